This design comes from an exercise in tuning for small area, a short achievable clock period and few clock cycles on the open sky130 flow, not from production work.
At most, simulation tests tie the RTL to the original design; equivalence was not proved.
Order is by start time. A run may have started before the one above it ended, and the first run may already hold edits.
Some runs may be left out. An edit can pass the tests and still lose a function that they never use.
For runs 9 and 11, only the layout was checked, not whether the RTL still works.
Power figures rest on the tool's default switching activity, not on a simulated workload.

`flow/design.v`:
```
module bsac_lag (
    input  wire        clk,
    input  wire        rst,
    input  wire        in_valid,
    output wire        in_ready,
    input  wire [31:0] in_data,
    input  wire [6:0]  in_min_period,
    output wire        out_valid,
    input  wire        out_ready,
    output wire [6:0]  out_lag,
    output wire [6:0]  out_best_lag,
    output wire [8:0]  out_best_value,
    output wire [8:0]  out_global_max,
    output wire        out_err
);
    localparam [2:0] S_LOAD   = 3'd0,
                     S_CORR   = 3'd1,
                     S_MAXDIV = 3'd2,
                     S_MDWAIT = 3'd3,
                     S_DCHK   = 3'd4,
                     S_CHECK  = 3'd5,
                     S_OUT    = 3'd6;
    reg [2:0]   state;
    reg [2:0]   beat;
    reg         dv_busy;
    reg [255:0] pk;
    reg [255:0] sh;
    reg [6:0]   mp;
    reg [6:0]   lag;
    reg [4:0]   lane;
    reg [8:0]   acc;
    reg [8:0]   curve [0:127];
    reg [8:0]   gmax;
    reg [8:0]   bval;
    reg [6:0]   blag;
    reg [6:0]   rlag;
    reg         rerr;
    reg [6:0]   div_d;
    reg [6:0]   k;
    reg [13:0]  num;
    reg         first_k;
    reg [3:0]   dv_cnt;
    reg [13:0]  dv_num;
    reg [6:0]   dv_den;
    reg [7:0]   dv_rem;
    reg [13:0]  dv_quo;
    function [3:0] popcount8;
        input [7:0] v;
        integer n;
        begin
            popcount8 = 4'd0;
            for (n = 0; n < 8; n = n + 1)
                popcount8 = popcount8 + {3'd0, v[n]};
        end
    endfunction
    wire [7:0] lane_hi   = {~lane, 3'b111};           
    wire [7:0] lane_a    = pk[lane_hi -: 8];
    wire [7:0] lane_s    = sh[lane_hi -: 8];
    wire [8:0] acc_nxt   = acc + {5'd0, popcount8(lane_a ^ lane_s)};
    wire [4:0] last_lane = ~{1'b0, lag[6:3]};          
    wire       load_beat = (state == S_LOAD) && in_valid;
    wire       load_last = load_beat && (beat == 3'd7);
    wire       lag_done  = (state == S_CORR) && (lane == last_lane);
    wire       corr_done = lag_done && (lag == 7'd127);
    wire [8:0]  rem_sh  = {dv_rem, dv_num[13]};
    wire        rem_ge  = rem_sh >= {2'd0, dv_den};
    wire [7:0]  rem_nxt = rem_ge ? rem_sh[7:0] - {1'b0, dv_den} : rem_sh[7:0];
    wire [13:0] quo_nxt = {dv_quo[12:0], rem_ge};
    wire [8:0]  cq      = curve[dv_quo[6:0]];
    wire        below   = ({cq, 4'd0} + {2'd0, cq, 2'd0}) <= ({4'd0, gmax} + {3'd0, gmax, 1'b0});
    wire        chk_done = (state == S_CHECK) && !dv_busy;
    wire        chk_next = chk_done && below && (k + 7'd1 != div_d);
    wire [13:0] num_nxt  = num + {7'd0, blag};
    reg         dv_start;
    reg [13:0]  dv_start_num;
    reg [6:0]   dv_start_den;
    always @(*) begin
        dv_start     = 1'b0;
        dv_start_num = {7'd0, blag};
        dv_start_den = div_d;
        if (state == S_MAXDIV) begin
            dv_start     = 1'b1;
            dv_start_den = mp;
        end else if (state == S_DCHK && div_d != 7'd1) begin
            dv_start     = 1'b1;
        end else if (chk_next) begin
            dv_start     = 1'b1;
            dv_start_num = num_nxt;
        end
    end
    assign in_ready       = (state == S_LOAD);
    assign out_valid      = (state == S_OUT);
    assign out_lag        = rlag;
    assign out_best_lag   = blag;
    assign out_best_value = bval;
    assign out_global_max = gmax;
    assign out_err        = rerr;
    always @(posedge clk) begin
        if (rst) begin
            state   <= S_LOAD;
            beat    <= 3'd0;
            dv_busy <= 1'b0;
        end else begin
            if (dv_start)
                dv_busy <= 1'b1;
            else if (dv_busy && dv_cnt == 4'd0)
                dv_busy <= 1'b0;
            case (state)
            S_LOAD: begin
                if (in_valid) begin
                    beat <= beat + 3'd1;
                    if (beat == 3'd7)
                        state <= S_CORR;
                end
            end
            S_CORR: begin
                if (corr_done)
                    state <= (mp == 7'd0) ? S_OUT : S_MAXDIV;
            end
            S_MAXDIV: state <= S_MDWAIT;
            S_MDWAIT: begin
                if (!dv_busy)
                    state <= S_DCHK;
            end
            S_DCHK: state <= (div_d == 7'd1) ? S_OUT : S_CHECK;
            S_CHECK: begin
                if (chk_done) begin
                    if (!below)
                        state <= S_DCHK;
                    else if (k + 7'd1 == div_d)
                        state <= S_OUT;
                end
            end
            S_OUT: begin
                if (out_ready) begin
                    beat  <= 3'd0;
                    state <= S_LOAD;
                end
            end
            default: state <= S_LOAD;
            endcase
        end
    end
    always @(posedge clk) begin
        if (dv_start) begin
            dv_cnt <= 4'd13;
            dv_num <= dv_start_num;
            dv_den <= dv_start_den;
            dv_rem <= 8'd0;
            dv_quo <= 14'd0;
        end else if (dv_busy) begin
            dv_rem <= rem_nxt;
            dv_quo <= quo_nxt;
            dv_num <= {dv_num[12:0], 1'b0};
            dv_cnt <= dv_cnt - 4'd1;
        end
        if (load_beat) begin
            pk <= {pk[223:0], in_data};
            sh <= {pk[223:0], in_data};
        end else if (lag_done) begin
            sh <= {sh[254:0], 1'b0};
        end
        if (load_last) begin
            mp   <= in_min_period;
            lag  <= 7'd0;
            lane <= 5'd0;
            acc  <= 9'd0;
            gmax <= 9'd0;
        end
        if (lag_done) begin
            curve[lag] <= acc_nxt;
            acc  <= 9'd0;
            lane <= 5'd0;
            lag  <= lag + 7'd1;
            if (acc_nxt > gmax)
                gmax <= acc_nxt;
            if (lag == mp || (lag > mp && acc_nxt < bval)) begin
                bval <= acc_nxt;
                blag <= lag;
            end
        end else if (state == S_CORR) begin
            acc  <= acc_nxt;
            lane <= lane + 5'd1;
        end
        if (corr_done) begin
            rerr <= (mp == 7'd0);
            if (mp == 7'd0)
                rlag <= 7'd0;
        end
        if (state == S_MDWAIT && !dv_busy)
            div_d <= dv_quo[6:0];
        if (state == S_DCHK) begin
            if (div_d == 7'd1)
                rlag <= blag;
            k       <= 7'd1;
            num     <= {7'd0, blag};
            first_k <= 1'b1;
        end
        if (chk_done) begin
            if (first_k)
                rlag <= dv_quo[6:0];
            first_k <= 1'b0;
            if (!below)
                div_d <= div_d - 7'd1;
        end
        if (chk_next) begin
            k   <= k + 7'd1;
            num <= num_nxt;
        end
    end
endmodule
```
`flow/run.sh`:
```
#!/bin/bash
# synth_recipe.tcl (not shown) runs the flow's synth.tcl, then flattens the netlist and writes it again
# the make line also repeats each setting of config.mk as NAME=value (left out here)
make -C /OpenROAD-flow-scripts/flow DESIGN_CONFIG=/design/flow/config.mk WORK_HOME=/design/flow/orfs CLKGATE_MAP_FILE= SYNTH_SCRIPT=/design/flow/synth_recipe.tcl finish
```
`flow/config.mk`:
```
export PLATFORM = sky130hd
export DESIGN_NAME = bsac_lag
export DESIGN_NICKNAME = bsac_lag
export VERILOG_FILES = /design/flow/design.v
export SDC_FILE = /design/flow/constraint.sdc
export NUM_CORES = 4
export LEC_CHECK = 0
export CAP_MARGIN = 20
export CORE_MARGIN = 2
export CORE_UTILIZATION = 40
export PLACE_DENSITY = 0.6
export SLEW_MARGIN = 20
```
`flow/constraint.sdc`:
```
create_clock -name core_clock -period 10.0 [get_ports {clk}]
set_input_delay 2.0000 -clock core_clock [delete_from_list [all_inputs] [get_ports {clk}]]
set_output_delay 2.0000 -clock core_clock [all_outputs]
set_load 0.01 [all_outputs]
```
==> reports/results.txt, run 1 <==
Crit path max fanout - 55
Drt pass-1 iters - 25
Min Tclk post-route - 8.49 ns
Most used flip-flop cell after synthesis - edfxtp_1
Setup TNS - 0 ns
Final hold violations - 0
Crit path from - lane[0]$_SDFFE_PP0P_
Die width - 439 µm
Vias in the first global route - 39,816
Root buf cell - clkbuf_16
Placer congestion estimate - 0.826
Hpwl dp - 114,000 µm
Drt via density - 5.50
Cts-stage hold buffer count - 0
Cell row count - 159
EDFF count, synth - 1,737
H-tree level count - 4
Setup slack after placement - 1.52 ns
Register Area - 0.0536 mm²
Min setup slack post-route - 1.51 ns
Port Buffers - 77
# IOs - 78
Routed len/inst - 25.2 µm
Fin crit share - 0.849
Worst EP required - 10.72 ns
Mapped Area - 0.0756 mm²
Clk latency of the worst-skew pair - 0.85 ns
Largest net degree at the start of global routing - 161
Vias - 39,230
Syn Inst Count - 4,351
RR Startpoint - lane[0]$_SDFFE_PP0P_
Total gr overflow - 0
CTS sink count - 1,808
Initial antenna violation count - 2
Area of the multi-input gates - 0.0209 mm²
Dpl cell area - 0.0795 mm²
First-pass GRT wire length - 268,000 µm
Most frequent cells in the layout - edfxtp_1, nand2_1, mux4_2
Outcome - complete, no violations
Worst path slowest cell - dfxtp_4
Area added between synthesis and finish - 13.4%
Slew headroom - 0.252
Post-CTS Repair Setup Buffers - 0
MaxCap Viol Count - 0
CP startpoint kind - register
Fillers - 16,065
Hold Crit Class - register to register
Maximum buffer depth of the clock tree - 3
Die height - 439 µm
Worst Max-Slew Pin Slew - 1.12 ns
Synth async-reset ratio - 0
Drc violations - 0
Clk_skew - 0.0651 ns
Placed insts - 6,787
Crit path DAT - 9.21 ns
GRT Total Usage - 0.187
Fin area - 0.0857 mm²
Cell Count, Final, Fillers Out - 7,137
Hold Startpoint - pk[207]$_DFFE_PP_
Routed wire length - 180,000 µm
Largest area contributor in the netlist - edfxtp_1
Setup crit end kind - register
Starting Density - 0.402
Top achievable clock speed - 118 MHz
Setup Viol. Count Final - 0
Crit-path cells - buf_12 > mux4_2 > mux4_2 > xnor2_1 > a21oi_1 > fa_1 > fa_1 > fa_1 > inv_1 > fa_1 > fa_1 > nor2b_1 > o21ai_0 > nand2b_1 > nand3_1 > xnor2_4 > buf_4 > ha_1 > o21a_1 > o21ai_1 > mux2_2
Commonest non-fill, non-tap cell in the layout - edfxtp_1
Cell seen most often among critical-path stages - fa_1
Synthesized area per cell - 17.4 µm²
CTS tree - done
Critical path type - register to register
CTS Buf Count - 185
Core area - 0.188 mm²
Area fraction of the dominant cell type after synthesis - 0.690
Syn. warnings - 1
Drt initial violations - 3,895
Top cells by area, synth - edfxtp_1, mux4_2, nand2_1
Sequential share of the synthesized area - 0.709
Layout cell share with drive strength beyond 1 - 0.206
Final Max Tran Viols - 0
Post-layout nets - 4,614
Synth unique cells - 76
Die area - 0.192 mm²
Post-cts resize count - 0
CP max stage delay - 0.72 ns
Clock Pin Slew Worst Setup and Hold Paths - 0.06 ns
FF+latch count, synth - 1,808
Antenna viol nets, final - 0
RSZ-0062 raised after global routing - no
## per-stage QoR
stage / hold WS [ns] / utilization
3_3_place_gp: 0.457 / 0.423
6_report: 0.453 / 0.456
3_5_place_dp: 0.460 / 0.423
2_1_floorplan: 0.444 / -
4_1_cts: 0.446 / 0.456
5_1_grt: 0.457 / 0.456
## Yosys cell counts, types with 16 or more instances
library cell / number
inv_1: 70
nand2_1: 871
clkbuf_1: 137
mux2i_1: 40
a21oi_1: 56
buf_2: 24
nand3_1: 41
xnor2_1: 41
ha_1: 80
edfxtp_1: 1737
nor2b_1: 21
xor2_1: 31
buf_4: 16
nor2_1: 242
mux2_2: 42
buf_1: 37
o21ai_0: 41
mux4_2: 498
dfxtp_1: 71
## critical path: cells and delay by family, from the launching register on
kind / cells / cell delay (ns)
adder cells (fa/ha/maj): 6 / 2.86
flip-flops: 1 / 0.72
XOR/XNOR: 2 / 0.66
buffers and inverters: 3 / 0.92
multiplexers: 3 / 1.48
AND/OR/NAND/NOR: 3 / 0.64
AO/OA/AOI/OAI: 4 / 1.04
## layout make-up
cell class | count | share of cell area
Antenna cell | 2 | 0.0000584
Inverter | 73 | 0.00337
Timing Repair Buffer | 172 | 0.0197
Clock buffer | 214 | 0.0553
Multi-Input combinational cell | 2242 | 0.244
Tap cell | 2495 | 0.0364
Sequential cell | 1808 | 0.626
Clock inverter | 131 | 0.0157
## final timing paths
check,endpoint,depth (start not counted),slack (ns)
setup / recovery,gmax[5]$_DFF_P_,21,1.51
hold / removal,pk[239]$_DFFE_PP_,0,0.45
setup reg to reg,gmax[5]$_DFF_P_,21,1.51
hold reg to reg,pk[239]$_DFFE_PP_,0,0.45
## kinds of logic after synthesis
| kind of cell | Yosys count | synth area share |
|---|---|---|
| AO/OA/AOI/OAI | 229 | 0.0202 |
| XOR/XNOR | 72 | 0.00834 |
| adder cells (fa/ha/maj) | 89 | 0.0156 |
| buffers and inverters | 301 | 0.0175 |
| flip-flops | 1808 | 0.709 |
| multiplexers | 585 | 0.161 |
| AND/OR/NAND/NOR | 1267 | 0.0684 |
## state kept, by name (all words and copies together) (netlist names), 8 cells and up, named ones only
| signal | cells |
|---|---|
| dv_rem | 8 |
| acc | 9 |
| num | 14 |
| dv_num | 14 |
| pk | 256 |
| gmax | 9 |
| sh | 256 |
| bval | 9 |
| curve | 1152 |
## metal layers
layer  share of wire  global-route usage  up-vias
li1                -                   -    17214
met1            0.44               0.266    20574
met2            0.48               0.302     1213
met3           0.058              0.0271      229
met4           0.023              0.0520        0
met5               0                   0        -
Testbench counts, summed over its fixed seeds: cycles 469,647.
Power of run 1 is not shown: the default activity estimate is doubtful for this run.
==> inputs of run 2 (changes only) <==
==> flow/design.v (replaced) <==
module bsac_lag (
    input  wire        clk,
    input  wire        rst,
    input  wire        in_valid,
    output wire        in_ready,
    input  wire [31:0] in_data,
    input  wire [6:0]  in_min_period,
    output wire        out_valid,
    input  wire        out_ready,
    output wire [6:0]  out_lag,
    output wire [6:0]  out_best_lag,
    output wire [8:0]  out_best_value,
    output wire [8:0]  out_global_max,
    output wire        out_err
);
    localparam integer E   = 4;      
    localparam integer LE  = 2;     
    localparam integer LAT = 3;    
    localparam integer GAP = 2;        
    localparam [6:0]   LASTW = 7'd127 - E + 7'd1;
    reg        have;       
    reg [2:0]  beat;
    reg        busy;       
    reg        is_sw;      
    reg        is_gap;
    reg        is_st;      
    reg [1:0]  gapc;
    reg [LAT-1:0] tv;      
    reg        rv;         
    reg        hgo;        
    reg [1:0]  hs;         
    reg        ov;         
    localparam [1:0] H_IDLE = 2'd0, H_W1 = 2'd1, H_RUN = 2'd2, H_CHK = 2'd3;
    reg [255:0] pk;
    reg [255:0] sh;
    reg [6:0]   mp_ld;     
    reg [6:0]   mp;        
    reg [6:0]   ij;        
    reg [LAT-1:0] tm;      
    reg [6:0]   tj [0:LAT-1];
    wire        in_rdy  = !have && !is_sw && !is_gap && !is_st;
    wire        beat_ok = in_valid && in_rdy;
    wire [255:0] pk_nxt = beat_ok ? {pk[223:0], in_data} : pk;
    wire [6:0]  bl;
    wire        hact    = (hs != H_IDLE);
    wire        st_stop = hact && (ij >= bl);
    wire        iss_v   = is_sw || (is_st && !st_stop);
    wire [255:0] pkm;
    genvar gb;
    generate
        for (gb = 0; gb < 32; gb = gb + 1) begin : g_mask
            if (gb < 15) begin : g_m
                assign pkm[8*gb +: 8] = pk[8*gb +: 8] & {8{gb[3:0] >= ij[6:3]}};
            end else begin : g_n
                assign pkm[8*gb +: 8] = pk[8*gb +: 8];
            end
        end
    endgenerate
    wire [8:0] cv [0:E-1];
    genvar ge;
    generate
        for (ge = 0; ge < E; ge = ge + 1) begin : g_eng
            wire [255:0] she = sh << ge;
            bsac_popcnt u_pc (.clk(clk), .x(pkm ^ she), .c(cv[ge]));
        end
    endgenerate
    integer li;
    always @(posedge clk) begin
        tm[0] <= is_st;
        tj[0] <= ij;
        for (li = 1; li < LAT; li = li + 1) begin
            tm[li] <= tm[li-1];
            tj[li] <= tj[li-1];
        end
    end
    wire       c_v = tv[LAT-1];
    wire       c_m = tm[LAT-1];
    wire [6:0] c_j = tj[LAT-1];
    reg [8:0]  g;
    reg [8:0]  bv;
    reg [6:0]  blr;
    assign bl = blr;
    reg [9:0]  g34;            
    reg [127:0] pass;
    reg [7:0]  dl;             
    reg [8:0]  rmax, rmin;
    reg [LE:0] ridx;
    reg        rany;
    reg [6:0]  rj;
    reg [8:0]  wmax, wmin;
    reg [LE:0] widx;
    reg        wany;
    integer we;
    always @(*) begin
        wmax = cv[0];
        wmin = 9'h1ff;
        widx = 0;
        wany = 1'b0;
        for (we = 0; we < E; we = we + 1) begin
            if (cv[we] > wmax)
                wmax = cv[we];
            if ({1'b0, c_j} + we >= {1'b0, mp} && (!wany || cv[we] < wmin)) begin
                wmin = cv[we];
                widx = we;
                wany = 1'b1;
            end
        end
    end
    wire [E-1:0] pbit;
    generate
        for (ge = 0; ge < E; ge = ge + 1) begin : g_pass
            wire [10:0] c5 = {2'b0, cv[ge]} + {cv[ge], 2'b0};
            assign pbit[ge] = c5 <= {1'b0, g34};
        end
    endgenerate
    integer pw;
    always @(posedge clk) begin
        g34 <= ({1'b0, g} + {g, 1'b0}) >> 2;
        rmax <= wmax;
        rmin <= wmin;
        ridx <= widx;
        rany <= wany;
        rj   <= c_j;
        if (c_v && c_m) begin
            for (pw = 0; pw < 128 / E; pw = pw + 1)
                if (c_j[6:LE] == pw)
                    pass[pw*E +: E] <= pbit;
            dl <= {1'b0, c_j} + E;
        end
        if (is_sw && ij == 7'd0)
            dl <= 8'd0;
        if (rv) begin
            if (rj == 7'd0) begin
                g   <= rmax;
                bv  <= rany ? rmin : 9'h1ff;
                blr <= rj + ridx;
            end else begin
                if (rmax > g)
                    g <= rmax;
                if (rany && rmin < bv) begin
                    bv  <= rmin;
                    blr <= rj + ridx;
                end
            end
        end
    end
    reg [6:0]  d;          
    reg [6:0]  ed;         
    reg [6:0]  qq;         
    reg [6:0]  rr;         
    reg [6:0]  k;
    reg [6:0]  tgt;        
    reg [6:0]  racc;       
    reg [1:0]  hc;         
    reg [6:0]  rlag;
    reg        rerr;
    reg        ds_act;
    reg [6:0]  ds_d;
    function [7:0] dstep;   
        input [6:0] rem;
        input       nb;
        input [6:0] dd;
        reg   [7:0] rs;
        begin
            rs = {rem, nb};
            if (rs >= {1'b0, dd})
                dstep = {1'b1, 7'd0} | (rs - {1'b0, dd});
            else
                dstep = {1'b0, rs[6:0]};
        end
    endfunction
    reg        di_v, di_f;
    reg [6:0]  di_d;
    reg        a_v, a_f;
    reg [6:0]  a_d, a_r;
    reg [3:0]  a_q;
    reg        b_v, b_f;
    reg [6:0]  b_d, b_r;
    reg [5:0]  b_q;
    reg        dv_ov, dv_f;
    reg [6:0]  dv_dd, dv_r, dv_q;
    reg [7:0]  st6, st5, st4, st3, st2, st1, st0;
    always @(*) begin
        st6 = dstep(7'd0,       bl[6], di_d);
        st5 = dstep(st6[6:0],   bl[5], di_d);
        st4 = dstep(st5[6:0],   bl[4], di_d);
        st3 = dstep(st4[6:0],   bl[3], di_d);
        st2 = dstep(a_r,        bl[2], a_d);
        st1 = dstep(st2[6:0],   bl[1], a_d);
        st0 = dstep(b_r,        bl[0], b_d);
    end
    always @(posedge clk) begin
        a_f <= di_f;
        a_d <= di_d;
        a_r <= st3[6:0];
        a_q <= {st6[7], st5[7], st4[7], st3[7]};
        b_f <= a_f;
        b_d <= a_d;
        b_r <= st1[6:0];
        b_q <= {a_q, st2[7], st1[7]};
        dv_f  <= b_f;
        dv_dd <= b_d;
        dv_r  <= st0[6:0];
        dv_q  <= {b_q, st0[7]};
    end
    wire       covered  = {1'b0, tgt} < dl;
    wire       pok      = pass[tgt];
    wire       qcovered = {1'b0, dv_q} < dl;
    wire       qpok     = pass[dv_q];
    wire       qhit     = dv_ov && !dv_f && dv_dd == ed;
    wire [7:0] rsum     = {1'b0, racc} + {1'b0, rr};
    wire       rcy      = rsum >= {1'b0, d};
    reg        fin;
    reg [6:0]  fin_lag;
    always @(*) begin
        fin = 1'b0;
        fin_lag = bl;
        if (hgo && mp == 7'd0) begin
            fin = 1'b1;
            fin_lag = 7'd0;
        end
        case (hs)
        H_W1: if (dv_ov && dv_f && dv_q <= 7'd1) fin = 1'b1;
        H_RUN: if (qhit && qcovered && !qpok && ed == 7'd2) fin = 1'b1;
        H_CHK: if (covered) begin
            if (pok) begin
                if (k + 7'd1 == d) begin
                    fin = 1'b1;
                    fin_lag = qq;
                end
            end else if (d == 7'd2) begin
                fin = 1'b1;
            end
        end
        default: ;
        endcase
    end
    reg        ds_rs;
    reg [6:0]  ds_rd;
    always @(*) begin
        ds_rs = 1'b0;
        ds_rd = dv_q;
        case (hs)
        H_W1: if (dv_ov && dv_f) ds_rs = 1'b1;
        H_RUN: if (qhit && !(qcovered && !qpok)) begin
            ds_rs = 1'b1;
            ds_rd = ed - 7'd1;
        end
        H_CHK: if (covered && !pok && hc == 2'd3) begin
            ds_rs = 1'b1;
            ds_rd = d - 7'd1;
        end
        default: ;
        endcase
    end
    always @(posedge clk) begin
        di_f <= hgo;
        di_d <= hgo ? mp : ds_d;
        if (ds_rs)
            ds_d <= ds_rd;
        else if (ds_act)
            ds_d <= ds_d - 7'd1;
        case (hs)
        H_W1: if (dv_ov && dv_f) ed <= dv_q;
        H_RUN: if (qhit) begin
            if (qcovered && !qpok) begin
                ed <= ed - 7'd1;
            end else begin
                qq   <= dv_q;
                rr   <= dv_r;
                tgt  <= dv_q;
                racc <= dv_r;
                k    <= 7'd1;
                d    <= ed;
                hc   <= 2'd0;
            end
        end
        H_CHK: begin
            if (hc != 2'd3)
                hc <= hc + 2'd1;
            if (covered) begin
                if (pok) begin
                    k <= k + 7'd1;
                    if (rcy) begin
                        racc <= rsum[6:0] - d;
                        tgt  <= tgt + qq + 7'd1;
                    end else begin
                        racc <= rsum[6:0];
                        tgt  <= tgt + qq;
                    end
                end else begin
                    ed <= d - 7'd1;
                end
            end
        end
        default: ;
        endcase
        if (fin) begin
            rlag <= fin_lag;
            rerr <= (mp == 7'd0);
        end
        if (beat_ok && beat == 3'd7)
            mp_ld <= in_min_period;
    end
    wire start = have && !busy && !ov;
    always @(posedge clk) begin
        pk <= pk_nxt;
        if (iss_v)
            sh <= sh << E;
        else
            sh <= pk_nxt;
        if (start)
            mp <= mp_ld;
        if (start)
            ij <= 7'd0;
        else if (is_sw && ij == LASTW)
            ij <= 7'd0;
        else if (iss_v)
            ij <= ij + E;
    end
    always @(posedge clk) begin
        if (rst) begin
            have   <= 1'b0;
            beat   <= 3'd0;
            busy   <= 1'b0;
            is_sw  <= 1'b0;
            is_gap <= 1'b0;
            is_st  <= 1'b0;
            gapc   <= 2'd0;
            tv     <= {LAT{1'b0}};
            rv     <= 1'b0;
            hgo    <= 1'b0;
            hs     <= H_IDLE;
            ov     <= 1'b0;
            ds_act <= 1'b0;
            di_v   <= 1'b0;
            a_v    <= 1'b0;
            b_v    <= 1'b0;
            dv_ov  <= 1'b0;
        end else begin
            if (beat_ok) begin
                beat <= beat + 3'd1;
                if (beat == 3'd7)
                    have <= 1'b1;
            end
            if (start) begin
                have  <= 1'b0;
                busy  <= 1'b1;
                is_sw <= 1'b1;
            end
            if (is_sw && ij == LASTW) begin
                is_sw  <= 1'b0;
                is_gap <= 1'b1;
                gapc   <= 2'd0;
            end
            if (is_gap) begin
                gapc <= gapc + 2'd1;
                if (gapc == GAP - 1) begin
                    is_gap <= 1'b0;
                    is_st  <= 1'b1;
                end
            end
            if (is_st && (st_stop || ij == LASTW))
                is_st <= 1'b0;
            tv <= {tv[LAT-2:0], iss_v};
            rv  <= c_v && !c_m;
            hgo <= rv && rj == LASTW;
            di_v  <= (hgo && mp != 7'd0) || (ds_act && !ds_rs);
            a_v   <= di_v;
            b_v   <= a_v;
            dv_ov <= b_v;
            if (ds_rs)
                ds_act <= (ds_rd >= 7'd2);
            else if (ds_act && ds_d == 7'd2)
                ds_act <= 1'b0;
            if (hgo && !fin)
                hs <= H_W1;
            case (hs)
            H_W1: if (dv_ov && dv_f && !fin) hs <= H_RUN;
            H_RUN: if (qhit && !(qcovered && !qpok)) hs <= H_CHK;
            H_CHK: if (covered && !pok && !fin) hs <= H_RUN;
            default: ;
            endcase
            if (fin) begin
                hs     <= H_IDLE;
                ds_act <= 1'b0;
                busy  <= 1'b0;
                is_st <= 1'b0;
                ov    <= 1'b1;
            end
            if (ov && out_ready)
                ov <= 1'b0;
        end
    end
    assign in_ready       = in_rdy;
    assign out_valid      = ov;
    assign out_lag        = rlag;
    assign out_best_lag   = blr;
    assign out_best_value = bv;
    assign out_global_max = g;
    assign out_err        = rerr;
endmodule
module bsac_popcnt (input wire clk, input wire [255:0] x, output reg [8:0] c);
    wire s1;
    wire k2;
    wire s3;
    wire k4;
    wire s5;
    wire k6;
    wire s7;
    wire k8;
    wire s9;
    wire k10;
    wire s11;
    wire k12;
    wire s13;
    wire k14;
    wire s15;
    wire k16;
    wire s17;
    wire k18;
    wire s19;
    wire k20;
    wire s21;
    wire k22;
    wire s23;
    wire k24;
    wire s25;
    wire k26;
    wire s27;
    wire k28;
    wire s29;
    wire k30;
    wire s31;
    wire k32;
    wire s33;
    wire k34;
    wire s35;
    wire k36;
    wire s37;
    wire k38;
    wire s39;
    wire k40;
    wire s41;
    wire k42;
    wire s43;
    wire k44;
    wire s45;
    wire k46;
    wire s47;
    wire k48;
    wire s49;
    wire k50;
    wire s51;
    wire k52;
    wire s53;
    wire k54;
    wire s55;
    wire k56;
    wire s57;
    wire k58;
    wire s59;
    wire k60;
    wire s61;
    wire k62;
    wire s63;
    wire k64;
    wire s65;
    wire k66;
    wire s67;
    wire k68;
    wire s69;
    wire k70;
    wire s71;
    wire k72;
    wire s73;
    wire k74;
    wire s75;
    wire k76;
    wire s77;
    wire k78;
    wire s79;
    wire k80;
    wire s81;
    wire k82;
    wire s83;
    wire k84;
    wire s85;
    wire k86;
    wire s87;
    wire k88;
    wire s89;
    wire k90;
    wire s91;
    wire k92;
    wire s93;
    wire k94;
    wire s95;
    wire k96;
    wire s97;
    wire k98;
    wire s99;
    wire k100;
    wire s101;
    wire k102;
    wire s103;
    wire k104;
    wire s105;
    wire k106;
    wire s107;
    wire k108;
    wire s109;
    wire k110;
    wire s111;
    wire k112;
    wire s113;
    wire k114;
    wire s115;
    wire k116;
    wire s117;
    wire k118;
    wire s119;
    wire k120;
    wire s121;
    wire k122;
    wire s123;
    wire k124;
    wire s125;
    wire k126;
    wire s127;
    wire k128;
    wire s129;
    wire k130;
    wire s131;
    wire k132;
    wire s133;
    wire k134;
    wire s135;
    wire k136;
    wire s137;
    wire k138;
    wire s139;
    wire k140;
    wire s141;
    wire k142;
    wire s143;
    wire k144;
    wire s145;
    wire k146;
    wire s147;
    wire k148;
    wire s149;
    wire k150;
    wire s151;
    wire k152;
    wire s153;
    wire k154;
    wire s155;
    wire k156;
    wire s157;
    wire k158;
    wire s159;
    wire k160;
    wire s161;
    wire k162;
    wire s163;
    wire k164;
    wire s165;
    wire k166;
    wire s167;
    wire k168;
    wire s169;
    wire k170;
    wire s171;
    wire k172;
    wire s173;
    wire k174;
    wire s175;
    wire k176;
    wire s177;
    wire k178;
    wire s179;
    wire k180;
    wire s181;
    wire k182;
    wire s183;
    wire k184;
    wire s185;
    wire k186;
    wire s187;
    wire k188;
    wire s189;
    wire k190;
    wire s191;
    wire k192;
    wire s193;
    wire k194;
    wire s195;
    wire k196;
    wire s197;
    wire k198;
    wire s199;
    wire k200;
    wire s201;
    wire k202;
    wire s203;
    wire k204;
    wire s205;
    wire k206;
    wire s207;
    wire k208;
    wire s209;
    wire k210;
    wire s211;
    wire k212;
    wire s213;
    wire k214;
    wire s215;
    wire k216;
    wire s217;
    wire k218;
    wire s219;
    wire k220;
    wire s221;
    wire k222;
    wire s223;
    wire k224;
    wire s225;
    wire k226;
    wire s227;
    wire k228;
    wire s229;
    wire k230;
    wire s231;
    wire k232;
    wire s233;
    wire k234;
    wire s235;
    wire k236;
    wire s237;
    wire k238;
    wire s239;
    wire k240;
    wire s241;
    wire k242;
    wire s243;
    wire k244;
    wire s245;
    wire k246;
    wire s247;
    wire k248;
    wire s249;
    wire k250;
    wire s251;
    wire k252;
    wire s253;
    wire k254;
    wire s255;
    wire k256;
    wire s257;
    wire k258;
    wire s259;
    wire k260;
    wire s261;
    wire k262;
    wire s263;
    wire k264;
    wire s265;
    wire k266;
    wire s267;
    wire k268;
    wire s269;
    wire k270;
    wire s271;
    wire k272;
    wire s273;
    wire k274;
    wire s275;
    wire k276;
    wire s277;
    wire k278;
    wire s279;
    wire k280;
    wire s281;
    wire k282;
    wire s283;
    wire k284;
    wire s285;
    wire k286;
    wire s287;
    wire k288;
    wire s289;
    wire k290;
    wire s291;
    wire k292;
    wire s293;
    wire k294;
    wire s295;
    wire k296;
    wire s297;
    wire k298;
    wire s299;
    wire k300;
    wire s301;
    wire k302;
    wire s303;
    wire k304;
    wire s305;
    wire k306;
    wire s307;
    wire k308;
    wire s309;
    wire k310;
    wire s311;
    wire k312;
    wire s313;
    wire k314;
    wire s315;
    wire k316;
    wire s317;
    wire k318;
    wire s319;
    wire k320;
    wire s321;
    wire k322;
    wire s323;
    wire k324;
    wire s325;
    wire k326;
    wire s327;
    wire k328;
    wire s329;
    wire k330;
    wire s331;
    wire k332;
    wire s333;
    wire k334;
    wire s335;
    wire k336;
    wire s337;
    wire k338;
    wire s339;
    wire k340;
    wire s341;
    wire k342;
    wire s343;
    wire k344;
    wire s345;
    wire k346;
    wire s347;
    wire k348;
    wire s349;
    wire k350;
    wire s351;
    wire k352;
    wire s353;
    wire k354;
    wire s355;
    wire k356;
    wire s357;
    wire k358;
    wire s359;
    wire k360;
    wire s361;
    wire k362;
    wire s363;
    wire k364;
    wire s365;
    wire k366;
    wire s367;
    wire k368;
    wire s369;
    wire k370;
    wire s371;
    wire k372;
    wire s373;
    wire k374;
    wire s375;
    wire k376;
    wire s377;
    wire k378;
    wire s379;
    wire k380;
    wire s381;
    wire k382;
    wire s383;
    wire k384;
    wire s385;
    wire k386;
    wire s387;
    wire k388;
    wire s389;
    wire k390;
    wire s391;
    wire k392;
    wire s393;
    wire k394;
    wire s395;
    wire k396;
    wire s397;
    wire k398;
    wire s399;
    wire k400;
    wire s401;
    wire k402;
    wire s403;
    wire k404;
    wire s405;
    wire k406;
    wire s407;
    wire k408;
    wire s409;
    wire k410;
    wire s411;
    wire k412;
    reg r413;
    reg r414;
    reg r415;
    reg r416;
    reg r417;
    reg r418;
    reg r419;
    reg r420;
    reg r421;
    reg r422;
    reg r423;
    reg r424;
    reg r425;
    reg r426;
    reg r427;
    reg r428;
    reg r429;
    reg r430;
    reg r431;
    reg r432;
    reg r433;
    reg r434;
    reg r435;
    reg r436;
    reg r437;
    reg r438;
    reg r439;
    reg r440;
    reg r441;
    reg r442;
    reg r443;
    reg r444;
    reg r445;
    reg r446;
    reg r447;
    reg r448;
    reg r449;
    reg r450;
    reg r451;
    reg r452;
    reg r453;
    reg r454;
    reg r455;
    reg r456;
    reg r457;
    reg r458;
    reg r459;
    reg r460;
    reg r461;
    reg r462;
    reg r463;
    reg r464;
    reg r465;
    wire s466;
    wire k467;
    wire s468;
    wire k469;
    wire s470;
    wire k471;
    wire s472;
    wire k473;
    wire s474;
    wire k475;
    wire s476;
    wire k477;
    wire s478;
    wire k479;
    wire s480;
    wire k481;
    wire s482;
    wire k483;
    wire s484;
    wire k485;
    wire s486;
    wire k487;
    wire s488;
    wire k489;
    wire s490;
    wire k491;
    wire s492;
    wire k493;
    wire s494;
    wire k495;
    wire s496;
    wire k497;
    wire s498;
    wire k499;
    wire s500;
    wire k501;
    wire s502;
    wire k503;
    wire s504;
    wire k505;
    wire s506;
    wire k507;
    wire s508;
    wire k509;
    wire s510;
    wire k511;
    wire s512;
    wire k513;
    wire s514;
    wire k515;
    wire s516;
    wire k517;
    wire s518;
    wire k519;
    wire s520;
    wire k521;
    wire s522;
    wire k523;
    wire s524;
    wire k525;
    wire s526;
    wire k527;
    wire s528;
    wire k529;
    wire s530;
    wire k531;
    wire s532;
    wire k533;
    wire s534;
    wire k535;
    wire s536;
    wire k537;
    wire s538;
    wire k539;
    wire s540;
    wire k541;
    wire s542;
    wire k543;
    wire s544;
    wire k545;
    wire s546;
    wire k547;
    wire s548;
    wire k549;
    reg r550;
    reg r551;
    reg r552;
    reg r553;
    reg r554;
    reg r555;
    reg r556;
    reg r557;
    reg r558;
    reg r559;
    reg r560;
    reg r561;
    reg r562;
    reg r563;
    reg r564;
    reg r565;
    reg r566;
    wire s567;
    wire k568;
    wire s569;
    wire k570;
    wire s571;
    wire k572;
    assign {k2, s1} = {1'b0,x[0]} + {1'b0,x[1]} + {1'b0,x[2]};
    assign {k4, s3} = {1'b0,x[3]} + {1'b0,x[4]} + {1'b0,x[5]};
    assign {k6, s5} = {1'b0,x[6]} + {1'b0,x[7]} + {1'b0,x[8]};
    assign {k8, s7} = {1'b0,x[9]} + {1'b0,x[10]} + {1'b0,x[11]};
    assign {k10, s9} = {1'b0,x[12]} + {1'b0,x[13]} + {1'b0,x[14]};
    assign {k12, s11} = {1'b0,x[15]} + {1'b0,x[16]} + {1'b0,x[17]};
    assign {k14, s13} = {1'b0,x[18]} + {1'b0,x[19]} + {1'b0,x[20]};
    assign {k16, s15} = {1'b0,x[21]} + {1'b0,x[22]} + {1'b0,x[23]};
    assign {k18, s17} = {1'b0,x[24]} + {1'b0,x[25]} + {1'b0,x[26]};
    assign {k20, s19} = {1'b0,x[27]} + {1'b0,x[28]} + {1'b0,x[29]};
    assign {k22, s21} = {1'b0,x[30]} + {1'b0,x[31]} + {1'b0,x[32]};
    assign {k24, s23} = {1'b0,x[33]} + {1'b0,x[34]} + {1'b0,x[35]};
    assign {k26, s25} = {1'b0,x[36]} + {1'b0,x[37]} + {1'b0,x[38]};
    assign {k28, s27} = {1'b0,x[39]} + {1'b0,x[40]} + {1'b0,x[41]};
    assign {k30, s29} = {1'b0,x[42]} + {1'b0,x[43]} + {1'b0,x[44]};
    assign {k32, s31} = {1'b0,x[45]} + {1'b0,x[46]} + {1'b0,x[47]};
    assign {k34, s33} = {1'b0,x[48]} + {1'b0,x[49]} + {1'b0,x[50]};
    assign {k36, s35} = {1'b0,x[51]} + {1'b0,x[52]} + {1'b0,x[53]};
    assign {k38, s37} = {1'b0,x[54]} + {1'b0,x[55]} + {1'b0,x[56]};
    assign {k40, s39} = {1'b0,x[57]} + {1'b0,x[58]} + {1'b0,x[59]};
    assign {k42, s41} = {1'b0,x[60]} + {1'b0,x[61]} + {1'b0,x[62]};
    assign {k44, s43} = {1'b0,x[63]} + {1'b0,x[64]} + {1'b0,x[65]};
    assign {k46, s45} = {1'b0,x[66]} + {1'b0,x[67]} + {1'b0,x[68]};
    assign {k48, s47} = {1'b0,x[69]} + {1'b0,x[70]} + {1'b0,x[71]};
    assign {k50, s49} = {1'b0,x[72]} + {1'b0,x[73]} + {1'b0,x[74]};
    assign {k52, s51} = {1'b0,x[75]} + {1'b0,x[76]} + {1'b0,x[77]};
    assign {k54, s53} = {1'b0,x[78]} + {1'b0,x[79]} + {1'b0,x[80]};
    assign {k56, s55} = {1'b0,x[81]} + {1'b0,x[82]} + {1'b0,x[83]};
    assign {k58, s57} = {1'b0,x[84]} + {1'b0,x[85]} + {1'b0,x[86]};
    assign {k60, s59} = {1'b0,x[87]} + {1'b0,x[88]} + {1'b0,x[89]};
    assign {k62, s61} = {1'b0,x[90]} + {1'b0,x[91]} + {1'b0,x[92]};
    assign {k64, s63} = {1'b0,x[93]} + {1'b0,x[94]} + {1'b0,x[95]};
    assign {k66, s65} = {1'b0,x[96]} + {1'b0,x[97]} + {1'b0,x[98]};
    assign {k68, s67} = {1'b0,x[99]} + {1'b0,x[100]} + {1'b0,x[101]};
    assign {k70, s69} = {1'b0,x[102]} + {1'b0,x[103]} + {1'b0,x[104]};
    assign {k72, s71} = {1'b0,x[105]} + {1'b0,x[106]} + {1'b0,x[107]};
    assign {k74, s73} = {1'b0,x[108]} + {1'b0,x[109]} + {1'b0,x[110]};
    assign {k76, s75} = {1'b0,x[111]} + {1'b0,x[112]} + {1'b0,x[113]};
    assign {k78, s77} = {1'b0,x[114]} + {1'b0,x[115]} + {1'b0,x[116]};
    assign {k80, s79} = {1'b0,x[117]} + {1'b0,x[118]} + {1'b0,x[119]};
    assign {k82, s81} = {1'b0,x[120]} + {1'b0,x[121]} + {1'b0,x[122]};
    assign {k84, s83} = {1'b0,x[123]} + {1'b0,x[124]} + {1'b0,x[125]};
    assign {k86, s85} = {1'b0,x[126]} + {1'b0,x[127]} + {1'b0,x[128]};
    assign {k88, s87} = {1'b0,x[129]} + {1'b0,x[130]} + {1'b0,x[131]};
    assign {k90, s89} = {1'b0,x[132]} + {1'b0,x[133]} + {1'b0,x[134]};
    assign {k92, s91} = {1'b0,x[135]} + {1'b0,x[136]} + {1'b0,x[137]};
    assign {k94, s93} = {1'b0,x[138]} + {1'b0,x[139]} + {1'b0,x[140]};
    assign {k96, s95} = {1'b0,x[141]} + {1'b0,x[142]} + {1'b0,x[143]};
    assign {k98, s97} = {1'b0,x[144]} + {1'b0,x[145]} + {1'b0,x[146]};
    assign {k100, s99} = {1'b0,x[147]} + {1'b0,x[148]} + {1'b0,x[149]};
    assign {k102, s101} = {1'b0,x[150]} + {1'b0,x[151]} + {1'b0,x[152]};
    assign {k104, s103} = {1'b0,x[153]} + {1'b0,x[154]} + {1'b0,x[155]};
    assign {k106, s105} = {1'b0,x[156]} + {1'b0,x[157]} + {1'b0,x[158]};
    assign {k108, s107} = {1'b0,x[159]} + {1'b0,x[160]} + {1'b0,x[161]};
    assign {k110, s109} = {1'b0,x[162]} + {1'b0,x[163]} + {1'b0,x[164]};
    assign {k112, s111} = {1'b0,x[165]} + {1'b0,x[166]} + {1'b0,x[167]};
    assign {k114, s113} = {1'b0,x[168]} + {1'b0,x[169]} + {1'b0,x[170]};
    assign {k116, s115} = {1'b0,x[171]} + {1'b0,x[172]} + {1'b0,x[173]};
    assign {k118, s117} = {1'b0,x[174]} + {1'b0,x[175]} + {1'b0,x[176]};
    assign {k120, s119} = {1'b0,x[177]} + {1'b0,x[178]} + {1'b0,x[179]};
    assign {k122, s121} = {1'b0,x[180]} + {1'b0,x[181]} + {1'b0,x[182]};
    assign {k124, s123} = {1'b0,x[183]} + {1'b0,x[184]} + {1'b0,x[185]};
    assign {k126, s125} = {1'b0,x[186]} + {1'b0,x[187]} + {1'b0,x[188]};
    assign {k128, s127} = {1'b0,x[189]} + {1'b0,x[190]} + {1'b0,x[191]};
    assign {k130, s129} = {1'b0,x[192]} + {1'b0,x[193]} + {1'b0,x[194]};
    assign {k132, s131} = {1'b0,x[195]} + {1'b0,x[196]} + {1'b0,x[197]};
    assign {k134, s133} = {1'b0,x[198]} + {1'b0,x[199]} + {1'b0,x[200]};
    assign {k136, s135} = {1'b0,x[201]} + {1'b0,x[202]} + {1'b0,x[203]};
    assign {k138, s137} = {1'b0,x[204]} + {1'b0,x[205]} + {1'b0,x[206]};
    assign {k140, s139} = {1'b0,x[207]} + {1'b0,x[208]} + {1'b0,x[209]};
    assign {k142, s141} = {1'b0,x[210]} + {1'b0,x[211]} + {1'b0,x[212]};
    assign {k144, s143} = {1'b0,x[213]} + {1'b0,x[214]} + {1'b0,x[215]};
    assign {k146, s145} = {1'b0,x[216]} + {1'b0,x[217]} + {1'b0,x[218]};
    assign {k148, s147} = {1'b0,x[219]} + {1'b0,x[220]} + {1'b0,x[221]};
    assign {k150, s149} = {1'b0,x[222]} + {1'b0,x[223]} + {1'b0,x[224]};
    assign {k152, s151} = {1'b0,x[225]} + {1'b0,x[226]} + {1'b0,x[227]};
    assign {k154, s153} = {1'b0,x[228]} + {1'b0,x[229]} + {1'b0,x[230]};
    assign {k156, s155} = {1'b0,x[231]} + {1'b0,x[232]} + {1'b0,x[233]};
    assign {k158, s157} = {1'b0,x[234]} + {1'b0,x[235]} + {1'b0,x[236]};
    assign {k160, s159} = {1'b0,x[237]} + {1'b0,x[238]} + {1'b0,x[239]};
    assign {k162, s161} = {1'b0,x[240]} + {1'b0,x[241]} + {1'b0,x[242]};
    assign {k164, s163} = {1'b0,x[243]} + {1'b0,x[244]} + {1'b0,x[245]};
    assign {k166, s165} = {1'b0,x[246]} + {1'b0,x[247]} + {1'b0,x[248]};
    assign {k168, s167} = {1'b0,x[249]} + {1'b0,x[250]} + {1'b0,x[251]};
    assign {k170, s169} = {1'b0,x[252]} + {1'b0,x[253]} + {1'b0,x[254]};
    assign {k172, s171} = {1'b0,s1} + {1'b0,s3} + {1'b0,s5};
    assign {k174, s173} = {1'b0,s7} + {1'b0,s9} + {1'b0,s11};
    assign {k176, s175} = {1'b0,s13} + {1'b0,s15} + {1'b0,s17};
    assign {k178, s177} = {1'b0,s19} + {1'b0,s21} + {1'b0,s23};
    assign {k180, s179} = {1'b0,s25} + {1'b0,s27} + {1'b0,s29};
    assign {k182, s181} = {1'b0,s31} + {1'b0,s33} + {1'b0,s35};
    assign {k184, s183} = {1'b0,s37} + {1'b0,s39} + {1'b0,s41};
    assign {k186, s185} = {1'b0,s43} + {1'b0,s45} + {1'b0,s47};
    assign {k188, s187} = {1'b0,s49} + {1'b0,s51} + {1'b0,s53};
    assign {k190, s189} = {1'b0,s55} + {1'b0,s57} + {1'b0,s59};
    assign {k192, s191} = {1'b0,s61} + {1'b0,s63} + {1'b0,s65};
    assign {k194, s193} = {1'b0,s67} + {1'b0,s69} + {1'b0,s71};
    assign {k196, s195} = {1'b0,s73} + {1'b0,s75} + {1'b0,s77};
    assign {k198, s197} = {1'b0,s79} + {1'b0,s81} + {1'b0,s83};
    assign {k200, s199} = {1'b0,s85} + {1'b0,s87} + {1'b0,s89};
    assign {k202, s201} = {1'b0,s91} + {1'b0,s93} + {1'b0,s95};
    assign {k204, s203} = {1'b0,s97} + {1'b0,s99} + {1'b0,s101};
    assign {k206, s205} = {1'b0,s103} + {1'b0,s105} + {1'b0,s107};
    assign {k208, s207} = {1'b0,s109} + {1'b0,s111} + {1'b0,s113};
    assign {k210, s209} = {1'b0,s115} + {1'b0,s117} + {1'b0,s119};
    assign {k212, s211} = {1'b0,s121} + {1'b0,s123} + {1'b0,s125};
    assign {k214, s213} = {1'b0,s127} + {1'b0,s129} + {1'b0,s131};
    assign {k216, s215} = {1'b0,s133} + {1'b0,s135} + {1'b0,s137};
    assign {k218, s217} = {1'b0,s139} + {1'b0,s141} + {1'b0,s143};
    assign {k220, s219} = {1'b0,s145} + {1'b0,s147} + {1'b0,s149};
    assign {k222, s221} = {1'b0,s151} + {1'b0,s153} + {1'b0,s155};
    assign {k224, s223} = {1'b0,s157} + {1'b0,s159} + {1'b0,s161};
    assign {k226, s225} = {1'b0,s163} + {1'b0,s165} + {1'b0,s167};
    assign {k228, s227} = {1'b0,s169} + {1'b0,x[255]};
    assign {k230, s229} = {1'b0,k2} + {1'b0,k4} + {1'b0,k6};
    assign {k232, s231} = {1'b0,k8} + {1'b0,k10} + {1'b0,k12};
    assign {k234, s233} = {1'b0,k14} + {1'b0,k16} + {1'b0,k18};
    assign {k236, s235} = {1'b0,k20} + {1'b0,k22} + {1'b0,k24};
    assign {k238, s237} = {1'b0,k26} + {1'b0,k28} + {1'b0,k30};
    assign {k240, s239} = {1'b0,k32} + {1'b0,k34} + {1'b0,k36};
    assign {k242, s241} = {1'b0,k38} + {1'b0,k40} + {1'b0,k42};
    assign {k244, s243} = {1'b0,k44} + {1'b0,k46} + {1'b0,k48};
    assign {k246, s245} = {1'b0,k50} + {1'b0,k52} + {1'b0,k54};
    assign {k248, s247} = {1'b0,k56} + {1'b0,k58} + {1'b0,k60};
    assign {k250, s249} = {1'b0,k62} + {1'b0,k64} + {1'b0,k66};
    assign {k252, s251} = {1'b0,k68} + {1'b0,k70} + {1'b0,k72};
    assign {k254, s253} = {1'b0,k74} + {1'b0,k76} + {1'b0,k78};
    assign {k256, s255} = {1'b0,k80} + {1'b0,k82} + {1'b0,k84};
    assign {k258, s257} = {1'b0,k86} + {1'b0,k88} + {1'b0,k90};
    assign {k260, s259} = {1'b0,k92} + {1'b0,k94} + {1'b0,k96};
    assign {k262, s261} = {1'b0,k98} + {1'b0,k100} + {1'b0,k102};
    assign {k264, s263} = {1'b0,k104} + {1'b0,k106} + {1'b0,k108};
    assign {k266, s265} = {1'b0,k110} + {1'b0,k112} + {1'b0,k114};
    assign {k268, s267} = {1'b0,k116} + {1'b0,k118} + {1'b0,k120};
    assign {k270, s269} = {1'b0,k122} + {1'b0,k124} + {1'b0,k126};
    assign {k272, s271} = {1'b0,k128} + {1'b0,k130} + {1'b0,k132};
    assign {k274, s273} = {1'b0,k134} + {1'b0,k136} + {1'b0,k138};
    assign {k276, s275} = {1'b0,k140} + {1'b0,k142} + {1'b0,k144};
    assign {k278, s277} = {1'b0,k146} + {1'b0,k148} + {1'b0,k150};
    assign {k280, s279} = {1'b0,k152} + {1'b0,k154} + {1'b0,k156};
    assign {k282, s281} = {1'b0,k158} + {1'b0,k160} + {1'b0,k162};
    assign {k284, s283} = {1'b0,k164} + {1'b0,k166} + {1'b0,k168};
    assign {k286, s285} = {1'b0,s171} + {1'b0,s173} + {1'b0,s175};
    assign {k288, s287} = {1'b0,s177} + {1'b0,s179} + {1'b0,s181};
    assign {k290, s289} = {1'b0,s183} + {1'b0,s185} + {1'b0,s187};
    assign {k292, s291} = {1'b0,s189} + {1'b0,s191} + {1'b0,s193};
    assign {k294, s293} = {1'b0,s195} + {1'b0,s197} + {1'b0,s199};
    assign {k296, s295} = {1'b0,s201} + {1'b0,s203} + {1'b0,s205};
    assign {k298, s297} = {1'b0,s207} + {1'b0,s209} + {1'b0,s211};
    assign {k300, s299} = {1'b0,s213} + {1'b0,s215} + {1'b0,s217};
    assign {k302, s301} = {1'b0,s219} + {1'b0,s221} + {1'b0,s223};
    assign {k304, s303} = {1'b0,s225} + {1'b0,s227};
    assign {k306, s305} = {1'b0,k172} + {1'b0,k174} + {1'b0,k176};
    assign {k308, s307} = {1'b0,k178} + {1'b0,k180} + {1'b0,k182};
    assign {k310, s309} = {1'b0,k184} + {1'b0,k186} + {1'b0,k188};
    assign {k312, s311} = {1'b0,k190} + {1'b0,k192} + {1'b0,k194};
    assign {k314, s313} = {1'b0,k196} + {1'b0,k198} + {1'b0,k200};
    assign {k316, s315} = {1'b0,k202} + {1'b0,k204} + {1'b0,k206};
    assign {k318, s317} = {1'b0,k208} + {1'b0,k210} + {1'b0,k212};
    assign {k320, s319} = {1'b0,k214} + {1'b0,k216} + {1'b0,k218};
    assign {k322, s321} = {1'b0,k220} + {1'b0,k222} + {1'b0,k224};
    assign {k324, s323} = {1'b0,k226} + {1'b0,k228} + {1'b0,s229};
    assign {k326, s325} = {1'b0,s231} + {1'b0,s233} + {1'b0,s235};
    assign {k328, s327} = {1'b0,s237} + {1'b0,s239} + {1'b0,s241};
    assign {k330, s329} = {1'b0,s243} + {1'b0,s245} + {1'b0,s247};
    assign {k332, s331} = {1'b0,s249} + {1'b0,s251} + {1'b0,s253};
    assign {k334, s333} = {1'b0,s255} + {1'b0,s257} + {1'b0,s259};
    assign {k336, s335} = {1'b0,s261} + {1'b0,s263} + {1'b0,s265};
    assign {k338, s337} = {1'b0,s267} + {1'b0,s269} + {1'b0,s271};
    assign {k340, s339} = {1'b0,s273} + {1'b0,s275} + {1'b0,s277};
    assign {k342, s341} = {1'b0,s279} + {1'b0,s281} + {1'b0,s283};
    assign {k344, s343} = {1'b0,k230} + {1'b0,k232} + {1'b0,k234};
    assign {k346, s345} = {1'b0,k236} + {1'b0,k238} + {1'b0,k240};
    assign {k348, s347} = {1'b0,k242} + {1'b0,k244} + {1'b0,k246};
    assign {k350, s349} = {1'b0,k248} + {1'b0,k250} + {1'b0,k252};
    assign {k352, s351} = {1'b0,k254} + {1'b0,k256} + {1'b0,k258};
    assign {k354, s353} = {1'b0,k260} + {1'b0,k262} + {1'b0,k264};
    assign {k356, s355} = {1'b0,k266} + {1'b0,k268} + {1'b0,k270};
    assign {k358, s357} = {1'b0,k272} + {1'b0,k274} + {1'b0,k276};
    assign {k360, s359} = {1'b0,k278} + {1'b0,k280} + {1'b0,k282};
    assign {k362, s361} = {1'b0,s285} + {1'b0,s287} + {1'b0,s289};
    assign {k364, s363} = {1'b0,s291} + {1'b0,s293} + {1'b0,s295};
    assign {k366, s365} = {1'b0,s297} + {1'b0,s299} + {1'b0,s301};
    assign {k368, s367} = {1'b0,k286} + {1'b0,k288} + {1'b0,k290};
    assign {k370, s369} = {1'b0,k292} + {1'b0,k294} + {1'b0,k296};
    assign {k372, s371} = {1'b0,k298} + {1'b0,k300} + {1'b0,k302};
    assign {k374, s373} = {1'b0,k304} + {1'b0,s305} + {1'b0,s307};
    assign {k376, s375} = {1'b0,s309} + {1'b0,s311} + {1'b0,s313};
    assign {k378, s377} = {1'b0,s315} + {1'b0,s317} + {1'b0,s319};
    assign {k380, s379} = {1'b0,s321} + {1'b0,s323} + {1'b0,s325};
    assign {k382, s381} = {1'b0,s327} + {1'b0,s329} + {1'b0,s331};
    assign {k384, s383} = {1'b0,s333} + {1'b0,s335} + {1'b0,s337};
    assign {k386, s385} = {1'b0,s339} + {1'b0,s341} + {1'b0,k170};
    assign {k388, s387} = {1'b0,k306} + {1'b0,k308} + {1'b0,k310};
    assign {k390, s389} = {1'b0,k312} + {1'b0,k314} + {1'b0,k316};
    assign {k392, s391} = {1'b0,k318} + {1'b0,k320} + {1'b0,k322};
    assign {k394, s393} = {1'b0,k324} + {1'b0,k326} + {1'b0,k328};
    assign {k396, s395} = {1'b0,k330} + {1'b0,k332} + {1'b0,k334};
    assign {k398, s397} = {1'b0,k336} + {1'b0,k338} + {1'b0,k340};
    assign {k400, s399} = {1'b0,k342} + {1'b0,s343} + {1'b0,s345};
    assign {k402, s401} = {1'b0,s347} + {1'b0,s349} + {1'b0,s351};
    assign {k404, s403} = {1'b0,s353} + {1'b0,s355} + {1'b0,s357};
    assign {k406, s405} = {1'b0,s359} + {1'b0,k284};
    assign {k408, s407} = {1'b0,k344} + {1'b0,k346} + {1'b0,k348};
    assign {k410, s409} = {1'b0,k350} + {1'b0,k352} + {1'b0,k354};
    assign {k412, s411} = {1'b0,k356} + {1'b0,k358} + {1'b0,k360};
    assign {k467, s466} = {1'b0,r413} + {1'b0,r414} + {1'b0,r415};
    assign {k469, s468} = {1'b0,r417} + {1'b0,r418} + {1'b0,r419};
    assign {k471, s470} = {1'b0,r420} + {1'b0,r421} + {1'b0,r422};
    assign {k473, s472} = {1'b0,r423} + {1'b0,r424} + {1'b0,r425};
    assign {k475, s474} = {1'b0,r426} + {1'b0,r427} + {1'b0,r428};
    assign {k477, s476} = {1'b0,r430} + {1'b0,r431} + {1'b0,r432};
    assign {k479, s478} = {1'b0,r433} + {1'b0,r434} + {1'b0,r435};
    assign {k481, s480} = {1'b0,r436} + {1'b0,r437} + {1'b0,r438};
    assign {k483, s482} = {1'b0,r439} + {1'b0,r440} + {1'b0,r441};
    assign {k485, s484} = {1'b0,r442} + {1'b0,r443} + {1'b0,r444};
    assign {k487, s486} = {1'b0,r445} + {1'b0,r446} + {1'b0,r447};
    assign {k489, s488} = {1'b0,r448} + {1'b0,r449};
    assign {k491, s490} = {1'b0,r450} + {1'b0,r451} + {1'b0,r452};
    assign {k493, s492} = {1'b0,r453} + {1'b0,r454} + {1'b0,r455};
    assign {k495, s494} = {1'b0,r456} + {1'b0,r457} + {1'b0,r458};
    assign {k497, s496} = {1'b0,r459} + {1'b0,r460} + {1'b0,r461};
    assign {k499, s498} = {1'b0,r463} + {1'b0,r464} + {1'b0,r465};
    assign {k501, s500} = {1'b0,k467} + {1'b0,s468} + {1'b0,s470};
    assign {k503, s502} = {1'b0,s472} + {1'b0,s474} + {1'b0,r429};
    assign {k505, s504} = {1'b0,k469} + {1'b0,k471} + {1'b0,k473};
    assign {k507, s506} = {1'b0,k475} + {1'b0,s476} + {1'b0,s478};
    assign {k509, s508} = {1'b0,s480} + {1'b0,s482} + {1'b0,s484};
    assign {k511, s510} = {1'b0,s486} + {1'b0,s488};
    assign {k513, s512} = {1'b0,k477} + {1'b0,k479} + {1'b0,k481};
    assign {k515, s514} = {1'b0,k483} + {1'b0,k485} + {1'b0,k487};
    assign {k517, s516} = {1'b0,k489} + {1'b0,s490} + {1'b0,s492};
    assign {k519, s518} = {1'b0,s494} + {1'b0,s496} + {1'b0,r462};
    assign {k521, s520} = {1'b0,k491} + {1'b0,k493} + {1'b0,k495};
    assign {k523, s522} = {1'b0,k497} + {1'b0,s498};
    assign {k525, s524} = {1'b0,k501} + {1'b0,k503} + {1'b0,s504};
    assign {k527, s526} = {1'b0,s506} + {1'b0,s508} + {1'b0,s510};
    assign {k529, s528} = {1'b0,k505} + {1'b0,k507} + {1'b0,k509};
    assign {k531, s530} = {1'b0,k511} + {1'b0,s512} + {1'b0,s514};
    assign {k533, s532} = {1'b0,s516} + {1'b0,s518};
    assign {k535, s534} = {1'b0,k513} + {1'b0,k515} + {1'b0,k517};
    assign {k537, s536} = {1'b0,k519} + {1'b0,s520} + {1'b0,s522};
    assign {k539, s538} = {1'b0,k521} + {1'b0,k523} + {1'b0,k499};
    assign {k541, s540} = {1'b0,k525} + {1'b0,k527} + {1'b0,s528};
    assign {k543, s542} = {1'b0,s530} + {1'b0,s532};
    assign {k545, s544} = {1'b0,k529} + {1'b0,k531} + {1'b0,k533};
    assign {k547, s546} = {1'b0,s534} + {1'b0,s536};
    assign {k549, s548} = {1'b0,k535} + {1'b0,k537} + {1'b0,s538};
    assign {k568, s567} = {1'b0,r558} + {1'b0,r559} + {1'b0,r560};
    assign {k570, s569} = {1'b0,r562} + {1'b0,r563} + {1'b0,r564};
    assign {k572, s571} = {1'b0,k570} + {1'b0,r565} + {1'b0,r566};
    always @(posedge clk) begin
        r413 <= s361;
        r414 <= s363;
        r415 <= s365;
        r416 <= s303;
        r417 <= k362;
        r418 <= k364;
        r419 <= k366;
        r420 <= s367;
        r421 <= s369;
        r422 <= s371;
        r423 <= s373;
        r424 <= s375;
        r425 <= s377;
        r426 <= s379;
        r427 <= s381;
        r428 <= s383;
        r429 <= s385;
        r430 <= k368;
        r431 <= k370;
        r432 <= k372;
        r433 <= k374;
        r434 <= k376;
        r435 <= k378;
        r436 <= k380;
        r437 <= k382;
        r438 <= k384;
        r439 <= k386;
        r440 <= s387;
        r441 <= s389;
        r442 <= s391;
        r443 <= s393;
        r444 <= s395;
        r445 <= s397;
        r446 <= s399;
        r447 <= s401;
        r448 <= s403;
        r449 <= s405;
        r450 <= k388;
        r451 <= k390;
        r452 <= k392;
        r453 <= k394;
        r454 <= k396;
        r455 <= k398;
        r456 <= k400;
        r457 <= k402;
        r458 <= k404;
        r459 <= k406;
        r460 <= s407;
        r461 <= s409;
        r462 <= s411;
        r463 <= k408;
        r464 <= k410;
        r465 <= k412;
        r550 <= s466;
        r551 <= r416;
        r552 <= s500;
        r553 <= s502;
        r554 <= s524;
        r555 <= s526;
        r556 <= s540;
        r557 <= s542;
        r558 <= k541;
        r559 <= k543;
        r560 <= s544;
        r561 <= s546;
        r562 <= k545;
        r563 <= k547;
        r564 <= s548;
        r565 <= k549;
        r566 <= k539;
    end
    wire [8:0] ra = {1'b0, k572, s571, k568, s567, r556, r554, r552, r550};
    wire [8:0] rb = {1'b0, 1'b0, 1'b0, s569, r561, r557, r555, r553, r551};
    always @(posedge clk) c <= ra + rb;
endmodule
==> reports/results.txt, run 2 <==
Starting Density - 0.402
Reg2Reg Capture Point - a_r[2]$_DFF_P_
Top achievable clock speed - 121 MHz
Synthesized area per cell - 10.2 µm²
Final hold violations - 0
Most frequent cells in the layout - nand2_1, fa_1, dfxtp_1
Drt initial violations - 3,740
Commonest non-fill, non-tap cell in the layout - nand2_1
Cell seen most often among critical-path stages - a21oi_1
Die area - 0.204 mm²
First-pass GRT wire length - 347,000 µm
Clk latency of the worst-skew pair - 0.81 ns
Total gr overflow - 0
Biggest regs - pk (256), sh (256), pass (128)
Port Buffers - 77
Fillers - 18,743
Setup crit end kind - register
Hold depth - 0
Synth unique cells - 85
Area added between synthesis and finish - 9.04%
EDFF count, synth - 233
Crit path from - di_d[2]$_DFF_P_
Crit path max fanout - 9
Area of the multi-input gates - 0.0482 mm²
Die width - 451 µm
Syn. warnings - 4
Routed len/inst - 22.3 µm
Hold Crit Class - register to register
Post-cts resize count - 0
Crit path to - a_r[2]$_DFF_P_
Largest area contributor in the netlist - fa_1
# IOs - 78
Top cells by area, synth - fa_1, dfxtp_1, edfxtp_1
H-tree level count - 4
Antenna viol nets, final - 0
Area fraction of the dominant cell type after synthesis - 0.247
Initial antenna violation count - 5
Slew headroom - 0.258
CTS tree - done
Most frequent cell after synthesis - nand2_1
CTS Buf Count - 141
Placed insts - 10,070
Setup TNS - 0 ns
RSZ-0062 raised after global routing - no
Cell Count, Final, Fillers Out - 10,327
Worst R2R Path Depth - 30
Worst Max-Slew Pin Slew - 1.11 ns
Outcome - complete, no violations
Critical path type - register to register
CP startpoint kind - register
Worst EP required - 10.69 ns
Maximum buffer depth of the clock tree - 3
GRT Total Usage - 0.227
Most used flip-flop cell after synthesis - dfxtp_1
Largest net degree at the start of global routing - 148
Final Max Tran Viols - 0
Vias - 51,267
Post-CTS Repair Setup Buffers - 0
Clock Pin Slew Worst Setup and Hold Paths - 0.06 ns
Worst path slowest cell - or4_4
Drc violations - 0
Mapped Area - 0.0801 mm²
Setup Viol. Count Final - 0
Cell row count - 164
Crit path DAT - 8.98 ns
Sequential share of the synthesized area - 0.333
FF+latch count, synth - 1,217
Cts-stage hold buffer count - 0
Clk_skew - 0.0432 ns
Post-layout nets - 8,889
Most frequent cells after synthesis - nand2_1, fa_1, dfxtp_1
Placer congestion estimate - 0.943
Syn Inst Count - 7,872
CP max stage delay - 0.55 ns
MaxCap Viol Count - 0
Die height - 451 µm
RR Startpoint - di_d[2]$_DFF_P_
Hpwl dp - 187,000 µm
Fin crit share - 0.829
Routed wire length - 230,000 µm
CTS sink count - 1,217
Root buf cell - clkbuf_16
Vias in the first global route - 54,060
Synth async-reset ratio - 0
Drt via density - 4.96
Min Tclk post-route - 8.29 ns
Layout cell share with drive strength beyond 1 - 0.0529
Drt pass-1 iters - 6
Register Area - 0.0267 mm²
Reg-to-reg setup timing slack - 1.71 ns
Core area - 0.199 mm²
-- run 2: cell types whose count changed in the layout (fill, tap and decap cells not counted), sizes merged, moves of 223 or more --
cell	previous run	this run
xor2	31	457
ha	80	303
inv	75	817
fa	9	986
mux4	498	47
edfxtp	1737	233
nand2	871	1751
xnor2	41	697
dfxtp	71	984
-- run 2: cell type report --
cell class | count | area share
antenna | 1 | 0.0000287
clock buffer | 187 | 0.0459
clock inverter | 69 | 0.0108
inverter | 801 | 0.0344
multi-input combinational | 5276 | 0.552
sequential | 1217 | 0.306
tap | 2656 | 0.0381
timing repair buffer | 120 | 0.0127
-- run 2: worst max-delay path: cells and delay by family, from the launching register on --
family / cells / cell delay [ns]
AO/OA/AOI/OAI: 18 / 4.33
adder cells (fa/ha/maj): 3 / 1.26
flip-flops: 1 / 0.32
multiplexers: 2 / 0.74
AND/OR/NAND/NOR: 7 / 1.51
-- run 2: how the worst min path moves through the flow --
| stage | end | start |
|---|---|---|
| detailed placement | a_f$_DFF_P_ | di_f$_DFF_P_ |
| CTS | g_eng[0].u_pc.r551$_DFF_P_ | g_eng[0].u_pc.r416$_DFF_P_ |
| floorplan | a_f$_DFF_P_ | di_f$_DFF_P_ |
| global placement | a_f$_DFF_P_ | di_f$_DFF_P_ |
| global route | g_eng[0].u_pc.r551$_DFF_P_ | g_eng[0].u_pc.r416$_DFF_P_ |
| finish | g_eng[0].u_pc.r551$_DFF_P_ | g_eng[0].u_pc.r416$_DFF_P_ |
-- run 2: logic make-up (layout without fill, tap and decap cells) --
family | count (synthesis) | in the layout | share of synthesized area
compound gates | 472 | 472 | 0.0395
xor+xnor | 1154 | 1154 | 0.126
fa+ha+maj | 1289 | 1289 | 0.294
buf+inv | 1379 | 1177 | 0.0652
flops | 1217 | 1217 | 0.333
mux | 169 | 169 | 0.0291
other cells | 0 | 1 | 0
simple gates | 2192 | 2192 | 0.113
-- run 2: layer usage --
layer | global-route usage | part of all wire | vias to the layer above
met2 | 0.381 | 0.48 | 1402
met4 | 0.0836 | 0.040 | 0
met5 | 0 | 0 | -
li1 | - | - | 23574
met3 | 0.0291 | 0.051 | 348
met1 | 0.300 | 0.43 | 25943
-- run 2: metrics by stage --
| step | hold slack [ns] | instance area (µm²) | setup WS, ns | util |
|---|---|---|---|---|
| detailed placement | 0.313 | 82300 | 1.66 | 0.413 |
| finish | 0.311 | 87300 | 1.71 | 0.438 |
| floorplan | 0.310 | 80100 | 2.64 | - |
| CTS | 0.316 | 87300 | 1.65 | 0.438 |
| global route | 0.317 | 87300 | 0.946 | 0.438 |
| global placement | 0.311 | 82300 | 1.71 | 0.413 |
Testbench counts for the RTL of run 2, summed over its fixed seeds: cycles 8,754.
Power of run 2 is not shown: default switching activity piles up to over one toggle a cycle in this logic, so the estimate is an artifact.
==> inputs of run 3 (changes only) <==
--- a/flow/design.v
+++ b/flow/design.v
@@ -31,6 +31,7 @@
     reg [1:0]  hs;         
     reg        ov;         
     localparam [1:0] H_IDLE = 2'd0, H_W1 = 2'd1, H_RUN = 2'd2, H_CHK = 2'd3;
+    reg [255:0] nb;        
     reg [255:0] pk;
     reg [255:0] sh;
     reg [6:0]   mp_ld;     
@@ -38,9 +39,8 @@
     reg [6:0]   ij;        
     reg [LAT-1:0] tm;      
     reg [6:0]   tj [0:LAT-1];
-    wire        in_rdy  = !have && !is_sw && !is_gap && !is_st;
+    wire        in_rdy  = !have;
     wire        beat_ok = in_valid && in_rdy;
-    wire [255:0] pk_nxt = beat_ok ? {pk[223:0], in_data} : pk;
     wire [6:0]  bl;
     wire        hact    = (hs != H_IDLE);
     wire        st_stop = hact && (ij >= bl);
@@ -127,7 +127,7 @@
                     pass[pw*E +: E] <= pbit;
             dl <= {1'b0, c_j} + E;
         end
-        if (is_sw && ij == 7'd0)
+        if (is_gap)
             dl <= 8'd0;
         if (rv) begin
             if (rj == 7'd0) begin
@@ -169,8 +169,8 @@
                 dstep = {1'b0, rs[6:0]};
         end
     endfunction
-    reg        di_v, di_f;
-    reg [6:0]  di_d;
+    wire       di_v, di_f;
+    wire [6:0] di_d;
     reg        a_v, a_f;
     reg [6:0]  a_d, a_r;
     reg [3:0]  a_q;
@@ -235,6 +235,9 @@
         default: ;
         endcase
     end
+    assign di_f = hgo;
+    assign di_d = hgo ? mp : ds_d;
+    assign di_v = (hgo && mp != 7'd0) || (ds_act && !ds_rs);
     reg        ds_rs;
     reg [6:0]  ds_rd;
     always @(*) begin
@@ -254,8 +257,6 @@
         endcase
     end
     always @(posedge clk) begin
-        di_f <= hgo;
-        di_d <= hgo ? mp : ds_d;
         if (ds_rs)
             ds_d <= ds_rd;
         else if (ds_act)
@@ -302,13 +303,29 @@
         if (beat_ok && beat == 3'd7)
             mp_ld <= in_min_period;
     end
-    wire start = have && !busy && !ov;
+    reg        pre;        
+    reg        dn;         
+    reg [6:0]  o_lag, o_bl;
+    reg [8:0]  o_bv, o_g;
+    reg        o_err;
+    wire copy  = dn && !ov;
+    wire start = have && !busy && (!dn || !ov);
     always @(posedge clk) begin
-        pk <= pk_nxt;
+        if (beat_ok)
+            nb <= {nb[223:0], in_data};
+        if (start)
+            pk <= nb;
         if (iss_v)
             sh <= sh << E;
         else
-            sh <= pk_nxt;
+            sh <= pk;
+        if (copy) begin
+            o_lag <= rlag;
+            o_err <= rerr;
+            o_bl  <= blr;
+            o_bv  <= bv;
+            o_g   <= g;
+        end
         if (start)
             mp <= mp_ld;
         if (start)
@@ -333,7 +350,8 @@
             hs     <= H_IDLE;
             ov     <= 1'b0;
             ds_act <= 1'b0;
-            di_v   <= 1'b0;
+            pre    <= 1'b0;
+            dn     <= 1'b0;
             a_v    <= 1'b0;
             b_v    <= 1'b0;
             dv_ov  <= 1'b0;
@@ -343,11 +361,13 @@
                 if (beat == 3'd7)
                     have <= 1'b1;
             end
+            pre <= start;
             if (start) begin
                 have  <= 1'b0;
                 busy  <= 1'b1;
-                is_sw <= 1'b1;
             end
+            if (pre)
+                is_sw <= 1'b1;
             if (is_sw && ij == LASTW) begin
                 is_sw  <= 1'b0;
                 is_gap <= 1'b1;
@@ -365,7 +385,6 @@
             tv <= {tv[LAT-2:0], iss_v};
             rv  <= c_v && !c_m;
             hgo <= rv && rj == LASTW;
-            di_v  <= (hgo && mp != 7'd0) || (ds_act && !ds_rs);
             a_v   <= di_v;
             b_v   <= a_v;
             dv_ov <= b_v;
@@ -386,19 +405,23 @@
                 ds_act <= 1'b0;
                 busy  <= 1'b0;
                 is_st <= 1'b0;
-                ov    <= 1'b1;
+                dn    <= 1'b1;
             end
             if (ov && out_ready)
                 ov <= 1'b0;
+            if (copy) begin
+                dn <= 1'b0;
+                ov <= 1'b1;
+            end
         end
     end
     assign in_ready       = in_rdy;
     assign out_valid      = ov;
-    assign out_lag        = rlag;
-    assign out_best_lag   = blr;
-    assign out_best_value = bv;
-    assign out_global_max = g;
-    assign out_err        = rerr;
+    assign out_lag        = o_lag;
+    assign out_best_lag   = o_bl;
+    assign out_best_value = o_bv;
+    assign out_global_max = o_g;
+    assign out_err        = o_err;
 endmodule
 module bsac_popcnt (input wire clk, input wire [255:0] x, output reg [8:0] c);
     wire s1;
--- a/flow/config.mk
+++ b/flow/config.mk
@@ -9,4 +9,5 @@
 export CORE_MARGIN = 2
 export CORE_UTILIZATION = 40
 export PLACE_DENSITY = 0.6
+export SETUP_SLACK_MARGIN = 5
 export SLEW_MARGIN = 20
==> reports/results.txt, run 3 <==
Outcome - complete, no violations
Cell row count - 171
Syn. warnings - 4
Fillers - 19,404
Most frequent cell after synthesis - fa_1
CTS sink count - 1,499
Layout cell share with drive strength beyond 1 - 0.128
Core area - 0.218 mm²
# IOs - 78
Largest net degree at the start of global routing - 165
Biggest regs - nb (256), pk (256), sh (256)
Die area - 0.223 mm²
H-tree level count - 4
Register Area - 0.0378 mm²
Port Buffers - 77
PwrDens - 217 mW/mm²
Hpwl dp - 187,000 µm
CTS Buf Count - 167
Setup TNS - 0 ns
Min Tclk post-route - 6.62 ns
Slew headroom - 0.115
Final hold violations - 0
Placer congestion estimate - 0.905
Critical path type - register to register
Vias in the first global route - 51,439
GRT Total Usage - 0.213
CP startpoint kind - register
Synth unique cells - 79
Fin crit share - 0.662
Vias - 47,731
Total gr overflow - 0
MaxCap Viol Count - 0
Synth async-reset ratio - 0
Area of the multi-input gates - 0.0458 mm²
Worst EP required - 10.62 ns
Fin area - 0.0979 mm²
Crit path max fanout - 7
Most frequent cells after synthesis - fa_1, inv_1, edfxtp_1
Routed len/inst - 24.4 µm
Leakage dissipation - 38.5 nW
Routed wire length - 235,000 µm
First-pass GRT wire length - 348,000 µm
Maximum buffer depth of the clock tree - 3
Initial antenna violation count - 8
Starting Density - 0.403
Hold Crit Class - register to register
Root buf cell - clkbuf_16
Clock Pin Slew Worst Setup and Hold Paths - 0.07 ns
CTS tree - done
Cts-stage hold buffer count - 0
Drc violations - 0
Clk_skew - 0.0683 ns
Antenna viol nets, final - 0
Cell seen most often among critical-path stages - o21a_1
Max VDD drop - 0.210 mV
Setup Viol. Count Final - 0
Most used flip-flop cell after synthesis - edfxtp_1
Final Max Tran Viols - 0
Pwr Total - 0.0213 W
Commonest non-fill, non-tap cell in the layout - fa_1
Mapped Area - 0.0878 mm²
Final Util - 0.450
Most frequent cells in the layout - fa_1, edfxtp_1, inv_1
EDFF count, synth - 778
Setup crit end kind - register
Syn Inst Count - 6,781
Clk latency of the worst-skew pair - 0.83 ns
Post-layout nets - 7,966
CP max stage delay - 0.39 ns
Die width - 472 µm
RSZ-0062 raised after global routing - yes
Drt pass-1 iters - 6
Area added between synthesis and finish - 11.5%
Synthesized area per cell - 12.9 µm²
Worst path slowest cell - o31a_4
Drt initial violations - 3,433
Crit path DAT - 7.25 ns
Largest area contributor in the netlist - edfxtp_1
Area fraction of the dominant cell type after synthesis - 0.266
Top cells by area, synth - edfxtp_1, fa_1, dfxtp_1
FF+latch count, synth - 1,499
Die height - 472 µm
Drt via density - 4.95
Worst Max-Slew Pin Slew - 1.33 ns
Top achievable clock speed - 151 MHz
Dpl cell area - 0.0908 mm²
Sequential share of the synthesized area - 0.431
==> run 3: logic make-up (layout without fill, tap and decap cells) <==
group | Yosys count | count (layout) | share of synthesized area
buffers and inverters | 1293 | 1292 | 0.0560
xor gates and xnor gates | 1150 | 1150 | 0.115
AOI/OAI and AO/OA | 472 | 472 | 0.0359
and+or+nand+nor | 665 | 666 | 0.0365
DFF | 1499 | 1499 | 0.431
adders and majority gates | 1288 | 1288 | 0.268
other | 0 | 2 | 0
muxes | 414 | 414 | 0.0582
==> run 3: metal layers <==
metal	up-vias	wire length, µm	GRT usage	part of all wire
li1	21502	-	-	-
met1	24830	104000	0.291	0.44
met2	1141	114000	0.356	0.48
met3	258	10900	0.0283	0.046
met4	0	6390	0.0569	0.027
met5	-	0	0	0
==> run 3: final timing paths <==
kind,from,to,slack [ns],cells after the start
setup / recovery,g_eng[1].u_pc.c[1]$_DFF_P_,rmax[7]$_DFF_P_,3.38,34
hold / removal,tj[1][4]$_DFF_P_,tj[2][4]$_DFF_P_,0.31,0
setup reg to reg,g_eng[1].u_pc.c[1]$_DFF_P_,rmax[7]$_DFF_P_,3.38,34
hold reg to reg,tj[1][4]$_DFF_P_,tj[2][4]$_DFF_P_,0.31,0
==> run 3: repair_timing <==
item	in CTS	in global routing
cloned	1	0
resized for setup	77	25
setup buffers	68	17
hold endpoints to repair	0	0
pin swaps	26	24
endpoints found under the setup margin	44	40
==> run 3: layout make-up <==
class                   count  area share
diodes                      2   0.0000511
flip-flops and latches   1499       0.386
well taps                2854      0.0365
clock inverters            92      0.0126
repair buffers            193      0.0178
inverters                 784      0.0301
multi-input cells        3990       0.468
clock buffers             223      0.0485
==> run 3: stage by stage <==
step | setup WS, ns | hold slack, ns | std cells
after floorplan | 3.43 | 0.310 | 6781
after global placement | 1.98 | 0.311 | 9234
after detailed placement | 1.96 | 0.312 | 9234
after CTS | 3.40 | 0.310 | 9618
after global routing | 3.06 | 0.316 | 9636
final | 3.38 | 0.306 | 9637
==> run 3: report_power, final <==
part	internal [W]	total, W	switching, W
Combinational	0.00302	0.00683	0.00382
Sequential	0.00730	0.00785	0.000551
Clock	0.00386	0.00659	0.00272
Total	0.0142	0.0213	0.00709
==> run 3: worst max-delay path, delay by kind of cell, from the launching register on <==
family | cells | cell delay, ns
multiplexers | 2 | 0.53
adder cells (fa/ha/maj) | 3 | 0.65
flip-flops | 1 | 0.36
buffers and inverters | 3 | 0.41
AND/OR/NAND/NOR | 4 | 0.63
AO/OA/AOI/OAI | 22 | 3.85
Testbench counts for the RTL of run 3, summed over its fixed seeds: cycles 7,793.
==> inputs of run 4 (changes only) <==
--- a/flow/design.v
+++ b/flow/design.v
@@ -18,19 +18,22 @@
     localparam integer LAT = 3;    
     localparam integer GAP = 2;        
     localparam [6:0]   LASTW = 7'd127 - E + 7'd1;
+    localparam [1:0] H_IDLE = 2'd0, H_W1 = 2'd1, H_RUN = 2'd2, H_CHK = 2'd3;
     reg        have;       
     reg [2:0]  beat;
     reg        busy;       
+    reg        pre;        
     reg        is_sw;      
     reg        is_gap;
     reg        is_st;      
+    reg        iss;        
     reg [1:0]  gapc;
     reg [LAT-1:0] tv;      
     reg        rv;         
     reg        hgo;        
     reg [1:0]  hs;         
+    reg        dn;         
     reg        ov;         
-    localparam [1:0] H_IDLE = 2'd0, H_W1 = 2'd1, H_RUN = 2'd2, H_CHK = 2'd3;
     reg [255:0] nb;        
     reg [255:0] pk;
     reg [255:0] sh;
@@ -39,12 +42,9 @@
     reg [6:0]   ij;        
     reg [LAT-1:0] tm;      
     reg [6:0]   tj [0:LAT-1];
+    reg [E-1:0] tf [0:LAT-1];   
     wire        in_rdy  = !have;
     wire        beat_ok = in_valid && in_rdy;
-    wire [6:0]  bl;
-    wire        hact    = (hs != H_IDLE);
-    wire        st_stop = hact && (ij >= bl);
-    wire        iss_v   = is_sw || (is_st && !st_stop);
     wire [255:0] pkm;
     genvar gb;
     generate
@@ -57,54 +57,57 @@
         end
     endgenerate
     wire [8:0] cv [0:E-1];
+    wire [E-1:0] iflag;
     genvar ge;
     generate
         for (ge = 0; ge < E; ge = ge + 1) begin : g_eng
             wire [255:0] she = sh << ge;
             bsac_popcnt u_pc (.clk(clk), .x(pkm ^ she), .c(cv[ge]));
+            assign iflag[ge] = ({1'b0, ij} + ge) >= {1'b0, mp};
         end
     endgenerate
     integer li;
     always @(posedge clk) begin
         tm[0] <= is_st;
         tj[0] <= ij;
+        tf[0] <= iflag;
         for (li = 1; li < LAT; li = li + 1) begin
             tm[li] <= tm[li-1];
             tj[li] <= tj[li-1];
+            tf[li] <= tf[li-1];
         end
     end
-    wire       c_v = tv[LAT-1];
-    wire       c_m = tm[LAT-1];
-    wire [6:0] c_j = tj[LAT-1];
+    wire         c_v = tv[LAT-1];
+    wire         c_m = tm[LAT-1];
+    wire [6:0]   c_j = tj[LAT-1];
+    wire [E-1:0] c_f = tf[LAT-1];
     reg [8:0]  g;
     reg [8:0]  bv;
     reg [6:0]  blr;
-    assign bl = blr;
+    wire [6:0] bl = blr;
     reg [9:0]  g34;            
     reg [127:0] pass;
     reg [7:0]  dl;             
-    reg [8:0]  rmax, rmin;
-    reg [LE:0] ridx;
-    reg        rany;
+    localparam integer NP = E / 2;
+    reg [8:0]  pmax [0:NP-1];
+    reg [8:0]  pmin [0:NP-1];
+    reg [LE:0] pidx [0:NP-1];
+    reg [NP-1:0] pany;
     reg [6:0]  rj;
-    reg [8:0]  wmax, wmin;
-    reg [LE:0] widx;
-    reg        wany;
-    integer we;
-    always @(*) begin
-        wmax = cv[0];
-        wmin = 9'h1ff;
-        widx = 0;
-        wany = 1'b0;
-        for (we = 0; we < E; we = we + 1) begin
-            if (cv[we] > wmax)
-                wmax = cv[we];
-            if ({1'b0, c_j} + we >= {1'b0, mp} && (!wany || cv[we] < wmin)) begin
-                wmin = cv[we];
-                widx = we;
-                wany = 1'b1;
+    integer pe;
+    always @(posedge clk) begin
+        for (pe = 0; pe < NP; pe = pe + 1) begin
+            pmax[pe] <= (cv[2*pe+1] > cv[2*pe]) ? cv[2*pe+1] : cv[2*pe];
+            pany[pe] <= c_f[2*pe] || c_f[2*pe+1];
+            if (c_f[2*pe] && (!c_f[2*pe+1] || cv[2*pe] <= cv[2*pe+1])) begin
+                pmin[pe] <= cv[2*pe];
+                pidx[pe] <= 2 * pe;
+            end else begin
+                pmin[pe] <= cv[2*pe+1];
+                pidx[pe] <= 2 * pe + 1;
             end
         end
+        rj <= c_j;
     end
     wire [E-1:0] pbit;
     generate
@@ -113,14 +116,14 @@
             assign pbit[ge] = c5 <= {1'b0, g34};
         end
     endgenerate
+    wire       m0  = pany[0] && pmin[0] < bv;
+    wire       m1  = (NP > 1) && pany[NP-1] && pmin[NP-1] < bv &&
+                     (!m0 || pmin[NP-1] < pmin[0]);
+    wire       x0  = pmax[0] > g && (NP == 1 || pmax[0] >= pmax[NP-1]);
+    wire       x1  = (NP > 1) && pmax[NP-1] > g && pmax[NP-1] > pmax[0];
     integer pw;
     always @(posedge clk) begin
         g34 <= ({1'b0, g} + {g, 1'b0}) >> 2;
-        rmax <= wmax;
-        rmin <= wmin;
-        ridx <= widx;
-        rany <= wany;
-        rj   <= c_j;
         if (c_v && c_m) begin
             for (pw = 0; pw < 128 / E; pw = pw + 1)
                 if (c_j[6:LE] == pw)
@@ -129,18 +132,20 @@
         end
         if (is_gap)
             dl <= 8'd0;
-        if (rv) begin
-            if (rj == 7'd0) begin
-                g   <= rmax;
-                bv  <= rany ? rmin : 9'h1ff;
-                blr <= rj + ridx;
-            end else begin
-                if (rmax > g)
-                    g <= rmax;
-                if (rany && rmin < bv) begin
-                    bv  <= rmin;
-                    blr <= rj + ridx;
-                end
+        if (pre) begin
+            g  <= 9'd0;
+            bv <= 9'h1ff;
+        end else if (rv) begin
+            if (x1)
+                g <= pmax[NP-1];
+            else if (x0)
+                g <= pmax[0];
+            if (m1) begin
+                bv  <= pmin[NP-1];
+                blr <= rj + pidx[NP-1];
+            end else if (m0) begin
+                bv  <= pmin[0];
+                blr <= rj + pidx[0];
             end
         end
     end
@@ -152,64 +157,74 @@
     reg [6:0]  tgt;        
     reg [6:0]  racc;       
     reg [1:0]  hc;         
+    reg        cph;        
+    reg        pk_r, cv_r;
     reg [6:0]  rlag;
     reg        rerr;
     reg        ds_act;
     reg [6:0]  ds_d;
     function [7:0] dstep;   
         input [6:0] rem;
-        input       nb;
+        input       nbit;
         input [6:0] dd;
-        reg   [7:0] rs;
+        reg   [8:0] df;
         begin
-            rs = {rem, nb};
-            if (rs >= {1'b0, dd})
-                dstep = {1'b1, 7'd0} | (rs - {1'b0, dd});
+            df = {1'b0, rem, nbit} - {2'b0, dd};
+            if (!df[8])
+                dstep = {1'b1, df[6:0]};
             else
-                dstep = {1'b0, rs[6:0]};
+                dstep = {1'b0, rem[5:0], nbit};
         end
     endfunction
     wire       di_v, di_f;
     wire [6:0] di_d;
     reg        a_v, a_f;
     reg [6:0]  a_d, a_r;
-    reg [3:0]  a_q;
+    reg [2:0]  a_q;
     reg        b_v, b_f;
     reg [6:0]  b_d, b_r;
-    reg [5:0]  b_q;
-    reg        dv_ov, dv_f;
+    reg [4:0]  b_q;
+    reg        dv_ov, dv_f, dv_pk, dv_cv;
     reg [6:0]  dv_dd, dv_r, dv_q;
     reg [7:0]  st6, st5, st4, st3, st2, st1, st0;
     always @(*) begin
         st6 = dstep(7'd0,       bl[6], di_d);
         st5 = dstep(st6[6:0],   bl[5], di_d);
         st4 = dstep(st5[6:0],   bl[4], di_d);
-        st3 = dstep(st4[6:0],   bl[3], di_d);
-        st2 = dstep(a_r,        bl[2], a_d);
-        st1 = dstep(st2[6:0],   bl[1], a_d);
-        st0 = dstep(b_r,        bl[0], b_d);
+        st3 = dstep(a_r,        bl[3], a_d);
+        st2 = dstep(st3[6:0],   bl[2], a_d);
+        st1 = dstep(b_r,        bl[1], b_d);
+        st0 = dstep(st1[6:0],   bl[0], b_d);
     end
+    wire [3:0] pk4 = pass[{b_q, 2'b00} +: 4];
+    wire [3:0] cv4;
+    genvar gq;
+    generate
+        for (gq = 0; gq < 4; gq = gq + 1) begin : g_cv4
+            assign cv4[gq] = {1'b0, b_q, gq[1:0]} < dl;
+        end
+    endgenerate
     always @(posedge clk) begin
         a_f <= di_f;
         a_d <= di_d;
-        a_r <= st3[6:0];
-        a_q <= {st6[7], st5[7], st4[7], st3[7]};
+        a_r <= st4[6:0];
+        a_q <= {st6[7], st5[7], st4[7]};
         b_f <= a_f;
         b_d <= a_d;
-        b_r <= st1[6:0];
-        b_q <= {a_q, st2[7], st1[7]};
+        b_r <= st2[6:0];
+        b_q <= {a_q, st3[7], st2[7]};
         dv_f  <= b_f;
         dv_dd <= b_d;
         dv_r  <= st0[6:0];
-        dv_q  <= {b_q, st0[7]};
+        dv_q  <= {b_q, st1[7], st0[7]};
+        dv_pk <= pk4[{st1[7], st0[7]}];
+        dv_cv <= cv4[{st1[7], st0[7]}];
     end
-    wire       covered  = {1'b0, tgt} < dl;
-    wire       pok      = pass[tgt];
-    wire       qcovered = {1'b0, dv_q} < dl;
-    wire       qpok     = pass[dv_q];
-    wire       qhit     = dv_ov && !dv_f && dv_dd == ed;
-    wire [7:0] rsum     = {1'b0, racc} + {1'b0, rr};
-    wire       rcy      = rsum >= {1'b0, d};
+    wire       qhit  = dv_ov && !dv_f && dv_dd == ed;
+    wire       qfail = qhit && dv_cv && !dv_pk;
+    wire [7:0] rsum  = {1'b0, racc} + {1'b0, rr};
+    wire       rcy   = rsum >= {1'b0, d};
+    wire       cdec  = (hs == H_CHK) && cph && cv_r;    
     reg        fin;
     reg [6:0]  fin_lag;
     always @(*) begin
@@ -221,9 +236,9 @@
         end
         case (hs)
         H_W1: if (dv_ov && dv_f && dv_q <= 7'd1) fin = 1'b1;
-        H_RUN: if (qhit && qcovered && !qpok && ed == 7'd2) fin = 1'b1;
-        H_CHK: if (covered) begin
-            if (pok) begin
+        H_RUN: if (qfail && ed == 7'd2) fin = 1'b1;
+        H_CHK: if (cdec) begin
+            if (pk_r) begin
                 if (k + 7'd1 == d) begin
                     fin = 1'b1;
                     fin_lag = qq;
@@ -235,9 +250,6 @@
         default: ;
         endcase
     end
-    assign di_f = hgo;
-    assign di_d = hgo ? mp : ds_d;
-    assign di_v = (hgo && mp != 7'd0) || (ds_act && !ds_rs);
     reg        ds_rs;
     reg [6:0]  ds_rd;
     always @(*) begin
@@ -245,26 +257,31 @@
         ds_rd = dv_q;
         case (hs)
         H_W1: if (dv_ov && dv_f) ds_rs = 1'b1;
-        H_RUN: if (qhit && !(qcovered && !qpok)) begin
+        H_RUN: if (qhit && !qfail) begin
             ds_rs = 1'b1;
             ds_rd = ed - 7'd1;
         end
-        H_CHK: if (covered && !pok && hc == 2'd3) begin
+        H_CHK: if (cdec && !pk_r && hc == 2'd3) begin
             ds_rs = 1'b1;
             ds_rd = d - 7'd1;
         end
         default: ;
         endcase
     end
+    assign di_f = hgo;
+    assign di_d = hgo ? mp : ds_d;
+    assign di_v = (hgo && mp != 7'd0) || (ds_act && !ds_rs);
     always @(posedge clk) begin
         if (ds_rs)
             ds_d <= ds_rd;
         else if (ds_act)
             ds_d <= ds_d - 7'd1;
+        pk_r <= pass[tgt];
+        cv_r <= {1'b0, tgt} < dl;
         case (hs)
         H_W1: if (dv_ov && dv_f) ed <= dv_q;
         H_RUN: if (qhit) begin
-            if (qcovered && !qpok) begin
+            if (qfail) begin
                 ed <= ed - 7'd1;
             end else begin
                 qq   <= dv_q;
@@ -274,13 +291,15 @@
                 k    <= 7'd1;
                 d    <= ed;
                 hc   <= 2'd0;
+                cph  <= 1'b0;
             end
         end
         H_CHK: begin
             if (hc != 2'd3)
                 hc <= hc + 2'd1;
-            if (covered) begin
-                if (pok) begin
+            cph <= !cph;
+            if (cdec) begin
+                if (pk_r) begin
                     k <= k + 7'd1;
                     if (rcy) begin
                         racc <= rsum[6:0] - d;
@@ -303,19 +322,22 @@
         if (beat_ok && beat == 3'd7)
             mp_ld <= in_min_period;
     end
-    reg        pre;        
-    reg        dn;         
     reg [6:0]  o_lag, o_bl;
     reg [8:0]  o_bv, o_g;
     reg        o_err;
     wire copy  = dn && !ov;
     wire start = have && !busy && (!dn || !ov);
+    wire iss_nx = pre ||
+                  (is_sw && ij != LASTW) ||
+                  (is_gap && gapc == GAP - 1) ||
+                  (is_st && iss && ij != LASTW && !fin &&
+                   !((hs != H_IDLE) && ({1'b0, ij} + E >= {1'b0, bl})));
     always @(posedge clk) begin
         if (beat_ok)
             nb <= {nb[223:0], in_data};
         if (start)
             pk <= nb;
-        if (iss_v)
+        if (iss)
             sh <= sh << E;
         else
             sh <= pk;
@@ -328,11 +350,9 @@
         end
         if (start)
             mp <= mp_ld;
-        if (start)
+        if (!iss || (is_sw && ij == LASTW))
             ij <= 7'd0;
-        else if (is_sw && ij == LASTW)
-            ij <= 7'd0;
-        else if (iss_v)
+        else
             ij <= ij + E;
     end
     always @(posedge clk) begin
@@ -340,18 +360,19 @@
             have   <= 1'b0;
             beat   <= 3'd0;
             busy   <= 1'b0;
+            pre    <= 1'b0;
             is_sw  <= 1'b0;
             is_gap <= 1'b0;
             is_st  <= 1'b0;
+            iss    <= 1'b0;
             gapc   <= 2'd0;
             tv     <= {LAT{1'b0}};
             rv     <= 1'b0;
             hgo    <= 1'b0;
             hs     <= H_IDLE;
+            dn     <= 1'b0;
             ov     <= 1'b0;
             ds_act <= 1'b0;
-            pre    <= 1'b0;
-            dn     <= 1'b0;
             a_v    <= 1'b0;
             b_v    <= 1'b0;
             dv_ov  <= 1'b0;
@@ -363,9 +384,10 @@
             end
             pre <= start;
             if (start) begin
-                have  <= 1'b0;
-                busy  <= 1'b1;
+                have <= 1'b0;
+                busy <= 1'b1;
             end
+            iss <= iss_nx;
             if (pre)
                 is_sw <= 1'b1;
             if (is_sw && ij == LASTW) begin
@@ -380,9 +402,9 @@
                     is_st  <= 1'b1;
                 end
             end
-            if (is_st && (st_stop || ij == LASTW))
+            if (is_st && !iss_nx)
                 is_st <= 1'b0;
-            tv <= {tv[LAT-2:0], iss_v};
+            tv  <= {tv[LAT-2:0], iss};
             rv  <= c_v && !c_m;
             hgo <= rv && rj == LASTW;
             a_v   <= di_v;
@@ -396,16 +418,15 @@
                 hs <= H_W1;
             case (hs)
             H_W1: if (dv_ov && dv_f && !fin) hs <= H_RUN;
-            H_RUN: if (qhit && !(qcovered && !qpok)) hs <= H_CHK;
-            H_CHK: if (covered && !pok && !fin) hs <= H_RUN;
+            H_RUN: if (qhit && !qfail) hs <= H_CHK;
+            H_CHK: if (cdec && !pk_r && !fin) hs <= H_RUN;
             default: ;
             endcase
             if (fin) begin
                 hs     <= H_IDLE;
                 ds_act <= 1'b0;
-                busy  <= 1'b0;
-                is_st <= 1'b0;
-                dn    <= 1'b1;
+                busy   <= 1'b0;
+                dn     <= 1'b1;
             end
             if (ov && out_ready)
                 ov <= 1'b0;
==> reports/results.txt, run 4 <==
Die area - 0.225 mm²
Routed wire length - 233,000 µm
Slew headroom - 0.246
Metal2 WL - 110,000 µm
Synth async-reset ratio - 0
Area added between synthesis and finish - 10.8%
Drt pass-1 iters - 5
Int Power - 0.0121 W
H-tree level count - 4
Port Buffers - 77
Crit path DAT - 5.57 ns
GRT Total Usage - 0.210
Crit path max fanout - 15
WL met3 - 11,500 µm
Fillers - 19,884
Root buf cell - clkbuf_16
Highest metal used - met4
Starting Density - 0.403
Vias - 47,887
RSZ-0062 raised after global routing - no
Worst Max-Slew Pin Slew - 1.12 ns
Core area - 0.220 mm²
Hold Crit Class - register to register
EDFF count, synth - 761
CP delay by family, top - adder cells
Top cells by area, synth - edfxtp_1, fa_1, dfxtp_1
Total gr overflow - 0
Commonest non-fill, non-tap cell in the layout - fa_1
Outcome - complete, no violations
Die width - 475 µm
Die height - 475 µm
Final Util - 0.446
Crit-path cells - o31ai_1 > nand2_1 > xor2_1 > fa_1 > fa_1 > inv_1 > fa_1 > inv_1 > fa_1 > inv_1
CP max stage delay - 1.04 ns
PwrDens - 171 mW/mm²
CP startpoint kind - register
Sw Ratio - 0.278
Synthesized area per cell - 13.0 µm²
Synth unique cells - 75
Placer congestion estimate - 0.949
Worst EP required - 10.72 ns
Largest net degree at the start of global routing - 143
Critical path type - register to register
Routed len/inst - 24.0 µm
Clock power frac - 0.396
Post-layout nets - 7,948
Setup TNS - 0 ns
Setup Viol. Count Final - 0
Syn Inst Count - 6,804
Cell row count - 172
Most frequent cells after synthesis - fa_1, inv_1, dfxtp_1
FF+latch count, synth - 1,534
Combinational share of power - 0.158
Vias in the first global route - 50,864
Max VDD drop - 0.208 mV
Top achievable clock speed - 206 MHz
Mapped Area - 0.0886 mm²
MaxCap Viol Count - 0
Most frequent cells in the layout - fa_1, inv_1, dfxtp_1
Sequential share of the synthesized area - 0.433
Worst path slowest cell - o31ai_1
Hpwl dp - 187,000 µm
NetSw - 0.00466 W
# IOs - 78
Area fraction of the dominant cell type after synthesis - 0.258
Min Tclk post-route - 4.86 ns
CTS Buf Count - 170
Clk latency of the worst-skew pair - 0.84 ns
Layout cell share with drive strength beyond 1 - 0.116
CTS sink count - 1,534
Syn. warnings - 12
Most used flip-flop cell after synthesis - dfxtp_1
Cts-stage hold buffer count - 0
Most frequent cell after synthesis - fa_1
Cell seen most often among critical-path stages - fa_1
Fin crit share - 0.486
Clock Pin Slew Worst Setup and Hold Paths - 0.06 ns
Final Max Tran Viols - 0
Leakage dissipation - 38.8 nW
Final hold violations - 0
Crit path buffers/inverters - 3
Biggest regs - nb (256), pk (256), sh (256)
Drc violations - 0
Maximum buffer depth of the clock tree - 3
Drt initial violations - 3,799
First-pass GRT wire length - 345,000 µm
Clk_skew - 0.0513 ns
CTS tree - done
Met1 wire length - 104,000 µm
Drt via density - 4.92
Largest area contributor in the netlist - edfxtp_1
Setup crit end kind - register
Seq pwr share - 0.446
Antenna viol nets, final - 0
Initial antenna violation count - 7
-- run 4: changes by cell type in the layout (fill, tap and decap cells not counted), sizes merged, moves of 27 or more --
cell / before / now
mux4: 48 / 76
xor2: 418 / 453
buf: 116 / 63
xnor2: 732 / 696
dfxtp: 721 / 773
inv: 798 / 825
mux2i: 81 / 51
nor2: 184 / 154
-- run 4: cell families (layout without fill, tap and decap cells) --
| kind of cell | Yosys count | after routing | synth area share |
|---|---|---|---|
| flops | 1534 | 1534 | 0.433 |
| buf+inv | 1308 | 1266 | 0.0557 |
| fa+ha+maj | 1290 | 1290 | 0.266 |
| xor+xnor | 1151 | 1151 | 0.114 |
| simple gates | 615 | 615 | 0.0329 |
| compound gates | 479 | 479 | 0.0355 |
| mux | 426 | 426 | 0.0631 |
| other cells | 1 | 6 | 0.0000423 |
-- run 4: area by class of cell --
class | count | area (µm²) | share of cell area
timing repair buffer | 143 | 1430 | 0.0146
clock buffer | 226 | 4890 | 0.0498
tap | 2958 | 3700 | 0.0377
antenna | 4 | 10.0 | 0.000102
clock inverter | 94 | 1100 | 0.0112
inverter | 803 | 3010 | 0.0307
sequential | 1534 | 38300 | 0.391
multi-input combinational | 3963 | 45700 | 0.465
-- run 4: metal layers --
layer / vias to the layer above / track usage
met3: 291 / 0.0280
met1: 24720 / 0.295
met2: 1308 / 0.339
met4: 0 / 0.0629
met5: - / 0
li1: 21568 / -
-- run 4: repair_timing --
action                     4_1_cts  5_1_grt
pin swaps                        9       19
gates resized for setup         24       30
hold endpoints to repair         0        0
setup buffers                   18       13
cloned                           1        2
setup endpoints to repair        9       24
-- run 4: final timing paths --
check,from,end,slack [ns],cells past startpoint
worst min-delay path,a_f$_DFF_P_,b_f$_DFF_P_,0.32,0
worst max register to register,ij[5]$_SDFF_PP0_,g_eng[1].u_pc.r413$_DFF_P_,5.14,10
worst min register to register,a_f$_DFF_P_,b_f$_DFF_P_,0.32,0
worst max-delay path,ij[5]$_SDFF_PP0_,g_eng[1].u_pc.r413$_DFF_P_,5.14,10
-- run 4: power groups by stage --
stage	clock network, W	registers (W)	logic, W
after floorplan	0	0.00742	0.00190
after global placement	0	0.00761	0.00257
after detailed placement	0	0.00761	0.00264
after CTS	0.00677	0.00748	0.00266
after global routing	0.00702	0.00751	0.00301
final	0.00663	0.00748	0.00265
-- run 4: worst register-to-register path, delay by kind of cell, from the launching register on --
family / cells / cell delay [ns]
simple gates: 1 / 0.39
flops: 1 / 0.60
compound gates: 1 / 1.05
buf+inv: 3 / 0.20
fa+ha+maj: 4 / 2.26
xor+xnor: 1 / 0.26
-- run 4: stage by stage --
step	hold slack, ns	power [W]	cell area [µm²]	worst slack (ns)	std cells
finish	0.319	0.0168	98100	5.14	9725
global route	0.321	0.0175	98100	4.99	9722
CTS	0.323	0.0169	97800	5.02	9705
detailed placement	0.312	0.0102	91500	4.08	9366
global placement	0.310	0.0102	91500	4.05	9366
floorplan	0.310	0.00932	88600	5.09	6805
Testbench counts for the RTL of run 4, summed over its fixed seeds: cycles 8,120.
==> inputs of run 5 (changes only) <==
--- a/flow/config.mk
+++ b/flow/config.mk
@@ -5,6 +5,7 @@
 export SDC_FILE = /design/flow/constraint.sdc
 export NUM_CORES = 4
 export LEC_CHECK = 0
+export ABC_CLOCK_PERIOD_IN_PS = 4000
 export CAP_MARGIN = 20
 export CORE_MARGIN = 2
 export CORE_UTILIZATION = 40
==> reports/results.txt, run 5 <==
Outcome - complete, no violations
Clock Pin Slew Worst Setup and Hold Paths - 0.06 ns
Fin crit share - 0.486
Drc violations - 0
Crit path max fanout - 15
Crit path DAT - 5.57 ns
Synthesized area per cell - 13.0 µm²
H-tree level count - 4
Largest net degree at the start of global routing - 143
Die height - 475 µm
Setup TNS - 0 ns
Most used flip-flop cell after synthesis - dfxtp_1
Setup Viol. Count Final - 0
Top achievable clock speed - 206 MHz
Drt pass-1 iters - 5
Syn Inst Count - 6,804
# IOs - 78
Biggest regs - nb (256), pk (256), sh (256)
Max VDD drop - 0.208 mV
Crit path buffers/inverters - 3
Sequential share of the synthesized area - 0.433
Pwr Total - 0.0168 W
CTS tree - done
Setup crit end kind - register
Hold_ws - 0.319 ns
Maximum buffer depth of the clock tree - 3
Root buf cell - clkbuf_16
Hold Crit Class - register to register
Commonest non-fill, non-tap cell in the layout - fa_1
Vias - 47,887
Mapped Area - 0.0886 mm²
Die area - 0.225 mm²
Area fraction of the dominant cell type after synthesis - 0.258
Critical path type - register to register
Most frequent cell after synthesis - fa_1
Final hold violations - 0
Clk latency of the worst-skew pair - 0.84 ns
Worst Max-Slew Pin Slew - 1.12 ns
Syn. warnings - 12
Hpwl dp - 187,000 µm
Min Tclk post-route - 4.86 ns
RSZ-0062 raised after global routing - no
Crit-path cells - o31ai_1 > nand2_1 > xor2_1 > fa_1 > fa_1 > inv_1 > fa_1 > inv_1 > fa_1 > inv_1
CP startpoint kind - register
CP delay by family, top - adder cells
Post-layout nets - 7,948
Drt via density - 4.92
CP max stage delay - 1.04 ns
Routed wire length - 233,000 µm
Area added between synthesis and finish - 10.8%
Initial antenna violation count - 7
Layout cell share with drive strength beyond 1 - 0.116
First-pass GRT wire length - 345,000 µm
Synth unique cells - 75
EDFF count, synth - 761
Slew headroom - 0.246
Total gr overflow - 0
Top cells by area, synth - edfxtp_1, fa_1, dfxtp_1
Port Buffers - 77
Largest area contributor in the netlist - edfxtp_1
GRT Total Usage - 0.210
Core area - 0.220 mm²
FF+latch count, synth - 1,534
PwrDens - 171 mW/mm²
Cell seen most often among critical-path stages - fa_1
Clk_skew - 0.0513 ns
CTS Buf Count - 170
Placer congestion estimate - 0.949
Vias in the first global route - 50,864
Worst EP required - 10.72 ns
CTS sink count - 1,534
Most frequent cells in the layout - fa_1, inv_1, dfxtp_1
Most frequent cells after synthesis - fa_1, inv_1, dfxtp_1
MaxCap Viol Count - 0
Die width - 475 µm
Final Max Tran Viols - 0
Synth async-reset ratio - 0
Antenna viol nets, final - 0
Drt initial violations - 3,799
Worst path slowest cell - o31ai_1
Fillers - 19,884
Cell row count - 172
Leakage dissipation - 38.8 nW
Routed len/inst - 24.0 µm
Starting Density - 0.403
Cts-stage hold buffer count - 0
run 5: cell counts in the layout (fill, tap and decap cells not counted):
No cell type changed its count.
run 5: final timing paths:
check,start,to,slack (ns),depth (start not counted)
max reg2reg,ij[5]$_SDFF_PP0_,g_eng[1].u_pc.r413$_DFF_P_,5.14,10
min reg2reg,a_f$_DFF_P_,b_f$_DFF_P_,0.32,0
min,a_f$_DFF_P_,b_f$_DFF_P_,0.32,0
max,ij[5]$_SDFF_PP0_,g_eng[1].u_pc.r413$_DFF_P_,5.14,10
run 5: area by class of cell:
class / count / area [µm²] / area share
multi-input cells: 3963 / 45700 / 0.465
flip-flops and latches: 1534 / 38300 / 0.391
clock buffers: 226 / 4890 / 0.0498
well taps: 2958 / 3700 / 0.0377
inverters: 803 / 3010 / 0.0307
repair buffers: 143 / 1430 / 0.0146
clock inverters: 94 / 1100 / 0.0112
diodes: 4 / 10.0 / 0.000102
run 5: layer usage:
metal	global-route usage	vias to the layer above	routed length [µm]
li1	-	21568	-
met1	0.295	24720	104000
met2	0.339	1308	110000
met3	0.0280	291	11500
met4	0.0629	0	7250
met5	0	-	0
run 5: worst reg2reg max path: cells and delay by family (launching register included):
| kind | cells | cell delay [ns] |
|---|---|---|
| buffers and inverters | 3 | 0.20 |
| adders and majority gates | 4 | 2.26 |
| DFF | 1 | 0.60 |
| and+or+nand+nor | 1 | 0.39 |
| AOI/OAI and AO/OA | 1 | 1.05 |
| xor gates and xnor gates | 1 | 0.26 |
run 5: kinds of logic after synthesis:
family / after synthesis / share of synthesized area
mux: 426 / 0.0631
compound gates: 479 / 0.0355
simple gates: 615 / 0.0329
other cells: 1 / 0.0000423
flops: 1534 / 0.433
xor+xnor: 1151 / 0.114
fa+ha+maj: 1290 / 0.266
buf+inv: 1308 / 0.0557
run 5: power breakdown:
group          internal (W)  switching [W]
sequential          0.00711       0.000364
combinational       0.00112        0.00153
clock               0.00386        0.00277
total                0.0121        0.00466
run 5: timing repair:
action	CTS	global route
cloned	1	2
setup endpoints to repair	9	24
setup buffers	18	13
resized for setup	24	30
pin swaps	9	19
run 5: through the flow:
| step | util | cells | setup WS, ns | instance area (µm²) |
|---|---|---|---|---|
| 3_3_place_gp | 0.416 | 9366 | 4.05 | 91500 |
| 5_1_grt | 0.446 | 9722 | 4.99 | 98100 |
| 4_1_cts | 0.444 | 9705 | 5.02 | 97800 |
| 2_1_floorplan | - | 6805 | 5.09 | 88600 |
| 6_report | 0.446 | 9725 | 5.14 | 98100 |
| 3_5_place_dp | 0.416 | 9366 | 4.08 | 91500 |
==> inputs of run 6 (changes only) <==
--- a/flow/design.v
+++ b/flow/design.v
@@ -18,7 +18,7 @@
     localparam integer LAT = 3;    
     localparam integer GAP = 2;        
     localparam [6:0]   LASTW = 7'd127 - E + 7'd1;
-    localparam [1:0] H_IDLE = 2'd0, H_W1 = 2'd1, H_RUN = 2'd2, H_CHK = 2'd3;
+    localparam [1:0] H_IDLE = 2'd0, H_RUN = 2'd2, H_CHK = 2'd3;
     reg        have;       
     reg [2:0]  beat;
     reg        busy;       
@@ -43,7 +43,10 @@
     reg [LAT-1:0] tm;      
     reg [6:0]   tj [0:LAT-1];
     reg [E-1:0] tf [0:LAT-1];   
-    wire        in_rdy  = !have;
+    reg         lk;        
+    reg         st_v, st_last;
+    reg [31:0]  st_d;
+    wire        in_rdy  = !lk;
     wire        beat_ok = in_valid && in_rdy;
     wire [255:0] pkm;
     genvar gb;
@@ -156,87 +159,91 @@
     reg [6:0]  k;
     reg [6:0]  tgt;        
     reg [6:0]  racc;       
-    reg [1:0]  hc;         
+    reg [2:0]  hc;         
     reg        cph;        
     reg        pk_r, cv_r;
     reg [6:0]  rlag;
     reg        rerr;
+    reg [2:0]  mpl;        
     reg        ds_act;
     reg [6:0]  ds_d;
-    function [7:0] dstep;   
+    reg [8:0]  ds_d3;      
+    function [8:0] r4step;
         input [6:0] rem;
-        input       nbit;
+        input [1:0] nn;
         input [6:0] dd;
-        reg   [8:0] df;
+        input [8:0] d3;        
+        reg   [9:0] rr4, t1, t2, t3;
         begin
-            df = {1'b0, rem, nbit} - {2'b0, dd};
-            if (!df[8])
-                dstep = {1'b1, df[6:0]};
+            rr4 = {1'b0, rem, nn};
+            t1 = rr4 - {3'b0, dd};
+            t2 = rr4 - {2'b0, dd, 1'b0};
+            t3 = rr4 - {1'b0, d3};
+            if (!t3[9])
+                r4step = {2'd3, t3[6:0]};
+            else if (!t2[9])
+                r4step = {2'd2, t2[6:0]};
+            else if (!t1[9])
+                r4step = {2'd1, t1[6:0]};
             else
-                dstep = {1'b0, rem[5:0], nbit};
+                r4step = {2'd0, rr4[6:0]};
         end
     endfunction
-    wire       di_v, di_f;
-    wire [6:0] di_d;
-    reg        a_v, a_f;
-    reg [6:0]  a_d, a_r;
+    reg        a_v, b_v;
+    reg [6:0]  a_d, a_r, b_d, b_r;
+    reg [8:0]  a_d3, b_d3;
     reg [2:0]  a_q;
-    reg        b_v, b_f;
-    reg [6:0]  b_d, b_r;
     reg [4:0]  b_q;
-    reg        dv_ov, dv_f, dv_pk, dv_cv;
+    reg        dv_ov, dv_pk, dv_cv, dv_lt;
     reg [6:0]  dv_dd, dv_r, dv_q;
-    reg [7:0]  st6, st5, st4, st3, st2, st1, st0;
-    always @(*) begin
-        st6 = dstep(7'd0,       bl[6], di_d);
-        st5 = dstep(st6[6:0],   bl[5], di_d);
-        st4 = dstep(st5[6:0],   bl[4], di_d);
-        st3 = dstep(a_r,        bl[3], a_d);
-        st2 = dstep(st3[6:0],   bl[2], a_d);
-        st1 = dstep(b_r,        bl[1], b_d);
-        st0 = dstep(st1[6:0],   bl[0], b_d);
-    end
+    wire       q6 = bl[6] && ds_d == 7'd1;
+    wire [8:0] sa = r4step({6'd0, bl[6] && !q6}, bl[5:4], ds_d, ds_d3);
+    wire [8:0] sb = r4step(a_r, bl[3:2], a_d, a_d3);
+    wire [8:0] sc = r4step(b_r, bl[1:0], b_d, b_d3);
     wire [3:0] pk4 = pass[{b_q, 2'b00} +: 4];
-    wire [3:0] cv4;
+    wire [3:0] cv4, lt4;
     genvar gq;
     generate
-        for (gq = 0; gq < 4; gq = gq + 1) begin : g_cv4
+        for (gq = 0; gq < 4; gq = gq + 1) begin : g_q4
             assign cv4[gq] = {1'b0, b_q, gq[1:0]} < dl;
+            assign lt4[gq] = {b_q, gq[1:0]} < mp;
         end
     endgenerate
     always @(posedge clk) begin
-        a_f <= di_f;
-        a_d <= di_d;
-        a_r <= st4[6:0];
-        a_q <= {st6[7], st5[7], st4[7]};
-        b_f <= a_f;
-        b_d <= a_d;
-        b_r <= st2[6:0];
-        b_q <= {a_q, st3[7], st2[7]};
-        dv_f  <= b_f;
+        a_d  <= ds_d;
+        a_d3 <= ds_d3;
+        a_r  <= sa[6:0];
+        a_q  <= {q6, sa[8:7]};
+        b_d  <= a_d;
+        b_d3 <= a_d3;
+        b_r  <= sb[6:0];
+        b_q  <= {a_q, sb[8:7]};
         dv_dd <= b_d;
-        dv_r  <= st0[6:0];
-        dv_q  <= {b_q, st1[7], st0[7]};
-        dv_pk <= pk4[{st1[7], st0[7]}];
-        dv_cv <= cv4[{st1[7], st0[7]}];
+        dv_r  <= sc[6:0];
+        dv_q  <= {b_q, sc[8:7]};
+        dv_pk <= pk4[sc[8:7]];
+        dv_cv <= cv4[sc[8:7]];
+        dv_lt <= lt4[sc[8:7]];
     end
-    wire       qhit  = dv_ov && !dv_f && dv_dd == ed;
-    wire       qfail = qhit && dv_cv && !dv_pk;
+    wire       qhit  = dv_ov && dv_dd == ed;
+    wire       qskip = qhit && (dv_lt || (dv_cv && !dv_pk));
     wire [7:0] rsum  = {1'b0, racc} + {1'b0, rr};
     wire       rcy   = rsum >= {1'b0, d};
     wire       cdec  = (hs == H_CHK) && cph && cv_r;    
+    wire       hshort = {1'b0, bl} < {mp, 1'b0};        
+    wire [6:0] d0    = bl >> mpl;
     reg        fin;
     reg [6:0]  fin_lag;
     always @(*) begin
         fin = 1'b0;
         fin_lag = bl;
-        if (hgo && mp == 7'd0) begin
+        if (hgo && (mp == 7'd0 || hshort)) begin
             fin = 1'b1;
-            fin_lag = 7'd0;
+            if (mp == 7'd0)
+                fin_lag = 7'd0;
         end
         case (hs)
-        H_W1: if (dv_ov && dv_f && dv_q <= 7'd1) fin = 1'b1;
-        H_RUN: if (qfail && ed == 7'd2) fin = 1'b1;
+        H_RUN: if (qskip && ed == 7'd2) fin = 1'b1;
         H_CHK: if (cdec) begin
             if (pk_r) begin
                 if (k + 7'd1 == d) begin
@@ -254,34 +261,37 @@
     reg [6:0]  ds_rd;
     always @(*) begin
         ds_rs = 1'b0;
-        ds_rd = dv_q;
+        ds_rd = d0;
+        if (hgo && mp != 7'd0 && !hshort)
+            ds_rs = 1'b1;
         case (hs)
-        H_W1: if (dv_ov && dv_f) ds_rs = 1'b1;
-        H_RUN: if (qhit && !qfail) begin
+        H_RUN: if (qhit && !qskip) begin
             ds_rs = 1'b1;
             ds_rd = ed - 7'd1;
         end
-        H_CHK: if (cdec && !pk_r && hc == 2'd3) begin
+        H_CHK: if (cdec && !pk_r && hc >= 3'd3) begin
             ds_rs = 1'b1;
             ds_rd = d - 7'd1;
         end
         default: ;
         endcase
     end
-    assign di_f = hgo;
-    assign di_d = hgo ? mp : ds_d;
-    assign di_v = (hgo && mp != 7'd0) || (ds_act && !ds_rs);
+    wire di_v = ds_act && !ds_rs;
     always @(posedge clk) begin
-        if (ds_rs)
-            ds_d <= ds_rd;
-        else if (ds_act)
-            ds_d <= ds_d - 7'd1;
+        if (ds_rs) begin
+            ds_d  <= ds_rd;
+            ds_d3 <= {2'b0, ds_rd} + {1'b0, ds_rd, 1'b0};
+        end else if (ds_act) begin
+            ds_d  <= ds_d - 7'd1;
+            ds_d3 <= ds_d3 - 9'd3;
+        end
         pk_r <= pass[tgt];
         cv_r <= {1'b0, tgt} < dl;
+        if (hgo)
+            ed <= d0;
         case (hs)
-        H_W1: if (dv_ov && dv_f) ed <= dv_q;
         H_RUN: if (qhit) begin
-            if (qfail) begin
+            if (qskip) begin
                 ed <= ed - 7'd1;
             end else begin
                 qq   <= dv_q;
@@ -290,13 +300,13 @@
                 racc <= dv_r;
                 k    <= 7'd1;
                 d    <= ed;
-                hc   <= 2'd0;
+                hc   <= 3'd0;
                 cph  <= 1'b0;
             end
         end
         H_CHK: begin
-            if (hc != 2'd3)
-                hc <= hc + 2'd1;
+            if (!hc[2])
+                hc <= hc + 3'd1;
             cph <= !cph;
             if (cdec) begin
                 if (pk_r) begin
@@ -333,8 +343,9 @@
                   (is_st && iss && ij != LASTW && !fin &&
                    !((hs != H_IDLE) && ({1'b0, ij} + E >= {1'b0, bl})));
     always @(posedge clk) begin
-        if (beat_ok)
-            nb <= {nb[223:0], in_data};
+        st_d <= in_data;
+        if (st_v)
+            nb <= {nb[223:0], st_d};
         if (start)
             pk <= nb;
         if (iss)
@@ -348,8 +359,11 @@
             o_bv  <= bv;
             o_g   <= g;
         end
-        if (start)
-            mp <= mp_ld;
+        if (start) begin
+            mp  <= mp_ld;
+            mpl <= mp_ld[6] ? 3'd6 : mp_ld[5] ? 3'd5 : mp_ld[4] ? 3'd4 :
+                   mp_ld[3] ? 3'd3 : mp_ld[2] ? 3'd2 : mp_ld[1] ? 3'd1 : 3'd0;
+        end
         if (!iss || (is_sw && ij == LASTW))
             ij <= 7'd0;
         else
@@ -358,6 +372,9 @@
     always @(posedge clk) begin
         if (rst) begin
             have   <= 1'b0;
+            lk     <= 1'b0;
+            st_v   <= 1'b0;
+            st_last <= 1'b0;
             beat   <= 3'd0;
             busy   <= 1'b0;
             pre    <= 1'b0;
@@ -377,14 +394,19 @@
             b_v    <= 1'b0;
             dv_ov  <= 1'b0;
         end else begin
+            st_v    <= beat_ok;
+            st_last <= beat_ok && beat == 3'd7;
             if (beat_ok) begin
                 beat <= beat + 3'd1;
                 if (beat == 3'd7)
-                    have <= 1'b1;
+                    lk <= 1'b1;
             end
+            if (st_last)
+                have <= 1'b1;
             pre <= start;
             if (start) begin
                 have <= 1'b0;
+                lk   <= 1'b0;
                 busy <= 1'b1;
             end
             iss <= iss_nx;
@@ -415,10 +437,9 @@
             else if (ds_act && ds_d == 7'd2)
                 ds_act <= 1'b0;
             if (hgo && !fin)
-                hs <= H_W1;
+                hs <= H_RUN;
             case (hs)
-            H_W1: if (dv_ov && dv_f && !fin) hs <= H_RUN;
-            H_RUN: if (qhit && !qfail) hs <= H_CHK;
+            H_RUN: if (qhit && !qskip) hs <= H_CHK;
             H_CHK: if (cdec && !pk_r && !fin) hs <= H_RUN;
             default: ;
             endcase
@@ -805,58 +826,58 @@
     wire k358;
     wire s359;
     wire k360;
-    wire s361;
-    wire k362;
-    wire s363;
-    wire k364;
-    wire s365;
-    wire k366;
-    wire s367;
-    wire k368;
-    wire s369;
-    wire k370;
-    wire s371;
-    wire k372;
-    wire s373;
-    wire k374;
-    wire s375;
-    wire k376;
-    wire s377;
-    wire k378;
-    wire s379;
-    wire k380;
-    wire s381;
-    wire k382;
-    wire s383;
-    wire k384;
-    wire s385;
-    wire k386;
-    wire s387;
-    wire k388;
-    wire s389;
-    wire k390;
-    wire s391;
-    wire k392;
-    wire s393;
-    wire k394;
-    wire s395;
-    wire k396;
-    wire s397;
-    wire k398;
-    wire s399;
-    wire k400;
-    wire s401;
-    wire k402;
-    wire s403;
-    wire k404;
-    wire s405;
-    wire k406;
-    wire s407;
-    wire k408;
-    wire s409;
-    wire k410;
-    wire s411;
-    wire k412;
+    reg r361;
+    reg r362;
+    reg r363;
+    reg r364;
+    reg r365;
+    reg r366;
+    reg r367;
+    reg r368;
+    reg r369;
+    reg r370;
+    reg r371;
+    reg r372;
+    reg r373;
+    reg r374;
+    reg r375;
+    reg r376;
+    reg r377;
+    reg r378;
+    reg r379;
+    reg r380;
+    reg r381;
+    reg r382;
+    reg r383;
+    reg r384;
+    reg r385;
+    reg r386;
+    reg r387;
+    reg r388;
+    reg r389;
+    reg r390;
+    reg r391;
+    reg r392;
+    reg r393;
+    reg r394;
+    reg r395;
+    reg r396;
+    reg r397;
+    reg r398;
+    reg r399;
+    reg r400;
+    reg r401;
+    reg r402;
+    reg r403;
+    reg r404;
+    reg r405;
+    reg r406;
+    reg r407;
+    reg r408;
+    reg r409;
+    reg r410;
+    reg r411;
+    reg r412;
     reg r413;
     reg r414;
     reg r415;
@@ -883,140 +904,168 @@
     reg r436;
     reg r437;
     reg r438;
-    reg r439;
-    reg r440;
-    reg r441;
-    reg r442;
-    reg r443;
-    reg r444;
-    reg r445;
-    reg r446;
-    reg r447;
-    reg r448;
-    reg r449;
-    reg r450;
-    reg r451;
-    reg r452;
-    reg r453;
-    reg r454;
-    reg r455;
-    reg r456;
-    reg r457;
-    reg r458;
-    reg r459;
-    reg r460;
-    reg r461;
-    reg r462;
-    reg r463;
-    reg r464;
-    reg r465;
-    wire s466;
-    wire k467;
-    wire s468;
-    wire k469;
-    wire s470;
-    wire k471;
-    wire s472;
-    wire k473;
-    wire s474;
-    wire k475;
-    wire s476;
-    wire k477;
-    wire s478;
-    wire k479;
-    wire s480;
-    wire k481;
-    wire s482;
-    wire k483;
-    wire s484;
-    wire k485;
-    wire s486;
-    wire k487;
-    wire s488;
-    wire k489;
-    wire s490;
-    wire k491;
-    wire s492;
-    wire k493;
-    wire s494;
-    wire k495;
-    wire s496;
-    wire k497;
-    wire s498;
-    wire k499;
-    wire s500;
-    wire k501;
-    wire s502;
-    wire k503;
-    wire s504;
-    wire k505;
-    wire s506;
-    wire k507;
-    wire s508;
-    wire k509;
-    wire s510;
-    wire k511;
-    wire s512;
-    wire k513;
-    wire s514;
-    wire k515;
-    wire s516;
-    wire k517;
-    wire s518;
-    wire k519;
-    wire s520;
-    wire k521;
-    wire s522;
-    wire k523;
-    wire s524;
-    wire k525;
-    wire s526;
-    wire k527;
-    wire s528;
-    wire k529;
-    wire s530;
-    wire k531;
-    wire s532;
-    wire k533;
-    wire s534;
-    wire k535;
-    wire s536;
-    wire k537;
-    wire s538;
-    wire k539;
-    wire s540;
-    wire k541;
-    wire s542;
-    wire k543;
-    wire s544;
-    wire k545;
-    wire s546;
-    wire k547;
-    wire s548;
-    wire k549;
-    reg r550;
-    reg r551;
-    reg r552;
-    reg r553;
-    reg r554;
-    reg r555;
-    reg r556;
-    reg r557;
-    reg r558;
-    reg r559;
-    reg r560;
-    reg r561;
-    reg r562;
-    reg r563;
-    reg r564;
+    wire s439;
+    wire k440;
+    wire s441;
+    wire k442;
+    wire s443;
+    wire k444;
+    wire s445;
+    wire k446;
+    wire s447;
+    wire k448;
+    wire s449;
+    wire k450;
+    wire s451;
+    wire k452;
+    wire s453;
+    wire k454;
+    wire s455;
+    wire k456;
+    wire s457;
+    wire k458;
+    wire s459;
+    wire k460;
+    wire s461;
+    wire k462;
+    wire s463;
+    wire k464;
+    wire s465;
+    wire k466;
+    wire s467;
+    wire k468;
+    wire s469;
+    wire k470;
+    wire s471;
+    wire k472;
+    wire s473;
+    wire k474;
+    wire s475;
+    wire k476;
+    wire s477;
+    wire k478;
+    wire s479;
+    wire k480;
+    wire s481;
+    wire k482;
+    wire s483;
+    wire k484;
+    wire s485;
+    wire k486;
+    wire s487;
+    wire k488;
+    wire s489;
+    wire k490;
+    wire s491;
+    wire k492;
+    wire s493;
+    wire k494;
+    wire s495;
+    wire k496;
+    wire s497;
+    wire k498;
+    wire s499;
+    wire k500;
+    wire s501;
+    wire k502;
+    wire s503;
+    wire k504;
+    wire s505;
+    wire k506;
+    wire s507;
+    wire k508;
+    wire s509;
+    wire k510;
+    wire s511;
+    wire k512;
+    wire s513;
+    wire k514;
+    wire s515;
+    wire k516;
+    wire s517;
+    wire k518;
+    wire s519;
+    wire k520;
+    wire s521;
+    wire k522;
+    wire s523;
+    wire k524;
+    wire s525;
+    wire k526;
+    wire s527;
+    wire k528;
+    wire s529;
+    wire k530;
+    wire s531;
+    wire k532;
+    wire s533;
+    wire k534;
+    wire s535;
+    wire k536;
+    wire s537;
+    wire k538;
+    wire s539;
+    wire k540;
+    wire s541;
+    wire k542;
+    wire s543;
+    wire k544;
+    wire s545;
+    wire k546;
+    wire s547;
+    wire k548;
+    wire s549;
+    wire k550;
+    wire s551;
+    wire k552;
+    wire s553;
+    wire k554;
+    wire s555;
+    wire k556;
+    wire s557;
+    wire k558;
+    wire s559;
+    wire k560;
+    wire s561;
+    wire k562;
+    wire s563;
+    wire k564;
     reg r565;
     reg r566;
-    wire s567;
-    wire k568;
-    wire s569;
-    wire k570;
-    wire s571;
-    wire k572;
+    reg r567;
+    reg r568;
+    reg r569;
+    reg r570;
+    reg r571;
+    reg r572;
+    reg r573;
+    reg r574;
+    reg r575;
+    reg r576;
+    reg r577;
+    reg r578;
+    reg r579;
+    reg r580;
+    reg r581;
+    reg r582;
+    reg r583;
+    reg r584;
+    wire s585;
+    wire k586;
+    wire s587;
+    wire k588;
+    wire s589;
+    wire k590;
+    wire s591;
+    wire k592;
+    wire s593;
+    wire k594;
+    wire s595;
+    wire k596;
+    wire s597;
+    wire k598;
+    wire s599;
+    wire k600;
     assign {k2, s1} = {1'b0,x[0]} + {1'b0,x[1]} + {1'b0,x[2]};
     assign {k4, s3} = {1'b0,x[3]} + {1'b0,x[4]} + {1'b0,x[5]};
     assign {k6, s5} = {1'b0,x[6]} + {1'b0,x[7]} + {1'b0,x[8]};
@@ -1197,150 +1246,178 @@
     assign {k356, s355} = {1'b0,k266} + {1'b0,k268} + {1'b0,k270};
     assign {k358, s357} = {1'b0,k272} + {1'b0,k274} + {1'b0,k276};
     assign {k360, s359} = {1'b0,k278} + {1'b0,k280} + {1'b0,k282};
-    assign {k362, s361} = {1'b0,s285} + {1'b0,s287} + {1'b0,s289};
-    assign {k364, s363} = {1'b0,s291} + {1'b0,s293} + {1'b0,s295};
-    assign {k366, s365} = {1'b0,s297} + {1'b0,s299} + {1'b0,s301};
-    assign {k368, s367} = {1'b0,k286} + {1'b0,k288} + {1'b0,k290};
-    assign {k370, s369} = {1'b0,k292} + {1'b0,k294} + {1'b0,k296};
-    assign {k372, s371} = {1'b0,k298} + {1'b0,k300} + {1'b0,k302};
-    assign {k374, s373} = {1'b0,k304} + {1'b0,s305} + {1'b0,s307};
-    assign {k376, s375} = {1'b0,s309} + {1'b0,s311} + {1'b0,s313};
-    assign {k378, s377} = {1'b0,s315} + {1'b0,s317} + {1'b0,s319};
-    assign {k380, s379} = {1'b0,s321} + {1'b0,s323} + {1'b0,s325};
-    assign {k382, s381} = {1'b0,s327} + {1'b0,s329} + {1'b0,s331};
-    assign {k384, s383} = {1'b0,s333} + {1'b0,s335} + {1'b0,s337};
-    assign {k386, s385} = {1'b0,s339} + {1'b0,s341} + {1'b0,k170};
-    assign {k388, s387} = {1'b0,k306} + {1'b0,k308} + {1'b0,k310};
-    assign {k390, s389} = {1'b0,k312} + {1'b0,k314} + {1'b0,k316};
-    assign {k392, s391} = {1'b0,k318} + {1'b0,k320} + {1'b0,k322};
-    assign {k394, s393} = {1'b0,k324} + {1'b0,k326} + {1'b0,k328};
-    assign {k396, s395} = {1'b0,k330} + {1'b0,k332} + {1'b0,k334};
-    assign {k398, s397} = {1'b0,k336} + {1'b0,k338} + {1'b0,k340};
-    assign {k400, s399} = {1'b0,k342} + {1'b0,s343} + {1'b0,s345};
-    assign {k402, s401} = {1'b0,s347} + {1'b0,s349} + {1'b0,s351};
-    assign {k404, s403} = {1'b0,s353} + {1'b0,s355} + {1'b0,s357};
-    assign {k406, s405} = {1'b0,s359} + {1'b0,k284};
-    assign {k408, s407} = {1'b0,k344} + {1'b0,k346} + {1'b0,k348};
-    assign {k410, s409} = {1'b0,k350} + {1'b0,k352} + {1'b0,k354};
-    assign {k412, s411} = {1'b0,k356} + {1'b0,k358} + {1'b0,k360};
-    assign {k467, s466} = {1'b0,r413} + {1'b0,r414} + {1'b0,r415};
-    assign {k469, s468} = {1'b0,r417} + {1'b0,r418} + {1'b0,r419};
-    assign {k471, s470} = {1'b0,r420} + {1'b0,r421} + {1'b0,r422};
-    assign {k473, s472} = {1'b0,r423} + {1'b0,r424} + {1'b0,r425};
-    assign {k475, s474} = {1'b0,r426} + {1'b0,r427} + {1'b0,r428};
-    assign {k477, s476} = {1'b0,r430} + {1'b0,r431} + {1'b0,r432};
-    assign {k479, s478} = {1'b0,r433} + {1'b0,r434} + {1'b0,r435};
-    assign {k481, s480} = {1'b0,r436} + {1'b0,r437} + {1'b0,r438};
-    assign {k483, s482} = {1'b0,r439} + {1'b0,r440} + {1'b0,r441};
-    assign {k485, s484} = {1'b0,r442} + {1'b0,r443} + {1'b0,r444};
-    assign {k487, s486} = {1'b0,r445} + {1'b0,r446} + {1'b0,r447};
-    assign {k489, s488} = {1'b0,r448} + {1'b0,r449};
-    assign {k491, s490} = {1'b0,r450} + {1'b0,r451} + {1'b0,r452};
-    assign {k493, s492} = {1'b0,r453} + {1'b0,r454} + {1'b0,r455};
-    assign {k495, s494} = {1'b0,r456} + {1'b0,r457} + {1'b0,r458};
-    assign {k497, s496} = {1'b0,r459} + {1'b0,r460} + {1'b0,r461};
-    assign {k499, s498} = {1'b0,r463} + {1'b0,r464} + {1'b0,r465};
-    assign {k501, s500} = {1'b0,k467} + {1'b0,s468} + {1'b0,s470};
-    assign {k503, s502} = {1'b0,s472} + {1'b0,s474} + {1'b0,r429};
-    assign {k505, s504} = {1'b0,k469} + {1'b0,k471} + {1'b0,k473};
-    assign {k507, s506} = {1'b0,k475} + {1'b0,s476} + {1'b0,s478};
-    assign {k509, s508} = {1'b0,s480} + {1'b0,s482} + {1'b0,s484};
-    assign {k511, s510} = {1'b0,s486} + {1'b0,s488};
-    assign {k513, s512} = {1'b0,k477} + {1'b0,k479} + {1'b0,k481};
-    assign {k515, s514} = {1'b0,k483} + {1'b0,k485} + {1'b0,k487};
-    assign {k517, s516} = {1'b0,k489} + {1'b0,s490} + {1'b0,s492};
-    assign {k519, s518} = {1'b0,s494} + {1'b0,s496} + {1'b0,r462};
-    assign {k521, s520} = {1'b0,k491} + {1'b0,k493} + {1'b0,k495};
-    assign {k523, s522} = {1'b0,k497} + {1'b0,s498};
-    assign {k525, s524} = {1'b0,k501} + {1'b0,k503} + {1'b0,s504};
-    assign {k527, s526} = {1'b0,s506} + {1'b0,s508} + {1'b0,s510};
-    assign {k529, s528} = {1'b0,k505} + {1'b0,k507} + {1'b0,k509};
-    assign {k531, s530} = {1'b0,k511} + {1'b0,s512} + {1'b0,s514};
-    assign {k533, s532} = {1'b0,s516} + {1'b0,s518};
-    assign {k535, s534} = {1'b0,k513} + {1'b0,k515} + {1'b0,k517};
-    assign {k537, s536} = {1'b0,k519} + {1'b0,s520} + {1'b0,s522};
-    assign {k539, s538} = {1'b0,k521} + {1'b0,k523} + {1'b0,k499};
-    assign {k541, s540} = {1'b0,k525} + {1'b0,k527} + {1'b0,s528};
-    assign {k543, s542} = {1'b0,s530} + {1'b0,s532};
-    assign {k545, s544} = {1'b0,k529} + {1'b0,k531} + {1'b0,k533};
-    assign {k547, s546} = {1'b0,s534} + {1'b0,s536};
-    assign {k549, s548} = {1'b0,k535} + {1'b0,k537} + {1'b0,s538};
-    assign {k568, s567} = {1'b0,r558} + {1'b0,r559} + {1'b0,r560};
-    assign {k570, s569} = {1'b0,r562} + {1'b0,r563} + {1'b0,r564};
-    assign {k572, s571} = {1'b0,k570} + {1'b0,r565} + {1'b0,r566};
+    assign {k440, s439} = {1'b0,r361} + {1'b0,r362} + {1'b0,r363};
+    assign {k442, s441} = {1'b0,r364} + {1'b0,r365} + {1'b0,r366};
+    assign {k444, s443} = {1'b0,r367} + {1'b0,r368} + {1'b0,r369};
+    assign {k446, s445} = {1'b0,r371} + {1'b0,r372} + {1'b0,r373};
+    assign {k448, s447} = {1'b0,r374} + {1'b0,r375} + {1'b0,r376};
+    assign {k450, s449} = {1'b0,r377} + {1'b0,r378} + {1'b0,r379};
+    assign {k452, s451} = {1'b0,r380} + {1'b0,r381} + {1'b0,r382};
+    assign {k454, s453} = {1'b0,r383} + {1'b0,r384} + {1'b0,r385};
+    assign {k456, s455} = {1'b0,r386} + {1'b0,r387} + {1'b0,r388};
+    assign {k458, s457} = {1'b0,r389} + {1'b0,r390} + {1'b0,r391};
+    assign {k460, s459} = {1'b0,r392} + {1'b0,r393} + {1'b0,r394};
+    assign {k462, s461} = {1'b0,r395} + {1'b0,r396} + {1'b0,r397};
+    assign {k464, s463} = {1'b0,r398} + {1'b0,r399} + {1'b0,r400};
+    assign {k466, s465} = {1'b0,r401} + {1'b0,r402} + {1'b0,r403};
+    assign {k468, s467} = {1'b0,r404} + {1'b0,r405} + {1'b0,r406};
+    assign {k470, s469} = {1'b0,r407} + {1'b0,r408} + {1'b0,r409};
+    assign {k472, s471} = {1'b0,r410} + {1'b0,r411} + {1'b0,r412};
+    assign {k474, s473} = {1'b0,r413} + {1'b0,r414} + {1'b0,r415};
+    assign {k476, s475} = {1'b0,r416} + {1'b0,r417} + {1'b0,r418};
+    assign {k478, s477} = {1'b0,r419} + {1'b0,r420} + {1'b0,r421};
+    assign {k480, s479} = {1'b0,r422} + {1'b0,r423} + {1'b0,r424};
+    assign {k482, s481} = {1'b0,r425} + {1'b0,r426} + {1'b0,r427};
+    assign {k484, s483} = {1'b0,r428} + {1'b0,r429};
+    assign {k486, s485} = {1'b0,r430} + {1'b0,r431} + {1'b0,r432};
+    assign {k488, s487} = {1'b0,r433} + {1'b0,r434} + {1'b0,r435};
+    assign {k490, s489} = {1'b0,r436} + {1'b0,r437} + {1'b0,r438};
+    assign {k492, s491} = {1'b0,s439} + {1'b0,s441} + {1'b0,s443};
+    assign {k494, s493} = {1'b0,k440} + {1'b0,k442} + {1'b0,k444};
+    assign {k496, s495} = {1'b0,s445} + {1'b0,s447} + {1'b0,s449};
+    assign {k498, s497} = {1'b0,s451} + {1'b0,s453} + {1'b0,s455};
+    assign {k500, s499} = {1'b0,s457} + {1'b0,s459} + {1'b0,s461};
+    assign {k502, s501} = {1'b0,k446} + {1'b0,k448} + {1'b0,k450};
+    assign {k504, s503} = {1'b0,k452} + {1'b0,k454} + {1'b0,k456};
+    assign {k506, s505} = {1'b0,k458} + {1'b0,k460} + {1'b0,k462};
+    assign {k508, s507} = {1'b0,k464} + {1'b0,s465} + {1'b0,s467};
+    assign {k510, s509} = {1'b0,s469} + {1'b0,s471} + {1'b0,s473};
+    assign {k512, s511} = {1'b0,s475} + {1'b0,s477} + {1'b0,s479};
+    assign {k514, s513} = {1'b0,s481} + {1'b0,s483};
+    assign {k516, s515} = {1'b0,k466} + {1'b0,k468} + {1'b0,k470};
+    assign {k518, s517} = {1'b0,k472} + {1'b0,k474} + {1'b0,k476};
+    assign {k520, s519} = {1'b0,k478} + {1'b0,k480} + {1'b0,k482};
+    assign {k522, s521} = {1'b0,k484} + {1'b0,s485} + {1'b0,s487};
+    assign {k524, s523} = {1'b0,k486} + {1'b0,k488} + {1'b0,k490};
+    assign {k526, s525} = {1'b0,k492} + {1'b0,s493} + {1'b0,s495};
+    assign {k528, s527} = {1'b0,s497} + {1'b0,s499} + {1'b0,s463};
+    assign {k530, s529} = {1'b0,k494} + {1'b0,k496} + {1'b0,k498};
+    assign {k532, s531} = {1'b0,k500} + {1'b0,s501} + {1'b0,s503};
+    assign {k534, s533} = {1'b0,s505} + {1'b0,s507} + {1'b0,s509};
+    assign {k536, s535} = {1'b0,s511} + {1'b0,s513};
+    assign {k538, s537} = {1'b0,k502} + {1'b0,k504} + {1'b0,k506};
+    assign {k540, s539} = {1'b0,k508} + {1'b0,k510} + {1'b0,k512};
+    assign {k542, s541} = {1'b0,k514} + {1'b0,s515} + {1'b0,s517};
+    assign {k544, s543} = {1'b0,s519} + {1'b0,s521} + {1'b0,s489};
+    assign {k546, s545} = {1'b0,k516} + {1'b0,k518} + {1'b0,k520};
+    assign {k548, s547} = {1'b0,k522} + {1'b0,s523};
+    assign {k550, s549} = {1'b0,k526} + {1'b0,k528} + {1'b0,s529};
+    assign {k552, s551} = {1'b0,s531} + {1'b0,s533} + {1'b0,s535};
+    assign {k554, s553} = {1'b0,k530} + {1'b0,k532} + {1'b0,k534};
+    assign {k556, s555} = {1'b0,k536} + {1'b0,s537} + {1'b0,s539};
+    assign {k558, s557} = {1'b0,s541} + {1'b0,s543};
+    assign {k560, s559} = {1'b0,k538} + {1'b0,k540} + {1'b0,k542};
+    assign {k562, s561} = {1'b0,k544} + {1'b0,s545} + {1'b0,s547};
+    assign {k564, s563} = {1'b0,k546} + {1'b0,k548} + {1'b0,k524};
+    assign {k586, s585} = {1'b0,r571} + {1'b0,r572} + {1'b0,r573};
+    assign {k588, s587} = {1'b0,r574} + {1'b0,r575};
+    assign {k590, s589} = {1'b0,r576} + {1'b0,r577} + {1'b0,r578};
+    assign {k592, s591} = {1'b0,r579} + {1'b0,r580};
+    assign {k594, s593} = {1'b0,r581} + {1'b0,r582} + {1'b0,r583};
+    assign {k596, s595} = {1'b0,k586} + {1'b0,k588} + {1'b0,s589};
+    assign {k598, s597} = {1'b0,k590} + {1'b0,k592} + {1'b0,s593};
+    assign {k600, s599} = {1'b0,k598} + {1'b0,k594} + {1'b0,r584};
     always @(posedge clk) begin
-        r413 <= s361;
-        r414 <= s363;
-        r415 <= s365;
-        r416 <= s303;
-        r417 <= k362;
-        r418 <= k364;
-        r419 <= k366;
-        r420 <= s367;
-        r421 <= s369;
-        r422 <= s371;
-        r423 <= s373;
-        r424 <= s375;
-        r425 <= s377;
-        r426 <= s379;
-        r427 <= s381;
-        r428 <= s383;
-        r429 <= s385;
-        r430 <= k368;
-        r431 <= k370;
-        r432 <= k372;
-        r433 <= k374;
-        r434 <= k376;
-        r435 <= k378;
-        r436 <= k380;
-        r437 <= k382;
-        r438 <= k384;
-        r439 <= k386;
-        r440 <= s387;
-        r441 <= s389;
-        r442 <= s391;
-        r443 <= s393;
-        r444 <= s395;
-        r445 <= s397;
-        r446 <= s399;
-        r447 <= s401;
-        r448 <= s403;
-        r449 <= s405;
-        r450 <= k388;
-        r451 <= k390;
-        r452 <= k392;
-        r453 <= k394;
-        r454 <= k396;
-        r455 <= k398;
-        r456 <= k400;
-        r457 <= k402;
-        r458 <= k404;
-        r459 <= k406;
-        r460 <= s407;
-        r461 <= s409;
-        r462 <= s411;
-        r463 <= k408;
-        r464 <= k410;
-        r465 <= k412;
-        r550 <= s466;
-        r551 <= r416;
-        r552 <= s500;
-        r553 <= s502;
-        r554 <= s524;
-        r555 <= s526;
-        r556 <= s540;
-        r557 <= s542;
-        r558 <= k541;
-        r559 <= k543;
-        r560 <= s544;
-        r561 <= s546;
-        r562 <= k545;
-        r563 <= k547;
-        r564 <= s548;
-        r565 <= k549;
-        r566 <= k539;
+        r361 <= s285;
+        r362 <= s287;
+        r363 <= s289;
+        r364 <= s291;
+        r365 <= s293;
+        r366 <= s295;
+        r367 <= s297;
+        r368 <= s299;
+        r369 <= s301;
+        r370 <= s303;
+        r371 <= k286;
+        r372 <= k288;
+        r373 <= k290;
+        r374 <= k292;
+        r375 <= k294;
+        r376 <= k296;
+        r377 <= k298;
+        r378 <= k300;
+        r379 <= k302;
+        r380 <= k304;
+        r381 <= s305;
+        r382 <= s307;
+        r383 <= s309;
+        r384 <= s311;
+        r385 <= s313;
+        r386 <= s315;
+        r387 <= s317;
+        r388 <= s319;
+        r389 <= s321;
+        r390 <= s323;
+        r391 <= s325;
+        r392 <= s327;
+        r393 <= s329;
+        r394 <= s331;
+        r395 <= s333;
+        r396 <= s335;
+        r397 <= s337;
+        r398 <= s339;
+        r399 <= s341;
+        r400 <= k170;
+        r401 <= k306;
+        r402 <= k308;
+        r403 <= k310;
+        r404 <= k312;
+        r405 <= k314;
+        r406 <= k316;
+        r407 <= k318;
+        r408 <= k320;
+        r409 <= k322;
+        r410 <= k324;
+        r411 <= k326;
+        r412 <= k328;
+        r413 <= k330;
+        r414 <= k332;
+        r415 <= k334;
+        r416 <= k336;
+        r417 <= k338;
+        r418 <= k340;
+        r419 <= k342;
+        r420 <= s343;
+        r421 <= s345;
+        r422 <= s347;
+        r423 <= s349;
+        r424 <= s351;
+        r425 <= s353;
+        r426 <= s355;
+        r427 <= s357;
+        r428 <= s359;
+        r429 <= k284;
+        r430 <= k344;
+        r431 <= k346;
+        r432 <= k348;
+        r433 <= k350;
+        r434 <= k352;
+        r435 <= k354;
+        r436 <= k356;
+        r437 <= k358;
+        r438 <= k360;
+        r565 <= s491;
+        r566 <= r370;
+        r567 <= s525;
+        r568 <= s527;
+        r569 <= s549;
+        r570 <= s551;
+        r571 <= k550;
+        r572 <= k552;
+        r573 <= s553;
+        r574 <= s555;
+        r575 <= s557;
+        r576 <= k554;
+        r577 <= k556;
+        r578 <= k558;
+        r579 <= s559;
+        r580 <= s561;
+        r581 <= k560;
+        r582 <= k562;
+        r583 <= s563;
+        r584 <= k564;
     end
-    wire [8:0] ra = {1'b0, k572, s571, k568, s567, r556, r554, r552, r550};
-    wire [8:0] rb = {1'b0, 1'b0, 1'b0, s569, r561, r557, r555, r553, r551};
+    wire [8:0] ra = {1'b0, k600, s599, k596, s595, s585, r569, r567, r565};
+    wire [8:0] rb = {1'b0, 1'b0, 1'b0, s597, s591, s587, r570, r568, r566};
     always @(posedge clk) c <= ra + rb;
 endmodule
--- a/flow/config.mk
+++ b/flow/config.mk
@@ -5,7 +5,6 @@
 export SDC_FILE = /design/flow/constraint.sdc
 export NUM_CORES = 4
 export LEC_CHECK = 0
-export ABC_CLOCK_PERIOD_IN_PS = 4000
 export CAP_MARGIN = 20
 export CORE_MARGIN = 2
 export CORE_UTILIZATION = 40
==> reports/results.txt, run 6 <==
Outcome - complete, no violations
RR Startpoint - ij[4]$_SDFF_PP0_
Routed wire length - 250,000 µm
Setup TNS - 0 ns
Syn. warnings - 12
RSZ-0062 raised after global routing - no
WHS Endpoint - tf[2][3]$_DFF_P_
Post-layout nets - 8,607
Worst Max-Slew Pin Slew - 1.17 ns
Most frequent cell after synthesis - inv_1
Layout cell share with drive strength beyond 1 - 0.100
MaxCap Viol Count - 0
Drt initial violations - 3,802
Area fraction of the dominant cell type after synthesis - 0.244
H-tree level count - 4
CTS sink count - 1,710
Cts-stage hold buffer count - 0
Largest area contributor in the netlist - edfxtp_1
Int Power - 0.0127 W
Initial antenna violation count - 12
CP startpoint kind - register
Total gr overflow - 0
Leakage dissipation - 42.1 nW
Die height - 490 µm
Min Tclk post-route - 4.45 ns
Setup Viol. Count Final - 0
Root buf cell - clkbuf_16
Crit path max fanout - 11
Drt via density - 4.88
Biggest regs - nb (256), pk (256), sh (256)
Critical path type - register to register
Syn Inst Count - 7,439
Clock Pin Slew Worst Setup and Hold Paths - 0.06 ns
Mapped Area - 0.0944 mm²
Commonest non-fill, non-tap cell in the layout - inv_1
CTS Buf Count - 185
Area added between synthesis and finish - 10.1%
Clock power frac - 0.416
Fin area - 0.104 mm²
Vias in the first global route - 54,981
Hold depth - 0
Fillers - 21,126
Setup crit end kind - register
Antenna viol nets, final - 0
Placer congestion estimate - 0.928
CTS tree - done
Area of the multi-input gates - 0.0464 mm²
Fin crit share - 0.445
Worst R2R Path Depth - 8
Combinational share of power - 0.124
Clk latency of the worst-skew pair - 0.87 ns
GRT Total Usage - 0.212
Synth async-reset ratio - 0
Clk_skew - 0.0637 ns
Crit path DAT - 5.14 ns
Most used flip-flop cell after synthesis - dfxtp_1
Cell row count - 178
Core area - 0.235 mm²
Die area - 0.240 mm²
Hold Startpoint - tf[1][3]$_DFF_P_
FF+latch count, synth - 1,710
Hold Crit Class - register to register
Max VDD drop - 0.142 mV
Post-cts resize count - 0
Final hold violations - 0
Sequential share of the synthesized area - 0.444
Drc violations - 0
Hpwl dp - 203,000 µm
Reg2Reg Capture Point - g_eng[3].u_pc.r390$_DFF_P_
Synth unique cells - 81
Starting Density - 0.402
# IOs - 78
Register Area - 0.0419 mm²
Slew headroom - 0.210
Port Buffers - 77
Top achievable clock speed - 225 MHz
Dpl cell area - 0.0975 mm²
Synthesized area per cell - 12.7 µm²
First-pass GRT wire length - 371,000 µm
Reg-to-reg setup timing slack - 5.55 ns
Most frequent cells after synthesis - inv_1, fa_1, dfxtp_1
PwrDens - 166 mW/mm²
NetSw - 0.00451 W
Post-CTS Repair Setup Buffers - 0
Sw Ratio - 0.262
Worst EP required - 10.69 ns
Drt pass-1 iters - 5
Maximum buffer depth of the clock tree - 3
Most frequent cells in the layout - inv_1, fa_1, dfxtp_1
Vias - 51,489
Routed len/inst - 23.7 µm
Final Max Tran Viols - 0
Seq pwr share - 0.460
Largest net degree at the start of global routing - 129
Top cells by area, synth - edfxtp_1, fa_1, dfxtp_1
Die width - 490 µm
EDFF count, synth - 767
-- run 6: cell types whose count changed in the layout (fill, tap and decap cells not counted), sizes merged, moves of 13 or more --
cell    delta
nor2b     +13
inv      +299
a211oi    +21
dfxtp    +170
xnor2     -24
buf       -30
nand2     +47
xor2      +29
a22oi     -16
clkbuf    +21
ha        +34
o211ai    -25
o21ai     +40
-- run 6: metrics by stage --
| stage | hold slack [ns] | utilization | instances | total power (W) | worst slack [ns] |
|---|---|---|---|---|---|
| 2_1_floorplan | 0.310 | - | 7439 | 0.00947 | 5.02 |
| 3_3_place_gp | 0.312 | 0.415 | 10199 | 0.0101 | 5.58 |
| 3_5_place_dp | 0.312 | 0.415 | 10199 | 0.0102 | 5.61 |
| 4_1_cts | 0.326 | 0.442 | 10548 | 0.0174 | 5.59 |
| 5_1_grt | 0.333 | 0.442 | 10549 | 0.0180 | 5.23 |
| 6_report | 0.325 | 0.442 | 10555 | 0.0172 | 5.55 |
-- run 6: final cells by class --
| cell class | instances | share of cell area |
|---|---|---|
| flip-flops and latches | 1710 | 0.403 |
| inverters | 1107 | 0.0400 |
| multi-input cells | 4122 | 0.447 |
| well taps | 3150 | 0.0379 |
| clock buffers | 249 | 0.0498 |
| diodes | 7 | 0.000169 |
| repair buffers | 110 | 0.0100 |
| clock inverters | 100 | 0.0120 |
-- run 6: critical path, stage by stage, from the launching register on --
cell and delay [ns]:
dfxtp_1 0.55, or2_2 0.51, nor3_1 0.87, nand2_1 0.42
xor2_1 0.26, fa_1 0.47, fa_1 0.64, inv_1 0.09
fa_1 0.47
-- run 6: layer usage --
layer  global-route usage  wire, µm
met5                    0        27
met4               0.0570      6310
met3               0.0289     12300
met2                0.348    120000
met1                0.294    111000
-- run 6: kinds of logic after synthesis --
| family | count (synthesis) | share of synthesized area |
|---|---|---|
| flip-flops | 1710 | 0.444 |
| buffers and inverters | 1607 | 0.0642 |
| adder cells (fa/ha/maj) | 1328 | 0.255 |
| XOR/XNOR | 1157 | 0.108 |
| AND/OR/NAND/NOR | 698 | 0.0351 |
| AO/OA/AOI/OAI | 523 | 0.0360 |
| multiplexers | 416 | 0.0579 |
-- run 6: power groups by stage --
stage / registers (W) / clock network (W) / logic (W)
2_1_floorplan: 0.00793 / 0 / 0.00154
3_3_place_gp: 0.00806 / 0 / 0.00205
3_5_place_dp: 0.00806 / 0 / 0.00213
4_1_cts: 0.00791 / 0.00733 / 0.00214
5_1_grt: 0.00793 / 0.00759 / 0.00243
6_report: 0.00791 / 0.00716 / 0.00214
-- run 6: worst max-delay path by stage --
| stage | startpoint | end | cells past startpoint |
|---|---|---|---|
| 2_1_floorplan | ov$_SDFFE_PP0P_ | mp[0]$_DFFE_PP_ | 2 |
| 3_3_place_gp | ij[4]$_SDFF_PP0_ | g_eng[3].u_pc.r390$_DFF_P_ | 8 |
| 3_5_place_dp | ed[3]$_DFF_P_ | ds_d3[7]$_DFFE_PP_ | 15 |
| 4_1_cts | ij[4]$_SDFF_PP0_ | g_eng[3].u_pc.r390$_DFF_P_ | 8 |
| 5_1_grt | ed[3]$_DFF_P_ | ds_d3[7]$_DFFE_PP_ | 15 |
| 6_report | ij[4]$_SDFF_PP0_ | g_eng[3].u_pc.r390$_DFF_P_ | 8 |
Testbench counts for the RTL of run 6, summed over its fixed seeds: cycles 8,173.
==> inputs of run 7 (changes only) <==
--- a/flow/design.v
+++ b/flow/design.v
@@ -40,6 +40,7 @@
     reg [6:0]   mp_ld;     
     reg [6:0]   mp;        
     reg [6:0]   ij;        
+    reg [14:0]  mk;        
     reg [LAT-1:0] tm;      
     reg [6:0]   tj [0:LAT-1];
     reg [E-1:0] tf [0:LAT-1];   
@@ -53,7 +54,7 @@
     generate
         for (gb = 0; gb < 32; gb = gb + 1) begin : g_mask
             if (gb < 15) begin : g_m
-                assign pkm[8*gb +: 8] = pk[8*gb +: 8] & {8{gb[3:0] >= ij[6:3]}};
+                assign pkm[8*gb +: 8] = pk[8*gb +: 8] & {8{mk[gb]}};
             end else begin : g_n
                 assign pkm[8*gb +: 8] = pk[8*gb +: 8];
             end
@@ -168,6 +169,8 @@
     reg        ds_act;
     reg [6:0]  ds_d;
     reg [8:0]  ds_d3;      
+    reg [8:0]  e3;         
+    reg [8:0]  d3r;        
     function [8:0] r4step;
         input [6:0] rem;
         input [1:0] nn;
@@ -259,19 +262,24 @@
     end
     reg        ds_rs;
     reg [6:0]  ds_rd;
+    reg [8:0]  ds_rd3;
+    wire [8:0] d0x3 = {2'b0, d0} + {1'b0, d0, 1'b0};
     always @(*) begin
         ds_rs = 1'b0;
         ds_rd = d0;
+        ds_rd3 = d0x3;
         if (hgo && mp != 7'd0 && !hshort)
             ds_rs = 1'b1;
         case (hs)
         H_RUN: if (qhit && !qskip) begin
             ds_rs = 1'b1;
             ds_rd = ed - 7'd1;
+            ds_rd3 = e3 - 9'd3;
         end
         H_CHK: if (cdec && !pk_r && hc >= 3'd3) begin
             ds_rs = 1'b1;
             ds_rd = d - 7'd1;
+            ds_rd3 = d3r - 9'd3;
         end
         default: ;
         endcase
@@ -280,20 +288,24 @@
     always @(posedge clk) begin
         if (ds_rs) begin
             ds_d  <= ds_rd;
-            ds_d3 <= {2'b0, ds_rd} + {1'b0, ds_rd, 1'b0};
+            ds_d3 <= ds_rd3;
         end else if (ds_act) begin
             ds_d  <= ds_d - 7'd1;
             ds_d3 <= ds_d3 - 9'd3;
         end
         pk_r <= pass[tgt];
         cv_r <= {1'b0, tgt} < dl;
-        if (hgo)
+        if (hgo) begin
             ed <= d0;
+            e3 <= d0x3;
+        end
         case (hs)
         H_RUN: if (qhit) begin
             if (qskip) begin
                 ed <= ed - 7'd1;
+                e3 <= e3 - 9'd3;
             end else begin
+                d3r  <= e3;
                 qq   <= dv_q;
                 rr   <= dv_r;
                 tgt  <= dv_q;
@@ -320,6 +332,7 @@
                     end
                 end else begin
                     ed <= d - 7'd1;
+                    e3 <= d3r - 9'd3;
                 end
             end
         end
@@ -342,6 +355,8 @@
                   (is_gap && gapc == GAP - 1) ||
                   (is_st && iss && ij != LASTW && !fin &&
                    !((hs != H_IDLE) && ({1'b0, ij} + E >= {1'b0, bl})));
+    wire [6:0] ij_nx = (!iss || (is_sw && ij == LASTW)) ? 7'd0 : ij + E;
+    integer mb;
     always @(posedge clk) begin
         st_d <= in_data;
         if (st_v)
@@ -364,10 +379,9 @@
             mpl <= mp_ld[6] ? 3'd6 : mp_ld[5] ? 3'd5 : mp_ld[4] ? 3'd4 :
                    mp_ld[3] ? 3'd3 : mp_ld[2] ? 3'd2 : mp_ld[1] ? 3'd1 : 3'd0;
         end
-        if (!iss || (is_sw && ij == LASTW))
-            ij <= 7'd0;
-        else
-            ij <= ij + E;
+        ij <= ij_nx;
+        for (mb = 0; mb < 15; mb = mb + 1)
+            mk[mb] <= mb >= ij_nx[6:3];
     end
     always @(posedge clk) begin
         if (rst) begin
==> reports/results.txt, run 7 <==
Outcome - complete, no violations
CTS Buf Count - 188
Antenna viol nets, final - 0
Cell row count - 179
Top achievable clock speed - 245 MHz
Final Max Tran Viols - 0
Vias in the first global route - 55,747
Syn. warnings - 12
Hold Crit Class - register to register
Root buf cell - clkbuf_16
Initial antenna violation count - 10
Clk_skew - 0.0813 ns
Core area - 0.238 mm²
Most frequent cells in the layout - inv_1, fa_1, dfxtp_1
Most frequent cell after synthesis - inv_1
Die area - 0.243 mm²
Crit path from - rr[0]$_DFFE_PP_
Leakage dissipation - 42.9 nW
Layout cell share with drive strength beyond 1 - 0.101
Worst R2R Path Depth - 14
Post-CTS Repair Setup Buffers - 0
Crit path DAT - 4.68 ns
Min Tclk post-route - 4.08 ns
Setup crit end kind - register
H-tree level count - 4
Crit path to - racc[0]$_DFFE_PP_
Combinational share of power - 0.123
Reg2Reg Capture Point - racc[0]$_DFFE_PP_
Starting Density - 0.402
Seq pwr share - 0.464
Die width - 493 µm
Drt pass-1 iters - 6
Area fraction of the dominant cell type after synthesis - 0.243
Worst Max-Slew Pin Slew - 1.11 ns
Fin crit share - 0.408
Synth async-reset ratio - 0
Die height - 493 µm
Top cells by area, synth - edfxtp_1, fa_1, dfxtp_1
Sequential share of the synthesized area - 0.445
CTS sink count - 1,743
Hpwl dp - 202,000 µm
First-pass GRT wire length - 374,000 µm
Most frequent cells after synthesis - inv_1, fa_1, dfxtp_1
Reg-to-reg setup timing slack - 5.92 ns
Largest area contributor in the netlist - edfxtp_1
Synthesized area per cell - 12.7 µm²
CTS tree - done
Sw Ratio - 0.263
RSZ-0062 raised after global routing - no
Post-layout nets - 8,703
Clk latency of the worst-skew pair - 0.86 ns
Synth unique cells - 69
# IOs - 78
NetSw - 0.00456 W
Routed len/inst - 23.6 µm
Commonest non-fill, non-tap cell in the layout - inv_1
Area added between synthesis and finish - 10.1%
Setup Viol. Count Final - 0
Drt initial violations - 3,870
Syn Inst Count - 7,543
RR Startpoint - rr[0]$_DFFE_PP_
Critical path type - register to register
FF+latch count, synth - 1,743
Crit path max fanout - 9
Mapped Area - 0.0958 mm²
Cts-stage hold buffer count - 0
Biggest regs - nb (256), pk (256), sh (256)
Vias - 52,424
GRT Total Usage - 0.209
PwrDens - 164 mW/mm²
Most used flip-flop cell after synthesis - dfxtp_1
Post-cts resize count - 0
Final Util - 0.443
Dpl cell area - 0.0990 mm²
MaxCap Viol Count - 0
Int Power - 0.0127 W
Setup TNS - 0 ns
Largest net degree at the start of global routing - 147
Slew headroom - 0.260
Fin area - 0.105 mm²
Placed insts - 10,315
Routed wire length - 252,000 µm
Placer congestion estimate - 0.923
Worst EP required - 10.60 ns
EDFF count, synth - 776
Clock power frac - 0.413
CP startpoint kind - register
Total gr overflow - 0
Drc violations - 0
Port Buffers - 77
Final hold violations - 0
Max VDD drop - 0.155 mV
Cell Count, Final, Fillers Out - 10,675
Clock Pin Slew Worst Setup and Hold Paths - 0.06 ns
Maximum buffer depth of the clock tree - 3
Fillers - 21,546
Drt via density - 4.91
-- run 7: cell count changes after synthesis, sizes merged, moves of 18 or more --
cell / previous run / this run
o221ai: 5 / 25
xnor2: 672 / 621
nand2: 259 / 241
buf: 145 / 168
dfxtp: 943 / 967
nor2: 153 / 135
xor2: 482 / 545
a21oi: 134 / 155
-- run 7: per-stage QoR --
stage / total power, W / setup WS, ns / hold slack [ns]
final: 0.0173 / 5.92 / 0.291
after global routing: 0.0181 / 5.59 / 0.312
after CTS: 0.0175 / 5.87 / 0.297
after detailed placement: 0.0103 / 5.87 / 0.312
after global placement: 0.0102 / 5.79 / 0.312
after floorplan: 0.00957 / 5.02 / 0.310
-- run 7: area by class of cell --
class	instances	area (µm²)	share of cell area
Multi-Input combinational cell	4175	47100	0.447
Sequential cell	1743	42700	0.405
Clock buffer	265	5420	0.0515
Inverter	1119	4200	0.0398
Tap cell	3167	3960	0.0376
Timing Repair Buffer	111	1060	0.0101
Clock inverter	92	1010	0.00955
Antenna cell	3	7.51	0.0000712
-- run 7: how the worst min path moves through the flow --
stage	start	end	depth (start not counted)
2_1_floorplan	a_q[0]$_SDFF_PN1_	b_q[2]$_DFF_P_	0
3_3_place_gp	g_eng[3].u_pc.r370$_DFF_P_	g_eng[3].u_pc.r566$_DFF_P_	0
3_5_place_dp	tf[1][1]$_DFF_P_	tf[2][1]$_DFF_P_	0
4_1_cts	tj[0][2]$_DFF_P_	tj[1][2]$_DFF_P_	0
5_1_grt	tj[0][2]$_DFF_P_	tj[1][2]$_DFF_P_	0
6_report	tj[0][2]$_DFF_P_	tj[1][2]$_DFF_P_	0
-- run 7: logic make-up after synthesis --
logic type               count (synthesis)  share of synthesized area
XOR/XNOR                              1168                      0.107
flip-flops                            1743                      0.445
adder cells (fa/ha/maj)               1322                      0.250
AND/OR/NAND/NOR                        677                     0.0340
AO/OA/AOI/OAI                          567                     0.0386
multiplexers                           441                     0.0605
buffers and inverters                 1625                     0.0640
-- run 7: layer usage --
metal | up-vias | global-route usage | part of all wire
li1 | 23699 | - | -
met1 | 27049 | 0.290 | 0.45
met2 | 1366 | 0.336 | 0.47
met3 | 308 | 0.0350 | 0.055
met4 | 2 | 0.0589 | 0.028
met5 | - | 0 | 0.000052
-- run 7: power by group through the flow --
stage,logic (W),registers [W],clock network [W]
2_1_floorplan,0.00153,0.00804,0
3_3_place_gp,0.00206,0.00819,0
3_5_place_dp,0.00212,0.00819,0
4_1_cts,0.00214,0.00803,0.00729
5_1_grt,0.00244,0.00805,0.00758
6_report,0.00213,0.00803,0.00715
-- run 7: critical path: stages (launching register included) --
cell and delay [ns]:
edfxtp_1 0.38, ha_1 0.25, fa_1 0.41, a21o_1 0.20
a21oi_1 0.23, o21bai_1 0.10, a21oi_1 0.19, xnor2_1 0.16
ha_1 0.29, nand4_1 0.10, o21ai_0 0.09, a21oi_1 0.45
nand2_1 0.47, mux2i_1 0.23, mux2_2 0.28
Testbench counts for the RTL of run 7, summed over its fixed seeds: cycles 8,173.
==> inputs of run 8 (changes only) <==
--- a/flow/design.v
+++ b/flow/design.v
@@ -840,58 +840,58 @@
     wire k358;
     wire s359;
     wire k360;
-    reg r361;
-    reg r362;
-    reg r363;
-    reg r364;
-    reg r365;
-    reg r366;
-    reg r367;
-    reg r368;
-    reg r369;
-    reg r370;
-    reg r371;
-    reg r372;
-    reg r373;
-    reg r374;
-    reg r375;
-    reg r376;
-    reg r377;
-    reg r378;
-    reg r379;
-    reg r380;
-    reg r381;
-    reg r382;
-    reg r383;
-    reg r384;
-    reg r385;
-    reg r386;
-    reg r387;
-    reg r388;
-    reg r389;
-    reg r390;
-    reg r391;
-    reg r392;
-    reg r393;
-    reg r394;
-    reg r395;
-    reg r396;
-    reg r397;
-    reg r398;
-    reg r399;
-    reg r400;
-    reg r401;
-    reg r402;
-    reg r403;
-    reg r404;
-    reg r405;
-    reg r406;
-    reg r407;
-    reg r408;
-    reg r409;
-    reg r410;
-    reg r411;
-    reg r412;
+    wire s361;
+    wire k362;
+    wire s363;
+    wire k364;
+    wire s365;
+    wire k366;
+    wire s367;
+    wire k368;
+    wire s369;
+    wire k370;
+    wire s371;
+    wire k372;
+    wire s373;
+    wire k374;
+    wire s375;
+    wire k376;
+    wire s377;
+    wire k378;
+    wire s379;
+    wire k380;
+    wire s381;
+    wire k382;
+    wire s383;
+    wire k384;
+    wire s385;
+    wire k386;
+    wire s387;
+    wire k388;
+    wire s389;
+    wire k390;
+    wire s391;
+    wire k392;
+    wire s393;
+    wire k394;
+    wire s395;
+    wire k396;
+    wire s397;
+    wire k398;
+    wire s399;
+    wire k400;
+    wire s401;
+    wire k402;
+    wire s403;
+    wire k404;
+    wire s405;
+    wire k406;
+    wire s407;
+    wire k408;
+    wire s409;
+    wire k410;
+    wire s411;
+    wire k412;
     reg r413;
     reg r414;
     reg r415;
@@ -918,168 +918,140 @@
     reg r436;
     reg r437;
     reg r438;
-    wire s439;
-    wire k440;
-    wire s441;
-    wire k442;
-    wire s443;
-    wire k444;
-    wire s445;
-    wire k446;
-    wire s447;
-    wire k448;
-    wire s449;
-    wire k450;
-    wire s451;
-    wire k452;
-    wire s453;
-    wire k454;
-    wire s455;
-    wire k456;
-    wire s457;
-    wire k458;
-    wire s459;
-    wire k460;
-    wire s461;
-    wire k462;
-    wire s463;
-    wire k464;
-    wire s465;
-    wire k466;
-    wire s467;
-    wire k468;
-    wire s469;
-    wire k470;
-    wire s471;
-    wire k472;
-    wire s473;
-    wire k474;
-    wire s475;
-    wire k476;
-    wire s477;
-    wire k478;
-    wire s479;
-    wire k480;
-    wire s481;
-    wire k482;
-    wire s483;
-    wire k484;
-    wire s485;
-    wire k486;
-    wire s487;
-    wire k488;
-    wire s489;
-    wire k490;
-    wire s491;
-    wire k492;
-    wire s493;
-    wire k494;
-    wire s495;
-    wire k496;
-    wire s497;
-    wire k498;
-    wire s499;
-    wire k500;
-    wire s501;
-    wire k502;
-    wire s503;
-    wire k504;
-    wire s505;
-    wire k506;
-    wire s507;
-    wire k508;
-    wire s509;
-    wire k510;
-    wire s511;
-    wire k512;
-    wire s513;
-    wire k514;
-    wire s515;
-    wire k516;
-    wire s517;
-    wire k518;
-    wire s519;
-    wire k520;
-    wire s521;
-    wire k522;
-    wire s523;
-    wire k524;
-    wire s525;
-    wire k526;
-    wire s527;
-    wire k528;
-    wire s529;
-    wire k530;
-    wire s531;
-    wire k532;
-    wire s533;
-    wire k534;
-    wire s535;
-    wire k536;
-    wire s537;
-    wire k538;
-    wire s539;
-    wire k540;
-    wire s541;
-    wire k542;
-    wire s543;
-    wire k544;
-    wire s545;
-    wire k546;
-    wire s547;
-    wire k548;
-    wire s549;
-    wire k550;
-    wire s551;
-    wire k552;
-    wire s553;
-    wire k554;
-    wire s555;
-    wire k556;
-    wire s557;
-    wire k558;
-    wire s559;
-    wire k560;
-    wire s561;
-    wire k562;
-    wire s563;
-    wire k564;
+    reg r439;
+    reg r440;
+    reg r441;
+    reg r442;
+    reg r443;
+    reg r444;
+    reg r445;
+    reg r446;
+    reg r447;
+    reg r448;
+    reg r449;
+    reg r450;
+    reg r451;
+    reg r452;
+    reg r453;
+    reg r454;
+    reg r455;
+    reg r456;
+    reg r457;
+    reg r458;
+    reg r459;
+    reg r460;
+    reg r461;
+    reg r462;
+    reg r463;
+    reg r464;
+    reg r465;
+    wire s466;
+    wire k467;
+    wire s468;
+    wire k469;
+    wire s470;
+    wire k471;
+    wire s472;
+    wire k473;
+    wire s474;
+    wire k475;
+    wire s476;
+    wire k477;
+    wire s478;
+    wire k479;
+    wire s480;
+    wire k481;
+    wire s482;
+    wire k483;
+    wire s484;
+    wire k485;
+    wire s486;
+    wire k487;
+    wire s488;
+    wire k489;
+    wire s490;
+    wire k491;
+    wire s492;
+    wire k493;
+    wire s494;
+    wire k495;
+    wire s496;
+    wire k497;
+    wire s498;
+    wire k499;
+    wire s500;
+    wire k501;
+    wire s502;
+    wire k503;
+    wire s504;
+    wire k505;
+    wire s506;
+    wire k507;
+    wire s508;
+    wire k509;
+    wire s510;
+    wire k511;
+    wire s512;
+    wire k513;
+    wire s514;
+    wire k515;
+    wire s516;
+    wire k517;
+    wire s518;
+    wire k519;
+    wire s520;
+    wire k521;
+    wire s522;
+    wire k523;
+    wire s524;
+    wire k525;
+    wire s526;
+    wire k527;
+    wire s528;
+    wire k529;
+    wire s530;
+    wire k531;
+    wire s532;
+    wire k533;
+    wire s534;
+    wire k535;
+    wire s536;
+    wire k537;
+    wire s538;
+    wire k539;
+    wire s540;
+    wire k541;
+    wire s542;
+    wire k543;
+    wire s544;
+    wire k545;
+    wire s546;
+    wire k547;
+    wire s548;
+    wire k549;
+    reg r550;
+    reg r551;
+    reg r552;
+    reg r553;
+    reg r554;
+    reg r555;
+    reg r556;
+    reg r557;
+    reg r558;
+    reg r559;
+    reg r560;
+    reg r561;
+    reg r562;
+    reg r563;
+    reg r564;
     reg r565;
     reg r566;
-    reg r567;
-    reg r568;
-    reg r569;
-    reg r570;
-    reg r571;
-    reg r572;
-    reg r573;
-    reg r574;
-    reg r575;
-    reg r576;
-    reg r577;
-    reg r578;
-    reg r579;
-    reg r580;
-    reg r581;
-    reg r582;
-    reg r583;
-    reg r584;
-    wire s585;
-    wire k586;
-    wire s587;
-    wire k588;
-    wire s589;
-    wire k590;
-    wire s591;
-    wire k592;
-    wire s593;
-    wire k594;
-    wire s595;
-    wire k596;
-    wire s597;
-    wire k598;
-    wire s599;
-    wire k600;
+    wire s567;
+    wire k568;
+    wire s569;
+    wire k570;
+    wire s571;
+    wire k572;
     assign {k2, s1} = {1'b0,x[0]} + {1'b0,x[1]} + {1'b0,x[2]};
     assign {k4, s3} = {1'b0,x[3]} + {1'b0,x[4]} + {1'b0,x[5]};
     assign {k6, s5} = {1'b0,x[6]} + {1'b0,x[7]} + {1'b0,x[8]};
@@ -1260,178 +1232,150 @@
     assign {k356, s355} = {1'b0,k266} + {1'b0,k268} + {1'b0,k270};
     assign {k358, s357} = {1'b0,k272} + {1'b0,k274} + {1'b0,k276};
     assign {k360, s359} = {1'b0,k278} + {1'b0,k280} + {1'b0,k282};
-    assign {k440, s439} = {1'b0,r361} + {1'b0,r362} + {1'b0,r363};
-    assign {k442, s441} = {1'b0,r364} + {1'b0,r365} + {1'b0,r366};
-    assign {k444, s443} = {1'b0,r367} + {1'b0,r368} + {1'b0,r369};
-    assign {k446, s445} = {1'b0,r371} + {1'b0,r372} + {1'b0,r373};
-    assign {k448, s447} = {1'b0,r374} + {1'b0,r375} + {1'b0,r376};
-    assign {k450, s449} = {1'b0,r377} + {1'b0,r378} + {1'b0,r379};
-    assign {k452, s451} = {1'b0,r380} + {1'b0,r381} + {1'b0,r382};
-    assign {k454, s453} = {1'b0,r383} + {1'b0,r384} + {1'b0,r385};
-    assign {k456, s455} = {1'b0,r386} + {1'b0,r387} + {1'b0,r388};
-    assign {k458, s457} = {1'b0,r389} + {1'b0,r390} + {1'b0,r391};
-    assign {k460, s459} = {1'b0,r392} + {1'b0,r393} + {1'b0,r394};
-    assign {k462, s461} = {1'b0,r395} + {1'b0,r396} + {1'b0,r397};
-    assign {k464, s463} = {1'b0,r398} + {1'b0,r399} + {1'b0,r400};
-    assign {k466, s465} = {1'b0,r401} + {1'b0,r402} + {1'b0,r403};
-    assign {k468, s467} = {1'b0,r404} + {1'b0,r405} + {1'b0,r406};
-    assign {k470, s469} = {1'b0,r407} + {1'b0,r408} + {1'b0,r409};
-    assign {k472, s471} = {1'b0,r410} + {1'b0,r411} + {1'b0,r412};
-    assign {k474, s473} = {1'b0,r413} + {1'b0,r414} + {1'b0,r415};
-    assign {k476, s475} = {1'b0,r416} + {1'b0,r417} + {1'b0,r418};
-    assign {k478, s477} = {1'b0,r419} + {1'b0,r420} + {1'b0,r421};
-    assign {k480, s479} = {1'b0,r422} + {1'b0,r423} + {1'b0,r424};
-    assign {k482, s481} = {1'b0,r425} + {1'b0,r426} + {1'b0,r427};
-    assign {k484, s483} = {1'b0,r428} + {1'b0,r429};
-    assign {k486, s485} = {1'b0,r430} + {1'b0,r431} + {1'b0,r432};
-    assign {k488, s487} = {1'b0,r433} + {1'b0,r434} + {1'b0,r435};
-    assign {k490, s489} = {1'b0,r436} + {1'b0,r437} + {1'b0,r438};
-    assign {k492, s491} = {1'b0,s439} + {1'b0,s441} + {1'b0,s443};
-    assign {k494, s493} = {1'b0,k440} + {1'b0,k442} + {1'b0,k444};
-    assign {k496, s495} = {1'b0,s445} + {1'b0,s447} + {1'b0,s449};
-    assign {k498, s497} = {1'b0,s451} + {1'b0,s453} + {1'b0,s455};
-    assign {k500, s499} = {1'b0,s457} + {1'b0,s459} + {1'b0,s461};
-    assign {k502, s501} = {1'b0,k446} + {1'b0,k448} + {1'b0,k450};
-    assign {k504, s503} = {1'b0,k452} + {1'b0,k454} + {1'b0,k456};
-    assign {k506, s505} = {1'b0,k458} + {1'b0,k460} + {1'b0,k462};
-    assign {k508, s507} = {1'b0,k464} + {1'b0,s465} + {1'b0,s467};
-    assign {k510, s509} = {1'b0,s469} + {1'b0,s471} + {1'b0,s473};
-    assign {k512, s511} = {1'b0,s475} + {1'b0,s477} + {1'b0,s479};
-    assign {k514, s513} = {1'b0,s481} + {1'b0,s483};
-    assign {k516, s515} = {1'b0,k466} + {1'b0,k468} + {1'b0,k470};
-    assign {k518, s517} = {1'b0,k472} + {1'b0,k474} + {1'b0,k476};
-    assign {k520, s519} = {1'b0,k478} + {1'b0,k480} + {1'b0,k482};
-    assign {k522, s521} = {1'b0,k484} + {1'b0,s485} + {1'b0,s487};
-    assign {k524, s523} = {1'b0,k486} + {1'b0,k488} + {1'b0,k490};
-    assign {k526, s525} = {1'b0,k492} + {1'b0,s493} + {1'b0,s495};
-    assign {k528, s527} = {1'b0,s497} + {1'b0,s499} + {1'b0,s463};
-    assign {k530, s529} = {1'b0,k494} + {1'b0,k496} + {1'b0,k498};
-    assign {k532, s531} = {1'b0,k500} + {1'b0,s501} + {1'b0,s503};
-    assign {k534, s533} = {1'b0,s505} + {1'b0,s507} + {1'b0,s509};
-    assign {k536, s535} = {1'b0,s511} + {1'b0,s513};
-    assign {k538, s537} = {1'b0,k502} + {1'b0,k504} + {1'b0,k506};
-    assign {k540, s539} = {1'b0,k508} + {1'b0,k510} + {1'b0,k512};
-    assign {k542, s541} = {1'b0,k514} + {1'b0,s515} + {1'b0,s517};
-    assign {k544, s543} = {1'b0,s519} + {1'b0,s521} + {1'b0,s489};
-    assign {k546, s545} = {1'b0,k516} + {1'b0,k518} + {1'b0,k520};
-    assign {k548, s547} = {1'b0,k522} + {1'b0,s523};
-    assign {k550, s549} = {1'b0,k526} + {1'b0,k528} + {1'b0,s529};
-    assign {k552, s551} = {1'b0,s531} + {1'b0,s533} + {1'b0,s535};
-    assign {k554, s553} = {1'b0,k530} + {1'b0,k532} + {1'b0,k534};
-    assign {k556, s555} = {1'b0,k536} + {1'b0,s537} + {1'b0,s539};
-    assign {k558, s557} = {1'b0,s541} + {1'b0,s543};
-    assign {k560, s559} = {1'b0,k538} + {1'b0,k540} + {1'b0,k542};
-    assign {k562, s561} = {1'b0,k544} + {1'b0,s545} + {1'b0,s547};
-    assign {k564, s563} = {1'b0,k546} + {1'b0,k548} + {1'b0,k524};
-    assign {k586, s585} = {1'b0,r571} + {1'b0,r572} + {1'b0,r573};
-    assign {k588, s587} = {1'b0,r574} + {1'b0,r575};
-    assign {k590, s589} = {1'b0,r576} + {1'b0,r577} + {1'b0,r578};
-    assign {k592, s591} = {1'b0,r579} + {1'b0,r580};
-    assign {k594, s593} = {1'b0,r581} + {1'b0,r582} + {1'b0,r583};
-    assign {k596, s595} = {1'b0,k586} + {1'b0,k588} + {1'b0,s589};
-    assign {k598, s597} = {1'b0,k590} + {1'b0,k592} + {1'b0,s593};
-    assign {k600, s599} = {1'b0,k598} + {1'b0,k594} + {1'b0,r584};
+    assign {k362, s361} = {1'b0,s285} + {1'b0,s287} + {1'b0,s289};
+    assign {k364, s363} = {1'b0,s291} + {1'b0,s293} + {1'b0,s295};
+    assign {k366, s365} = {1'b0,s297} + {1'b0,s299} + {1'b0,s301};
+    assign {k368, s367} = {1'b0,k286} + {1'b0,k288} + {1'b0,k290};
+    assign {k370, s369} = {1'b0,k292} + {1'b0,k294} + {1'b0,k296};
+    assign {k372, s371} = {1'b0,k298} + {1'b0,k300} + {1'b0,k302};
+    assign {k374, s373} = {1'b0,k304} + {1'b0,s305} + {1'b0,s307};
+    assign {k376, s375} = {1'b0,s309} + {1'b0,s311} + {1'b0,s313};
+    assign {k378, s377} = {1'b0,s315} + {1'b0,s317} + {1'b0,s319};
+    assign {k380, s379} = {1'b0,s321} + {1'b0,s323} + {1'b0,s325};
+    assign {k382, s381} = {1'b0,s327} + {1'b0,s329} + {1'b0,s331};
+    assign {k384, s383} = {1'b0,s333} + {1'b0,s335} + {1'b0,s337};
+    assign {k386, s385} = {1'b0,s339} + {1'b0,s341} + {1'b0,k170};
+    assign {k388, s387} = {1'b0,k306} + {1'b0,k308} + {1'b0,k310};
+    assign {k390, s389} = {1'b0,k312} + {1'b0,k314} + {1'b0,k316};
+    assign {k392, s391} = {1'b0,k318} + {1'b0,k320} + {1'b0,k322};
+    assign {k394, s393} = {1'b0,k324} + {1'b0,k326} + {1'b0,k328};
+    assign {k396, s395} = {1'b0,k330} + {1'b0,k332} + {1'b0,k334};
+    assign {k398, s397} = {1'b0,k336} + {1'b0,k338} + {1'b0,k340};
+    assign {k400, s399} = {1'b0,k342} + {1'b0,s343} + {1'b0,s345};
+    assign {k402, s401} = {1'b0,s347} + {1'b0,s349} + {1'b0,s351};
+    assign {k404, s403} = {1'b0,s353} + {1'b0,s355} + {1'b0,s357};
+    assign {k406, s405} = {1'b0,s359} + {1'b0,k284};
+    assign {k408, s407} = {1'b0,k344} + {1'b0,k346} + {1'b0,k348};
+    assign {k410, s409} = {1'b0,k350} + {1'b0,k352} + {1'b0,k354};
+    assign {k412, s411} = {1'b0,k356} + {1'b0,k358} + {1'b0,k360};
+    assign {k467, s466} = {1'b0,r413} + {1'b0,r414} + {1'b0,r415};
+    assign {k469, s468} = {1'b0,r417} + {1'b0,r418} + {1'b0,r419};
+    assign {k471, s470} = {1'b0,r420} + {1'b0,r421} + {1'b0,r422};
+    assign {k473, s472} = {1'b0,r423} + {1'b0,r424} + {1'b0,r425};
+    assign {k475, s474} = {1'b0,r426} + {1'b0,r427} + {1'b0,r428};
+    assign {k477, s476} = {1'b0,r430} + {1'b0,r431} + {1'b0,r432};
+    assign {k479, s478} = {1'b0,r433} + {1'b0,r434} + {1'b0,r435};
+    assign {k481, s480} = {1'b0,r436} + {1'b0,r437} + {1'b0,r438};
+    assign {k483, s482} = {1'b0,r439} + {1'b0,r440} + {1'b0,r441};
+    assign {k485, s484} = {1'b0,r442} + {1'b0,r443} + {1'b0,r444};
+    assign {k487, s486} = {1'b0,r445} + {1'b0,r446} + {1'b0,r447};
+    assign {k489, s488} = {1'b0,r448} + {1'b0,r449};
+    assign {k491, s490} = {1'b0,r450} + {1'b0,r451} + {1'b0,r452};
+    assign {k493, s492} = {1'b0,r453} + {1'b0,r454} + {1'b0,r455};
+    assign {k495, s494} = {1'b0,r456} + {1'b0,r457} + {1'b0,r458};
+    assign {k497, s496} = {1'b0,r459} + {1'b0,r460} + {1'b0,r461};
+    assign {k499, s498} = {1'b0,r463} + {1'b0,r464} + {1'b0,r465};
+    assign {k501, s500} = {1'b0,k467} + {1'b0,s468} + {1'b0,s470};
+    assign {k503, s502} = {1'b0,s472} + {1'b0,s474} + {1'b0,r429};
+    assign {k505, s504} = {1'b0,k469} + {1'b0,k471} + {1'b0,k473};
+    assign {k507, s506} = {1'b0,k475} + {1'b0,s476} + {1'b0,s478};
+    assign {k509, s508} = {1'b0,s480} + {1'b0,s482} + {1'b0,s484};
+    assign {k511, s510} = {1'b0,s486} + {1'b0,s488};
+    assign {k513, s512} = {1'b0,k477} + {1'b0,k479} + {1'b0,k481};
+    assign {k515, s514} = {1'b0,k483} + {1'b0,k485} + {1'b0,k487};
+    assign {k517, s516} = {1'b0,k489} + {1'b0,s490} + {1'b0,s492};
+    assign {k519, s518} = {1'b0,s494} + {1'b0,s496} + {1'b0,r462};
+    assign {k521, s520} = {1'b0,k491} + {1'b0,k493} + {1'b0,k495};
+    assign {k523, s522} = {1'b0,k497} + {1'b0,s498};
+    assign {k525, s524} = {1'b0,k501} + {1'b0,k503} + {1'b0,s504};
+    assign {k527, s526} = {1'b0,s506} + {1'b0,s508} + {1'b0,s510};
+    assign {k529, s528} = {1'b0,k505} + {1'b0,k507} + {1'b0,k509};
+    assign {k531, s530} = {1'b0,k511} + {1'b0,s512} + {1'b0,s514};
+    assign {k533, s532} = {1'b0,s516} + {1'b0,s518};
+    assign {k535, s534} = {1'b0,k513} + {1'b0,k515} + {1'b0,k517};
+    assign {k537, s536} = {1'b0,k519} + {1'b0,s520} + {1'b0,s522};
+    assign {k539, s538} = {1'b0,k521} + {1'b0,k523} + {1'b0,k499};
+    assign {k541, s540} = {1'b0,k525} + {1'b0,k527} + {1'b0,s528};
+    assign {k543, s542} = {1'b0,s530} + {1'b0,s532};
+    assign {k545, s544} = {1'b0,k529} + {1'b0,k531} + {1'b0,k533};
+    assign {k547, s546} = {1'b0,s534} + {1'b0,s536};
+    assign {k549, s548} = {1'b0,k535} + {1'b0,k537} + {1'b0,s538};
+    assign {k568, s567} = {1'b0,r558} + {1'b0,r559} + {1'b0,r560};
+    assign {k570, s569} = {1'b0,r562} + {1'b0,r563} + {1'b0,r564};
+    assign {k572, s571} = {1'b0,k570} + {1'b0,r565} + {1'b0,r566};
     always @(posedge clk) begin
-        r361 <= s285;
-        r362 <= s287;
-        r363 <= s289;
-        r364 <= s291;
-        r365 <= s293;
-        r366 <= s295;
-        r367 <= s297;
-        r368 <= s299;
-        r369 <= s301;
-        r370 <= s303;
-        r371 <= k286;
-        r372 <= k288;
-        r373 <= k290;
-        r374 <= k292;
-        r375 <= k294;
-        r376 <= k296;
-        r377 <= k298;
-        r378 <= k300;
-        r379 <= k302;
-        r380 <= k304;
-        r381 <= s305;
-        r382 <= s307;
-        r383 <= s309;
-        r384 <= s311;
-        r385 <= s313;
-        r386 <= s315;
-        r387 <= s317;
-        r388 <= s319;
-        r389 <= s321;
-        r390 <= s323;
-        r391 <= s325;
-        r392 <= s327;
-        r393 <= s329;
-        r394 <= s331;
-        r395 <= s333;
-        r396 <= s335;
-        r397 <= s337;
-        r398 <= s339;
-        r399 <= s341;
-        r400 <= k170;
-        r401 <= k306;
-        r402 <= k308;
-        r403 <= k310;
-        r404 <= k312;
-        r405 <= k314;
-        r406 <= k316;
-        r407 <= k318;
-        r408 <= k320;
-        r409 <= k322;
-        r410 <= k324;
-        r411 <= k326;
-        r412 <= k328;
-        r413 <= k330;
-        r414 <= k332;
-        r415 <= k334;
-        r416 <= k336;
-        r417 <= k338;
-        r418 <= k340;
-        r419 <= k342;
-        r420 <= s343;
-        r421 <= s345;
-        r422 <= s347;
-        r423 <= s349;
-        r424 <= s351;
-        r425 <= s353;
-        r426 <= s355;
-        r427 <= s357;
-        r428 <= s359;
-        r429 <= k284;
-        r430 <= k344;
-        r431 <= k346;
-        r432 <= k348;
-        r433 <= k350;
-        r434 <= k352;
-        r435 <= k354;
-        r436 <= k356;
-        r437 <= k358;
-        r438 <= k360;
-        r565 <= s491;
-        r566 <= r370;
-        r567 <= s525;
-        r568 <= s527;
-        r569 <= s549;
-        r570 <= s551;
-        r571 <= k550;
-        r572 <= k552;
-        r573 <= s553;
-        r574 <= s555;
-        r575 <= s557;
-        r576 <= k554;
-        r577 <= k556;
-        r578 <= k558;
-        r579 <= s559;
-        r580 <= s561;
-        r581 <= k560;
-        r582 <= k562;
-        r583 <= s563;
-        r584 <= k564;
+        r413 <= s361;
+        r414 <= s363;
+        r415 <= s365;
+        r416 <= s303;
+        r417 <= k362;
+        r418 <= k364;
+        r419 <= k366;
+        r420 <= s367;
+        r421 <= s369;
+        r422 <= s371;
+        r423 <= s373;
+        r424 <= s375;
+        r425 <= s377;
+        r426 <= s379;
+        r427 <= s381;
+        r428 <= s383;
+        r429 <= s385;
+        r430 <= k368;
+        r431 <= k370;
+        r432 <= k372;
+        r433 <= k374;
+        r434 <= k376;
+        r435 <= k378;
+        r436 <= k380;
+        r437 <= k382;
+        r438 <= k384;
+        r439 <= k386;
+        r440 <= s387;
+        r441 <= s389;
+        r442 <= s391;
+        r443 <= s393;
+        r444 <= s395;
+        r445 <= s397;
+        r446 <= s399;
+        r447 <= s401;
+        r448 <= s403;
+        r449 <= s405;
+        r450 <= k388;
+        r451 <= k390;
+        r452 <= k392;
+        r453 <= k394;
+        r454 <= k396;
+        r455 <= k398;
+        r456 <= k400;
+        r457 <= k402;
+        r458 <= k404;
+        r459 <= k406;
+        r460 <= s407;
+        r461 <= s409;
+        r462 <= s411;
+        r463 <= k408;
+        r464 <= k410;
+        r465 <= k412;
+        r550 <= s466;
+        r551 <= r416;
+        r552 <= s500;
+        r553 <= s502;
+        r554 <= s524;
+        r555 <= s526;
+        r556 <= s540;
+        r557 <= s542;
+        r558 <= k541;
+        r559 <= k543;
+        r560 <= s544;
+        r561 <= s546;
+        r562 <= k545;
+        r563 <= k547;
+        r564 <= s548;
+        r565 <= k549;
+        r566 <= k539;
     end
-    wire [8:0] ra = {1'b0, k600, s599, k596, s595, s585, r569, r567, r565};
-    wire [8:0] rb = {1'b0, 1'b0, 1'b0, s597, s591, s587, r570, r568, r566};
+    wire [8:0] ra = {1'b0, k572, s571, k568, s567, r556, r554, r552, r550};
+    wire [8:0] rb = {1'b0, 1'b0, 1'b0, s569, r561, r557, r555, r553, r551};
     always @(posedge clk) c <= ra + rb;
 endmodule
==> reports/results.txt, run 8 <==
Outcome - complete, no violations
Reg2Reg Capture Point - ds_d3[7]$_DFFE_PP_
MaxCap Viol Count - 0
Drt pass-1 iters - 5
Syn. warnings - 12
GRT Total Usage - 0.210
PwrDens - 162 mW/mm²
Die area - 0.235 mm²
RR Startpoint - mpl[1]$_SDFFCE_PP1P_
Die width - 485 µm
# IOs - 78
Critical path type - register to output pin
Hold_ws - 0.307 ns
Crit path buffers/inverters - 1
CTS sink count - 1,631
Syn Inst Count - 7,194
Layout cell share with drive strength beyond 1 - 0.107
Clk_skew - 0.0683 ns
Largest area contributor in the netlist - edfxtp_1
Total gr overflow - 0
Reg-to-reg setup timing slack - 6.14 ns
Slew headroom - 0.244
Area added between synthesis and finish - 10.3%
CTS Buf Count - 182
RSZ-0062 raised after global routing - no
Synthesized area per cell - 12.8 µm²
Commonest non-fill, non-tap cell in the layout - fa_1
Drt via density - 5.00
Fin crit share - 0.394
CP delay by family, top - buffers and inverters
Mapped Area - 0.0924 mm²
FF+latch count, synth - 1,631
Fin area - 0.102 mm²
EDFF count, synth - 776
Core area - 0.230 mm²
CP max stage delay - 0.59 ns
Top cells by area, synth - edfxtp_1, fa_1, dfxtp_1
Setup TNS - 0 ns
Crit-path cells - clkdlybuf4s50_1
Setup crit end kind - output pin
Drc violations - 0
Hold Crit Class - register to register
Antenna viol nets, final - 0
Root buf cell - clkbuf_16
Cell row count - 176
Area fraction of the dominant cell type after synthesis - 0.252
Worst EP required - 8.00 ns
Final Max Tran Viols - 0
Worst Max-Slew Pin Slew - 1.13 ns
Initial antenna violation count - 7
Fillers - 20,804
Drt initial violations - 3,833
Hpwl dp - 198,000 µm
Placer congestion estimate - 0.924
CTS tree - done
Leakage dissipation - 40.2 nW
Most used flip-flop cell after synthesis - dfxtp_1
Clock Pin Slew Worst Setup and Hold Paths - 0.06 ns
Final hold violations - 0
Crit path depth - 1
Crit path to - out_best_lag[2]
Crit path DAT - 1.94 ns
Synth unique cells - 75
Sequential share of the synthesized area - 0.437
Most frequent cell after synthesis - fa_1
Vias in the first global route - 54,092
Max VDD drop - 0.163 mV
Crit path from - o_bl[2]$_DFFE_PP_
H-tree level count - 4
Post-CTS Repair Setup Buffers - 0
Min Tclk post-route - 3.94 ns
Dpl cell area - 0.0954 mm²
Setup Viol. Count Final - 0
Port Buffers - 77
Vias - 50,942
Maximum buffer depth of the clock tree - 3
First-pass GRT wire length - 362,000 µm
Most frequent cells in the layout - fa_1, dfxtp_1, inv_1
Clk latency of the worst-skew pair - 0.86 ns
Crit path max fanout - 1
Worst R2R Path Depth - 13
CP startpoint kind - register
Post-layout nets - 8,358
Cts-stage hold buffer count - 0
Largest net degree at the start of global routing - 169
Routed len/inst - 24.1 µm
Post-cts resize count - 0
Die height - 485 µm
Most frequent cells after synthesis - fa_1, dfxtp_1, inv_1
Top achievable clock speed - 254 MHz
Biggest regs - nb (256), pk (256), sh (256)
Starting Density - 0.402
Routed wire length - 246,000 µm
Synth async-reset ratio - 0
Worst path slowest cell - clkdlybuf4s50_1
-- run 8: changes by cell type in the layout (fill, tap and decap cells not counted), sizes merged, moves of 13 or more --
cell / change
and2: -15
clkbuf: -41
clkinv: +14
dfxtp: -112
inv: -297
mux2i: +13
nand2: +27
nor2: +65
o21ai: +26
xor2: -17
-- run 8: cells by family (layout without fill, tap and decap cells) --
group / Yosys count / after routing / share of synthesized area
compound gates: 558 / 558 / 0.0388
xor+xnor: 1162 / 1162 / 0.110
fa+ha+maj: 1322 / 1322 / 0.259
buf+inv: 1314 / 1275 / 0.0538
flops: 1631 / 1631 / 0.437
mux: 440 / 440 / 0.0616
other cells: 0 / 8 / 0
simple gates: 767 / 767 / 0.0388
-- run 8: report_power, final --
| part | internal (W) | switching (W) |
|---|---|---|
| clock | 0.00401 | 0.00303 |
| combinational | 0.000851 | 0.00109 |
| sequential | 0.00732 | 0.000265 |
| total | 0.0122 | 0.00438 |
-- run 8: per-stage QoR --
stage | setup slack [ns] | cells | util | power, W
floorplan | 5.02 | 7194 | - | 0.00903
global placement | 6.07 | 9832 | 0.415 | 0.00962
detailed placement | 6.23 | 9832 | 0.415 | 0.00967
CTS | 6.01 | 10178 | 0.443 | 0.0167
global route | 5.94 | 10182 | 0.443 | 0.0173
finish | 6.06 | 10189 | 0.443 | 0.0166
-- run 8: metal layers --
metal | track usage | wire length, µm | vias to the layer above
li1 | - | - | 22951
met1 | 0.290 | 108000 | 26318
met2 | 0.343 | 117000 | 1372
met3 | 0.0322 | 13000 | 301
met4 | 0.0593 | 7140 | 0
met5 | 0 | 0 | -
-- run 8: worst min-delay path by stage --
stage,start,end,cells past startpoint
3_3_place_gp,tj[0][2]$_DFF_P_,tj[1][2]$_DFF_P_,0
6_report,tj[1][5]$_DFF_P_,tj[2][5]$_DFF_P_,0
4_1_cts,tj[1][5]$_DFF_P_,tj[2][5]$_DFF_P_,0
5_1_grt,tj[1][5]$_DFF_P_,tj[2][5]$_DFF_P_,0
3_5_place_dp,a_q[1]$_SDFF_PN1_,b_q[3]$_DFF_P_,0
2_1_floorplan,a_q[0]$_SDFF_PN1_,b_q[2]$_DFF_P_,0
-- run 8: final cells by class --
class | instances | area [µm²] | area share
clock inverters | 122 | 1440 | 0.0141
multi-input cells | 4249 | 47100 | 0.462
inverters | 816 | 3060 | 0.0301
diodes | 8 | 20.0 | 0.000196
flip-flops and latches | 1631 | 40400 | 0.397
well taps | 3026 | 3790 | 0.0371
clock buffers | 224 | 5000 | 0.0491
repair buffers | 113 | 1090 | 0.0107
Testbench counts for the RTL of run 8, summed over its fixed seeds: cycles 8,173.
==> inputs of run 9 (changes only) <==
--- a/flow/design.v
+++ b/flow/design.v
@@ -230,8 +230,11 @@
     end
     wire       qhit  = dv_ov && dv_dd == ed;
     wire       qskip = qhit && (dv_lt || (dv_cv && !dv_pk));
+    reg  [7:0] rrd;        
+    reg  [6:0] qq1;        
     wire [7:0] rsum  = {1'b0, racc} + {1'b0, rr};
-    wire       rcy   = rsum >= {1'b0, d};
+    wire [7:0] rsmd  = {1'b0, racc} + rrd;
+    wire       rcy   = !rsmd[7];
     wire       cdec  = (hs == H_CHK) && cph && cv_r;    
     wire       hshort = {1'b0, bl} < {mp, 1'b0};        
     wire [6:0] d0    = bl >> mpl;
@@ -307,6 +310,8 @@
             end else begin
                 d3r  <= e3;
                 qq   <= dv_q;
+                qq1  <= dv_q + 7'd1;
+                rrd  <= {1'b0, dv_r} - {1'b0, ed};
                 rr   <= dv_r;
                 tgt  <= dv_q;
                 racc <= dv_r;
@@ -324,8 +329,8 @@
                 if (pk_r) begin
                     k <= k + 7'd1;
                     if (rcy) begin
-                        racc <= rsum[6:0] - d;
-                        tgt  <= tgt + qq + 7'd1;
+                        racc <= rsmd[6:0];
+                        tgt  <= tgt + qq1;
                     end else begin
                         racc <= rsum[6:0];
                         tgt  <= tgt + qq;
==> flow/flow/run.sh (new file) <==
#!/bin/bash
# The standard layout (standard.sh, the ORFS flow from synthesis to the
# final layout), with sky130_fd_sc_hd__buf_4 as the cell that buffers each
# input and output port instead of the flow's default choice.
set -e
export BUFFER_PORTS_ARGS="-buffer_cell sky130_fd_sc_hd__buf_4"
bash standard.sh > standard.log 2>&1
==> flow/standard.sh (new file) <==
#!/bin/bash
# synth_recipe.tcl (not shown) runs the flow's synth.tcl, then flattens the netlist and writes it again
# the make line also repeats each setting of config.mk as NAME=value (left out here)
make -C /OpenROAD-flow-scripts/flow DESIGN_CONFIG=/design/flow/config.mk WORK_HOME=/design/flow/orfs CLKGATE_MAP_FILE= SYNTH_SCRIPT=/design/flow/synth_recipe.tcl "${@:-finish}"
removed: flow/run.sh
==> reports/results.txt, run 9 <==
Outcome - complete, no violations
Vias in the first global route - 54,973
Reg2Reg Capture Point - tgt[6]$_DFFE_PP_
Final hold violations - 0
GRT Total Usage - 0.212
CTS sink count - 1,646
Core area - 0.232 mm²
Largest area contributor in the netlist - edfxtp_1
Total gr overflow - 0
Die height - 487 µm
Area fraction of the dominant cell type after synthesis - 0.255
Most frequent cells after synthesis - fa_1, dfxtp_1, inv_1
RR Startpoint - racc[1]$_DFFE_PP_
Hold Crit Class - register to register
Setup crit end kind - register
Routed wire length - 250,000 µm
Reg-to-reg setup timing slack - 5.90 ns
Min Tclk post-route - 4.10 ns
Clk latency of the worst-skew pair - 0.85 ns
Antenna viol nets, final - 0
Most frequent cells in the layout - fa_1, dfxtp_1, inv_1
Setup TNS - 0 ns
Top cells by area, synth - edfxtp_1, fa_1, dfxtp_1
Commonest non-fill, non-tap cell in the layout - fa_1
Post-cts resize count - 0
Drt initial violations - 3,585
CTS tree - done
Mapped Area - 0.0931 mm²
Syn Inst Count - 7,182
Crit path max fanout - 5
Register Area - 0.0409 mm²
Final Util - 0.440
Worst Max-Slew Pin Slew - 1.24 ns
Cell row count - 177
Worst R2R Path Depth - 15
Most used flip-flop cell after synthesis - dfxtp_1
EDFF count, synth - 791
Sequential share of the synthesized area - 0.439
Top achievable clock speed - 244 MHz
Drt pass-1 iters - 5
Layout cell share with drive strength beyond 1 - 0.116
Setup Viol. Count Final - 0
MaxCap Viol Count - 0
First-pass GRT wire length - 368,000 µm
Root buf cell - clkbuf_16
Drt via density - 5.02
Clock Pin Slew Worst Setup and Hold Paths - 0.06 ns
Die width - 487 µm
Slew headroom - 0.171
Synthesized area per cell - 13.0 µm²
Clk_skew - 0.0665 ns
FF+latch count, synth - 1,646
# IOs - 78
Port Buffers - 77
Fin crit share - 0.410
Crit path from - racc[1]$_DFFE_PP_
CTS Buf Count - 177
Routed len/inst - 24.5 µm
Drc violations - 0
PwrDens - 161 mW/mm²
Synth unique cells - 79
Fillers - 20,891
Final Max Tran Viols - 0
Die area - 0.237 mm²
Starting Density - 0.401
Area added between synthesis and finish - 9.76%
RSZ-0062 raised after global routing - no
Biggest regs - nb (256), pk (256), sh (256)
Initial antenna violation count - 11
Largest net degree at the start of global routing - 134
Max VDD drop - 0.159 mV
Dpl cell area - 0.0960 mm²
Syn. warnings - 12
Hpwl dp - 202,000 µm
Placer congestion estimate - 0.922
Crit path to - tgt[6]$_DFFE_PP_
H-tree level count - 4
Critical path type - register to register
Most frequent cell after synthesis - fa_1
Hold Startpoint - g_eng[2].u_pc.r416$_DFF_P_
Maximum buffer depth of the clock tree - 3
Fin area - 0.102 mm²
Leakage dissipation - 40.5 nW
Cts-stage hold buffer count - 0
Vias - 51,052
Post-CTS Repair Setup Buffers - 0
Worst EP required - 10.55 ns
CP startpoint kind - register
Crit path DAT - 4.65 ns
Post-layout nets - 8,338
Area of the multi-input gates - 0.0473 mm²
Synth async-reset ratio - 0
==> run 9: metal layers <==
layer,vias up,global-route usage,wire [µm]
li1,22934,-,-
met1,26407,0.279,106000
met2,1362,0.361,123000
met3,349,0.0298,11800
met4,0,0.0692,8870
met5,-,0,0
==> run 9: how the worst min path moves through the flow <==
stage | slack, ns | cells past startpoint | end
6_report | 0.29 | 0 | g_eng[2].u_pc.r551$_DFF_P_
5_1_grt | 0.30 | 0 | g_eng[2].u_pc.r551$_DFF_P_
4_1_cts | 0.29 | 0 | g_eng[2].u_pc.r551$_DFF_P_
3_5_place_dp | 0.31 | 0 | b_q[2]$_DFF_P_
3_3_place_gp | 0.31 | 0 | tj[2][2]$_DFF_P_
2_1_floorplan | 0.31 | 0 | b_q[2]$_DFF_P_
==> run 9: cell type report <==
type	count	share of cell area
repair buffers	109	0.00837
diodes	6	0.000147
multi-input cells	4193	0.463
clock buffers	224	0.0481
inverters	839	0.0308
clock inverters	111	0.0130
well taps	3043	0.0372
flip-flops and latches	1646	0.400
==> run 9: where the power goes <==
part	internal, W	switching [W]
Sequential	0.00740	0.000258
Clock	0.00399	0.00293
Combinational	0.000773	0.00108
==> run 9: stage by stage <==
| stage | setup WS, ns | cells | hold WS, ns | power [W] |
|---|---|---|---|---|
| 2_1_floorplan | 5.02 | 7182 | 0.310 | 0.00898 |
| 5_1_grt | 5.62 | 10165 | 0.304 | 0.0171 |
| 6_report | 5.90 | 10171 | 0.291 | 0.0164 |
| 3_5_place_dp | 5.87 | 9829 | 0.312 | 0.00965 |
| 3_3_place_gp | 5.77 | 9829 | 0.310 | 0.00959 |
| 4_1_cts | 5.92 | 10164 | 0.291 | 0.0166 |
==> run 9: cell families after synthesis <==
family / synth area share
flops: 0.439
simple gates: 0.0356
compound gates: 0.0398
mux: 0.0629
fa+ha+maj: 0.258
buf+inv: 0.0545
xor+xnor: 0.110
==> run 9: worst max-delay path, cell delays in order, from the launching register on <==
cell	delay, ns
edfxtp_1	0.42
ha_1	0.32
a21oi_1	0.21
o211ai_1	0.16
o41ai_1	0.33
xnor2_1	0.34
mux2_2	0.41
ha_1	0.21
fa_1	0.40
a21o_1	0.18
a21oi_1	0.22
o21bai_1	0.09
a21oi_1	0.19
xnor2_1	0.16
xnor2_1	0.14
o21ai_0	0.09
==> inputs of run 10 (changes only) <==
--- a/flow/design.v
+++ b/flow/design.v
@@ -160,7 +160,6 @@
     reg [6:0]  k;
     reg [6:0]  tgt;        
     reg [6:0]  racc;       
-    reg [2:0]  hc;         
     reg        cph;        
     reg        pk_r, cv_r;
     reg [6:0]  rlag;
@@ -169,8 +168,6 @@
     reg        ds_act;
     reg [6:0]  ds_d;
     reg [8:0]  ds_d3;      
-    reg [8:0]  e3;         
-    reg [8:0]  d3r;        
     function [8:0] r4step;
         input [6:0] rem;
         input [1:0] nn;
@@ -212,7 +209,8 @@
             assign lt4[gq] = {b_q, gq[1:0]} < mp;
         end
     endgenerate
-    always @(posedge clk) begin
+    wire       stall = (hs == H_CHK);
+    always @(posedge clk) if (!stall) begin
         a_d  <= ds_d;
         a_d3 <= ds_d3;
         a_r  <= sa[6:0];
@@ -263,52 +261,26 @@
         default: ;
         endcase
     end
-    reg        ds_rs;
-    reg [6:0]  ds_rd;
-    reg [8:0]  ds_rd3;
-    wire [8:0] d0x3 = {2'b0, d0} + {1'b0, d0, 1'b0};
-    always @(*) begin
-        ds_rs = 1'b0;
-        ds_rd = d0;
-        ds_rd3 = d0x3;
-        if (hgo && mp != 7'd0 && !hshort)
-            ds_rs = 1'b1;
-        case (hs)
-        H_RUN: if (qhit && !qskip) begin
-            ds_rs = 1'b1;
-            ds_rd = ed - 7'd1;
-            ds_rd3 = e3 - 9'd3;
-        end
-        H_CHK: if (cdec && !pk_r && hc >= 3'd3) begin
-            ds_rs = 1'b1;
-            ds_rd = d - 7'd1;
-            ds_rd3 = d3r - 9'd3;
-        end
-        default: ;
-        endcase
-    end
-    wire di_v = ds_act && !ds_rs;
+    wire       ds_rs = hgo && mp != 7'd0 && !hshort;
+    wire [8:0] d0x3  = {2'b0, d0} + {1'b0, d0, 1'b0};
+    wire di_v = ds_act && !ds_rs && !stall;
     always @(posedge clk) begin
         if (ds_rs) begin
-            ds_d  <= ds_rd;
-            ds_d3 <= ds_rd3;
-        end else if (ds_act) begin
+            ds_d  <= d0;
+            ds_d3 <= d0x3;
+        end else if (ds_act && !stall) begin
             ds_d  <= ds_d - 7'd1;
             ds_d3 <= ds_d3 - 9'd3;
         end
         pk_r <= pass[tgt];
         cv_r <= {1'b0, tgt} < dl;
-        if (hgo) begin
+        if (hgo)
             ed <= d0;
-            e3 <= d0x3;
-        end
         case (hs)
         H_RUN: if (qhit) begin
             if (qskip) begin
                 ed <= ed - 7'd1;
-                e3 <= e3 - 9'd3;
             end else begin
-                d3r  <= e3;
                 qq   <= dv_q;
                 qq1  <= dv_q + 7'd1;
                 rrd  <= {1'b0, dv_r} - {1'b0, ed};
@@ -317,13 +289,10 @@
                 racc <= dv_r;
                 k    <= 7'd1;
                 d    <= ed;
-                hc   <= 3'd0;
                 cph  <= 1'b0;
             end
         end
         H_CHK: begin
-            if (!hc[2])
-                hc <= hc + 3'd1;
             cph <= !cph;
             if (cdec) begin
                 if (pk_r) begin
@@ -337,7 +306,6 @@
                     end
                 end else begin
                     ed <= d - 7'd1;
-                    e3 <= d3r - 9'd3;
                 end
             end
         end
@@ -448,12 +416,14 @@
             tv  <= {tv[LAT-2:0], iss};
             rv  <= c_v && !c_m;
             hgo <= rv && rj == LASTW;
-            a_v   <= di_v;
-            b_v   <= a_v;
-            dv_ov <= b_v;
+            if (!stall) begin
+                a_v   <= di_v;
+                b_v   <= a_v;
+                dv_ov <= b_v;
+            end
             if (ds_rs)
-                ds_act <= (ds_rd >= 7'd2);
-            else if (ds_act && ds_d == 7'd2)
+                ds_act <= 1'b1;
+            else if (ds_act && ds_d == 7'd2 && !stall)
                 ds_act <= 1'b0;
             if (hgo && !fin)
                 hs <= H_RUN;
==> flow/run.sh (new file) <==
#!/bin/bash
# synth_recipe.tcl (not shown) runs the flow's synth.tcl, then flattens the netlist and writes it again
# the make line also repeats each setting of config.mk as NAME=value (left out here)
make -C /OpenROAD-flow-scripts/flow DESIGN_CONFIG=/design/flow/config.mk WORK_HOME=/design/flow/orfs CLKGATE_MAP_FILE= SYNTH_SCRIPT=/design/flow/synth_recipe.tcl finish
removed: flow/flow/run.sh
removed: flow/standard.sh
==> reports/results.txt, run 10 <==
Total gr overflow - 0
Clk latency of the worst-skew pair - 0.84 ns
Die width - 485 µm
# IOs - 78
Vias in the first global route - 53,165
RSZ-0062 raised after global routing - no
Metal2 WL - 113,000 µm
Most frequent cells after synthesis - fa_1, edfxtp_1, inv_1
Top cells by area, synth - edfxtp_1, fa_1, dfxtp_1
Cts-stage hold buffer count - 0
Post-layout nets - 8,198
Worst Max-Slew Pin Slew - 1.25 ns
Cell Count, Final, Fillers Out - 10,007
Setup Viol. Count Final - 0
CTS tree - done
Clk_skew - 0.0507 ns
Largest net degree at the start of global routing - 136
Hpwl dp - 194,000 µm
CP delay by family, top - compound AO/OA/AOI/OAI gates
Slew headroom - 0.170
Most frequent cells in the layout - fa_1, edfxtp_1, inv_1
Synth async-reset ratio - 0
PwrDens - 163 mW/mm²
Leakage dissipation - 40.1 nW
GRT Total Usage - 0.207
Placer congestion estimate - 0.924
Routed len/inst - 24.0 µm
Fin crit share - 0.436
Starting Density - 0.402
Antenna viol nets, final - 0
Syn Inst Count - 7,044
Drt pass-1 iters - 6
Crit path DAT - 4.94 ns
Initial antenna violation count - 18
CP startpoint kind - register
Crit path from - racc[1]$_DFFE_PP_
Min Tclk post-route - 4.36 ns
Setup crit end kind - register
CP max stage delay - 0.43 ns
FF+latch count, synth - 1,625
Layout cell share with drive strength beyond 1 - 0.103
WL met3 - 11,400 µm
Vias - 49,623
Crit-path cells - ha_1 > a21oi_1 > o211ai_1 > o41ai_1 > xnor2_1 > buf_4 > mux2_2 > ha_1 > fa_1 > a21o_1 > a21oi_1 > o21bai_1 > a21oi_1 > xnor2_1 > xnor2_1 > o21ai_0
Drt via density - 4.96
Dpl cell area - 0.0956 mm²
Syn. warnings - 12
Most frequent cell after synthesis - fa_1
Cell row count - 176
Worst EP required - 10.58 ns
Routed wire length - 241,000 µm
Sequential share of the synthesized area - 0.444
First-pass GRT wire length - 358,000 µm
Largest area contributor in the netlist - edfxtp_1
Hold Startpoint - tj[1][5]$_DFF_P_
Synthesized area per cell - 13.1 µm²
Hold Crit Class - register to register
Drt initial violations - 3,942
Placed insts - 9,676
Highest metal used - met4
Core area - 0.230 mm²
Port Buffers - 77
Die area - 0.235 mm²
Area fraction of the dominant cell type after synthesis - 0.278
Fin area - 0.102 mm²
CTS Buf Count - 177
Top achievable clock speed - 229 MHz
Outcome - complete, no violations
Post-cts resize count - 0
Final hold violations - 0
Synth unique cells - 74
Critical path type - register to register
Mapped Area - 0.0926 mm²
Final Max Tran Viols - 0
Setup TNS - 0 ns
Most used flip-flop cell after synthesis - edfxtp_1
Maximum buffer depth of the clock tree - 3
RR Startpoint - racc[1]$_DFFE_PP_
H-tree level count - 4
MaxCap Viol Count - 0
Clock Pin Slew Worst Setup and Hold Paths - 0.06 ns
Met1 wire length - 108,000 µm
Worst path slowest cell - edfxtp_1
Max VDD drop - 0.141 mV
Biggest regs - nb (256), pk (256), sh (256)
Commonest non-fill, non-tap cell in the layout - fa_1
Root buf cell - clkbuf_16
Die height - 485 µm
Crit path max fanout - 19
Area added between synthesis and finish - 9.86%
Drc violations - 0
EDFF count, synth - 857
Crit path buffers/inverters - 1
CTS sink count - 1,625
Post-CTS Repair Setup Buffers - 0
## run 10: worst paths after layout
kind / slack [ns] / cells past startpoint / to
hold reg to reg: 0.31 / 0 / tj[2][5]$_DFF_P_
setup reg to reg: 5.64 / 16 / tgt[6]$_DFFE_PP_
setup / recovery: 5.64 / 16 / tgt[6]$_DFFE_PP_
hold / removal: 0.31 / 0 / tj[2][5]$_DFF_P_
## run 10: area by class of cell
class                           instances  area, µm²
Sequential cell                      1625      41100
Multi-Input combinational cell       4090      46500
Tap cell                             3026       3790
Clock buffer                          240       5000
Clock inverter                         89       1100
Antenna cell                            2       5.00
Inverter                              824       3100
Timing Repair Buffer                  111       1060
Fill cell                           20599     128000
## run 10: cell families (layout without fill, tap and decap cells)
logic type                 after synthesis  in the layout  synth area share
DFF                                   1625           1625             0.444
buffers and inverters                 1329           1264            0.0542
adders and majority gates             1326           1326             0.260
xor gates and xnor gates              1162           1162             0.110
and+or+nand+nor                        667            667            0.0344
AOI/OAI and AO/OA                      493            493            0.0347
muxes                                  442            442            0.0629
other                                    0              2                 0
## run 10: stage by stage
step | power [W] | hold slack (ns) | setup slack, ns | util
floorplan | 0.00922 | 0.310 | 5.02 | -
global placement | 0.00989 | 0.312 | 5.59 | 0.415
detailed placement | 0.00995 | 0.312 | 5.68 | 0.415
CTS | 0.0168 | 0.319 | 5.69 | 0.442
global route | 0.0174 | 0.330 | 5.43 | 0.442
finish | 0.0166 | 0.307 | 5.64 | 0.442
## run 10: power by group
group	total, W	internal (W)	switching (W)
combinational	0.00217	0.000955	0.00122
clock	0.00682	0.00398	0.00284
sequential	0.00763	0.00735	0.000282
## run 10: layer usage
| layer | track usage | vias up |
|---|---|---|
| met3 | 0.0247 | 327 |
| li1 | - | 22408 |
| met5 | 0 | - |
| met1 | 0.291 | 25591 |
| met2 | 0.330 | 1297 |
| met4 | 0.0737 | 0 |
Testbench counts for the RTL of run 10, summed over its fixed seeds: cycles 8,041.
==> inputs of run 11 (changes only) <==
--- a/flow/design.v
+++ b/flow/design.v
@@ -261,10 +261,17 @@
         default: ;
         endcase
     end
-    wire       ds_rs = hgo && mp != 7'd0 && !hshort;
+    wire       lastm = rv && rj == LASTW;
+    wire       sps   = lastm && mp != 7'd0 && d0 >= 7'd2;
+    reg        sp, chg;
+    wire       ds_rs = sps || (hgo && mp != 7'd0 && !hshort && (chg || !sp));
     wire [8:0] d0x3  = {2'b0, d0} + {1'b0, d0, 1'b0};
     wire di_v = ds_act && !ds_rs && !stall;
     always @(posedge clk) begin
+        if (lastm) begin
+            sp  <= sps;
+            chg <= m0 || m1;
+        end
         if (ds_rs) begin
             ds_d  <= d0;
             ds_d3 <= d0x3;
==> flow/flow/run.sh (new file) <==
#!/bin/bash
# The standard layout (standard.sh: ORFS from synthesis to the final
# layout, unchanged clock and constraints) with two changes to how it is made:
#  - each input and output port is buffered with sky130_fd_sc_hd__buf_4
#    instead of the flow's default buffer choice;
#  - timing repair aims for 6.5 ns of setup slack instead of 5 ns.
set -e
export BUFFER_PORTS_ARGS="-buffer_cell sky130_fd_sc_hd__buf_4"
sed 's/SETUP_SLACK_MARGIN=[0-9.]*/SETUP_SLACK_MARGIN=6.5/' standard.sh > standard_m.sh
bash standard_m.sh > standard.log 2>&1
==> flow/standard.sh (new file) <==
#!/bin/bash
# synth_recipe.tcl (not shown) runs the flow's synth.tcl, then flattens the netlist and writes it again
# the make line also repeats each setting of config.mk as NAME=value (left out here)
make -C /OpenROAD-flow-scripts/flow DESIGN_CONFIG=/design/flow/config.mk WORK_HOME=/design/flow/orfs CLKGATE_MAP_FILE= SYNTH_SCRIPT=/design/flow/synth_recipe.tcl "${@:-finish}"
removed: flow/run.sh
==> reports/results.txt, run 11 <==
Drc violations - 0
Xor-xnor portion of the synthesized cell area - 0.110
Biggest regs - nb (256), pk (256), sh (256)
Top achievable clock speed - 274 MHz
Fin crit share - 0.365
Worst Max-Slew Pin Slew - 1.04 ns
Critical path type - register to register
Min setup slack post-route - 6.35 ns
Final hold violations - 0
Drt initial violations - 3,883
Antenna viol nets, final - 0
Fillers - 20,595
Setup Viol. Count Final - 0
Post-synthesis compound-gate area fraction - 0.0324
FF+latch count, synth - 1,627
Drt via density - 4.94
CP max stage delay - 0.40 ns
NetSw - 0.00448 W
# IOs - 78
Multiplexer share of the synthesized area - 0.0619
Routed wire length - 241,000 µm
Worst path slowest cell - edfxtp_1
Drt pass-1 iters - 6
First-pass GRT wire length - 360,000 µm
Outcome - complete, no violations
Int Power - 0.0123 W
Cell row count - 176
Syn. warnings - 12
Mapped Area - 0.0926 mm²
H-tree level count - 4
Min Tclk post-route - 3.65 ns
Synth async-reset ratio - 0
Seq pwr share - 0.458
Area of the multi-input gates - 0.0466 mm²
Register Area - 0.0412 mm²
Setup slack after placement - 5.91 ns
Sequential share of the synthesized area - 0.445
RSZ-0062 raised after global routing - yes
Total gr overflow - 0
Initial antenna violation count - 8
Largest net degree at the start of global routing - 137
CTS Buf Count - 181
Clk latency of the worst-skew pair - 0.85 ns
Slew headroom - 0.305
Clock Pin Slew Worst Setup and Hold Paths - 0.06 ns
Leakage dissipation - 40.4 nW
Combinational share of power - 0.127
Hold Crit Class - register to register
Most frequent cell after synthesis - fa_1
Crit-path cells - ha_1 > a21oi_2 > o221ai_2 > o41ai_4 > xnor2_2 > buf_6 > mux2_4 > ha_4 > fa_2 > a21oi_2 > nor2_1 > nor2_1 > o21bai_1 > a21oi_2 > xnor2_1 > xnor2_1 > o21ai_0
Crit path max fanout - 4
Synthesized area per cell - 13.1 µm²
Most frequent cells in the layout - fa_1, edfxtp_1, inv_1
Cell seen most often among critical-path stages - a21oi_2
Post-layout nets - 8,278
Area fraction of the dominant cell type after synthesis - 0.279
Hpwl dp - 194,000 µm
Commonest non-fill, non-tap cell in the layout - fa_1
Maximum buffer depth of the clock tree - 3
Die height - 485 µm
Simple-Gate Fraction of Synth Area - 0.0353
Crit path DAT - 4.24 ns
Vias - 49,810
Final Max Tran Viols - 0
Top cells by area, synth - edfxtp_1, fa_1, dfxtp_1
Most frequent cells after synthesis - fa_1, edfxtp_1, inv_1
Area added between synthesis and finish - 10.3%
Adder-Cell Fraction of Synth Area - 0.261
Root buf cell - clkbuf_16
MaxCap Viol Count - 0
Clk_skew - 0.0734 ns
Die area - 0.235 mm²
Worst EP required - 10.59 ns
Synth unique cells - 69
Setup TNS - 0 ns
Setup crit end kind - register
Vias in the first global route - 53,621
CP startpoint kind - register
Die width - 485 µm
EDFF count, synth - 859
Cts-stage hold buffer count - 0
Largest family of logic cells by synthesized area - adder cells
Port Buffers - 77
Hold_ws - 0.316 ns
Routed len/inst - 23.9 µm
Placer congestion estimate - 0.920
PwrDens - 164 mW/mm²
Core area - 0.230 mm²
Worst R2R Path Depth - 17
Sw Ratio - 0.268
CTS sink count - 1,627
CTS tree - done
GRT Total Usage - 0.208
Largest area contributor in the netlist - edfxtp_1
Most used flip-flop cell after synthesis - edfxtp_1
Starting Density - 0.402
Final Util - 0.444
Clock power frac - 0.415
Hold depth - 0
Layout cell share with drive strength beyond 1 - 0.125
Pwr Total - 0.0167 W
Syn Inst Count - 7,088
Max VDD drop - 0.149 mV
run 11: cell count changes in the layout (fill, tap and decap cells not counted), moves of 16 or more:
cell / before / now
a21oi_1: 116 / 138
nor2_1: 141 / 160
o221ai_1: 26 / 8
nand2b_1: 28 / 44
o21ai_0: 115 / 136
mux2i_1: 73 / 56
buf_4: 31 / 115
o21a_1: 38 / 21
clkdlybuf4s50_1: 77 / 0
run 11: worst max-delay path, delay by kind of cell, from the launching register on:
kind	cells	cell delay, ns
xor gates and xnor gates	3	0.45
and+or+nand+nor	2	0.18
buffers and inverters	1	0.15
adders and majority gates	3	0.85
DFF	1	0.40
AOI/OAI and AO/OA	7	1.04
muxes	1	0.32
run 11: cell type report:
class,instances,area share
multi-input combinational,4122,0.456
sequential,1627,0.403
clock buffer,244,0.0512
tap,3026,0.0371
inverter,840,0.0309
clock inverter,100,0.0109
timing repair buffer,129,0.0102
antenna,2,0.0000490
run 11: path summary, 6_finish.rpt:
check	slack, ns	end	start
worst max register to register	6.35	tgt[6]$_DFFE_PP_	rrd[1]$_DFFE_PP_
worst min-delay path	0.32	tj[2][3]$_DFF_P_	tj[1][3]$_DFF_P_
worst min register to register	0.32	tj[2][3]$_DFF_P_	tj[1][3]$_DFF_P_
worst max-delay path	6.35	tgt[6]$_DFFE_PP_	rrd[1]$_DFFE_PP_
run 11: repair_timing:
action / 4_1_cts / 5_1_grt
endpoints found under the setup margin: 110 / 184
setup buffers: 7 / 12
resized for setup: 19 / 32
pin swaps: 4 / 1
run 11: per-layer routing:
layer / GRT usage / vias to the layer above / routed length [µm]
li1: - / 22523 / -
met1: 0.287 / 25622 / 106000
met2: 0.335 / 1346 / 114000
met3: 0.0302 / 319 / 12600
met4: 0.0698 / 0 / 8480
met5: 0 / - / 0
run 11: power groups by stage:
stage	clock network [W]	logic (W)	registers [W]
finish	0.00695	0.00213	0.00767
detailed placement	0	0.00212	0.00782
global route	0.00738	0.00244	0.00770
CTS	0.00710	0.00214	0.00768
global placement	0	0.00206	0.00782
floorplan	0	0.00151	0.00769
run 11: metrics by stage:
step	cells	instance area (µm²)
2_1_floorplan	7088	92700
3_3_place_gp	9724	95400
3_5_place_dp	9725	95400
4_1_cts	10076	102000
5_1_grt	10089	102000
6_report	10090	102000
run 11: logic make-up after synthesis:
| group | Yosys count |
|---|---|
| buf+inv | 1339 |
| xor+xnor | 1167 |
| flops | 1627 |
| mux | 434 |
| compound gates | 487 |
| fa+ha+maj | 1334 |
| simple gates | 700 |
==> inputs of run 12 (changes only) <==
--- a/flow/design.v
+++ b/flow/design.v
@@ -195,7 +195,7 @@
     reg [2:0]  a_q;
     reg [4:0]  b_q;
     reg        dv_ov, dv_pk, dv_cv, dv_lt;
-    reg [6:0]  dv_dd, dv_r, dv_q;
+    reg [6:0]  dv_r, dv_q;
     wire       q6 = bl[6] && ds_d == 7'd1;
     wire [8:0] sa = r4step({6'd0, bl[6] && !q6}, bl[5:4], ds_d, ds_d3);
     wire [8:0] sb = r4step(a_r, bl[3:2], a_d, a_d3);
@@ -209,7 +209,7 @@
             assign lt4[gq] = {b_q, gq[1:0]} < mp;
         end
     endgenerate
-    wire       stall = (hs == H_CHK);
+    reg        stall;      
     always @(posedge clk) if (!stall) begin
         a_d  <= ds_d;
         a_d3 <= ds_d3;
@@ -219,14 +219,14 @@
         b_d3 <= a_d3;
         b_r  <= sb[6:0];
         b_q  <= {a_q, sb[8:7]};
-        dv_dd <= b_d;
         dv_r  <= sc[6:0];
         dv_q  <= {b_q, sc[8:7]};
         dv_pk <= pk4[sc[8:7]];
         dv_cv <= cv4[sc[8:7]];
         dv_lt <= lt4[sc[8:7]];
     end
-    wire       qhit  = dv_ov && dv_dd == ed;
+    wire       qhit  = dv_ov;
+    reg        ed2, d2, klast;    
     wire       qskip = qhit && (dv_lt || (dv_cv && !dv_pk));
     reg  [7:0] rrd;        
     reg  [6:0] qq1;        
@@ -247,14 +247,14 @@
                 fin_lag = 7'd0;
         end
         case (hs)
-        H_RUN: if (qskip && ed == 7'd2) fin = 1'b1;
+        H_RUN: if (qskip && ed2) fin = 1'b1;
         H_CHK: if (cdec) begin
             if (pk_r) begin
-                if (k + 7'd1 == d) begin
+                if (klast) begin
                     fin = 1'b1;
                     fin_lag = qq;
                 end
-            end else if (d == 7'd2) begin
+            end else if (d2) begin
                 fin = 1'b1;
             end
         end
@@ -282,11 +282,13 @@
         pk_r <= pass[tgt];
         cv_r <= {1'b0, tgt} < dl;
         if (hgo)
-            ed <= d0;
+            ed  <= d0;
+            ed2 <= d0 == 7'd2;
         case (hs)
         H_RUN: if (qhit) begin
             if (qskip) begin
-                ed <= ed - 7'd1;
+                ed  <= ed - 7'd1;
+                ed2 <= ed == 7'd3;
             end else begin
                 qq   <= dv_q;
                 qq1  <= dv_q + 7'd1;
@@ -296,6 +298,8 @@
                 racc <= dv_r;
                 k    <= 7'd1;
                 d    <= ed;
+                d2   <= ed2;
+                klast <= ed2;
                 cph  <= 1'b0;
             end
         end
@@ -304,6 +308,7 @@
             if (cdec) begin
                 if (pk_r) begin
                     k <= k + 7'd1;
+                    klast <= k + 7'd2 == d;
                     if (rcy) begin
                         racc <= rsmd[6:0];
                         tgt  <= tgt + qq1;
@@ -312,7 +317,8 @@
                         tgt  <= tgt + qq;
                     end
                 end else begin
-                    ed <= d - 7'd1;
+                    ed  <= d - 7'd1;
+                    ed2 <= d == 7'd3;
                 end
             end
         end
@@ -381,6 +387,7 @@
             rv     <= 1'b0;
             hgo    <= 1'b0;
             hs     <= H_IDLE;
+            stall  <= 1'b0;
             dn     <= 1'b0;
             ov     <= 1'b0;
             ds_act <= 1'b0;
@@ -432,6 +439,8 @@
                 ds_act <= 1'b1;
             else if (ds_act && ds_d == 7'd2 && !stall)
                 ds_act <= 1'b0;
+            stall <= ((hs == H_RUN) && qhit && !qskip) ||
+                     ((hs == H_CHK) && !(cdec && !pk_r) && !fin);
             if (hgo && !fin)
                 hs <= H_RUN;
             case (hs)
==> reports/results.txt, run 12 <==
Simple-Gate Fraction of Synth Area - 0.0320
FF+latch count, synth - 1,624
Vias - 49,900
Layout cell share with drive strength beyond 1 - 0.125
RSZ-0062 raised after global routing - yes
Biggest regs - nb (256), pk (256), sh (256)
Cell row count - 176
Largest net degree at the start of global routing - 146
Most used flip-flop cell after synthesis - edfxtp_1
Setup TNS - 0 ns
Core area - 0.230 mm²
Largest family of logic cells by synthesized area - adder cells
Critical path type - register to register
Commonest non-fill, non-tap cell in the layout - fa_1
CTS Buf Count - 183
Starting Density - 0.402
Dpl cell area - 0.0953 mm²
H-tree level count - 4
Vias in the first global route - 53,575
Leakage dissipation - 40.6 nW
Worst EP required - 10.57 ns
Placed insts - 9,666
Drt initial violations - 3,962
Setup Viol. Count Final - 0
Mapped Area - 0.0925 mm²
Sequential share of the synthesized area - 0.444
Cell Count, Final, Fillers Out - 10,048
Routed len/inst - 24.4 µm
Setup crit end kind - register
Clk latency of the worst-skew pair - 0.84 ns
Initial antenna violation count - 11
Crit path max fanout - 4
Worst path slowest cell - edfxtp_1
Syn Inst Count - 7,028
Die height - 485 µm
Seq pwr share - 0.450
Most frequent cell after synthesis - fa_1
EDFF count, synth - 854
PwrDens - 166 mW/mm²
CP max stage delay - 0.39 ns
Die width - 485 µm
Cts-stage hold buffer count - 0
Final Max Tran Viols - 0
Combinational share of power - 0.127
Post-synthesis compound-gate area fraction - 0.0367
Top cells by area, synth - edfxtp_1, fa_1, dfxtp_1
Hpwl dp - 197,000 µm
Fin area - 0.102 mm²
Hold Crit Class - register to register
Adder-Cell Fraction of Synth Area - 0.261
Placer congestion estimate - 0.929
CTS tree - done
First-pass GRT wire length - 363,000 µm
Root buf cell - clkbuf_16
Drc violations - 0
Area added between synthesis and finish - 10.5%
# IOs - 78
Fillers - 20,730
Clock power frac - 0.422
Die area - 0.235 mm²
Fin crit share - 0.356
Maximum buffer depth of the clock tree - 3
Largest area contributor in the netlist - edfxtp_1
Clock Pin Slew Worst Setup and Hold Paths - 0.06 ns
GRT Total Usage - 0.210
Register Area - 0.0411 mm²
NetSw - 0.00446 W
Synthesized area per cell - 13.2 µm²
Int Power - 0.0125 W
Syn. warnings - 12
Outcome - complete, no violations
Most frequent cells in the layout - fa_1, edfxtp_1, inv_1
Multiplexer share of the synthesized area - 0.0627
Drt via density - 4.97
CP startpoint kind - register
Most frequent cells after synthesis - fa_1, edfxtp_1, inv_1
Area fraction of the dominant cell type after synthesis - 0.277
Crit path DAT - 4.13 ns
Sw Ratio - 0.262
Slew headroom - 0.255
Synth async-reset ratio - 0
Final hold violations - 0
Xor-xnor portion of the synthesized cell area - 0.109
Routed wire length - 245,000 µm
Post-layout nets - 8,233
Top achievable clock speed - 281 MHz
Synth unique cells - 77
Antenna viol nets, final - 0
Area of the multi-input gates - 0.0465 mm²
Worst Max-Slew Pin Slew - 1.12 ns
Clk_skew - 0.0663 ns
MaxCap Viol Count - 0
Port Buffers - 77
Min Tclk post-route - 3.56 ns
Total gr overflow - 0
Max VDD drop - 0.200 mV
Drt pass-1 iters - 5
CTS sink count - 1,624
Crit-path cells - ha_1 > a21o_1 > a41oi_2 > nand3_2 > nand2_4 > xnor2_4 > mux2_4 > ha_4 > fa_2 > a21o_1 > a21oi_2 > o21bai_1 > a21oi_2 > xor2_1 > xnor2_1 > o21ai_1
==> run 12: cell types whose count changed in the layout (fill, tap and decap cells not counted), sizes merged, moves of 14 or more <==
cell / delta
nor2: -51
xnor2: -31
nand2: -25
nand3: -19
and2: +18
xor2: +17
inv: -16
bufinv: +14
==> run 12: cell families (layout without fill, tap and decap cells) <==
| logic type | count (synthesis) | in the layout |
|---|---|---|
| flip-flops | 1624 | 1624 |
| adder cells (fa/ha/maj) | 1335 | 1335 |
| AO/OA/AOI/OAI | 525 | 525 |
| other | 0 | 5 |
| multiplexers | 444 | 444 |
| XOR/XNOR | 1153 | 1153 |
| AND/OR/NAND/NOR | 620 | 620 |
| buffers and inverters | 1327 | 1316 |
==> run 12: power groups by stage <==
stage | Clock, W | Combinational, W | Sequential (W)
after global placement | 0 | 0.00209 | 0.00780
after global routing | 0.00761 | 0.00247 | 0.00767
final | 0.00718 | 0.00217 | 0.00765
after floorplan | 0 | 0.00156 | 0.00765
after detailed placement | 0 | 0.00216 | 0.00780
after CTS | 0.00734 | 0.00218 | 0.00765
==> run 12: repair_timing <==
| item | CTS | global route |
|---|---|---|
| setup endpoints to repair | 55 | 43 |
| pin swaps | 11 | 2 |
| setup buffers | 17 | 13 |
| resized for setup | 20 | 19 |
| endpoints found under the hold margin | 0 | 0 |
==> run 12: cell type report <==
cell class              count  share of cell area
inverters                 834              0.0306
clock inverters           110              0.0144
well taps                3026              0.0370
flip-flops and latches   1624               0.402
multi-input cells        4077               0.455
repair buffers            135              0.0105
diodes                      5            0.000122
clock buffers             237              0.0500
==> run 12: critical path: cells and delay by family (launching register included) <==
kind	cells	cell delay [ns]
adders and majority gates	3	0.83
muxes	1	0.34
xor gates and xnor gates	3	0.48
AOI/OAI and AO/OA	7	1.03
DFF	1	0.39
and+or+nand+nor	2	0.24
==> run 12: worst paths after layout <==
path                 endpoint  depth (start not counted)  slack, ns         startpoint
max          tgt[6]$_DFFE_PP_                         16       6.44  racc[1]$_DFFE_PP_
min             tm[2]$_DFF_P_                          0       0.33      tm[1]$_DFF_P_
min reg2reg     tm[2]$_DFF_P_                          0       0.33      tm[1]$_DFF_P_
max reg2reg  tgt[6]$_DFFE_PP_                         16       6.44  racc[1]$_DFFE_PP_
==> run 12: routing by layer <==
metal / part of all wire / GRT usage
met5: 0 / 0
met4: 0.031 / 0.0634
met3: 0.050 / 0.0310
met1: 0.45 / 0.293
met2: 0.47 / 0.341
==> run 12: through the flow <==
stage / util / worst slack, ns / hold slack [ns] / power (W)
final: 0.445 / 6.44 / 0.325 / 0.0170
after detailed placement: 0.414 / 6.11 / 0.313 / 0.00996
after global routing: 0.445 / 6.24 / 0.333 / 0.0178
after floorplan: - / 5.02 / 0.310 / 0.00921
after CTS: 0.444 / 6.41 / 0.327 / 0.0172
after global placement: 0.414 / 6.03 / 0.314 / 0.00988
Testbench counts for the RTL of run 12, summed over its fixed seeds: cycles 7,984.
==> inputs of run 13 (changes only) <==
--- a/flow/design.v
+++ b/flow/design.v
@@ -16,7 +16,7 @@
     localparam integer E   = 4;      
     localparam integer LE  = 2;     
     localparam integer LAT = 3;    
-    localparam integer GAP = 2;        
+    localparam integer GAP = 1;        
     localparam [6:0]   LASTW = 7'd127 - E + 7'd1;
     localparam [1:0] H_IDLE = 2'd0, H_RUN = 2'd2, H_CHK = 2'd3;
     reg        have;       
@@ -89,7 +89,7 @@
     reg [8:0]  bv;
     reg [6:0]  blr;
     wire [6:0] bl = blr;
-    reg [9:0]  g34;            
+    wire [9:0] g34 = ({1'b0, g} + {g, 1'b0}) >> 2;    
     reg [127:0] pass;
     reg [7:0]  dl;             
     localparam integer NP = E / 2;
@@ -127,7 +127,6 @@
     wire       x1  = (NP > 1) && pmax[NP-1] > g && pmax[NP-1] > pmax[0];
     integer pw;
     always @(posedge clk) begin
-        g34 <= ({1'b0, g} + {g, 1'b0}) >> 2;
         if (c_v && c_m) begin
             for (pw = 0; pw < 128 / E; pw = pw + 1)
                 if (c_j[6:LE] == pw)
@@ -165,6 +164,7 @@
     reg [6:0]  rlag;
     reg        rerr;
     reg [2:0]  mpl;        
+    reg        mp2;        
     reg        ds_act;
     reg [6:0]  ds_d;
     reg [8:0]  ds_d3;      
@@ -235,7 +235,8 @@
     wire       rcy   = !rsmd[7];
     wire       cdec  = (hs == H_CHK) && cph && cv_r;    
     wire       hshort = {1'b0, bl} < {mp, 1'b0};        
-    wire [6:0] d0    = bl >> mpl;
+    wire [10:0] bl11 = {1'b0, bl, 3'b0} + {3'b0, bl, 1'b0} + {4'b0, bl};
+    wire [6:0] d0    = mp2 ? bl11 >> ({1'b0, mpl} + 4'd4) : bl >> mpl;
     reg        fin;
     reg [6:0]  fin_lag;
     always @(*) begin
@@ -364,6 +365,8 @@
             mp  <= mp_ld;
             mpl <= mp_ld[6] ? 3'd6 : mp_ld[5] ? 3'd5 : mp_ld[4] ? 3'd4 :
                    mp_ld[3] ? 3'd3 : mp_ld[2] ? 3'd2 : mp_ld[1] ? 3'd1 : 3'd0;
+            mp2 <= mp_ld[6] ? mp_ld[5] : mp_ld[5] ? mp_ld[4] : mp_ld[4] ? mp_ld[3] :
+                   mp_ld[3] ? mp_ld[2] : mp_ld[2] ? mp_ld[1] : mp_ld[1] ? mp_ld[0] : 1'b0;
         end
         ij <= ij_nx;
         for (mb = 0; mb < 15; mb = mb + 1)
==> reports/results.txt, run 13 <==
Die height - 487 µm
Syn. warnings - 12
First-pass GRT wire length - 367,000 µm
CP delay by family, top - compound AO/OA/AOI/OAI gates
Drt via density - 5.00
Most frequent cells in the layout - fa_1, edfxtp_1, inv_1
Core area - 0.232 mm²
Outcome - complete, no violations
Port Buffers - 77
Post-layout nets - 8,425
H-tree level count - 4
GRT busiest layer - met2
Post-synthesis compound-gate area fraction - 0.0381
Met1 usage - 0.295
Reg-to-reg setup timing slack - 5.50 ns
Die area - 0.237 mm²
Hpwl dp - 198,000 µm
Total gr overflow - 0
Commonest non-fill, non-tap cell in the layout - fa_1
Synthesized area per cell - 13.0 µm²
Hold Crit Class - register to register
Largest area contributor in the netlist - edfxtp_1
Worst path slowest cell - fa_1
Top achievable clock speed - 222 MHz
Area fraction of the dominant cell type after synthesis - 0.275
Synth async-reset ratio - 0
Routed len/inst - 24.3 µm
MaxCap Viol Count - 0
CP max stage delay - 0.48 ns
Synth unique cells - 78
Setup TNS - 0 ns
Simple-Gate Fraction of Synth Area - 0.0364
Drc violations - 0
Vias in the first global route - 54,505
Antenna viol nets, final - 0
Syn Inst Count - 7,157
GRT Total Usage - 0.211
EDFF count, synth - 855
Maximum buffer depth of the clock tree - 3
Vias - 51,146
Multiplexer share of the synthesized area - 0.0625
Crit path max fanout - 9
Drt pass-1 iters - 5
Largest net degree at the start of global routing - 153
Clk latency of the worst-skew pair - 0.85 ns
Reg2Reg Capture Point - ds_d3[7]$_DFFE_PP_
Fin crit share - 0.450
Cts-stage hold buffer count - 0
Setup Viol. Count Final - 0
RR Startpoint - blr[3]$_DFFE_PP_
Adder-Cell Fraction of Synth Area - 0.261
Die width - 487 µm
FF+latch count, synth - 1,617
# IOs - 78
Initial antenna violation count - 18
Crit-path cells - buf_6 > inv_6 > fa_1 > inv_2 > ha_4 > a41o_4 > o221a_4 > nor2_4 > mux2i_1 > a221o_1 > a31oi_4 > buf_4 > ha_2 > and3_4 > o211ai_1 > o22ai_2 > a31oi_4 > buf_12 > o21ai_4 > buf_12
Min Tclk post-route - 4.50 ns
Slew headroom - 0.178
Cell row count - 177
Clock Pin Slew Worst Setup and Hold Paths - 0.06 ns
Setup crit end kind - register
Most frequent cells after synthesis - fa_1, edfxtp_1, inv_1
Clk_skew - 0.0714 ns
Final hold violations - 0
CTS Buf Count - 178
GR Layer Usage met3 - 0.0285
Area added between synthesis and finish - 11.5%
Largest family of logic cells by synthesized area - adder cells
CP startpoint kind - register
Starting Density - 0.402
Mapped Area - 0.0932 mm²
Routed wire length - 249,000 µm
Final Max Tran Viols - 0
Biggest regs - nb (256), pk (256), sh (256)
Hold Startpoint - tf[1][3]$_DFF_P_
Leakage dissipation - 41.3 nW
Critical path type - register to register
GR Layer Usage met2 - 0.339
Worst EP required - 10.55 ns
Layout cell share with drive strength beyond 1 - 0.140
Worst R2R Path Depth - 20
Top cells by area, synth - edfxtp_1, fa_1, dfxtp_1
Crit path buffers/inverters - 6
WHS Endpoint - tf[2][3]$_DFF_P_
Sequential share of the synthesized area - 0.439
Xor-xnor portion of the synthesized cell area - 0.109
Most used flip-flop cell after synthesis - edfxtp_1
CTS sink count - 1,617
Most frequent cell after synthesis - fa_1
Hold depth - 0
Drt initial violations - 4,341
Placer congestion estimate - 0.907
CTS tree - done
Root buf cell - clkbuf_16
Max VDD drop - 0.145 mV
Hold_ws - 0.288 ns
RSZ-0062 raised after global routing - yes
PwrDens - 164 mW/mm²
Worst Max-Slew Pin Slew - 1.23 ns
Crit path DAT - 5.05 ns
run 13: cell count changes after synthesis, moves of 10 or more:
cell      delta
xnor2_1     +17
clkbuf_1    +18
nor2_1      +37
mux2i_1     -13
xor2_1      -15
and3_1      +19
a221oi_1    -10
nand3_1     +12
and2_1      -15
nand2_1     +26
a31oi_1     +15
run 13: per-stage QoR:
step	area, µm²	utilization	cells	power [W]	setup WS, ns
CTS	103000	0.445	10205	0.0170	5.60
global placement	96200	0.414	9808	0.00977	4.91
detailed placement	96200	0.414	9809	0.00985	4.85
floorplan	93400	-	7157	0.00915	5.00
global route	104000	0.448	10234	0.0177	5.39
finish	104000	0.448	10237	0.0170	5.50
run 13: logic make-up (layout without fill, tap and decap cells):
logic type / count (synthesis) / count (layout)
flops: 1617 / 1617
fa+ha+maj: 1347 / 1347
buf+inv: 1337 / 1368
xor+xnor: 1155 / 1155
simple gates: 713 / 713
compound gates: 549 / 551
mux: 439 / 439
other cells: 0 / 4
run 13: how the worst max path moves through the flow:
stage / start / end / depth (start not counted) / slack [ns]
2_1_floorplan: ov$_SDFFE_PP0P_ / mp2$_DFFE_PP_ / 2 / 5.00
3_3_place_gp: blr[3]$_DFFE_PP_ / ds_d3[5]$_DFFE_PP_ / 18 / 4.91
3_5_place_dp: blr[3]$_DFFE_PP_ / ds_d3[6]$_DFFE_PP_ / 17 / 4.85
4_1_cts: blr[3]$_DFFE_PP_ / ds_d3[7]$_DFFE_PP_ / 22 / 5.60
5_1_grt: blr[3]$_DFFE_PP_ / ds_d3[7]$_DFFE_PP_ / 20 / 5.39
6_report: blr[3]$_DFFE_PP_ / ds_d3[7]$_DFFE_PP_ / 20 / 5.50
run 13: cell type report:
class / count / area (µm²)
antenna: 4 / 10.0
sequential: 1617 / 41000
clock inverter: 98 / 1310
multi-input combinational: 4205 / 48000
clock buffer: 237 / 4920
tap: 3043 / 3810
fill: 20639 / 128000
inverter: 838 / 3150
timing repair buffer: 195 / 1800
run 13: report_power, final:
group	internal (W)	switching (W)
clock network	0.00407	0.00287
logic	0.00112	0.00136
registers	0.00732	0.000270
run 13: per-layer routing:
metal  share of wire  vias up
met5        0.000064        -
met4           0.034        2
met3           0.048      289
met2            0.47     1264
met1            0.45    26536
li1                -    23055
run 13: what timing repair did:
| item | CTS | global route |
|---|---|---|
| endpoints found under the setup margin | 191 | 264 |
| pin swaps | 28 | 43 |
| gates cloned | 5 | 2 |
| gates resized for setup | 89 | 77 |
| setup buffers | 56 | 26 |
Testbench counts for the RTL of run 13, summed over its fixed seeds: cycles 7,815.
==> inputs of run 14 (changes only) <==
--- a/flow/design.v
+++ b/flow/design.v
@@ -44,10 +44,7 @@
     reg [LAT-1:0] tm;      
     reg [6:0]   tj [0:LAT-1];
     reg [E-1:0] tf [0:LAT-1];   
-    reg         lk;        
-    reg         st_v, st_last;
-    reg [31:0]  st_d;
-    wire        in_rdy  = !lk;
+    wire        in_rdy  = !have;
     wire        beat_ok = in_valid && in_rdy;
     wire [255:0] pkm;
     genvar gb;
@@ -228,6 +225,9 @@
     wire       qhit  = dv_ov;
     reg        ed2, d2, klast;    
     wire       qskip = qhit && (dv_lt || (dv_cv && !dv_pk));
+    wire       qpass = dv_cv && dv_pk;           
+    wire [7:0] r2    = {dv_r, 1'b0};
+    wire       c2    = r2 >= {1'b0, ed};
     reg  [7:0] rrd;        
     reg  [6:0] qq1;        
     wire [7:0] rsum  = {1'b0, racc} + {1'b0, rr};
@@ -248,7 +248,14 @@
                 fin_lag = 7'd0;
         end
         case (hs)
-        H_RUN: if (qskip && ed2) fin = 1'b1;
+        H_RUN: if (qhit) begin
+            if (qskip && ed2)
+                fin = 1'b1;
+            if (!qskip && qpass && ed2) begin
+                fin = 1'b1;
+                fin_lag = dv_q;
+            end
+        end
         H_CHK: if (cdec) begin
             if (pk_r) begin
                 if (klast) begin
@@ -262,19 +269,22 @@
         default: ;
         endcase
     end
+    reg [6:0]  d0r;
+    reg        hgo2, chgp, chg;
     wire       lastm = rv && rj == LASTW;
-    wire       sps   = lastm && mp != 7'd0 && d0 >= 7'd2;
-    reg        sp, chg;
-    wire       ds_rs = sps || (hgo && mp != 7'd0 && !hshort && (chg || !sp));
-    wire [8:0] d0x3  = {2'b0, d0} + {1'b0, d0, 1'b0};
+    wire       sps   = lastm && mp != 7'd0;
+    wire       rsx   = hgo2 && chg && (hs == H_RUN);
+    wire       ds_rs = sps || rsx;
+    wire [8:0] d0x3  = {2'b0, d0r} + {1'b0, d0r, 1'b0};
     wire di_v = ds_act && !ds_rs && !stall;
     always @(posedge clk) begin
-        if (lastm) begin
-            sp  <= sps;
-            chg <= m0 || m1;
-        end
+        d0r <= d0;
+        if (rv)
+            chgp <= m0 || m1;
+        if (lastm)
+            chg <= m0 || m1 || chgp;
         if (ds_rs) begin
-            ds_d  <= d0;
+            ds_d  <= d0r;
             ds_d3 <= d0x3;
         end else if (ds_act && !stall) begin
             ds_d  <= ds_d - 7'd1;
@@ -282,9 +292,10 @@
         end
         pk_r <= pass[tgt];
         cv_r <= {1'b0, tgt} < dl;
-        if (hgo)
-            ed  <= d0;
-            ed2 <= d0 == 7'd2;
+        if (ds_rs) begin
+            ed  <= d0r;
+            ed2 <= d0r == 7'd2;
+        end
         case (hs)
         H_RUN: if (qhit) begin
             if (qskip) begin
@@ -295,13 +306,20 @@
                 qq1  <= dv_q + 7'd1;
                 rrd  <= {1'b0, dv_r} - {1'b0, ed};
                 rr   <= dv_r;
-                tgt  <= dv_q;
-                racc <= dv_r;
-                k    <= 7'd1;
                 d    <= ed;
                 d2   <= ed2;
-                klast <= ed2;
                 cph  <= 1'b0;
+                if (qpass) begin
+                    tgt   <= {dv_q[5:0], 1'b0} + {6'd0, c2};
+                    racc  <= c2 ? r2 - ed : r2[6:0];
+                    k     <= 7'd2;
+                    klast <= ed == 7'd3;
+                end else begin
+                    tgt   <= dv_q;
+                    racc  <= dv_r;
+                    k     <= 7'd1;
+                    klast <= ed2;
+                end
             end
         end
         H_CHK: begin
@@ -345,9 +363,8 @@
     wire [6:0] ij_nx = (!iss || (is_sw && ij == LASTW)) ? 7'd0 : ij + E;
     integer mb;
     always @(posedge clk) begin
-        st_d <= in_data;
-        if (st_v)
-            nb <= {nb[223:0], st_d};
+        if (beat_ok)
+            nb <= {nb[223:0], in_data};
         if (start)
             pk <= nb;
         if (iss)
@@ -375,9 +392,6 @@
     always @(posedge clk) begin
         if (rst) begin
             have   <= 1'b0;
-            lk     <= 1'b0;
-            st_v   <= 1'b0;
-            st_last <= 1'b0;
             beat   <= 3'd0;
             busy   <= 1'b0;
             pre    <= 1'b0;
@@ -389,6 +403,7 @@
             tv     <= {LAT{1'b0}};
             rv     <= 1'b0;
             hgo    <= 1'b0;
+            hgo2   <= 1'b0;
             hs     <= H_IDLE;
             stall  <= 1'b0;
             dn     <= 1'b0;
@@ -398,19 +413,14 @@
             b_v    <= 1'b0;
             dv_ov  <= 1'b0;
         end else begin
-            st_v    <= beat_ok;
-            st_last <= beat_ok && beat == 3'd7;
             if (beat_ok) begin
                 beat <= beat + 3'd1;
                 if (beat == 3'd7)
-                    lk <= 1'b1;
+                    have <= 1'b1;
             end
-            if (st_last)
-                have <= 1'b1;
             pre <= start;
             if (start) begin
                 have <= 1'b0;
-                lk   <= 1'b0;
                 busy <= 1'b1;
             end
             iss <= iss_nx;
@@ -433,7 +443,12 @@
             tv  <= {tv[LAT-2:0], iss};
             rv  <= c_v && !c_m;
             hgo <= rv && rj == LASTW;
-            if (!stall) begin
+            hgo2 <= hgo;
+            if (rsx) begin
+                a_v   <= 1'b0;
+                b_v   <= 1'b0;
+                dv_ov <= 1'b0;
+            end else if (!stall) begin
                 a_v   <= di_v;
                 b_v   <= a_v;
                 dv_ov <= b_v;
@@ -442,7 +457,7 @@
                 ds_act <= 1'b1;
             else if (ds_act && ds_d == 7'd2 && !stall)
                 ds_act <= 1'b0;
-            stall <= ((hs == H_RUN) && qhit && !qskip) ||
+            stall <= ((hs == H_RUN) && qhit && !qskip && !fin) ||
                      ((hs == H_CHK) && !(cdec && !pk_r) && !fin);
             if (hgo && !fin)
                 hs <= H_RUN;
==> reports/results.txt, run 14 <==
# IOs - 78
Post-synthesis compound-gate area fraction - 0.0406
Maximum buffer depth of the clock tree - 3
Synth async-reset ratio - 0
Most frequent cell after synthesis - fa_1
Drc violations - 0
Crit path DAT - 4.26 ns
Largest area contributor in the netlist - edfxtp_1
CP startpoint kind - register
Vias - 51,446
Max VDD drop - 0.174 mV
Clock power frac - 0.393
Int Power - 0.0125 W
Cts-stage hold buffer count - 0
Worst EP required - 10.57 ns
H-tree level count - 4
PwrDens - 167 mW/mm²
Largest net degree at the start of global routing - 166
Hold depth - 0
Sw Ratio - 0.273
Worst R2R Path Depth - 15
GRT Total Usage - 0.211
Antenna viol nets, final - 0
Most used flip-flop cell after synthesis - edfxtp_1
Starting Density - 0.403
Fillers - 20,487
Area added between synthesis and finish - 10.4%
Biggest regs - nb (256), pk (256), sh (256)
CP max stage delay - 0.42 ns
Total gr overflow - 0
Slew headroom - 0.297
MaxCap Viol Count - 0
Root buf cell - clkbuf_16
Min Tclk post-route - 3.69 ns
First-pass GRT wire length - 368,000 µm
Synth unique cells - 87
Clk_skew - 0.0569 ns
Area fraction of the dominant cell type after synthesis - 0.276
Mapped Area - 0.0930 mm²
Sequential share of the synthesized area - 0.434
Largest family of logic cells by synthesized area - adder cells
Leakage dissipation - 40.9 nW
Crit path max fanout - 4
Seq pwr share - 0.445
Routed len/inst - 24.3 µm
Hpwl dp - 198,000 µm
Die area - 0.236 mm²
Initial antenna violation count - 11
Post-layout nets - 8,415
Most frequent cells after synthesis - fa_1, edfxtp_1, inv_1
CTS Buf Count - 175
Port Buffers - 77
Syn Inst Count - 7,195
Drt via density - 5.04
NetSw - 0.00470 W
Cell seen most often among critical-path stages - a21oi_2
Cell row count - 176
Top cells by area, synth - edfxtp_1, fa_1, dfxtp_1
Fin crit share - 0.369
Layout cell share with drive strength beyond 1 - 0.126
Top achievable clock speed - 271 MHz
Drt pass-1 iters - 6
Crit-path cells - ha_1 > a21oi_2 > a2bb2oi_2 > a21oi_2 > xnor2_4 > mux2_4 > ha_4 > fa_2 > a21o_1 > a21oi_2 > o21bai_1 > a21oi_1 > xor2_1 > xnor2_1 > a21oi_1
Final hold violations - 0
Setup Viol. Count Final - 0
Adder-Cell Fraction of Synth Area - 0.262
Commonest non-fill, non-tap cell in the layout - fa_1
Core area - 0.231 mm²
Outcome - complete, no violations
Die width - 486 µm
Hold Crit Class - register to register
Worst path slowest cell - edfxtp_1
Placer congestion estimate - 0.936
Vias in the first global route - 54,825
RSZ-0062 raised after global routing - yes
Worst Max-Slew Pin Slew - 1.06 ns
CTS sink count - 1,590
Clk latency of the worst-skew pair - 0.83 ns
Setup TNS - 0 ns
Dpl cell area - 0.0958 mm²
Multiplexer share of the synthesized area - 0.0595
Routed wire length - 248,000 µm
Final Max Tran Viols - 0
Die height - 486 µm
CTS tree - done
FF+latch count, synth - 1,590
Syn. warnings - 12
Simple-Gate Fraction of Synth Area - 0.0397
Drt initial violations - 4,382
Fin area - 0.103 mm²
Synthesized area per cell - 12.9 µm²
Setup crit end kind - register
Most frequent cells in the layout - fa_1, edfxtp_1, inv_1
EDFF count, synth - 855
Combinational share of power - 0.162
Critical path type - register to register
Xor-xnor portion of the synthesized cell area - 0.109
Clock Pin Slew Worst Setup and Hold Paths - 0.06 ns
## run 14: logic make-up after synthesis
family / count (synthesis)
AOI/OAI and AO/OA: 576
and+or+nand+nor: 760
DFF: 1590
muxes: 429
xor gates and xnor gates: 1156
buffers and inverters: 1334
adders and majority gates: 1350
## run 14: path summary, 6_finish.rpt
path / from / endpoint / slack, ns
worst min-delay path: tf[1][3]$_DFF_P_ / tf[2][3]$_DFF_P_ / 0.33
worst max register to register: racc[1]$_DFFE_PP_ / tgt[6]$_DFFE_PP_ / 6.31
worst max-delay path: racc[1]$_DFFE_PP_ / tgt[6]$_DFFE_PP_ / 6.31
worst min register to register: tf[1][3]$_DFF_P_ / tf[2][3]$_DFF_P_ / 0.33
## run 14: stage by stage
stage	hold slack (ns)	worst slack [ns]	total power [W]	utilization	instances
after detailed placement	0.312	5.83	0.0101	0.415	9827
after global placement	0.313	5.87	0.0100	0.415	9827
after global routing	0.319	6.15	0.0179	0.445	10204
after CTS	0.322	6.34	0.0171	0.443	10175
after floorplan	0.310	5.02	0.00927	-	7195
final	0.326	6.31	0.0172	0.445	10207
## run 14: power groups by stage
| stage | logic (W) | registers (W) | clock network, W |
|---|---|---|---|
| after floorplan | 0.00167 | 0.00760 | 0 |
| after global placement | 0.00223 | 0.00779 | 0 |
| after detailed placement | 0.00230 | 0.00779 | 0 |
| after CTS | 0.00253 | 0.00765 | 0.00688 |
| after global routing | 0.00308 | 0.00767 | 0.00714 |
| final | 0.00279 | 0.00764 | 0.00676 |
## run 14: worst max-delay path, delay by kind of cell (launching register included)
| family | cells | cell delay, ns |
|---|---|---|
| xor+xnor | 3 | 0.63 |
| mux | 1 | 0.34 |
| fa+ha+maj | 3 | 0.84 |
| compound gates | 8 | 1.21 |
| flops | 1 | 0.42 |
## run 14: cell type report
cell class	instances	area, µm²	share of cell area
Sequential cell	1590	40400	0.394
Inverter	830	3120	0.0304
Timing Repair Buffer	152	1370	0.0134
Clock buffer	254	5150	0.0501
Multi-Input combinational cell	4273	47800	0.466
Clock inverter	78	958	0.00934
Antenna cell	4	10.0	0.0000975
Tap cell	3026	3790	0.0369
## run 14: repair_timing
item | in CTS | in global routing
setup endpoints to repair | 145 | 171
setup buffers | 14 | 22
gates resized for setup | 29 | 36
gates cloned | 2 | 4
endpoints found under the hold margin | 0 | 0
pin swaps | 7 | 15
## run 14: routing by layer
metal / vias up / wire [µm] / track usage
met2: 1413 / 118000 / 0.346
met3: 278 / 13300 / 0.0314
li1: 23113 / - / -
met4: 0 / 7490 / 0.0630
met1: 26642 / 109000 / 0.291
met5: - / 0 / 0
Testbench counts for the RTL of run 14, summed over its fixed seeds: cycles 7,717.
==> inputs of run 15 (changes only) <==
--- a/flow/config.mk
+++ b/flow/config.mk
@@ -5,6 +5,7 @@
 export SDC_FILE = /design/flow/constraint.sdc
 export NUM_CORES = 4
 export LEC_CHECK = 0
+export ABC_AREA = 1
 export CAP_MARGIN = 20
 export CORE_MARGIN = 2
 export CORE_UTILIZATION = 40
==> reports/results.txt, run 15 <==
Min setup slack post-route - 6.55 ns
Post-layout nets - 9,955
Hold Crit Class - register to register
Syn. warnings - 12
Most used flip-flop cell after synthesis - edfxtp_1
Clk latency of the worst-skew pair - 0.86 ns
Most frequent cells in the layout - nand2_1, inv_1, fa_1
Most frequent cell after synthesis - nand2_1
Final Max Tran Viols - 0
Int Power - 0.0145 W
Max VDD drop - 0.205 mV
CP delay by family, top - flip-flops
Top cells by area, synth - edfxtp_1, fa_1, dfxtp_1
Cell row count - 178
Die area - 0.240 mm²
MaxCap Viol Count - 0
First-pass GRT wire length - 390,000 µm
Worst EP required - 8.00 ns
Maximum buffer depth of the clock tree - 3
Min Tclk post-route - 3.45 ns
Synth async-reset ratio - 0
Clock power frac - 0.320
Clock Pin Slew Worst Setup and Hold Paths - 0.06 ns
Dpl cell area - 0.0972 mm²
Drt via density - 4.92
Layout cell share with drive strength beyond 1 - 0.0576
Critical path type - register to output pin
Most frequent cells after synthesis - nand2_1, inv_1, fa_1
Setup TNS - 0 ns
CTS tree - done
Starting Density - 0.402
Antenna viol nets, final - 0
Mapped Area - 0.0946 mm²
Die width - 490 µm
Drt pass-1 iters - 8
Syn Inst Count - 8,818
CTS sink count - 1,590
# IOs - 78
Setup crit end kind - output pin
WHS Endpoint - tf[2][3]$_DFF_P_
Sw Ratio - 0.342
Largest area contributor in the netlist - edfxtp_1
RSZ-0062 raised after global routing - yes
Largest net degree at the start of global routing - 132
Setup Viol. Count Final - 0
Hold depth - 0
Routed wire length - 261,000 µm
Final hold violations - 0
H-tree level count - 4
Combinational share of power - 0.294
CP max stage delay - 0.47 ns
Placer congestion estimate - 0.938
Top achievable clock speed - 289 MHz
Commonest non-fill, non-tap cell in the layout - nand2_1
Leakage dissipation - 44.2 nW
EDFF count, synth - 855
Die height - 490 µm
Synth unique cells - 59
Root buf cell - clkbuf_16
CP startpoint kind - register
Worst path slowest cell - edfxtp_1
CTS Buf Count - 175
Vias in the first global route - 60,028
Routed len/inst - 22.0 µm
Worst R2R Path Depth - 9
Fin crit share - 0.345
Fillers - 21,807
Reg2Reg Capture Point - g_eng[2].u_pc.r413$_DFF_P_
NetSw - 0.00752 W
Drc violations - 0
Area added between synthesis and finish - 9.85%
Synthesized area per cell - 10.7 µm²
Worst Max-Slew Pin Slew - 1.23 ns
GRT Total Usage - 0.217
Initial antenna violation count - 10
Seq pwr share - 0.386
RR Startpoint - mk[7]$_DFF_P_
Biggest regs - nb (256), pk (256), sh (256)
Crit path DAT - 1.45 ns
Outcome - complete, no violations
Total gr overflow - 0
Hold Startpoint - tf[1][3]$_DFF_P_
Crit path buffers/inverters - 1
Area fraction of the dominant cell type after synthesis - 0.272
PwrDens - 212 mW/mm²
Vias - 58,359
Core area - 0.235 mm²
Port Buffers - 77
Crit-path cells - buf_6
Sequential share of the synthesized area - 0.427
Fin area - 0.104 mm²
Hpwl dp - 207,000 µm
Slew headroom - 0.182
Clk_skew - 0.0662 ns
Setup slack after placement - 5.66 ns
Reg-to-reg setup timing slack - 6.57 ns
FF+latch count, synth - 1,590
Crit path max fanout - 1
Drt initial violations - 5,062
-- run 15: changes by cell type after synthesis, sizes merged, moves of 46 or more --
cell,previous run,this run
a21oi,154,221
clkbuf,336,406
inv,829,1089
mux2,292,0
mux2i,67,0
mux4,70,0
nand2,259,1780
nand3,40,357
nor2,171,272
nor2b,63,0
o21ai,136,222
xnor2,624,578
-- run 15: kinds of logic (layout without fill, tap and decap cells) --
family / Yosys count / in the layout / synth area share
fa+ha+maj: 1350 / 1350 / 0.258
simple gates: 2515 / 2516 / 0.108
flops: 1590 / 1590 / 0.427
buf+inv: 1641 / 1538 / 0.0662
other cells: 0 / 5 / 0
xor+xnor: 1150 / 1150 / 0.107
compound gates: 572 / 572 / 0.0340
-- run 15: final cells by class --
class,instances,area [µm²],area share
well taps,3150,3940,0.0379
multi-input cells,5588,48100,0.463
inverters,1092,4120,0.0397
diodes,5,12.5,0.000120
clock inverters,112,1580,0.0152
flip-flops and latches,1590,40400,0.389
repair buffers,115,958,0.00923
clock buffers,219,4780,0.0460
-- run 15: metal layers --
metal  vias to the layer above  routed length [µm]  global-route usage
met5                         -                   0                   0
met4                         0                9350              0.0744
met3                       372               15100              0.0290
met2                      1879              122000               0.350
met1                     29102              115000               0.301
li1                      27006                   -                   -
-- run 15: repair_timing --
action                     4_1_cts  5_1_grt
setup endpoints to repair      146      153
setup buffers                    4        3
gates resized for setup         24       35
hold buffers                     0        0
pin swaps                        2        3
gates cloned                     1        0
-- run 15: worst max path at each step --
stage | startpoint | end | cells after the start
finish | o_g[1]$_DFFE_PP_ | out_global_max[1] | 1
global route | o_g[3]$_DFFE_PP_ | out_global_max[3] | 1
CTS | o_g[4]$_DFFE_PP_ | out_global_max[4] | 1
detailed placement | in_valid | nb[113]$_DFFE_PP_ | 5
global placement | in_valid | nb[102]$_DFFE_PP_ | 5
floorplan | in_valid | nb[0]$_DFFE_PP_ | 2
-- run 15: through the flow --
stage / util / hold WS (ns) / std cells / power, W
after CTS: 0.441 / 0.309 / 11862 / 0.0221
after global placement: 0.413 / 0.312 / 11526 / 0.0147
after floorplan: - / 0.310 / 8818 / 0.0124
after global routing: 0.442 / 0.301 / 11868 / 0.0233
final: 0.442 / 0.306 / 11871 / 0.0220
after detailed placement: 0.413 / 0.312 / 11526 / 0.0148
-- run 15: power by group through the flow --
| stage | clock (W) | combinational (W) | sequential (W) |
|---|---|---|---|
| 3_3_place_gp | 0 | 0.00610 | 0.00861 |
| 5_1_grt | 0.00742 | 0.00738 | 0.00852 |
| 4_1_cts | 0.00717 | 0.00643 | 0.00848 |
| 6_report | 0.00705 | 0.00647 | 0.00848 |
| 2_1_floorplan | 0 | 0.00413 | 0.00828 |
| 3_5_place_dp | 0 | 0.00620 | 0.00862 |
==> inputs of run 16 (changes only) <==
--- a/flow/design.v
+++ b/flow/design.v
@@ -233,6 +233,8 @@
     wire [7:0] rsum  = {1'b0, racc} + {1'b0, rr};
     wire [7:0] rsmd  = {1'b0, racc} + rrd;
     wire       rcy   = !rsmd[7];
+    wire [6:0] tgt_a = tgt + qq;
+    wire [6:0] tgt_b = tgt + qq1;
     wire       cdec  = (hs == H_CHK) && cph && cv_r;    
     wire       hshort = {1'b0, bl} < {mp, 1'b0};        
     wire [10:0] bl11 = {1'b0, bl, 3'b0} + {3'b0, bl, 1'b0} + {4'b0, bl};
@@ -330,10 +332,10 @@
                     klast <= k + 7'd2 == d;
                     if (rcy) begin
                         racc <= rsmd[6:0];
-                        tgt  <= tgt + qq1;
+                        tgt  <= tgt_b;
                     end else begin
                         racc <= rsum[6:0];
-                        tgt  <= tgt + qq;
+                        tgt  <= tgt_a;
                     end
                 end else begin
                     ed  <= d - 7'd1;
==> reports/results.txt, run 16 <==
Outcome - complete, no violations
RR Startpoint - mk[9]$_DFF_P_
Most frequent cells after synthesis - nand2_1, inv_1, fa_1
Routed len/inst - 21.8 µm
CTS tree - done
Fillers - 21,940
Die area - 0.240 mm²
Largest net degree at the start of global routing - 148
Leakage dissipation - 44.3 nW
Clk_skew - 0.0697 ns
CP max stage delay - 0.47 ns
Post-layout nets - 9,998
Max VDD drop - 0.184 mV
Crit path to - out_global_max[7]
Hold_ws - 0.302 ns
Crit path DAT - 1.45 ns
Crit path buffers/inverters - 1
Commonest non-fill, non-tap cell in the layout - nand2_1
Reg2Reg Capture Point - g_eng[3].u_pc.r413$_DFF_P_
Most frequent cells in the layout - nand2_1, inv_1, fa_1
Setup Viol. Count Final - 0
Setup crit end kind - output pin
Core area - 0.235 mm²
Area added between synthesis and finish - 9.69%
Maximum buffer depth of the clock tree - 3
Placed insts - 11,556
Largest area contributor in the netlist - edfxtp_1
Cell row count - 178
Routed wire length - 260,000 µm
Clk latency of the worst-skew pair - 0.86 ns
Fin crit share - 0.345
MaxCap Viol Count - 0
First-pass GRT wire length - 390,000 µm
GRT Total Usage - 0.216
H-tree level count - 4
FF+latch count, synth - 1,590
Min Tclk post-route - 3.45 ns
Biggest regs - nb (256), pk (256), sh (256)
CP delay by family, top - flip-flops
CTS sink count - 1,590
Clock Pin Slew Worst Setup and Hold Paths - 0.06 ns
Syn Inst Count - 8,851
Reg-to-reg setup timing slack - 6.57 ns
Die height - 490 µm
RSZ-0062 raised after global routing - yes
# IOs - 78
Final Util - 0.441
Critical path type - register to output pin
Top achievable clock speed - 290 MHz
Root buf cell - clkbuf_16
Cell Count, Final, Fillers Out - 11,914
CTS Buf Count - 177
Crit path depth - 1
Synth unique cells - 59
Final Max Tran Viols - 0
Hold Crit Class - register to register
Crit path from - o_g[7]$_DFFE_PP_
CP startpoint kind - register
PwrDens - 213 mW/mm²
Fin area - 0.104 mm²
Final hold violations - 0
Antenna viol nets, final - 0
Initial antenna violation count - 7
EDFF count, synth - 855
Starting Density - 0.402
Dpl cell area - 0.0973 mm²
Worst Max-Slew Pin Slew - 1.09 ns
Top cells by area, synth - edfxtp_1, fa_1, dfxtp_1
Worst EP required - 8.00 ns
Layout cell share with drive strength beyond 1 - 0.0565
Crit path max fanout - 1
Die width - 490 µm
Setup TNS - 0 ns
Crit-path cells - buf_6
Sequential share of the synthesized area - 0.427
Mapped Area - 0.0946 mm²
Syn. warnings - 12
Most used flip-flop cell after synthesis - edfxtp_1
Vias in the first global route - 60,541
Area fraction of the dominant cell type after synthesis - 0.271
Drt pass-1 iters - 9
Total gr overflow - 0
Synth async-reset ratio - 0
Drt via density - 4.91
Drt initial violations - 4,961
Slew headroom - 0.273
Hpwl dp - 206,000 µm
Placer congestion estimate - 0.946
Synthesized area per cell - 10.7 µm²
Worst R2R Path Depth - 9
Port Buffers - 77
Vias - 58,510
Drc violations - 0
Most frequent cell after synthesis - nand2_1
Worst path slowest cell - edfxtp_1
run 16: changes by cell type after synthesis, sizes merged, moves of 4 or more:
cell / previous run / this run
o221ai: 13 / 17
nand3: 357 / 373
clkbuf: 406 / 346
nand2: 1780 / 1858
o21ai: 222 / 197
a22oi: 5 / 9
nor2: 272 / 259
o211ai: 37 / 26
o21a: 12 / 8
xnor2: 578 / 574
buf: 143 / 201
and3: 6 / 1
run 16: kinds of logic (layout without fill, tap and decap cells):
group / after synthesis / count (layout) / share of synthesized area
multiplexers: 1 / 1 / 0.000106
other: 0 / 3 / 0
adder cells (fa/ha/maj): 1350 / 1350 / 0.258
flip-flops: 1590 / 1590 / 0.427
XOR/XNOR: 1147 / 1147 / 0.106
buffers and inverters: 1640 / 1548 / 0.0664
AND/OR/NAND/NOR: 2590 / 2592 / 0.111
AO/OA/AOI/OAI: 533 / 533 / 0.0317
run 16: power breakdown:
part	internal, W	leakage (nW)	switching (W)	total [W]
clock network	0.00391	2.94	0.00287	0.00678
logic	0.00269	27.1	0.00418	0.00687
registers	0.00788	14.2	0.000586	0.00847
run 16: cell type report:
class	count	area (µm²)	share of cell area
Multi-Input combinational cell	5623	48100	0.464
Sequential cell	1590	40400	0.389
Clock buffer	233	4880	0.0470
Inverter	1093	4120	0.0397
Tap cell	3150	3940	0.0380
Clock inverter	102	1230	0.0118
Timing Repair Buffer	120	1060	0.0103
Antenna cell	3	7.51	0.0000723
run 16: metrics by stage:
stage | total power (W) | setup WS [ns]
3_3_place_gp | 0.0149 | 5.62
4_1_cts | 0.0222 | 6.46
2_1_floorplan | 0.0125 | 3.70
6_report | 0.0221 | 6.55
3_5_place_dp | 0.0150 | 5.57
5_1_grt | 0.0235 | 6.48
run 16: routing by layer:
layer	part of all wire	GRT usage	wire, µm
met1	0.43	0.295	112000
met2	0.47	0.350	122000
met3	0.057	0.0313	14800
met4	0.041	0.0815	10700
met5	0.000035	0	9
run 16: worst min-delay path by stage:
| stage | start | slack [ns] | endpoint | depth (start not counted) |
|---|---|---|---|---|
| finish | tj[1][3]$_DFF_P_ | 0.30 | tj[2][3]$_DFF_P_ | 0 |
| floorplan | g_eng[0].u_pc.r416$_DFF_P_ | 0.31 | g_eng[0].u_pc.r551$_DFF_P_ | 0 |
| global placement | tj[1][6]$_DFF_P_ | 0.31 | tj[2][6]$_DFF_P_ | 0 |
| detailed placement | tf[0][1]$_DFF_P_ | 0.31 | tf[1][1]$_DFF_P_ | 0 |
| CTS | tj[1][3]$_DFF_P_ | 0.30 | tj[2][3]$_DFF_P_ | 0 |
| global route | tj[1][3]$_DFF_P_ | 0.30 | tj[2][3]$_DFF_P_ | 0 |
run 16: timing repair:
action / in CTS / in global routing
hold buffers: 0 / 0
resized for setup: 22 / 30
cloned: 2 / 1
setup buffers: 10 / 7
pin swaps: 5 / 2
endpoints found under the setup margin: 137 / 237
Testbench counts for the RTL of run 16, summed over its fixed seeds: cycles 7,717.
==> inputs of run 17 (changes only) <==
==> flow/flow/run.sh (replaced) <==
#!/bin/bash
# The standard layout (standard.sh: ORFS from synthesis to the final
# layout, unchanged clock and constraints) with two changes to how it is made:
#  - each input and output port is buffered with sky130_fd_sc_hd__buf_4
#    instead of the flow's default buffer choice;
#  - timing repair aims for 7 ns of setup slack instead of 5 ns.
set -e
export BUFFER_PORTS_ARGS="-buffer_cell sky130_fd_sc_hd__buf_4"
sed 's/SETUP_SLACK_MARGIN=[0-9.]*/SETUP_SLACK_MARGIN=7/' standard.sh > standard_m.sh
bash standard_m.sh > standard.log 2>&1
==> reports/results.txt, run 17 <==
PwrDens - 207 mW/mm²
Antenna viol nets, final - 0
GRT Total Usage - 0.225
Synth unique cells - 59
Most frequent cell after synthesis - nand2_1
Core area - 0.235 mm²
Port Buffers - 77
Commonest non-fill, non-tap cell in the layout - nand2_1
Cell row count - 178
Starting Density - 0.402
Drt initial violations - 5,256
Setup slack after placement - 5.79 ns
Setup Viol. Count Final - 0
Total gr overflow - 0
Outcome - complete, no violations
Die width - 490 µm
Worst EP required - 8.00 ns
Initial antenna violation count - 10
H-tree level count - 4
Syn. warnings - 12
Drc violations - 0
Fin crit share - 0.344
Synth async-reset ratio - 0
Worst path slowest cell - edfxtp_1
Post-layout nets - 10,302
Most frequent cells after synthesis - nand2_1, inv_1, fa_1
Placer congestion estimate - 0.939
CTS sink count - 1,590
Fillers - 20,687
Most used flip-flop cell after synthesis - edfxtp_1
Layout cell share with drive strength beyond 1 - 0.223
MaxCap Viol Count - 0
CTS tree - done
Setup crit end kind - output pin
Hold Crit Class - register to register
Worst Max-Slew Pin Slew - 1.23 ns
Min Tclk post-route - 3.44 ns
EDFF count, synth - 855
Drt via density - 4.94
Critical path type - register to output pin
First-pass GRT wire length - 403,000 µm
Final Max Tran Viols - 0
Leakage dissipation - 47.7 nW
FF+latch count, synth - 1,590
Area of the multi-input gates - 0.0543 mm²
Clk_skew - 0.0708 ns
Setup TNS - 0 ns
Root buf cell - clkbuf_16
Crit path buffers/inverters - 1
Crit-path cells - buf_6
Top cells by area, synth - edfxtp_1, fa_1, dfxtp_1
Clock Pin Slew Worst Setup and Hold Paths - 0.06 ns
Maximum buffer depth of the clock tree - 3
Final hold violations - 0
CP delay by family, top - flip-flops
Vias - 60,315
Largest area contributor in the netlist - edfxtp_1
Min setup slack post-route - 6.56 ns
CTS Buf Count - 176
# IOs - 78
Die area - 0.240 mm²
Reg-to-reg setup timing slack - 6.69 ns
Crit path max fanout - 1
Top achievable clock speed - 291 MHz
Drt pass-1 iters - 6
Sequential share of the synthesized area - 0.427
Biggest regs - nb (256), pk (256), sh (256)
Final Util - 0.481
Vias in the first global route - 61,962
Area added between synthesis and finish - 19.6%
CP startpoint kind - register
Routed len/inst - 22.4 µm
Die height - 490 µm
Most frequent cells in the layout - nand2_1, inv_1, edfxtp_1
Crit path DAT - 1.44 ns
Clk latency of the worst-skew pair - 0.87 ns
Hpwl dp - 209,000 µm
Mapped Area - 0.0946 mm²
CP max stage delay - 0.45 ns
Syn Inst Count - 8,851
Routed wire length - 274,000 µm
Max VDD drop - 0.241 mV
Cts-stage hold buffer count - 0
Synthesized area per cell - 10.7 µm²
Fin area - 0.113 mm²
Register Area - 0.0405 mm²
RSZ-0062 raised after global routing - yes
Largest net degree at the start of global routing - 152
Area fraction of the dominant cell type after synthesis - 0.271
Slew headroom - 0.182
Dpl cell area - 0.0974 mm²
run 17: cell counts after synthesis:
Identical to the previous run, type by type.
run 17: final timing paths:
| check | from | end | depth (start not counted) |
|---|---|---|---|
| max | o_bv[2]$_DFFE_PP_ | out_best_value[2] | 1 |
| max reg2reg | mk[8]$_DFF_P_ | g_eng[3].u_pc.r413$_DFF_P_ | 10 |
| min | tf[0][3]$_DFF_P_ | tf[1][3]$_DFF_P_ | 0 |
| min reg2reg | tf[0][3]$_DFF_P_ | tf[1][3]$_DFF_P_ | 0 |
run 17: area by class of cell:
cell class	instances	share of cell area
repair buffers	423	0.0368
clock buffers	220	0.0424
inverters	1093	0.0366
well taps	3150	0.0348
clock inverters	113	0.0117
diodes	7	0.000155
multi-input cells	5625	0.479
flip-flops and latches	1590	0.358
run 17: repair_timing:
action                     in CTS  in global routing
pin swaps                     418                373
setup buffers                 209                103
gates cloned                   10                  4
setup endpoints to repair     771                492
gates resized for setup       920                611
hold endpoints to repair        0                  0
run 17: cell families (layout without fill, tap and decap cells):
kind of cell / count (synthesis) / after routing / share of synthesized area
simple gates: 2590 / 2594 / 0.111
fa+ha+maj: 1350 / 1350 / 0.258
mux: 1 / 1 / 0.000106
xor+xnor: 1147 / 1147 / 0.106
flops: 1590 / 1590 / 0.427
compound gates: 533 / 533 / 0.0317
other cells: 0 / 7 / 0
buf+inv: 1640 / 1849 / 0.0664
run 17: power by group:
| group | switching (W) | leakage, nW | internal (W) |
|---|---|---|---|
| Combinational | 0.00465 | 30.5 | 0.00350 |
| Sequential | 0.000622 | 14.2 | 0.00788 |
| Clock | 0.00292 | 2.96 | 0.00389 |
| Total | 0.00819 | 47.7 | 0.0153 |
run 17: metal layers:
| layer | vias to the layer above | track usage | routed length, µm |
|---|---|---|---|
| met5 | - | 0 | 0 |
| met3 | 390 | 0.0295 | 15900 |
| met2 | 1896 | 0.369 | 131000 |
| met4 | 0 | 0.0681 | 9670 |
| met1 | 30400 | 0.310 | 118000 |
| li1 | 27629 | - | - |
run 17: per-stage QoR:
step | hold WS (ns) | instances | power [W]
after floorplan | 0.310 | 8851 | 0.0125
after global placement | 0.311 | 11554 | 0.0150
after detailed placement | 0.312 | 11554 | 0.0151
after CTS | 0.326 | 12106 | 0.0231
after global routing | 0.330 | 12215 | 0.0248
final | 0.322 | 12221 | 0.0235
==> inputs of run 18 (changes only) <==
--- a/flow/design.v
+++ b/flow/design.v
@@ -272,19 +272,21 @@
         endcase
     end
     reg [6:0]  d0r;
-    reg        hgo2, chgp, chg;
+    reg        hgo2, ch1, ch2, chg;
     wire       lastm = rv && rj == LASTW;
-    wire       sps   = lastm && mp != 7'd0;
+    wire       sps   = rv && rj == LASTW - E && mp != 7'd0;
     wire       rsx   = hgo2 && chg && (hs == H_RUN);
     wire       ds_rs = sps || rsx;
     wire [8:0] d0x3  = {2'b0, d0r} + {1'b0, d0r, 1'b0};
     wire di_v = ds_act && !ds_rs && !stall;
     always @(posedge clk) begin
         d0r <= d0;
-        if (rv)
-            chgp <= m0 || m1;
+        if (rv) begin
+            ch1 <= m0 || m1;
+            ch2 <= ch1;
+        end
         if (lastm)
-            chg <= m0 || m1 || chgp;
+            chg <= m0 || m1 || ch1 || ch2;
         if (ds_rs) begin
             ds_d  <= d0r;
             ds_d3 <= d0x3;
==> flow/flow/run.sh (replaced) <==
#!/bin/bash
# The standard layout (standard.sh: ORFS from synthesis to the final
# layout, unchanged clock and constraints) with two changes to how it is made:
#  - each input and output port is buffered with sky130_fd_sc_hd__buf_4
#    instead of the flow's default buffer choice;
#  - timing repair aims for 6.5 ns of setup slack instead of 5 ns.
set -e
export BUFFER_PORTS_ARGS="-buffer_cell sky130_fd_sc_hd__buf_4"
sed 's/SETUP_SLACK_MARGIN=[0-9.]*/SETUP_SLACK_MARGIN=6.5/' standard.sh > standard_m.sh
bash standard_m.sh > standard.log 2>&1
--- a/flow/config.mk
+++ b/flow/config.mk
@@ -8,7 +8,7 @@
 export ABC_AREA = 1
 export CAP_MARGIN = 20
 export CORE_MARGIN = 2
-export CORE_UTILIZATION = 40
-export PLACE_DENSITY = 0.6
+export CORE_UTILIZATION = 60
+export PLACE_DENSITY = 0.7
 export SETUP_SLACK_MARGIN = 5
 export SLEW_MARGIN = 20
==> reports/results.txt, run 18 <==
Total gr overflow - 0
Root buf cell - clkbuf_16
Top cells by area, synth - edfxtp_1, fa_1, dfxtp_1
Register Area - 0.0404 mm²
Biggest regs - nb (256), pk (256), sh (256)
CP startpoint kind - register
Hpwl dp - 199,000 µm
Fin crit share - 0.345
Area fraction of the dominant cell type after synthesis - 0.272
Mapped Area - 0.0945 mm²
CTS tree - done
Most frequent cells after synthesis - nand2_1, inv_1, fa_1
Syn. warnings - 12
H-tree level count - 4
Worst path slowest cell - edfxtp_1
EDFF count, synth - 856
Leakage dissipation - 43.5 nW
Vias - 58,808
Clock power frac - 0.292
Hold Crit Class - register to register
Sw Ratio - 0.347
Top achievable clock speed - 290 MHz
Syn Inst Count - 8,762
Seq pwr share - 0.395
Most used flip-flop cell after synthesis - edfxtp_1
Initial antenna violation count - 10
Antenna viol nets, final - 0
RSZ-0062 raised after global routing - no
Simple-Gate Fraction of Synth Area - 0.104
Largest family of logic cells by synthesized area - adder cells
Post-synthesis compound-gate area fraction - 0.0367
Max VDD drop - 0.210 mV
Most frequent cells in the layout - nand2_1, inv_1, fa_1
Routed wire length - 251,000 µm
Clk_skew - 0.0455 ns
CTS sink count - 1,591
Die area - 0.161 mm²
Fillers - 12,036
Adder-Cell Fraction of Synth Area - 0.258
Worst EP required - 8.00 ns
Pwr Total - 0.0214 W
Core area - 0.156 mm²
Port Buffers - 77
NetSw - 0.00743 W
Clock Pin Slew Worst Setup and Hold Paths - 0.06 ns
Slew headroom - 0.198
FF+latch count, synth - 1,591
Worst Max-Slew Pin Slew - 1.20 ns
Final hold violations - 0
Crit path max fanout - 1
Sequential share of the synthesized area - 0.428
CP delay by family, top - flip-flops
Synth unique cells - 64
Commonest non-fill, non-tap cell in the layout - nand2_1
Drt via density - 5.49
Setup crit end kind - output pin
PwrDens - 210 mW/mm²
Post-layout nets - 9,891
Placer congestion estimate - 0.961
Layout cell share with drive strength beyond 1 - 0.0547
Maximum buffer depth of the clock tree - 3
Min Tclk post-route - 3.45 ns
Largest net degree at the start of global routing - 160
CTS Buf Count - 169
Routed len/inst - 23.4 µm
Synthesized area per cell - 10.8 µm²
Cts-stage hold buffer count - 0
Drt initial violations - 5,828
Die height - 401 µm
Die width - 401 µm
Synth async-reset ratio - 0
Xor-xnor portion of the synthesized cell area - 0.108
Crit path DAT - 1.45 ns
GRT Total Usage - 0.315
Drc violations - 0
# IOs - 78
Combinational share of power - 0.313
MaxCap Viol Count - 0
Outcome - complete, no violations
Final Max Tran Viols - 0
Largest area contributor in the netlist - edfxtp_1
Most frequent cell after synthesis - nand2_1
Crit-path cells - buf_6
First-pass GRT wire length - 375,000 µm
Drt pass-1 iters - 6
Int Power - 0.0140 W
Crit path buffers/inverters - 1
Area of the multi-input gates - 0.0480 mm²
Setup Viol. Count Final - 0
Critical path type - register to output pin
Clk latency of the worst-skew pair - 0.82 ns
Starting Density - 0.604
Setup TNS - 0 ns
Multiplexer share of the synthesized area - 0
Vias in the first global route - 60,056
Area added between synthesis and finish - 7.57%
CP max stage delay - 0.47 ns
Cell row count - 145
-- run 18: changes by cell type after synthesis, moves of 6 or more --
cell and change:
a21oi_1 +28, nand4_1 -8, nand2_1 -171, o211ai_1 +16
o21ai_0 +44, xnor2_1 +12, nand3_1 -50, clkbuf_1 +34
buf_1 -34, nor2_1 +35, o21ai_1 -6
-- run 18: layout make-up --
class                      instances  share of cell area
antenna                            4           0.0000984
tap                             2058              0.0253
multi-input combinational       5537               0.472
timing repair buffer             110              0.0100
inverter                        1088              0.0403
sequential                      1591               0.398
timing repair inverter             1           0.0000492
clock buffer                     225              0.0452
clock inverter                    94             0.00959
-- run 18: worst paths after layout --
| check | start | end | slack, ns | cells past startpoint |
|---|---|---|---|---|
| max | o_err$_DFFE_PP_ | out_err | 6.55 | 1 |
| min | tj[1][3]$_DFF_P_ | tj[2][3]$_DFF_P_ | 0.32 | 0 |
| max reg2reg | mk[1]$_DFF_P_ | g_eng[1].u_pc.r426$_DFF_P_ | 6.59 | 7 |
| min reg2reg | tj[1][3]$_DFF_P_ | tj[2][3]$_DFF_P_ | 0.32 | 0 |
-- run 18: repair_timing --
item	CTS	global route
pin swaps	2	5
gates cloned	1	4
setup buffers	1	6
gates resized for setup	10	31
endpoints found under the setup margin	141	284
-- run 18: layer usage --
layer,GRT usage,vias to the layer above,share of wire
li1,-,26834,-
met1,0.426,29261,0.41
met2,0.507,2247,0.47
met3,0.0519,466,0.072
met4,0.135,0,0.048
met5,0,-,0
-- run 18: cells by family (layout without fill, tap and decap cells) --
| kind of cell | count (synthesis) | after routing |
|---|---|---|
| other cells | 0 | 4 |
| fa+ha+maj | 1350 | 1350 |
| flops | 1591 | 1591 |
| buf+inv | 1636 | 1518 |
| xor+xnor | 1161 | 1161 |
| simple gates | 2407 | 2409 |
| compound gates | 617 | 617 |
-- run 18: per-stage QoR --
step | util | hold slack, ns | area [µm²] | cells | worst slack (ns)
after floorplan | - | 0.310 | 94600 | 8762 | 3.70
after global placement | 0.612 | 0.311 | 95800 | 10372 | 5.67
after detailed placement | 0.613 | 0.312 | 95800 | 10373 | 5.62
after CTS | 0.649 | 0.322 | 101000 | 10694 | 6.48
after global routing | 0.650 | 0.328 | 102000 | 10704 | 6.50
final | 0.650 | 0.322 | 102000 | 10708 | 6.55
-- run 18: power by group through the flow --
stage / clock (W) / combinational [W] / sequential, W
finish: 0.00625 / 0.00671 / 0.00844
global route: 0.00660 / 0.00755 / 0.00848
CTS: 0.00633 / 0.00644 / 0.00845
detailed placement: 0 / 0.00629 / 0.00859
global placement: 0 / 0.00615 / 0.00858
floorplan: 0 / 0.00412 / 0.00827
-- run 18: worst reg2reg max path: stages, from the launching register on --
cell,delay (ns)
dfxtp_1,0.50
nand2_1,0.25
xor2_1,0.22
fa_1,0.51
fa_1,0.55
fa_1,0.65
fa_1,0.60
inv_1,0.04
Testbench counts for the RTL of run 18, summed over its fixed seeds: cycles 7,668.
==> inputs of run 19 (changes only) <==
--- a/flow/design.v
+++ b/flow/design.v
@@ -13,10 +13,10 @@
     output wire [8:0]  out_global_max,
     output wire        out_err
 );
-    localparam integer E   = 4;      
-    localparam integer LE  = 2;     
+    localparam integer E   = 8;      
+    localparam integer LE  = 3;     
     localparam integer LAT = 3;    
-    localparam integer GAP = 1;        
+    localparam integer GAP = (E == 8) ? 2 : 1;   
     localparam [6:0]   LASTW = 7'd127 - E + 7'd1;
     localparam [1:0] H_IDLE = 2'd0, H_RUN = 2'd2, H_CHK = 2'd3;
     reg        have;       
@@ -29,7 +29,6 @@
     reg        iss;        
     reg [1:0]  gapc;
     reg [LAT-1:0] tv;      
-    reg        rv;         
     reg        hgo;        
     reg [1:0]  hs;         
     reg        dn;         
@@ -90,26 +89,75 @@
     reg [127:0] pass;
     reg [7:0]  dl;             
     localparam integer NP = E / 2;
-    reg [8:0]  pmax [0:NP-1];
-    reg [8:0]  pmin [0:NP-1];
-    reg [LE:0] pidx [0:NP-1];
-    reg [NP-1:0] pany;
-    reg [6:0]  rj;
+    reg [8:0]  qmax [0:NP-1];
+    reg [8:0]  qmin [0:NP-1];
+    reg [LE:0] qidx [0:NP-1];
+    reg [NP-1:0] qany;
+    reg [6:0]  qj;
+    reg        qv;
     integer pe;
     always @(posedge clk) begin
         for (pe = 0; pe < NP; pe = pe + 1) begin
-            pmax[pe] <= (cv[2*pe+1] > cv[2*pe]) ? cv[2*pe+1] : cv[2*pe];
-            pany[pe] <= c_f[2*pe] || c_f[2*pe+1];
+            qmax[pe] <= (cv[2*pe+1] > cv[2*pe]) ? cv[2*pe+1] : cv[2*pe];
+            qany[pe] <= c_f[2*pe] || c_f[2*pe+1];
             if (c_f[2*pe] && (!c_f[2*pe+1] || cv[2*pe] <= cv[2*pe+1])) begin
-                pmin[pe] <= cv[2*pe];
-                pidx[pe] <= 2 * pe;
+                qmin[pe] <= cv[2*pe];
+                qidx[pe] <= 2 * pe;
             end else begin
-                pmin[pe] <= cv[2*pe+1];
-                pidx[pe] <= 2 * pe + 1;
+                qmin[pe] <= cv[2*pe+1];
+                qidx[pe] <= 2 * pe + 1;
             end
         end
-        rj <= c_j;
+        qj <= c_j;
     end
+    wire [8:0]  pmax [0:1];
+    wire [8:0]  pmin [0:1];
+    wire [LE:0] pidx [0:1];
+    wire [1:0]  pany;
+    wire [6:0]  rj;
+    wire        rv;
+    generate
+        if (NP == 2) begin : g_red1
+            assign pmax[0] = qmax[0];  assign pmax[1] = qmax[1];
+            assign pmin[0] = qmin[0];  assign pmin[1] = qmin[1];
+            assign pidx[0] = qidx[0];  assign pidx[1] = qidx[1];
+            assign pany = qany;
+            assign rj = qj;
+            assign rv = qv;
+        end else begin : g_red2
+            reg [8:0]  smax [0:1];
+            reg [8:0]  smin [0:1];
+            reg [LE:0] sidx [0:1];
+            reg [1:0]  sany;
+            reg [6:0]  sj;
+            reg        sv;
+            integer se;
+            always @(posedge clk) begin
+                for (se = 0; se < 2; se = se + 1) begin
+                    smax[se] <= (qmax[2*se+1] > qmax[2*se]) ? qmax[2*se+1] : qmax[2*se];
+                    sany[se] <= qany[2*se] || qany[2*se+1];
+                    if (qany[2*se] && (!qany[2*se+1] || qmin[2*se] <= qmin[2*se+1])) begin
+                        smin[se] <= qmin[2*se];
+                        sidx[se] <= qidx[2*se];
+                    end else begin
+                        smin[se] <= qmin[2*se+1];
+                        sidx[se] <= qidx[2*se+1];
+                    end
+                end
+                sj <= qj;
+                if (rst)
+                    sv <= 1'b0;
+                else
+                    sv <= qv;
+            end
+            assign pmax[0] = smax[0];  assign pmax[1] = smax[1];
+            assign pmin[0] = smin[0];  assign pmin[1] = smin[1];
+            assign pidx[0] = sidx[0];  assign pidx[1] = sidx[1];
+            assign pany = sany;
+            assign rj = sj;
+            assign rv = sv;
+        end
+    endgenerate
     wire [E-1:0] pbit;
     generate
         for (ge = 0; ge < E; ge = ge + 1) begin : g_pass
@@ -118,10 +166,9 @@
         end
     endgenerate
     wire       m0  = pany[0] && pmin[0] < bv;
-    wire       m1  = (NP > 1) && pany[NP-1] && pmin[NP-1] < bv &&
-                     (!m0 || pmin[NP-1] < pmin[0]);
-    wire       x0  = pmax[0] > g && (NP == 1 || pmax[0] >= pmax[NP-1]);
-    wire       x1  = (NP > 1) && pmax[NP-1] > g && pmax[NP-1] > pmax[0];
+    wire       m1  = pany[1] && pmin[1] < bv && (!m0 || pmin[1] < pmin[0]);
+    wire       x0  = pmax[0] > g && pmax[0] >= pmax[1];
+    wire       x1  = pmax[1] > g && pmax[1] > pmax[0];
     integer pw;
     always @(posedge clk) begin
         if (c_v && c_m) begin
@@ -137,12 +184,12 @@
             bv <= 9'h1ff;
         end else if (rv) begin
             if (x1)
-                g <= pmax[NP-1];
+                g <= pmax[1];
             else if (x0)
                 g <= pmax[0];
             if (m1) begin
-                bv  <= pmin[NP-1];
-                blr <= rj + pidx[NP-1];
+                bv  <= pmin[1];
+                blr <= rj + pidx[1];
             end else if (m0) begin
                 bv  <= pmin[0];
                 blr <= rj + pidx[0];
@@ -405,7 +452,7 @@
             iss    <= 1'b0;
             gapc   <= 2'd0;
             tv     <= {LAT{1'b0}};
-            rv     <= 1'b0;
+            qv     <= 1'b0;
             hgo    <= 1'b0;
             hgo2   <= 1'b0;
             hs     <= H_IDLE;
@@ -445,7 +492,7 @@
             if (is_st && !iss_nx)
                 is_st <= 1'b0;
             tv  <= {tv[LAT-2:0], iss};
-            rv  <= c_v && !c_m;
+            qv  <= c_v && !c_m;
             hgo <= rv && rj == LASTW;
             hgo2 <= hgo;
             if (rsx) begin
==> reports/results.txt, run 19 <==
Outcome - complete, no violations
Hold Crit Class - register to register
Worst Max-Slew Pin Slew - 1.15 ns
Commonest non-fill, non-tap cell in the layout - fa_1
Drc violations - 0
Drt initial violations - 9,438
Post-synthesis compound-gate area fraction - 0.0294
Synthesized area per cell - 11.0 µm²
Largest net degree at the start of global routing - 128
Worst EP required - 10.76 ns
Worst R2R Path Depth - 8
Largest area contributor in the netlist - fa_1
CP delay by family, top - adder cells
CTS sink count - 2,000
Total gr overflow - 0
Top cells by area, synth - fa_1, edfxtp_1, dfxtp_1
CP max stage delay - 0.78 ns
Cts-stage hold buffer count - 0
Clock power frac - 0.245
Setup Viol. Count Final - 0
Sw Ratio - 0.402
Top achievable clock speed - 285 MHz
Root buf cell - clkbuf_16
Final Util - 0.663
Clk_skew - 0.0546 ns
WHS Endpoint - tj[1][3]$_DFF_P_
Reg2Reg Capture Point - g_eng[0].u_pc.r427$_DFF_P_
Largest family of logic cells by synthesized area - adder cells
Adder-Cell Fraction of Synth Area - 0.331
Leakage dissipation - 66.2 nW
Hold depth - 0
Crit path max fanout - 9
GRT Total Usage - 0.400
# IOs - 78
Critical path type - register to register
Synth async-reset ratio - 0
Final hold violations - 0
Area added between synthesis and finish - 9.96%
Seq pwr share - 0.349
Drt via density - 5.72
Simple-Gate Fraction of Synth Area - 0.0834
Die area - 0.235 mm²
Port Buffers - 77
Drt pass-1 iters - 6
CP startpoint kind - register
Syn. warnings - 18
MaxCap Viol Count - 0
Hpwl dp - 380,000 µm
Min Tclk post-route - 3.51 ns
Mapped Area - 0.138 mm²
H-tree level count - 4
Reg-to-reg setup timing slack - 6.49 ns
Xor-xnor portion of the synthesized cell area - 0.140
Cell row count - 176
Multiplexer share of the synthesized area - 0
Syn Inst Count - 12,596
Int Power - 0.0198 W
Die height - 484 µm
CTS Buf Count - 209
Crit path DAT - 4.27 ns
Crit path buffers/inverters - 3
Clock Pin Slew Worst Setup and Hold Paths - 0.06 ns
Layout cell share with drive strength beyond 1 - 0.0897
Vias - 90,710
CTS tree - done
Area fraction of the dominant cell type after synthesis - 0.284
Setup TNS - 0 ns
Starting Density - 0.603
Fin crit share - 0.351
Cell seen most often among critical-path stages - fa_1
Combinational share of power - 0.406
Worst path slowest cell - dfxtp_1
Fillers - 17,421
Most used flip-flop cell after synthesis - dfxtp_1
PwrDens - 217 mW/mm²
Routed wire length - 471,000 µm
Die width - 484 µm
Setup crit end kind - register
WL met3 - 44,200 µm
Metal2 WL - 213,000 µm
NetSw - 0.0133 W
Core area - 0.230 mm²
Most frequent cell after synthesis - fa_1
Hold Startpoint - tj[0][3]$_DFF_P_
Sequential share of the synthesized area - 0.351
Slew headroom - 0.230
Max VDD drop - 0.217 mV
Placer congestion estimate - 1.03
Maximum buffer depth of the clock tree - 3
Clk latency of the worst-skew pair - 0.91 ns
Synth unique cells - 64
Highest metal used - met5
RR Startpoint - sh[44]$_DFF_P_
FF+latch count, synth - 2,000
Met1 wire length - 179,000 µm
Biggest regs - nb (256), pk (256), sh (256)
Routed len/inst - 29.7 µm
Post-layout nets - 15,175
Final Max Tran Viols - 0
First-pass GRT wire length - 663,000 µm
Most frequent cells in the layout - fa_1, inv_1, nand2_1
Most frequent cells after synthesis - fa_1, nand2_1, inv_1
RSZ-0062 raised after global routing - yes
Vias in the first global route - 92,833
Crit-path cells - xor2_1 > fa_1 > fa_1 > inv_1 > fa_1 > inv_1 > fa_1 > inv_1
Antenna viol nets, final - 0
EDFF count, synth - 856
Initial antenna violation count - 29
-- run 19: how the worst max path moves through the flow --
stage | from | to | cells past startpoint
6_report | sh[44]$_DFF_P_ | g_eng[0].u_pc.r427$_DFF_P_ | 8
3_5_place_dp | g[1]$_SDFFE_PP0P_ | pass[106]$_DFFE_PP_ | 19
3_3_place_gp | g[1]$_SDFFE_PP0P_ | pass[106]$_DFFE_PP_ | 19
5_1_grt | pk[53]$_DFFE_PP_ | g_eng[7].u_pc.r433$_DFF_P_ | 8
2_1_floorplan | in_valid | nb[0]$_DFFE_PP_ | 2
4_1_cts | o_g[0]$_DFFE_PP_ | out_global_max[0] | 1
-- run 19: metal layers --
metal | track usage | up-vias
li1 | - | 38741
met1 | 0.521 | 46257
met2 | 0.617 | 4644
met3 | 0.0940 | 1060
met4 | 0.228 | 8
met5 | 0 | -
-- run 19: final cells by class --
class,count,area (µm²),area share
Clock inverter,110,1290,0.00845
Inverter,1825,6870,0.0451
Timing Repair inverter,1,5.00,0.0000329
Timing Repair Buffer,384,3680,0.0242
Clock buffer,284,5880,0.0386
Tap cell,3026,3790,0.0249
Multi-Input combinational cell,8223,81900,0.538
Antenna cell,17,42.5,0.000279
Sequential cell,2000,48800,0.321
-- run 19: stage by stage --
step | power, W | instance area (µm²) | hold slack [ns] | cells | worst slack (ns)
floorplan | 0.0188 | 139000 | 0.310 | 12596 | 3.70
global placement | 0.0243 | 141000 | 0.313 | 15187 | 5.29
CTS | 0.0329 | 150000 | 0.320 | 15676 | 6.49
global route | 0.0349 | 152000 | 0.328 | 15858 | 6.42
detailed placement | 0.0245 | 141000 | 0.313 | 15187 | 5.29
finish | 0.0331 | 152000 | 0.313 | 15870 | 6.49
-- run 19: worst register-to-register path, cell delays in order, from the launching register on --
cell     delay [ns]
dfxtp_1        0.78
xor2_1         0.20
fa_1           0.46
fa_1           0.70
inv_1          0.10
fa_1           0.51
inv_1          0.06
fa_1           0.50
inv_1          0.05
-- run 19: power by group through the flow --
stage               combinational, W  clock, W  sequential (W)
floorplan                    0.00794         0          0.0108
global placement              0.0126         0          0.0117
detailed placement            0.0129         0          0.0117
CTS                           0.0132   0.00819          0.0115
global route                  0.0149   0.00850          0.0116
finish                        0.0134   0.00813          0.0115
-- run 19: cells by family after synthesis --
family	Yosys count
flip-flops	2000
AO/OA/AOI/OAI	717
buffers and inverters	2374
XOR/XNOR	2208
AND/OR/NAND/NOR	2809
adder cells (fa/ha/maj)	2488
-- run 19: what timing repair did --
| action | CTS | global route |
|---|---|---|
| resized for setup | 224 | 207 |
| pin swaps | 5 | 14 |
| setup endpoints to repair | 389 | 303 |
| setup buffers | 95 | 171 |
| cloned | 0 | 4 |
Testbench counts for the RTL of run 19, summed over its fixed seeds: cycles 5,087.
==> inputs of run 20 (changes only) <==
--- a/flow/design.v
+++ b/flow/design.v
@@ -210,8 +210,8 @@
     reg [2:0]  mpl;        
     reg        mp2;        
     reg        ds_act;
-    reg [6:0]  ds_d;
-    reg [8:0]  ds_d3;      
+    reg [6:0]  ds_d, ds_e;     
+    reg [8:0]  ds_d3, ds_e3;   
     function [8:0] r4step;
         input [6:0] rem;
         input [1:0] nn;
@@ -233,48 +233,77 @@
                 r4step = {2'd0, rr4[6:0]};
         end
     endfunction
-    reg        a_v, b_v;
-    reg [6:0]  a_d, a_r, b_d, b_r;
-    reg [8:0]  a_d3, b_d3;
-    reg [2:0]  a_q;
-    reg [4:0]  b_q;
-    reg        dv_ov, dv_pk, dv_cv, dv_lt;
-    reg [6:0]  dv_r, dv_q;
-    wire       q6 = bl[6] && ds_d == 7'd1;
-    wire [8:0] sa = r4step({6'd0, bl[6] && !q6}, bl[5:4], ds_d, ds_d3);
-    wire [8:0] sb = r4step(a_r, bl[3:2], a_d, a_d3);
-    wire [8:0] sc = r4step(b_r, bl[1:0], b_d, b_d3);
-    wire [3:0] pk4 = pass[{b_q, 2'b00} +: 4];
-    wire [3:0] cv4, lt4;
-    genvar gq;
+    reg        stall;
+    reg        a_v, b_v, dv_ov;
+    wire [6:0] dvq [0:1];
+    wire [6:0] dvr [0:1];
+    wire [1:0] dvpk, dvcv, dvlt;
+    genvar gl;
     generate
-        for (gq = 0; gq < 4; gq = gq + 1) begin : g_q4
-            assign cv4[gq] = {1'b0, b_q, gq[1:0]} < dl;
-            assign lt4[gq] = {b_q, gq[1:0]} < mp;
+        for (gl = 0; gl < 2; gl = gl + 1) begin : g_lane
+            wire [6:0] id  = gl ? ds_e  : ds_d;
+            wire [8:0] id3 = gl ? ds_e3 : ds_d3;
+            reg  [6:0] a_d, a_r, b_d, b_r;
+            reg  [8:0] a_d3, b_d3;
+            reg  [2:0] a_q;
+            reg  [4:0] b_q;
+            reg        o_pk, o_cv, o_lt;
+            reg  [6:0] o_r, o_q;
+            wire       q6 = bl[6] && id == 7'd1;
+            wire [8:0] sa = r4step({6'd0, bl[6] && !q6}, bl[5:4], id, id3);
+            wire [8:0] sb = r4step(a_r, bl[3:2], a_d, a_d3);
+            wire [8:0] sc = r4step(b_r, bl[1:0], b_d, b_d3);
+            wire [3:0] pk4 = pass[{b_q, 2'b00} +: 4];
+            wire [3:0] cv4, lt4;
+            genvar gq;
+            for (gq = 0; gq < 4; gq = gq + 1) begin : g_q4
+                assign cv4[gq] = {1'b0, b_q, gq[1:0]} < dl;
+                assign lt4[gq] = {b_q, gq[1:0]} < mp;
+            end
+            always @(posedge clk) if (!stall) begin
+                a_d  <= id;
+                a_d3 <= id3;
+                a_r  <= sa[6:0];
+                a_q  <= {q6, sa[8:7]};
+                b_d  <= a_d;
+                b_d3 <= a_d3;
+                b_r  <= sb[6:0];
+                b_q  <= {a_q, sb[8:7]};
+                o_r  <= sc[6:0];
+                o_q  <= {b_q, sc[8:7]};
+                o_pk <= pk4[sc[8:7]];
+                o_cv <= cv4[sc[8:7]];
+                o_lt <= lt4[sc[8:7]];
+            end
+            assign dvq[gl]  = o_q;
+            assign dvr[gl]  = o_r;
+            assign dvpk[gl] = o_pk;
+            assign dvcv[gl] = o_cv;
+            assign dvlt[gl] = o_lt;
         end
     endgenerate
-    reg        stall;      
-    always @(posedge clk) if (!stall) begin
-        a_d  <= ds_d;
-        a_d3 <= ds_d3;
-        a_r  <= sa[6:0];
-        a_q  <= {q6, sa[8:7]};
-        b_d  <= a_d;
-        b_d3 <= a_d3;
-        b_r  <= sb[6:0];
-        b_q  <= {a_q, sb[8:7]};
-        dv_r  <= sc[6:0];
-        dv_q  <= {b_q, sc[8:7]};
-        dv_pk <= pk4[sc[8:7]];
-        dv_cv <= cv4[sc[8:7]];
-        dv_lt <= lt4[sc[8:7]];
-    end
-    wire       qhit  = dv_ov;
-    reg        ed2, d2, klast;    
-    wire       qskip = qhit && (dv_lt || (dv_cv && !dv_pk));
-    wire       qpass = dv_cv && dv_pk;           
-    wire [7:0] r2    = {dv_r, 1'b0};
-    wire       c2    = r2 >= {1'b0, ed};
+    reg        hb;
+    reg [6:0]  sv_q, sv_r;
+    reg        sv_pk, sv_cv, sv_lt;
+    reg        ed2, ed3, d2, klast;    
+    wire       fl0  = dvlt[0] || (dvcv[0] && !dvpk[0]);    
+    wire       fl1  = dvlt[1] || (dvcv[1] && !dvpk[1]);
+    wire       fls  = sv_lt || (sv_cv && !sv_pk);
+    wire       run  = (hs == H_RUN) && (hb || dv_ov);
+    wire       use1 = !hb && fl0;                   
+    wire [6:0] cq   = hb ? sv_q : use1 ? dvq[1] : dvq[0];
+    wire [6:0] cr   = hb ? sv_r : use1 ? dvr[1] : dvr[0];
+    wire       cpass = hb ? (sv_cv && sv_pk) : use1 ? (dvcv[1] && dvpk[1]) : (dvcv[0] && dvpk[0]);
+    wire [6:0] cd   = use1 ? ed - 7'd1 : ed;
+    wire       cd2  = use1 ? ed3 : ed2;
+    wire       cd3  = cd == 7'd3;
+    wire       r_fin_bl = run && (hb ? (fls && ed2)
+                                     : (fl0 && (ed2 || (fl1 && ed3))));
+    wire       r_slow   = run && !r_fin_bl && (hb ? !fls : (!fl0 || !fl1));
+    wire       r_fin_q  = r_slow && cpass && cd2;
+    wire       go_chk   = r_slow && !r_fin_q;
+    wire [7:0] r2    = {cr, 1'b0};
+    wire       c2    = r2 >= {1'b0, cd};
     reg  [7:0] rrd;        
     reg  [6:0] qq1;        
     wire [7:0] rsum  = {1'b0, racc} + {1'b0, rr};
@@ -283,6 +312,7 @@
     wire [6:0] tgt_a = tgt + qq;
     wire [6:0] tgt_b = tgt + qq1;
     wire       cdec  = (hs == H_CHK) && cph && cv_r;    
+    wire       ret_chk = cdec && !pk_r;                 
     wire       hshort = {1'b0, bl} < {mp, 1'b0};        
     wire [10:0] bl11 = {1'b0, bl, 3'b0} + {3'b0, bl, 1'b0} + {4'b0, bl};
     wire [6:0] d0    = mp2 ? bl11 >> ({1'b0, mpl} + 4'd4) : bl >> mpl;
@@ -296,16 +326,13 @@
             if (mp == 7'd0)
                 fin_lag = 7'd0;
         end
-        case (hs)
-        H_RUN: if (qhit) begin
-            if (qskip && ed2)
-                fin = 1'b1;
-            if (!qskip && qpass && ed2) begin
-                fin = 1'b1;
-                fin_lag = dv_q;
-            end
+        if (r_fin_bl)
+            fin = 1'b1;
+        if (r_fin_q) begin
+            fin = 1'b1;
+            fin_lag = cq;
         end
-        H_CHK: if (cdec) begin
+        if (cdec) begin
             if (pk_r) begin
                 if (klast) begin
                     fin = 1'b1;
@@ -315,8 +342,6 @@
                 fin = 1'b1;
             end
         end
-        default: ;
-        endcase
     end
     reg [6:0]  d0r;
     reg        hgo2, ch1, ch2, chg;
@@ -326,6 +351,9 @@
     wire       ds_rs = sps || rsx;
     wire [8:0] d0x3  = {2'b0, d0r} + {1'b0, d0r, 1'b0};
     wire di_v = ds_act && !ds_rs && !stall;
+    wire stall_n = (go_chk && !fin) ||
+                   ((hs == H_CHK) && !ret_chk && !fin) ||
+                   ((hs == H_CHK) && ret_chk && !fin && hb);
     always @(posedge clk) begin
         d0r <= d0;
         if (rv) begin
@@ -337,43 +365,54 @@
         if (ds_rs) begin
             ds_d  <= d0r;
             ds_d3 <= d0x3;
+            ds_e  <= d0r - 7'd1;
+            ds_e3 <= d0x3 - 9'd3;
         end else if (ds_act && !stall) begin
-            ds_d  <= ds_d - 7'd1;
-            ds_d3 <= ds_d3 - 9'd3;
+            ds_d  <= ds_d - 7'd2;
+            ds_d3 <= ds_d3 - 9'd6;
+            ds_e  <= ds_e - 7'd2;
+            ds_e3 <= ds_e3 - 9'd6;
         end
         pk_r <= pass[tgt];
         cv_r <= {1'b0, tgt} < dl;
         if (ds_rs) begin
             ed  <= d0r;
             ed2 <= d0r == 7'd2;
+            ed3 <= d0r == 7'd3;
         end
-        case (hs)
-        H_RUN: if (qhit) begin
-            if (qskip) begin
-                ed  <= ed - 7'd1;
-                ed2 <= ed == 7'd3;
+        if (run && !r_slow) begin
+            ed  <= hb ? ed - 7'd1 : ed - 7'd2;
+            ed2 <= hb ? ed3 : ed == 7'd4;
+            ed3 <= hb ? ed == 7'd4 : ed == 7'd5;
+        end
+        if (r_slow) begin
+            qq   <= cq;
+            qq1  <= cq + 7'd1;
+            rrd  <= {1'b0, cr} - {1'b0, cd};
+            rr   <= cr;
+            d    <= cd;
+            d2   <= cd2;
+            cph  <= 1'b0;
+            if (cpass) begin
+                tgt   <= {cq[5:0], 1'b0} + {6'd0, c2};
+                racc  <= c2 ? r2 - cd : r2[6:0];
+                k     <= 7'd2;
+                klast <= cd3;
             end else begin
-                qq   <= dv_q;
-                qq1  <= dv_q + 7'd1;
-                rrd  <= {1'b0, dv_r} - {1'b0, ed};
-                rr   <= dv_r;
-                d    <= ed;
-                d2   <= ed2;
-                cph  <= 1'b0;
-                if (qpass) begin
-                    tgt   <= {dv_q[5:0], 1'b0} + {6'd0, c2};
-                    racc  <= c2 ? r2 - ed : r2[6:0];
-                    k     <= 7'd2;
-                    klast <= ed == 7'd3;
-                end else begin
-                    tgt   <= dv_q;
-                    racc  <= dv_r;
-                    k     <= 7'd1;
-                    klast <= ed2;
-                end
+                tgt   <= cq;
+                racc  <= cr;
+                k     <= 7'd1;
+                klast <= cd2;
             end
         end
-        H_CHK: begin
+        if (run && !hb && !fl0 && !r_fin_q) begin
+            sv_q  <= dvq[1];
+            sv_r  <= dvr[1];
+            sv_pk <= dvpk[1];
+            sv_cv <= dvcv[1];
+            sv_lt <= dvlt[1];
+        end
+        if (hs == H_CHK) begin
             cph <= !cph;
             if (cdec) begin
                 if (pk_r) begin
@@ -389,11 +428,10 @@
                 end else begin
                     ed  <= d - 7'd1;
                     ed2 <= d == 7'd3;
+                    ed3 <= d == 7'd4;
                 end
             end
         end
-        default: ;
-        endcase
         if (fin) begin
             rlag <= fin_lag;
             rerr <= (mp == 7'd0);
@@ -457,6 +495,7 @@
             hgo2   <= 1'b0;
             hs     <= H_IDLE;
             stall  <= 1'b0;
+            hb     <= 1'b0;
             dn     <= 1'b0;
             ov     <= 1'b0;
             ds_act <= 1'b0;
@@ -506,19 +545,21 @@
             end
             if (ds_rs)
                 ds_act <= 1'b1;
-            else if (ds_act && ds_d == 7'd2 && !stall)
+            else if (ds_act && ds_d <= 7'd3 && !stall)
                 ds_act <= 1'b0;
-            stall <= ((hs == H_RUN) && qhit && !qskip && !fin) ||
-                     ((hs == H_CHK) && !(cdec && !pk_r) && !fin);
+            stall <= stall_n;
+            if (run)
+                hb <= !hb && !fl0 && !ed2;
             if (hgo && !fin)
                 hs <= H_RUN;
             case (hs)
-            H_RUN: if (qhit && !qskip) hs <= H_CHK;
-            H_CHK: if (cdec && !pk_r && !fin) hs <= H_RUN;
+            H_RUN: if (go_chk) hs <= H_CHK;
+            H_CHK: if (ret_chk && !fin) hs <= H_RUN;
             default: ;
             endcase
             if (fin) begin
                 hs     <= H_IDLE;
+                hb     <= 1'b0;
                 ds_act <= 1'b0;
                 busy   <= 1'b0;
                 dn     <= 1'b1;
==> reports/results.txt, run 20 <==
Die height - 496 µm
Register Area - 0.0516 mm²
EDFF count, synth - 932
Syn Inst Count - 13,268
Root buf cell - clkbuf_16
Most frequent cell after synthesis - fa_1
Most frequent cells after synthesis - fa_1, inv_1, nand2_1
Routed wire length - 492,000 µm
Adder-Cell Fraction of Synth Area - 0.323
Final Max Tran Viols - 0
Commonest non-fill, non-tap cell in the layout - fa_1
Fillers - 18,078
Worst path slowest cell - edfxtp_1
Total gr overflow - 0
# IOs - 78
CTS sink count - 2,100
Reg2Reg Capture Point - g_eng[3].u_pc.r413$_DFF_P_
Setup TNS - 0 ns
CTS tree - done
Final hold violations - 0
Clock Pin Slew Worst Setup and Hold Paths - 0.06 ns
Slew headroom - 0.119
Drt initial violations - 10,313
Synthesized area per cell - 10.9 µm²
WL met3 - 48,700 µm
Critical path type - register to output pin
Hold Crit Class - register to register
First-pass GRT wire length - 695,000 µm
Hpwl dp - 397,000 µm
Most frequent cells in the layout - fa_1, inv_1, nand2_1
Placer congestion estimate - 1.03
Area added between synthesis and finish - 10.7%
Max VDD drop - 0.217 mV
Xor-xnor portion of the synthesized cell area - 0.135
Fin crit share - 0.355
Worst EP required - 8.00 ns
Die width - 496 µm
Metal2 WL - 222,000 µm
Area fraction of the dominant cell type after synthesis - 0.273
Cell row count - 180
Hold depth - 0
Worst Max-Slew Pin Slew - 1.32 ns
Synth async-reset ratio - 0
Largest area contributor in the netlist - fa_1
Antenna viol nets, final - 0
Setup crit end kind - output pin
Initial antenna violation count - 23
Hold_ws - 0.316 ns
Outcome - complete, no violations
FF+latch count, synth - 2,100
Largest family of logic cells by synthesized area - adder cells
Port Buffers - 77
Top cells by area, synth - fa_1, edfxtp_1, dfxtp_1
Sequential share of the synthesized area - 0.354
Reg-to-reg setup timing slack - 6.47 ns
WHS Endpoint - tf[1][1]$_DFF_P_
RR Startpoint - mk[9]$_DFF_P_
Leakage dissipation - 69.1 nW
Crit path from - o_bv[4]$_DFFE_PP_
Vias in the first global route - 98,434
Routed len/inst - 29.4 µm
Drt via density - 5.78
Mapped Area - 0.145 mm²
Area of the multi-input gates - 0.0856 mm²
Biggest regs - nb (256), pk (256), sh (256)
Most used flip-flop cell after synthesis - dfxtp_1
Clk_skew - 0.0677 ns
Highest metal used - met5
Worst R2R Path Depth - 11
Cts-stage hold buffer count - 0
CP delay by family, top - flip-flops
RSZ-0062 raised after global routing - yes
Layout cell share with drive strength beyond 1 - 0.0980
Min Tclk post-route - 3.55 ns
Largest net degree at the start of global routing - 145
Setup Viol. Count Final - 0
Drc violations - 0
GRT Total Usage - 0.401
Post-synthesis compound-gate area fraction - 0.0533
Post-layout nets - 15,958
Starting Density - 0.603
Crit path buffers/inverters - 1
Met1 wire length - 186,000 µm
H-tree level count - 4
MaxCap Viol Count - 0
Core area - 0.241 mm²
Syn. warnings - 18
Hold Startpoint - tf[0][1]$_DFF_P_
Pwr Total - 0.0351 W
Maximum buffer depth of the clock tree - 3
Crit path max fanout - 1
Crit path DAT - 1.55 ns
CTS Buf Count - 220
Crit-path cells - buf_6
Multiplexer share of the synthesized area - 0.0000690
Drt pass-1 iters - 9
Fin area - 0.161 mm²
CP max stage delay - 0.51 ns
Synth unique cells - 70
Top achievable clock speed - 282 MHz
PwrDens - 219 mW/mm²
Clk latency of the worst-skew pair - 0.91 ns
CP startpoint kind - register
Dpl cell area - 0.148 mm²
Vias - 96,881
Die area - 0.246 mm²
Simple-Gate Fraction of Synth Area - 0.0682
[run 20: cell count changes in the layout (fill, tap and decap cells not counted), moves of 22 or more]
| cell | before | now |
|---|---|---|
| nand4_1 | 55 | 30 |
| edfxtp_1 | 856 | 932 |
| buf_4 | 320 | 368 |
| nor2_1 | 328 | 423 |
| nand3_1 | 398 | 204 |
| a21oi_1 | 288 | 519 |
| o211ai_1 | 32 | 65 |
| ha_1 | 519 | 570 |
| o21ai_0 | 242 | 567 |
| dfxtp_2 | 135 | 157 |
| a211oi_1 | 4 | 30 |
| inv_1 | 1801 | 1901 |
| nand2_1 | 1785 | 1519 |
[run 20: where the power goes]
group	total, W	internal, W	switching [W]
sequential	0.0118	0.0106	0.00125
combinational	0.0146	0.00551	0.00912
clock	0.00867	0.00498	0.00369
[run 20: stage by stage]
step	utilization	worst slack, ns	std cells
detailed placement	0.615	5.54	15989
finish	0.668	6.45	16749
global placement	0.615	5.58	15989
global route	0.667	6.31	16741
CTS	0.655	6.45	16516
floorplan	-	3.70	13268
[run 20: kinds of logic after synthesis]
family | after synthesis
xor gates and xnor gates | 2234
buffers and inverters | 2529
adders and majority gates | 2561
and+or+nand+nor | 2447
AOI/OAI and AO/OA | 1396
muxes | 1
DFF | 2100
[run 20: worst max path at each step]
stage,endpoint,slack (ns),cells past startpoint
finish,out_best_value[4],6.45,1
global route,pass[124]$_DFFE_PP_,6.31,19
CTS,out_best_value[4],6.45,1
detailed placement,nb[233]$_DFFE_PP_,5.54,5
global placement,nb[224]$_DFFE_PP_,5.58,5
floorplan,nb[0]$_DFFE_PP_,3.70,2
[run 20: routing by layer]
metal,track usage,vias to the layer above
li1,-,41407
met1,0.526,49193
met2,0.618,5101
met3,0.0928,1164
met4,0.222,16
met5,0,-
[run 20: what timing repair did]
| action | CTS | global route |
|---|---|---|
| gates cloned | 2 | 4 |
| setup buffers | 104 | 217 |
| endpoints found under the setup margin | 402 | 325 |
| gates resized for setup | 285 | 286 |
| pin swaps | 17 | 56 |
[run 20: final cells by class]
| class | count | share of cell area |
|---|---|---|
| multi-input cells | 8639 | 0.533 |
| flip-flops and latches | 2100 | 0.322 |
| inverters | 1935 | 0.0455 |
| clock buffers | 294 | 0.0385 |
| repair buffers | 458 | 0.0271 |
| well taps | 3185 | 0.0248 |
| clock inverters | 127 | 0.00912 |
| diodes | 11 | 0.000171 |
Testbench counts for the RTL of run 20, summed over its fixed seeds: cycles 4,870.
==> inputs of run 21 (changes only) <==
--- a/flow/design.v
+++ b/flow/design.v
@@ -16,13 +16,12 @@
     localparam integer E   = 8;      
     localparam integer LE  = 3;     
     localparam integer LAT = 3;    
-    localparam integer GAP = (E == 8) ? 2 : 1;   
+    localparam integer GAP = 1;        
     localparam [6:0]   LASTW = 7'd127 - E + 7'd1;
     localparam [1:0] H_IDLE = 2'd0, H_RUN = 2'd2, H_CHK = 2'd3;
     reg        have;       
     reg [2:0]  beat;
     reg        busy;       
-    reg        pre;        
     reg        is_sw;      
     reg        is_gap;
     reg        is_st;      
@@ -88,76 +87,58 @@
     wire [9:0] g34 = ({1'b0, g} + {g, 1'b0}) >> 2;    
     reg [127:0] pass;
     reg [7:0]  dl;             
-    localparam integer NP = E / 2;
-    reg [8:0]  qmax [0:NP-1];
-    reg [8:0]  qmin [0:NP-1];
-    reg [LE:0] qidx [0:NP-1];
-    reg [NP-1:0] qany;
-    reg [6:0]  qj;
-    reg        qv;
-    integer pe;
-    always @(posedge clk) begin
-        for (pe = 0; pe < NP; pe = pe + 1) begin
-            qmax[pe] <= (cv[2*pe+1] > cv[2*pe]) ? cv[2*pe+1] : cv[2*pe];
-            qany[pe] <= c_f[2*pe] || c_f[2*pe+1];
-            if (c_f[2*pe] && (!c_f[2*pe+1] || cv[2*pe] <= cv[2*pe+1])) begin
-                qmin[pe] <= cv[2*pe];
-                qidx[pe] <= 2 * pe;
+    localparam integer GS = E / 2;      
+    localparam integer TW = LE + 11;    
+    function [TW-1:0] tmin;             
+        input [TW-1:0] x, y;
+        begin
+            if (x[TW-1] && (!y[TW-1] || x[TW-2:LE+1] <= y[TW-2:LE+1]))
+                tmin = x;
+            else
+                tmin = y;
+        end
+    endfunction
+    function [8:0] tmax;
+        input [8:0] x, y;
+        tmax = (y > x) ? y : x;
+    endfunction
+    wire [TW-1:0] tv0 [0:E-1];
+    generate
+        for (ge = 0; ge < E; ge = ge + 1) begin : g_tv
+            assign tv0[ge] = {c_f[ge], cv[ge], ge[LE:0]};
+        end
+    endgenerate
+    reg  [8:0]  pmax [0:1];
+    reg  [8:0]  pmin [0:1];
+    reg  [LE:0] pidx [0:1];
+    reg  [1:0]  pany;
+    reg  [6:0]  rj;
+    reg         qv;
+    wire        rv = qv;
+    reg  [TW-1:0] gmn [0:1];
+    reg  [8:0]    gmx [0:1];
+    integer gi;
+    always @(*) begin
+        for (gi = 0; gi < 2; gi = gi + 1) begin
+            if (GS == 2) begin
+                gmn[gi] = tmin(tv0[2*gi], tv0[2*gi+1]);
+                gmx[gi] = tmax(cv[2*gi], cv[2*gi+1]);
             end else begin
-                qmin[pe] <= cv[2*pe+1];
-                qidx[pe] <= 2 * pe + 1;
+                gmn[gi] = tmin(tmin(tv0[4*gi], tv0[4*gi+1]), tmin(tv0[4*gi+2], tv0[4*gi+3]));
+                gmx[gi] = tmax(tmax(cv[4*gi], cv[4*gi+1]), tmax(cv[4*gi+2], cv[4*gi+3]));
             end
         end
-        qj <= c_j;
     end
-    wire [8:0]  pmax [0:1];
-    wire [8:0]  pmin [0:1];
-    wire [LE:0] pidx [0:1];
-    wire [1:0]  pany;
-    wire [6:0]  rj;
-    wire        rv;
-    generate
-        if (NP == 2) begin : g_red1
-            assign pmax[0] = qmax[0];  assign pmax[1] = qmax[1];
-            assign pmin[0] = qmin[0];  assign pmin[1] = qmin[1];
-            assign pidx[0] = qidx[0];  assign pidx[1] = qidx[1];
-            assign pany = qany;
-            assign rj = qj;
-            assign rv = qv;
-        end else begin : g_red2
-            reg [8:0]  smax [0:1];
-            reg [8:0]  smin [0:1];
-            reg [LE:0] sidx [0:1];
-            reg [1:0]  sany;
-            reg [6:0]  sj;
-            reg        sv;
-            integer se;
-            always @(posedge clk) begin
-                for (se = 0; se < 2; se = se + 1) begin
-                    smax[se] <= (qmax[2*se+1] > qmax[2*se]) ? qmax[2*se+1] : qmax[2*se];
-                    sany[se] <= qany[2*se] || qany[2*se+1];
-                    if (qany[2*se] && (!qany[2*se+1] || qmin[2*se] <= qmin[2*se+1])) begin
-                        smin[se] <= qmin[2*se];
-                        sidx[se] <= qidx[2*se];
-                    end else begin
-                        smin[se] <= qmin[2*se+1];
-                        sidx[se] <= qidx[2*se+1];
-                    end
-                end
-                sj <= qj;
-                if (rst)
-                    sv <= 1'b0;
-                else
-                    sv <= qv;
-            end
-            assign pmax[0] = smax[0];  assign pmax[1] = smax[1];
-            assign pmin[0] = smin[0];  assign pmin[1] = smin[1];
-            assign pidx[0] = sidx[0];  assign pidx[1] = sidx[1];
-            assign pany = sany;
-            assign rj = sj;
-            assign rv = sv;
+    integer gj;
+    always @(posedge clk) begin
+        for (gj = 0; gj < 2; gj = gj + 1) begin
+            pmax[gj] <= gmx[gj];
+            pmin[gj] <= gmn[gj][TW-2:LE+1];
+            pidx[gj] <= gmn[gj][LE:0];
+            pany[gj] <= gmn[gj][TW-1];
         end
-    endgenerate
+        rj <= c_j;
+    end
     wire [E-1:0] pbit;
     generate
         for (ge = 0; ge < E; ge = ge + 1) begin : g_pass
@@ -179,7 +160,7 @@
         end
         if (is_gap)
             dl <= 8'd0;
-        if (pre) begin
+        if (start) begin
             g  <= 9'd0;
             bv <= 9'h1ff;
         end else if (rv) begin
@@ -444,7 +425,7 @@
     reg        o_err;
     wire copy  = dn && !ov;
     wire start = have && !busy && (!dn || !ov);
-    wire iss_nx = pre ||
+    wire iss_nx = start ||
                   (is_sw && ij != LASTW) ||
                   (is_gap && gapc == GAP - 1) ||
                   (is_st && iss && ij != LASTW && !fin &&
@@ -458,6 +439,8 @@
             pk <= nb;
         if (iss)
             sh <= sh << E;
+        else if (start)
+            sh <= nb;
         else
             sh <= pk;
         if (copy) begin
@@ -483,7 +466,6 @@
             have   <= 1'b0;
             beat   <= 3'd0;
             busy   <= 1'b0;
-            pre    <= 1'b0;
             is_sw  <= 1'b0;
             is_gap <= 1'b0;
             is_st  <= 1'b0;
@@ -508,13 +490,12 @@
                 if (beat == 3'd7)
                     have <= 1'b1;
             end
-            pre <= start;
             if (start) begin
                 have <= 1'b0;
                 busy <= 1'b1;
             end
             iss <= iss_nx;
-            if (pre)
+            if (start)
                 is_sw <= 1'b1;
             if (is_sw && ij == LASTW) begin
                 is_sw  <= 1'b0;
==> reports/results.txt, run 21 <==
Die height - 495 µm
Vias - 101,346
Syn Inst Count - 14,045
GR Layer Usage met2 - 0.625
CP startpoint kind - register
Most frequent cells in the layout - fa_1, inv_1, nand2_1
Worst R2R Path Depth - 8
Core area - 0.240 mm²
Crit path DAT - 4.30 ns
Antenna viol nets, final - 0
Setup crit end kind - register
Hold Startpoint - tm[1]$_DFF_P_
Top cells by area, synth - fa_1, dfxtp_1, edfxtp_1
Layout cell share with drive strength beyond 1 - 0.0898
Area of the multi-input gates - 0.0895 mm²
Min Tclk post-route - 3.51 ns
Root buf cell - clkbuf_16
Drc violations - 0
Largest net degree at the start of global routing - 193
Hold depth - 0
Setup Viol. Count Final - 0
Post-layout nets - 16,431
Top achievable clock speed - 285 MHz
Commonest non-fill, non-tap cell in the layout - fa_1
Starting Density - 0.602
Synth unique cells - 60
MaxCap Viol Count - 0
EDFF count, synth - 676
Hold Crit Class - register to register
Port Buffers - 77
Clk latency of the worst-skew pair - 0.90 ns
Met1 usage - 0.537
CTS tree - done
Fin crit share - 0.351
Reg-to-reg setup timing slack - 6.49 ns
Worst Max-Slew Pin Slew - 1.21 ns
Register Area - 0.0475 mm²
Synth async-reset ratio - 0
WHS Endpoint - tm[2]$_DFF_P_
Syn. warnings - 16
Maximum buffer depth of the clock tree - 3
Mapped Area - 0.145 mm²
GR Layer Usage met3 - 0.0852
H-tree level count - 4
Die area - 0.245 mm²
RR Startpoint - pk[217]$_DFF_P_
Largest area contributor in the netlist - fa_1
Drt via density - 5.89
Most frequent cell after synthesis - nand2_1
Area fraction of the dominant cell type after synthesis - 0.274
Die width - 495 µm
Biggest regs - nb (256), pk (256), sh (256)
Vias in the first global route - 102,528
FF+latch count, synth - 2,014
Final Max Tran Viols - 0
GRT busiest layer - met2
Initial antenna violation count - 31
Worst EP required - 10.79 ns
GRT Total Usage - 0.411
Critical path type - register to register
Slew headroom - 0.197
Clock Pin Slew Worst Setup and Hold Paths - 0.06 ns
Setup TNS - 0 ns
RSZ-0062 raised after global routing - yes
Sequential share of the synthesized area - 0.326
Total gr overflow - 0
Final Util - 0.657
Fillers - 18,814
Routed len/inst - 29.2 µm
Most used flip-flop cell after synthesis - dfxtp_1
Most frequent cells after synthesis - nand2_1, fa_1, inv_1
Drt pass-1 iters - 6
# IOs - 78
CTS sink count - 2,014
Synthesized area per cell - 10.3 µm²
Outcome - complete, no violations
Area added between synthesis and finish - 9.11%
Clk_skew - 0.0554 ns
Routed wire length - 503,000 µm
Drt initial violations - 11,655
Reg2Reg Capture Point - g_eng[7].u_pc.r439$_DFF_P_
Cell row count - 180
Final hold violations - 0
CTS Buf Count - 214
First-pass GRT wire length - 714,000 µm
Crit path max fanout - 9
Hpwl dp - 409,000 µm
Placer congestion estimate - 1.06
==> run 21: what timing repair did <==
action | CTS | global route
gates cloned | 2 | 4
pin swaps | 10 | 64
hold buffers | 0 | 0
setup buffers | 30 | 50
resized for setup | 283 | 502
hold endpoints to repair | 0 | 0
setup endpoints to repair | 487 | 249
==> run 21: critical path: stages, from the launching register on <==
cell and delay (ns):
dfxtp_1 0.71, xnor2_1 0.16, fa_1 0.41, fa_1 0.54, inv_1 0.08, fa_1 0.65
inv_1 0.20, fa_1 0.46, inv_1 0.18
==> run 21: how the worst max path moves through the flow <==
| stage | from | to | depth (start not counted) |
|---|---|---|---|
| after floorplan | in_valid | nb[0]$_DFFE_PP_ | 2 |
| after global placement | g[1]$_SDFFE_PP0P_ | pass[52]$_DFFE_PP_ | 17 |
| after detailed placement | g[1]$_SDFFE_PP0P_ | pass[5]$_DFFE_PP_ | 18 |
| after CTS | mk[12]$_DFF_P_ | g_eng[7].u_pc.r427$_DFF_P_ | 7 |
| after global routing | g_eng[2].u_pc.c[2]$_DFF_P_ | pmin[0][3]$_DFF_P_ | 20 |
| final | pk[217]$_DFF_P_ | g_eng[7].u_pc.r439$_DFF_P_ | 8 |
==> run 21: cells by family (layout without fill, tap and decap cells) <==
group,Yosys count,after routing,share of synthesized area
DFF,2014,2014,0.326
adders and majority gates,2565,2565,0.325
AOI/OAI and AO/OA,1369,1369,0.0532
and+or+nand+nor,3283,3284,0.0933
xor gates and xnor gates,2229,2229,0.135
buffers and inverters,2584,2552,0.0677
muxes,1,1,0.0000693
other,0,14,0
==> run 21: per-stage QoR <==
| stage | setup slack (ns) | cells | area (µm²) | hold slack [ns] |
|---|---|---|---|---|
| 4_1_cts | 6.40 | 17144 | 156000 | 0.326 |
| 5_1_grt | 6.41 | 17200 | 158000 | 0.333 |
| 6_report | 6.49 | 17213 | 158000 | 0.324 |
| 2_1_floorplan | 3.70 | 14045 | 145000 | 0.310 |
| 3_3_place_gp | 5.37 | 16705 | 147000 | 0.311 |
| 3_5_place_dp | 5.41 | 16705 | 147000 | 0.312 |
==> run 21: cell type report <==
class	count	area share
Inverter	1930	0.0464
Multi-Input combinational cell	9448	0.568
Antenna cell	14	0.000222
Tap cell	3185	0.0253
Clock buffer	270	0.0376
Timing Repair inverter	2	0.0000952
Clock inverter	137	0.00997
Timing Repair Buffer	213	0.0116
Sequential cell	2014	0.301
==> run 21: per-layer routing <==
| metal | part of all wire | vias to the layer above |
|---|---|---|
| met3 | 0.097 | 1251 |
| met2 | 0.45 | 5495 |
| met1 | 0.38 | 51241 |
| met5 | 0.00012 | - |
| met4 | 0.081 | 8 |
| li1 | - | 43351 |
Testbench counts for the RTL of run 21, summed over its fixed seeds: cycles 4,584.
Power of run 21 is not shown: default switching activity piles up to over one toggle a cycle in this logic, so the estimate is an artifact.
==> inputs of run 22 (changes only) <==
--- a/flow/design.v
+++ b/flow/design.v
@@ -191,8 +191,8 @@
     reg [2:0]  mpl;        
     reg        mp2;        
     reg        ds_act;
-    reg [6:0]  ds_d, ds_e;     
-    reg [8:0]  ds_d3, ds_e3;   
+    reg [6:0]  ds_d;
+    reg [8:0]  ds_d3;      
     function [8:0] r4step;
         input [6:0] rem;
         input [1:0] nn;
@@ -214,77 +214,48 @@
                 r4step = {2'd0, rr4[6:0]};
         end
     endfunction
-    reg        stall;
-    reg        a_v, b_v, dv_ov;
-    wire [6:0] dvq [0:1];
-    wire [6:0] dvr [0:1];
-    wire [1:0] dvpk, dvcv, dvlt;
-    genvar gl;
+    reg        a_v, b_v;
+    reg [6:0]  a_d, a_r, b_d, b_r;
+    reg [8:0]  a_d3, b_d3;
+    reg [2:0]  a_q;
+    reg [4:0]  b_q;
+    reg        dv_ov, dv_pk, dv_cv, dv_lt;
+    reg [6:0]  dv_r, dv_q;
+    wire       q6 = bl[6] && ds_d == 7'd1;
+    wire [8:0] sa = r4step({6'd0, bl[6] && !q6}, bl[5:4], ds_d, ds_d3);
+    wire [8:0] sb = r4step(a_r, bl[3:2], a_d, a_d3);
+    wire [8:0] sc = r4step(b_r, bl[1:0], b_d, b_d3);
+    wire [3:0] pk4 = pass[{b_q, 2'b00} +: 4];
+    wire [3:0] cv4, lt4;
+    genvar gq;
     generate
-        for (gl = 0; gl < 2; gl = gl + 1) begin : g_lane
-            wire [6:0] id  = gl ? ds_e  : ds_d;
-            wire [8:0] id3 = gl ? ds_e3 : ds_d3;
-            reg  [6:0] a_d, a_r, b_d, b_r;
-            reg  [8:0] a_d3, b_d3;
-            reg  [2:0] a_q;
-            reg  [4:0] b_q;
-            reg        o_pk, o_cv, o_lt;
-            reg  [6:0] o_r, o_q;
-            wire       q6 = bl[6] && id == 7'd1;
-            wire [8:0] sa = r4step({6'd0, bl[6] && !q6}, bl[5:4], id, id3);
-            wire [8:0] sb = r4step(a_r, bl[3:2], a_d, a_d3);
-            wire [8:0] sc = r4step(b_r, bl[1:0], b_d, b_d3);
-            wire [3:0] pk4 = pass[{b_q, 2'b00} +: 4];
-            wire [3:0] cv4, lt4;
-            genvar gq;
-            for (gq = 0; gq < 4; gq = gq + 1) begin : g_q4
-                assign cv4[gq] = {1'b0, b_q, gq[1:0]} < dl;
-                assign lt4[gq] = {b_q, gq[1:0]} < mp;
-            end
-            always @(posedge clk) if (!stall) begin
-                a_d  <= id;
-                a_d3 <= id3;
-                a_r  <= sa[6:0];
-                a_q  <= {q6, sa[8:7]};
-                b_d  <= a_d;
-                b_d3 <= a_d3;
-                b_r  <= sb[6:0];
-                b_q  <= {a_q, sb[8:7]};
-                o_r  <= sc[6:0];
-                o_q  <= {b_q, sc[8:7]};
-                o_pk <= pk4[sc[8:7]];
-                o_cv <= cv4[sc[8:7]];
-                o_lt <= lt4[sc[8:7]];
-            end
-            assign dvq[gl]  = o_q;
-            assign dvr[gl]  = o_r;
-            assign dvpk[gl] = o_pk;
-            assign dvcv[gl] = o_cv;
-            assign dvlt[gl] = o_lt;
+        for (gq = 0; gq < 4; gq = gq + 1) begin : g_q4
+            assign cv4[gq] = {1'b0, b_q, gq[1:0]} < dl;
+            assign lt4[gq] = {b_q, gq[1:0]} < mp;
         end
     endgenerate
-    reg        hb;
-    reg [6:0]  sv_q, sv_r;
-    reg        sv_pk, sv_cv, sv_lt;
-    reg        ed2, ed3, d2, klast;    
-    wire       fl0  = dvlt[0] || (dvcv[0] && !dvpk[0]);    
-    wire       fl1  = dvlt[1] || (dvcv[1] && !dvpk[1]);
-    wire       fls  = sv_lt || (sv_cv && !sv_pk);
-    wire       run  = (hs == H_RUN) && (hb || dv_ov);
-    wire       use1 = !hb && fl0;                   
-    wire [6:0] cq   = hb ? sv_q : use1 ? dvq[1] : dvq[0];
-    wire [6:0] cr   = hb ? sv_r : use1 ? dvr[1] : dvr[0];
-    wire       cpass = hb ? (sv_cv && sv_pk) : use1 ? (dvcv[1] && dvpk[1]) : (dvcv[0] && dvpk[0]);
-    wire [6:0] cd   = use1 ? ed - 7'd1 : ed;
-    wire       cd2  = use1 ? ed3 : ed2;
-    wire       cd3  = cd == 7'd3;
-    wire       r_fin_bl = run && (hb ? (fls && ed2)
-                                     : (fl0 && (ed2 || (fl1 && ed3))));
-    wire       r_slow   = run && !r_fin_bl && (hb ? !fls : (!fl0 || !fl1));
-    wire       r_fin_q  = r_slow && cpass && cd2;
-    wire       go_chk   = r_slow && !r_fin_q;
-    wire [7:0] r2    = {cr, 1'b0};
-    wire       c2    = r2 >= {1'b0, cd};
+    reg        stall;      
+    always @(posedge clk) if (!stall) begin
+        a_d  <= ds_d;
+        a_d3 <= ds_d3;
+        a_r  <= sa[6:0];
+        a_q  <= {q6, sa[8:7]};
+        b_d  <= a_d;
+        b_d3 <= a_d3;
+        b_r  <= sb[6:0];
+        b_q  <= {a_q, sb[8:7]};
+        dv_r  <= sc[6:0];
+        dv_q  <= {b_q, sc[8:7]};
+        dv_pk <= pk4[sc[8:7]];
+        dv_cv <= cv4[sc[8:7]];
+        dv_lt <= lt4[sc[8:7]];
+    end
+    wire       qhit  = dv_ov;
+    reg        ed2, d2, klast;    
+    wire       qskip = qhit && (dv_lt || (dv_cv && !dv_pk));
+    wire       qpass = dv_cv && dv_pk;           
+    wire [7:0] r2    = {dv_r, 1'b0};
+    wire       c2    = r2 >= {1'b0, ed};
     reg  [7:0] rrd;        
     reg  [6:0] qq1;        
     wire [7:0] rsum  = {1'b0, racc} + {1'b0, rr};
@@ -293,7 +264,6 @@
     wire [6:0] tgt_a = tgt + qq;
     wire [6:0] tgt_b = tgt + qq1;
     wire       cdec  = (hs == H_CHK) && cph && cv_r;    
-    wire       ret_chk = cdec && !pk_r;                 
     wire       hshort = {1'b0, bl} < {mp, 1'b0};        
     wire [10:0] bl11 = {1'b0, bl, 3'b0} + {3'b0, bl, 1'b0} + {4'b0, bl};
     wire [6:0] d0    = mp2 ? bl11 >> ({1'b0, mpl} + 4'd4) : bl >> mpl;
@@ -307,13 +277,16 @@
             if (mp == 7'd0)
                 fin_lag = 7'd0;
         end
-        if (r_fin_bl)
-            fin = 1'b1;
-        if (r_fin_q) begin
-            fin = 1'b1;
-            fin_lag = cq;
+        case (hs)
+        H_RUN: if (qhit) begin
+            if (qskip && ed2)
+                fin = 1'b1;
+            if (!qskip && qpass && ed2) begin
+                fin = 1'b1;
+                fin_lag = dv_q;
+            end
         end
-        if (cdec) begin
+        H_CHK: if (cdec) begin
             if (pk_r) begin
                 if (klast) begin
                     fin = 1'b1;
@@ -323,6 +296,8 @@
                 fin = 1'b1;
             end
         end
+        default: ;
+        endcase
     end
     reg [6:0]  d0r;
     reg        hgo2, ch1, ch2, chg;
@@ -332,9 +307,6 @@
     wire       ds_rs = sps || rsx;
     wire [8:0] d0x3  = {2'b0, d0r} + {1'b0, d0r, 1'b0};
     wire di_v = ds_act && !ds_rs && !stall;
-    wire stall_n = (go_chk && !fin) ||
-                   ((hs == H_CHK) && !ret_chk && !fin) ||
-                   ((hs == H_CHK) && ret_chk && !fin && hb);
     always @(posedge clk) begin
         d0r <= d0;
         if (rv) begin
@@ -346,54 +318,43 @@
         if (ds_rs) begin
             ds_d  <= d0r;
             ds_d3 <= d0x3;
-            ds_e  <= d0r - 7'd1;
-            ds_e3 <= d0x3 - 9'd3;
         end else if (ds_act && !stall) begin
-            ds_d  <= ds_d - 7'd2;
-            ds_d3 <= ds_d3 - 9'd6;
-            ds_e  <= ds_e - 7'd2;
-            ds_e3 <= ds_e3 - 9'd6;
+            ds_d  <= ds_d - 7'd1;
+            ds_d3 <= ds_d3 - 9'd3;
         end
         pk_r <= pass[tgt];
         cv_r <= {1'b0, tgt} < dl;
         if (ds_rs) begin
             ed  <= d0r;
             ed2 <= d0r == 7'd2;
-            ed3 <= d0r == 7'd3;
         end
-        if (run && !r_slow) begin
-            ed  <= hb ? ed - 7'd1 : ed - 7'd2;
-            ed2 <= hb ? ed3 : ed == 7'd4;
-            ed3 <= hb ? ed == 7'd4 : ed == 7'd5;
-        end
-        if (r_slow) begin
-            qq   <= cq;
-            qq1  <= cq + 7'd1;
-            rrd  <= {1'b0, cr} - {1'b0, cd};
-            rr   <= cr;
-            d    <= cd;
-            d2   <= cd2;
-            cph  <= 1'b0;
-            if (cpass) begin
-                tgt   <= {cq[5:0], 1'b0} + {6'd0, c2};
-                racc  <= c2 ? r2 - cd : r2[6:0];
-                k     <= 7'd2;
-                klast <= cd3;
+        case (hs)
+        H_RUN: if (qhit) begin
+            if (qskip) begin
+                ed  <= ed - 7'd1;
+                ed2 <= ed == 7'd3;
             end else begin
-                tgt   <= cq;
-                racc  <= cr;
-                k     <= 7'd1;
-                klast <= cd2;
+                qq   <= dv_q;
+                qq1  <= dv_q + 7'd1;
+                rrd  <= {1'b0, dv_r} - {1'b0, ed};
+                rr   <= dv_r;
+                d    <= ed;
+                d2   <= ed2;
+                cph  <= 1'b0;
+                if (qpass) begin
+                    tgt   <= {dv_q[5:0], 1'b0} + {6'd0, c2};
+                    racc  <= c2 ? r2 - ed : r2[6:0];
+                    k     <= 7'd2;
+                    klast <= ed == 7'd3;
+                end else begin
+                    tgt   <= dv_q;
+                    racc  <= dv_r;
+                    k     <= 7'd1;
+                    klast <= ed2;
+                end
             end
         end
-        if (run && !hb && !fl0 && !r_fin_q) begin
-            sv_q  <= dvq[1];
-            sv_r  <= dvr[1];
-            sv_pk <= dvpk[1];
-            sv_cv <= dvcv[1];
-            sv_lt <= dvlt[1];
-        end
-        if (hs == H_CHK) begin
+        H_CHK: begin
             cph <= !cph;
             if (cdec) begin
                 if (pk_r) begin
@@ -409,10 +370,11 @@
                 end else begin
                     ed  <= d - 7'd1;
                     ed2 <= d == 7'd3;
-                    ed3 <= d == 7'd4;
                 end
             end
         end
+        default: ;
+        endcase
         if (fin) begin
             rlag <= fin_lag;
             rerr <= (mp == 7'd0);
@@ -477,7 +439,6 @@
             hgo2   <= 1'b0;
             hs     <= H_IDLE;
             stall  <= 1'b0;
-            hb     <= 1'b0;
             dn     <= 1'b0;
             ov     <= 1'b0;
             ds_act <= 1'b0;
@@ -526,21 +487,19 @@
             end
             if (ds_rs)
                 ds_act <= 1'b1;
-            else if (ds_act && ds_d <= 7'd3 && !stall)
+            else if (ds_act && ds_d == 7'd2 && !stall)
                 ds_act <= 1'b0;
-            stall <= stall_n;
-            if (run)
-                hb <= !hb && !fl0 && !ed2;
+            stall <= ((hs == H_RUN) && qhit && !qskip && !fin) ||
+                     ((hs == H_CHK) && !(cdec && !pk_r) && !fin);
             if (hgo && !fin)
                 hs <= H_RUN;
             case (hs)
-            H_RUN: if (go_chk) hs <= H_CHK;
-            H_CHK: if (ret_chk && !fin) hs <= H_RUN;
+            H_RUN: if (qhit && !qskip) hs <= H_CHK;
+            H_CHK: if (cdec && !pk_r && !fin) hs <= H_RUN;
             default: ;
             endcase
             if (fin) begin
                 hs     <= H_IDLE;
-                hb     <= 1'b0;
                 ds_act <= 1'b0;
                 busy   <= 1'b0;
                 dn     <= 1'b1;
==> reports/results.txt, run 22 <==
Core area - 0.227 mm²
Most used flip-flop cell after synthesis - dfxtp_1
Post-layout nets - 15,419
Cts-stage hold buffer count - 0
GRT Total Usage - 0.408
GR Layer Usage met2 - 0.620
Largest net degree at the start of global routing - 174
CTS Buf Count - 202
Final Util - 0.656
FF+latch count, synth - 1,914
CTS sink count - 1,914
First-pass GRT wire length - 670,000 µm
Drt pass-1 iters - 6
CP startpoint kind - register
Antenna viol nets, final - 0
Worst EP required - 10.72 ns
RSZ-0062 raised after global routing - yes
Synth async-reset ratio - 0
Die height - 482 µm
Syn. warnings - 16
Clock Pin Slew Worst Setup and Hold Paths - 0.06 ns
Cell row count - 175
EDFF count, synth - 600
Sequential share of the synthesized area - 0.324
Most frequent cells in the layout - fa_1, nand2_1, inv_1
Clk_skew - 0.0399 ns
Synthesized area per cell - 10.4 µm²
Die width - 482 µm
Area fraction of the dominant cell type after synthesis - 0.288
Crit path max fanout - 9
Drt initial violations - 9,953
Total gr overflow - 0
Largest area contributor in the netlist - fa_1
Clk latency of the worst-skew pair - 0.87 ns
Worst Max-Slew Pin Slew - 1.29 ns
Min Tclk post-route - 3.49 ns
Fin crit share - 0.349
CP max stage delay - 0.81 ns
Starting Density - 0.603
Hpwl dp - 385,000 µm
Top cells by area, synth - fa_1, dfxtp_1, edfxtp_1
Outcome - complete, no violations
Biggest regs - nb (256), pk (256), sh (256)
Most frequent cell after synthesis - nand2_1
Die area - 0.232 mm²
GRT busiest layer - met2
Placer congestion estimate - 1.05
Initial antenna violation count - 26
Vias - 92,824
CTS tree - done
Final Max Tran Viols - 0
Setup crit end kind - register
Fin area - 0.149 mm²
Setup Viol. Count Final - 0
MaxCap Viol Count - 0
Hold Crit Class - register to register
Final hold violations - 0
Crit-path cells - xor2_1 > fa_1 > fa_1 > fa_1 > inv_1 > fa_1
Routed wire length - 470,000 µm
Worst path slowest cell - dfxtp_1
Setup TNS - 0 ns
Mapped Area - 0.137 mm²
Vias in the first global route - 95,315
Port Buffers - 77
H-tree level count - 4
Commonest non-fill, non-tap cell in the layout - fa_1
Reg-to-reg setup timing slack - 6.51 ns
# IOs - 78
Drc violations - 0
Most frequent cells after synthesis - nand2_1, fa_1, inv_1
Top achievable clock speed - 286 MHz
Met1 usage - 0.526
Slew headroom - 0.139
Maximum buffer depth of the clock tree - 3
Cell seen most often among critical-path stages - fa_1
Root buf cell - clkbuf_16
Crit path DAT - 4.21 ns
Critical path type - register to register
Fillers - 17,594
Syn Inst Count - 13,115
Routed len/inst - 29.2 µm
GR Layer Usage met3 - 0.106
Layout cell share with drive strength beyond 1 - 0.0863
Dpl cell area - 0.139 mm²
Drt via density - 5.77
Synth unique cells - 51
Area added between synthesis and finish - 8.72%
run 22: cell types whose count changed after synthesis, sizes merged, moves of 42 or more:
| cell | previous run | this run |
|---|---|---|
| a21oi | 486 | 293 |
| nand2 | 2026 | 1974 |
| nand3 | 493 | 433 |
| clkbuf | 556 | 514 |
| inv | 1922 | 1794 |
| ha | 589 | 521 |
| o211ai | 77 | 30 |
| o21ai | 416 | 275 |
| edfxtp | 676 | 600 |
run 22: final timing paths:
kind                    startpoint                         end  cells after the start
setup / recovery    sh[51]$_DFF_P_  g_eng[0].u_pc.r423$_DFF_P_                      6
hold / removal    tf[0][7]$_DFF_P_            tf[1][7]$_DFF_P_                      0
setup reg to reg    sh[51]$_DFF_P_  g_eng[0].u_pc.r423$_DFF_P_                      6
hold reg to reg   tf[0][7]$_DFF_P_            tf[1][7]$_DFF_P_                      0
run 22: cells by family (layout without fill, tap and decap cells):
group	after synthesis	after routing	synth area share
compound gates	956	956	0.0399
xor+xnor	2209	2209	0.141
fa+ha+maj	2488	2488	0.335
buf+inv	2409	2353	0.0667
flops	1914	1914	0.324
other cells	0	10	0
simple gates	3139	3145	0.0931
run 22: final cells by class:
type	count	area, µm²	area share
antenna	10	25.0	0.000168
clock buffer	283	5800	0.0390
clock inverter	98	1110	0.00746
inverter	1802	6800	0.0457
multi-input combinational	8798	85100	0.572
sequential	1914	44700	0.301
tap	3009	3760	0.0253
timing repair buffer	166	1450	0.00975
timing repair inverter	4	30.0	0.000202
run 22: through the flow:
stage          cells  worst slack, ns  hold slack (ns)
5_1_grt        16077             6.41            0.329
6_report       16084             6.51            0.323
4_1_cts        16029             6.47            0.324
2_1_floorplan  13115             3.70            0.310
3_3_place_gp   15631             5.23            0.311
3_5_place_dp   15631             5.38            0.312
run 22: worst max-delay path: cells and delay by family (launching register included):
| family | cells | cell delay [ns] |
|---|---|---|
| adder cells (fa/ha/maj) | 4 | 2.23 |
| XOR/XNOR | 1 | 0.19 |
| buffers and inverters | 1 | 0.14 |
| flip-flops | 1 | 0.81 |
run 22: timing repair:
action                     4_1_cts  5_1_grt
cloned                           3        9
setup endpoints to repair      314      472
pin swaps                       12       49
setup buffers                   14       35
gates resized for setup        377      366
hold endpoints to repair         0        0
run 22: per-layer routing:
layer / part of all wire / vias up
li1: - / 39959
met1: 0.38 / 47092
met2: 0.45 / 4726
met3: 0.10 / 1035
met4: 0.075 / 12
met5: 0.00015 / -
Testbench counts for the RTL of run 22, summed over its fixed seeds: cycles 4,797.
Power of run 22 is left out for the same reason.
==> inputs of run 23 (changes only) <==
--- a/flow/config.mk
+++ b/flow/config.mk
@@ -8,7 +8,7 @@
 export ABC_AREA = 1
 export CAP_MARGIN = 20
 export CORE_MARGIN = 2
-export CORE_UTILIZATION = 60
-export PLACE_DENSITY = 0.7
+export CORE_UTILIZATION = 70
+export PLACE_DENSITY = 0.78
 export SETUP_SLACK_MARGIN = 5
 export SLEW_MARGIN = 20
==> reports/results.txt, run 23 <==
Crit-path cells - nand2_2 > xor2_1 > fa_1 > fa_1 > fa_1 > fa_1 > inv_1
Most used flip-flop cell after synthesis - dfxtp_1
Synthesized area per cell - 10.4 µm²
Critical path type - register to register
Hold Crit Class - register to register
Fin crit share - 0.358
# IOs - 78
Final hold violations - 0
Synth unique cells - 51
Core area - 0.195 mm²
Top achievable clock speed - 279 MHz
Hpwl dp - 367,000 µm
Outcome - complete, but fails checks
Drc violations - 0
Reg-to-reg setup timing slack - 6.42 ns
Final Max Tran Viols - 15
CTS Buf Count - 193
Biggest regs - nb (256), pk (256), sh (256)
Reg2Reg Capture Point - g_eng[3].u_pc.r427$_DFF_P_
Synth async-reset ratio - 0
Area added between synthesis and finish - 7.64%
Die width - 446 µm
Sequential share of the synthesized area - 0.324
Layout check faults - max-capacitance violations, max-slew violations
Drt via density - 6.12
Crit path from - mk[13]$_DFF_P_
Total gr overflow - 0
H-tree level count - 4
Crit path to - g_eng[3].u_pc.r427$_DFF_P_
Fillers - 12,825
Worst path slowest cell - fa_1
Largest net degree at the start of global routing - 202
EDFF count, synth - 600
Cell seen most often among critical-path stages - fa_1
MaxCap Viol Count - 1
FF+latch count, synth - 1,914
Top cells by area, synth - fa_1, dfxtp_1, edfxtp_1
CTS tree - done
Hold depth - 0
Crit path DAT - 4.34 ns
Slew headroom - -0.0454
Setup crit end kind - register
Layout cell share with drive strength beyond 1 - 0.0734
Worst Max-Slew Pin Slew - 1.56 ns
Setup TNS - 0 ns
Die area - 0.199 mm²
Die height - 446 µm
Crit path max fanout - 8
Cell row count - 162
Clock Pin Slew Worst Setup and Hold Paths - 0.07 ns
Post-layout nets - 15,393
Root buf cell - clkbuf_16
Most frequent cells in the layout - fa_1, nand2_1, inv_1
CTS sink count - 1,914
Worst EP required - 10.76 ns
Vias in the first global route - 96,660
GRT Total Usage - 0.459
Area fraction of the dominant cell type after synthesis - 0.288
Drt initial violations - 12,134
CP max stage delay - 0.65 ns
Clk latency of the worst-skew pair - 0.89 ns
Maximum buffer depth of the clock tree - 3
Largest area contributor in the netlist - fa_1
First-pass GRT wire length - 650,000 µm
Min Tclk post-route - 3.58 ns
Syn Inst Count - 13,115
Drt pass-1 iters - 6
CP startpoint kind - register
Commonest non-fill, non-tap cell in the layout - fa_1
RSZ-0062 raised after global routing - yes
Clk_skew - 0.0379 ns
Syn. warnings - 16
Vias - 95,509
Mapped Area - 0.137 mm²
Placer congestion estimate - 1.07
Antenna viol nets, final - 0
Most frequent cells after synthesis - nand2_1, fa_1, inv_1
Routed len/inst - 29.1 µm
Setup Viol. Count Final - 0
Port Buffers - 77
Most frequent cell after synthesis - nand2_1
Initial antenna violation count - 37
Routed wire length - 454,000 µm
Worst R2R Path Depth - 7
Starting Density - 0.704
RR Startpoint - mk[13]$_DFF_P_
-- run 23: worst min path at each step --
stage | startpoint | endpoint
2_1_floorplan | g_eng[0].u_pc.r416$_DFF_P_ | g_eng[0].u_pc.r551$_DFF_P_
6_report | tm[0]$_DFF_P_ | tm[1]$_DFF_P_
3_3_place_gp | tj[1][5]$_DFF_P_ | tj[2][5]$_DFF_P_
5_1_grt | g_eng[6].u_pc.r416$_DFF_P_ | g_eng[6].u_pc.r551$_DFF_P_
3_5_place_dp | g_eng[5].u_pc.r416$_DFF_P_ | g_eng[5].u_pc.r551$_DFF_P_
4_1_cts | g_eng[5].u_pc.r416$_DFF_P_ | g_eng[5].u_pc.r551$_DFF_P_
-- run 23: logic make-up after synthesis --
kind of cell             after synthesis  share of synthesized area
AO/OA/AOI/OAI                        956                     0.0399
XOR/XNOR                            2209                      0.141
adder cells (fa/ha/maj)             2488                      0.335
buffers and inverters               2409                     0.0667
flip-flops                          1914                      0.324
AND/OR/NAND/NOR                     3139                     0.0931
-- run 23: routing by layer --
metal  vias up  routed length (µm)  global-route usage
li1      39954                   -                   -
met1     47641              160000               0.586
met2      6407              196000               0.669
met3      1479               56400               0.137
met4        28               41500               0.334
met5         -                 184                   0
-- run 23: critical path, delay by kind of cell (launching register included) --
| kind | cells | cell delay (ns) |
|---|---|---|
| xor gates and xnor gates | 1 | 0.26 |
| DFF | 1 | 0.55 |
| buffers and inverters | 1 | 0.05 |
| adders and majority gates | 4 | 2.25 |
| and+or+nand+nor | 1 | 0.33 |
-- run 23: layout make-up --
cell class	count	area [µm²]	share of cell area
clock inverter	100	1280	0.00866
inverter	1802	6800	0.0461
tap	2542	3180	0.0216
antenna	33	82.6	0.000560
clock buffer	260	5490	0.0373
timing repair inverter	4	28.8	0.000195
sequential	1914	44600	0.303
multi-input combinational	8796	84500	0.574
timing repair buffer	151	1350	0.00914
-- run 23: metrics by stage --
stage | setup WS [ns] | instances | hold slack [ns] | cell area (µm²) | util
4_1_cts | 6.46 | 15529 | 0.327 | 146000 | 0.750
5_1_grt | 6.39 | 15572 | 0.328 | 147000 | 0.757
3_3_place_gp | 5.69 | 15165 | 0.313 | 139000 | 0.713
2_1_floorplan | 3.70 | 13115 | 0.310 | 137000 | -
3_5_place_dp | 5.57 | 15166 | 0.313 | 139000 | 0.713
6_report | 6.42 | 15602 | 0.326 | 147000 | 0.757
-- run 23: repair_timing --
item,4_1_cts,5_1_grt
setup buffers,3,28
gates resized for setup,233,320
setup endpoints to repair,217,387
endpoints found under the hold margin,0,0
gates cloned,0,10
pin swaps,2,23
hold buffers,0,0
Power of run 23 is left out for the same reason.
==> inputs of run 24 (changes only) <==
==> flow/config.mk (replaced) <==
export PLATFORM = sky130hd
export DESIGN_NAME = bsac_lag
export DESIGN_NICKNAME = bsac_lag
export VERILOG_FILES = /design/flow/design.v
export SDC_FILE = /design/flow/constraint.sdc
export NUM_CORES = 4
export LEC_CHECK = 0
export CAP_MARGIN = 20
export CORE_MARGIN = 2
export CORE_UTILIZATION = 60
export PLACE_DENSITY = 0.7
export SETUP_SLACK_MARGIN = 5
export SLEW_MARGIN = 20
==> reports/results.txt, run 24 <==
FF+latch count, synth - 1,914
GR Layer Usage met2 - 0.630
Slew headroom - 0.248
Mapped Area - 0.135 mm²
GRT busiest layer - met2
GR Layer Usage met3 - 0.0895
Reg2Reg Capture Point - tgt[6]$_DFFE_PP_
Most frequent cell after synthesis - fa_1
Clk latency of the worst-skew pair - 0.90 ns
CTS sink count - 1,914
Area added between synthesis and finish - 10.6%
Multiplexer share of the synthesized area - 0.0669
WHS Endpoint - tj[1][4]$_DFF_P_
Root buf cell - clkbuf_16
Most frequent cells after synthesis - fa_1, inv_1, dfxtp_1
Placer congestion estimate - 1.04
Setup crit end kind - register
Cts-stage hold buffer count - 0
Critical path type - register to register
Final Max Tran Viols - 0
Top achievable clock speed - 262 MHz
Vias in the first global route - 88,068
Worst EP required - 10.61 ns
Crit path max fanout - 4
Crit path DAT - 4.43 ns
Vias - 83,222
Die height - 479 µm
Hpwl dp - 374,000 µm
Adder-Cell Fraction of Synth Area - 0.339
Fin area - 0.150 mm²
Setup Viol. Count Final - 0
Xor-xnor portion of the synthesized cell area - 0.142
Antenna viol nets, final - 0
Outcome - complete, no violations
Core area - 0.224 mm²
Largest net degree at the start of global routing - 123
Final hold violations - 0
Dpl cell area - 0.138 mm²
Starting Density - 0.603
Setup TNS - 0 ns
Min Tclk post-route - 3.82 ns
Most used flip-flop cell after synthesis - dfxtp_1
Drt pass-1 iters - 6
Die area - 0.229 mm²
Drc violations - 0
Die width - 479 µm
Hold depth - 0
EDFF count, synth - 600
Syn. warnings - 16
Commonest non-fill, non-tap cell in the layout - fa_1
Syn Inst Count - 11,011
Post-synthesis compound-gate area fraction - 0.0370
Fin crit share - 0.382
Largest area contributor in the netlist - fa_1
Layout cell share with drive strength beyond 1 - 0.167
H-tree level count - 4
Hold Startpoint - tj[0][4]$_DFF_P_
Drt initial violations - 8,326
Port Buffers - 77
Largest family of logic cells by synthesized area - adder cells
Routed len/inst - 32.3 µm
Reg-to-reg setup timing slack - 6.18 ns
Met1 usage - 0.526
Hold Crit Class - register to register
Maximum buffer depth of the clock tree - 3
Top cells by area, synth - fa_1, dfxtp_1, edfxtp_1
Fillers - 16,606
Clk_skew - 0.0636 ns
RSZ-0062 raised after global routing - yes
Simple-Gate Fraction of Synth Area - 0.0289
Clock Pin Slew Worst Setup and Hold Paths - 0.06 ns
CP startpoint kind - register
Worst Max-Slew Pin Slew - 1.12 ns
Worst R2R Path Depth - 16
CTS tree - done
MaxCap Viol Count - 0
CTS Buf Count - 197
Post-layout nets - 13,498
Cell row count - 174
Synthesized area per cell - 12.3 µm²
GRT Total Usage - 0.401
Routed wire length - 458,000 µm
Biggest regs - nb (256), pk (256), sh (256)
Initial antenna violation count - 49
Drt via density - 5.88
Sequential share of the synthesized area - 0.328
Synth async-reset ratio - 0
Synth unique cells - 77
Most frequent cells in the layout - fa_1, inv_1, xnor2_1
First-pass GRT wire length - 645,000 µm
# IOs - 78
Total gr overflow - 0
Area fraction of the dominant cell type after synthesis - 0.291
RR Startpoint - racc[1]$_DFFE_PP_
==> run 24: cell types whose count changed after synthesis, moves of 85 or more <==
cell,delta
nand2_1,-1699
mux2_2,+528
nor2_1,-406
nand3_1,-372
inv_1,-249
a31oi_1,-241
mux2i_1,+161
o21ai_0,-119
xor2_1,-85
==> run 24: area by class of cell <==
cell class | count | area (µm²) | area share
Multi-Input combinational cell | 7007 | 85600 | 0.572
Sequential cell | 1914 | 44800 | 0.299
Inverter | 1545 | 5800 | 0.0388
Clock buffer | 274 | 5700 | 0.0381
Tap cell | 2992 | 3740 | 0.0250
Timing Repair Buffer | 302 | 2800 | 0.0187
Clock inverter | 98 | 1110 | 0.00744
Antenna cell | 25 | 62.6 | 0.000418
==> run 24: how the worst max path moves through the flow <==
stage,cells past startpoint,startpoint,to
2_1_floorplan,17,g_eng[0].u_pc.c[6]$_DFF_P_,pidx[0][0]$_DFF_P_
3_3_place_gp,17,g_eng[2].u_pc.c[3]$_DFF_P_,pidx[0][0]$_DFF_P_
3_5_place_dp,16,g_eng[6].u_pc.c[3]$_DFF_P_,pidx[1][0]$_DFF_P_
4_1_cts,16,g_eng[1].u_pc.c[1]$_DFF_P_,pidx[0][0]$_DFF_P_
5_1_grt,16,racc[1]$_DFFE_PP_,tgt[6]$_DFFE_PP_
6_report,16,racc[1]$_DFFE_PP_,tgt[6]$_DFFE_PP_
==> run 24: cells by family after synthesis <==
logic type | after synthesis
AND/OR/NAND/NOR | 807
XOR/XNOR | 2190
buffers and inverters | 2092
flip-flops | 1914
adder cells (fa/ha/maj) | 2488
multiplexers | 755
AO/OA/AOI/OAI | 765
==> run 24: routing by layer <==
layer / vias up / share of wire
li1: 34688 / -
met1: 43659 / 0.38
met2: 3915 / 0.46
met3: 948 / 0.088
met4: 12 / 0.065
met5: - / 0.00016
==> run 24: per-stage QoR <==
step                       util  instances  hold slack [ns]  worst slack (ns)
after floorplan               -      11011            0.310              6.37
after global placement    0.615      13572            0.311              5.16
after detailed placement  0.615      13572            0.312              5.17
after CTS                 0.657      14059            0.314              6.19
after global routing      0.666      14138            0.322              6.02
final                     0.666      14157            0.298              6.18
==> run 24: critical path: stages (launching register included) <==
cell and delay [ns]:
edfxtp_1 0.42, ha_1 0.32, a21oi_2 0.19, o221ai_2 0.16, o41ai_2 0.31, xnor2_2 0.16, buf_6 0.15, mux2_4 0.32
ha_4 0.17, fa_2 0.34, a21o_1 0.17, a21oi_2 0.15, o21bai_1 0.08, a21oi_1 0.18, xor2_1 0.20, xnor2_1 0.15
a21oi_1 0.08
==> run 24: repair_timing <==
item / in CTS / in global routing
endpoints found under the setup margin: 747 / 296
resized for setup: 465 / 359
pin swaps: 70 / 77
hold endpoints to repair: 0 / 0
setup buffers: 111 / 70
cloned: 4 / 3
Power of run 24 is not shown: the default activity estimate is doubtful for this run.

port drivers added, routing unchanged:
How much do the figures lean on ideal ports? The routed layouts below were timed once more, with nothing changed but the port constraints.
Step 1, drivers: a clkbuf_16 drives clk and a buf_2 each remaining input, both assumed.
Step 2 also shifts input and output timing later by t, the mid clock arrival at the registers, as if the neighbouring blocks saw the same clock.
a / b / c = no drivers / after step 1 / after step 2; a / b = the first two.
run	shift t [ns]	slack for setup (ns)	worst data-port slew with drivers (ns)	cell pins on the clock port's net
run 1	0.895	1.514 / 1.514 / 1.514	0.08	1
run 2	0.875	1.713 / 1.713 / 1.713	0.07	1
run 3	0.883	3.377 / 3.377 / 3.377	0.06	1
run 4	0.903	5.145 / 5.145 / 5.145	0.06	1
run 5	0.903	5.145 / 5.145 / 5.145	0.06	1
run 6	0.931	5.551 / 5.551 / 5.551	0.04	1
run 7	0.915	5.917 / 5.917 / 5.917	0.05	1
run 8	0.911	6.064 / 5.973 / 6.142	0.05	1
run 9	0.905	5.905 / 5.905 / 5.905	0.05	1
run 10	0.903	5.635 / 5.635 / 5.635	0.04	1
run 11	0.903	6.347 / 6.347 / 6.347	0.04	1
run 12	0.895	6.437 / 6.437 / 6.437	0.06	1
run 13	0.911	5.502 / 5.502 / 5.502	0.04	1
run 14	0.893	6.308 / 6.308 / 5.851	0.06	1
run 15	0.919	6.545 / 6.457 / 5.763	0.07	1
run 16	0.917	6.553 / 6.463 / 5.799	0.06	1
run 17	0.916	6.564 / 6.479 / 6.223	0.06	1
run 18	0.898	6.547 / 6.453 / 5.780	0.04	1
run 19	0.987	6.490 / 6.449 / 5.685	0.11	1
run 20	0.984	6.449 / 6.343 / 5.668	0.06	1
run 21	0.979	6.487 / 6.462 / 5.670	0.22	1
run 22	0.960	6.508 / 6.452 / 5.742	0.06	1
run 23	0.976	6.416 / 6.416 / 5.572	0.06	1
run 24	0.965	6.182 / 6.182 / 5.646	0.05	1
The setup slack of run 23, which loses most, moves by 0.000 ns with the drivers and by -0.844 ns with both steps.
